What follows belongs to an exercise in optimizing a design on an open flow for small area, a short achievable clock period and few clock cycles; a production flow would make more cautious choices.
At most, simulation tests tie the RTL to the original design; equivalence was not proved.
Runs are listed by start time; runs that overlapped did not see each other's results, and the first one shown may already differ from the original design.
The series may have gaps, and a smaller design here may also do less where the tests do not look.
The RTL of runs 1 to 4, 6, 8, 16 to 19, 22 and 23 was laid out without a check of its function.
Power figures rest on the tool's default switching activity, not on a simulated workload.

`design.v`:
```
module vs_layout (
    input  wire        clk,
    input  wire        rst,
    input  wire        start,
    input  wire [4:0]  fmt,
    input  wire [14:0] w,
    input  wire [14:0] h,
    output reg         done,
    output reg  [3:0]  errcode,    
    output reg  [1:0]  nplanes,
    output reg  [31:0] total,
    output reg  [14:0] p0_w, p1_w, p2_w,
    output reg  [14:0] p0_h, p1_h, p2_h,
    output reg  [16:0] p0_stride, p1_stride, p2_stride,
    output reg  [31:0] p0_offset, p1_offset, p2_offset,
    output reg  [31:0] p0_size, p1_size, p2_size,
    output reg  [1:0]  p0_role, p1_role, p2_role
);
  localparam ROLE_Y = 2'd0;
  localparam ROLE_U = 2'd1;
  localparam ROLE_V = 2'd2;
  reg        busy;
  reg [4:0]  fmt_r;
  reg [14:0] w_r, h_r;
  always @(posedge clk) begin
    if (rst) begin
      busy <= 1'b0;
    end else begin
      busy <= start;
    end
    if (start) begin
      fmt_r <= fmt;
      w_r   <= w;
      h_r   <= h;
    end
  end
  wire [16:0] w17      = {2'b00, w_r};
  wire [16:0] round4_w = (w17 + 17'd3) & ~17'd3;
  wire [16:0] round8_w = (w17 + 17'd7) & ~17'd7;
  wire [16:0] round16_w = (w17 + 17'd15) & ~17'd15;
  wire [16:0] w3       = w17 * 17'd3;
  wire [16:0] round4_3w = (w3 + 17'd3) & ~17'd3;
  wire [16:0] w2       = {w17[15:0], 1'b0};
  wire [16:0] round4_2w = (w2 + 17'd3) & ~17'd3;
  wire [16:0] half4_w  = round4_w >> 1;
  wire [16:0] round4_half4_w = (half4_w + 17'd3) & ~17'd3;
  wire [14:0] cdiv2_w  = (w_r >> 1) + {14'd0, w_r[0]};
  wire [14:0] cdiv4_w  = (w_r >> 2) + {14'd0, (w_r[1:0] != 2'd0)};
  wire [14:0] cdiv2_h  = (h_r >> 1) + {14'd0, h_r[0]};
  wire [15:0] round2_h = {1'b0, h_r} + {15'd0, h_r[0]};
  reg [1:0]  n;
  reg [14:0] lw0, lw1, lw2, lh0, lh1, lh2;
  reg [15:0] ah0, ah1, ah2;
  reg [16:0] st0, st1, st2;
  reg [1:0]  rl0, rl1, rl2;
  always @(*) begin
    n   = 2'd1;
    lw0 = w_r;  lh0 = h_r;  ah0 = {1'b0, h_r};  st0 = 17'd0;  rl0 = ROLE_Y;
    lw1 = 15'd0; lh1 = 15'd0; ah1 = 16'd0; st1 = 17'd0; rl1 = ROLE_Y;
    lw2 = 15'd0; lh2 = 15'd0; ah2 = 16'd0; st2 = 17'd0; rl2 = ROLE_Y;
    case (fmt_r)
      5'd0, 5'd1, 5'd2, 5'd3, 5'd4, 5'd5, 5'd6, 5'd7, 5'd8: begin
        st0 = {w17[14:0], 2'b00};
      end
      5'd10, 5'd11, 5'd12: begin
        st0 = round4_3w;
      end
      5'd14, 5'd15, 5'd16, 5'd20, 5'd21, 5'd22: begin
        st0 = round4_2w;
      end
      5'd23: begin
        st0 = round4_w;
      end
      5'd9: begin    
        n   = 2'd3;
        st0 = round4_w;
        lw1 = w_r; lh1 = h_r; ah1 = {1'b0, h_r}; st1 = round4_w; rl1 = ROLE_U;
        lw2 = w_r; lh2 = h_r; ah2 = {1'b0, h_r}; st2 = round4_w; rl2 = ROLE_V;
      end
      5'd13: begin   
        n   = 2'd3;
        st0 = round4_w;
        lw1 = cdiv2_w; lh1 = h_r; ah1 = {1'b0, h_r}; st1 = round8_w >> 1; rl1 = ROLE_U;
        lw2 = cdiv2_w; lh2 = h_r; ah2 = {1'b0, h_r}; st2 = round8_w >> 1; rl2 = ROLE_V;
      end
      5'd19: begin   
        n   = 2'd3;
        st0 = round4_w;
        lw1 = cdiv4_w; lh1 = h_r; ah1 = {1'b0, h_r}; st1 = round16_w >> 2; rl1 = ROLE_U;
        lw2 = cdiv4_w; lh2 = h_r; ah2 = {1'b0, h_r}; st2 = round16_w >> 2; rl2 = ROLE_V;
      end
      5'd17, 5'd18: begin   
        n   = 2'd3;
        st0 = round4_w;
        ah0 = round2_h;
        lw1 = cdiv2_w; lh1 = cdiv2_h; ah1 = {1'b0, cdiv2_h}; st1 = round4_half4_w;
        lw2 = cdiv2_w; lh2 = cdiv2_h; ah2 = {1'b0, cdiv2_h}; st2 = round4_half4_w;
        rl1 = (fmt_r == 5'd17) ? ROLE_U : ROLE_V;
        rl2 = (fmt_r == 5'd17) ? ROLE_V : ROLE_U;
      end
      default: ;
    endcase
  end
  wire [32:0] sz0 = {16'd0, st0} * {17'd0, ah0};
  wire [32:0] sz1 = {16'd0, st1} * {17'd0, ah1};
  wire [32:0] sz2 = {16'd0, st2} * {17'd0, ah2};
  wire [31:0] off1 = sz0[31:0];
  wire [31:0] off2 = sz0[31:0] + sz1[31:0];
  wire [31:0] tot  = sz0[31:0] + sz1[31:0] + sz2[31:0];
  wire [3:0] ec = (fmt_r > 5'd23) ? 4'd1 : (w_r == 15'd0 || h_r == 15'd0) ? 4'd6 : 4'd0;
  always @(posedge clk) begin
    if (rst) begin
      done <= 1'b0;
    end else begin
      done <= busy;
    end
    if (busy) begin
      errcode   <= ec;
      nplanes   <= n;
      total     <= tot;
      p0_w <= lw0; p0_h <= lh0; p0_stride <= st0; p0_offset <= 32'd0; p0_size <= sz0[31:0]; p0_role <= rl0;
      p1_w <= lw1; p1_h <= lh1; p1_stride <= st1; p1_offset <= (n == 2'd3) ? off1 : 32'd0;
      p1_size <= sz1[31:0]; p1_role <= rl1;
      p2_w <= lw2; p2_h <= lh2; p2_stride <= st2; p2_offset <= (n == 2'd3) ? off2 : 32'd0;
      p2_size <= sz2[31:0]; p2_role <= rl2;
    end
  end
endmodule
```
`run.sh`:
```
#!/bin/bash
# synth_recipe.tcl (not shown) runs the flow's synth.tcl, then flattens the netlist and writes it again
# the make line also repeats each setting of config.mk as NAME=value (left out here)
make -C /OpenROAD-flow-scripts/flow DESIGN_CONFIG=/design/flow/config.mk WORK_HOME=/design/flow/orfs CLKGATE_MAP_FILE= SYNTH_SCRIPT=/design/flow/synth_recipe.tcl finish
```
`constraint.sdc`:
```
create_clock -name core_clock -period 14.0 [get_ports {clk}]
set_input_delay 2.8000 -clock core_clock [delete_from_list [all_inputs] [get_ports {clk}]]
set_output_delay 2.8000 -clock core_clock [all_outputs]
set_load 0.01 [all_outputs]
```
`config.mk`:
```
export PLATFORM = sky130hd
export DESIGN_NAME = vs_layout
export DESIGN_NICKNAME = vs_layout
export VERILOG_FILES = /design/flow/design.v
export SDC_FILE = /design/flow/constraint.sdc
export NUM_CORES = 4
export LEC_CHECK = 0
export CAP_MARGIN = 20
export CORE_MARGIN = 2
export CORE_UTILIZATION = 40
export SLEW_MARGIN = 20
```
==> results of run 1 <==
[through the flow]
step / hold slack [ns] / utilization / setup slack, ns / instances / instance area (µm²)
floorplan: 0.424 / - / 2.61 / 3264 / 31400
global placement: 0.452 / 0.457 / 1.17 / 4486 / 35400
detailed placement: 0.471 / 0.457 / 1.07 / 4486 / 35400
CTS: 0.485 / 0.472 / 1.05 / 4548 / 36500
global route: 0.503 / 0.472 / 0.257 / 4548 / 36500
finish: 0.483 / 0.472 / 0.979 / 4549 / 36500
[worst paths after layout]
| check | startpoint | end | cells after the start |
|---|---|---|---|
| min | w_r[7] | p0_w[7] | 0 |
| min reg2reg | w_r[7] | p0_w[7] | 0 |
| max | w_r[2] | total[31] | 49 |
| max reg2reg | w_r[2] | total[31] | 49 |
[cell type report]
class,count,area share
inverters,496,0.0510
diodes,1,0.0000685
clock buffers,39,0.0238
flip-flops and latches,280,0.230
clock inverters,23,0.00730
well taps,1040,0.0356
repair buffers,408,0.108
multi-input cells,2262,0.544
[metal layers]
metal / vias to the layer above / wire length [µm] / GRT usage
li1: 10900 / - / -
met1: 11500 / 41000 / 0.312
met2: 863 / 44600 / 0.387
met3: 160 / 6710 / 0.0453
met4: 4 / 3280 / 0.0786
met5: - / 26 / 0
[cells by family (layout without fill, tap and decap cells)]
family,after synthesis,count (layout),share of synthesized area
simple gates,928,928,0.137
other cells,2,57,0.000241
compound gates,418,418,0.0918
buf+inv,722,966,0.103
mux,13,13,0.00425
fa+ha+maj,637,637,0.336
flops,280,280,0.269
xor+xnor,210,210,0.0591
[cell usage in the layout, fill, tap and decap left out, types with 10 or more instances in the layout]
master	netlist	routed
nor3_1	26	26
and2_1	145	145
o21ai_1	9	13
nor2_1	257	257
buf_4	134	49
clkinv_1	13	19
nand2b_1	27	27
mux2i_1	11	11
o21a_1	31	31
clkdlybuf4s50_1	0	358
a211oi_1	15	15
a21o_1	34	34
conb_1	2	56
and3_1	10	10
a22oi_1	11	11
ha_1	300	300
or3_1	15	15
xnor2_1	164	164
a221o_1	12	12
nand4_1	14	14
fa_1	336	336
nand3_1	41	41
edfxtp_1	278	278
o21ai_0	72	67
nand2_1	345	345
a21oi_1	106	106
xor2_1	45	42
o21bai_1	21	21
clkbuf_16	0	34
nor2b_1	18	18
inv_1	475	475
[sequential cells by signal (all words and copies together) (netlist names)]
name / cells
p1_offset: 30
p1_size: 30
p2_offset: 30
total: 30
p0_size: 29
h_r: 15
p0_h: 15
p0_stride: 15
p0_w: 15
p1_h: 15
p1_w: 15
w_r: 15
p1_stride: 14
fmt_r: 5
errcode: 2
busy: 1
done: 1
nplanes: 1
p1_role: 1
p2_role: 1
==> summary.txt, run 1 <==
- Status: no timing/DRC/antenna violations
- DRT antenna net count: 0
- Worst-path clk slew: 0.06 ns
- Sequential Area: 0.00839 mm²
- Worst slew pin tran: 1.15 ns
- GP Congestion: 0.955
- Synth async-reset ratio: 0
- Largest area contributor in the netlist: edfxtp_1
- All-layer global routing usage: 0.235
- Iteration-0 DRC Markers: 1,795
- Fillcell total: 7,438
- Critical Path AT: 13.32 ns
- Worst hold path class: flip-flop to flip-flop
- Largest net degree at the start of global routing: 73
- Clock latency (worst-skew pair): 0.56 ns
- Mapped Cells: 3,210
- Clock Path Buffers: 3
- Cell variety after synth: 88
- Initial core utilization: 0.404
- Nets: 4,156
- RSZ-0062 raised after global routing: no
- Buf/Inv on CP: 5
- Router iterations before antenna repair: 7
- CTS resizes: 0
- Vias in the first global route: 23,700
- H-tree depth: 2
- Period utilization: 0.930
- I/O pin count: 416
- Vias per cell: 5.14
- Routed len/inst: 21.0 µm
- Sequential-to-total area share from yosys stat: 0.269
- CP most frequent cell: a21oi_1
- Synth-to-layout area growth: 16.9%
- CTS tree: built
- Die area: 0.0803 mm²
- # Max-Cap Violations: 0
- Buffers on Ports: 359
- CP Class: flip-flop to flip-flop
- Number of synthesized flops with an enable pin: 278
- Post-CTS setup buffer count: 0
- Global-route wire length before repair: 145 mm
- # DRC: 0
- Worst setup EP type: flip-flop
- Synth top area cells: edfxtp_1, fa_1, ha_1
- CP max FO: 12
- Max Clk Rate: 0.0768 GHz
- Vias after detailed routing: 23,400
- Top cell type's share of synthesized area: 0.267
- Startpoint Class: flip-flop
- Post-Syn Area: 0.0312 mm²
- Slowest CP cell: a221oi_2
- Antenna violations before repair: 6
- Fin. max-slew vios: 0
- Multi-input logic area: 0.0199 mm²
- Die height: 283 µm
- Worst Clk Skew: 0.0272 ns
- Drt total wl: 95.6 mm
- Core footprint: 0.0773 mm²
- Delay-heaviest family, CP: compound AO/OA/AOI/OAI gates
- R2r setup slk: 0.98 ns
- Synth warn: 1
- Die Wd: 283 µm
- HPWL after detailed placement: 76.6 mm
- Row count: 102
- Slew headroom: 0.226
- Setup TNS: 0 ns
- Synth Register Bits: 280
- Top cells by count, synth: inv_1, nand2_1, fa_1
- CTS root buf: clkbuf_16
- CP peak stage delay: 0.84 ns
- Share of cells above drive strength 1: 0.0408
- Fin crit period: 13.02 ns
- Endpoints failing hold: 0
- WP data required: 14.30 ns
- Cell with the most instances after synthesis: inv_1
- CTS Buf Count: 34
- Main synth FF type: edfxtp_1
- Num Clock Sinks: 280
- Syn Area/Cell: 9.73 µm²
- Overflow left after global routing: 0
- Final setup fails: 0
- Hold Buf Count CTS: 0
Power of run 1 is not shown: default switching activity piles up to over one toggle a cycle in this logic, so the estimate is an artifact.
==> inputs of run 2 (changes only) <==
==> design.v (replaced) <==
module vs_layout (
    input  wire        clk,
    input  wire        rst,
    input  wire        start,
    input  wire [4:0]  fmt,
    input  wire [14:0] w,
    input  wire [14:0] h,
    output reg         done,
    output wire [3:0]  errcode,    
    output wire [1:0]  nplanes,
    output wire [31:0] total,
    output wire [14:0] p0_w, p1_w, p2_w,
    output wire [14:0] p0_h, p1_h, p2_h,
    output wire [16:0] p0_stride, p1_stride, p2_stride,
    output wire [31:0] p0_offset, p1_offset, p2_offset,
    output wire [31:0] p0_size, p1_size, p2_size,
    output wire [1:0]  p0_role, p1_role, p2_role
);
  reg [4:0]  f;
  reg [14:0] wr, hr;
  always @(posedge clk) begin
    done <= start & ~rst;
    f    <= fmt;
    wr   <= w;
    hr   <= h;
  end
  wire c4     = (f <= 5'd8);                                    
  wire c3     = (f >= 5'd10) && (f <= 5'd12);                   
  wire c2     = ((f >= 5'd14) && (f <= 5'd16)) || ((f >= 5'd20) && (f <= 5'd22));
  wire y444   = (f == 5'd9);
  wire y42b   = (f == 5'd13);
  wire y41b   = (f == 5'd19);
  wire i420   = (f == 5'd17) || (f == 5'd18);
  wire planar = y444 | y42b | y41b | i420;
  wire [16:0] w3    = {2'b00, wr} + {1'b0, wr, 1'b0};
  wire [14:0] cd4_3w = (w3 + 17'd3) >> 2;                      
  wire [14:0] cd2_w  = (wr >> 1) + {14'd0, wr[0]};              
  wire [14:0] cd4_w  = (wr >> 2) + {14'd0, |wr[1:0]};           
  wire [14:0] cd8_w  = (wr >> 3) + {14'd0, |wr[2:0]};           
  wire [14:0] cd16_w = (wr >> 4) + {14'd0, |wr[3:0]};           
  wire [14:0] a0 = c4 ? wr : c3 ? cd4_3w : c2 ? cd2_w : cd4_w;
  wire [13:0] a1 = y444 ? cd4_w[13:0] : (y42b | i420) ? cd8_w[13:0] : y41b ? cd16_w[13:0] : 14'd0;
  wire        odd = i420 & hr[0];
  wire [14:0] hb1 = i420 ? {1'b0, hr[14:1]} : hr;
  wire [29:0] q0 = a0 * hr + (odd ? {15'd0, a0} : 30'd0);
  wire [27:0] q1 = a1 * hb1 + (odd ? {14'd0, a1} : 28'd0);
  wire [29:0] q01 = q0 + {2'b00, q1};
  wire [29:0] qt  = q0 + {1'b0, q1, 1'b0};
  assign errcode = (f > 5'd23) ? 4'd1 : (wr == 15'd0 || hr == 15'd0) ? 4'd6 : 4'd0;
  assign nplanes = planar ? 2'd3 : 2'd1;
  assign total   = {qt, 2'b00};
  assign p0_w      = wr;
  assign p0_h      = hr;
  assign p0_stride = {a0, 2'b00};
  assign p0_offset = 32'd0;
  assign p0_size   = {q0, 2'b00};
  assign p0_role   = 2'd0;
  wire [14:0] pw = y444 ? wr : y41b ? cd4_w : cd2_w;
  wire [14:0] ph = i420 ? hb1 + {14'd0, hr[0]} : hr;
  assign p1_w      = planar ? pw : 15'd0;
  assign p1_h      = planar ? ph : 15'd0;
  assign p1_stride = {1'b0, a1, 2'b00};
  assign p1_offset = planar ? {q0, 2'b00} : 32'd0;
  assign p1_size   = {2'b00, q1, 2'b00};
  assign p1_role   = planar ? ((f == 5'd18) ? 2'd2 : 2'd1) : 2'd0;
  assign p2_w      = p1_w;
  assign p2_h      = p1_h;
  assign p2_stride = p1_stride;
  assign p2_offset = planar ? {q01, 2'b00} : 32'd0;
  assign p2_size   = p1_size;
  assign p2_role   = planar ? ((f == 5'd18) ? 2'd1 : 2'd2) : 2'd0;
endmodule
==> summary.txt, run 2 <==
- All-layer global routing usage: 0.287
- Mux cell area share after synthesis: 0.0120
- Synth warn: 1
- Main synth FF type: dfxtp_1
- Adder-Cell Fraction of Synth Area: 0.458
- I/O pin count: 416
- Min Hold Slack: 2.92 ns
- Post-Syn Area: 0.0233 mm²
- Sequential-to-total area share from yosys stat: 0.0309
- CP max FO: 10
- Clock Path Buffers: 2
- Core footprint: 0.0577 mm²
- Top flop regs: hr: 15 flops, wr: 15 flops, f: 5 flops
- Share of cells above drive strength 1: 0.0743
- Cell with the most instances after synthesis: inv_1
- Worst setup EP type: output pin
- CP peak stage delay: 0.57 ns
- Worst slew pin tran: 1.11 ns
- Worst-path clk slew: 0.08 ns
- Met3 usage: 0.0721
- Vias per cell: 5.34
- Busiest grt layer: met2
- Hold Buf Count CTS: 0
- Simple-gate share of the synthesized area: 0.188
- Final setup fails: 0
- # diodes: 0
- Status: no timing/DRC/antenna violations
- CTS tree: built
- Post-synthesis compound-gate area fraction: 0.113
- Global-route wire length before repair: 132 mm
- Slowest CP cell: clkdlybuf4s50_1
- Synth top area cells: fa_1, ha_1, inv_1
- Setup TNS: 0 ns
- Nets: 3,964
- CP most frequent cell: fa_1
- Endpoints failing hold: 0
- Fin crit period: 13.56 ns
- Vias in the first global route: 22,000
- WP data required: 11.20 ns
- Fin util: 0.491
- Die area: 0.0603 mm²
- Die height: 246 µm
- Grt met2 use: 0.440
- CP startpoint: wr[6]
- Fillcell total: 5,654
- Num Clock Sinks: 36
- Largest net degree at the start of global routing: 60
- Period utilization: 0.969
- Synth-to-layout area growth: 21.3%
- CP Class: flip-flop to output pin
- DRT antenna net count: 0
- Slew headroom: 0.257
- Router iterations before antenna repair: 5
- Initial core utilization: 0.404
- Die Wd: 246 µm
- Top cell type's share of synthesized area: 0.299
- Most common cell after layout, fill and taps aside: inv_1
- Largest family of logic cells by synthesized area: adder cells
- Cell variety after synth: 79
- CTS Buf Count: 5
- H-tree depth: 2
- # Max-Cap Violations: 0
- Syn Area/Cell: 7.94 µm²
- Synth Register Bits: 36
- Number of synthesized flops with an enable pin: 0
- Overflow left after global routing: 0
- GP Congestion: 0.966
- Antenna violations before repair: 2
- Buffers on Ports: 355
- Vias after detailed routing: 21,600
- Hold Crit Depth: 1
- Xor and xnor area share after synthesis: 0.0611
- Fin. max-slew vios: 0
- Top cells by count, synth: inv_1, nand2_1, fa_1
- Routed len/inst: 21.4 µm
- Hold path endpoint: hr[13]
- CTS root buf: clkbuf_16
- Row count: 88
- Mapped Cells: 2,937
- Startpoint Class: flip-flop
- Sequential Area: 722 µm²
- # DRC: 0
- Largest area contributor in the netlist: fa_1
- Commonest non-fill, non-tap cells in the layout: inv_1, nand2_1, clkdlybuf4s50_1
- Max Clk Rate: 0.0737 GHz
- Worst hold path class: input port to flip-flop
- Iteration-0 DRC Markers: 1,754
- M1 GR Usage: 0.391
- Hold Crit Start: h[13]
- HPWL after detailed placement: 72.9 mm
- Synth async-reset ratio: 0
- Drt total wl: 86.8 mm
- Critical Path AT: 10.76 ns
- Multi-input logic area: 0.0199 mm²
run 2: changes by cell type after synthesis, moves of 10 or more:
cell / previous run / this run
a221o_1: 12 / 2
o21a_1: 31 / 16
dfxtp_1: 2 / 36
nor2b_1: 18 / 29
a21oi_1: 106 / 117
mux2i_1: 11 / 22
xnor2_1: 164 / 120
fa_1: 336 / 349
nand2_1: 345 / 364
clkbuf_1: 79 / 95
edfxtp_1: 278 / 0
nor2_1: 257 / 243
a21o_1: 34 / 53
run 2: layout make-up:
type                       instances  area share
clock buffer                       5     0.00442
clock inverter                     3     0.00164
inverter                         475      0.0630
multi-input combinational       2244       0.701
sequential                        36      0.0255
tap                              765      0.0338
timing repair buffer             520       0.170
run 2: layer usage:
layer / up-vias / wire, µm
met2: 935 / 38300
li1: 9811 / -
met3: 120 / 8920
met4: 4 / 3230
met1: 10700 / 36300
met5: - / 27
run 2: how the worst max path moves through the flow:
stage | end | slack, ns | depth (start not counted)
after floorplan | p2_offset[28] | 1.13 | 43
after global placement | total[31] | 0.45 | 42
after detailed placement | p2_offset[28] | 0.21 | 42
after CTS | p2_offset[28] | 0.01 | 45
after global routing | total[30] | -0.0002 | 41
final | p2_offset[30] | 0.44 | 37
run 2: cells by family after synthesis:
logic type / after synthesis
simple gates: 948
buf+inv: 717
flops: 36
other cells: 2
mux: 27
compound gates: 402
xor+xnor: 161
fa+ha+maj: 644
run 2: through the flow:
step | area, µm² | std cells | setup WS [ns]
floorplan | 23600 | 2997 | 1.13
global placement | 27900 | 4036 | 0.452
detailed placement | 27900 | 4036 | 0.212
CTS | 28100 | 4044 | 0.00953
global route | 28300 | 4048 | -0.000248
finish | 28300 | 4048 | 0.438
run 2: repair_timing:
item	in CTS	in global routing
pin swaps	0	4
setup endpoints to repair	2	19
gates resized for setup	6	41
setup buffers	0	4
run 2: critical path, delay by kind of cell (launching register included):
| kind | cells | cell delay (ns) |
|---|---|---|
| fa+ha+maj | 9 | 4.03 |
| simple gates | 9 | 2.20 |
| compound gates | 9 | 1.68 |
| buf+inv | 7 | 1.30 |
| flops | 1 | 0.55 |
| xor+xnor | 2 | 0.47 |
| mux | 1 | 0.25 |
Power of run 2 is left out for the same reason.
==> inputs of run 3 (changes only) <==
--- a/design.v
+++ b/design.v
@@ -17,6 +17,18 @@
     output wire [1:0]  p0_role, p1_role, p2_role
 );
+  wire i4     = (fmt <= 5'd8);
+  wire i3     = (fmt >= 5'd10) && (fmt <= 5'd12);
+  wire i2     = ((fmt >= 5'd14) && (fmt <= 5'd16)) || ((fmt >= 5'd20) && (fmt <= 5'd22));
+  wire ii420  = (fmt == 5'd17) || (fmt == 5'd18);
+  wire [16:0] in_w3   = {2'b00, w} + {1'b0, w, 1'b0} + 17'd3;
+  wire [14:0] in_a0   = i4 ? w :
+                        i3 ? in_w3[16:2] :
+                        i2 ? ((w >> 1) + {14'd0, w[0]}) :
+                             ((w >> 2) + {14'd0, |w[1:0]});
+  wire        in_odd  = ii420 & h[0];
+  wire [29:0] in_q0   = in_a0 * h + (in_odd ? {15'd0, in_a0} : 30'd0);
   reg [4:0]  f;
   reg [14:0] wr, hr;
+  reg [29:0] q0;
   always @(posedge clk) begin
     done <= start & ~rst;
@@ -24,7 +36,8 @@
     wr   <= w;
     hr   <= h;
+    q0   <= in_q0;
   end
-  wire c4     = (f <= 5'd8);                                    
-  wire c3     = (f >= 5'd10) && (f <= 5'd12);                   
+  wire c4     = (f <= 5'd8);
+  wire c3     = (f >= 5'd10) && (f <= 5'd12);
   wire c2     = ((f >= 5'd14) && (f <= 5'd16)) || ((f >= 5'd20) && (f <= 5'd22));
   wire y444   = (f == 5'd9);
@@ -33,6 +46,5 @@
   wire i420   = (f == 5'd17) || (f == 5'd18);
   wire planar = y444 | y42b | y41b | i420;
-  wire [16:0] w3    = {2'b00, wr} + {1'b0, wr, 1'b0};
-  wire [14:0] cd4_3w = (w3 + 17'd3) >> 2;                      
+  wire [14:0] cd4_3w = ({2'b00, wr} + {1'b0, wr, 1'b0} + 17'd3) >> 2;    
   wire [14:0] cd2_w  = (wr >> 1) + {14'd0, wr[0]};              
   wire [14:0] cd4_w  = (wr >> 2) + {14'd0, |wr[1:0]};           
@@ -41,8 +53,10 @@
   wire [14:0] a0 = c4 ? wr : c3 ? cd4_3w : c2 ? cd2_w : cd4_w;
   wire [13:0] a1 = y444 ? cd4_w[13:0] : (y42b | i420) ? cd8_w[13:0] : y41b ? cd16_w[13:0] : 14'd0;
-  wire        odd = i420 & hr[0];
-  wire [14:0] hb1 = i420 ? {1'b0, hr[14:1]} : hr;
-  wire [29:0] q0 = a0 * hr + (odd ? {15'd0, a0} : 30'd0);
-  wire [27:0] q1 = a1 * hb1 + (odd ? {14'd0, a1} : 28'd0);
+  wire [1:0]  t   = y42b ? {1'b0, cd4_w[0]} :
+                    i420 ? {1'b0, cd4_w[0]} :
+                    y41b ? (2'd0 - cd4_w[1:0]) : 2'd0;
+  wire        ec0 = i420 & t[0] & hr[0];
+  wire [29:0] u   = q0 + (t[0] ? {15'd0, hr} : 30'd0) + (t[1] ? {14'd0, hr, 1'b0} : 30'd0) + {29'd0, ec0};
+  wire [27:0] q1  = y444 ? q0[27:0] : y42b ? u[28:1] : (y41b | i420) ? u[29:2] : 28'd0;
   wire [29:0] q01 = q0 + {2'b00, q1};
   wire [29:0] qt  = q0 + {1'b0, q1, 1'b0};
@@ -57,5 +71,5 @@
   assign p0_role   = 2'd0;
   wire [14:0] pw = y444 ? wr : y41b ? cd4_w : cd2_w;
-  wire [14:0] ph = i420 ? hb1 + {14'd0, hr[0]} : hr;
+  wire [14:0] ph = i420 ? (hr >> 1) + {14'd0, hr[0]} : hr;
   assign p1_w      = planar ? pw : 15'd0;
   assign p1_h      = planar ? ph : 15'd0;
==> summary.txt, run 3 <==
- Routed len/inst: 20.7 µm
- GP Congestion: 0.958
- All-layer global routing usage: 0.267
- M1 GR Usage: 0.375
- Vias after detailed routing: 18,700
- Period utilization: 0.895
- CP peak stage delay: 0.75 ns
- Hold Buf Count CTS: 0
- Switching fraction of total power: 0.535
- # diodes: 0
- CP endpoint: total[31]
- Int Pwr: 0.00260 W
- Worst setup EP type: output pin
- Busiest grt layer: met2
- Syn Area/Cell: 7.81 µm²
- Largest net degree at the start of global routing: 70
- Most common cell after layout, fill and taps aside: clkdlybuf4s50_1
- Cell with the most instances after synthesis: inv_1
- Die area: 0.0524 mm²
- Overflow left after global routing: 0
- Synth top area cells: fa_1, ha_1, dfxtp_1
- Buffers on Ports: 355
- Sequential share of power: 0.081
- Critical Path AT: 9.72 ns
- I/O pin count: 416
- Final setup fails: 0
- Sequential-to-total area share from yosys stat: 0.0653
- Iteration-0 DRC Markers: 1,258
- Synth-to-layout area growth: 18.3%
- Synth warn: 1
- Worst slew pin tran: 1.04 ns
- Global-route wire length before repair: 110 mm
- Mapped Cells: 2,592
- Commonest non-fill, non-tap cells in the layout: clkdlybuf4s50_1, inv_1, nand2_1
- Main synth FF type: dfxtp_1
- Endpoints failing hold: 0
- Row count: 82
- VDD IR max: 306 µV
- Synth async-reset ratio: 0
- # DRC: 0
- Met3 usage: 0.0271
- Max Clk Rate: 0.0798 GHz
- DP Area: 0.0236 mm²
- Grt met2 use: 0.443
- Drt total wl: 71.9 mm
- Num Clock Sinks: 66
- Cell variety after synth: 75
- DRT antenna net count: 0
- Pwr dens: 233 mW/mm²
- Largest area contributor in the netlist: fa_1
- Clock Path Buffers: 2
- CTS Buf Count: 9
- CTS root buf: clkbuf_16
- Setup TNS: 0 ns
- Core footprint: 0.0501 mm²
- Top flop regs: q0: 30 flops, hr: 15 flops, wr: 15 flops
- Slew headroom: 0.301
- CP Class: flip-flop to output pin
- HPWL after detailed placement: 59.4 mm
- Synth Register Bits: 66
- Die height: 229 µm
- Share of cells above drive strength 1: 0.0271
- H-tree depth: 3
- Worst-path clk slew: 0.06 ns
- CP most frequent cell: ha_1
- Vias per cell: 5.39
- Slowest CP cell: nor2_1
- Post-Syn Area: 0.0202 mm²
- Fin. max-slew vios: 0
- Die Wd: 229 µm
- Nets: 3,291
- Register name with the most flops: q0
- Comb pwr share: 0.876
- Leak: 11.1 nW
- Largest register FFs: 30
- Vias in the first global route: 18,600
- Post-CTS setup buffer count: 0
- CP max FO: 15
- Status: no timing/DRC/antenna violations
- Startpoint Class: flip-flop
- RSZ-0062 raised after global routing: no
- Number of synthesized flops with an enable pin: 0
- Fin crit period: 12.52 ns
- WP data required: 11.20 ns
- Worst hold path class: input port to flip-flop
- CTS tree: built
- Top cell type's share of synthesized area: 0.196
- CP startpoint: wr[1]
- Router iterations before antenna repair: 5
- Net Switching: 0.00299 W
- Initial core utilization: 0.404
- Antenna violations before repair: 0
- CTS resizes: 0
- # Max-Cap Violations: 0
- Clock share of power: 0.043
- Design area: 0.0239 mm²
- Top cells by count, synth: inv_1, nand2_1, ha_1
[run 3: changes by cell type after synthesis, moves of 21 or more]
cell | before | now
inv_1 | 469 | 304
fa_1 | 349 | 198
nor2_1 | 243 | 142
nand2_1 | 364 | 264
and2_1 | 154 | 89
nand3_1 | 36 | 81
nor2b_1 | 29 | 72
ha_1 | 295 | 256
dfxtp_1 | 36 | 66
a21oi_1 | 117 | 144
o21ai_0 | 75 | 99
and3_1 | 17 | 38
[run 3: metal layers]
metal | part of all wire | wire length [µm] | vias to the layer above
met4 | 0.017 | 1190 | 0
met2 | 0.46 | 33400 | 631
li1 | - | - | 8838
met5 | 0 | 0 | -
met3 | 0.051 | 3670 | 74
met1 | 0.47 | 33700 | 9191
[run 3: kinds of logic after synthesis]
| group | count (synthesis) | synth area share |
|---|---|---|
| simple gates | 801 | 0.193 |
| buf+inv | 546 | 0.128 |
| compound gates | 491 | 0.157 |
| fa+ha+maj | 455 | 0.355 |
| xor+xnor | 191 | 0.0827 |
| flops | 66 | 0.0653 |
| mux | 40 | 0.0199 |
| other cells | 2 | 0.000371 |
[run 3: how the worst min path moves through the flow]
stage / startpoint / to / depth (start not counted) / slack [ns]
floorplan: fmt[0] / f[0] / 0 / 2.83
global placement: rst / done / 2 / 3.35
detailed placement: rst / done / 2 / 3.36
CTS: rst / done / 2 / 2.97
global route: rst / done / 2 / 2.97
finish: rst / done / 2 / 2.99
[run 3: stage by stage]
| stage | hold WS, ns | utilization | total power [W] | cells | worst slack, ns |
|---|---|---|---|---|---|
| finish | 2.99 | 0.478 | 0.00559 | 3476 | 1.48 |
| global route | 2.97 | 0.478 | 0.00622 | 3476 | 0.909 |
| CTS | 2.97 | 0.478 | 0.00561 | 3476 | 1.44 |
| global placement | 3.35 | 0.472 | 0.00525 | 3460 | 1.92 |
| detailed placement | 3.36 | 0.472 | 0.00532 | 3460 | 1.88 |
| floorplan | 2.83 | - | 0.00396 | 2651 | 3.80 |
[run 3: area by class of cell]
type | count | area [µm²]
Clock buffer | 9 | 225
Clock inverter | 7 | 82.6
Fill cell | 5003 | 26100
Inverter | 308 | 1160
Multi-Input combinational cell | 2039 | 16600
Sequential cell | 66 | 1320
Tap cell | 672 | 841
Timing Repair Buffer | 375 | 3700
[run 3: power by group through the flow]
stage	clock network (W)	registers, W	logic, W
2_1_floorplan	0	0.000387	0.00358
4_1_cts	0.000247	0.000450	0.00491
3_5_place_dp	0	0.000454	0.00487
6_report	0.000241	0.000453	0.00489
3_3_place_gp	0	0.000456	0.00480
5_1_grt	0.000254	0.000457	0.00551
[run 3: critical path: cells and delay by family, from the launching register on]
kind	cells	cell delay [ns]
multiplexers	1	0.11
AND/OR/NAND/NOR	4	1.38
flip-flops	1	0.48
adder cells (fa/ha/maj)	7	2.41
AO/OA/AOI/OAI	11	3.52
buffers and inverters	5	0.93
XOR/XNOR	3	0.47
==> inputs of run 4 (changes only) <==
==> design.v (replaced) <==
module vs_layout (
    input  wire        clk,
    input  wire        rst,
    input  wire        start,
    input  wire [4:0]  fmt,
    input  wire [14:0] w,
    input  wire [14:0] h,
    output reg         done,
    output wire [3:0]  errcode,    
    output wire [1:0]  nplanes,
    output wire [31:0] total,
    output wire [14:0] p0_w, p1_w, p2_w,
    output wire [14:0] p0_h, p1_h, p2_h,
    output wire [16:0] p0_stride, p1_stride, p2_stride,
    output wire [31:0] p0_offset, p1_offset, p2_offset,
    output wire [31:0] p0_size, p1_size, p2_size,
    output wire [1:0]  p0_role, p1_role, p2_role
);
  wire i4   = (fmt <= 5'd8);                                    
  wire i3   = (fmt >= 5'd10) && (fmt <= 5'd12);                 
  wire i2   = ((fmt >= 5'd14) && (fmt <= 5'd16)) || ((fmt >= 5'd20) && (fmt <= 5'd22));
  wire i420 = (fmt == 5'd17) || (fmt == 5'd18);
  wire [16:0] w3p3 = {2'b00, w} + {1'b0, w, 1'b0} + 17'd3;
  wire [14:0] cw2  = (w >> 1) + {14'd0, w[0]};
  wire [14:0] cw4  = (w >> 2) + {14'd0, |w[1:0]};
  wire [14:0] a0   = i4 ? w : i3 ? w3p3[16:2] : i2 ? cw2 : cw4;
  wire [15:0] r0 = h[0] ? (i420 ? {a0, 1'b0} : {1'b0, a0}) : 16'd0;
  wire [14:0] pp1 = a0 & {15{h[1]}};
  wire [14:0] pp2 = a0 & {15{h[2]}};
  wire [14:0] pp3 = a0 & {15{h[3]}};
  wire [14:0] pp4 = a0 & {15{h[4]}};
  wire [14:0] pp5 = a0 & {15{h[5]}};
  wire [14:0] pp6 = a0 & {15{h[6]}};
  wire [14:0] pp7 = a0 & {15{h[7]}};
  wire [14:0] pp8 = a0 & {15{h[8]}};
  wire [14:0] pp9 = a0 & {15{h[9]}};
  wire [14:0] pp10 = a0 & {15{h[10]}};
  wire [14:0] pp11 = a0 & {15{h[11]}};
  wire [14:0] pp12 = a0 & {15{h[12]}};
  wire [14:0] pp13 = a0 & {15{h[13]}};
  wire [14:0] pp14 = a0 & {15{h[14]}};
  wire t1 = r0[13] ^ pp1[12];
  wire t2 = r0[13] & pp1[12];
  wire t3 = r0[14] ^ pp1[13] ^ pp2[12];
  wire t4 = (r0[14] & pp1[13]) | (r0[14] & pp2[12]) | (pp1[13] & pp2[12]);
  wire t5 = pp3[11] ^ pp4[10];
  wire t6 = pp3[11] & pp4[10];
  wire t7 = r0[15] ^ pp1[14] ^ pp2[13];
  wire t8 = (r0[15] & pp1[14]) | (r0[15] & pp2[13]) | (pp1[14] & pp2[13]);
  wire t9 = pp3[12] ^ pp4[11] ^ pp5[10];
  wire t10 = (pp3[12] & pp4[11]) | (pp3[12] & pp5[10]) | (pp4[11] & pp5[10]);
  wire t11 = pp2[14] ^ pp3[13] ^ pp4[12];
  wire t12 = (pp2[14] & pp3[13]) | (pp2[14] & pp4[12]) | (pp3[13] & pp4[12]);
  wire t13 = r0[9] ^ pp1[8];
  wire t14 = r0[9] & pp1[8];
  wire t15 = r0[10] ^ pp1[9] ^ pp2[8];
  wire t16 = (r0[10] & pp1[9]) | (r0[10] & pp2[8]) | (pp1[9] & pp2[8]);
  wire t17 = pp3[7] ^ pp4[6];
  wire t18 = pp3[7] & pp4[6];
  wire t19 = r0[11] ^ pp1[10] ^ pp2[9];
  wire t20 = (r0[11] & pp1[10]) | (r0[11] & pp2[9]) | (pp1[10] & pp2[9]);
  wire t21 = pp3[8] ^ pp4[7] ^ pp5[6];
  wire t22 = (pp3[8] & pp4[7]) | (pp3[8] & pp5[6]) | (pp4[7] & pp5[6]);
  wire t23 = pp6[5] ^ pp7[4];
  wire t24 = pp6[5] & pp7[4];
  wire t25 = r0[12] ^ pp1[11] ^ pp2[10];
  wire t26 = (r0[12] & pp1[11]) | (r0[12] & pp2[10]) | (pp1[11] & pp2[10]);
  wire t27 = pp3[9] ^ pp4[8] ^ pp5[7];
  wire t28 = (pp3[9] & pp4[8]) | (pp3[9] & pp5[7]) | (pp4[8] & pp5[7]);
  wire t29 = pp6[6] ^ pp7[5] ^ pp8[4];
  wire t30 = (pp6[6] & pp7[5]) | (pp6[6] & pp8[4]) | (pp7[5] & pp8[4]);
  wire t31 = pp9[3] ^ pp10[2];
  wire t32 = pp9[3] & pp10[2];
  wire t33 = t1 ^ pp2[11] ^ pp3[10];
  wire t34 = (t1 & pp2[11]) | (t1 & pp3[10]) | (pp2[11] & pp3[10]);
  wire t35 = pp4[9] ^ pp5[8] ^ pp6[7];
  wire t36 = (pp4[9] & pp5[8]) | (pp4[9] & pp6[7]) | (pp5[8] & pp6[7]);
  wire t37 = pp7[6] ^ pp8[5] ^ pp9[4];
  wire t38 = (pp7[6] & pp8[5]) | (pp7[6] & pp9[4]) | (pp8[5] & pp9[4]);
  wire t39 = pp10[3] ^ pp11[2] ^ pp12[1];
  wire t40 = (pp10[3] & pp11[2]) | (pp10[3] & pp12[1]) | (pp11[2] & pp12[1]);
  wire t41 = t2 ^ t3 ^ t5;
  wire t42 = (t2 & t3) | (t2 & t5) | (t3 & t5);
  wire t43 = pp5[9] ^ pp6[8] ^ pp7[7];
  wire t44 = (pp5[9] & pp6[8]) | (pp5[9] & pp7[7]) | (pp6[8] & pp7[7]);
  wire t45 = pp8[6] ^ pp9[5] ^ pp10[4];
  wire t46 = (pp8[6] & pp9[5]) | (pp8[6] & pp10[4]) | (pp9[5] & pp10[4]);
  wire t47 = pp11[3] ^ pp12[2] ^ pp13[1];
  wire t48 = (pp11[3] & pp12[2]) | (pp11[3] & pp13[1]) | (pp12[2] & pp13[1]);
  wire t49 = t4 ^ t6 ^ t7;
  wire t50 = (t4 & t6) | (t4 & t7) | (t6 & t7);
  wire t51 = t9 ^ pp6[9] ^ pp7[8];
  wire t52 = (t9 & pp6[9]) | (t9 & pp7[8]) | (pp6[9] & pp7[8]);
  wire t53 = pp8[7] ^ pp9[6] ^ pp10[5];
  wire t54 = (pp8[7] & pp9[6]) | (pp8[7] & pp10[5]) | (pp9[6] & pp10[5]);
  wire t55 = pp11[4] ^ pp12[3] ^ pp13[2];
  wire t56 = (pp11[4] & pp12[3]) | (pp11[4] & pp13[2]) | (pp12[3] & pp13[2]);
  wire t57 = t8 ^ t10 ^ t11;
  wire t58 = (t8 & t10) | (t8 & t11) | (t10 & t11);
  wire t59 = pp5[11] ^ pp6[10] ^ pp7[9];
  wire t60 = (pp5[11] & pp6[10]) | (pp5[11] & pp7[9]) | (pp6[10] & pp7[9]);
  wire t61 = pp8[8] ^ pp9[7] ^ pp10[6];
  wire t62 = (pp8[8] & pp9[7]) | (pp8[8] & pp10[6]) | (pp9[7] & pp10[6]);
  wire t63 = pp11[5] ^ pp12[4] ^ pp13[3];
  wire t64 = (pp11[5] & pp12[4]) | (pp11[5] & pp13[3]) | (pp12[4] & pp13[3]);
  wire t65 = t12 ^ pp3[14] ^ pp4[13];
  wire t66 = (t12 & pp3[14]) | (t12 & pp4[13]) | (pp3[14] & pp4[13]);
  wire t67 = pp5[12] ^ pp6[11] ^ pp7[10];
  wire t68 = (pp5[12] & pp6[11]) | (pp5[12] & pp7[10]) | (pp6[11] & pp7[10]);
  wire t69 = pp8[9] ^ pp9[8] ^ pp10[7];
  wire t70 = (pp8[9] & pp9[8]) | (pp8[9] & pp10[7]) | (pp9[8] & pp10[7]);
  wire t71 = pp11[6] ^ pp12[5] ^ pp13[4];
  wire t72 = (pp11[6] & pp12[5]) | (pp11[6] & pp13[4]) | (pp12[5] & pp13[4]);
  wire t73 = pp4[14] ^ pp5[13] ^ pp6[12];
  wire t74 = (pp4[14] & pp5[13]) | (pp4[14] & pp6[12]) | (pp5[13] & pp6[12]);
  wire t75 = pp7[11] ^ pp8[10] ^ pp9[9];
  wire t76 = (pp7[11] & pp8[10]) | (pp7[11] & pp9[9]) | (pp8[10] & pp9[9]);
  wire t77 = pp10[8] ^ pp11[7] ^ pp12[6];
  wire t78 = (pp10[8] & pp11[7]) | (pp10[8] & pp12[6]) | (pp11[7] & pp12[6]);
  wire t79 = pp5[14] ^ pp6[13] ^ pp7[12];
  wire t80 = (pp5[14] & pp6[13]) | (pp5[14] & pp7[12]) | (pp6[13] & pp7[12]);
  wire t81 = pp8[11] ^ pp9[10] ^ pp10[9];
  wire t82 = (pp8[11] & pp9[10]) | (pp8[11] & pp10[9]) | (pp9[10] & pp10[9]);
  wire t83 = pp6[14] ^ pp7[13] ^ pp8[12];
  wire t84 = (pp6[14] & pp7[13]) | (pp6[14] & pp8[12]) | (pp7[13] & pp8[12]);
  wire t85 = r0[6] ^ pp1[5];
  wire t86 = r0[6] & pp1[5];
  wire t87 = r0[7] ^ pp1[6] ^ pp2[5];
  wire t88 = (r0[7] & pp1[6]) | (r0[7] & pp2[5]) | (pp1[6] & pp2[5]);
  wire t89 = pp3[4] ^ pp4[3];
  wire t90 = pp3[4] & pp4[3];
  wire t91 = r0[8] ^ pp1[7] ^ pp2[6];
  wire t92 = (r0[8] & pp1[7]) | (r0[8] & pp2[6]) | (pp1[7] & pp2[6]);
  wire t93 = pp3[5] ^ pp4[4] ^ pp5[3];
  wire t94 = (pp3[5] & pp4[4]) | (pp3[5] & pp5[3]) | (pp4[4] & pp5[3]);
  wire t95 = pp6[2] ^ pp7[1];
  wire t96 = pp6[2] & pp7[1];
  wire t97 = t13 ^ pp2[7] ^ pp3[6];
  wire t98 = (t13 & pp2[7]) | (t13 & pp3[6]) | (pp2[7] & pp3[6]);
  wire t99 = pp4[5] ^ pp5[4] ^ pp6[3];
  wire t100 = (pp4[5] & pp5[4]) | (pp4[5] & pp6[3]) | (pp5[4] & pp6[3]);
  wire t101 = pp7[2] ^ pp8[1] ^ pp9[0];
  wire t102 = (pp7[2] & pp8[1]) | (pp7[2] & pp9[0]) | (pp8[1] & pp9[0]);
  wire t103 = t14 ^ t15 ^ t17;
  wire t104 = (t14 & t15) | (t14 & t17) | (t15 & t17);
  wire t105 = pp5[5] ^ pp6[4] ^ pp7[3];
  wire t106 = (pp5[5] & pp6[4]) | (pp5[5] & pp7[3]) | (pp6[4] & pp7[3]);
  wire t107 = pp8[2] ^ pp9[1] ^ pp10[0];
  wire t108 = (pp8[2] & pp9[1]) | (pp8[2] & pp10[0]) | (pp9[1] & pp10[0]);
  wire t109 = t16 ^ t18 ^ t19;
  wire t110 = (t16 & t18) | (t16 & t19) | (t18 & t19);
  wire t111 = t21 ^ t23 ^ pp8[3];
  wire t112 = (t21 & t23) | (t21 & pp8[3]) | (t23 & pp8[3]);
  wire t113 = pp9[2] ^ pp10[1] ^ pp11[0];
  wire t114 = (pp9[2] & pp10[1]) | (pp9[2] & pp11[0]) | (pp10[1] & pp11[0]);
  wire t115 = t20 ^ t22 ^ t24;
  wire t116 = (t20 & t22) | (t20 & t24) | (t22 & t24);
  wire t117 = t25 ^ t27 ^ t29;
  wire t118 = (t25 & t27) | (t25 & t29) | (t27 & t29);
  wire t119 = t31 ^ pp11[1] ^ pp12[0];
  wire t120 = (t31 & pp11[1]) | (t31 & pp12[0]) | (pp11[1] & pp12[0]);
  wire t121 = t26 ^ t28 ^ t30;
  wire t122 = (t26 & t28) | (t26 & t30) | (t28 & t30);
  wire t123 = t32 ^ t33 ^ t35;
  wire t124 = (t32 & t33) | (t32 & t35) | (t33 & t35);
  wire t125 = t37 ^ t39 ^ pp13[0];
  wire t126 = (t37 & t39) | (t37 & pp13[0]) | (t39 & pp13[0]);
  wire t127 = t34 ^ t36 ^ t38;
  wire t128 = (t34 & t36) | (t34 & t38) | (t36 & t38);
  wire t129 = t40 ^ t41 ^ t43;
  wire t130 = (t40 & t41) | (t40 & t43) | (t41 & t43);
  wire t131 = t45 ^ t47 ^ pp14[0];
  wire t132 = (t45 & t47) | (t45 & pp14[0]) | (t47 & pp14[0]);
  wire t133 = t42 ^ t44 ^ t46;
  wire t134 = (t42 & t44) | (t42 & t46) | (t44 & t46);
  wire t135 = t48 ^ t49 ^ t51;
  wire t136 = (t48 & t49) | (t48 & t51) | (t49 & t51);
  wire t137 = t53 ^ t55 ^ pp14[1];
  wire t138 = (t53 & t55) | (t53 & pp14[1]) | (t55 & pp14[1]);
  wire t139 = t50 ^ t52 ^ t54;
  wire t140 = (t50 & t52) | (t50 & t54) | (t52 & t54);
  wire t141 = t56 ^ t57 ^ t59;
  wire t142 = (t56 & t57) | (t56 & t59) | (t57 & t59);
  wire t143 = t61 ^ t63 ^ pp14[2];
  wire t144 = (t61 & t63) | (t61 & pp14[2]) | (t63 & pp14[2]);
  wire t145 = t58 ^ t60 ^ t62;
  wire t146 = (t58 & t60) | (t58 & t62) | (t60 & t62);
  wire t147 = t64 ^ t65 ^ t67;
  wire t148 = (t64 & t65) | (t64 & t67) | (t65 & t67);
  wire t149 = t69 ^ t71 ^ pp14[3];
  wire t150 = (t69 & t71) | (t69 & pp14[3]) | (t71 & pp14[3]);
  wire t151 = t66 ^ t68 ^ t70;
  wire t152 = (t66 & t68) | (t66 & t70) | (t68 & t70);
  wire t153 = t72 ^ t73 ^ t75;
  wire t154 = (t72 & t73) | (t72 & t75) | (t73 & t75);
  wire t155 = t77 ^ pp13[5] ^ pp14[4];
  wire t156 = (t77 & pp13[5]) | (t77 & pp14[4]) | (pp13[5] & pp14[4]);
  wire t157 = t74 ^ t76 ^ t78;
  wire t158 = (t74 & t76) | (t74 & t78) | (t76 & t78);
  wire t159 = t79 ^ t81 ^ pp11[8];
  wire t160 = (t79 & t81) | (t79 & pp11[8]) | (t81 & pp11[8]);
  wire t161 = pp12[7] ^ pp13[6] ^ pp14[5];
  wire t162 = (pp12[7] & pp13[6]) | (pp12[7] & pp14[5]) | (pp13[6] & pp14[5]);
  wire t163 = t80 ^ t82 ^ t83;
  wire t164 = (t80 & t82) | (t80 & t83) | (t82 & t83);
  wire t165 = pp9[11] ^ pp10[10] ^ pp11[9];
  wire t166 = (pp9[11] & pp10[10]) | (pp9[11] & pp11[9]) | (pp10[10] & pp11[9]);
  wire t167 = pp12[8] ^ pp13[7] ^ pp14[6];
  wire t168 = (pp12[8] & pp13[7]) | (pp12[8] & pp14[6]) | (pp13[7] & pp14[6]);
  wire t169 = t84 ^ pp7[14] ^ pp8[13];
  wire t170 = (t84 & pp7[14]) | (t84 & pp8[13]) | (pp7[14] & pp8[13]);
  wire t171 = pp9[12] ^ pp10[11] ^ pp11[10];
  wire t172 = (pp9[12] & pp10[11]) | (pp9[12] & pp11[10]) | (pp10[11] & pp11[10]);
  wire t173 = pp12[9] ^ pp13[8] ^ pp14[7];
  wire t174 = (pp12[9] & pp13[8]) | (pp12[9] & pp14[7]) | (pp13[8] & pp14[7]);
  wire t175 = pp8[14] ^ pp9[13] ^ pp10[12];
  wire t176 = (pp8[14] & pp9[13]) | (pp8[14] & pp10[12]) | (pp9[13] & pp10[12]);
  wire t177 = pp11[11] ^ pp12[10] ^ pp13[9];
  wire t178 = (pp11[11] & pp12[10]) | (pp11[11] & pp13[9]) | (pp12[10] & pp13[9]);
  wire t179 = pp9[14] ^ pp10[13] ^ pp11[12];
  wire t180 = (pp9[14] & pp10[13]) | (pp9[14] & pp11[12]) | (pp10[13] & pp11[12]);
  wire t181 = r0[4] ^ pp1[3];
  wire t182 = r0[4] & pp1[3];
  wire t183 = r0[5] ^ pp1[4] ^ pp2[3];
  wire t184 = (r0[5] & pp1[4]) | (r0[5] & pp2[3]) | (pp1[4] & pp2[3]);
  wire t185 = pp3[2] ^ pp4[1];
  wire t186 = pp3[2] & pp4[1];
  wire t187 = t85 ^ pp2[4] ^ pp3[3];
  wire t188 = (t85 & pp2[4]) | (t85 & pp3[3]) | (pp2[4] & pp3[3]);
  wire t189 = pp4[2] ^ pp5[1] ^ pp6[0];
  wire t190 = (pp4[2] & pp5[1]) | (pp4[2] & pp6[0]) | (pp5[1] & pp6[0]);
  wire t191 = t86 ^ t87 ^ t89;
  wire t192 = (t86 & t87) | (t86 & t89) | (t87 & t89);
  wire t193 = pp5[2] ^ pp6[1] ^ pp7[0];
  wire t194 = (pp5[2] & pp6[1]) | (pp5[2] & pp7[0]) | (pp6[1] & pp7[0]);
  wire t195 = t88 ^ t90 ^ t91;
  wire t196 = (t88 & t90) | (t88 & t91) | (t90 & t91);
  wire t197 = t93 ^ t95 ^ pp8[0];
  wire t198 = (t93 & t95) | (t93 & pp8[0]) | (t95 & pp8[0]);
  wire t199 = t92 ^ t94 ^ t96;
  wire t200 = (t92 & t94) | (t92 & t96) | (t94 & t96);
  wire t201 = t97 ^ t99 ^ t101;
  wire t202 = (t97 & t99) | (t97 & t101) | (t99 & t101);
  wire t203 = t98 ^ t100 ^ t102;
  wire t204 = (t98 & t100) | (t98 & t102) | (t100 & t102);
  wire t205 = t103 ^ t105 ^ t107;
  wire t206 = (t103 & t105) | (t103 & t107) | (t105 & t107);
  wire t207 = t104 ^ t106 ^ t108;
  wire t208 = (t104 & t106) | (t104 & t108) | (t106 & t108);
  wire t209 = t109 ^ t111 ^ t113;
  wire t210 = (t109 & t111) | (t109 & t113) | (t111 & t113);
  wire t211 = t110 ^ t112 ^ t114;
  wire t212 = (t110 & t112) | (t110 & t114) | (t112 & t114);
  wire t213 = t115 ^ t117 ^ t119;
  wire t214 = (t115 & t117) | (t115 & t119) | (t117 & t119);
  wire t215 = t116 ^ t118 ^ t120;
  wire t216 = (t116 & t118) | (t116 & t120) | (t118 & t120);
  wire t217 = t121 ^ t123 ^ t125;
  wire t218 = (t121 & t123) | (t121 & t125) | (t123 & t125);
  wire t219 = t122 ^ t124 ^ t126;
  wire t220 = (t122 & t124) | (t122 & t126) | (t124 & t126);
  wire t221 = t127 ^ t129 ^ t131;
  wire t222 = (t127 & t129) | (t127 & t131) | (t129 & t131);
  wire t223 = t128 ^ t130 ^ t132;
  wire t224 = (t128 & t130) | (t128 & t132) | (t130 & t132);
  wire t225 = t133 ^ t135 ^ t137;
  wire t226 = (t133 & t135) | (t133 & t137) | (t135 & t137);
  wire t227 = t134 ^ t136 ^ t138;
  wire t228 = (t134 & t136) | (t134 & t138) | (t136 & t138);
  wire t229 = t139 ^ t141 ^ t143;
  wire t230 = (t139 & t141) | (t139 & t143) | (t141 & t143);
  wire t231 = t140 ^ t142 ^ t144;
  wire t232 = (t140 & t142) | (t140 & t144) | (t142 & t144);
  wire t233 = t145 ^ t147 ^ t149;
  wire t234 = (t145 & t147) | (t145 & t149) | (t147 & t149);
  wire t235 = t146 ^ t148 ^ t150;
  wire t236 = (t146 & t148) | (t146 & t150) | (t148 & t150);
  wire t237 = t151 ^ t153 ^ t155;
  wire t238 = (t151 & t153) | (t151 & t155) | (t153 & t155);
  wire t239 = t152 ^ t154 ^ t156;
  wire t240 = (t152 & t154) | (t152 & t156) | (t154 & t156);
  wire t241 = t157 ^ t159 ^ t161;
  wire t242 = (t157 & t159) | (t157 & t161) | (t159 & t161);
  wire t243 = t158 ^ t160 ^ t162;
  wire t244 = (t158 & t160) | (t158 & t162) | (t160 & t162);
  wire t245 = t163 ^ t165 ^ t167;
  wire t246 = (t163 & t165) | (t163 & t167) | (t165 & t167);
  wire t247 = t164 ^ t166 ^ t168;
  wire t248 = (t164 & t166) | (t164 & t168) | (t166 & t168);
  wire t249 = t169 ^ t171 ^ t173;
  wire t250 = (t169 & t171) | (t169 & t173) | (t171 & t173);
  wire t251 = t170 ^ t172 ^ t174;
  wire t252 = (t170 & t172) | (t170 & t174) | (t172 & t174);
  wire t253 = t175 ^ t177 ^ pp14[8];
  wire t254 = (t175 & t177) | (t175 & pp14[8]) | (t177 & pp14[8]);
  wire t255 = t176 ^ t178 ^ t179;
  wire t256 = (t176 & t178) | (t176 & t179) | (t178 & t179);
  wire t257 = pp12[11] ^ pp13[10] ^ pp14[9];
  wire t258 = (pp12[11] & pp13[10]) | (pp12[11] & pp14[9]) | (pp13[10] & pp14[9]);
  wire t259 = t180 ^ pp10[14] ^ pp11[13];
  wire t260 = (t180 & pp10[14]) | (t180 & pp11[13]) | (pp10[14] & pp11[13]);
  wire t261 = pp12[12] ^ pp13[11] ^ pp14[10];
  wire t262 = (pp12[12] & pp13[11]) | (pp12[12] & pp14[10]) | (pp13[11] & pp14[10]);
  wire t263 = pp11[14] ^ pp12[13] ^ pp13[12];
  wire t264 = (pp11[14] & pp12[13]) | (pp11[14] & pp13[12]) | (pp12[13] & pp13[12]);
  wire t265 = r0[3] ^ pp1[2];
  wire t266 = r0[3] & pp1[2];
  wire t267 = t181 ^ pp2[2] ^ pp3[1];
  wire t268 = (t181 & pp2[2]) | (t181 & pp3[1]) | (pp2[2] & pp3[1]);
  wire t269 = t182 ^ t183 ^ t185;
  wire t270 = (t182 & t183) | (t182 & t185) | (t183 & t185);
  wire t271 = t184 ^ t186 ^ t187;
  wire t272 = (t184 & t186) | (t184 & t187) | (t186 & t187);
  wire t273 = t188 ^ t190 ^ t191;
  wire t274 = (t188 & t190) | (t188 & t191) | (t190 & t191);
  wire t275 = t192 ^ t194 ^ t195;
  wire t276 = (t192 & t194) | (t192 & t195) | (t194 & t195);
  wire t277 = t196 ^ t198 ^ t199;
  wire t278 = (t196 & t198) | (t196 & t199) | (t198 & t199);
  wire t279 = t200 ^ t202 ^ t203;
  wire t280 = (t200 & t202) | (t200 & t203) | (t202 & t203);
  wire t281 = t204 ^ t206 ^ t207;
  wire t282 = (t204 & t206) | (t204 & t207) | (t206 & t207);
  wire t283 = t208 ^ t210 ^ t211;
  wire t284 = (t208 & t210) | (t208 & t211) | (t210 & t211);
  wire t285 = t212 ^ t214 ^ t215;
  wire t286 = (t212 & t214) | (t212 & t215) | (t214 & t215);
  wire t287 = t216 ^ t218 ^ t219;
  wire t288 = (t216 & t218) | (t216 & t219) | (t218 & t219);
  wire t289 = t220 ^ t222 ^ t223;
  wire t290 = (t220 & t222) | (t220 & t223) | (t222 & t223);
  wire t291 = t224 ^ t226 ^ t227;
  wire t292 = (t224 & t226) | (t224 & t227) | (t226 & t227);
  wire t293 = t228 ^ t230 ^ t231;
  wire t294 = (t228 & t230) | (t228 & t231) | (t230 & t231);
  wire t295 = t232 ^ t234 ^ t235;
  wire t296 = (t232 & t234) | (t232 & t235) | (t234 & t235);
  wire t297 = t236 ^ t238 ^ t239;
  wire t298 = (t236 & t238) | (t236 & t239) | (t238 & t239);
  wire t299 = t240 ^ t242 ^ t243;
  wire t300 = (t240 & t242) | (t240 & t243) | (t242 & t243);
  wire t301 = t244 ^ t246 ^ t247;
  wire t302 = (t244 & t246) | (t244 & t247) | (t246 & t247);
  wire t303 = t248 ^ t250 ^ t251;
  wire t304 = (t248 & t250) | (t248 & t251) | (t250 & t251);
  wire t305 = t252 ^ t254 ^ t255;
  wire t306 = (t252 & t254) | (t252 & t255) | (t254 & t255);
  wire t307 = t256 ^ t258 ^ t259;
  wire t308 = (t256 & t258) | (t256 & t259) | (t258 & t259);
  wire t309 = t260 ^ t262 ^ t263;
  wire t310 = (t260 & t262) | (t260 & t263) | (t262 & t263);
  wire t311 = t264 ^ pp12[14] ^ pp13[13];
  wire t312 = (t264 & pp12[14]) | (t264 & pp13[13]) | (pp12[14] & pp13[13]);
  wire t313 = r0[2] ^ pp1[1];
  wire t314 = r0[2] & pp1[1];
  wire t315 = t265 ^ pp2[1] ^ pp3[0];
  wire t316 = (t265 & pp2[1]) | (t265 & pp3[0]) | (pp2[1] & pp3[0]);
  wire t317 = t266 ^ t267 ^ pp4[0];
  wire t318 = (t266 & t267) | (t266 & pp4[0]) | (t267 & pp4[0]);
  wire t319 = t268 ^ t269 ^ pp5[0];
  wire t320 = (t268 & t269) | (t268 & pp5[0]) | (t269 & pp5[0]);
  wire t321 = t270 ^ t271 ^ t189;
  wire t322 = (t270 & t271) | (t270 & t189) | (t271 & t189);
  wire t323 = t272 ^ t273 ^ t193;
  wire t324 = (t272 & t273) | (t272 & t193) | (t273 & t193);
  wire t325 = t274 ^ t275 ^ t197;
  wire t326 = (t274 & t275) | (t274 & t197) | (t275 & t197);
  wire t327 = t276 ^ t277 ^ t201;
  wire t328 = (t276 & t277) | (t276 & t201) | (t277 & t201);
  wire t329 = t278 ^ t279 ^ t205;
  wire t330 = (t278 & t279) | (t278 & t205) | (t279 & t205);
  wire t331 = t280 ^ t281 ^ t209;
  wire t332 = (t280 & t281) | (t280 & t209) | (t281 & t209);
  wire t333 = t282 ^ t283 ^ t213;
  wire t334 = (t282 & t283) | (t282 & t213) | (t283 & t213);
  wire t335 = t284 ^ t285 ^ t217;
  wire t336 = (t284 & t285) | (t284 & t217) | (t285 & t217);
  wire t337 = t286 ^ t287 ^ t221;
  wire t338 = (t286 & t287) | (t286 & t221) | (t287 & t221);
  wire t339 = t288 ^ t289 ^ t225;
  wire t340 = (t288 & t289) | (t288 & t225) | (t289 & t225);
  wire t341 = t290 ^ t291 ^ t229;
  wire t342 = (t290 & t291) | (t290 & t229) | (t291 & t229);
  wire t343 = t292 ^ t293 ^ t233;
  wire t344 = (t292 & t293) | (t292 & t233) | (t293 & t233);
  wire t345 = t294 ^ t295 ^ t237;
  wire t346 = (t294 & t295) | (t294 & t237) | (t295 & t237);
  wire t347 = t296 ^ t297 ^ t241;
  wire t348 = (t296 & t297) | (t296 & t241) | (t297 & t241);
  wire t349 = t298 ^ t299 ^ t245;
  wire t350 = (t298 & t299) | (t298 & t245) | (t299 & t245);
  wire t351 = t300 ^ t301 ^ t249;
  wire t352 = (t300 & t301) | (t300 & t249) | (t301 & t249);
  wire t353 = t302 ^ t303 ^ t253;
  wire t354 = (t302 & t303) | (t302 & t253) | (t303 & t253);
  wire t355 = t304 ^ t305 ^ t257;
  wire t356 = (t304 & t305) | (t304 & t257) | (t305 & t257);
  wire t357 = t306 ^ t307 ^ t261;
  wire t358 = (t306 & t307) | (t306 & t261) | (t307 & t261);
  wire t359 = t308 ^ t309 ^ pp14[11];
  wire t360 = (t308 & t309) | (t308 & pp14[11]) | (t309 & pp14[11]);
  wire t361 = t310 ^ t311 ^ pp14[12];
  wire t362 = (t310 & t311) | (t310 & pp14[12]) | (t311 & pp14[12]);
  wire t363 = t312 ^ pp13[14] ^ pp14[13];
  wire t364 = (t312 & pp13[14]) | (t312 & pp14[13]) | (pp13[14] & pp14[13]);
  wire [29:0] sum_s = {1'b0, t364, t362, t360, t358, t356, t354, t352, t350, t348, t346, t344, t342, t340, t338, t336, t334, t332, t330, t328, t326, t324, t322, t320, t318, t316, t314, t313, r0[1], r0[0]};
  wire [29:0] sum_c = {1'b0, pp14[14], t363, t361, t359, t357, t355, t353, t351, t349, t347, t345, t343, t341, t339, t337, t335, t333, t331, t329, t327, t325, t323, t321, t319, t317, t315, pp2[0], pp1[0], 1'b0};
  reg [14:0] wr, hr, a0r;
  reg [29:0] qs, qc;
  reg        planar, y444, y42b, y41b, c420, yv12, e_fmt, e_dim;
  always @(posedge clk) begin
    done   <= start & ~rst;
    wr     <= w;
    hr     <= h;
    a0r    <= a0;
    qs     <= sum_s;
    qc     <= sum_c;
    y444   <= (fmt == 5'd9);
    y42b   <= (fmt == 5'd13);
    y41b   <= (fmt == 5'd19);
    c420   <= i420;
    yv12   <= (fmt == 5'd18);
    planar <= (fmt == 5'd9) || (fmt == 5'd13) || (fmt == 5'd19) || i420;
    e_fmt  <= (fmt > 5'd23);
    e_dim  <= (w == 15'd0) || (h == 15'd0);
  end
  wire [29:0] q0 = qs + qc;
  wire [1:0]  t   = (y42b | c420) ? {1'b0, a0r[0]} : y41b ? (2'd0 - a0r[1:0]) : 2'd0;
  wire        ec0 = c420 & t[0] & hr[0];
  wire [29:0] u   = qs + qc + (t[0] ? {15'd0, hr} : 30'd0) + (t[1] ? {14'd0, hr, 1'b0} : 30'd0)
                  + {29'd0, ec0};
  wire [27:0] q1  = y444 ? q0[27:0] : y42b ? u[28:1] : (y41b | c420) ? u[29:2] : 28'd0;
  wire [13:0] u1_2 = (a0r[14:1] + {13'd0, a0r[0]});              
  wire [13:0] u1_4 = (a0r[14:2] + {13'd0, |a0r[1:0]});           
  wire [13:0] a1  = y444 ? a0r[13:0] : y42b ? u1_2 : y41b ? u1_4 : c420 ? u1_2 : 14'd0;
  wire [29:0] q01 = q0 + {2'b00, q1};
  wire [29:0] qt  = q0 + {1'b0, q1, 1'b0};
  assign errcode = e_fmt ? 4'd1 : e_dim ? 4'd6 : 4'd0;
  assign nplanes = planar ? 2'd3 : 2'd1;
  assign total   = {qt, 2'b00};
  assign p0_w      = wr;
  assign p0_h      = hr;
  assign p0_stride = {a0r, 2'b00};
  assign p0_offset = 32'd0;
  assign p0_size   = {q0, 2'b00};
  assign p0_role   = 2'd0;
  wire [14:0] cw2r = (wr >> 1) + {14'd0, wr[0]};
  wire [14:0] pw   = y444 ? wr : y41b ? a0r : cw2r;
  wire [14:0] ph   = c420 ? (hr >> 1) + {14'd0, hr[0]} : hr;
  assign p1_w      = planar ? pw : 15'd0;
  assign p1_h      = planar ? ph : 15'd0;
  assign p1_stride = {1'b0, a1, 2'b00};
  assign p1_offset = planar ? {q0, 2'b00} : 32'd0;
  assign p1_size   = {2'b00, q1, 2'b00};
  assign p1_role   = planar ? (yv12 ? 2'd2 : 2'd1) : 2'd0;
  assign p2_w      = p1_w;
  assign p2_h      = p1_h;
  assign p2_stride = p1_stride;
  assign p2_offset = planar ? {q01, 2'b00} : 32'd0;
  assign p2_size   = p1_size;
  assign p2_role   = planar ? (yv12 ? 2'd1 : 2'd2) : 2'd0;
endmodule
--- a/config.mk
+++ b/config.mk
@@ -8,4 +8,5 @@
 export CAP_MARGIN = 20
 export CORE_MARGIN = 2
-export CORE_UTILIZATION = 40
+export CORE_UTILIZATION = 55
+export SETUP_SLACK_MARGIN = 4.5
 export SLEW_MARGIN = 20
==> summary.txt, run 4 <==
- Status: no timing/DRC/antenna violations
- Post-synthesis compound-gate area fraction: 0.154
- Setup slack after layout: 3.98 ns
- Commonest non-fill, non-tap cells in the layout: clkdlybuf4s50_1, inv_1, nor2_1
- Endpoints failing hold: 0
- Worst-path clk slew: 0.08 ns
- Place WS: 2.31 ns
- Top flop regs: qs: 29 flops, qc: 28 flops
- Mux cell area share after synthesis: 0.00992
- All-layer global routing usage: 0.335
- Synth async-reset ratio: 0
- Number of synthesized flops with an enable pin: 0
- Setup TNS: 0 ns
- Main synth FF type: dfxtp_1
- Largest register FFs: 29
- # diodes: 0
- Num Clock Sinks: 111
- Share of cells above drive strength 1: 0.134
- Buffers on Ports: 355
- Largest area contributor in the netlist: fa_1
- # DRC: 0
- Slowest CP cell: fa_1
- Post-Syn Area: 0.0189 mm²
- Most common cell after layout, fill and taps aside: clkdlybuf4s50_1
- Hold Crit Depth: 2
- Cell with the most instances after synthesis: inv_1
- Startpoint Class: flip-flop
- Router iterations before antenna repair: 5
- Adder-Cell Fraction of Synth Area: 0.306
- Vias in the first global route: 17,700
- GP Congestion: 0.944
- Fin crit period: 10.02 ns
- Synth Register Bits: 111
- Die Wd: 189 µm
- Vias after detailed routing: 18,000
- Initial core utilization: 0.561
- Min Hold Slack: 3.00 ns
- Largest family of logic cells by synthesized area: adder cells
- RSZ-0062 raised after global routing: yes
- Iteration-0 DRC Markers: 1,328
- DRT antenna net count: 0
- CTS Buf Count: 9
- Final setup fails: 0
- Syn Area/Cell: 7.94 µm²
- Top cell type's share of synthesized area: 0.198
- Critical Path AT: 7.22 ns
- Worst setup EP type: output pin
- Nets: 3,083
- Core footprint: 0.0337 mm²
- CTS tree: built
- HPWL after detailed placement: 47.3 mm
- Sequential-to-total area share from yosys stat: 0.117
- Xor and xnor area share after synthesis: 0.0795
- Global-route wire length before repair: 95.7 mm
- Max Clk Rate: 0.0998 GHz
- H-tree depth: 3
- Routed len/inst: 19.6 µm
- Clock Path Buffers: 2
- Synth-to-layout area growth: 27.4%
- Simple-gate share of the synthesized area: 0.199
- Period utilization: 0.716
- CTS root buf: clkbuf_16
- Synth top area cells: fa_1, dfxtp_1, ha_1
- Drt total wl: 61.8 mm
- CP Class: flip-flop to output pin
- Largest net degree at the start of global routing: 101
- Antenna violations before repair: 0
- Synth warn: 1
- CP peak stage delay: 0.50 ns
- Hold Buf Count CTS: 0
- Cell variety after synth: 90
- Overflow left after global routing: 0
- WP data required: 11.20 ns
- # Max-Cap Violations: 0
- Worst slew pin tran: 1.17 ns
- Mapped Cells: 2,383
- Die height: 189 µm
- Register name with the most flops: qs
- Slew headroom: 0.215
- Worst hold path class: input port to flip-flop
- Fin. max-slew vios: 0
- CP max FO: 4
- Vias per cell: 5.70
- Die area: 0.0359 mm²
- I/O pin count: 416
- Row count: 67
- Top cells by count, synth: inv_1, nor2_1, fa_1, nand2_1, ha_1
-- run 4: changes by cell type after synthesis, sizes merged, moves of 15 or more --
cell,previous run,this run
a31oi,25,10
xnor2,135,110
ha,256,163
nor2,143,204
nand3,81,49
a21o,60,45
nand2,264,188
o211ai,24,9
nor2b,72,89
mux2i,38,12
and2,90,110
dfxtp,66,111
o21ai,105,84
-- run 4: per-layer routing --
layer	track usage	routed length, µm
met5	0	0
met4	0.127	2140
met3	0.0295	3870
met2	0.578	30200
met1	0.438	25600
-- run 4: what timing repair did --
item / CTS / global route
pin swaps: 84 / 48
resized for setup: 195 / 105
setup endpoints to repair: 67 / 41
setup buffers: 78 / 21
-- run 4: cell type report --
class                   count  area [µm²]
clock inverters             7        76.3
fillers                  2700        9610
inverters                 295        1110
multi-input cells        1803       15400
well taps                 448         561
clock buffers               9         225
repair buffers            475        4430
flip-flops and latches    111        2240
-- run 4: critical path, delay by kind of cell, from the launching register on --
kind	cells	cell delay [ns]
buffers and inverters	5	0.54
AO/OA/AOI/OAI	11	2.53
AND/OR/NAND/NOR	9	1.76
XOR/XNOR	3	0.48
flip-flops	1	0.33
adder cells (fa/ha/maj)	4	1.21
-- run 4: metrics by stage --
step | instances | util | area, µm²
2_1_floorplan | 2442 | - | 19200
3_3_place_gp | 3033 | 0.656 | 22100
3_5_place_dp | 3033 | 0.656 | 22100
4_1_cts | 3127 | 0.703 | 23700
5_1_grt | 3148 | 0.715 | 24100
6_report | 3148 | 0.715 | 24100
-- run 4: final timing paths --
path / start / endpoint / slack [ns]
max: qc[6] / total[30] / 3.98
min: rst / done / 3.00
-- run 4: kinds of logic after synthesis --
kind of cell,count (synthesis)
AO/OA/AOI/OAI,447
XOR/XNOR,167
adder cells (fa/ha/maj),351
buffers and inverters,528
flip-flops,111
multiplexers,18
other,2
AND/OR/NAND/NOR,759
Power of run 4 is not shown: the default activity estimate is doubtful for this run.
==> inputs of run 5 (changes only) <==
--- a/design.v
+++ b/design.v
@@ -408,4 +408,6 @@
   reg [14:0] wr, hr, a0r;
   reg [29:0] qs, qc;
+  reg [1:0]  t;
+  reg        ec0;
   reg        planar, y444, y42b, y41b, c420, yv12, e_fmt, e_dim;
   always @(posedge clk) begin
@@ -422,18 +424,1035 @@
     yv12   <= (fmt == 5'd18);
     planar <= (fmt == 5'd9) || (fmt == 5'd13) || (fmt == 5'd19) || i420;
+    t      <= ((fmt == 5'd13) || i420) ? {1'b0, a0[0]} : (fmt == 5'd19) ? (2'd0 - a0[1:0]) : 2'd0;
+    ec0    <= i420 & a0[0] & h[0];
     e_fmt  <= (fmt > 5'd23);
     e_dim  <= (w == 15'd0) || (h == 15'd0);
   end
-  wire [29:0] q0 = qs + qc;
-  wire [1:0]  t   = (y42b | c420) ? {1'b0, a0r[0]} : y41b ? (2'd0 - a0r[1:0]) : 2'd0;
-  wire        ec0 = c420 & t[0] & hr[0];
-  wire [29:0] u   = qs + qc + (t[0] ? {15'd0, hr} : 30'd0) + (t[1] ? {14'd0, hr, 1'b0} : 30'd0)
-                  + {29'd0, ec0};
+  wire [29:0] q0, u;
+  wire o1 = qs[0] & qc[0];
+  wire o2 = qs[1] & qc[1];
+  wire o3 = qs[2] & qc[2];
+  wire o4 = qs[3] & qc[3];
+  wire o5 = qs[4] & qc[4];
+  wire o6 = qs[5] & qc[5];
+  wire o7 = qs[6] & qc[6];
+  wire o8 = qs[7] & qc[7];
+  wire o9 = qs[8] & qc[8];
+  wire o10 = qs[9] & qc[9];
+  wire o11 = qs[10] & qc[10];
+  wire o12 = qs[11] & qc[11];
+  wire o13 = qs[12] & qc[12];
+  wire o14 = qs[13] & qc[13];
+  wire o15 = qs[14] & qc[14];
+  wire o16 = qs[15] & qc[15];
+  wire o17 = qs[16] & qc[16];
+  wire o18 = qs[17] & qc[17];
+  wire o19 = qs[18] & qc[18];
+  wire o20 = qs[19] & qc[19];
+  wire o21 = qs[20] & qc[20];
+  wire o22 = qs[21] & qc[21];
+  wire o23 = qs[22] & qc[22];
+  wire o24 = qs[23] & qc[23];
+  wire o25 = qs[24] & qc[24];
+  wire o26 = qs[25] & qc[25];
+  wire o27 = qs[26] & qc[26];
+  wire o28 = qs[27] & qc[27];
+  wire o29 = qs[28] & qc[28];
+  wire o30 = qs[29] & qc[29];
+  wire o31 = qs[0] ^ qc[0];
+  wire o32 = qs[1] ^ qc[1];
+  wire o33 = qs[2] ^ qc[2];
+  wire o34 = qs[3] ^ qc[3];
+  wire o35 = qs[4] ^ qc[4];
+  wire o36 = qs[5] ^ qc[5];
+  wire o37 = qs[6] ^ qc[6];
+  wire o38 = qs[7] ^ qc[7];
+  wire o39 = qs[8] ^ qc[8];
+  wire o40 = qs[9] ^ qc[9];
+  wire o41 = qs[10] ^ qc[10];
+  wire o42 = qs[11] ^ qc[11];
+  wire o43 = qs[12] ^ qc[12];
+  wire o44 = qs[13] ^ qc[13];
+  wire o45 = qs[14] ^ qc[14];
+  wire o46 = qs[15] ^ qc[15];
+  wire o47 = qs[16] ^ qc[16];
+  wire o48 = qs[17] ^ qc[17];
+  wire o49 = qs[18] ^ qc[18];
+  wire o50 = qs[19] ^ qc[19];
+  wire o51 = qs[20] ^ qc[20];
+  wire o52 = qs[21] ^ qc[21];
+  wire o53 = qs[22] ^ qc[22];
+  wire o54 = qs[23] ^ qc[23];
+  wire o55 = qs[24] ^ qc[24];
+  wire o56 = qs[25] ^ qc[25];
+  wire o57 = qs[26] ^ qc[26];
+  wire o58 = qs[27] ^ qc[27];
+  wire o59 = qs[28] ^ qc[28];
+  wire o60 = qs[29] ^ qc[29];
+  wire o61 = o2 | (o32 & o1);
+  wire o62 = o32 & o31;
+  wire o63 = o4 | (o34 & o3);
+  wire o64 = o34 & o33;
+  wire o65 = o6 | (o36 & o5);
+  wire o66 = o36 & o35;
+  wire o67 = o8 | (o38 & o7);
+  wire o68 = o38 & o37;
+  wire o69 = o10 | (o40 & o9);
+  wire o70 = o40 & o39;
+  wire o71 = o12 | (o42 & o11);
+  wire o72 = o42 & o41;
+  wire o73 = o14 | (o44 & o13);
+  wire o74 = o44 & o43;
+  wire o75 = o16 | (o46 & o15);
+  wire o76 = o46 & o45;
+  wire o77 = o18 | (o48 & o17);
+  wire o78 = o48 & o47;
+  wire o79 = o20 | (o50 & o19);
+  wire o80 = o50 & o49;
+  wire o81 = o22 | (o52 & o21);
+  wire o82 = o52 & o51;
+  wire o83 = o24 | (o54 & o23);
+  wire o84 = o54 & o53;
+  wire o85 = o26 | (o56 & o25);
+  wire o86 = o56 & o55;
+  wire o87 = o28 | (o58 & o27);
+  wire o88 = o58 & o57;
+  wire o89 = o30 | (o60 & o29);
+  wire o90 = o60 & o59;
+  wire o91 = o3 | (o33 & o61);
+  wire o92 = o33 & o62;
+  wire o93 = o63 | (o64 & o61);
+  wire o94 = o64 & o62;
+  wire o95 = o7 | (o37 & o65);
+  wire o96 = o37 & o66;
+  wire o97 = o67 | (o68 & o65);
+  wire o98 = o68 & o66;
+  wire o99 = o11 | (o41 & o69);
+  wire o100 = o41 & o70;
+  wire o101 = o71 | (o72 & o69);
+  wire o102 = o72 & o70;
+  wire o103 = o15 | (o45 & o73);
+  wire o104 = o45 & o74;
+  wire o105 = o75 | (o76 & o73);
+  wire o106 = o76 & o74;
+  wire o107 = o19 | (o49 & o77);
+  wire o108 = o49 & o78;
+  wire o109 = o79 | (o80 & o77);
+  wire o110 = o80 & o78;
+  wire o111 = o23 | (o53 & o81);
+  wire o112 = o53 & o82;
+  wire o113 = o83 | (o84 & o81);
+  wire o114 = o84 & o82;
+  wire o115 = o27 | (o57 & o85);
+  wire o116 = o57 & o86;
+  wire o117 = o87 | (o88 & o85);
+  wire o118 = o88 & o86;
+  wire o119 = o5 | (o35 & o93);
+  wire o120 = o35 & o94;
+  wire o121 = o65 | (o66 & o93);
+  wire o122 = o66 & o94;
+  wire o123 = o95 | (o96 & o93);
+  wire o124 = o96 & o94;
+  wire o125 = o97 | (o98 & o93);
+  wire o126 = o98 & o94;
+  wire o127 = o13 | (o43 & o101);
+  wire o128 = o43 & o102;
+  wire o129 = o73 | (o74 & o101);
+  wire o130 = o74 & o102;
+  wire o131 = o103 | (o104 & o101);
+  wire o132 = o104 & o102;
+  wire o133 = o105 | (o106 & o101);
+  wire o134 = o106 & o102;
+  wire o135 = o21 | (o51 & o109);
+  wire o136 = o51 & o110;
+  wire o137 = o81 | (o82 & o109);
+  wire o138 = o82 & o110;
+  wire o139 = o111 | (o112 & o109);
+  wire o140 = o112 & o110;
+  wire o141 = o113 | (o114 & o109);
+  wire o142 = o114 & o110;
+  wire o143 = o29 | (o59 & o117);
+  wire o144 = o59 & o118;
+  wire o145 = o89 | (o90 & o117);
+  wire o146 = o90 & o118;
+  wire o147 = o9 | (o39 & o125);
+  wire o148 = o39 & o126;
+  wire o149 = o69 | (o70 & o125);
+  wire o150 = o70 & o126;
+  wire o151 = o99 | (o100 & o125);
+  wire o152 = o100 & o126;
+  wire o153 = o101 | (o102 & o125);
+  wire o154 = o102 & o126;
+  wire o155 = o127 | (o128 & o125);
+  wire o156 = o128 & o126;
+  wire o157 = o129 | (o130 & o125);
+  wire o158 = o130 & o126;
+  wire o159 = o131 | (o132 & o125);
+  wire o160 = o132 & o126;
+  wire o161 = o133 | (o134 & o125);
+  wire o162 = o134 & o126;
+  wire o163 = o25 | (o55 & o141);
+  wire o164 = o55 & o142;
+  wire o165 = o85 | (o86 & o141);
+  wire o166 = o86 & o142;
+  wire o167 = o115 | (o116 & o141);
+  wire o168 = o116 & o142;
+  wire o169 = o117 | (o118 & o141);
+  wire o170 = o118 & o142;
+  wire o171 = o143 | (o144 & o141);
+  wire o172 = o144 & o142;
+  wire o173 = o145 | (o146 & o141);
+  wire o174 = o146 & o142;
+  wire o175 = o17 | (o47 & o161);
+  wire o176 = o47 & o162;
+  wire o177 = o77 | (o78 & o161);
+  wire o178 = o78 & o162;
+  wire o179 = o107 | (o108 & o161);
+  wire o180 = o108 & o162;
+  wire o181 = o109 | (o110 & o161);
+  wire o182 = o110 & o162;
+  wire o183 = o135 | (o136 & o161);
+  wire o184 = o136 & o162;
+  wire o185 = o137 | (o138 & o161);
+  wire o186 = o138 & o162;
+  wire o187 = o139 | (o140 & o161);
+  wire o188 = o140 & o162;
+  wire o189 = o141 | (o142 & o161);
+  wire o190 = o142 & o162;
+  wire o191 = o163 | (o164 & o161);
+  wire o192 = o164 & o162;
+  wire o193 = o165 | (o166 & o161);
+  wire o194 = o166 & o162;
+  wire o195 = o167 | (o168 & o161);
+  wire o196 = o168 & o162;
+  wire o197 = o169 | (o170 & o161);
+  wire o198 = o170 & o162;
+  wire o199 = o171 | (o172 & o161);
+  wire o200 = o172 & o162;
+  wire o201 = o173 | (o174 & o161);
+  wire o202 = o174 & o162;
+  wire o203 = o32 ^ o1;
+  wire o204 = o33 ^ o61;
+  wire o205 = o34 ^ o91;
+  wire o206 = o35 ^ o93;
+  wire o207 = o36 ^ o119;
+  wire o208 = o37 ^ o121;
+  wire o209 = o38 ^ o123;
+  wire o210 = o39 ^ o125;
+  wire o211 = o40 ^ o147;
+  wire o212 = o41 ^ o149;
+  wire o213 = o42 ^ o151;
+  wire o214 = o43 ^ o153;
+  wire o215 = o44 ^ o155;
+  wire o216 = o45 ^ o157;
+  wire o217 = o46 ^ o159;
+  wire o218 = o47 ^ o161;
+  wire o219 = o48 ^ o175;
+  wire o220 = o49 ^ o177;
+  wire o221 = o50 ^ o179;
+  wire o222 = o51 ^ o181;
+  wire o223 = o52 ^ o183;
+  wire o224 = o53 ^ o185;
+  wire o225 = o54 ^ o187;
+  wire o226 = o55 ^ o189;
+  wire o227 = o56 ^ o191;
+  wire o228 = o57 ^ o193;
+  wire o229 = o58 ^ o195;
+  wire o230 = o59 ^ o197;
+  wire o231 = o60 ^ o199;
+  wire o232 = qs[0] ^ qc[0];
+  wire o233 = qs[0] & qc[0];
+  wire o234 = qs[1] ^ qc[1] ^ (t[1] & hr[0]);
+  wire o235 = (qs[1] & qc[1]) | (qs[1] & (t[1] & hr[0])) | (qc[1] & (t[1] & hr[0]));
+  wire o236 = qs[2] ^ qc[2] ^ (t[1] & hr[1]);
+  wire o237 = (qs[2] & qc[2]) | (qs[2] & (t[1] & hr[1])) | (qc[2] & (t[1] & hr[1]));
+  wire o238 = qs[3] ^ qc[3] ^ (t[1] & hr[2]);
+  wire o239 = (qs[3] & qc[3]) | (qs[3] & (t[1] & hr[2])) | (qc[3] & (t[1] & hr[2]));
+  wire o240 = qs[4] ^ qc[4] ^ (t[1] & hr[3]);
+  wire o241 = (qs[4] & qc[4]) | (qs[4] & (t[1] & hr[3])) | (qc[4] & (t[1] & hr[3]));
+  wire o242 = qs[5] ^ qc[5] ^ (t[1] & hr[4]);
+  wire o243 = (qs[5] & qc[5]) | (qs[5] & (t[1] & hr[4])) | (qc[5] & (t[1] & hr[4]));
+  wire o244 = qs[6] ^ qc[6] ^ (t[1] & hr[5]);
+  wire o245 = (qs[6] & qc[6]) | (qs[6] & (t[1] & hr[5])) | (qc[6] & (t[1] & hr[5]));
+  wire o246 = qs[7] ^ qc[7] ^ (t[1] & hr[6]);
+  wire o247 = (qs[7] & qc[7]) | (qs[7] & (t[1] & hr[6])) | (qc[7] & (t[1] & hr[6]));
+  wire o248 = qs[8] ^ qc[8] ^ (t[1] & hr[7]);
+  wire o249 = (qs[8] & qc[8]) | (qs[8] & (t[1] & hr[7])) | (qc[8] & (t[1] & hr[7]));
+  wire o250 = qs[9] ^ qc[9] ^ (t[1] & hr[8]);
+  wire o251 = (qs[9] & qc[9]) | (qs[9] & (t[1] & hr[8])) | (qc[9] & (t[1] & hr[8]));
+  wire o252 = qs[10] ^ qc[10] ^ (t[1] & hr[9]);
+  wire o253 = (qs[10] & qc[10]) | (qs[10] & (t[1] & hr[9])) | (qc[10] & (t[1] & hr[9]));
+  wire o254 = qs[11] ^ qc[11] ^ (t[1] & hr[10]);
+  wire o255 = (qs[11] & qc[11]) | (qs[11] & (t[1] & hr[10])) | (qc[11] & (t[1] & hr[10]));
+  wire o256 = qs[12] ^ qc[12] ^ (t[1] & hr[11]);
+  wire o257 = (qs[12] & qc[12]) | (qs[12] & (t[1] & hr[11])) | (qc[12] & (t[1] & hr[11]));
+  wire o258 = qs[13] ^ qc[13] ^ (t[1] & hr[12]);
+  wire o259 = (qs[13] & qc[13]) | (qs[13] & (t[1] & hr[12])) | (qc[13] & (t[1] & hr[12]));
+  wire o260 = qs[14] ^ qc[14] ^ (t[1] & hr[13]);
+  wire o261 = (qs[14] & qc[14]) | (qs[14] & (t[1] & hr[13])) | (qc[14] & (t[1] & hr[13]));
+  wire o262 = qs[15] ^ qc[15];
+  wire o263 = qs[15] & qc[15];
+  wire o264 = o232 ^ (t[0] & hr[0]);
+  wire o265 = o232 & (t[0] & hr[0]);
+  wire o266 = o233 ^ o234 ^ (t[0] & hr[1]);
+  wire o267 = (o233 & o234) | (o233 & (t[0] & hr[1])) | (o234 & (t[0] & hr[1]));
+  wire o268 = o235 ^ o236 ^ (t[0] & hr[2]);
+  wire o269 = (o235 & o236) | (o235 & (t[0] & hr[2])) | (o236 & (t[0] & hr[2]));
+  wire o270 = o237 ^ o238 ^ (t[0] & hr[3]);
+  wire o271 = (o237 & o238) | (o237 & (t[0] & hr[3])) | (o238 & (t[0] & hr[3]));
+  wire o272 = o239 ^ o240 ^ (t[0] & hr[4]);
+  wire o273 = (o239 & o240) | (o239 & (t[0] & hr[4])) | (o240 & (t[0] & hr[4]));
+  wire o274 = o241 ^ o242 ^ (t[0] & hr[5]);
+  wire o275 = (o241 & o242) | (o241 & (t[0] & hr[5])) | (o242 & (t[0] & hr[5]));
+  wire o276 = o243 ^ o244 ^ (t[0] & hr[6]);
+  wire o277 = (o243 & o244) | (o243 & (t[0] & hr[6])) | (o244 & (t[0] & hr[6]));
+  wire o278 = o245 ^ o246 ^ (t[0] & hr[7]);
+  wire o279 = (o245 & o246) | (o245 & (t[0] & hr[7])) | (o246 & (t[0] & hr[7]));
+  wire o280 = o247 ^ o248 ^ (t[0] & hr[8]);
+  wire o281 = (o247 & o248) | (o247 & (t[0] & hr[8])) | (o248 & (t[0] & hr[8]));
+  wire o282 = o249 ^ o250 ^ (t[0] & hr[9]);
+  wire o283 = (o249 & o250) | (o249 & (t[0] & hr[9])) | (o250 & (t[0] & hr[9]));
+  wire o284 = o251 ^ o252 ^ (t[0] & hr[10]);
+  wire o285 = (o251 & o252) | (o251 & (t[0] & hr[10])) | (o252 & (t[0] & hr[10]));
+  wire o286 = o253 ^ o254 ^ (t[0] & hr[11]);
+  wire o287 = (o253 & o254) | (o253 & (t[0] & hr[11])) | (o254 & (t[0] & hr[11]));
+  wire o288 = o255 ^ o256 ^ (t[0] & hr[12]);
+  wire o289 = (o255 & o256) | (o255 & (t[0] & hr[12])) | (o256 & (t[0] & hr[12]));
+  wire o290 = o257 ^ o258 ^ (t[0] & hr[13]);
+  wire o291 = (o257 & o258) | (o257 & (t[0] & hr[13])) | (o258 & (t[0] & hr[13]));
+  wire o292 = o259 ^ o260 ^ (t[0] & hr[14]);
+  wire o293 = (o259 & o260) | (o259 & (t[0] & hr[14])) | (o260 & (t[0] & hr[14]));
+  wire o294 = o261 ^ o262 ^ (t[1] & hr[14]);
+  wire o295 = (o261 & o262) | (o261 & (t[1] & hr[14])) | (o262 & (t[1] & hr[14]));
+  wire o296 = o263 ^ qs[16] ^ qc[16];
+  wire o297 = (o263 & qs[16]) | (o263 & qc[16]) | (qs[16] & qc[16]);
+  wire o298 = qs[17] ^ qc[17];
+  wire o299 = qs[17] & qc[17];
+  wire o300 = qs[18] ^ qc[18];
+  wire o301 = qs[18] & qc[18];
+  wire o302 = qs[19] ^ qc[19];
+  wire o303 = qs[19] & qc[19];
+  wire o304 = qs[20] ^ qc[20];
+  wire o305 = qs[20] & qc[20];
+  wire o306 = qs[21] ^ qc[21];
+  wire o307 = qs[21] & qc[21];
+  wire o308 = qs[22] ^ qc[22];
+  wire o309 = qs[22] & qc[22];
+  wire o310 = qs[23] ^ qc[23];
+  wire o311 = qs[23] & qc[23];
+  wire o312 = qs[24] ^ qc[24];
+  wire o313 = qs[24] & qc[24];
+  wire o314 = qs[25] ^ qc[25];
+  wire o315 = qs[25] & qc[25];
+  wire o316 = qs[26] ^ qc[26];
+  wire o317 = qs[26] & qc[26];
+  wire o318 = qs[27] ^ qc[27];
+  wire o319 = qs[27] & qc[27];
+  wire o320 = qs[28] ^ qc[28];
+  wire o321 = qs[28] & qc[28];
+  wire o322 = qs[29] ^ qc[29];
+  wire o323 = qs[29] & qc[29];
+  wire o324 = o264 & ec0;
+  wire o325 = o265 & o266;
+  wire o326 = o267 & o268;
+  wire o327 = o269 & o270;
+  wire o328 = o271 & o272;
+  wire o329 = o273 & o274;
+  wire o330 = o275 & o276;
+  wire o331 = o277 & o278;
+  wire o332 = o279 & o280;
+  wire o333 = o281 & o282;
+  wire o334 = o283 & o284;
+  wire o335 = o285 & o286;
+  wire o336 = o287 & o288;
+  wire o337 = o289 & o290;
+  wire o338 = o291 & o292;
+  wire o339 = o293 & o294;
+  wire o340 = o295 & o296;
+  wire o341 = o297 & o298;
+  wire o342 = o299 & o300;
+  wire o343 = o301 & o302;
+  wire o344 = o303 & o304;
+  wire o345 = o305 & o306;
+  wire o346 = o307 & o308;
+  wire o347 = o309 & o310;
+  wire o348 = o311 & o312;
+  wire o349 = o313 & o314;
+  wire o350 = o315 & o316;
+  wire o351 = o317 & o318;
+  wire o352 = o319 & o320;
+  wire o353 = o321 & o322;
+  wire o354 = o264 ^ ec0;
+  wire o355 = o265 ^ o266;
+  wire o356 = o267 ^ o268;
+  wire o357 = o269 ^ o270;
+  wire o358 = o271 ^ o272;
+  wire o359 = o273 ^ o274;
+  wire o360 = o275 ^ o276;
+  wire o361 = o277 ^ o278;
+  wire o362 = o279 ^ o280;
+  wire o363 = o281 ^ o282;
+  wire o364 = o283 ^ o284;
+  wire o365 = o285 ^ o286;
+  wire o366 = o287 ^ o288;
+  wire o367 = o289 ^ o290;
+  wire o368 = o291 ^ o292;
+  wire o369 = o293 ^ o294;
+  wire o370 = o295 ^ o296;
+  wire o371 = o297 ^ o298;
+  wire o372 = o299 ^ o300;
+  wire o373 = o301 ^ o302;
+  wire o374 = o303 ^ o304;
+  wire o375 = o305 ^ o306;
+  wire o376 = o307 ^ o308;
+  wire o377 = o309 ^ o310;
+  wire o378 = o311 ^ o312;
+  wire o379 = o313 ^ o314;
+  wire o380 = o315 ^ o316;
+  wire o381 = o317 ^ o318;
+  wire o382 = o319 ^ o320;
+  wire o383 = o321 ^ o322;
+  wire o384 = o325 | (o355 & o324);
+  wire o385 = o355 & o354;
+  wire o386 = o327 | (o357 & o326);
+  wire o387 = o357 & o356;
+  wire o388 = o329 | (o359 & o328);
+  wire o389 = o359 & o358;
+  wire o390 = o331 | (o361 & o330);
+  wire o391 = o361 & o360;
+  wire o392 = o333 | (o363 & o332);
+  wire o393 = o363 & o362;
+  wire o394 = o335 | (o365 & o334);
+  wire o395 = o365 & o364;
+  wire o396 = o337 | (o367 & o336);
+  wire o397 = o367 & o366;
+  wire o398 = o339 | (o369 & o338);
+  wire o399 = o369 & o368;
+  wire o400 = o341 | (o371 & o340);
+  wire o401 = o371 & o370;
+  wire o402 = o343 | (o373 & o342);
+  wire o403 = o373 & o372;
+  wire o404 = o345 | (o375 & o344);
+  wire o405 = o375 & o374;
+  wire o406 = o347 | (o377 & o346);
+  wire o407 = o377 & o376;
+  wire o408 = o349 | (o379 & o348);
+  wire o409 = o379 & o378;
+  wire o410 = o351 | (o381 & o350);
+  wire o411 = o381 & o380;
+  wire o412 = o353 | (o383 & o352);
+  wire o413 = o383 & o382;
+  wire o414 = o326 | (o356 & o384);
+  wire o415 = o356 & o385;
+  wire o416 = o386 | (o387 & o384);
+  wire o417 = o387 & o385;
+  wire o418 = o330 | (o360 & o388);
+  wire o419 = o360 & o389;
+  wire o420 = o390 | (o391 & o388);
+  wire o421 = o391 & o389;
+  wire o422 = o334 | (o364 & o392);
+  wire o423 = o364 & o393;
+  wire o424 = o394 | (o395 & o392);
+  wire o425 = o395 & o393;
+  wire o426 = o338 | (o368 & o396);
+  wire o427 = o368 & o397;
+  wire o428 = o398 | (o399 & o396);
+  wire o429 = o399 & o397;
+  wire o430 = o342 | (o372 & o400);
+  wire o431 = o372 & o401;
+  wire o432 = o402 | (o403 & o400);
+  wire o433 = o403 & o401;
+  wire o434 = o346 | (o376 & o404);
+  wire o435 = o376 & o405;
+  wire o436 = o406 | (o407 & o404);
+  wire o437 = o407 & o405;
+  wire o438 = o350 | (o380 & o408);
+  wire o439 = o380 & o409;
+  wire o440 = o410 | (o411 & o408);
+  wire o441 = o411 & o409;
+  wire o442 = o328 | (o358 & o416);
+  wire o443 = o358 & o417;
+  wire o444 = o388 | (o389 & o416);
+  wire o445 = o389 & o417;
+  wire o446 = o418 | (o419 & o416);
+  wire o447 = o419 & o417;
+  wire o448 = o420 | (o421 & o416);
+  wire o449 = o421 & o417;
+  wire o450 = o336 | (o366 & o424);
+  wire o451 = o366 & o425;
+  wire o452 = o396 | (o397 & o424);
+  wire o453 = o397 & o425;
+  wire o454 = o426 | (o427 & o424);
+  wire o455 = o427 & o425;
+  wire o456 = o428 | (o429 & o424);
+  wire o457 = o429 & o425;
+  wire o458 = o344 | (o374 & o432);
+  wire o459 = o374 & o433;
+  wire o460 = o404 | (o405 & o432);
+  wire o461 = o405 & o433;
+  wire o462 = o434 | (o435 & o432);
+  wire o463 = o435 & o433;
+  wire o464 = o436 | (o437 & o432);
+  wire o465 = o437 & o433;
+  wire o466 = o352 | (o382 & o440);
+  wire o467 = o382 & o441;
+  wire o468 = o412 | (o413 & o440);
+  wire o469 = o413 & o441;
+  wire o470 = o332 | (o362 & o448);
+  wire o471 = o362 & o449;
+  wire o472 = o392 | (o393 & o448);
+  wire o473 = o393 & o449;
+  wire o474 = o422 | (o423 & o448);
+  wire o475 = o423 & o449;
+  wire o476 = o424 | (o425 & o448);
+  wire o477 = o425 & o449;
+  wire o478 = o450 | (o451 & o448);
+  wire o479 = o451 & o449;
+  wire o480 = o452 | (o453 & o448);
+  wire o481 = o453 & o449;
+  wire o482 = o454 | (o455 & o448);
+  wire o483 = o455 & o449;
+  wire o484 = o456 | (o457 & o448);
+  wire o485 = o457 & o449;
+  wire o486 = o348 | (o378 & o464);
+  wire o487 = o378 & o465;
+  wire o488 = o408 | (o409 & o464);
+  wire o489 = o409 & o465;
+  wire o490 = o438 | (o439 & o464);
+  wire o491 = o439 & o465;
+  wire o492 = o440 | (o441 & o464);
+  wire o493 = o441 & o465;
+  wire o494 = o466 | (o467 & o464);
+  wire o495 = o467 & o465;
+  wire o496 = o468 | (o469 & o464);
+  wire o497 = o469 & o465;
+  wire o498 = o340 | (o370 & o484);
+  wire o499 = o370 & o485;
+  wire o500 = o400 | (o401 & o484);
+  wire o501 = o401 & o485;
+  wire o502 = o430 | (o431 & o484);
+  wire o503 = o431 & o485;
+  wire o504 = o432 | (o433 & o484);
+  wire o505 = o433 & o485;
+  wire o506 = o458 | (o459 & o484);
+  wire o507 = o459 & o485;
+  wire o508 = o460 | (o461 & o484);
+  wire o509 = o461 & o485;
+  wire o510 = o462 | (o463 & o484);
+  wire o511 = o463 & o485;
+  wire o512 = o464 | (o465 & o484);
+  wire o513 = o465 & o485;
+  wire o514 = o486 | (o487 & o484);
+  wire o515 = o487 & o485;
+  wire o516 = o488 | (o489 & o484);
+  wire o517 = o489 & o485;
+  wire o518 = o490 | (o491 & o484);
+  wire o519 = o491 & o485;
+  wire o520 = o492 | (o493 & o484);
+  wire o521 = o493 & o485;
+  wire o522 = o494 | (o495 & o484);
+  wire o523 = o495 & o485;
+  wire o524 = o496 | (o497 & o484);
+  wire o525 = o497 & o485;
+  wire o526 = o355 ^ o324;
+  wire o527 = o356 ^ o384;
+  wire o528 = o357 ^ o414;
+  wire o529 = o358 ^ o416;
+  wire o530 = o359 ^ o442;
+  wire o531 = o360 ^ o444;
+  wire o532 = o361 ^ o446;
+  wire o533 = o362 ^ o448;
+  wire o534 = o363 ^ o470;
+  wire o535 = o364 ^ o472;
+  wire o536 = o365 ^ o474;
+  wire o537 = o366 ^ o476;
+  wire o538 = o367 ^ o478;
+  wire o539 = o368 ^ o480;
+  wire o540 = o369 ^ o482;
+  wire o541 = o370 ^ o484;
+  wire o542 = o371 ^ o498;
+  wire o543 = o372 ^ o500;
+  wire o544 = o373 ^ o502;
+  wire o545 = o374 ^ o504;
+  wire o546 = o375 ^ o506;
+  wire o547 = o376 ^ o508;
+  wire o548 = o377 ^ o510;
+  wire o549 = o378 ^ o512;
+  wire o550 = o379 ^ o514;
+  wire o551 = o380 ^ o516;
+  wire o552 = o381 ^ o518;
+  wire o553 = o382 ^ o520;
+  wire o554 = o383 ^ o522;
+  assign q0 = {o231, o230, o229, o228, o227, o226, o225, o224, o223, o222, o221, o220, o219, o218, o217, o216, o215, o214, o213, o212, o211, o210, o209, o208, o207, o206, o205, o204, o203, o31};
+  assign u = {o554, o553, o552, o551, o550, o549, o548, o547, o546, o545, o544, o543, o542, o541, o540, o539, o538, o537, o536, o535, o534, o533, o532, o531, o530, o529, o528, o527, o526, o354};
   wire [27:0] q1  = y444 ? q0[27:0] : y42b ? u[28:1] : (y41b | c420) ? u[29:2] : 28'd0;
   wire [13:0] u1_2 = (a0r[14:1] + {13'd0, a0r[0]});              
   wire [13:0] u1_4 = (a0r[14:2] + {13'd0, |a0r[1:0]});           
   wire [13:0] a1  = y444 ? a0r[13:0] : y42b ? u1_2 : y41b ? u1_4 : c420 ? u1_2 : 14'd0;
-  wire [29:0] q01 = q0 + {2'b00, q1};
-  wire [29:0] qt  = q0 + {1'b0, q1, 1'b0};
+  wire [29:0] q01, qt;
+  wire o555 = q0[0] & q1[0];
+  wire o556 = q0[1] & q1[1];
+  wire o557 = q0[2] & q1[2];
+  wire o558 = q0[3] & q1[3];
+  wire o559 = q0[4] & q1[4];
+  wire o560 = q0[5] & q1[5];
+  wire o561 = q0[6] & q1[6];
+  wire o562 = q0[7] & q1[7];
+  wire o563 = q0[8] & q1[8];
+  wire o564 = q0[9] & q1[9];
+  wire o565 = q0[10] & q1[10];
+  wire o566 = q0[11] & q1[11];
+  wire o567 = q0[12] & q1[12];
+  wire o568 = q0[13] & q1[13];
+  wire o569 = q0[14] & q1[14];
+  wire o570 = q0[15] & q1[15];
+  wire o571 = q0[16] & q1[16];
+  wire o572 = q0[17] & q1[17];
+  wire o573 = q0[18] & q1[18];
+  wire o574 = q0[19] & q1[19];
+  wire o575 = q0[20] & q1[20];
+  wire o576 = q0[21] & q1[21];
+  wire o577 = q0[22] & q1[22];
+  wire o578 = q0[23] & q1[23];
+  wire o579 = q0[24] & q1[24];
+  wire o580 = q0[25] & q1[25];
+  wire o581 = q0[26] & q1[26];
+  wire o582 = q0[27] & q1[27];
+  wire o583 = q0[28] & 1'b0;
+  wire o584 = q0[29] & 1'b0;
+  wire o585 = q0[0] ^ q1[0];
+  wire o586 = q0[1] ^ q1[1];
+  wire o587 = q0[2] ^ q1[2];
+  wire o588 = q0[3] ^ q1[3];
+  wire o589 = q0[4] ^ q1[4];
+  wire o590 = q0[5] ^ q1[5];
+  wire o591 = q0[6] ^ q1[6];
+  wire o592 = q0[7] ^ q1[7];
+  wire o593 = q0[8] ^ q1[8];
+  wire o594 = q0[9] ^ q1[9];
+  wire o595 = q0[10] ^ q1[10];
+  wire o596 = q0[11] ^ q1[11];
+  wire o597 = q0[12] ^ q1[12];
+  wire o598 = q0[13] ^ q1[13];
+  wire o599 = q0[14] ^ q1[14];
+  wire o600 = q0[15] ^ q1[15];
+  wire o601 = q0[16] ^ q1[16];
+  wire o602 = q0[17] ^ q1[17];
+  wire o603 = q0[18] ^ q1[18];
+  wire o604 = q0[19] ^ q1[19];
+  wire o605 = q0[20] ^ q1[20];
+  wire o606 = q0[21] ^ q1[21];
+  wire o607 = q0[22] ^ q1[22];
+  wire o608 = q0[23] ^ q1[23];
+  wire o609 = q0[24] ^ q1[24];
+  wire o610 = q0[25] ^ q1[25];
+  wire o611 = q0[26] ^ q1[26];
+  wire o612 = q0[27] ^ q1[27];
+  wire o613 = q0[28] ^ 1'b0;
+  wire o614 = q0[29] ^ 1'b0;
+  wire o615 = o556 | (o586 & o555);
+  wire o616 = o586 & o585;
+  wire o617 = o558 | (o588 & o557);
+  wire o618 = o588 & o587;
+  wire o619 = o560 | (o590 & o559);
+  wire o620 = o590 & o589;
+  wire o621 = o562 | (o592 & o561);
+  wire o622 = o592 & o591;
+  wire o623 = o564 | (o594 & o563);
+  wire o624 = o594 & o593;
+  wire o625 = o566 | (o596 & o565);
+  wire o626 = o596 & o595;
+  wire o627 = o568 | (o598 & o567);
+  wire o628 = o598 & o597;
+  wire o629 = o570 | (o600 & o569);
+  wire o630 = o600 & o599;
+  wire o631 = o572 | (o602 & o571);
+  wire o632 = o602 & o601;
+  wire o633 = o574 | (o604 & o573);
+  wire o634 = o604 & o603;
+  wire o635 = o576 | (o606 & o575);
+  wire o636 = o606 & o605;
+  wire o637 = o578 | (o608 & o577);
+  wire o638 = o608 & o607;
+  wire o639 = o580 | (o610 & o579);
+  wire o640 = o610 & o609;
+  wire o641 = o582 | (o612 & o581);
+  wire o642 = o612 & o611;
+  wire o643 = o584 | (o614 & o583);
+  wire o644 = o614 & o613;
+  wire o645 = o557 | (o587 & o615);
+  wire o646 = o587 & o616;
+  wire o647 = o617 | (o618 & o615);
+  wire o648 = o618 & o616;
+  wire o649 = o561 | (o591 & o619);
+  wire o650 = o591 & o620;
+  wire o651 = o621 | (o622 & o619);
+  wire o652 = o622 & o620;
+  wire o653 = o565 | (o595 & o623);
+  wire o654 = o595 & o624;
+  wire o655 = o625 | (o626 & o623);
+  wire o656 = o626 & o624;
+  wire o657 = o569 | (o599 & o627);
+  wire o658 = o599 & o628;
+  wire o659 = o629 | (o630 & o627);
+  wire o660 = o630 & o628;
+  wire o661 = o573 | (o603 & o631);
+  wire o662 = o603 & o632;
+  wire o663 = o633 | (o634 & o631);
+  wire o664 = o634 & o632;
+  wire o665 = o577 | (o607 & o635);
+  wire o666 = o607 & o636;
+  wire o667 = o637 | (o638 & o635);
+  wire o668 = o638 & o636;
+  wire o669 = o581 | (o611 & o639);
+  wire o670 = o611 & o640;
+  wire o671 = o641 | (o642 & o639);
+  wire o672 = o642 & o640;
+  wire o673 = o559 | (o589 & o647);
+  wire o674 = o589 & o648;
+  wire o675 = o619 | (o620 & o647);
+  wire o676 = o620 & o648;
+  wire o677 = o649 | (o650 & o647);
+  wire o678 = o650 & o648;
+  wire o679 = o651 | (o652 & o647);
+  wire o680 = o652 & o648;
+  wire o681 = o567 | (o597 & o655);
+  wire o682 = o597 & o656;
+  wire o683 = o627 | (o628 & o655);
+  wire o684 = o628 & o656;
+  wire o685 = o657 | (o658 & o655);
+  wire o686 = o658 & o656;
+  wire o687 = o659 | (o660 & o655);
+  wire o688 = o660 & o656;
+  wire o689 = o575 | (o605 & o663);
+  wire o690 = o605 & o664;
+  wire o691 = o635 | (o636 & o663);
+  wire o692 = o636 & o664;
+  wire o693 = o665 | (o666 & o663);
+  wire o694 = o666 & o664;
+  wire o695 = o667 | (o668 & o663);
+  wire o696 = o668 & o664;
+  wire o697 = o583 | (o613 & o671);
+  wire o698 = o613 & o672;
+  wire o699 = o643 | (o644 & o671);
+  wire o700 = o644 & o672;
+  wire o701 = o563 | (o593 & o679);
+  wire o702 = o593 & o680;
+  wire o703 = o623 | (o624 & o679);
+  wire o704 = o624 & o680;
+  wire o705 = o653 | (o654 & o679);
+  wire o706 = o654 & o680;
+  wire o707 = o655 | (o656 & o679);
+  wire o708 = o656 & o680;
+  wire o709 = o681 | (o682 & o679);
+  wire o710 = o682 & o680;
+  wire o711 = o683 | (o684 & o679);
+  wire o712 = o684 & o680;
+  wire o713 = o685 | (o686 & o679);
+  wire o714 = o686 & o680;
+  wire o715 = o687 | (o688 & o679);
+  wire o716 = o688 & o680;
+  wire o717 = o579 | (o609 & o695);
+  wire o718 = o609 & o696;
+  wire o719 = o639 | (o640 & o695);
+  wire o720 = o640 & o696;
+  wire o721 = o669 | (o670 & o695);
+  wire o722 = o670 & o696;
+  wire o723 = o671 | (o672 & o695);
+  wire o724 = o672 & o696;
+  wire o725 = o697 | (o698 & o695);
+  wire o726 = o698 & o696;
+  wire o727 = o699 | (o700 & o695);
+  wire o728 = o700 & o696;
+  wire o729 = o571 | (o601 & o715);
+  wire o730 = o601 & o716;
+  wire o731 = o631 | (o632 & o715);
+  wire o732 = o632 & o716;
+  wire o733 = o661 | (o662 & o715);
+  wire o734 = o662 & o716;
+  wire o735 = o663 | (o664 & o715);
+  wire o736 = o664 & o716;
+  wire o737 = o689 | (o690 & o715);
+  wire o738 = o690 & o716;
+  wire o739 = o691 | (o692 & o715);
+  wire o740 = o692 & o716;
+  wire o741 = o693 | (o694 & o715);
+  wire o742 = o694 & o716;
+  wire o743 = o695 | (o696 & o715);
+  wire o744 = o696 & o716;
+  wire o745 = o717 | (o718 & o715);
+  wire o746 = o718 & o716;
+  wire o747 = o719 | (o720 & o715);
+  wire o748 = o720 & o716;
+  wire o749 = o721 | (o722 & o715);
+  wire o750 = o722 & o716;
+  wire o751 = o723 | (o724 & o715);
+  wire o752 = o724 & o716;
+  wire o753 = o725 | (o726 & o715);
+  wire o754 = o726 & o716;
+  wire o755 = o727 | (o728 & o715);
+  wire o756 = o728 & o716;
+  wire o757 = o586 ^ o555;
+  wire o758 = o587 ^ o615;
+  wire o759 = o588 ^ o645;
+  wire o760 = o589 ^ o647;
+  wire o761 = o590 ^ o673;
+  wire o762 = o591 ^ o675;
+  wire o763 = o592 ^ o677;
+  wire o764 = o593 ^ o679;
+  wire o765 = o594 ^ o701;
+  wire o766 = o595 ^ o703;
+  wire o767 = o596 ^ o705;
+  wire o768 = o597 ^ o707;
+  wire o769 = o598 ^ o709;
+  wire o770 = o599 ^ o711;
+  wire o771 = o600 ^ o713;
+  wire o772 = o601 ^ o715;
+  wire o773 = o602 ^ o729;
+  wire o774 = o603 ^ o731;
+  wire o775 = o604 ^ o733;
+  wire o776 = o605 ^ o735;
+  wire o777 = o606 ^ o737;
+  wire o778 = o607 ^ o739;
+  wire o779 = o608 ^ o741;
+  wire o780 = o609 ^ o743;
+  wire o781 = o610 ^ o745;
+  wire o782 = o611 ^ o747;
+  wire o783 = o612 ^ o749;
+  wire o784 = o613 ^ o751;
+  wire o785 = o614 ^ o753;
+  wire o786 = q0[0] & 1'b0;
+  wire o787 = q0[1] & q1[0];
+  wire o788 = q0[2] & q1[1];
+  wire o789 = q0[3] & q1[2];
+  wire o790 = q0[4] & q1[3];
+  wire o791 = q0[5] & q1[4];
+  wire o792 = q0[6] & q1[5];
+  wire o793 = q0[7] & q1[6];
+  wire o794 = q0[8] & q1[7];
+  wire o795 = q0[9] & q1[8];
+  wire o796 = q0[10] & q1[9];
+  wire o797 = q0[11] & q1[10];
+  wire o798 = q0[12] & q1[11];
+  wire o799 = q0[13] & q1[12];
+  wire o800 = q0[14] & q1[13];
+  wire o801 = q0[15] & q1[14];
+  wire o802 = q0[16] & q1[15];
+  wire o803 = q0[17] & q1[16];
+  wire o804 = q0[18] & q1[17];
+  wire o805 = q0[19] & q1[18];
+  wire o806 = q0[20] & q1[19];
+  wire o807 = q0[21] & q1[20];
+  wire o808 = q0[22] & q1[21];
+  wire o809 = q0[23] & q1[22];
+  wire o810 = q0[24] & q1[23];
+  wire o811 = q0[25] & q1[24];
+  wire o812 = q0[26] & q1[25];
+  wire o813 = q0[27] & q1[26];
+  wire o814 = q0[28] & q1[27];
+  wire o815 = q0[29] & 1'b0;
+  wire o816 = q0[0] ^ 1'b0;
+  wire o817 = q0[1] ^ q1[0];
+  wire o818 = q0[2] ^ q1[1];
+  wire o819 = q0[3] ^ q1[2];
+  wire o820 = q0[4] ^ q1[3];
+  wire o821 = q0[5] ^ q1[4];
+  wire o822 = q0[6] ^ q1[5];
+  wire o823 = q0[7] ^ q1[6];
+  wire o824 = q0[8] ^ q1[7];
+  wire o825 = q0[9] ^ q1[8];
+  wire o826 = q0[10] ^ q1[9];
+  wire o827 = q0[11] ^ q1[10];
+  wire o828 = q0[12] ^ q1[11];
+  wire o829 = q0[13] ^ q1[12];
+  wire o830 = q0[14] ^ q1[13];
+  wire o831 = q0[15] ^ q1[14];
+  wire o832 = q0[16] ^ q1[15];
+  wire o833 = q0[17] ^ q1[16];
+  wire o834 = q0[18] ^ q1[17];
+  wire o835 = q0[19] ^ q1[18];
+  wire o836 = q0[20] ^ q1[19];
+  wire o837 = q0[21] ^ q1[20];
+  wire o838 = q0[22] ^ q1[21];
+  wire o839 = q0[23] ^ q1[22];
+  wire o840 = q0[24] ^ q1[23];
+  wire o841 = q0[25] ^ q1[24];
+  wire o842 = q0[26] ^ q1[25];
+  wire o843 = q0[27] ^ q1[26];
+  wire o844 = q0[28] ^ q1[27];
+  wire o845 = q0[29] ^ 1'b0;
+  wire o846 = o787 | (o817 & o786);
+  wire o847 = o817 & o816;
+  wire o848 = o789 | (o819 & o788);
+  wire o849 = o819 & o818;
+  wire o850 = o791 | (o821 & o790);
+  wire o851 = o821 & o820;
+  wire o852 = o793 | (o823 & o792);
+  wire o853 = o823 & o822;
+  wire o854 = o795 | (o825 & o794);
+  wire o855 = o825 & o824;
+  wire o856 = o797 | (o827 & o796);
+  wire o857 = o827 & o826;
+  wire o858 = o799 | (o829 & o798);
+  wire o859 = o829 & o828;
+  wire o860 = o801 | (o831 & o800);
+  wire o861 = o831 & o830;
+  wire o862 = o803 | (o833 & o802);
+  wire o863 = o833 & o832;
+  wire o864 = o805 | (o835 & o804);
+  wire o865 = o835 & o834;
+  wire o866 = o807 | (o837 & o806);
+  wire o867 = o837 & o836;
+  wire o868 = o809 | (o839 & o808);
+  wire o869 = o839 & o838;
+  wire o870 = o811 | (o841 & o810);
+  wire o871 = o841 & o840;
+  wire o872 = o813 | (o843 & o812);
+  wire o873 = o843 & o842;
+  wire o874 = o815 | (o845 & o814);
+  wire o875 = o845 & o844;
+  wire o876 = o788 | (o818 & o846);
+  wire o877 = o818 & o847;
+  wire o878 = o848 | (o849 & o846);
+  wire o879 = o849 & o847;
+  wire o880 = o792 | (o822 & o850);
+  wire o881 = o822 & o851;
+  wire o882 = o852 | (o853 & o850);
+  wire o883 = o853 & o851;
+  wire o884 = o796 | (o826 & o854);
+  wire o885 = o826 & o855;
+  wire o886 = o856 | (o857 & o854);
+  wire o887 = o857 & o855;
+  wire o888 = o800 | (o830 & o858);
+  wire o889 = o830 & o859;
+  wire o890 = o860 | (o861 & o858);
+  wire o891 = o861 & o859;
+  wire o892 = o804 | (o834 & o862);
+  wire o893 = o834 & o863;
+  wire o894 = o864 | (o865 & o862);
+  wire o895 = o865 & o863;
+  wire o896 = o808 | (o838 & o866);
+  wire o897 = o838 & o867;
+  wire o898 = o868 | (o869 & o866);
+  wire o899 = o869 & o867;
+  wire o900 = o812 | (o842 & o870);
+  wire o901 = o842 & o871;
+  wire o902 = o872 | (o873 & o870);
+  wire o903 = o873 & o871;
+  wire o904 = o790 | (o820 & o878);
+  wire o905 = o820 & o879;
+  wire o906 = o850 | (o851 & o878);
+  wire o907 = o851 & o879;
+  wire o908 = o880 | (o881 & o878);
+  wire o909 = o881 & o879;
+  wire o910 = o882 | (o883 & o878);
+  wire o911 = o883 & o879;
+  wire o912 = o798 | (o828 & o886);
+  wire o913 = o828 & o887;
+  wire o914 = o858 | (o859 & o886);
+  wire o915 = o859 & o887;
+  wire o916 = o888 | (o889 & o886);
+  wire o917 = o889 & o887;
+  wire o918 = o890 | (o891 & o886);
+  wire o919 = o891 & o887;
+  wire o920 = o806 | (o836 & o894);
+  wire o921 = o836 & o895;
+  wire o922 = o866 | (o867 & o894);
+  wire o923 = o867 & o895;
+  wire o924 = o896 | (o897 & o894);
+  wire o925 = o897 & o895;
+  wire o926 = o898 | (o899 & o894);
+  wire o927 = o899 & o895;
+  wire o928 = o814 | (o844 & o902);
+  wire o929 = o844 & o903;
+  wire o930 = o874 | (o875 & o902);
+  wire o931 = o875 & o903;
+  wire o932 = o794 | (o824 & o910);
+  wire o933 = o824 & o911;
+  wire o934 = o854 | (o855 & o910);
+  wire o935 = o855 & o911;
+  wire o936 = o884 | (o885 & o910);
+  wire o937 = o885 & o911;
+  wire o938 = o886 | (o887 & o910);
+  wire o939 = o887 & o911;
+  wire o940 = o912 | (o913 & o910);
+  wire o941 = o913 & o911;
+  wire o942 = o914 | (o915 & o910);
+  wire o943 = o915 & o911;
+  wire o944 = o916 | (o917 & o910);
+  wire o945 = o917 & o911;
+  wire o946 = o918 | (o919 & o910);
+  wire o947 = o919 & o911;
+  wire o948 = o810 | (o840 & o926);
+  wire o949 = o840 & o927;
+  wire o950 = o870 | (o871 & o926);
+  wire o951 = o871 & o927;
+  wire o952 = o900 | (o901 & o926);
+  wire o953 = o901 & o927;
+  wire o954 = o902 | (o903 & o926);
+  wire o955 = o903 & o927;
+  wire o956 = o928 | (o929 & o926);
+  wire o957 = o929 & o927;
+  wire o958 = o930 | (o931 & o926);
+  wire o959 = o931 & o927;
+  wire o960 = o802 | (o832 & o946);
+  wire o961 = o832 & o947;
+  wire o962 = o862 | (o863 & o946);
+  wire o963 = o863 & o947;
+  wire o964 = o892 | (o893 & o946);
+  wire o965 = o893 & o947;
+  wire o966 = o894 | (o895 & o946);
+  wire o967 = o895 & o947;
+  wire o968 = o920 | (o921 & o946);
+  wire o969 = o921 & o947;
+  wire o970 = o922 | (o923 & o946);
+  wire o971 = o923 & o947;
+  wire o972 = o924 | (o925 & o946);
+  wire o973 = o925 & o947;
+  wire o974 = o926 | (o927 & o946);
+  wire o975 = o927 & o947;
+  wire o976 = o948 | (o949 & o946);
+  wire o977 = o949 & o947;
+  wire o978 = o950 | (o951 & o946);
+  wire o979 = o951 & o947;
+  wire o980 = o952 | (o953 & o946);
+  wire o981 = o953 & o947;
+  wire o982 = o954 | (o955 & o946);
+  wire o983 = o955 & o947;
+  wire o984 = o956 | (o957 & o946);
+  wire o985 = o957 & o947;
+  wire o986 = o958 | (o959 & o946);
+  wire o987 = o959 & o947;
+  wire o988 = o817 ^ o786;
+  wire o989 = o818 ^ o846;
+  wire o990 = o819 ^ o876;
+  wire o991 = o820 ^ o878;
+  wire o992 = o821 ^ o904;
+  wire o993 = o822 ^ o906;
+  wire o994 = o823 ^ o908;
+  wire o995 = o824 ^ o910;
+  wire o996 = o825 ^ o932;
+  wire o997 = o826 ^ o934;
+  wire o998 = o827 ^ o936;
+  wire o999 = o828 ^ o938;
+  wire o1000 = o829 ^ o940;
+  wire o1001 = o830 ^ o942;
+  wire o1002 = o831 ^ o944;
+  wire o1003 = o832 ^ o946;
+  wire o1004 = o833 ^ o960;
+  wire o1005 = o834 ^ o962;
+  wire o1006 = o835 ^ o964;
+  wire o1007 = o836 ^ o966;
+  wire o1008 = o837 ^ o968;
+  wire o1009 = o838 ^ o970;
+  wire o1010 = o839 ^ o972;
+  wire o1011 = o840 ^ o974;
+  wire o1012 = o841 ^ o976;
+  wire o1013 = o842 ^ o978;
+  wire o1014 = o843 ^ o980;
+  wire o1015 = o844 ^ o982;
+  wire o1016 = o845 ^ o984;
+  assign q01 = {o785, o784, o783, o782, o781, o780, o779, o778, o777, o776, o775, o774, o773, o772, o771, o770, o769, o768, o767, o766, o765, o764, o763, o762, o761, o760, o759, o758, o757, o585};
+  assign qt = {o1016, o1015, o1014, o1013, o1012, o1011, o1010, o1009, o1008, o1007, o1006, o1005, o1004, o1003, o1002, o1001, o1000, o999, o998, o997, o996, o995, o994, o993, o992, o991, o990, o989, o988, o816};
   assign errcode = e_fmt ? 4'd1 : e_dim ? 4'd6 : 4'd0;
   assign nplanes = planar ? 2'd3 : 2'd1;
--- a/config.mk
+++ b/config.mk
@@ -8,5 +8,5 @@
 export CAP_MARGIN = 20
 export CORE_MARGIN = 2
-export CORE_UTILIZATION = 55
-export SETUP_SLACK_MARGIN = 4.5
+export CORE_UTILIZATION = 60
+export SETUP_SLACK_MARGIN = 5
 export SLEW_MARGIN = 20
==> summary.txt, run 5 <==
- Overflow left after global routing: 0
- I/O pin count: 416
- Fin crit period: 9.14 ns
- # diodes: 0
- Iteration-0 DRC Markers: 1,216
- CP Class: flip-flop to output pin
- CP peak stage delay: 0.53 ns
- Die Wd: 185 µm
- Status: no timing/DRC/antenna violations
- Vias in the first global route: 16,600
- Top cell type's share of synthesized area: 0.226
- Cell variety after synth: 86
- VDD IR max: 299 µV
- Slowest CP cell: fa_1
- Startpoint Class: flip-flop
- WP data required: 11.20 ns
- Critical Path AT: 6.34 ns
- Nets: 3,011
- Most common cell after layout, fill and taps aside: clkdlybuf4s50_1
- Synth warn: 1
- Drt total wl: 58.4 mm
- # DRC: 0
- Max Clk Rate: 0.109 GHz
- CP max FO: 8
- Buffers on Ports: 355
- Vias per cell: 5.62
- Period utilization: 0.653
- HPWL after detailed placement: 44.8 mm
- Top cells by count, synth: inv_1, fa_1, buf_4
- Antenna violations before repair: 0
- Fin util: 0.743
- CTS Buf Count: 17
- Initial core utilization: 0.605
- Setup slack after layout: 4.86 ns
- Hold Buf Count CTS: 0
- Setup TNS: 0 ns
- Synth Register Bits: 114
- Fin. max-slew vios: 0
- Global-route wire length before repair: 89.1 mm
- DRT antenna net count: 0
- Fillcell total: 2,507
- Pwr dens: 249 mW/mm²
- Sequential-to-total area share from yosys stat: 0.117
- CP most frequent cell: buf_4
- Mapped Cells: 2,346
- Share of cells above drive strength 1: 0.115
- Largest area contributor in the netlist: fa_1
- Place WS: 4.15 ns
- Synth top area cells: fa_1, dfxtp_1, ha_1
- CTS root buf: clkbuf_16
- CTS tree: built
- Syn Area/Cell: 8.35 µm²
- Vias after detailed routing: 17,000
- Synth async-reset ratio: 0
- Main synth FF type: dfxtp_1
- Worst hold path class: input port to flip-flop
- GP Congestion: 0.944
- Row count: 66
- Number of synthesized flops with an enable pin: 0
- Commonest non-fill, non-tap cells in the layout: clkdlybuf4s50_1, inv_1, fa_1
- Cell with the most instances after synthesis: inv_1
- Top flop regs: qc: 28 flops, qs: 28 flops
- Worst slew pin tran: 1.01 ns
- Slew headroom: 0.325
- RSZ-0062 raised after global routing: yes
- All-layer global routing usage: 0.336
- # Max-Cap Violations: 0
- Router iterations before antenna repair: 5
- Leak: 11.0 nW
- Post-Syn Area: 0.0196 mm²
- Min Hold Slack: 2.68 ns
- Num Clock Sinks: 114
- Clock Path Buffers: 2
- Final setup fails: 0
- Largest net degree at the start of global routing: 95
- Synth-to-layout area growth: 22.9%
- Worst setup EP type: output pin
- Worst-path clk slew: 0.06 ns
- Die area: 0.0341 mm²
- H-tree depth: 4
- Die height: 185 µm
- Endpoints failing hold: 0
- Routed len/inst: 19.2 µm
- Core footprint: 0.0324 mm²
[run 5: cell type report]
type	count	area, µm²	share of cell area
repair buffers	441	4200	0.175
flip-flops and latches	114	2310	0.0959
multi-input cells	1724	15400	0.639
inverters	281	1050	0.0438
clock inverters	15	156	0.00650
well taps	442	553	0.0230
clock buffers	17	425	0.0177
[run 5: repair_timing]
item | in CTS | in global routing
setup buffers | 40 | 31
endpoints found under the setup margin | 48 | 50
resized for setup | 148 | 99
pin swaps | 48 | 49
gates cloned | 0 | 0
[run 5: layer usage]
layer,vias up,track usage,wire length [µm]
li1,7847,-,-
met1,8354,0.440,24200
met3,115,0.0391,4050
met5,-,0,0
met2,728,0.572,28200
met4,0,0.124,1970
[run 5: where the power goes]
group	internal [W]	switching [W]	total (W)
combinational	0.00233	0.00271	0.00504
clock	0.000263	0.000161	0.000423
sequential	0.000425	0.0000952	0.000520
total	0.00302	0.00297	0.00599
[run 5: metrics by stage]
| stage | total power, W | area, µm² | cells |
|---|---|---|---|
| after floorplan | 0.00367 | 19800 | 2405 |
| after detailed placement | 0.00493 | 22200 | 2931 |
| after global placement | 0.00480 | 22200 | 2931 |
| final | 0.00599 | 24100 | 3034 |
| after CTS | 0.00568 | 23500 | 3003 |
| after global routing | 0.00645 | 24100 | 3034 |
[run 5: critical path, delay by kind of cell (launching register included)]
kind	cells	cell delay, ns
compound gates	12	2.31
flops	1	0.37
buf+inv	5	0.80
fa+ha+maj	4	1.54
simple gates	6	0.90
[run 5: path summary, 6_finish.rpt]
kind              start            end  cells after the start
hold / removal     w[3]          wr[3]                      1
setup / recovery   t[1]  p2_offset[30]                     27
[run 5: cell families after synthesis]
family                     synth area share
muxes                               0.00684
adders and majority gates             0.337
other                              0.000384
and+or+nand+nor                       0.188
DFF                                   0.117
AOI/OAI and AO/OA                     0.140
buffers and inverters                 0.148
xor gates and xnor gates             0.0635
Testbench counts for the RTL of run 5, summed over its fixed seeds: cycles 3,200.
==> inputs of run 6 (changes only) <==
--- a/design.v
+++ b/design.v
@@ -21,8 +21,320 @@
   wire i2   = ((fmt >= 5'd14) && (fmt <= 5'd16)) || ((fmt >= 5'd20) && (fmt <= 5'd22));
   wire i420 = (fmt == 5'd17) || (fmt == 5'd18);
-  wire [16:0] w3p3 = {2'b00, w} + {1'b0, w, 1'b0} + 17'd3;
-  wire [14:0] cw2  = (w >> 1) + {14'd0, w[0]};
-  wire [14:0] cw4  = (w >> 2) + {14'd0, |w[1:0]};
-  wire [14:0] a0   = i4 ? w : i3 ? w3p3[16:2] : i2 ? cw2 : cw4;
+  wire [14:0] c3w, cw2, cw4;
+  wire ad1 = 1'b1 & 1'b1;
+  wire ad2 = w[0] & ~w[2];
+  wire ad3 = w[1] & ~w[3];
+  wire ad4 = w[2] & ~w[4];
+  wire ad5 = w[3] & ~w[5];
+  wire ad6 = w[4] & ~w[6];
+  wire ad7 = w[5] & ~w[7];
+  wire ad8 = w[6] & ~w[8];
+  wire ad9 = w[7] & ~w[9];
+  wire ad10 = w[8] & ~w[10];
+  wire ad11 = w[9] & ~w[11];
+  wire ad12 = w[10] & ~w[12];
+  wire ad13 = w[11] & ~w[13];
+  wire ad14 = w[12] & ~w[14];
+  wire ad15 = w[13] & 1'b1;
+  wire ad16 = w[14] & 1'b1;
+  wire ad17 = 1'b1 ^ 1'b1;
+  wire ad18 = w[0] ^ ~w[2];
+  wire ad19 = w[1] ^ ~w[3];
+  wire ad20 = w[2] ^ ~w[4];
+  wire ad21 = w[3] ^ ~w[5];
+  wire ad22 = w[4] ^ ~w[6];
+  wire ad23 = w[5] ^ ~w[7];
+  wire ad24 = w[6] ^ ~w[8];
+  wire ad25 = w[7] ^ ~w[9];
+  wire ad26 = w[8] ^ ~w[10];
+  wire ad27 = w[9] ^ ~w[11];
+  wire ad28 = w[10] ^ ~w[12];
+  wire ad29 = w[11] ^ ~w[13];
+  wire ad30 = w[12] ^ ~w[14];
+  wire ad31 = w[13] ^ 1'b1;
+  wire ad32 = w[14] ^ 1'b1;
+  wire ad33 = ad2 | (ad18 & ad1);
+  wire ad34 = ad18 & ad17;
+  wire ad35 = ad4 | (ad20 & ad3);
+  wire ad36 = ad20 & ad19;
+  wire ad37 = ad6 | (ad22 & ad5);
+  wire ad38 = ad22 & ad21;
+  wire ad39 = ad8 | (ad24 & ad7);
+  wire ad40 = ad24 & ad23;
+  wire ad41 = ad10 | (ad26 & ad9);
+  wire ad42 = ad26 & ad25;
+  wire ad43 = ad12 | (ad28 & ad11);
+  wire ad44 = ad28 & ad27;
+  wire ad45 = ad14 | (ad30 & ad13);
+  wire ad46 = ad30 & ad29;
+  wire ad47 = ad16 | (ad32 & ad15);
+  wire ad48 = ad32 & ad31;
+  wire ad49 = ad3 | (ad19 & ad33);
+  wire ad50 = ad19 & ad34;
+  wire ad51 = ad35 | (ad36 & ad33);
+  wire ad52 = ad36 & ad34;
+  wire ad53 = ad7 | (ad23 & ad37);
+  wire ad54 = ad23 & ad38;
+  wire ad55 = ad39 | (ad40 & ad37);
+  wire ad56 = ad40 & ad38;
+  wire ad57 = ad11 | (ad27 & ad41);
+  wire ad58 = ad27 & ad42;
+  wire ad59 = ad43 | (ad44 & ad41);
+  wire ad60 = ad44 & ad42;
+  wire ad61 = ad15 | (ad31 & ad45);
+  wire ad62 = ad31 & ad46;
+  wire ad63 = ad47 | (ad48 & ad45);
+  wire ad64 = ad48 & ad46;
+  wire ad65 = ad5 | (ad21 & ad51);
+  wire ad66 = ad21 & ad52;
+  wire ad67 = ad37 | (ad38 & ad51);
+  wire ad68 = ad38 & ad52;
+  wire ad69 = ad53 | (ad54 & ad51);
+  wire ad70 = ad54 & ad52;
+  wire ad71 = ad55 | (ad56 & ad51);
+  wire ad72 = ad56 & ad52;
+  wire ad73 = ad13 | (ad29 & ad59);
+  wire ad74 = ad29 & ad60;
+  wire ad75 = ad45 | (ad46 & ad59);
+  wire ad76 = ad46 & ad60;
+  wire ad77 = ad61 | (ad62 & ad59);
+  wire ad78 = ad62 & ad60;
+  wire ad79 = ad63 | (ad64 & ad59);
+  wire ad80 = ad64 & ad60;
+  wire ad81 = ad9 | (ad25 & ad71);
+  wire ad82 = ad25 & ad72;
+  wire ad83 = ad41 | (ad42 & ad71);
+  wire ad84 = ad42 & ad72;
+  wire ad85 = ad57 | (ad58 & ad71);
+  wire ad86 = ad58 & ad72;
+  wire ad87 = ad59 | (ad60 & ad71);
+  wire ad88 = ad60 & ad72;
+  wire ad89 = ad73 | (ad74 & ad71);
+  wire ad90 = ad74 & ad72;
+  wire ad91 = ad75 | (ad76 & ad71);
+  wire ad92 = ad76 & ad72;
+  wire ad93 = ad77 | (ad78 & ad71);
+  wire ad94 = ad78 & ad72;
+  wire ad95 = ad79 | (ad80 & ad71);
+  wire ad96 = ad80 & ad72;
+  wire ad97 = ad18 ^ ad1;
+  wire ad98 = ad19 ^ ad33;
+  wire ad99 = ad20 ^ ad49;
+  wire ad100 = ad21 ^ ad51;
+  wire ad101 = ad22 ^ ad65;
+  wire ad102 = ad23 ^ ad67;
+  wire ad103 = ad24 ^ ad69;
+  wire ad104 = ad25 ^ ad71;
+  wire ad105 = ad26 ^ ad81;
+  wire ad106 = ad27 ^ ad83;
+  wire ad107 = ad28 ^ ad85;
+  wire ad108 = ad29 ^ ad87;
+  wire ad109 = ad30 ^ ad89;
+  wire ad110 = ad31 ^ ad91;
+  wire ad111 = ad32 ^ ad93;
+  wire ad112 = w[1] & w[0];
+  wire ad113 = w[2] & 1'b0;
+  wire ad114 = w[3] & 1'b0;
+  wire ad115 = w[4] & 1'b0;
+  wire ad116 = w[5] & 1'b0;
+  wire ad117 = w[6] & 1'b0;
+  wire ad118 = w[7] & 1'b0;
+  wire ad119 = w[8] & 1'b0;
+  wire ad120 = w[9] & 1'b0;
+  wire ad121 = w[10] & 1'b0;
+  wire ad122 = w[11] & 1'b0;
+  wire ad123 = w[12] & 1'b0;
+  wire ad124 = w[13] & 1'b0;
+  wire ad125 = w[14] & 1'b0;
+  wire ad126 = 1'b0 & 1'b0;
+  wire ad127 = w[1] ^ w[0];
+  wire ad128 = w[2] ^ 1'b0;
+  wire ad129 = w[3] ^ 1'b0;
+  wire ad130 = w[4] ^ 1'b0;
+  wire ad131 = w[5] ^ 1'b0;
+  wire ad132 = w[6] ^ 1'b0;
+  wire ad133 = w[7] ^ 1'b0;
+  wire ad134 = w[8] ^ 1'b0;
+  wire ad135 = w[9] ^ 1'b0;
+  wire ad136 = w[10] ^ 1'b0;
+  wire ad137 = w[11] ^ 1'b0;
+  wire ad138 = w[12] ^ 1'b0;
+  wire ad139 = w[13] ^ 1'b0;
+  wire ad140 = w[14] ^ 1'b0;
+  wire ad141 = 1'b0 ^ 1'b0;
+  wire ad142 = ad113 | (ad128 & ad112);
+  wire ad143 = ad128 & ad127;
+  wire ad144 = ad115 | (ad130 & ad114);
+  wire ad145 = ad130 & ad129;
+  wire ad146 = ad117 | (ad132 & ad116);
+  wire ad147 = ad132 & ad131;
+  wire ad148 = ad119 | (ad134 & ad118);
+  wire ad149 = ad134 & ad133;
+  wire ad150 = ad121 | (ad136 & ad120);
+  wire ad151 = ad136 & ad135;
+  wire ad152 = ad123 | (ad138 & ad122);
+  wire ad153 = ad138 & ad137;
+  wire ad154 = ad125 | (ad140 & ad124);
+  wire ad155 = ad140 & ad139;
+  wire ad156 = ad114 | (ad129 & ad142);
+  wire ad157 = ad129 & ad143;
+  wire ad158 = ad144 | (ad145 & ad142);
+  wire ad159 = ad145 & ad143;
+  wire ad160 = ad118 | (ad133 & ad146);
+  wire ad161 = ad133 & ad147;
+  wire ad162 = ad148 | (ad149 & ad146);
+  wire ad163 = ad149 & ad147;
+  wire ad164 = ad122 | (ad137 & ad150);
+  wire ad165 = ad137 & ad151;
+  wire ad166 = ad152 | (ad153 & ad150);
+  wire ad167 = ad153 & ad151;
+  wire ad168 = ad126 | (ad141 & ad154);
+  wire ad169 = ad141 & ad155;
+  wire ad170 = ad116 | (ad131 & ad158);
+  wire ad171 = ad131 & ad159;
+  wire ad172 = ad146 | (ad147 & ad158);
+  wire ad173 = ad147 & ad159;
+  wire ad174 = ad160 | (ad161 & ad158);
+  wire ad175 = ad161 & ad159;
+  wire ad176 = ad162 | (ad163 & ad158);
+  wire ad177 = ad163 & ad159;
+  wire ad178 = ad124 | (ad139 & ad166);
+  wire ad179 = ad139 & ad167;
+  wire ad180 = ad154 | (ad155 & ad166);
+  wire ad181 = ad155 & ad167;
+  wire ad182 = ad168 | (ad169 & ad166);
+  wire ad183 = ad169 & ad167;
+  wire ad184 = ad120 | (ad135 & ad176);
+  wire ad185 = ad135 & ad177;
+  wire ad186 = ad150 | (ad151 & ad176);
+  wire ad187 = ad151 & ad177;
+  wire ad188 = ad164 | (ad165 & ad176);
+  wire ad189 = ad165 & ad177;
+  wire ad190 = ad166 | (ad167 & ad176);
+  wire ad191 = ad167 & ad177;
+  wire ad192 = ad178 | (ad179 & ad176);
+  wire ad193 = ad179 & ad177;
+  wire ad194 = ad180 | (ad181 & ad176);
+  wire ad195 = ad181 & ad177;
+  wire ad196 = ad182 | (ad183 & ad176);
+  wire ad197 = ad183 & ad177;
+  wire ad198 = ad128 ^ ad112;
+  wire ad199 = ad129 ^ ad142;
+  wire ad200 = ad130 ^ ad156;
+  wire ad201 = ad131 ^ ad158;
+  wire ad202 = ad132 ^ ad170;
+  wire ad203 = ad133 ^ ad172;
+  wire ad204 = ad134 ^ ad174;
+  wire ad205 = ad135 ^ ad176;
+  wire ad206 = ad136 ^ ad184;
+  wire ad207 = ad137 ^ ad186;
+  wire ad208 = ad138 ^ ad188;
+  wire ad209 = ad139 ^ ad190;
+  wire ad210 = ad140 ^ ad192;
+  wire ad211 = ad141 ^ ad194;
+  wire ad212 = w[2] & (w[1] | w[0]);
+  wire ad213 = w[3] & 1'b0;
+  wire ad214 = w[4] & 1'b0;
+  wire ad215 = w[5] & 1'b0;
+  wire ad216 = w[6] & 1'b0;
+  wire ad217 = w[7] & 1'b0;
+  wire ad218 = w[8] & 1'b0;
+  wire ad219 = w[9] & 1'b0;
+  wire ad220 = w[10] & 1'b0;
+  wire ad221 = w[11] & 1'b0;
+  wire ad222 = w[12] & 1'b0;
+  wire ad223 = w[13] & 1'b0;
+  wire ad224 = w[14] & 1'b0;
+  wire ad225 = 1'b0 & 1'b0;
+  wire ad226 = 1'b0 & 1'b0;
+  wire ad227 = w[2] ^ (w[1] | w[0]);
+  wire ad228 = w[3] ^ 1'b0;
+  wire ad229 = w[4] ^ 1'b0;
+  wire ad230 = w[5] ^ 1'b0;
+  wire ad231 = w[6] ^ 1'b0;
+  wire ad232 = w[7] ^ 1'b0;
+  wire ad233 = w[8] ^ 1'b0;
+  wire ad234 = w[9] ^ 1'b0;
+  wire ad235 = w[10] ^ 1'b0;
+  wire ad236 = w[11] ^ 1'b0;
+  wire ad237 = w[12] ^ 1'b0;
+  wire ad238 = w[13] ^ 1'b0;
+  wire ad239 = w[14] ^ 1'b0;
+  wire ad240 = 1'b0 ^ 1'b0;
+  wire ad241 = 1'b0 ^ 1'b0;
+  wire ad242 = ad213 | (ad228 & ad212);
+  wire ad243 = ad228 & ad227;
+  wire ad244 = ad215 | (ad230 & ad214);
+  wire ad245 = ad230 & ad229;
+  wire ad246 = ad217 | (ad232 & ad216);
+  wire ad247 = ad232 & ad231;
+  wire ad248 = ad219 | (ad234 & ad218);
+  wire ad249 = ad234 & ad233;
+  wire ad250 = ad221 | (ad236 & ad220);
+  wire ad251 = ad236 & ad235;
+  wire ad252 = ad223 | (ad238 & ad222);
+  wire ad253 = ad238 & ad237;
+  wire ad254 = ad225 | (ad240 & ad224);
+  wire ad255 = ad240 & ad239;
+  wire ad256 = ad214 | (ad229 & ad242);
+  wire ad257 = ad229 & ad243;
+  wire ad258 = ad244 | (ad245 & ad242);
+  wire ad259 = ad245 & ad243;
+  wire ad260 = ad218 | (ad233 & ad246);
+  wire ad261 = ad233 & ad247;
+  wire ad262 = ad248 | (ad249 & ad246);
+  wire ad263 = ad249 & ad247;
+  wire ad264 = ad222 | (ad237 & ad250);
+  wire ad265 = ad237 & ad251;
+  wire ad266 = ad252 | (ad253 & ad250);
+  wire ad267 = ad253 & ad251;
+  wire ad268 = ad226 | (ad241 & ad254);
+  wire ad269 = ad241 & ad255;
+  wire ad270 = ad216 | (ad231 & ad258);
+  wire ad271 = ad231 & ad259;
+  wire ad272 = ad246 | (ad247 & ad258);
+  wire ad273 = ad247 & ad259;
+  wire ad274 = ad260 | (ad261 & ad258);
+  wire ad275 = ad261 & ad259;
+  wire ad276 = ad262 | (ad263 & ad258);
+  wire ad277 = ad263 & ad259;
+  wire ad278 = ad224 | (ad239 & ad266);
+  wire ad279 = ad239 & ad267;
+  wire ad280 = ad254 | (ad255 & ad266);
+  wire ad281 = ad255 & ad267;
+  wire ad282 = ad268 | (ad269 & ad266);
+  wire ad283 = ad269 & ad267;
+  wire ad284 = ad220 | (ad235 & ad276);
+  wire ad285 = ad235 & ad277;
+  wire ad286 = ad250 | (ad251 & ad276);
+  wire ad287 = ad251 & ad277;
+  wire ad288 = ad264 | (ad265 & ad276);
+  wire ad289 = ad265 & ad277;
+  wire ad290 = ad266 | (ad267 & ad276);
+  wire ad291 = ad267 & ad277;
+  wire ad292 = ad278 | (ad279 & ad276);
+  wire ad293 = ad279 & ad277;
+  wire ad294 = ad280 | (ad281 & ad276);
+  wire ad295 = ad281 & ad277;
+  wire ad296 = ad282 | (ad283 & ad276);
+  wire ad297 = ad283 & ad277;
+  wire ad298 = ad228 ^ ad212;
+  wire ad299 = ad229 ^ ad242;
+  wire ad300 = ad230 ^ ad256;
+  wire ad301 = ad231 ^ ad258;
+  wire ad302 = ad232 ^ ad270;
+  wire ad303 = ad233 ^ ad272;
+  wire ad304 = ad234 ^ ad274;
+  wire ad305 = ad235 ^ ad276;
+  wire ad306 = ad236 ^ ad284;
+  wire ad307 = ad237 ^ ad286;
+  wire ad308 = ad238 ^ ad288;
+  wire ad309 = ad239 ^ ad290;
+  wire ad310 = ad240 ^ ad292;
+  wire ad311 = ad241 ^ ad294;
+  assign c3w = {ad111, ad110, ad109, ad108, ad107, ad106, ad105, ad104, ad103, ad102, ad101, ad100, ad99, ad98, ad97};
+  assign cw2 = {ad211, ad210, ad209, ad208, ad207, ad206, ad205, ad204, ad203, ad202, ad201, ad200, ad199, ad198, ad127};
+  assign cw4 = {ad311, ad310, ad309, ad308, ad307, ad306, ad305, ad304, ad303, ad302, ad301, ad300, ad299, ad298, ad227};
+  wire [14:0] a0   = i4 ? w : i3 ? c3w : i2 ? cw2 : cw4;
   wire [15:0] r0 = h[0] ? (i420 ? {a0, 1'b0} : {1'b0, a0}) : 16'd0;
   wire [14:0] pp1 = a0 & {15{h[1]}};
==> flow/run.sh (new file) <==
#!/bin/bash
# The standard layout, with the port buffers made of the plain buffer
# sky130_fd_sc_hd__buf_1 instead of ORFS's default choice (a delay cell).
set -euo pipefail
cd "$(dirname "$0")/.."
export BUFFER_PORTS_ARGS="-buffer_cell sky130_fd_sc_hd__buf_1"
bash standard.sh > standard_flow.log 2>&1
==> standard.sh (new file) <==
#!/bin/bash
# synth_recipe.tcl (not shown) runs the flow's synth.tcl, then flattens the netlist and writes it again
# the make line also repeats each setting of config.mk as NAME=value (left out here)
make -C /OpenROAD-flow-scripts/flow DESIGN_CONFIG=/design/flow/config.mk WORK_HOME=/design/flow/orfs CLKGATE_MAP_FILE= SYNTH_SCRIPT=/design/flow/synth_recipe.tcl "${@:-finish}"
removed: run.sh
==> summary.txt, run 6 <==
- Status: no timing/DRC/antenna violations
- Worst hold path class: input port to flip-flop
- Most common cell after layout, fill and taps aside: buf_1
- Die height: 182 µm
- # Max-Cap Violations: 0
- Global-route wire length before repair: 87.4 mm
- Largest net degree at the start of global routing: 90
- Synth Register Bits: 114
- Main synth FF type: dfxtp_1
- Hold Crit Start: rst
- Die area: 0.0333 mm²
- Synth-to-layout area growth: 10.5%
- Synth top area cells: fa_1, dfxtp_1, ha_1
- Num Clock Sinks: 114
- Row count: 65
- Nets: 2,936
- RSZ-0062 raised after global routing: yes
- Clock Path Buffers: 2
- Fin. max-slew vios: 0
- Period utilization: 0.659
- CP peak stage delay: 0.55 ns
- Max Clk Rate: 0.108 GHz
- GP Congestion: 0.947
- Drt total wl: 55.4 mm
- Sequential Area: 0.00230 mm²
- Multi-input logic area: 0.0148 mm²
- Slowest CP cell: fa_1
- DRT antenna net count: 0
- CTS Buf Count: 17
- Sequential-to-total area share from yosys stat: 0.120
- Largest area contributor in the netlist: fa_1
- Initial core utilization: 0.606
- Commonest non-fill, non-tap cells in the layout: buf_1, inv_1, fa_1
- HPWL after detailed placement: 43.0 mm
- Mapped Cells: 2,309
- All-layer global routing usage: 0.333
- CP max FO: 6
- CP most frequent cell: a21o_1
- Hold Crit Depth: 2
- CP Class: flip-flop to output pin
- Syn Area/Cell: 8.27 µm²
- Antenna violations before repair: 1
- Top cell type's share of synthesized area: 0.235
- Synth warn: 1
- Startpoint Class: flip-flop
- Post-Syn Area: 0.0191 mm²
- Vias in the first global route: 16,000
- Routed len/inst: 18.9 µm
- Synth async-reset ratio: 0
- Worst-path clk slew: 0.05 ns
- H-tree depth: 4
- Cell variety after synth: 69
- Share of cells above drive strength 1: 0.0890
- Vias after detailed routing: 16,600
- Number of synthesized flops with an enable pin: 0
- Fin crit period: 9.23 ns
- Iteration-0 DRC Markers: 1,121
- Delay-heaviest family, CP: compound AO/OA/AOI/OAI gates
- Fillcell total: 2,737
- Critical Path AT: 6.43 ns
- Setup TNS: 0 ns
- Buffers on Ports: 355
- Worst setup EP type: output pin
- # DRC: 0
- Overflow left after global routing: 0
- CTS root buf: clkbuf_16
- Router iterations before antenna repair: 5
- Top cells by count, synth: inv_1, fa_1, buf_4
- Hold path endpoint: done
- Die Wd: 182 µm
- # diodes: 0
- Core footprint: 0.0315 mm²
- Top flop regs: qc: 28 flops, qs: 28 flops
- Vias per cell: 5.65
- Final setup fails: 0
- CTS tree: built
- Slew headroom: 0.340
- WP data required: 11.20 ns
- Endpoints failing hold: 0
- I/O pin count: 416
- Worst slew pin tran: 0.991 ns
- Buf/Inv on CP: 4
- Cell with the most instances after synthesis: inv_1
==> run 6: worst max-delay path by stage <==
stage,end,start,cells after the start,slack [ns]
floorplan,p2_offset[30],hr[4],23,5.05
global placement,total[31],t[1],25,4.31
detailed placement,total[31],t[1],24,4.14
CTS,total[29],t[1],26,4.93
global route,p2_offset[30],t[1],24,4.59
finish,total[29],t[1],26,4.77
==> run 6: logic make-up (layout without fill, tap and decap cells) <==
logic type,count (synthesis),in the layout,synth area share
buf+inv,568,728,0.151
xor+xnor,131,131,0.0601
compound gates,388,388,0.136
mux,15,15,0.00793
flops,114,114,0.120
simple gates,708,708,0.186
other cells,2,61,0.000393
fa+ha+maj,383,383,0.339
==> run 6: metal layers <==
layer | GRT usage | routed length [µm] | vias up
li1 | - | - | 7670
met1 | 0.453 | 24100 | 8128
met2 | 0.561 | 26300 | 666
met3 | 0.0411 | 3570 | 98
met4 | 0.0923 | 1310 | 2
met5 | 0 | 9 | -
==> run 6: area by class of cell <==
cell class              count  area share
clock inverters            14     0.00955
flip-flops and latches    114       0.109
inverters                 280      0.0498
repair buffers            417      0.0871
clock buffers              17      0.0202
well taps                 402      0.0238
multi-input cells        1686       0.700
==> run 6: timing repair <==
| item | CTS | global route |
|---|---|---|
| resized for setup | 87 | 55 |
| setup buffers | 26 | 14 |
| endpoints found under the setup margin | 36 | 52 |
| hold buffers | 0 | 0 |
| pin swaps | 42 | 32 |
==> run 6: stage by stage <==
step / util / std cells / area [µm²] / setup WS (ns) / hold WS (ns)
6_report: 0.670 / 2930 / 21100 / 4.77 / 2.54
5_1_grt: 0.670 / 2930 / 21100 / 4.59 / 2.54
4_1_cts: 0.660 / 2916 / 20800 / 4.93 / 2.52
3_5_place_dp: 0.620 / 2859 / 19500 / 4.14 / 2.96
3_3_place_gp: 0.620 / 2859 / 19500 / 4.31 / 2.95
2_1_floorplan: - / 2368 / 19300 / 5.05 / 2.83
Power of run 6 is not shown: the default activity estimate is doubtful for this run.
==> inputs of run 7 (changes only) <==
==> design.v: back to that of run 5 <==
==> summary.txt, run 7 <==
- Status: no timing/DRC/antenna violations
- Min Hold Slack: 2.55 ns
- CTS root buf: clkbuf_16
- Initial core utilization: 0.605
- Endpoints failing hold: 0
- Row count: 66
- Worst setup EP type: output pin
- All-layer global routing usage: 0.327
- Top flop regs: qc: 28 flops, qs: 28 flops
- GP Congestion: 0.905
- I/O pin count: 416
- Die height: 185 µm
- Critical Path AT: 6.28 ns
- Buffers on Ports: 355
- Most common cell after layout, fill and taps aside: buf_1
- Drt total wl: 56.5 mm
- Num Clock Sinks: 114
- Max Clk Rate: 0.110 GHz
- Overflow left after global routing: 0
- Cell with the most instances after synthesis: inv_1
- Slew headroom: 0.324
- H-tree depth: 4
- Syn Area/Cell: 8.35 µm²
- Iteration-0 DRC Markers: 988
- CP peak stage delay: 0.52 ns
- Main synth FF type: dfxtp_1
- Post-Syn Area: 0.0196 mm²
- Mapped Cells: 2,346
- Die Wd: 185 µm
- Die area: 0.0341 mm²
- Multi-input logic area: 0.0153 mm²
- Sequential-to-total area share from yosys stat: 0.117
- Worst slew pin tran: 1.01 ns
- Startpoint Class: flip-flop
- Period utilization: 0.649
- Vias in the first global route: 16,000
- WP data required: 11.20 ns
- Hold Buf Count CTS: 0
- CP most frequent cell: buf_6
- Clock Path Buffers: 2
- Fillcell total: 2,858
- Synth async-reset ratio: 0
- HPWL after detailed placement: 43.4 mm
- Slowest CP cell: fa_1
- Share of cells above drive strength 1: 0.104
- Largest area contributor in the netlist: fa_1
- CP Class: flip-flop to output pin
- Core footprint: 0.0324 mm²
- Number of synthesized flops with an enable pin: 0
- Worst hold path class: input port to flip-flop
- CP max FO: 7
- # Max-Cap Violations: 0
- Router iterations before antenna repair: 6
- Fin. max-slew vios: 0
- Top cells by count, synth: inv_1, fa_1, buf_4
- Setup TNS: 0 ns
- Synth-to-layout area growth: 10.9%
- DRT antenna net count: 0
- Cell variety after synth: 86
- Commonest non-fill, non-tap cells in the layout: buf_1, inv_1, fa_1
- Vias after detailed routing: 16,800
- Synth top area cells: fa_1, dfxtp_1, ha_1
- Final setup fails: 0
- Nets: 2,993
- Top cell type's share of synthesized area: 0.226
- Sequential Area: 0.00232 mm²
- Global-route wire length before repair: 87.0 mm
- Synth Register Bits: 114
- Routed len/inst: 18.7 µm
- Largest net degree at the start of global routing: 95
- CTS tree: built
- Vias per cell: 5.56
- Synth warn: 1
- CTS Buf Count: 17
- RSZ-0062 raised after global routing: yes
- Antenna violations before repair: 2
- Fin crit period: 9.08 ns
- # DRC: 0
- Worst-path clk slew: 0.05 ns
- # diodes: 0
[run 7: cell count changes after synthesis, sizes merged, moves of 15 or more]
cell	change
ha	+15
clkbuf	-20
xnor2	+25
and2	+36
a211oi	-15
buf	+18
nor2	-61
[run 7: final timing paths]
check | cells past startpoint | endpoint | slack, ns | startpoint
setup / recovery | 26 | p2_offset[27] | 4.92 | t[1]
hold / removal | 2 | done | 2.55 | rst
[run 7: per-layer routing]
| layer | share of wire | vias up | GRT usage |
|---|---|---|---|
| met2 | 0.47 | 650 | 0.534 |
| met1 | 0.43 | 8179 | 0.441 |
| met3 | 0.062 | 119 | 0.0411 |
| li1 | - | 7806 | - |
| met5 | 0 | - | 0 |
| met4 | 0.037 | 0 | 0.130 |
[run 7: stage by stage]
stage	cell area (µm²)	util	std cells	setup slack, ns
after floorplan	19800	-	2405	5.17
after detailed placement	20000	0.618	2935	4.52
after CTS	21000	0.647	2978	4.99
after global routing	21700	0.671	3015	4.73
final	21700	0.671	3015	4.92
after global placement	20000	0.618	2935	4.69
[run 7: repair_timing]
item / in CTS / in global routing
resized for setup: 67 / 115
cloned: 0 / 0
pin swaps: 22 / 64
endpoints found under the hold margin: 0 / 0
setup buffers: 12 / 37
setup endpoints to repair: 35 / 37
[run 7: logic make-up (layout without fill, tap and decap cells)]
| logic type | Yosys count | after routing | share of synthesized area |
|---|---|---|---|
| xor gates and xnor gates | 142 | 142 | 0.0635 |
| DFF | 114 | 114 | 0.117 |
| AOI/OAI and AO/OA | 404 | 404 | 0.140 |
| buffers and inverters | 567 | 735 | 0.148 |
| and+or+nand+nor | 709 | 709 | 0.188 |
| other | 2 | 61 | 0.000384 |
| adders and majority gates | 395 | 395 | 0.337 |
| muxes | 13 | 13 | 0.00684 |
[run 7: worst max-delay path, delay by kind of cell, from the launching register on]
kind / cells / cell delay (ns)
AO/OA/AOI/OAI: 14 / 2.61
adder cells (fa/ha/maj): 4 / 1.56
buffers and inverters: 4 / 0.55
flip-flops: 1 / 0.36
AND/OR/NAND/NOR: 4 / 0.76
[run 7: final cells by class]
class,instances,area share
multi-input cells,1724,0.705
flip-flops and latches,114,0.107
repair buffers,423,0.0873
inverters,281,0.0486
well taps,442,0.0255
clock buffers,17,0.0196
clock inverters,14,0.00720
Testbench counts for the RTL of run 7, summed over its fixed seeds: cycles 3,200.
Power of run 7 is not shown: the default activity estimate is doubtful for this run.
==> inputs of run 8 (changes only) <==
==> design.v: back to that of run 6 <==
==> flow/run.sh (replaced) <==
#!/bin/bash
# The standard layout, with the port buffers made of the plain buffer
# sky130_fd_sc_hd__buf_1 instead of ORFS's default choice (a delay cell),
# and timing repair aiming at a larger setup margin.
set -euo pipefail
cd "$(dirname "$0")/.."
export BUFFER_PORTS_ARGS="-buffer_cell sky130_fd_sc_hd__buf_1"
bash standard.sh SETUP_SLACK_MARGIN=8 finish > standard_flow.log 2>&1
==> summary.txt, run 8 <==
- Status: no timing/DRC/antenna violations
- Worst hold path class: input port to flip-flop
- Antenna violations before repair: 0
- Setup TNS: 0 ns
- Fin. max-slew vios: 0
- Die area: 0.0333 mm²
- Mux cell area share after synthesis: 0.00793
- Fillcell total: 2,195
- Synth Register Bits: 114
- Delay-heaviest family, CP: compound AO/OA/AOI/OAI gates
- Largest area contributor in the netlist: fa_1
- CTS root buf: clkbuf_16
- Die Wd: 182 µm
- Synth warn: 1
- # Max-Cap Violations: 0
- Period utilization: 0.654
- Endpoints failing hold: 0
- I/O pin count: 416
- Top cell type's share of synthesized area: 0.235
- Router iterations before antenna repair: 5
- All-layer global routing usage: 0.344
- CTS tree: built
- Top cells by count, synth: inv_1, fa_1, buf_4
- # diodes: 0
- Buf/Inv on CP: 6
- Post-synthesis compound-gate area fraction: 0.136
- Worst-path clk slew: 0.06 ns
- Hold Crit Depth: 1
- CTS Buf Count: 17
- Worst setup EP type: output pin
- GP Congestion: 0.959
- Global-route wire length before repair: 90.4 mm
- Worst slew pin tran: 1.13 ns
- RSZ-0062 raised after global routing: yes
- Share of cells above drive strength 1: 0.323
- Synth-to-layout area growth: 28.5%
- Row count: 65
- Slowest CP cell: fa_1
- Most common cell after layout, fill and taps aside: buf_1
- Drt total wl: 59.8 mm
- Vias in the first global route: 17,200
- Adder-Cell Fraction of Synth Area: 0.339
- Final setup fails: 0
- Largest net degree at the start of global routing: 77
- Cell variety after synth: 69
- CP max FO: 6
- Post-Syn Area: 0.0191 mm²
- Nets: 3,089
- Sequential Area: 0.00233 mm²
- Syn Area/Cell: 8.27 µm²
- Synth async-reset ratio: 0
- Vias after detailed routing: 17,500
- Vias per cell: 5.68
- Initial core utilization: 0.606
- Commonest non-fill, non-tap cells in the layout: buf_1, inv_1, buf_4
- Top flop regs: qc: 28 flops, qs: 28 flops
- # DRC: 0
- Num Clock Sinks: 114
- Die height: 182 µm
- H-tree depth: 4
- CP Class: flip-flop to output pin
- Overflow left after global routing: 0
- Buffers on Ports: 355
- Multi-input logic area: 0.0165 mm²
- Simple-gate share of the synthesized area: 0.186
- Fin crit period: 9.15 ns
- Sequential-to-total area share from yosys stat: 0.120
- Slew headroom: 0.244
- CP Depth: 26
- DRT antenna net count: 0
- Routed len/inst: 19.4 µm
- HPWL after detailed placement: 42.8 mm
- Synth top area cells: fa_1, dfxtp_1, ha_1
- Iteration-0 DRC Markers: 1,129
- Max Clk Rate: 0.109 GHz
- Clock Path Buffers: 2
- Startpoint Class: flip-flop
- Mapped Cells: 2,309
- Core footprint: 0.0315 mm²
- Cell with the most instances after synthesis: inv_1
- CP peak stage delay: 0.55 ns
- Xor and xnor area share after synthesis: 0.0601
- Largest family of logic cells by synthesized area: adder cells
- Fin util: 0.779
- Critical Path AT: 6.35 ns
- Number of synthesized flops with an enable pin: 0
- WP data required: 11.20 ns
- Main synth FF type: dfxtp_1
==> run 8: cell count changes in the layout (fill, tap and decap cells not counted), moves of 73 or more <==
cell   change
buf_1     -88
buf_4     +99
fa_1      -93
fa_2      +96
inv_1     -77
inv_2     +73
==> run 8: cells by family (layout without fill, tap and decap cells) <==
group | Yosys count | after routing
simple gates | 708 | 709
buf+inv | 568 | 881
compound gates | 388 | 388
fa+ha+maj | 383 | 383
xor+xnor | 131 | 131
flops | 114 | 114
mux | 15 | 15
other cells | 2 | 61
==> run 8: path summary, 6_finish.rpt <==
kind | startpoint | to | slack, ns
worst min-delay path | w[8] | wr[8] | 2.49
worst max-delay path | t[1] | p2_offset[29] | 4.85
==> run 8: layout make-up <==
class	instances	share of cell area
Clock buffer	19	0.0176
Clock inverter	13	0.00740
Inverter	280	0.0439
Multi-Input combinational cell	1687	0.671
Sequential cell	114	0.0950
Tap cell	402	0.0205
Timing Repair Buffer	569	0.144
==> run 8: per-layer routing <==
metal,routed length [µm],GRT usage,vias to the layer above
li1,-,-,7992
met3,3230,0.0377,148
met5,0,0,-
met4,2090,0.139,0
met2,29500,0.594,723
met1,25000,0.444,8653
==> run 8: metrics by stage <==
| stage | std cells | setup WS [ns] | hold slack (ns) | area (µm²) |
|---|---|---|---|---|
| after global placement | 2861 | 5.03 | 2.95 | 20500 |
| after floorplan | 2368 | 5.75 | 2.83 | 20500 |
| after detailed placement | 2861 | 4.92 | 2.97 | 20500 |
| after CTS | 3026 | 4.84 | 2.47 | 23300 |
| after global routing | 3084 | 4.53 | 2.48 | 24500 |
| final | 3084 | 4.85 | 2.49 | 24500 |
==> run 8: what timing repair did <==
item / in CTS / in global routing
gates cloned: 0 / 2
pin swaps: 121 / 118
hold buffers: 0 / 0
setup buffers: 133 / 56
hold endpoints to repair: 0 / 0
setup endpoints to repair: 196 / 207
gates resized for setup: 320 / 220
Power of run 8 is not shown: the default activity estimate is doubtful for this run.
==> inputs of run 9 (changes only) <==
--- a/design.v
+++ b/design.v
@@ -718,8 +718,10 @@
   wire [29:0] sum_s = {1'b0, t364, t362, t360, t358, t356, t354, t352, t350, t348, t346, t344, t342, t340, t338, t336, t334, t332, t330, t328, t326, t324, t322, t320, t318, t316, t314, t313, r0[1], r0[0]};
   wire [29:0] sum_c = {1'b0, pp14[14], t363, t361, t359, t357, t355, t353, t351, t349, t347, t345, t343, t341, t339, t337, t335, t333, t331, t329, t327, t325, t323, t321, t319, t317, t315, pp2[0], pp1[0], 1'b0};
+  wire [1:0]  t  = ((fmt == 5'd13) || i420) ? {1'b0, a0[0]} : (fmt == 5'd19) ? (2'd0 - a0[1:0]) : 2'd0;
+  wire [16:0] tv = (t[0] ? {2'b00, h} : 17'd0) + (t[1] ? {1'b0, h, 1'b0} : 17'd0)
+                 + {16'd0, i420 & t[0] & h[0]};
   reg [14:0] wr, hr, a0r;
   reg [29:0] qs, qc;
-  reg [1:0]  t;
-  reg        ec0;
+  reg [16:0] tr;    
   reg        planar, y444, y42b, y41b, c420, yv12, e_fmt, e_dim;
   always @(posedge clk) begin
@@ -736,6 +738,5 @@
     yv12   <= (fmt == 5'd18);
     planar <= (fmt == 5'd9) || (fmt == 5'd13) || (fmt == 5'd19) || i420;
-    t      <= ((fmt == 5'd13) || i420) ? {1'b0, a0[0]} : (fmt == 5'd19) ? (2'd0 - a0[1:0]) : 2'd0;
-    ec0    <= i420 & a0[0] & h[0];
+    tr     <= tv;
     e_fmt  <= (fmt > 5'd23);
     e_dim  <= (w == 15'd0) || (h == 15'd0);
@@ -975,327 +976,295 @@
   wire o232 = qs[0] ^ qc[0];
   wire o233 = qs[0] & qc[0];
-  wire o234 = qs[1] ^ qc[1] ^ (t[1] & hr[0]);
-  wire o235 = (qs[1] & qc[1]) | (qs[1] & (t[1] & hr[0])) | (qc[1] & (t[1] & hr[0]));
-  wire o236 = qs[2] ^ qc[2] ^ (t[1] & hr[1]);
-  wire o237 = (qs[2] & qc[2]) | (qs[2] & (t[1] & hr[1])) | (qc[2] & (t[1] & hr[1]));
-  wire o238 = qs[3] ^ qc[3] ^ (t[1] & hr[2]);
-  wire o239 = (qs[3] & qc[3]) | (qs[3] & (t[1] & hr[2])) | (qc[3] & (t[1] & hr[2]));
-  wire o240 = qs[4] ^ qc[4] ^ (t[1] & hr[3]);
-  wire o241 = (qs[4] & qc[4]) | (qs[4] & (t[1] & hr[3])) | (qc[4] & (t[1] & hr[3]));
-  wire o242 = qs[5] ^ qc[5] ^ (t[1] & hr[4]);
-  wire o243 = (qs[5] & qc[5]) | (qs[5] & (t[1] & hr[4])) | (qc[5] & (t[1] & hr[4]));
-  wire o244 = qs[6] ^ qc[6] ^ (t[1] & hr[5]);
-  wire o245 = (qs[6] & qc[6]) | (qs[6] & (t[1] & hr[5])) | (qc[6] & (t[1] & hr[5]));
-  wire o246 = qs[7] ^ qc[7] ^ (t[1] & hr[6]);
-  wire o247 = (qs[7] & qc[7]) | (qs[7] & (t[1] & hr[6])) | (qc[7] & (t[1] & hr[6]));
-  wire o248 = qs[8] ^ qc[8] ^ (t[1] & hr[7]);
-  wire o249 = (qs[8] & qc[8]) | (qs[8] & (t[1] & hr[7])) | (qc[8] & (t[1] & hr[7]));
-  wire o250 = qs[9] ^ qc[9] ^ (t[1] & hr[8]);
-  wire o251 = (qs[9] & qc[9]) | (qs[9] & (t[1] & hr[8])) | (qc[9] & (t[1] & hr[8]));
-  wire o252 = qs[10] ^ qc[10] ^ (t[1] & hr[9]);
-  wire o253 = (qs[10] & qc[10]) | (qs[10] & (t[1] & hr[9])) | (qc[10] & (t[1] & hr[9]));
-  wire o254 = qs[11] ^ qc[11] ^ (t[1] & hr[10]);
-  wire o255 = (qs[11] & qc[11]) | (qs[11] & (t[1] & hr[10])) | (qc[11] & (t[1] & hr[10]));
-  wire o256 = qs[12] ^ qc[12] ^ (t[1] & hr[11]);
-  wire o257 = (qs[12] & qc[12]) | (qs[12] & (t[1] & hr[11])) | (qc[12] & (t[1] & hr[11]));
-  wire o258 = qs[13] ^ qc[13] ^ (t[1] & hr[12]);
-  wire o259 = (qs[13] & qc[13]) | (qs[13] & (t[1] & hr[12])) | (qc[13] & (t[1] & hr[12]));
-  wire o260 = qs[14] ^ qc[14] ^ (t[1] & hr[13]);
-  wire o261 = (qs[14] & qc[14]) | (qs[14] & (t[1] & hr[13])) | (qc[14] & (t[1] & hr[13]));
-  wire o262 = qs[15] ^ qc[15];
-  wire o263 = qs[15] & qc[15];
-  wire o264 = o232 ^ (t[0] & hr[0]);
-  wire o265 = o232 & (t[0] & hr[0]);
-  wire o266 = o233 ^ o234 ^ (t[0] & hr[1]);
-  wire o267 = (o233 & o234) | (o233 & (t[0] & hr[1])) | (o234 & (t[0] & hr[1]));
-  wire o268 = o235 ^ o236 ^ (t[0] & hr[2]);
-  wire o269 = (o235 & o236) | (o235 & (t[0] & hr[2])) | (o236 & (t[0] & hr[2]));
-  wire o270 = o237 ^ o238 ^ (t[0] & hr[3]);
-  wire o271 = (o237 & o238) | (o237 & (t[0] & hr[3])) | (o238 & (t[0] & hr[3]));
-  wire o272 = o239 ^ o240 ^ (t[0] & hr[4]);
-  wire o273 = (o239 & o240) | (o239 & (t[0] & hr[4])) | (o240 & (t[0] & hr[4]));
-  wire o274 = o241 ^ o242 ^ (t[0] & hr[5]);
-  wire o275 = (o241 & o242) | (o241 & (t[0] & hr[5])) | (o242 & (t[0] & hr[5]));
-  wire o276 = o243 ^ o244 ^ (t[0] & hr[6]);
-  wire o277 = (o243 & o244) | (o243 & (t[0] & hr[6])) | (o244 & (t[0] & hr[6]));
-  wire o278 = o245 ^ o246 ^ (t[0] & hr[7]);
-  wire o279 = (o245 & o246) | (o245 & (t[0] & hr[7])) | (o246 & (t[0] & hr[7]));
-  wire o280 = o247 ^ o248 ^ (t[0] & hr[8]);
-  wire o281 = (o247 & o248) | (o247 & (t[0] & hr[8])) | (o248 & (t[0] & hr[8]));
-  wire o282 = o249 ^ o250 ^ (t[0] & hr[9]);
-  wire o283 = (o249 & o250) | (o249 & (t[0] & hr[9])) | (o250 & (t[0] & hr[9]));
-  wire o284 = o251 ^ o252 ^ (t[0] & hr[10]);
-  wire o285 = (o251 & o252) | (o251 & (t[0] & hr[10])) | (o252 & (t[0] & hr[10]));
-  wire o286 = o253 ^ o254 ^ (t[0] & hr[11]);
-  wire o287 = (o253 & o254) | (o253 & (t[0] & hr[11])) | (o254 & (t[0] & hr[11]));
-  wire o288 = o255 ^ o256 ^ (t[0] & hr[12]);
-  wire o289 = (o255 & o256) | (o255 & (t[0] & hr[12])) | (o256 & (t[0] & hr[12]));
-  wire o290 = o257 ^ o258 ^ (t[0] & hr[13]);
-  wire o291 = (o257 & o258) | (o257 & (t[0] & hr[13])) | (o258 & (t[0] & hr[13]));
-  wire o292 = o259 ^ o260 ^ (t[0] & hr[14]);
-  wire o293 = (o259 & o260) | (o259 & (t[0] & hr[14])) | (o260 & (t[0] & hr[14]));
-  wire o294 = o261 ^ o262 ^ (t[1] & hr[14]);
-  wire o295 = (o261 & o262) | (o261 & (t[1] & hr[14])) | (o262 & (t[1] & hr[14]));
-  wire o296 = o263 ^ qs[16] ^ qc[16];
-  wire o297 = (o263 & qs[16]) | (o263 & qc[16]) | (qs[16] & qc[16]);
-  wire o298 = qs[17] ^ qc[17];
-  wire o299 = qs[17] & qc[17];
-  wire o300 = qs[18] ^ qc[18];
-  wire o301 = qs[18] & qc[18];
-  wire o302 = qs[19] ^ qc[19];
-  wire o303 = qs[19] & qc[19];
-  wire o304 = qs[20] ^ qc[20];
-  wire o305 = qs[20] & qc[20];
-  wire o306 = qs[21] ^ qc[21];
-  wire o307 = qs[21] & qc[21];
-  wire o308 = qs[22] ^ qc[22];
-  wire o309 = qs[22] & qc[22];
-  wire o310 = qs[23] ^ qc[23];
-  wire o311 = qs[23] & qc[23];
-  wire o312 = qs[24] ^ qc[24];
-  wire o313 = qs[24] & qc[24];
-  wire o314 = qs[25] ^ qc[25];
-  wire o315 = qs[25] & qc[25];
-  wire o316 = qs[26] ^ qc[26];
-  wire o317 = qs[26] & qc[26];
-  wire o318 = qs[27] ^ qc[27];
-  wire o319 = qs[27] & qc[27];
-  wire o320 = qs[28] ^ qc[28];
-  wire o321 = qs[28] & qc[28];
-  wire o322 = qs[29] ^ qc[29];
-  wire o323 = qs[29] & qc[29];
-  wire o324 = o264 & ec0;
-  wire o325 = o265 & o266;
-  wire o326 = o267 & o268;
-  wire o327 = o269 & o270;
-  wire o328 = o271 & o272;
-  wire o329 = o273 & o274;
-  wire o330 = o275 & o276;
-  wire o331 = o277 & o278;
-  wire o332 = o279 & o280;
-  wire o333 = o281 & o282;
-  wire o334 = o283 & o284;
-  wire o335 = o285 & o286;
-  wire o336 = o287 & o288;
-  wire o337 = o289 & o290;
-  wire o338 = o291 & o292;
-  wire o339 = o293 & o294;
-  wire o340 = o295 & o296;
-  wire o341 = o297 & o298;
-  wire o342 = o299 & o300;
-  wire o343 = o301 & o302;
-  wire o344 = o303 & o304;
-  wire o345 = o305 & o306;
-  wire o346 = o307 & o308;
-  wire o347 = o309 & o310;
-  wire o348 = o311 & o312;
-  wire o349 = o313 & o314;
-  wire o350 = o315 & o316;
-  wire o351 = o317 & o318;
-  wire o352 = o319 & o320;
-  wire o353 = o321 & o322;
-  wire o354 = o264 ^ ec0;
-  wire o355 = o265 ^ o266;
-  wire o356 = o267 ^ o268;
-  wire o357 = o269 ^ o270;
-  wire o358 = o271 ^ o272;
-  wire o359 = o273 ^ o274;
-  wire o360 = o275 ^ o276;
-  wire o361 = o277 ^ o278;
-  wire o362 = o279 ^ o280;
-  wire o363 = o281 ^ o282;
-  wire o364 = o283 ^ o284;
-  wire o365 = o285 ^ o286;
-  wire o366 = o287 ^ o288;
-  wire o367 = o289 ^ o290;
-  wire o368 = o291 ^ o292;
-  wire o369 = o293 ^ o294;
-  wire o370 = o295 ^ o296;
-  wire o371 = o297 ^ o298;
-  wire o372 = o299 ^ o300;
-  wire o373 = o301 ^ o302;
-  wire o374 = o303 ^ o304;
-  wire o375 = o305 ^ o306;
-  wire o376 = o307 ^ o308;
-  wire o377 = o309 ^ o310;
-  wire o378 = o311 ^ o312;
-  wire o379 = o313 ^ o314;
-  wire o380 = o315 ^ o316;
-  wire o381 = o317 ^ o318;
-  wire o382 = o319 ^ o320;
-  wire o383 = o321 ^ o322;
-  wire o384 = o325 | (o355 & o324);
-  wire o385 = o355 & o354;
-  wire o386 = o327 | (o357 & o326);
-  wire o387 = o357 & o356;
-  wire o388 = o329 | (o359 & o328);
-  wire o389 = o359 & o358;
-  wire o390 = o331 | (o361 & o330);
-  wire o391 = o361 & o360;
-  wire o392 = o333 | (o363 & o332);
-  wire o393 = o363 & o362;
-  wire o394 = o335 | (o365 & o334);
-  wire o395 = o365 & o364;
-  wire o396 = o337 | (o367 & o336);
-  wire o397 = o367 & o366;
-  wire o398 = o339 | (o369 & o338);
-  wire o399 = o369 & o368;
-  wire o400 = o341 | (o371 & o340);
-  wire o401 = o371 & o370;
-  wire o402 = o343 | (o373 & o342);
-  wire o403 = o373 & o372;
-  wire o404 = o345 | (o375 & o344);
-  wire o405 = o375 & o374;
-  wire o406 = o347 | (o377 & o346);
-  wire o407 = o377 & o376;
-  wire o408 = o349 | (o379 & o348);
-  wire o409 = o379 & o378;
-  wire o410 = o351 | (o381 & o350);
-  wire o411 = o381 & o380;
-  wire o412 = o353 | (o383 & o352);
-  wire o413 = o383 & o382;
-  wire o414 = o326 | (o356 & o384);
-  wire o415 = o356 & o385;
-  wire o416 = o386 | (o387 & o384);
-  wire o417 = o387 & o385;
-  wire o418 = o330 | (o360 & o388);
-  wire o419 = o360 & o389;
-  wire o420 = o390 | (o391 & o388);
-  wire o421 = o391 & o389;
-  wire o422 = o334 | (o364 & o392);
-  wire o423 = o364 & o393;
-  wire o424 = o394 | (o395 & o392);
-  wire o425 = o395 & o393;
-  wire o426 = o338 | (o368 & o396);
-  wire o427 = o368 & o397;
-  wire o428 = o398 | (o399 & o396);
-  wire o429 = o399 & o397;
-  wire o430 = o342 | (o372 & o400);
-  wire o431 = o372 & o401;
-  wire o432 = o402 | (o403 & o400);
-  wire o433 = o403 & o401;
-  wire o434 = o346 | (o376 & o404);
-  wire o435 = o376 & o405;
-  wire o436 = o406 | (o407 & o404);
-  wire o437 = o407 & o405;
-  wire o438 = o350 | (o380 & o408);
-  wire o439 = o380 & o409;
-  wire o440 = o410 | (o411 & o408);
-  wire o441 = o411 & o409;
-  wire o442 = o328 | (o358 & o416);
-  wire o443 = o358 & o417;
-  wire o444 = o388 | (o389 & o416);
-  wire o445 = o389 & o417;
+  wire o234 = qs[1] ^ qc[1] ^ tr[1];
+  wire o235 = (qs[1] & qc[1]) | (qs[1] & tr[1]) | (qc[1] & tr[1]);
+  wire o236 = qs[2] ^ qc[2] ^ tr[2];
+  wire o237 = (qs[2] & qc[2]) | (qs[2] & tr[2]) | (qc[2] & tr[2]);
+  wire o238 = qs[3] ^ qc[3] ^ tr[3];
+  wire o239 = (qs[3] & qc[3]) | (qs[3] & tr[3]) | (qc[3] & tr[3]);
+  wire o240 = qs[4] ^ qc[4] ^ tr[4];
+  wire o241 = (qs[4] & qc[4]) | (qs[4] & tr[4]) | (qc[4] & tr[4]);
+  wire o242 = qs[5] ^ qc[5] ^ tr[5];
+  wire o243 = (qs[5] & qc[5]) | (qs[5] & tr[5]) | (qc[5] & tr[5]);
+  wire o244 = qs[6] ^ qc[6] ^ tr[6];
+  wire o245 = (qs[6] & qc[6]) | (qs[6] & tr[6]) | (qc[6] & tr[6]);
+  wire o246 = qs[7] ^ qc[7] ^ tr[7];
+  wire o247 = (qs[7] & qc[7]) | (qs[7] & tr[7]) | (qc[7] & tr[7]);
+  wire o248 = qs[8] ^ qc[8] ^ tr[8];
+  wire o249 = (qs[8] & qc[8]) | (qs[8] & tr[8]) | (qc[8] & tr[8]);
+  wire o250 = qs[9] ^ qc[9] ^ tr[9];
+  wire o251 = (qs[9] & qc[9]) | (qs[9] & tr[9]) | (qc[9] & tr[9]);
+  wire o252 = qs[10] ^ qc[10] ^ tr[10];
+  wire o253 = (qs[10] & qc[10]) | (qs[10] & tr[10]) | (qc[10] & tr[10]);
+  wire o254 = qs[11] ^ qc[11] ^ tr[11];
+  wire o255 = (qs[11] & qc[11]) | (qs[11] & tr[11]) | (qc[11] & tr[11]);
+  wire o256 = qs[12] ^ qc[12] ^ tr[12];
+  wire o257 = (qs[12] & qc[12]) | (qs[12] & tr[12]) | (qc[12] & tr[12]);
+  wire o258 = qs[13] ^ qc[13] ^ tr[13];
+  wire o259 = (qs[13] & qc[13]) | (qs[13] & tr[13]) | (qc[13] & tr[13]);
+  wire o260 = qs[14] ^ qc[14] ^ tr[14];
+  wire o261 = (qs[14] & qc[14]) | (qs[14] & tr[14]) | (qc[14] & tr[14]);
+  wire o262 = qs[15] ^ qc[15] ^ tr[15];
+  wire o263 = (qs[15] & qc[15]) | (qs[15] & tr[15]) | (qc[15] & tr[15]);
+  wire o264 = qs[16] ^ qc[16] ^ tr[16];
+  wire o265 = (qs[16] & qc[16]) | (qs[16] & tr[16]) | (qc[16] & tr[16]);
+  wire o266 = qs[17] ^ qc[17];
+  wire o267 = qs[17] & qc[17];
+  wire o268 = qs[18] ^ qc[18];
+  wire o269 = qs[18] & qc[18];
+  wire o270 = qs[19] ^ qc[19];
+  wire o271 = qs[19] & qc[19];
+  wire o272 = qs[20] ^ qc[20];
+  wire o273 = qs[20] & qc[20];
+  wire o274 = qs[21] ^ qc[21];
+  wire o275 = qs[21] & qc[21];
+  wire o276 = qs[22] ^ qc[22];
+  wire o277 = qs[22] & qc[22];
+  wire o278 = qs[23] ^ qc[23];
+  wire o279 = qs[23] & qc[23];
+  wire o280 = qs[24] ^ qc[24];
+  wire o281 = qs[24] & qc[24];
+  wire o282 = qs[25] ^ qc[25];
+  wire o283 = qs[25] & qc[25];
+  wire o284 = qs[26] ^ qc[26];
+  wire o285 = qs[26] & qc[26];
+  wire o286 = qs[27] ^ qc[27];
+  wire o287 = qs[27] & qc[27];
+  wire o288 = qs[28] ^ qc[28];
+  wire o289 = qs[28] & qc[28];
+  wire o290 = qs[29] ^ qc[29];
+  wire o291 = qs[29] & qc[29];
+  wire o292 = o232 & tr[0];
+  wire o293 = o233 & o234;
+  wire o294 = o235 & o236;
+  wire o295 = o237 & o238;
+  wire o296 = o239 & o240;
+  wire o297 = o241 & o242;
+  wire o298 = o243 & o244;
+  wire o299 = o245 & o246;
+  wire o300 = o247 & o248;
+  wire o301 = o249 & o250;
+  wire o302 = o251 & o252;
+  wire o303 = o253 & o254;
+  wire o304 = o255 & o256;
+  wire o305 = o257 & o258;
+  wire o306 = o259 & o260;
+  wire o307 = o261 & o262;
+  wire o308 = o263 & o264;
+  wire o309 = o265 & o266;
+  wire o310 = o267 & o268;
+  wire o311 = o269 & o270;
+  wire o312 = o271 & o272;
+  wire o313 = o273 & o274;
+  wire o314 = o275 & o276;
+  wire o315 = o277 & o278;
+  wire o316 = o279 & o280;
+  wire o317 = o281 & o282;
+  wire o318 = o283 & o284;
+  wire o319 = o285 & o286;
+  wire o320 = o287 & o288;
+  wire o321 = o289 & o290;
+  wire o322 = o232 ^ tr[0];
+  wire o323 = o233 ^ o234;
+  wire o324 = o235 ^ o236;
+  wire o325 = o237 ^ o238;
+  wire o326 = o239 ^ o240;
+  wire o327 = o241 ^ o242;
+  wire o328 = o243 ^ o244;
+  wire o329 = o245 ^ o246;
+  wire o330 = o247 ^ o248;
+  wire o331 = o249 ^ o250;
+  wire o332 = o251 ^ o252;
+  wire o333 = o253 ^ o254;
+  wire o334 = o255 ^ o256;
+  wire o335 = o257 ^ o258;
+  wire o336 = o259 ^ o260;
+  wire o337 = o261 ^ o262;
+  wire o338 = o263 ^ o264;
+  wire o339 = o265 ^ o266;
+  wire o340 = o267 ^ o268;
+  wire o341 = o269 ^ o270;
+  wire o342 = o271 ^ o272;
+  wire o343 = o273 ^ o274;
+  wire o344 = o275 ^ o276;
+  wire o345 = o277 ^ o278;
+  wire o346 = o279 ^ o280;
+  wire o347 = o281 ^ o282;
+  wire o348 = o283 ^ o284;
+  wire o349 = o285 ^ o286;
+  wire o350 = o287 ^ o288;
+  wire o351 = o289 ^ o290;
+  wire o352 = o293 | (o323 & o292);
+  wire o353 = o323 & o322;
+  wire o354 = o295 | (o325 & o294);
+  wire o355 = o325 & o324;
+  wire o356 = o297 | (o327 & o296);
+  wire o357 = o327 & o326;
+  wire o358 = o299 | (o329 & o298);
+  wire o359 = o329 & o328;
+  wire o360 = o301 | (o331 & o300);
+  wire o361 = o331 & o330;
+  wire o362 = o303 | (o333 & o302);
+  wire o363 = o333 & o332;
+  wire o364 = o305 | (o335 & o304);
+  wire o365 = o335 & o334;
+  wire o366 = o307 | (o337 & o306);
+  wire o367 = o337 & o336;
+  wire o368 = o309 | (o339 & o308);
+  wire o369 = o339 & o338;
+  wire o370 = o311 | (o341 & o310);
+  wire o371 = o341 & o340;
+  wire o372 = o313 | (o343 & o312);
+  wire o373 = o343 & o342;
+  wire o374 = o315 | (o345 & o314);
+  wire o375 = o345 & o344;
+  wire o376 = o317 | (o347 & o316);
+  wire o377 = o347 & o346;
+  wire o378 = o319 | (o349 & o318);
+  wire o379 = o349 & o348;
+  wire o380 = o321 | (o351 & o320);
+  wire o381 = o351 & o350;
+  wire o382 = o294 | (o324 & o352);
+  wire o383 = o324 & o353;
+  wire o384 = o354 | (o355 & o352);
+  wire o385 = o355 & o353;
+  wire o386 = o298 | (o328 & o356);
+  wire o387 = o328 & o357;
+  wire o388 = o358 | (o359 & o356);
+  wire o389 = o359 & o357;
+  wire o390 = o302 | (o332 & o360);
+  wire o391 = o332 & o361;
+  wire o392 = o362 | (o363 & o360);
+  wire o393 = o363 & o361;
+  wire o394 = o306 | (o336 & o364);
+  wire o395 = o336 & o365;
+  wire o396 = o366 | (o367 & o364);
+  wire o397 = o367 & o365;
+  wire o398 = o310 | (o340 & o368);
+  wire o399 = o340 & o369;
+  wire o400 = o370 | (o371 & o368);
+  wire o401 = o371 & o369;
+  wire o402 = o314 | (o344 & o372);
+  wire o403 = o344 & o373;
+  wire o404 = o374 | (o375 & o372);
+  wire o405 = o375 & o373;
+  wire o406 = o318 | (o348 & o376);
+  wire o407 = o348 & o377;
+  wire o408 = o378 | (o379 & o376);
+  wire o409 = o379 & o377;
+  wire o410 = o296 | (o326 & o384);
+  wire o411 = o326 & o385;
+  wire o412 = o356 | (o357 & o384);
+  wire o413 = o357 & o385;
+  wire o414 = o386 | (o387 & o384);
+  wire o415 = o387 & o385;
+  wire o416 = o388 | (o389 & o384);
+  wire o417 = o389 & o385;
+  wire o418 = o304 | (o334 & o392);
+  wire o419 = o334 & o393;
+  wire o420 = o364 | (o365 & o392);
+  wire o421 = o365 & o393;
+  wire o422 = o394 | (o395 & o392);
+  wire o423 = o395 & o393;
+  wire o424 = o396 | (o397 & o392);
+  wire o425 = o397 & o393;
+  wire o426 = o312 | (o342 & o400);
+  wire o427 = o342 & o401;
+  wire o428 = o372 | (o373 & o400);
+  wire o429 = o373 & o401;
+  wire o430 = o402 | (o403 & o400);
+  wire o431 = o403 & o401;
+  wire o432 = o404 | (o405 & o400);
+  wire o433 = o405 & o401;
+  wire o434 = o320 | (o350 & o408);
+  wire o435 = o350 & o409;
+  wire o436 = o380 | (o381 & o408);
+  wire o437 = o381 & o409;
+  wire o438 = o300 | (o330 & o416);
+  wire o439 = o330 & o417;
+  wire o440 = o360 | (o361 & o416);
+  wire o441 = o361 & o417;
+  wire o442 = o390 | (o391 & o416);
+  wire o443 = o391 & o417;
+  wire o444 = o392 | (o393 & o416);
+  wire o445 = o393 & o417;
   wire o446 = o418 | (o419 & o416);
   wire o447 = o419 & o417;
   wire o448 = o420 | (o421 & o416);
   wire o449 = o421 & o417;
-  wire o450 = o336 | (o366 & o424);
-  wire o451 = o366 & o425;
-  wire o452 = o396 | (o397 & o424);
-  wire o453 = o397 & o425;
-  wire o454 = o426 | (o427 & o424);
-  wire o455 = o427 & o425;
-  wire o456 = o428 | (o429 & o424);
-  wire o457 = o429 & o425;
-  wire o458 = o344 | (o374 & o432);
-  wire o459 = o374 & o433;
-  wire o460 = o404 | (o405 & o432);
-  wire o461 = o405 & o433;
+  wire o450 = o422 | (o423 & o416);
+  wire o451 = o423 & o417;
+  wire o452 = o424 | (o425 & o416);
+  wire o453 = o425 & o417;
+  wire o454 = o316 | (o346 & o432);
+  wire o455 = o346 & o433;
+  wire o456 = o376 | (o377 & o432);
+  wire o457 = o377 & o433;
+  wire o458 = o406 | (o407 & o432);
+  wire o459 = o407 & o433;
+  wire o460 = o408 | (o409 & o432);
+  wire o461 = o409 & o433;
   wire o462 = o434 | (o435 & o432);
   wire o463 = o435 & o433;
   wire o464 = o436 | (o437 & o432);
   wire o465 = o437 & o433;
-  wire o466 = o352 | (o382 & o440);
-  wire o467 = o382 & o441;
-  wire o468 = o412 | (o413 & o440);
-  wire o469 = o413 & o441;
-  wire o470 = o332 | (o362 & o448);
-  wire o471 = o362 & o449;
-  wire o472 = o392 | (o393 & o448);
-  wire o473 = o393 & o449;
-  wire o474 = o422 | (o423 & o448);
-  wire o475 = o423 & o449;
-  wire o476 = o424 | (o425 & o448);
-  wire o477 = o425 & o449;
-  wire o478 = o450 | (o451 & o448);
-  wire o479 = o451 & o449;
-  wire o480 = o452 | (o453 & o448);
-  wire o481 = o453 & o449;
-  wire o482 = o454 | (o455 & o448);
-  wire o483 = o455 & o449;
-  wire o484 = o456 | (o457 & o448);
-  wire o485 = o457 & o449;
-  wire o486 = o348 | (o378 & o464);
-  wire o487 = o378 & o465;
-  wire o488 = o408 | (o409 & o464);
-  wire o489 = o409 & o465;
-  wire o490 = o438 | (o439 & o464);
-  wire o491 = o439 & o465;
-  wire o492 = o440 | (o441 & o464);
-  wire o493 = o441 & o465;
-  wire o494 = o466 | (o467 & o464);
-  wire o495 = o467 & o465;
-  wire o496 = o468 | (o469 & o464);
-  wire o497 = o469 & o465;
-  wire o498 = o340 | (o370 & o484);
-  wire o499 = o370 & o485;
-  wire o500 = o400 | (o401 & o484);
-  wire o501 = o401 & o485;
-  wire o502 = o430 | (o431 & o484);
-  wire o503 = o431 & o485;
-  wire o504 = o432 | (o433 & o484);
-  wire o505 = o433 & o485;
-  wire o506 = o458 | (o459 & o484);
-  wire o507 = o459 & o485;
-  wire o508 = o460 | (o461 & o484);
-  wire o509 = o461 & o485;
-  wire o510 = o462 | (o463 & o484);
-  wire o511 = o463 & o485;
-  wire o512 = o464 | (o465 & o484);
-  wire o513 = o465 & o485;
-  wire o514 = o486 | (o487 & o484);
-  wire o515 = o487 & o485;
-  wire o516 = o488 | (o489 & o484);
-  wire o517 = o489 & o485;
-  wire o518 = o490 | (o491 & o484);
-  wire o519 = o491 & o485;
-  wire o520 = o492 | (o493 & o484);
-  wire o521 = o493 & o485;
-  wire o522 = o494 | (o495 & o484);
-  wire o523 = o495 & o485;
-  wire o524 = o496 | (o497 & o484);
-  wire o525 = o497 & o485;
-  wire o526 = o355 ^ o324;
-  wire o527 = o356 ^ o384;
-  wire o528 = o357 ^ o414;
-  wire o529 = o358 ^ o416;
-  wire o530 = o359 ^ o442;
-  wire o531 = o360 ^ o444;
-  wire o532 = o361 ^ o446;
-  wire o533 = o362 ^ o448;
-  wire o534 = o363 ^ o470;
-  wire o535 = o364 ^ o472;
-  wire o536 = o365 ^ o474;
-  wire o537 = o366 ^ o476;
-  wire o538 = o367 ^ o478;
-  wire o539 = o368 ^ o480;
-  wire o540 = o369 ^ o482;
-  wire o541 = o370 ^ o484;
-  wire o542 = o371 ^ o498;
-  wire o543 = o372 ^ o500;
-  wire o544 = o373 ^ o502;
-  wire o545 = o374 ^ o504;
-  wire o546 = o375 ^ o506;
-  wire o547 = o376 ^ o508;
-  wire o548 = o377 ^ o510;
-  wire o549 = o378 ^ o512;
-  wire o550 = o379 ^ o514;
-  wire o551 = o380 ^ o516;
-  wire o552 = o381 ^ o518;
-  wire o553 = o382 ^ o520;
-  wire o554 = o383 ^ o522;
+  wire o466 = o308 | (o338 & o452);
+  wire o467 = o338 & o453;
+  wire o468 = o368 | (o369 & o452);
+  wire o469 = o369 & o453;
+  wire o470 = o398 | (o399 & o452);
+  wire o471 = o399 & o453;
+  wire o472 = o400 | (o401 & o452);
+  wire o473 = o401 & o453;
+  wire o474 = o426 | (o427 & o452);
+  wire o475 = o427 & o453;
+  wire o476 = o428 | (o429 & o452);
+  wire o477 = o429 & o453;
+  wire o478 = o430 | (o431 & o452);
+  wire o479 = o431 & o453;
+  wire o480 = o432 | (o433 & o452);
+  wire o481 = o433 & o453;
+  wire o482 = o454 | (o455 & o452);
+  wire o483 = o455 & o453;
+  wire o484 = o456 | (o457 & o452);
+  wire o485 = o457 & o453;
+  wire o486 = o458 | (o459 & o452);
+  wire o487 = o459 & o453;
+  wire o488 = o460 | (o461 & o452);
+  wire o489 = o461 & o453;
+  wire o490 = o462 | (o463 & o452);
+  wire o491 = o463 & o453;
+  wire o492 = o464 | (o465 & o452);
+  wire o493 = o465 & o453;
+  wire o494 = o323 ^ o292;
+  wire o495 = o324 ^ o352;
+  wire o496 = o325 ^ o382;
+  wire o497 = o326 ^ o384;
+  wire o498 = o327 ^ o410;
+  wire o499 = o328 ^ o412;
+  wire o500 = o329 ^ o414;
+  wire o501 = o330 ^ o416;
+  wire o502 = o331 ^ o438;
+  wire o503 = o332 ^ o440;
+  wire o504 = o333 ^ o442;
+  wire o505 = o334 ^ o444;
+  wire o506 = o335 ^ o446;
+  wire o507 = o336 ^ o448;
+  wire o508 = o337 ^ o450;
+  wire o509 = o338 ^ o452;
+  wire o510 = o339 ^ o466;
+  wire o511 = o340 ^ o468;
+  wire o512 = o341 ^ o470;
+  wire o513 = o342 ^ o472;
+  wire o514 = o343 ^ o474;
+  wire o515 = o344 ^ o476;
+  wire o516 = o345 ^ o478;
+  wire o517 = o346 ^ o480;
+  wire o518 = o347 ^ o482;
+  wire o519 = o348 ^ o484;
+  wire o520 = o349 ^ o486;
+  wire o521 = o350 ^ o488;
+  wire o522 = o351 ^ o490;
   assign q0 = {o231, o230, o229, o228, o227, o226, o225, o224, o223, o222, o221, o220, o219, o218, o217, o216, o215, o214, o213, o212, o211, o210, o209, o208, o207, o206, o205, o204, o203, o31};
-  assign u = {o554, o553, o552, o551, o550, o549, o548, o547, o546, o545, o544, o543, o542, o541, o540, o539, o538, o537, o536, o535, o534, o533, o532, o531, o530, o529, o528, o527, o526, o354};
+  assign u = {o522, o521, o520, o519, o518, o517, o516, o515, o514, o513, o512, o511, o510, o509, o508, o507, o506, o505, o504, o503, o502, o501, o500, o499, o498, o497, o496, o495, o494, o322};
   wire [27:0] q1  = y444 ? q0[27:0] : y42b ? u[28:1] : (y41b | c420) ? u[29:2] : 28'd0;
   wire [13:0] u1_2 = (a0r[14:1] + {13'd0, a0r[0]});              
@@ -1303,468 +1272,468 @@
   wire [13:0] a1  = y444 ? a0r[13:0] : y42b ? u1_2 : y41b ? u1_4 : c420 ? u1_2 : 14'd0;
   wire [29:0] q01, qt;
-  wire o555 = q0[0] & q1[0];
-  wire o556 = q0[1] & q1[1];
-  wire o557 = q0[2] & q1[2];
-  wire o558 = q0[3] & q1[3];
-  wire o559 = q0[4] & q1[4];
-  wire o560 = q0[5] & q1[5];
-  wire o561 = q0[6] & q1[6];
-  wire o562 = q0[7] & q1[7];
-  wire o563 = q0[8] & q1[8];
-  wire o564 = q0[9] & q1[9];
-  wire o565 = q0[10] & q1[10];
-  wire o566 = q0[11] & q1[11];
-  wire o567 = q0[12] & q1[12];
-  wire o568 = q0[13] & q1[13];
-  wire o569 = q0[14] & q1[14];
-  wire o570 = q0[15] & q1[15];
-  wire o571 = q0[16] & q1[16];
-  wire o572 = q0[17] & q1[17];
-  wire o573 = q0[18] & q1[18];
-  wire o574 = q0[19] & q1[19];
-  wire o575 = q0[20] & q1[20];
-  wire o576 = q0[21] & q1[21];
-  wire o577 = q0[22] & q1[22];
-  wire o578 = q0[23] & q1[23];
-  wire o579 = q0[24] & q1[24];
-  wire o580 = q0[25] & q1[25];
-  wire o581 = q0[26] & q1[26];
-  wire o582 = q0[27] & q1[27];
-  wire o583 = q0[28] & 1'b0;
-  wire o584 = q0[29] & 1'b0;
-  wire o585 = q0[0] ^ q1[0];
-  wire o586 = q0[1] ^ q1[1];
-  wire o587 = q0[2] ^ q1[2];
-  wire o588 = q0[3] ^ q1[3];
-  wire o589 = q0[4] ^ q1[4];
-  wire o590 = q0[5] ^ q1[5];
-  wire o591 = q0[6] ^ q1[6];
-  wire o592 = q0[7] ^ q1[7];
-  wire o593 = q0[8] ^ q1[8];
-  wire o594 = q0[9] ^ q1[9];
-  wire o595 = q0[10] ^ q1[10];
-  wire o596 = q0[11] ^ q1[11];
-  wire o597 = q0[12] ^ q1[12];
-  wire o598 = q0[13] ^ q1[13];
-  wire o599 = q0[14] ^ q1[14];
-  wire o600 = q0[15] ^ q1[15];
-  wire o601 = q0[16] ^ q1[16];
-  wire o602 = q0[17] ^ q1[17];
-  wire o603 = q0[18] ^ q1[18];
-  wire o604 = q0[19] ^ q1[19];
-  wire o605 = q0[20] ^ q1[20];
-  wire o606 = q0[21] ^ q1[21];
-  wire o607 = q0[22] ^ q1[22];
-  wire o608 = q0[23] ^ q1[23];
-  wire o609 = q0[24] ^ q1[24];
-  wire o610 = q0[25] ^ q1[25];
-  wire o611 = q0[26] ^ q1[26];
-  wire o612 = q0[27] ^ q1[27];
-  wire o613 = q0[28] ^ 1'b0;
-  wire o614 = q0[29] ^ 1'b0;
-  wire o615 = o556 | (o586 & o555);
-  wire o616 = o586 & o585;
-  wire o617 = o558 | (o588 & o557);
-  wire o618 = o588 & o587;
-  wire o619 = o560 | (o590 & o559);
-  wire o620 = o590 & o589;
-  wire o621 = o562 | (o592 & o561);
-  wire o622 = o592 & o591;
-  wire o623 = o564 | (o594 & o563);
-  wire o624 = o594 & o593;
-  wire o625 = o566 | (o596 & o565);
-  wire o626 = o596 & o595;
-  wire o627 = o568 | (o598 & o567);
-  wire o628 = o598 & o597;
-  wire o629 = o570 | (o600 & o569);
-  wire o630 = o600 & o599;
-  wire o631 = o572 | (o602 & o571);
-  wire o632 = o602 & o601;
-  wire o633 = o574 | (o604 & o573);
-  wire o634 = o604 & o603;
-  wire o635 = o576 | (o606 & o575);
-  wire o636 = o606 & o605;
-  wire o637 = o578 | (o608 & o577);
-  wire o638 = o608 & o607;
-  wire o639 = o580 | (o610 & o579);
-  wire o640 = o610 & o609;
-  wire o641 = o582 | (o612 & o581);
-  wire o642 = o612 & o611;
-  wire o643 = o584 | (o614 & o583);
-  wire o644 = o614 & o613;
-  wire o645 = o557 | (o587 & o615);
-  wire o646 = o587 & o616;
-  wire o647 = o617 | (o618 & o615);
-  wire o648 = o618 & o616;
-  wire o649 = o561 | (o591 & o619);
-  wire o650 = o591 & o620;
-  wire o651 = o621 | (o622 & o619);
-  wire o652 = o622 & o620;
-  wire o653 = o565 | (o595 & o623);
-  wire o654 = o595 & o624;
-  wire o655 = o625 | (o626 & o623);
-  wire o656 = o626 & o624;
-  wire o657 = o569 | (o599 & o627);
-  wire o658 = o599 & o628;
-  wire o659 = o629 | (o630 & o627);
-  wire o660 = o630 & o628;
-  wire o661 = o573 | (o603 & o631);
-  wire o662 = o603 & o632;
-  wire o663 = o633 | (o634 & o631);
-  wire o664 = o634 & o632;
-  wire o665 = o577 | (o607 & o635);
-  wire o666 = o607 & o636;
-  wire o667 = o637 | (o638 & o635);
-  wire o668 = o638 & o636;
-  wire o669 = o581 | (o611 & o639);
-  wire o670 = o611 & o640;
-  wire o671 = o641 | (o642 & o639);
-  wire o672 = o642 & o640;
-  wire o673 = o559 | (o589 & o647);
-  wire o674 = o589 & o648;
-  wire o675 = o619 | (o620 & o647);
-  wire o676 = o620 & o648;
+  wire o523 = q0[0] & q1[0];
+  wire o524 = q0[1] & q1[1];
+  wire o525 = q0[2] & q1[2];
+  wire o526 = q0[3] & q1[3];
+  wire o527 = q0[4] & q1[4];
+  wire o528 = q0[5] & q1[5];
+  wire o529 = q0[6] & q1[6];
+  wire o530 = q0[7] & q1[7];
+  wire o531 = q0[8] & q1[8];
+  wire o532 = q0[9] & q1[9];
+  wire o533 = q0[10] & q1[10];
+  wire o534 = q0[11] & q1[11];
+  wire o535 = q0[12] & q1[12];
+  wire o536 = q0[13] & q1[13];
+  wire o537 = q0[14] & q1[14];
+  wire o538 = q0[15] & q1[15];
+  wire o539 = q0[16] & q1[16];
+  wire o540 = q0[17] & q1[17];
+  wire o541 = q0[18] & q1[18];
+  wire o542 = q0[19] & q1[19];
+  wire o543 = q0[20] & q1[20];
+  wire o544 = q0[21] & q1[21];
+  wire o545 = q0[22] & q1[22];
+  wire o546 = q0[23] & q1[23];
+  wire o547 = q0[24] & q1[24];
+  wire o548 = q0[25] & q1[25];
+  wire o549 = q0[26] & q1[26];
+  wire o550 = q0[27] & q1[27];
+  wire o551 = q0[28] & 1'b0;
+  wire o552 = q0[29] & 1'b0;
+  wire o553 = q0[0] ^ q1[0];
+  wire o554 = q0[1] ^ q1[1];
+  wire o555 = q0[2] ^ q1[2];
+  wire o556 = q0[3] ^ q1[3];
+  wire o557 = q0[4] ^ q1[4];
+  wire o558 = q0[5] ^ q1[5];
+  wire o559 = q0[6] ^ q1[6];
+  wire o560 = q0[7] ^ q1[7];
+  wire o561 = q0[8] ^ q1[8];
+  wire o562 = q0[9] ^ q1[9];
+  wire o563 = q0[10] ^ q1[10];
+  wire o564 = q0[11] ^ q1[11];
+  wire o565 = q0[12] ^ q1[12];
+  wire o566 = q0[13] ^ q1[13];
+  wire o567 = q0[14] ^ q1[14];
+  wire o568 = q0[15] ^ q1[15];
+  wire o569 = q0[16] ^ q1[16];
+  wire o570 = q0[17] ^ q1[17];
+  wire o571 = q0[18] ^ q1[18];
+  wire o572 = q0[19] ^ q1[19];
+  wire o573 = q0[20] ^ q1[20];
+  wire o574 = q0[21] ^ q1[21];
+  wire o575 = q0[22] ^ q1[22];
+  wire o576 = q0[23] ^ q1[23];
+  wire o577 = q0[24] ^ q1[24];
+  wire o578 = q0[25] ^ q1[25];
+  wire o579 = q0[26] ^ q1[26];
+  wire o580 = q0[27] ^ q1[27];
+  wire o581 = q0[28] ^ 1'b0;
+  wire o582 = q0[29] ^ 1'b0;
+  wire o583 = o524 | (o554 & o523);
+  wire o584 = o554 & o553;
+  wire o585 = o526 | (o556 & o525);
+  wire o586 = o556 & o555;
+  wire o587 = o528 | (o558 & o527);
+  wire o588 = o558 & o557;
+  wire o589 = o530 | (o560 & o529);
+  wire o590 = o560 & o559;
+  wire o591 = o532 | (o562 & o531);
+  wire o592 = o562 & o561;
+  wire o593 = o534 | (o564 & o533);
+  wire o594 = o564 & o563;
+  wire o595 = o536 | (o566 & o535);
+  wire o596 = o566 & o565;
+  wire o597 = o538 | (o568 & o537);
+  wire o598 = o568 & o567;
+  wire o599 = o540 | (o570 & o539);
+  wire o600 = o570 & o569;
+  wire o601 = o542 | (o572 & o541);
+  wire o602 = o572 & o571;
+  wire o603 = o544 | (o574 & o543);
+  wire o604 = o574 & o573;
+  wire o605 = o546 | (o576 & o545);
+  wire o606 = o576 & o575;
+  wire o607 = o548 | (o578 & o547);
+  wire o608 = o578 & o577;
+  wire o609 = o550 | (o580 & o549);
+  wire o610 = o580 & o579;
+  wire o611 = o552 | (o582 & o551);
+  wire o612 = o582 & o581;
+  wire o613 = o525 | (o555 & o583);
+  wire o614 = o555 & o584;
+  wire o615 = o585 | (o586 & o583);
+  wire o616 = o586 & o584;
+  wire o617 = o529 | (o559 & o587);
+  wire o618 = o559 & o588;
+  wire o619 = o589 | (o590 & o587);
+  wire o620 = o590 & o588;
+  wire o621 = o533 | (o563 & o591);
+  wire o622 = o563 & o592;
+  wire o623 = o593 | (o594 & o591);
+  wire o624 = o594 & o592;
+  wire o625 = o537 | (o567 & o595);
+  wire o626 = o567 & o596;
+  wire o627 = o597 | (o598 & o595);
+  wire o628 = o598 & o596;
+  wire o629 = o541 | (o571 & o599);
+  wire o630 = o571 & o600;
+  wire o631 = o601 | (o602 & o599);
+  wire o632 = o602 & o600;
+  wire o633 = o545 | (o575 & o603);
+  wire o634 = o575 & o604;
+  wire o635 = o605 | (o606 & o603);
+  wire o636 = o606 & o604;
+  wire o637 = o549 | (o579 & o607);
+  wire o638 = o579 & o608;
+  wire o639 = o609 | (o610 & o607);
+  wire o640 = o610 & o608;
+  wire o641 = o527 | (o557 & o615);
+  wire o642 = o557 & o616;
+  wire o643 = o587 | (o588 & o615);
+  wire o644 = o588 & o616;
+  wire o645 = o617 | (o618 & o615);
+  wire o646 = o618 & o616;
+  wire o647 = o619 | (o620 & o615);
+  wire o648 = o620 & o616;
+  wire o649 = o535 | (o565 & o623);
+  wire o650 = o565 & o624;
+  wire o651 = o595 | (o596 & o623);
+  wire o652 = o596 & o624;
+  wire o653 = o625 | (o626 & o623);
+  wire o654 = o626 & o624;
+  wire o655 = o627 | (o628 & o623);
+  wire o656 = o628 & o624;
+  wire o657 = o543 | (o573 & o631);
+  wire o658 = o573 & o632;
+  wire o659 = o603 | (o604 & o631);
+  wire o660 = o604 & o632;
+  wire o661 = o633 | (o634 & o631);
+  wire o662 = o634 & o632;
+  wire o663 = o635 | (o636 & o631);
+  wire o664 = o636 & o632;
+  wire o665 = o551 | (o581 & o639);
+  wire o666 = o581 & o640;
+  wire o667 = o611 | (o612 & o639);
+  wire o668 = o612 & o640;
+  wire o669 = o531 | (o561 & o647);
+  wire o670 = o561 & o648;
+  wire o671 = o591 | (o592 & o647);
+  wire o672 = o592 & o648;
+  wire o673 = o621 | (o622 & o647);
+  wire o674 = o622 & o648;
+  wire o675 = o623 | (o624 & o647);
+  wire o676 = o624 & o648;
   wire o677 = o649 | (o650 & o647);
   wire o678 = o650 & o648;
   wire o679 = o651 | (o652 & o647);
   wire o680 = o652 & o648;
-  wire o681 = o567 | (o597 & o655);
-  wire o682 = o597 & o656;
-  wire o683 = o627 | (o628 & o655);
-  wire o684 = o628 & o656;
-  wire o685 = o657 | (o658 & o655);
-  wire o686 = o658 & o656;
-  wire o687 = o659 | (o660 & o655);
-  wire o688 = o660 & o656;
-  wire o689 = o575 | (o605 & o663);
-  wire o690 = o605 & o664;
-  wire o691 = o635 | (o636 & o663);
-  wire o692 = o636 & o664;
+  wire o681 = o653 | (o654 & o647);
+  wire o682 = o654 & o648;
+  wire o683 = o655 | (o656 & o647);
+  wire o684 = o656 & o648;
+  wire o685 = o547 | (o577 & o663);
+  wire o686 = o577 & o664;
+  wire o687 = o607 | (o608 & o663);
+  wire o688 = o608 & o664;
+  wire o689 = o637 | (o638 & o663);
+  wire o690 = o638 & o664;
+  wire o691 = o639 | (o640 & o663);
+  wire o692 = o640 & o664;
   wire o693 = o665 | (o666 & o663);
   wire o694 = o666 & o664;
   wire o695 = o667 | (o668 & o663);
   wire o696 = o668 & o664;
-  wire o697 = o583 | (o613 & o671);
-  wire o698 = o613 & o672;
-  wire o699 = o643 | (o644 & o671);
-  wire o700 = o644 & o672;
-  wire o701 = o563 | (o593 & o679);
-  wire o702 = o593 & o680;
-  wire o703 = o623 | (o624 & o679);
-  wire o704 = o624 & o680;
-  wire o705 = o653 | (o654 & o679);
-  wire o706 = o654 & o680;
-  wire o707 = o655 | (o656 & o679);
-  wire o708 = o656 & o680;
-  wire o709 = o681 | (o682 & o679);
-  wire o710 = o682 & o680;
-  wire o711 = o683 | (o684 & o679);
-  wire o712 = o684 & o680;
-  wire o713 = o685 | (o686 & o679);
-  wire o714 = o686 & o680;
-  wire o715 = o687 | (o688 & o679);
-  wire o716 = o688 & o680;
-  wire o717 = o579 | (o609 & o695);
-  wire o718 = o609 & o696;
-  wire o719 = o639 | (o640 & o695);
-  wire o720 = o640 & o696;
-  wire o721 = o669 | (o670 & o695);
-  wire o722 = o670 & o696;
-  wire o723 = o671 | (o672 & o695);
-  wire o724 = o672 & o696;
-  wire o725 = o697 | (o698 & o695);
-  wire o726 = o698 & o696;
-  wire o727 = o699 | (o700 & o695);
-  wire o728 = o700 & o696;
-  wire o729 = o571 | (o601 & o715);
-  wire o730 = o601 & o716;
-  wire o731 = o631 | (o632 & o715);
-  wire o732 = o632 & o716;
-  wire o733 = o661 | (o662 & o715);
-  wire o734 = o662 & o716;
-  wire o735 = o663 | (o664 & o715);
-  wire o736 = o664 & o716;
-  wire o737 = o689 | (o690 & o715);
-  wire o738 = o690 & o716;
-  wire o739 = o691 | (o692 & o715);
-  wire o740 = o692 & o716;
-  wire o741 = o693 | (o694 & o715);
-  wire o742 = o694 & o716;
-  wire o743 = o695 | (o696 & o715);
-  wire o744 = o696 & o716;
-  wire o745 = o717 | (o718 & o715);
-  wire o746 = o718 & o716;
-  wire o747 = o719 | (o720 & o715);
-  wire o748 = o720 & o716;
-  wire o749 = o721 | (o722 & o715);
-  wire o750 = o722 & o716;
-  wire o751 = o723 | (o724 & o715);
-  wire o752 = o724 & o716;
-  wire o753 = o725 | (o726 & o715);
-  wire o754 = o726 & o716;
-  wire o755 = o727 | (o728 & o715);
-  wire o756 = o728 & o716;
-  wire o757 = o586 ^ o555;
-  wire o758 = o587 ^ o615;
-  wire o759 = o588 ^ o645;
-  wire o760 = o589 ^ o647;
-  wire o761 = o590 ^ o673;
-  wire o762 = o591 ^ o675;
-  wire o763 = o592 ^ o677;
-  wire o764 = o593 ^ o679;
-  wire o765 = o594 ^ o701;
-  wire o766 = o595 ^ o703;
-  wire o767 = o596 ^ o705;
-  wire o768 = o597 ^ o707;
-  wire o769 = o598 ^ o709;
-  wire o770 = o599 ^ o711;
-  wire o771 = o600 ^ o713;
-  wire o772 = o601 ^ o715;
-  wire o773 = o602 ^ o729;
-  wire o774 = o603 ^ o731;
-  wire o775 = o604 ^ o733;
-  wire o776 = o605 ^ o735;
-  wire o777 = o606 ^ o737;
-  wire o778 = o607 ^ o739;
-  wire o779 = o608 ^ o741;
-  wire o780 = o609 ^ o743;
-  wire o781 = o610 ^ o745;
-  wire o782 = o611 ^ o747;
-  wire o783 = o612 ^ o749;
-  wire o784 = o613 ^ o751;
-  wire o785 = o614 ^ o753;
-  wire o786 = q0[0] & 1'b0;
-  wire o787 = q0[1] & q1[0];
-  wire o788 = q0[2] & q1[1];
-  wire o789 = q0[3] & q1[2];
-  wire o790 = q0[4] & q1[3];
-  wire o791 = q0[5] & q1[4];
-  wire o792 = q0[6] & q1[5];
-  wire o793 = q0[7] & q1[6];
-  wire o794 = q0[8] & q1[7];
-  wire o795 = q0[9] & q1[8];
-  wire o796 = q0[10] & q1[9];
-  wire o797 = q0[11] & q1[10];
-  wire o798 = q0[12] & q1[11];
-  wire o799 = q0[13] & q1[12];
-  wire o800 = q0[14] & q1[13];
-  wire o801 = q0[15] & q1[14];
-  wire o802 = q0[16] & q1[15];
-  wire o803 = q0[17] & q1[16];
-  wire o804 = q0[18] & q1[17];
-  wire o805 = q0[19] & q1[18];
-  wire o806 = q0[20] & q1[19];
-  wire o807 = q0[21] & q1[20];
-  wire o808 = q0[22] & q1[21];
-  wire o809 = q0[23] & q1[22];
-  wire o810 = q0[24] & q1[23];
-  wire o811 = q0[25] & q1[24];
-  wire o812 = q0[26] & q1[25];
-  wire o813 = q0[27] & q1[26];
-  wire o814 = q0[28] & q1[27];
-  wire o815 = q0[29] & 1'b0;
-  wire o816 = q0[0] ^ 1'b0;
-  wire o817 = q0[1] ^ q1[0];
-  wire o818 = q0[2] ^ q1[1];
-  wire o819 = q0[3] ^ q1[2];
-  wire o820 = q0[4] ^ q1[3];
-  wire o821 = q0[5] ^ q1[4];
-  wire o822 = q0[6] ^ q1[5];
-  wire o823 = q0[7] ^ q1[6];
-  wire o824 = q0[8] ^ q1[7];
-  wire o825 = q0[9] ^ q1[8];
-  wire o826 = q0[10] ^ q1[9];
-  wire o827 = q0[11] ^ q1[10];
-  wire o828 = q0[12] ^ q1[11];
-  wire o829 = q0[13] ^ q1[12];
-  wire o830 = q0[14] ^ q1[13];
-  wire o831 = q0[15] ^ q1[14];
-  wire o832 = q0[16] ^ q1[15];
-  wire o833 = q0[17] ^ q1[16];
-  wire o834 = q0[18] ^ q1[17];
-  wire o835 = q0[19] ^ q1[18];
-  wire o836 = q0[20] ^ q1[19];
-  wire o837 = q0[21] ^ q1[20];
-  wire o838 = q0[22] ^ q1[21];
-  wire o839 = q0[23] ^ q1[22];
-  wire o840 = q0[24] ^ q1[23];
-  wire o841 = q0[25] ^ q1[24];
-  wire o842 = q0[26] ^ q1[25];
-  wire o843 = q0[27] ^ q1[26];
-  wire o844 = q0[28] ^ q1[27];
-  wire o845 = q0[29] ^ 1'b0;
-  wire o846 = o787 | (o817 & o786);
-  wire o847 = o817 & o816;
-  wire o848 = o789 | (o819 & o788);
-  wire o849 = o819 & o818;
-  wire o850 = o791 | (o821 & o790);
-  wire o851 = o821 & o820;
-  wire o852 = o793 | (o823 & o792);
-  wire o853 = o823 & o822;
-  wire o854 = o795 | (o825 & o794);
-  wire o855 = o825 & o824;
-  wire o856 = o797 | (o827 & o796);
-  wire o857 = o827 & o826;
-  wire o858 = o799 | (o829 & o798);
-  wire o859 = o829 & o828;
-  wire o860 = o801 | (o831 & o800);
-  wire o861 = o831 & o830;
-  wire o862 = o803 | (o833 & o802);
-  wire o863 = o833 & o832;
-  wire o864 = o805 | (o835 & o804);
-  wire o865 = o835 & o834;
-  wire o866 = o807 | (o837 & o806);
-  wire o867 = o837 & o836;
-  wire o868 = o809 | (o839 & o808);
-  wire o869 = o839 & o838;
-  wire o870 = o811 | (o841 & o810);
-  wire o871 = o841 & o840;
-  wire o872 = o813 | (o843 & o812);
-  wire o873 = o843 & o842;
-  wire o874 = o815 | (o845 & o814);
-  wire o875 = o845 & o844;
-  wire o876 = o788 | (o818 & o846);
-  wire o877 = o818 & o847;
-  wire o878 = o848 | (o849 & o846);
-  wire o879 = o849 & o847;
-  wire o880 = o792 | (o822 & o850);
-  wire o881 = o822 & o851;
-  wire o882 = o852 | (o853 & o850);
-  wire o883 = o853 & o851;
-  wire o884 = o796 | (o826 & o854);
-  wire o885 = o826 & o855;
-  wire o886 = o856 | (o857 & o854);
-  wire o887 = o857 & o855;
-  wire o888 = o800 | (o830 & o858);
-  wire o889 = o830 & o859;
-  wire o890 = o860 | (o861 & o858);
-  wire o891 = o861 & o859;
-  wire o892 = o804 | (o834 & o862);
-  wire o893 = o834 & o863;
-  wire o894 = o864 | (o865 & o862);
-  wire o895 = o865 & o863;
-  wire o896 = o808 | (o838 & o866);
-  wire o897 = o838 & o867;
-  wire o898 = o868 | (o869 & o866);
-  wire o899 = o869 & o867;
-  wire o900 = o812 | (o842 & o870);
-  wire o901 = o842 & o871;
-  wire o902 = o872 | (o873 & o870);
-  wire o903 = o873 & o871;
-  wire o904 = o790 | (o820 & o878);
-  wire o905 = o820 & o879;
-  wire o906 = o850 | (o851 & o878);
-  wire o907 = o851 & o879;
+  wire o697 = o539 | (o569 & o683);
+  wire o698 = o569 & o684;
+  wire o699 = o599 | (o600 & o683);
+  wire o700 = o600 & o684;
+  wire o701 = o629 | (o630 & o683);
+  wire o702 = o630 & o684;
+  wire o703 = o631 | (o632 & o683);
+  wire o704 = o632 & o684;
+  wire o705 = o657 | (o658 & o683);
+  wire o706 = o658 & o684;
+  wire o707 = o659 | (o660 & o683);
+  wire o708 = o660 & o684;
+  wire o709 = o661 | (o662 & o683);
+  wire o710 = o662 & o684;
+  wire o711 = o663 | (o664 & o683);
+  wire o712 = o664 & o684;
+  wire o713 = o685 | (o686 & o683);
+  wire o714 = o686 & o684;
+  wire o715 = o687 | (o688 & o683);
+  wire o716 = o688 & o684;
+  wire o717 = o689 | (o690 & o683);
+  wire o718 = o690 & o684;
+  wire o719 = o691 | (o692 & o683);
+  wire o720 = o692 & o684;
+  wire o721 = o693 | (o694 & o683);
+  wire o722 = o694 & o684;
+  wire o723 = o695 | (o696 & o683);
+  wire o724 = o696 & o684;
+  wire o725 = o554 ^ o523;
+  wire o726 = o555 ^ o583;
+  wire o727 = o556 ^ o613;
+  wire o728 = o557 ^ o615;
+  wire o729 = o558 ^ o641;
+  wire o730 = o559 ^ o643;
+  wire o731 = o560 ^ o645;
+  wire o732 = o561 ^ o647;
+  wire o733 = o562 ^ o669;
+  wire o734 = o563 ^ o671;
+  wire o735 = o564 ^ o673;
+  wire o736 = o565 ^ o675;
+  wire o737 = o566 ^ o677;
+  wire o738 = o567 ^ o679;
+  wire o739 = o568 ^ o681;
+  wire o740 = o569 ^ o683;
+  wire o741 = o570 ^ o697;
+  wire o742 = o571 ^ o699;
+  wire o743 = o572 ^ o701;
+  wire o744 = o573 ^ o703;
+  wire o745 = o574 ^ o705;
+  wire o746 = o575 ^ o707;
+  wire o747 = o576 ^ o709;
+  wire o748 = o577 ^ o711;
+  wire o749 = o578 ^ o713;
+  wire o750 = o579 ^ o715;
+  wire o751 = o580 ^ o717;
+  wire o752 = o581 ^ o719;
+  wire o753 = o582 ^ o721;
+  wire o754 = q0[0] & 1'b0;
+  wire o755 = q0[1] & q1[0];
+  wire o756 = q0[2] & q1[1];
+  wire o757 = q0[3] & q1[2];
+  wire o758 = q0[4] & q1[3];
+  wire o759 = q0[5] & q1[4];
+  wire o760 = q0[6] & q1[5];
+  wire o761 = q0[7] & q1[6];
+  wire o762 = q0[8] & q1[7];
+  wire o763 = q0[9] & q1[8];
+  wire o764 = q0[10] & q1[9];
+  wire o765 = q0[11] & q1[10];
+  wire o766 = q0[12] & q1[11];
+  wire o767 = q0[13] & q1[12];
+  wire o768 = q0[14] & q1[13];
+  wire o769 = q0[15] & q1[14];
+  wire o770 = q0[16] & q1[15];
+  wire o771 = q0[17] & q1[16];
+  wire o772 = q0[18] & q1[17];
+  wire o773 = q0[19] & q1[18];
+  wire o774 = q0[20] & q1[19];
+  wire o775 = q0[21] & q1[20];
+  wire o776 = q0[22] & q1[21];
+  wire o777 = q0[23] & q1[22];
+  wire o778 = q0[24] & q1[23];
+  wire o779 = q0[25] & q1[24];
+  wire o780 = q0[26] & q1[25];
+  wire o781 = q0[27] & q1[26];
+  wire o782 = q0[28] & q1[27];
+  wire o783 = q0[29] & 1'b0;
+  wire o784 = q0[0] ^ 1'b0;
+  wire o785 = q0[1] ^ q1[0];
+  wire o786 = q0[2] ^ q1[1];
+  wire o787 = q0[3] ^ q1[2];
+  wire o788 = q0[4] ^ q1[3];
+  wire o789 = q0[5] ^ q1[4];
+  wire o790 = q0[6] ^ q1[5];
+  wire o791 = q0[7] ^ q1[6];
+  wire o792 = q0[8] ^ q1[7];
+  wire o793 = q0[9] ^ q1[8];
+  wire o794 = q0[10] ^ q1[9];
+  wire o795 = q0[11] ^ q1[10];
+  wire o796 = q0[12] ^ q1[11];
+  wire o797 = q0[13] ^ q1[12];
+  wire o798 = q0[14] ^ q1[13];
+  wire o799 = q0[15] ^ q1[14];
+  wire o800 = q0[16] ^ q1[15];
+  wire o801 = q0[17] ^ q1[16];
+  wire o802 = q0[18] ^ q1[17];
+  wire o803 = q0[19] ^ q1[18];
+  wire o804 = q0[20] ^ q1[19];
+  wire o805 = q0[21] ^ q1[20];
+  wire o806 = q0[22] ^ q1[21];
+  wire o807 = q0[23] ^ q1[22];
+  wire o808 = q0[24] ^ q1[23];
+  wire o809 = q0[25] ^ q1[24];
+  wire o810 = q0[26] ^ q1[25];
+  wire o811 = q0[27] ^ q1[26];
+  wire o812 = q0[28] ^ q1[27];
+  wire o813 = q0[29] ^ 1'b0;
+  wire o814 = o755 | (o785 & o754);
+  wire o815 = o785 & o784;
+  wire o816 = o757 | (o787 & o756);
+  wire o817 = o787 & o786;
+  wire o818 = o759 | (o789 & o758);
+  wire o819 = o789 & o788;
+  wire o820 = o761 | (o791 & o760);
+  wire o821 = o791 & o790;
+  wire o822 = o763 | (o793 & o762);
+  wire o823 = o793 & o792;
+  wire o824 = o765 | (o795 & o764);
+  wire o825 = o795 & o794;
+  wire o826 = o767 | (o797 & o766);
+  wire o827 = o797 & o796;
+  wire o828 = o769 | (o799 & o768);
+  wire o829 = o799 & o798;
+  wire o830 = o771 | (o801 & o770);
+  wire o831 = o801 & o800;
+  wire o832 = o773 | (o803 & o772);
+  wire o833 = o803 & o802;
+  wire o834 = o775 | (o805 & o774);
+  wire o835 = o805 & o804;
+  wire o836 = o777 | (o807 & o776);
+  wire o837 = o807 & o806;
+  wire o838 = o779 | (o809 & o778);
+  wire o839 = o809 & o808;
+  wire o840 = o781 | (o811 & o780);
+  wire o841 = o811 & o810;
+  wire o842 = o783 | (o813 & o782);
+  wire o843 = o813 & o812;
+  wire o844 = o756 | (o786 & o814);
+  wire o845 = o786 & o815;
+  wire o846 = o816 | (o817 & o814);
+  wire o847 = o817 & o815;
+  wire o848 = o760 | (o790 & o818);
+  wire o849 = o790 & o819;
+  wire o850 = o820 | (o821 & o818);
+  wire o851 = o821 & o819;
+  wire o852 = o764 | (o794 & o822);
+  wire o853 = o794 & o823;
+  wire o854 = o824 | (o825 & o822);
+  wire o855 = o825 & o823;
+  wire o856 = o768 | (o798 & o826);
+  wire o857 = o798 & o827;
+  wire o858 = o828 | (o829 & o826);
+  wire o859 = o829 & o827;
+  wire o860 = o772 | (o802 & o830);
+  wire o861 = o802 & o831;
+  wire o862 = o832 | (o833 & o830);
+  wire o863 = o833 & o831;
+  wire o864 = o776 | (o806 & o834);
+  wire o865 = o806 & o835;
+  wire o866 = o836 | (o837 & o834);
+  wire o867 = o837 & o835;
+  wire o868 = o780 | (o810 & o838);
+  wire o869 = o810 & o839;
+  wire o870 = o840 | (o841 & o838);
+  wire o871 = o841 & o839;
+  wire o872 = o758 | (o788 & o846);
+  wire o873 = o788 & o847;
+  wire o874 = o818 | (o819 & o846);
+  wire o875 = o819 & o847;
+  wire o876 = o848 | (o849 & o846);
+  wire o877 = o849 & o847;
+  wire o878 = o850 | (o851 & o846);
+  wire o879 = o851 & o847;
+  wire o880 = o766 | (o796 & o854);
+  wire o881 = o796 & o855;
+  wire o882 = o826 | (o827 & o854);
+  wire o883 = o827 & o855;
+  wire o884 = o856 | (o857 & o854);
+  wire o885 = o857 & o855;
+  wire o886 = o858 | (o859 & o854);
+  wire o887 = o859 & o855;
+  wire o888 = o774 | (o804 & o862);
+  wire o889 = o804 & o863;
+  wire o890 = o834 | (o835 & o862);
+  wire o891 = o835 & o863;
+  wire o892 = o864 | (o865 & o862);
+  wire o893 = o865 & o863;
+  wire o894 = o866 | (o867 & o862);
+  wire o895 = o867 & o863;
+  wire o896 = o782 | (o812 & o870);
+  wire o897 = o812 & o871;
+  wire o898 = o842 | (o843 & o870);
+  wire o899 = o843 & o871;
+  wire o900 = o762 | (o792 & o878);
+  wire o901 = o792 & o879;
+  wire o902 = o822 | (o823 & o878);
+  wire o903 = o823 & o879;
+  wire o904 = o852 | (o853 & o878);
+  wire o905 = o853 & o879;
+  wire o906 = o854 | (o855 & o878);
+  wire o907 = o855 & o879;
   wire o908 = o880 | (o881 & o878);
   wire o909 = o881 & o879;
   wire o910 = o882 | (o883 & o878);
   wire o911 = o883 & o879;
-  wire o912 = o798 | (o828 & o886);
-  wire o913 = o828 & o887;
-  wire o914 = o858 | (o859 & o886);
-  wire o915 = o859 & o887;
-  wire o916 = o888 | (o889 & o886);
-  wire o917 = o889 & o887;
-  wire o918 = o890 | (o891 & o886);
-  wire o919 = o891 & o887;
-  wire o920 = o806 | (o836 & o894);
-  wire o921 = o836 & o895;
-  wire o922 = o866 | (o867 & o894);
-  wire o923 = o867 & o895;
+  wire o912 = o884 | (o885 & o878);
+  wire o913 = o885 & o879;
+  wire o914 = o886 | (o887 & o878);
+  wire o915 = o887 & o879;
+  wire o916 = o778 | (o808 & o894);
+  wire o917 = o808 & o895;
+  wire o918 = o838 | (o839 & o894);
+  wire o919 = o839 & o895;
+  wire o920 = o868 | (o869 & o894);
+  wire o921 = o869 & o895;
+  wire o922 = o870 | (o871 & o894);
+  wire o923 = o871 & o895;
   wire o924 = o896 | (o897 & o894);
   wire o925 = o897 & o895;
   wire o926 = o898 | (o899 & o894);
   wire o927 = o899 & o895;
-  wire o928 = o814 | (o844 & o902);
-  wire o929 = o844 & o903;
-  wire o930 = o874 | (o875 & o902);
-  wire o931 = o875 & o903;
-  wire o932 = o794 | (o824 & o910);
-  wire o933 = o824 & o911;
-  wire o934 = o854 | (o855 & o910);
-  wire o935 = o855 & o911;
-  wire o936 = o884 | (o885 & o910);
-  wire o937 = o885 & o911;
-  wire o938 = o886 | (o887 & o910);
-  wire o939 = o887 & o911;
-  wire o940 = o912 | (o913 & o910);
-  wire o941 = o913 & o911;
-  wire o942 = o914 | (o915 & o910);
-  wire o943 = o915 & o911;
-  wire o944 = o916 | (o917 & o910);
-  wire o945 = o917 & o911;
-  wire o946 = o918 | (o919 & o910);
-  wire o947 = o919 & o911;
-  wire o948 = o810 | (o840 & o926);
-  wire o949 = o840 & o927;
-  wire o950 = o870 | (o871 & o926);
-  wire o951 = o871 & o927;
-  wire o952 = o900 | (o901 & o926);
-  wire o953 = o901 & o927;
-  wire o954 = o902 | (o903 & o926);
-  wire o955 = o903 & o927;
-  wire o956 = o928 | (o929 & o926);
-  wire o957 = o929 & o927;
-  wire o958 = o930 | (o931 & o926);
-  wire o959 = o931 & o927;
-  wire o960 = o802 | (o832 & o946);
-  wire o961 = o832 & o947;
-  wire o962 = o862 | (o863 & o946);
-  wire o963 = o863 & o947;
-  wire o964 = o892 | (o893 & o946);
-  wire o965 = o893 & o947;
-  wire o966 = o894 | (o895 & o946);
-  wire o967 = o895 & o947;
-  wire o968 = o920 | (o921 & o946);
-  wire o969 = o921 & o947;
-  wire o970 = o922 | (o923 & o946);
-  wire o971 = o923 & o947;
-  wire o972 = o924 | (o925 & o946);
-  wire o973 = o925 & o947;
-  wire o974 = o926 | (o927 & o946);
-  wire o975 = o927 & o947;
-  wire o976 = o948 | (o949 & o946);
-  wire o977 = o949 & o947;
-  wire o978 = o950 | (o951 & o946);
-  wire o979 = o951 & o947;
-  wire o980 = o952 | (o953 & o946);
-  wire o981 = o953 & o947;
-  wire o982 = o954 | (o955 & o946);
-  wire o983 = o955 & o947;
-  wire o984 = o956 | (o957 & o946);
-  wire o985 = o957 & o947;
-  wire o986 = o958 | (o959 & o946);
-  wire o987 = o959 & o947;
-  wire o988 = o817 ^ o786;
-  wire o989 = o818 ^ o846;
-  wire o990 = o819 ^ o876;
-  wire o991 = o820 ^ o878;
-  wire o992 = o821 ^ o904;
-  wire o993 = o822 ^ o906;
-  wire o994 = o823 ^ o908;
-  wire o995 = o824 ^ o910;
-  wire o996 = o825 ^ o932;
-  wire o997 = o826 ^ o934;
-  wire o998 = o827 ^ o936;
-  wire o999 = o828 ^ o938;
-  wire o1000 = o829 ^ o940;
-  wire o1001 = o830 ^ o942;
-  wire o1002 = o831 ^ o944;
-  wire o1003 = o832 ^ o946;
-  wire o1004 = o833 ^ o960;
-  wire o1005 = o834 ^ o962;
-  wire o1006 = o835 ^ o964;
-  wire o1007 = o836 ^ o966;
-  wire o1008 = o837 ^ o968;
-  wire o1009 = o838 ^ o970;
-  wire o1010 = o839 ^ o972;
-  wire o1011 = o840 ^ o974;
-  wire o1012 = o841 ^ o976;
-  wire o1013 = o842 ^ o978;
-  wire o1014 = o843 ^ o980;
-  wire o1015 = o844 ^ o982;
-  wire o1016 = o845 ^ o984;
-  assign q01 = {o785, o784, o783, o782, o781, o780, o779, o778, o777, o776, o775, o774, o773, o772, o771, o770, o769, o768, o767, o766, o765, o764, o763, o762, o761, o760, o759, o758, o757, o585};
-  assign qt = {o1016, o1015, o1014, o1013, o1012, o1011, o1010, o1009, o1008, o1007, o1006, o1005, o1004, o1003, o1002, o1001, o1000, o999, o998, o997, o996, o995, o994, o993, o992, o991, o990, o989, o988, o816};
+  wire o928 = o770 | (o800 & o914);
+  wire o929 = o800 & o915;
+  wire o930 = o830 | (o831 & o914);
+  wire o931 = o831 & o915;
+  wire o932 = o860 | (o861 & o914);
+  wire o933 = o861 & o915;
+  wire o934 = o862 | (o863 & o914);
+  wire o935 = o863 & o915;
+  wire o936 = o888 | (o889 & o914);
+  wire o937 = o889 & o915;
+  wire o938 = o890 | (o891 & o914);
+  wire o939 = o891 & o915;
+  wire o940 = o892 | (o893 & o914);
+  wire o941 = o893 & o915;
+  wire o942 = o894 | (o895 & o914);
+  wire o943 = o895 & o915;
+  wire o944 = o916 | (o917 & o914);
+  wire o945 = o917 & o915;
+  wire o946 = o918 | (o919 & o914);
+  wire o947 = o919 & o915;
+  wire o948 = o920 | (o921 & o914);
+  wire o949 = o921 & o915;
+  wire o950 = o922 | (o923 & o914);
+  wire o951 = o923 & o915;
+  wire o952 = o924 | (o925 & o914);
+  wire o953 = o925 & o915;
+  wire o954 = o926 | (o927 & o914);
+  wire o955 = o927 & o915;
+  wire o956 = o785 ^ o754;
+  wire o957 = o786 ^ o814;
+  wire o958 = o787 ^ o844;
+  wire o959 = o788 ^ o846;
+  wire o960 = o789 ^ o872;
+  wire o961 = o790 ^ o874;
+  wire o962 = o791 ^ o876;
+  wire o963 = o792 ^ o878;
+  wire o964 = o793 ^ o900;
+  wire o965 = o794 ^ o902;
+  wire o966 = o795 ^ o904;
+  wire o967 = o796 ^ o906;
+  wire o968 = o797 ^ o908;
+  wire o969 = o798 ^ o910;
+  wire o970 = o799 ^ o912;
+  wire o971 = o800 ^ o914;
+  wire o972 = o801 ^ o928;
+  wire o973 = o802 ^ o930;
+  wire o974 = o803 ^ o932;
+  wire o975 = o804 ^ o934;
+  wire o976 = o805 ^ o936;
+  wire o977 = o806 ^ o938;
+  wire o978 = o807 ^ o940;
+  wire o979 = o808 ^ o942;
+  wire o980 = o809 ^ o944;
+  wire o981 = o810 ^ o946;
+  wire o982 = o811 ^ o948;
+  wire o983 = o812 ^ o950;
+  wire o984 = o813 ^ o952;
+  assign q01 = {o753, o752, o751, o750, o749, o748, o747, o746, o745, o744, o743, o742, o741, o740, o739, o738, o737, o736, o735, o734, o733, o732, o731, o730, o729, o728, o727, o726, o725, o553};
+  assign qt = {o984, o983, o982, o981, o980, o979, o978, o977, o976, o975, o974, o973, o972, o971, o970, o969, o968, o967, o966, o965, o964, o963, o962, o961, o960, o959, o958, o957, o956, o784};
   assign errcode = e_fmt ? 4'd1 : e_dim ? 4'd6 : 4'd0;
   assign nplanes = planar ? 2'd3 : 2'd1;
==> flow/run.sh (replaced) <==
#!/bin/bash
# The standard layout, with the port buffers made of the plain buffer
# sky130_fd_sc_hd__buf_1 instead of ORFS's default choice (a delay cell).
set -euo pipefail
cd "$(dirname "$0")/.."
export BUFFER_PORTS_ARGS="-buffer_cell sky130_fd_sc_hd__buf_1"
bash standard.sh > standard_flow.log 2>&1
==> summary.txt, run 9 <==
- Synth top area cells: fa_1, dfxtp_1, ha_1
- Worst setup EP type: output pin
- # diodes: 0
- Routed len/inst: 18.2 µm
- Vias in the first global route: 16,000
- Die height: 186 µm
- Setup TNS: 0 ns
- Iteration-0 DRC Markers: 971
- Sequential share of power: 0.122
- Clock Path Buffers: 2
- Initial core utilization: 0.608
- Period utilization: 0.628
- Hold path endpoint: done
- Fin crit period: 8.79 ns
- Row count: 66
- Global-route wire length before repair: 84.8 mm
- Critical Path AT: 5.99 ns
- CP Class: flip-flop to output pin
- Final setup fails: 0
- DRT antenna net count: 0
- Worst-path clk slew: 0.06 ns
- Antenna violations before repair: 0
- HPWL after detailed placement: 42.4 mm
- Pwr dens: 226 mW/mm²
- RSZ-0062 raised after global routing: no
- CTS root buf: clkbuf_16
- Num Clock Sinks: 128
- # Max-Cap Violations: 0
- Die area: 0.0344 mm²
- Largest family of logic cells by synthesized area: adder cells
- Status: no timing/DRC/antenna violations
- Slowest CP cell: fa_1
- DP Area: 0.0202 mm²
- Switching fraction of total power: 0.539
- Vias after detailed routing: 16,600
- Worst hold path class: input port to flip-flop
- Power, Total: 0.00475 W
- CP peak stage delay: 0.54 ns
- Hold Buf Count CTS: 0
- Int Pwr: 0.00219 W
- Simple-gate share of the synthesized area: 0.189
- Largest net degree at the start of global routing: 103
- CTS Buf Count: 17
- Synth-to-layout area growth: 6.18%
- WP data required: 11.20 ns
- CTS tree: built
- Mapped Cells: 2,353
- Die Wd: 186 µm
- Vias per cell: 5.54
- I/O pin count: 416
- Main synth FF type: dfxtp_1
- Router iterations before antenna repair: 7
- Top cells by count, synth: inv_1, fa_1, buf_4
- Hold Crit Start: rst
- Net Switching: 0.00256 W
- Mux cell area share after synthesis: 0.00785
- Max Clk Rate: 0.114 GHz
- Most common cell after layout, fill and taps aside: buf_1
- Synth warn: 1
- Endpoints failing hold: 0
- Sequential-to-total area share from yosys stat: 0.130
- GP Congestion: 0.928
- Commonest non-fill, non-tap cells in the layout: buf_1, inv_1, fa_1
- Synth Register Bits: 128
- Fin. max-slew vios: 0
- Placed Instances: 2,949
- Number of synthesized flops with an enable pin: 0
- Core footprint: 0.0325 mm²
- CP max FO: 5
- Drt total wl: 54.3 mm
- Buffers on Ports: 355
- H-tree depth: 4
- Xor and xnor area share after synthesis: 0.0636
- Post-Syn Area: 0.0198 mm²
- Comb pwr share: 0.777
- # DRC: 0
- Nets: 2,955
- Design area: 0.0210 mm²
- Hold Crit Depth: 2
- Post-synthesis compound-gate area fraction: 0.142
- Cell variety after synth: 89
- Cell with the most instances after synthesis: inv_1
- Startpoint Class: flip-flop
- VDD IR max: 294 µV
- Final Non-Filler Cells: 2,989
- All-layer global routing usage: 0.316
- CP Cell Sequence: fa_1, ha_1, a211o_1, a21oi_4, o31ai_4, a21boi_2, o21bai_2, a21o_1, a31oi_1, xnor2_1, a221oi_2, nor2_2, ha_1, and3_1, a221o_1, a21oi_1, o21ai_0, a41oi_2, buf_4, buf_4, nor2b_1, o21ai_0, a2111oi_0, buf_1
- Adder-Cell Fraction of Synth Area: 0.322
- Clock share of power: 0.101
- Syn Area/Cell: 8.40 µm²
- Slew headroom: 0.212
- Leak: 9.63 nW
- Share of cells above drive strength 1: 0.0499
- Top flop regs: qc: 28 flops, qs: 28 flops, tr: 17 flops
- Largest area contributor in the netlist: fa_1
- Worst slew pin tran: 1.18 ns
- Synth async-reset ratio: 0
- Min Hold Slack: 2.52 ns
- Overflow left after global routing: 0
- Top cell type's share of synthesized area: 0.214
## run 9: worst max path at each step
stage,startpoint,end,slack [ns],cells past startpoint
after floorplan,qs[5],p2_offset[27],5.74,19
after global placement,fmt[1],qc[16],5.19,18
after detailed placement,w[3],qc[15],5.08,22
after CTS,qs[5],p2_offset[31],5.02,24
after global routing,qs[2],p2_offset[27],4.82,24
final,qs[2],p2_offset[27],5.21,24
## run 9: per-layer routing
| layer | global-route usage | vias up | share of wire |
|---|---|---|---|
| li1 | - | 7817 | - |
| met1 | 0.429 | 8017 | 0.44 |
| met2 | 0.503 | 626 | 0.45 |
| met3 | 0.0614 | 103 | 0.074 |
| met4 | 0.111 | 0 | 0.032 |
| met5 | 0 | - | 0 |
## run 9: kinds of logic after synthesis
| family | after synthesis |
|---|---|
| xor+xnor | 141 |
| other cells | 2 |
| mux | 14 |
| fa+ha+maj | 383 |
| compound gates | 413 |
| buf+inv | 547 |
| flops | 128 |
| simple gates | 725 |
## run 9: what timing repair did
item / CTS / global route
gates resized for setup: 3 / 22
setup endpoints to repair: 5 / 16
endpoints found under the hold margin: 0 / 0
setup buffers: 0 / 8
pin swaps: 0 / 4
## run 9: per-stage QoR
stage | worst slack, ns | utilization
2_1_floorplan | 5.74 | -
3_3_place_gp | 5.19 | 0.622
3_5_place_dp | 5.08 | 0.622
4_1_cts | 5.02 | 0.641
5_1_grt | 4.82 | 0.645
6_report | 5.21 | 0.645
## run 9: area by class of cell
class,instances,area [µm²]
multi-input cells,1737,14700
fillers,2975,11500
flip-flops and latches,128,2560
repair buffers,393,1620
inverters,257,965
well taps,442,553
clock buffers,18,429
clock inverters,14,203
## run 9: critical path, delay by kind of cell, from the launching register on
kind,cells,cell delay (ns)
adder cells (fa/ha/maj),3,1.24
AND/OR/NAND/NOR,3,0.50
XOR/XNOR,1,0.12
buffers and inverters,3,0.53
flip-flops,1,0.34
AO/OA/AOI/OAI,14,2.87
## run 9: power by group through the flow
stage / Combinational (W) / Clock [W] / Sequential (W)
floorplan: 0.00302 / 0 / 0.000529
global placement: 0.00351 / 0 / 0.000578
detailed placement: 0.00360 / 0 / 0.000581
CTS: 0.00362 / 0.000484 / 0.000573
global route: 0.00416 / 0.000500 / 0.000587
finish: 0.00369 / 0.000480 / 0.000577
Testbench counts for the RTL of run 9, summed over its fixed seeds: cycles 3,200.
==> inputs of run 10 (changes only) <==
--- a/config.mk
+++ b/config.mk
@@ -9,4 +9,4 @@
 export CORE_MARGIN = 2
 export CORE_UTILIZATION = 60
-export SETUP_SLACK_MARGIN = 5
+export SETUP_SLACK_MARGIN = 3
 export SLEW_MARGIN = 20
==> summary.txt, run 10 <==
- Die Wd: 186 µm
- Status: no timing/DRC/antenna violations
- Pwr dens: 225 mW/mm²
- RSZ-0062 raised after global routing: no
- Synth Register Bits: 128
- Sequential-to-total area share from yosys stat: 0.130
- DP Area: 0.0202 mm²
- Period utilization: 0.658
- Leak: 9.56 nW
- Top cell type's share of synthesized area: 0.214
- Main synth FF type: dfxtp_1
- Startpoint Class: flip-flop
- Setup TNS: 0 ns
- Power, Total: 0.00469 W
- Clock Path Buffers: 2
- Synth top area cells: fa_1, dfxtp_1, ha_1
- Most common cell after layout, fill and taps aside: buf_1
- Mapped Cells: 2,353
- Share of cells above drive strength 1: 0.0425
- Worst slew pin tran: 1.17 ns
- Vias per cell: 5.51
- Worst setup EP type: output pin
- Fin crit period: 9.21 ns
- Min Hold Slack: 2.52 ns
- # diodes: 0
- Largest net degree at the start of global routing: 103
- Antenna violations before repair: 0
- Vias in the first global route: 16,000
- Overflow left after global routing: 0
- # DRC: 0
- Router iterations before antenna repair: 7
- I/O pin count: 416
- Worst-path clk slew: 0.06 ns
- Hold Buf Count CTS: 0
- Num Clock Sinks: 128
- # Max-Cap Violations: 0
- Synth-to-layout area growth: 5.47%
- WP data required: 11.20 ns
- Buffers on Ports: 355
- CTS resizes: 0
- Post-Syn Area: 0.0198 mm²
- Vias after detailed routing: 16,400
- GP Congestion: 0.928
- CP max FO: 5
- Cell variety after synth: 89
- Worst hold path class: input port to flip-flop
- Fin. max-slew vios: 0
- CTS root buf: clkbuf_16
- Number of synthesized flops with an enable pin: 0
- Critical Path AT: 6.41 ns
- H-tree depth: 4
- Row count: 66
- Design area: 0.0209 mm²
- HPWL after detailed placement: 42.4 mm
- All-layer global routing usage: 0.316
- Drt total wl: 54.1 mm
- Largest area contributor in the netlist: fa_1
- Iteration-0 DRC Markers: 900
- Endpoints failing hold: 0
- Commonest non-fill, non-tap cells in the layout: buf_1, inv_1, fa_1
- Die area: 0.0344 mm²
- Final setup fails: 0
- Top cells by count, synth: inv_1, fa_1, buf_4
- Cell with the most instances after synthesis: inv_1
- Slew headroom: 0.217
- Synth warn: 1
- Synth async-reset ratio: 0
- Top flop regs: qc: 28 flops, qs: 28 flops, tr: 17 flops
- CP Class: flip-flop to output pin
- CTS Buf Count: 17
- Die height: 186 µm
- Post-CTS setup buffer count: 0
- VDD IR max: 294 µV
- Global-route wire length before repair: 84.8 mm
- Routed len/inst: 18.1 µm
- Nets: 2,947
- DRT antenna net count: 0
- Core footprint: 0.0325 mm²
- Max Clk Rate: 0.109 GHz
- CTS tree: built
- Initial core utilization: 0.608
- Syn Area/Cell: 8.40 µm²
-- run 10: layer usage --
layer,track usage,up-vias,share of wire
met1,0.429,7925,0.44
li1,-,7806,-
met5,0,-,0
met3,0.0614,90,0.073
met2,0.503,611,0.46
met4,0.111,0,0.030
-- run 10: final timing paths --
check	start	cells past startpoint	to
worst max-delay path	qs[5]	24	p2_offset[31]
worst min-delay path	rst	2	done
-- run 10: cell type report --
type                            count  area [µm²]
Multi-Input combinational cell   1737       14600
Fill cell                        2979       11700
Sequential cell                   128        2560
Timing Repair Buffer              385        1560
Inverter                          257         965
Tap cell                          442         553
Clock buffer                       18         429
Clock inverter                     14         203
-- run 10: power by group --
part	switching [W]	internal, W	leakage, nW
combinational	0.00224	0.00139	8.19
clock	0.000178	0.000301	0.306
sequential	0.000114	0.000464	1.07
-- run 10: logic make-up (layout without fill, tap and decap cells) --
kind of cell / after synthesis / in the layout / synth area share
mux: 14 / 14 / 0.00785
flops: 128 / 128 / 0.130
simple gates: 725 / 725 / 0.189
xor+xnor: 141 / 141 / 0.0636
fa+ha+maj: 383 / 383 / 0.322
buf+inv: 547 / 674 / 0.145
other cells: 2 / 61 / 0.000380
compound gates: 413 / 413 / 0.142
-- run 10: stage by stage --
step,worst slack (ns),utilization,instances
3_5_place_dp,5.08,0.622,2949
3_3_place_gp,5.19,0.622,2949
6_report,4.79,0.641,2981
4_1_cts,4.78,0.641,2981
5_1_grt,4.29,0.641,2981
2_1_floorplan,5.74,-,2412
-- run 10: critical path, stage by stage (launching register included) --
cell      delay, ns
dfxtp_1        0.33
fa_1           0.48
ha_1           0.36
a2111o_1       0.39
a21oi_2        0.19
o31ai_2        0.16
a21boi_2       0.19
o21bai_1       0.12
a21o_1         0.21
a31oi_1        0.19
xnor2_1        0.16
a22oi_1        0.08
o21ai_0        0.64
ha_1           0.40
and3_1         0.24
a221o_1        0.35
a21oi_1        0.18
o21ai_0        0.13
a41oi_2        0.27
o21ai_1        0.20
nand3_1        0.14
a22oi_1        0.08
xnor2_1        0.13
a21boi_1       0.15
buf_1          0.17
==> inputs of run 11 (changes only) <==
--- a/config.mk
+++ b/config.mk
@@ -6,7 +6,8 @@
 export NUM_CORES = 4
 export LEC_CHECK = 0
+export ABC_AREA = 1
 export CAP_MARGIN = 20
 export CORE_MARGIN = 2
 export CORE_UTILIZATION = 60
-export SETUP_SLACK_MARGIN = 3
+export SETUP_SLACK_MARGIN = 5
 export SLEW_MARGIN = 20
==> summary.txt, run 11 <==
- Status: no timing/DRC/antenna violations
- Design area: 0.0218 mm²
- Main synth FF type: dfxtp_1
- Worst-path clk slew: 0.06 ns
- GP Congestion: 0.942
- Pwr dens: 220 mW/mm²
- Vias after detailed routing: 19,600
- Overflow left after global routing: 0
- CTS Buf Count: 17
- Vias per cell: 5.37
- Commonest non-fill, non-tap cells in the layout: nand2_1, inv_1, buf_1
- CTS tree: built
- Core footprint: 0.0344 mm²
- Vias in the first global route: 18,500
- Leak: 11.5 nW
- Router iterations before antenna repair: 7
- Antenna violations before repair: 0
- Row count: 68
- Fin. max-slew vios: 0
- Worst slew pin tran: 0.795 ns
- DP Area: 0.0212 mm²
- Worst setup EP type: output pin
- Top cells by count, synth: nand2_1, inv_1, nor2_1
- # DRC: 0
- DRT antenna net count: 0
- Endpoints failing hold: 0
- CP Class: flip-flop to output pin
- Worst hold path class: input port to flip-flop
- H-tree depth: 4
- Hold Crit Depth: 2
- Synth warn: 1
- Sequential-to-total area share from yosys stat: 0.123
- Fin crit period: 8.48 ns
- Global-route wire length before repair: 96.2 mm
- Routed len/inst: 16.5 µm
- Synth top area cells: fa_1, dfxtp_1, nand2_1
- Hold Buf Count CTS: 0
- Nets: 3,607
- Largest net degree at the start of global routing: 52
- Mapped Cells: 3,014
- Largest area contributor in the netlist: fa_1
- Startpoint Class: flip-flop
- CP max FO: 13
- Drt total wl: 60.4 mm
- Initial core utilization: 0.607
- RSZ-0062 raised after global routing: no
- WP data required: 11.20 ns
- Number of synthesized flops with an enable pin: 0
- Period utilization: 0.606
- Synth async-reset ratio: 0
- CP most frequent cell: nand2_1
- Die height: 190 µm
- CTS root buf: clkbuf_16
- Max Clk Rate: 0.118 GHz
- Sequential Area: 0.00256 mm²
- Cell with the most instances after synthesis: nand2_1
- Share of cells above drive strength 1: 0.0375
- CP Cell Sequence: fa_1, ha_1, nand3_1, nand3_1, nand2_1, nand2_1, nand2_1, nand2_1, fa_1, xor2_1, a22oi_1, o21ai_2, ha_1, nand2_1, nor4_1, nand2_1, nand2_1, nand2_1, nand3_1, nand2_1, nand2_1, nand2_1, nor2_1, buf_1
- CTS resizes: 0
- Buffers on Ports: 355
- Most common cell after layout, fill and taps aside: nand2_1
- # diodes: 0
- HPWL after detailed placement: 49.2 mm
- Post-CTS setup buffer count: 0
- Slowest CP cell: fa_1
- Die Wd: 190 µm
- Synth Register Bits: 128
- Top flop regs: qc: 28 flops, qs: 28 flops, tr: 17 flops
- Post-Syn Area: 0.0209 mm²
- Synth-to-layout area growth: 4.73%
- Critical Path AT: 5.68 ns
- Top cell type's share of synthesized area: 0.203
- All-layer global routing usage: 0.334
- Cell variety after synth: 56
- Syn Area/Cell: 6.92 µm²
- Setup TNS: 0 ns
- Slew headroom: 0.468
- # Max-Cap Violations: 0
- Die area: 0.0363 mm²
- Multi-input logic area: 0.0148 mm²
- CP peak stage delay: 0.55 ns
- Clock Path Buffers: 2
- VDD IR max: 252 µV
- Fillcell total: 3,233
- Iteration-0 DRC Markers: 1,280
- Final setup fails: 0
- Num Clock Sinks: 128
- I/O pin count: 416
-- run 11: changes by cell type in the layout (fill, tap and decap cells not counted), sizes merged, moves of 95 or more --
cell	previous run	this run
nand3	43	207
inv	262	522
nor2	107	320
and2	160	15
nand2	195	673
nor2b	95	0
-- run 11: final timing paths --
kind / startpoint / to / slack, ns
max: qs[2] / p2_offset[29] / 5.52
min: rst / done / 2.50
-- run 11: critical path, delay by kind of cell, from the launching register on --
| kind | cells | cell delay, ns |
|---|---|---|
| AO/OA/AOI/OAI | 2 | 0.43 |
| XOR/XNOR | 1 | 0.17 |
| adder cells (fa/ha/maj) | 4 | 1.82 |
| buffers and inverters | 1 | 0.16 |
| flip-flops | 1 | 0.37 |
| AND/OR/NAND/NOR | 16 | 2.26 |
-- run 11: through the flow --
step	utilization	setup WS, ns	std cells	power, W	hold WS, ns
2_1_floorplan	-	6.49	3073	0.00366	2.83
3_3_place_gp	0.618	5.66	3622	0.00419	2.96
3_5_place_dp	0.618	5.57	3622	0.00431	2.96
4_1_cts	0.635	5.09	3654	0.00477	2.49
5_1_grt	0.635	5.12	3654	0.00535	2.51
6_report	0.635	5.52	3654	0.00481	2.50
-- run 11: final cells by class --
type,count,area share
clock buffer,18,0.0201
clock inverter,14,0.00647
inverter,521,0.0895
multi-input combinational,2154,0.676
sequential,128,0.117
tap,455,0.0261
timing repair buffer,364,0.0641
-- run 11: power breakdown --
| part | internal [W] | switching (W) | leakage (nW) |
|---|---|---|---|
| logic | 0.00130 | 0.00250 | 10.2 |
| registers | 0.000467 | 0.0000964 | 1.07 |
| clock network | 0.000254 | 0.000195 | 0.280 |
-- run 11: metal layers --
layer / vias up / GRT usage / part of all wire
li1: 9490 / - / -
met1: 9153 / 0.459 / 0.44
met2: 852 / 0.539 / 0.45
met3: 121 / 0.0421 / 0.072
met4: 0 / 0.122 / 0.033
met5: - / 0 / 0
-- run 11: logic make-up after synthesis --
| kind of cell | count (synthesis) | synth area share |
|---|---|---|
| and+or+nand+nor | 1295 | 0.265 |
| AOI/OAI and AO/OA | 345 | 0.0958 |
| adders and majority gates | 383 | 0.306 |
| buffers and inverters | 791 | 0.180 |
| xor gates and xnor gates | 70 | 0.0294 |
| other | 2 | 0.000360 |
| DFF | 128 | 0.123 |
==> inputs of run 12 (changes only) <==
--- a/config.mk
+++ b/config.mk
@@ -6,8 +6,7 @@
 export NUM_CORES = 4
 export LEC_CHECK = 0
-export ABC_AREA = 1
 export CAP_MARGIN = 20
 export CORE_MARGIN = 2
-export CORE_UTILIZATION = 60
+export CORE_UTILIZATION = 68
 export SETUP_SLACK_MARGIN = 5
 export SLEW_MARGIN = 20
==> summary.txt, run 12 <==
- Fin util: 0.725
- CP Class: flip-flop to output pin
- Top cell type's share of synthesized area: 0.214
- Cell with the most instances after synthesis: inv_1
- Worst slew pin tran: 1.19 ns
- Buffers on Ports: 355
- Num Clock Sinks: 128
- Synth warn: 1
- Core footprint: 0.0287 mm²
- Adder-Cell Fraction of Synth Area: 0.322
- Status: no timing/DRC/antenna violations
- Synth async-reset ratio: 0
- Number of synthesized flops with an enable pin: 0
- DRT antenna net count: 0
- Largest family of logic cells by synthesized area: adder cells
- Slowest CP cell: fa_1
- Largest area contributor in the netlist: fa_1
- VDD IR max: 178 µV
- CP Cell Sequence: fa_1, ha_1, a2111o_1, a21oi_4, o31ai_4, a21boi_2, o21bai_1, fa_1, xor2_1, a22oi_1, o21ai_2, buf_4, ha_1, and4_1, nand2_1, a211oi_1, nor2_1, o211ai_1, o31a_1, a21oi_2, o21ai_1, xor2_1, buf_1
- Die area: 0.0305 mm²
- WP data required: 11.20 ns
- Final Non-Filler Cells: 2,925
- Startpoint Class: flip-flop
- I/O pin count: 416
- Iteration-0 DRC Markers: 1,382
- Mux cell area share after synthesis: 0.00785
- Top cells by count, synth: inv_1, fa_1, buf_4
- Most common cell after layout, fill and taps aside: buf_1
- Commonest non-fill, non-tap cells in the layout: buf_1, inv_1, fa_1
- # diodes: 0
- Share of cells above drive strength 1: 0.0468
- CTS root buf: clkbuf_16
- Worst-path clk slew: 0.06 ns
- Initial core utilization: 0.689
- CP max FO: 5
- Met3 usage: 0.0604
- Vias after detailed routing: 16,800
- CTS tree: built
- Fin. max-slew vios: 0
- Syn Area/Cell: 8.40 µm²
- Clock Path Buffers: 2
- Busiest grt layer: met2
- RSZ-0062 raised after global routing: yes
- Antenna violations before repair: 0
- Sequential-to-total area share from yosys stat: 0.130
- Fin crit period: 8.74 ns
- Slew headroom: 0.207
- Simple-gate share of the synthesized area: 0.189
- Xor and xnor area share after synthesis: 0.0636
- Period utilization: 0.625
- CTS Buf Count: 17
- Synth Register Bits: 128
- Multi-input logic area: 0.0146 mm²
- Top flop regs: qc: 28 flops, qs: 28 flops, tr: 17 flops
- Hold Buf Count CTS: 0
- Die Wd: 175 µm
- HPWL after detailed placement: 41.7 mm
- Max Clk Rate: 0.114 GHz
- Worst hold path class: input port to flip-flop
- Critical Path AT: 5.94 ns
- GP Congestion: 0.936
- Mapped Cells: 2,353
- Endpoints failing hold: 0
- Vias per cell: 5.73
- Sequential Area: 0.00256 mm²
- Pwr dens: 227 mW/mm²
- Router iterations before antenna repair: 7
- Hold Crit Depth: 2
- Final setup fails: 0
- Grt met2 use: 0.572
- Worst setup EP type: output pin
- M1 GR Usage: 0.479
- Placed Instances: 2,884
- Overflow left after global routing: 0
- Min Hold Slack: 2.52 ns
- H-tree depth: 4
- All-layer global routing usage: 0.353
- Largest net degree at the start of global routing: 104
- Leak: 9.57 nW
- Synth-to-layout area growth: 5.24%
- # DRC: 0
- Routed len/inst: 18.4 µm
- Cell variety after synth: 89
- Fillcell total: 2,352
- Drt total wl: 53.9 mm
- Row count: 62
- Post-synthesis compound-gate area fraction: 0.142
- Main synth FF type: dfxtp_1
- Synth top area cells: fa_1, dfxtp_1, ha_1
- Nets: 2,949
- Global-route wire length before repair: 85.3 mm
- Vias in the first global route: 16,000
- Die height: 175 µm
- # Max-Cap Violations: 0
- Post-Syn Area: 0.0198 mm²
- Setup TNS: 0 ns
- CP peak stage delay: 0.47 ns
run 12: changes by cell type after synthesis, moves of 19 or more:
cell and change:
a21o_1 +23, nor2_1 -198, a22oi_1 +24, nand2b_1 +19, nand2_1 -460, nand3_1 -161, nor2b_1 +95, inv_1 -243
xnor2_1 +64, and2_1 +144, and3_1 +33, a21oi_1 -64
run 12: layer usage:
layer,vias up,wire length (µm)
met4,0,1850
met2,773,25100
met5,-,0
met1,8038,22500
li1,7819,-
met3,121,4390
run 12: repair_timing:
| item | 4_1_cts | 5_1_grt |
|---|---|---|
| setup buffers | 0 | 9 |
| cloned | 0 | 0 |
| pin swaps | 0 | 3 |
| resized for setup | 2 | 20 |
| setup endpoints to repair | 4 | 18 |
run 12: worst max-delay path: cells and delay by family, from the launching register on:
kind | cells | cell delay [ns]
compound gates | 12 | 2.40
buf+inv | 2 | 0.37
xor+xnor | 2 | 0.32
fa+ha+maj | 4 | 1.62
simple gates | 3 | 0.48
flops | 1 | 0.33
run 12: path summary, 6_finish.rpt:
| check | from | end | slack [ns] |
|---|---|---|---|
| max | qs[5] | total[30] | 5.26 |
| min | rst | done | 2.52 |
run 12: area by class of cell:
cell class,instances,share of cell area
Multi-Input combinational cell,1737,0.704
Clock buffer,18,0.0206
Sequential cell,128,0.123
Tap cell,384,0.0231
Clock inverter,14,0.00758
Timing Repair Buffer,387,0.0756
Inverter,257,0.0464
run 12: power by group:
part           switching, W  leakage (nW)  internal [W]
Clock              0.000178         0.284      0.000265
Sequential         0.000106          1.07      0.000464
Combinational       0.00229          8.22       0.00143
Total               0.00257          9.57       0.00216
run 12: per-stage QoR:
stage          worst slack, ns  cell area [µm²]  total power [W]
3_3_place_gp              5.28            20100          0.00408
2_1_floorplan             5.74            20000          0.00355
5_1_grt                   4.90            20800          0.00515
3_5_place_dp              5.17            20100          0.00418
6_report                  5.26            20800          0.00473
4_1_cts                   4.99            20700          0.00465
run 12: logic make-up after synthesis:
family / Yosys count
compound gates: 413
xor+xnor: 141
fa+ha+maj: 383
buf+inv: 547
flops: 128
mux: 14
other cells: 2
simple gates: 725
==> inputs of run 13 (changes only) <==
--- a/flow/run.sh
+++ b/flow/run.sh
@@ -5,3 +5,3 @@
 cd "$(dirname "$0")/.."
 export BUFFER_PORTS_ARGS="-buffer_cell sky130_fd_sc_hd__buf_1"
-bash standard.sh > standard_flow.log 2>&1
+bash standard.sh SETUP_SLACK_MARGIN=7 finish > standard_flow.log 2>&1
--- a/config.mk
+++ b/config.mk
@@ -6,7 +6,8 @@
 export NUM_CORES = 4
 export LEC_CHECK = 0
+export ABC_AREA = 1
 export CAP_MARGIN = 20
 export CORE_MARGIN = 2
-export CORE_UTILIZATION = 68
+export CORE_UTILIZATION = 60
 export SETUP_SLACK_MARGIN = 5
 export SLEW_MARGIN = 20
==> summary.txt, run 13 <==
- Overflow left after global routing: 0
- Setup slack after layout: 6.50 ns
- Commonest non-fill, non-tap cells in the layout: nand2_1, inv_1, buf_1
- Synth Register Bits: 128
- I/O pin count: 416
- CP most frequent cell: nand2_2
- Endpoints failing hold: 0
- Initial core utilization: 0.607
- CTS root buf: clkbuf_16
- Synth top area cells: fa_1, dfxtp_1, nand2_1
- Synth warn: 1
- All-layer global routing usage: 0.358
- Clock share of power: 0.076
- Routed len/inst: 18.1 µm
- Leak: 12.9 nW
- Int Pwr: 0.00281 W
- H-tree depth: 4
- Cell variety after synth: 56
- Drt total wl: 69.1 mm
- Mapped Cells: 3,014
- Min Hold Slack: 2.50 ns
- Max Clk Rate: 0.133 GHz
- Row count: 68
- RSZ-0062 raised after global routing: yes
- Buf/Inv on CP: 3
- Top flop regs: qc: 28 flops, qs: 28 flops, tr: 17 flops
- Vias in the first global route: 19,700
- CP peak stage delay: 0.61 ns
- Worst-path clk slew: 0.06 ns
- Antenna violations before repair: 1
- Hold Crit Start: rst
- Most common cell after layout, fill and taps aside: nand2_1
- # DRC: 0
- Final Non-Filler Cells: 3,825
- Synth async-reset ratio: 0
- Core footprint: 0.0344 mm²
- Main synth FF type: dfxtp_1
- Post-Syn Area: 0.0209 mm²
- Worst setup EP type: output pin
- Buffers on Ports: 355
- VDD IR max: 390 µV
- Die height: 190 µm
- Share of cells above drive strength 1: 0.241
- Slowest CP cell: fa_2
- Final setup fails: 0
- Delay-heaviest family, CP: adder cells
- Synth-to-layout area growth: 24.2%
- Nets: 3,777
- GP Congestion: 0.926
- Die Wd: 190 µm
- Router iterations before antenna repair: 5
- Startpoint Class: flip-flop
- Critical Path AT: 4.70 ns
- Clock Path Buffers: 2
- Slew headroom: 0.329
- Iteration-0 DRC Markers: 1,820
- Fin. max-slew vios: 0
- Top cells by count, synth: nand2_1, inv_1, nor2_1
- Net Switching: 0.00343 W
- Number of synthesized flops with an enable pin: 0
- CP Class: flip-flop to output pin
- Comb pwr share: 0.833
- CTS tree: built
- HPWL after detailed placement: 49.6 mm
- Syn Area/Cell: 6.92 µm²
- Vias per cell: 5.55
- Top cell type's share of synthesized area: 0.203
- Largest net degree at the start of global routing: 59
- Worst slew pin tran: 1.00 ns
- Global-route wire length before repair: 103 mm
- CP max FO: 7
- Status: no timing/DRC/antenna violations
- CTS Buf Count: 17
- Num Clock Sinks: 128
- Vias after detailed routing: 21,200
- Fin crit period: 7.50 ns
- WP data required: 11.20 ns
- Cell with the most instances after synthesis: nand2_1
- Setup TNS: 0 ns
- Placed Instances: 3,621
- Sequential-to-total area share from yosys stat: 0.123
- Die area: 0.0363 mm²
- Worst hold path class: input port to flip-flop
- Period utilization: 0.535
- Hold Buf Count CTS: 0
- Largest area contributor in the netlist: fa_1
- CP startpoint: tr[7]
- Sequential share of power: 0.091
- Pwr dens: 241 mW/mm²
- Switching fraction of total power: 0.550
- CP Cell Sequence: fa_2, ha_4, nand2_2, inv_2, a21oi_4, nand2_4, fa_2, xor2_2, nand2_1, o21ai_2, nand2_1, o21ai_4, ha_4, a21oi_1, a21boi_2, nand2_2, nand2_2, nand2_4, fa_2, nand2_2, inv_2, buf_6
- DRT antenna net count: 0
- # Max-Cap Violations: 0
- Place WS: 5.94 ns
==> run 13: changes by cell type in the layout (fill, tap and decap cells not counted), moves of 128 or more <==
| cell | previous run | this run |
|---|---|---|
| nand2_1 | 193 | 555 |
| and2_1 | 159 | 11 |
| nor2_1 | 105 | 271 |
| inv_1 | 257 | 431 |
| nand3_1 | 43 | 171 |
==> run 13: path summary, 6_finish.rpt <==
check	slack, ns	endpoint	cells past startpoint
setup / recovery	6.50	p2_offset[18]	22
hold / removal	2.50	done	2
==> run 13: cells by family after synthesis <==
group                    Yosys count  share of synthesized area
AND/OR/NAND/NOR                 1295                      0.265
buffers and inverters            791                      0.180
adder cells (fa/ha/maj)          383                      0.306
AO/OA/AOI/OAI                    345                     0.0958
flip-flops                       128                      0.123
XOR/XNOR                          70                     0.0294
other                              2                   0.000360
==> run 13: power by group through the flow <==
stage          combinational, W  sequential, W  clock [W]
5_1_grt                 0.00570       0.000576   0.000488
2_1_floorplan           0.00316       0.000535          0
3_5_place_dp            0.00381       0.000568          0
4_1_cts                 0.00445       0.000561   0.000475
3_3_place_gp            0.00368       0.000567          0
6_report                0.00520       0.000567   0.000472
==> run 13: routing by layer <==
metal | global-route usage | vias up | part of all wire
met1 | 0.475 | 9977 | 0.40
met5 | 0 | - | 0
met4 | 0.148 | 0 | 0.048
li1 | - | 9838 | -
met3 | 0.0530 | 256 | 0.081
met2 | 0.586 | 1150 | 0.47
==> run 13: per-stage QoR <==
step / total power, W / util / cell area [µm²]
finish: 0.00624 / 0.754 / 25900
global route: 0.00677 / 0.753 / 25900
CTS: 0.00549 / 0.701 / 24100
detailed placement: 0.00438 / 0.627 / 21500
global placement: 0.00425 / 0.627 / 21500
floorplan: 0.00370 / - / 21400
==> run 13: layout make-up <==
type,instances,area [µm²]
antenna,2,5.00
clock buffer,17,425
clock inverter,14,181
fill,2621,8470
inverter,521,2070
multi-input combinational,2155,16900
sequential,128,2590
tap,455,569
timing repair buffer,533,3160
==> run 13: repair_timing <==
| action | 4_1_cts | 5_1_grt |
|---|---|---|
| resized for setup | 327 | 375 |
| endpoints found under the setup margin | 85 | 86 |
| pin swaps | 121 | 162 |
| gates cloned | 1 | 1 |
| setup buffers | 99 | 70 |
==> inputs of run 14 (changes only) <==
--- a/flow/run.sh
+++ b/flow/run.sh
@@ -5,3 +5,3 @@
 cd "$(dirname "$0")/.."
 export BUFFER_PORTS_ARGS="-buffer_cell sky130_fd_sc_hd__buf_1"
-bash standard.sh SETUP_SLACK_MARGIN=7 finish > standard_flow.log 2>&1
+bash standard.sh SETUP_SLACK_MARGIN=6.4 finish > standard_flow.log 2>&1
==> summary.txt, run 14 <==
- Status: no timing/DRC/antenna violations
- Max Clk Rate: 0.134 GHz
- Slowest CP cell: fa_1
- CP max FO: 6
- Slew headroom: 0.478
- RSZ-0062 raised after global routing: yes
- GP Congestion: 0.942
- WL met3: 4.02 mm
- Iteration-0 DRC Markers: 1,311
- CTS Buf Count: 17
- H-tree depth: 4
- DRT antenna net count: 0
- Router iterations before antenna repair: 5
- WP data required: 11.20 ns
- Cell with the most instances after synthesis: nand2_1
- CP Class: flip-flop to output pin
- Synth warn: 1
- # diodes: 0
- Sequential-to-total area share from yosys stat: 0.123
- Period utilization: 0.533
- Top flop regs: qc: 28 flops, qs: 28 flops, tr: 17 flops
- Cell variety after synth: 56
- Commonest non-fill, non-tap cells in the layout: nand2_1, inv_1, buf_1
- Vias in the first global route: 18,800
- Die Wd: 190 µm
- Syn Area/Cell: 6.92 µm²
- Mapped Cells: 3,014
- All-layer global routing usage: 0.338
- Fillcell total: 3,093
- Startpoint Class: flip-flop
- Hold Buf Count CTS: 0
- # DRC: 0
- Core footprint: 0.0344 mm²
- Endpoints failing hold: 0
- Fin crit period: 7.47 ns
- CP peak stage delay: 0.50 ns
- Critical Path AT: 4.67 ns
- # Max-Cap Violations: 0
- Synth Register Bits: 128
- Routed len/inst: 16.9 µm
- Setup slack after layout: 6.53 ns
- HPWL after detailed placement: 49.2 mm
- CP Depth: 23
- Most common cell after layout, fill and taps aside: nand2_1
- Hold Crit Depth: 2
- Antenna violations before repair: 0
- Overflow left after global routing: 0
- VDD IR max: 273 µV
- Main synth FF type: dfxtp_1
- Pwr dens: 232 mW/mm²
- Nets: 3,641
- Wire length on met1: 27.3 mm
- CP Cell Sequence: fa_1, ha_4, nand2_1, nor3_4, and2_4, nand2_2, nand2_4, fa_2, a22oi_2, o21ai_2, buf_4, ha_1, a21oi_4, o21bai_1, nand2_1, nand2_2, nand2_2, nand3_4, a21oi_1, nand2_1, nand2_1, nand2_1, buf_1
- Buffers on Ports: 355
- Buf/Inv on CP: 2
- I/O pin count: 416
- Setup TNS: 0 ns
- Global-route wire length before repair: 97.5 mm
- Worst hold path class: input port to flip-flop
- Top cells by count, synth: nand2_1, inv_1, nor2_1
- DP Area: 0.0212 mm²
- Die height: 190 µm
- Num Clock Sinks: 128
- Synth async-reset ratio: 0
- Place WS: 5.57 ns
- Row count: 68
- Worst slew pin tran: 0.780 ns
- Delay-heaviest family, CP: adder cells
- Vias after detailed routing: 19,900
- Number of synthesized flops with an enable pin: 0
- Synth-to-layout area growth: 10.1%
- Drt total wl: 62.3 mm
- Multi-input logic area: 0.0156 mm²
- Largest net degree at the start of global routing: 52
- Worst-path clk slew: 0.07 ns
- Leak: 11.8 nW
- Largest area contributor in the netlist: fa_1
- Metal2 WL: 28.8 mm
- Vias per cell: 5.40
- Worst setup EP type: output pin
- Fin. max-slew vios: 0
- CP most frequent cell: nand2_1
- Initial core utilization: 0.607
- Die area: 0.0363 mm²
- Design area: 0.0230 mm²
- Sequential Area: 0.00258 mm²
- CTS root buf: clkbuf_16
- Top layer used by detailed routing: met4
- Synth top area cells: fa_1, dfxtp_1, nand2_1
- Post-Syn Area: 0.0209 mm²
- Final setup fails: 0
- Clock Path Buffers: 2
- Top cell type's share of synthesized area: 0.203
- Share of cells above drive strength 1: 0.0974
- CTS tree: built
## run 14: cell counts after synthesis
No cell type changed its count.
## run 14: final cells by class
cell class	instances	area share
sequential	128	0.112
tap	455	0.0248
inverter	521	0.0857
clock inverter	14	0.00616
timing repair buffer	398	0.0737
multi-input combinational	2154	0.678
clock buffer	18	0.0191
## run 14: worst paths after layout
path,start,endpoint,slack [ns]
max,qc[13],total[28],6.53
min,rst,done,2.51
## run 14: logic make-up (layout without fill, tap and decap cells)
| kind of cell | after synthesis | after routing | synth area share |
|---|---|---|---|
| and+or+nand+nor | 1295 | 1295 | 0.265 |
| adders and majority gates | 383 | 383 | 0.306 |
| xor gates and xnor gates | 70 | 70 | 0.0294 |
| buffers and inverters | 791 | 951 | 0.180 |
| DFF | 128 | 128 | 0.123 |
| AOI/OAI and AO/OA | 345 | 345 | 0.0958 |
| other | 2 | 61 | 0.000360 |
## run 14: routing by layer
layer,vias up,global-route usage
met3,126,0.0418
met4,0,0.126
li1,9562,-
met1,9416,0.462
met2,822,0.550
met5,-,0
## run 14: stage by stage
step / util / power, W / cells / hold slack (ns)
2_1_floorplan: - / 0.00366 / 3073 / 2.83
3_3_place_gp: 0.618 / 0.00419 / 3622 / 2.96
3_5_place_dp: 0.618 / 0.00431 / 3622 / 2.96
4_1_cts: 0.646 / 0.00491 / 3669 / 2.49
5_1_grt: 0.668 / 0.00586 / 3688 / 2.51
6_report: 0.668 / 0.00532 / 3688 / 2.51
## run 14: timing repair
action | CTS | global route
pin swaps | 18 | 55
endpoints found under the hold margin | 0 | 0
resized for setup | 69 | 143
setup buffers | 15 | 19
endpoints found under the setup margin | 66 | 67
## run 14: report_power, final
part / internal (W) / leakage [nW] / switching, W
clock: 0.000254 / 0.280 / 0.000195
combinational: 0.00156 / 10.5 / 0.00275
sequential: 0.000470 / 1.07 / 0.0000961
==> inputs of run 15 (changes only) <==
--- a/flow/run.sh
+++ b/flow/run.sh
@@ -5,3 +5,3 @@
 cd "$(dirname "$0")/.."
 export BUFFER_PORTS_ARGS="-buffer_cell sky130_fd_sc_hd__buf_1"
-bash standard.sh SETUP_SLACK_MARGIN=6.4 finish > standard_flow.log 2>&1
+bash standard.sh SETUP_SLACK_MARGIN=6 finish > standard_flow.log 2>&1
==> summary.txt, run 15 <==
- VDD IR max: 253 µV
- Setup TNS: 0 ns
- CTS tree: built
- Leak: 11.6 nW
- I/O pin count: 416
- Number of synthesized flops with an enable pin: 0
- Routed len/inst: 16.6 µm
- Post-Syn Area: 0.0209 mm²
- Main synth FF type: dfxtp_1
- Syn Area/Cell: 6.92 µm²
- Hold Crit Start: rst
- Largest net degree at the start of global routing: 52
- CTS root buf: clkbuf_16
- Top flop regs: qc: 28 flops, qs: 28 flops, tr: 17 flops
- Initial core utilization: 0.607
- H-tree depth: 4
- Cell variety after synth: 56
- Max Clk Rate: 0.127 GHz
- Die Wd: 190 µm
- Drt total wl: 60.7 mm
- Num Clock Sinks: 128
- Share of cells above drive strength 1: 0.0558
- Synth Register Bits: 128
- Worst hold path class: input port to flip-flop
- Period utilization: 0.561
- Pwr dens: 222 mW/mm²
- GP Congestion: 0.942
- Place WS: 5.57 ns
- Buffers on Ports: 355
- CP Class: flip-flop to output pin
- Min Hold Slack: 2.51 ns
- Worst slew pin tran: 0.793 ns
- DRT antenna net count: 0
- Synth-to-layout area growth: 6.08%
- Cell with the most instances after synthesis: nand2_1
- Critical Path AT: 5.05 ns
- Top cells by count, synth: nand2_1, inv_1, nor2_1
- Fillcell total: 3,200
- WP data required: 11.20 ns
- Hold Buf Count CTS: 0
- Synth async-reset ratio: 0
- Hold path endpoint: done
- Startpoint Class: flip-flop
- Status: no timing/DRC/antenna violations
- Global-route wire length before repair: 96.3 mm
- Hold Crit Depth: 2
- Final setup fails: 0
- Die height: 190 µm
- Synth warn: 1
- Nets: 3,617
- Commonest non-fill, non-tap cells in the layout: nand2_1, inv_1, buf_1
- Fin. max-slew vios: 0
- Overflow left after global routing: 0
- Antenna violations before repair: 0
- Vias per cell: 5.38
- Top cell type's share of synthesized area: 0.203
- RSZ-0062 raised after global routing: no
- Endpoints failing hold: 0
- # DRC: 0
- CP max FO: 7
- Core footprint: 0.0344 mm²
- # diodes: 0
- Sequential-to-total area share from yosys stat: 0.123
- Slew headroom: 0.470
- All-layer global routing usage: 0.334
- Worst-path clk slew: 0.06 ns
- # Max-Cap Violations: 0
- CTS Buf Count: 17
- CP startpoint: qs[5]
- Most common cell after layout, fill and taps aside: nand2_1
- Worst setup EP type: output pin
- Mapped Cells: 3,014
- HPWL after detailed placement: 49.2 mm
- Router iterations before antenna repair: 5
- Clock Path Buffers: 2
- Die area: 0.0363 mm²
- Vias after detailed routing: 19,700
- Vias in the first global route: 18,500
- Iteration-0 DRC Markers: 1,318
- Row count: 68
- Fin crit period: 7.85 ns
- Largest area contributor in the netlist: fa_1
- Fin util: 0.644
- Setup slack after layout: 6.15 ns
- Synth top area cells: fa_1, dfxtp_1, nand2_1
==> run 15: through the flow <==
| stage | instances | total power (W) | instance area, µm² |
|---|---|---|---|
| after floorplan | 3073 | 0.00366 | 21100 |
| after global placement | 3622 | 0.00419 | 21200 |
| after detailed placement | 3622 | 0.00431 | 21200 |
| after CTS | 3655 | 0.00479 | 21900 |
| after global routing | 3664 | 0.00546 | 22100 |
| final | 3664 | 0.00492 | 22100 |
==> run 15: worst max path at each step <==
stage               cells after the start            end  slack (ns)
floorplan                              25         qc[15]        6.49
global placement                       24  p2_offset[29]        5.66
detailed placement                     24  p2_offset[29]        5.57
CTS                                    22  p2_offset[18]        5.99
global route                           22  p2_offset[19]        5.97
finish                                 22  p2_offset[18]        6.15
==> run 15: repair_timing <==
action                                  4_1_cts  5_1_grt
setup buffers                                 1        9
endpoints found under the setup margin       28       58
pin swaps                                     1        8
hold endpoints to repair                      0        0
gates resized for setup                      12       49
==> run 15: cell type report <==
cell class                      instances  area (µm²)  area share
Clock buffer                           18         439      0.0199
Clock inverter                         14         141     0.00639
Inverter                              521        1960      0.0886
Multi-Input combinational cell       2154       15000       0.676
Sequential cell                       128        2570       0.116
Tap cell                              455         569      0.0257
Timing Repair Buffer                  374        1490      0.0671
==> run 15: cells by family after synthesis <==
kind of cell	after synthesis	synth area share
XOR/XNOR	70	0.0294
AND/OR/NAND/NOR	1295	0.265
flip-flops	128	0.123
adder cells (fa/ha/maj)	383	0.306
buffers and inverters	791	0.180
other	2	0.000360
AO/OA/AOI/OAI	345	0.0958
==> run 15: critical path, cell delays in order (launching register included) <==
cell     delay (ns)
dfxtp_1        0.34
fa_1           0.48
ha_1           0.35
nand2_1        0.08
nand2_1        0.06
a21oi_1        0.16
nand2_2        0.13
buf_4          0.17
nand2_1        0.09
nand2_4        0.07
fa_2           0.40
xor2_2         0.16
a22oi_2        0.17
o21ai_2        0.10
ha_1           0.37
a21oi_1        0.16
o21ai_0        0.17
a21oi_2        0.18
nand2_2        0.14
fa_1           0.55
nand2_1        0.05
inv_1          0.09
buf_1          0.15
==> run 15: per-layer routing <==
metal  GRT usage  part of all wire  vias up
li1            -                 -     9512
met1       0.461              0.44     9224
met2       0.540              0.46      840
met3      0.0409             0.068      123
met4       0.123             0.033        0
met5           0                 0        -
==> run 15: power by group <==
group	switching [W]	internal, W
Sequential	0.0000961	0.000468
Clock	0.000193	0.000254
Combinational	0.00256	0.00135
==> inputs of run 16 (changes only) <==
==> design.v: back to that of run 6 <==
==> summary.txt, run 16 <==
- Status: no timing/DRC/antenna violations
- Clock Path Buffers: 2
- Worst setup EP type: output pin
- Global-route wire length before repair: 102 mm
- Vias in the first global route: 18,900
- Main synth FF type: dfxtp_1
- Final setup fails: 0
- Synth async-reset ratio: 0
- Synth Register Bits: 114
- CP Class: flip-flop to output pin
- Most common cell after layout, fill and taps aside: nand2_1
- Core footprint: 0.0335 mm²
- Share of cells above drive strength 1: 0.145
- Router iterations before antenna repair: 7
- Hold Buf Count CTS: 0
- Cell variety after synth: 63
- WP data required: 11.20 ns
- Slew headroom: 0.224
- Top flop regs: qc: 28 flops, qs: 28 flops
- Buffers on Ports: 355
- Grt met2 use: 0.604
- CP startpoint: t[1]
- Antenna violations before repair: 0
- HPWL after detailed placement: 51.0 mm
- Busiest grt layer: met2
- Row count: 67
- Iteration-0 DRC Markers: 1,497
- Num Clock Sinks: 114
- # Max-Cap Violations: 0
- Startpoint Class: flip-flop
- Hold Crit Start: rst
- RSZ-0062 raised after global routing: yes
- Fin crit period: 8.29 ns
- Commonest non-fill, non-tap cells in the layout: nand2_1, inv_1, buf_1
- Synth top area cells: fa_1, nand2_1, dfxtp_1
- CP most frequent cell: nand2_4
- Worst slew pin tran: 1.16 ns
- DRT antenna net count: 0
- Overflow left after global routing: 0
- CTS tree: built
- All-layer global routing usage: 0.364
- Nets: 3,636
- Post-Syn Area: 0.0204 mm²
- Die Wd: 189 µm
- Die height: 189 µm
- Setup TNS: 0 ns
- Critical Path AT: 5.49 ns
- Fin. max-slew vios: 0
- CP peak stage delay: 0.54 ns
- Place WS: 5.08 ns
- CTS Buf Count: 17
- Initial core utilization: 0.609
- Hold Crit Depth: 2
- M1 GR Usage: 0.498
- Slowest CP cell: fa_1
- CTS root buf: clkbuf_16
- Met3 usage: 0.0402
- Worst-path clk slew: 0.06 ns
- Top cells by count, synth: nand2_1, inv_1, nor2_1
- # diodes: 0
- H-tree depth: 4
- Period utilization: 0.592
- Drt total wl: 66.3 mm
- CP max FO: 8
- Routed len/inst: 18.0 µm
- Largest net degree at the start of global routing: 74
- Die area: 0.0355 mm²
- Synth-to-layout area growth: 14.2%
- Sequential-to-total area share from yosys stat: 0.112
- Synth warn: 1
- Endpoints failing hold: 0
- Setup slack after layout: 5.71 ns
- Cell with the most instances after synthesis: nand2_1
- Top cell type's share of synthesized area: 0.220
- # DRC: 0
- GP Congestion: 0.971
- Worst hold path class: input port to flip-flop
- Number of synthesized flops with an enable pin: 0
- Max Clk Rate: 0.121 GHz
- Syn Area/Cell: 6.87 µm²
- Mapped Cells: 2,972
- Vias after detailed routing: 20,100
- I/O pin count: 416
- Largest area contributor in the netlist: fa_1
- Fillcell total: 2,943
- CP endpoint: p2_offset[20]
- Vias per cell: 5.46
-- run 16: cell types whose count changed in the layout (fill, tap and decap cells not counted), sizes merged, moves of 12 or more --
cell / before / now
buf: 366 / 415
nand3: 207 / 178
ha: 172 / 158
nand2: 673 / 691
clkbuf: 26 / 38
fa: 211 / 224
a21oi: 162 / 150
inv: 522 / 567
dfxtp: 128 / 114
-- run 16: repair_timing --
action                                  4_1_cts  5_1_grt
pin swaps                                    68       70
endpoints found under the setup margin       52       68
setup buffers                                42       31
resized for setup                           147      250
gates cloned                                  0        0
-- run 16: cell type report --
cell class,count,area [µm²],area share
Clock buffer,18,439,0.0188
Multi-Input combinational cell,2080,15600,0.669
Tap cell,448,561,0.0240
Timing Repair Buffer,435,2100,0.0898
Clock inverter,14,178,0.00762
Inverter,568,2150,0.0921
Sequential cell,114,2310,0.0989
-- run 16: worst min path at each step --
stage / endpoint
after CTS: done
after global placement: done
after floorplan: hr[0]
after global routing: wr[0]
final: done
after detailed placement: done
-- run 16: stage by stage --
stage | area (µm²) | cells | utilization | hold WS (ns)
6_report | 23300 | 3677 | 0.696 | 2.53
5_1_grt | 23300 | 3677 | 0.696 | 2.54
4_1_cts | 22200 | 3646 | 0.662 | 2.52
3_5_place_dp | 20800 | 3572 | 0.619 | 2.97
3_3_place_gp | 20800 | 3572 | 0.619 | 2.95
2_1_floorplan | 20700 | 3031 | - | 2.83
-- run 16: logic make-up after synthesis --
kind of cell / share of synthesized area
AOI/OAI and AO/OA: 0.0899
adders and majority gates: 0.316
buffers and inverters: 0.196
DFF: 0.112
muxes: 0.000551
and+or+nand+nor: 0.259
xor gates and xnor gates: 0.0270
other: 0.000368
-- run 16: worst max-delay path, delay by kind of cell (launching register included) --
family / cells / cell delay (ns)
compound gates: 6 / 0.85
xor+xnor: 1 / 0.17
flops: 1 / 0.41
simple gates: 11 / 0.88
fa+ha+maj: 5 / 1.80
buf+inv: 8 / 0.94
-- run 16: routing by layer --
metal / routed length [µm] / vias to the layer above
li1: - / 9364
met1: 27700 / 9605
met2: 30800 / 978
met3: 5430 / 143
met4: 2410 / 0
met5: 0 / -
Power of run 16 is not shown: the default activity estimate is doubtful for this run.
==> run 17: too many edits to list; what changed since run 16 <==
design.v: 1793 -> 1722 lines; modules unchanged: 0
  vs_layout: edited, 1793 -> 1722 lines, shown in part
==> module vs_layout, changes in run 17, first 40 of 1819 lines <==
@@ -718,8 +718,10 @@
   wire [29:0] sum_s = {1'b0, t364, t362, t360, t358, t356, t354, t352, t350, t348, t346, t344, t342, t340, t338, t336, t334, t332, t330, t328, t326, t324, t322, t320, t318, t316, t314, t313, r0[1], r0[0]};
   wire [29:0] sum_c = {1'b0, pp14[14], t363, t361, t359, t357, t355, t353, t351, t349, t347, t345, t343, t341, t339, t337, t335, t333, t331, t329, t327, t325, t323, t321, t319, t317, t315, pp2[0], pp1[0], 1'b0};
+  wire [1:0]  t  = ((fmt == 5'd13) || i420) ? {1'b0, a0[0]} : (fmt == 5'd19) ? (2'd0 - a0[1:0]) : 2'd0;
+  wire [16:0] tv = (t[0] ? {2'b00, h} : 17'd0) + (t[1] ? {1'b0, h, 1'b0} : 17'd0)
+                 + {16'd0, i420 & t[0] & h[0]};
   reg [14:0] wr, hr, a0r;
   reg [29:0] qs, qc;
-  reg [1:0]  t;
-  reg        ec0;
+  reg [16:0] tr;    
   reg        planar, y444, y42b, y41b, c420, yv12, e_fmt, e_dim;
   always @(posedge clk) begin
@@ -736,6 +738,5 @@
     yv12   <= (fmt == 5'd18);
     planar <= (fmt == 5'd9) || (fmt == 5'd13) || (fmt == 5'd19) || i420;
-    t      <= ((fmt == 5'd13) || i420) ? {1'b0, a0[0]} : (fmt == 5'd19) ? (2'd0 - a0[1:0]) : 2'd0;
-    ec0    <= i420 & a0[0] & h[0];
+    tr     <= tv;
     e_fmt  <= (fmt > 5'd23);
     e_dim  <= (w == 15'd0) || (h == 15'd0);
@@ -832,470 +833,398 @@
   wire o89 = o30 | (o60 & o29);
   wire o90 = o60 & o59;
-  wire o91 = o3 | (o33 & o61);
-  wire o92 = o33 & o62;
-  wire o93 = o63 | (o64 & o61);
-  wire o94 = o64 & o62;
-  wire o95 = o7 | (o37 & o65);
-  wire o96 = o37 & o66;
-  wire o97 = o67 | (o68 & o65);
-  wire o98 = o68 & o66;
-  wire o99 = o11 | (o41 & o69);
-  wire o100 = o41 & o70;
-  wire o101 = o71 | (o72 & o69);
-  wire o102 = o72 & o70;
-  wire o103 = o15 | (o45 & o73);
-  wire o104 = o45 & o74;
-  wire o105 = o75 | (o76 & o73);
-  wire o106 = o76 & o74;
==> flow/run.sh (replaced) <==
#!/bin/bash
# The standard layout, with the port buffers made of the plain buffer
# sky130_fd_sc_hd__buf_1 instead of ORFS's default choice (a delay cell),
# and timing repair aiming at a setup slack of 6.2 ns.
set -euo pipefail
cd "$(dirname "$0")/.."
export BUFFER_PORTS_ARGS="-buffer_cell sky130_fd_sc_hd__buf_1"
bash standard.sh SETUP_SLACK_MARGIN=6.2 finish > standard_flow.log 2>&1
--- a/config.mk
+++ b/config.mk
@@ -9,5 +9,5 @@
 export CAP_MARGIN = 20
 export CORE_MARGIN = 2
-export CORE_UTILIZATION = 60
+export CORE_UTILIZATION = 68
 export SETUP_SLACK_MARGIN = 5
 export SLEW_MARGIN = 20
==> summary.txt, run 17 <==
- Cell with the most instances after synthesis: nand2_1
- Status: no timing/DRC/antenna violations
- Antenna violations before repair: 2
- Vias after detailed routing: 20,000
- Number of synthesized flops with an enable pin: 0
- Fin. max-slew vios: 0
- Worst-path clk slew: 0.06 ns
- Die height: 178 µm
- All-layer global routing usage: 0.375
- HPWL after detailed placement: 48.2 mm
- Cell variety after synth: 57
- Synth top area cells: fa_1, dfxtp_1, nand2_1
- Synth async-reset ratio: 0
- Row count: 63
- Worst slew pin tran: 1.10 ns
- CTS root buf: clkbuf_16
- Commonest non-fill, non-tap cells in the layout: nand2_1, inv_1, buf_1
- Drt total wl: 61.7 mm
- H-tree depth: 4
- Sequential-to-total area share from yosys stat: 0.124
- Worst setup EP type: output pin
- Core footprint: 0.0298 mm²
- Router iterations before antenna repair: 8
- Post-Syn Area: 0.0207 mm²
- Top cells by count, synth: nand2_1, inv_1, nor2_1
- Main synth FF type: dfxtp_1
- Global-route wire length before repair: 93.8 mm
- Vias in the first global route: 18,700
- Setup slack after layout: 6.36 ns
- # Max-Cap Violations: 0
- Hold Buf Count CTS: 0
- Clock Path Buffers: 2
- Worst hold path class: input port to flip-flop
- RSZ-0062 raised after global routing: no
- Routed len/inst: 17.4 µm
- Vias per cell: 5.65
- WP data required: 11.20 ns
- DRT antenna net count: 0
- Slowest CP cell: fa_1
- Initial core utilization: 0.695
- Mapped Cells: 2,941
- Slew headroom: 0.270
- I/O pin count: 416
- CTS tree: built
- Synth-to-layout area growth: 8.72%
- CP peak stage delay: 0.60 ns
- Period utilization: 0.546
- Iteration-0 DRC Markers: 1,616
- Max Clk Rate: 0.131 GHz
- Largest net degree at the start of global routing: 61
- CTS Buf Count: 17
- CP Class: flip-flop to output pin
- Top flop regs: qc: 28 flops, qs: 28 flops, tr: 17 flops
- Overflow left after global routing: 0
- CP Cell Sequence: fa_1, ha_4, nand2_1, nand2_1, a21oi_2, nand2_4, fa_1, xnor2_1, o22ai_1, nor2_2, nor2_4, ha_4, a21o_1, a31oi_1, nand2_2, nand2_1, nand2_2, fa_1, xnor2_1, nor2_1, buf_2
- CP max FO: 7
- Fin crit period: 7.64 ns
- GP Congestion: 0.982
- Final Non-Filler Cells: 3,543
- Buffers on Ports: 355
- Final setup fails: 0
- Share of cells above drive strength 1: 0.0876
- Startpoint Class: flip-flop
- Largest area contributor in the netlist: fa_1
- Num Clock Sinks: 128
- Synth warn: 1
- Placed Instances: 3,482
- Syn Area/Cell: 7.04 µm²
- Die area: 0.0319 mm²
- Place WS: 5.57 ns
- Top cell type's share of synthesized area: 0.214
- Synth Register Bits: 128
- # DRC: 0
- Endpoints failing hold: 0
- Most common cell after layout, fill and taps aside: nand2_1
- Nets: 3,570
- Setup TNS: 0 ns
- Critical Path AT: 4.84 ns
- Die Wd: 178 µm
-- run 17: path summary, 6_finish.rpt --
kind,start,to,slack [ns],cells past startpoint
hold / removal,rst,done,2.53,2
setup / recovery,tr[5],p2_offset[19],6.36,21
-- run 17: area by class of cell --
class	instances	area (µm²)
inverters	518	1950
flip-flops and latches	128	2570
diodes	1	2.50
clock inverters	15	110
clock buffers	17	425
multi-input cells	2086	15300
fillers	2432	7290
well taps	390	488
repair buffers	388	1620
-- run 17: routing by layer --
| layer | GRT usage | wire length, µm | part of all wire |
|---|---|---|---|
| met1 | 0.494 | 24800 | 0.40 |
| met2 | 0.613 | 28500 | 0.46 |
| met3 | 0.0516 | 5480 | 0.089 |
| met4 | 0.172 | 2900 | 0.047 |
| met5 | 0 | 0 | 0 |
-- run 17: cell families after synthesis --
logic type      after synthesis  synth area share
flops                       128             0.124
compound gates              348            0.0975
other cells                   2          0.000363
simple gates               1212             0.249
xor+xnor                     72            0.0305
buf+inv                     786             0.182
fa+ha+maj                   393             0.318
-- run 17: per-stage QoR --
| step | hold slack (ns) | utilization | instance area [µm²] |
|---|---|---|---|
| after floorplan | 2.83 | - | 20900 |
| after global placement | 2.96 | 0.704 | 21000 |
| after detailed placement | 2.97 | 0.704 | 21000 |
| after CTS | 2.52 | 0.730 | 21800 |
| after global routing | 2.52 | 0.755 | 22500 |
| final | 2.53 | 0.755 | 22500 |
-- run 17: worst max-delay path: cells and delay by family, from the launching register on --
family	cells	cell delay, ns
adders and majority gates	5	1.97
and+or+nand+nor	9	0.99
AOI/OAI and AO/OA	4	0.70
DFF	1	0.31
xor gates and xnor gates	2	0.28
buffers and inverters	1	0.17
-- run 17: what timing repair did --
action | 4_1_cts | 5_1_grt
gates cloned | 0 | 0
setup buffers | 7 | 21
setup endpoints to repair | 43 | 62
pin swaps | 8 | 33
gates resized for setup | 50 | 121
Power of run 17 is not shown: the default activity estimate is doubtful for this run.
==> inputs of run 18 (changes only) <==
--- a/config.mk
+++ b/config.mk
@@ -9,5 +9,5 @@
 export CAP_MARGIN = 20
 export CORE_MARGIN = 2
-export CORE_UTILIZATION = 68
+export CORE_UTILIZATION = 60
 export SETUP_SLACK_MARGIN = 5
 export SLEW_MARGIN = 20
==> summary.txt, run 18 <==
- H-tree depth: 4
- CP Class: flip-flop to output pin
- Router iterations before antenna repair: 6
- Endpoints failing hold: 0
- CTS root buf: clkbuf_16
- CTS Buf Count: 17
- Largest area contributor in the netlist: fa_1
- Overflow left after global routing: 0
- Period utilization: 0.546
- Antenna violations before repair: 0
- Row count: 68
- Initial core utilization: 0.604
- Clock Path Buffers: 2
- Die height: 190 µm
- # DRC: 0
- CP max FO: 13
- Setup TNS: 0 ns
- Nets: 3,578
- Top cells by count, synth: nand2_1, inv_1, nor2_1
- Worst setup EP type: output pin
- Drt total wl: 62.6 mm
- Fillcell total: 3,149
- Placed Instances: 3,549
- RSZ-0062 raised after global routing: yes
- Synth Register Bits: 128
- Worst-path clk slew: 0.06 ns
- All-layer global routing usage: 0.344
- Final setup fails: 0
- Fin. max-slew vios: 0
- Die area: 0.0360 mm²
- Core footprint: 0.0343 mm²
- Synth top area cells: fa_1, dfxtp_1, nand2_1
- Routed len/inst: 17.3 µm
- Die Wd: 190 µm
- Max Clk Rate: 0.131 GHz
- Num Clock Sinks: 128
- # diodes: 0
- Buffers on Ports: 355
- GP Congestion: 0.948
- Fin crit period: 7.65 ns
- WP data required: 11.20 ns
- Largest net degree at the start of global routing: 80
- Syn Area/Cell: 7.04 µm²
- Vias per cell: 5.46
- Synth-to-layout area growth: 10.3%
- Vias in the first global route: 18,800
- Worst slew pin tran: 0.834 ns
- Top cell type's share of synthesized area: 0.214
- # Max-Cap Violations: 0
- Mapped Cells: 2,941
- HPWL after detailed placement: 49.5 mm
- Top flop regs: qc: 28 flops, qs: 28 flops, tr: 17 flops
- Synth async-reset ratio: 0
- Cell variety after synth: 57
- Commonest non-fill, non-tap cells in the layout: nand2_1, inv_1, buf_1
- CTS tree: built
- Sequential-to-total area share from yosys stat: 0.124
- Final Non-Filler Cells: 3,615
- Synth warn: 1
- Main synth FF type: dfxtp_1
- Hold Buf Count CTS: 0
- Slew headroom: 0.444
- Share of cells above drive strength 1: 0.0962
- Vias after detailed routing: 19,700
- DRT antenna net count: 0
- Post-Syn Area: 0.0207 mm²
- I/O pin count: 416
- Critical Path AT: 4.85 ns
- Iteration-0 DRC Markers: 1,444
- Most common cell after layout, fill and taps aside: nand2_1
- Number of synthesized flops with an enable pin: 0
- Worst hold path class: input port to flip-flop
- Startpoint Class: flip-flop
- Status: no timing/DRC/antenna violations
- Global-route wire length before repair: 97.4 mm
- Cell with the most instances after synthesis: nand2_1
run 18: worst max-delay path: stages, from the launching register on:
cell and delay (ns):
dfxtp_1 0.33, fa_1 0.60, ha_4 0.23, nand2_1 0.05, nand2_1 0.07, nand2_1 0.08, nand2_2 0.10, a21oi_4 0.24
nand2_8 0.12, fa_2 0.49, a21oi_1 0.16, o21a_1 0.18, a21oi_4 0.05, buf_4 0.19, ha_1 0.21, a21oi_2 0.18
nor2_1 0.08, nor2_2 0.16, o21bai_2 0.11, nand2_2 0.09, nand3_4 0.14, a21oi_2 0.19, nand3_1 0.09, nand2_1 0.10
buf_1 0.16
run 18: logic make-up (layout without fill, tap and decap cells):
| logic type | after synthesis | in the layout | synth area share |
|---|---|---|---|
| xor gates and xnor gates | 72 | 72 | 0.0305 |
| AOI/OAI and AO/OA | 348 | 348 | 0.0975 |
| DFF | 128 | 128 | 0.124 |
| and+or+nand+nor | 1212 | 1212 | 0.249 |
| adders and majority gates | 393 | 393 | 0.318 |
| other | 2 | 61 | 0.000363 |
| buffers and inverters | 786 | 946 | 0.182 |
run 18: area by class of cell:
type	instances	area, µm²	share of cell area
Multi-Input combinational cell	2086	15500	0.677
Clock inverter	13	153	0.00668
Inverter	518	1960	0.0858
Sequential cell	128	2570	0.113
Tap cell	455	569	0.0249
Clock buffer	19	443	0.0194
Timing Repair Buffer	396	1680	0.0737
run 18: stage by stage:
stage | setup WS, ns | utilization | cell area (µm²) | hold WS [ns]
detailed placement | 5.41 | 0.615 | 21100 | 2.96
global placement | 5.55 | 0.615 | 21100 | 2.95
finish | 6.35 | 0.666 | 22800 | 2.51
CTS | 6.15 | 0.640 | 22000 | 2.49
floorplan | 6.46 | - | 20900 | 2.83
global route | 6.07 | 0.666 | 22800 | 2.50
run 18: per-layer routing:
layer  up-vias  routed length, µm  GRT usage
li1       9298                  -          -
met1      9384              26600      0.453
met2       923              29200      0.569
met3       123               4590     0.0502
met4         0               2220      0.143
met5         -                  0          0
run 18: timing repair:
| item | CTS | global route |
|---|---|---|
| gates resized for setup | 58 | 148 |
| pin swaps | 11 | 34 |
| endpoints found under the setup margin | 54 | 65 |
| setup buffers | 5 | 29 |
run 18: worst paths after layout:
| kind | slack [ns] | from | depth (start not counted) | to |
|---|---|---|---|---|
| setup / recovery | 6.35 | qs[9] | 24 | total[28] |
| hold / removal | 2.51 | rst | 2 | done |
Power of run 18 is not shown: the default activity estimate is doubtful for this run.
==> inputs of run 19 (changes only) <==
--- a/flow/run.sh
+++ b/flow/run.sh
@@ -6,3 +6,3 @@
 cd "$(dirname "$0")/.."
 export BUFFER_PORTS_ARGS="-buffer_cell sky130_fd_sc_hd__buf_1"
-bash standard.sh SETUP_SLACK_MARGIN=6.2 finish > standard_flow.log 2>&1
+bash standard.sh SETUP_SLACK_MARGIN=6.2 RECOVER_POWER=50 finish > standard_flow.log 2>&1
==> summary.txt, run 19 <==
- HPWL after detailed placement: 49.5 mm
- Main synth FF type: dfxtp_1
- Cell variety after synth: 57
- DRT antenna net count: 0
- Vias per cell: 5.45
- Startpoint Class: input port
- Cell with the most instances after synthesis: nand2_1
- Buffers on Ports: 355
- CTS tree: built
- Overflow left after global routing: 0
- Failing Checks: max-capacitance violations, max-slew violations
- GP Congestion: 0.948
- Fin crit period: 8.79 ns
- RSZ-0062 raised after global routing: yes
- Initial core utilization: 0.604
- Top flop regs: qc: 28 flops, qs: 28 flops, tr: 17 flops
- Synth-to-layout area growth: 9.51%
- Routed len/inst: 17.3 µm
- Worst setup EP type: flip-flop
- Final setup fails: 0
- Mapped Cells: 2,941
- Number of synthesized flops with an enable pin: 0
- # DRC: 0
- Row count: 68
- Final Non-Filler Cells: 3,615
- Post-Syn Area: 0.0207 mm²
- All-layer global routing usage: 0.344
- Antenna violations before repair: 0
- Iteration-0 DRC Markers: 1,407
- Top cell type's share of synthesized area: 0.214
- Largest net degree at the start of global routing: 80
- Synth top area cells: fa_1, dfxtp_1, nand2_1
- Slew headroom: -0.944
- I/O pin count: 416
- Placed Instances: 3,549
- Share of cells above drive strength 1: 0.0823
- Clock Path Buffers: 2
- Fin. max-slew vios: 106
- Global-route wire length before repair: 97.4 mm
- Die Wd: 190 µm
- Num Clock Sinks: 128
- Most common cell after layout, fill and taps aside: nand2_1
- Worst hold path class: input port to flip-flop
- Fin util: 0.661
- H-tree depth: 4
- # Max-Cap Violations: 3
- Router iterations before antenna repair: 6
- Die height: 190 µm
- Worst-path clk slew: 0.06 ns
- Worst slew pin tran: 2.92 ns
- CP Class: input port to flip-flop
- Commonest non-fill, non-tap cells in the layout: nand2_1, inv_1, nor2_1
- Core footprint: 0.0343 mm²
- Synth async-reset ratio: 0
- CTS Buf Count: 17
- Nets: 3,578
- Vias in the first global route: 18,800
- WP data required: 14.37 ns
- Drt total wl: 62.6 mm
- Status: complete, but fails checks
- Die area: 0.0360 mm²
- Synth warn: 1
- Largest area contributor in the netlist: fa_1
- Period utilization: 0.628
- Setup TNS: 0 ns
- Sequential-to-total area share from yosys stat: 0.124
- Syn Area/Cell: 7.04 µm²
- Max Clk Rate: 0.114 GHz
- Critical Path AT: 9.16 ns
- Top cells by count, synth: nand2_1, inv_1, nor2_1
- CP max FO: 18
- # diodes: 0
- Endpoints failing hold: 0
- CTS root buf: clkbuf_16
- Min Hold Slack: 2.51 ns
- Vias after detailed routing: 19,700
- Synth Register Bits: 128
-- run 19: per-stage QoR --
| step | setup slack (ns) | cell area [µm²] |
|---|---|---|
| 5_1_grt | 4.77 | 22700 |
| 3_5_place_dp | 5.41 | 21100 |
| 3_3_place_gp | 5.55 | 21100 |
| 2_1_floorplan | 6.46 | 20900 |
| 4_1_cts | 6.15 | 22000 |
| 6_report | 5.21 | 22700 |
-- run 19: cell families after synthesis --
group / share of synthesized area
AO/OA/AOI/OAI: 0.0975
flip-flops: 0.124
buffers and inverters: 0.182
adder cells (fa/ha/maj): 0.318
XOR/XNOR: 0.0305
AND/OR/NAND/NOR: 0.249
other: 0.000363
-- run 19: worst max-delay path: stages --
cell and delay, ns:
buf_1 0.14, nor2_1 0.26, nor2_1 0.09, nor2_1 0.90, inv_1 0.58, nand2_1 0.19
inv_1 0.07, a21oi_1 1.42, nand2_2 0.07, nand2_2 0.15, nand2_1 0.58, nor2_2 0.32
inv_1 0.09, fa_1 0.47, o21ai_0 0.48, nand3_1 0.14, o2111ai_1 0.17, a21oi_1 0.13
nor2_1 0.09
-- run 19: what timing repair did --
item                       in CTS  in global routing
gates resized for setup        58                148
setup buffers                   5                 29
hold buffers                    0                  0
setup endpoints to repair      54                 65
pin swaps                      11                 34
-- run 19: layout make-up --
| class | instances | area (µm²) |
|---|---|---|
| fill | 3174 | 11600 |
| sequential | 128 | 2570 |
| multi-input combinational | 2086 | 15300 |
| clock inverter | 13 | 153 |
| inverter | 518 | 1960 |
| clock buffer | 19 | 443 |
| timing repair buffer | 396 | 1650 |
| tap | 455 | 569 |
-- run 19: final timing paths --
path / slack (ns) / cells after the start / endpoint / from
setup / recovery: 5.21 / 19 / tr[16] / fmt[1]
hold / removal: 2.51 / 2 / done / rst
-- run 19: routing by layer --
layer,vias to the layer above,routed length [µm],track usage
li1,9300,-,-
met1,9414,26700,0.453
met2,870,29200,0.569
met3,119,4510,0.0502
met4,0,2200,0.143
met5,-,0,0
Power of run 19 is not shown: the default activity estimate is doubtful for this run.
==> inputs of run 20 (changes only) <==
==> design.v: back to that of run 9 <==
==> flow/run.sh (replaced) <==
#!/bin/bash
# The standard layout, with the port buffers made of the plain buffer
# sky130_fd_sc_hd__buf_1 instead of ORFS's default choice (a delay cell),
# and timing repair aiming at a setup slack of 6.4 ns.
set -euo pipefail
cd "$(dirname "$0")/.."
export BUFFER_PORTS_ARGS="-buffer_cell sky130_fd_sc_hd__buf_1"
bash standard.sh SETUP_SLACK_MARGIN=6.4 finish > standard_flow.log 2>&1
==> summary.txt, run 20 <==
- Fillcell total: 3,093
- RSZ-0062 raised after global routing: yes
- Placed Instances: 3,622
- Slew headroom: 0.478
- Syn Area/Cell: 6.92 µm²
- Drt total wl: 62.3 mm
- Global-route wire length before repair: 97.5 mm
- Most common cell after layout, fill and taps aside: nand2_1
- CP most frequent cell: nand2_1
- Main synth FF type: dfxtp_1
- Antenna violations before repair: 0
- Synth top area cells: fa_1, dfxtp_1, nand2_1
- Hold Buf Count CTS: 0
- Cell with the most instances after synthesis: nand2_1
- Cell variety after synth: 56
- Worst-path clk slew: 0.07 ns
- Period utilization: 0.533
- Synth Register Bits: 128
- Die area: 0.0363 mm²
- CP endpoint: total[28]
- Top cells by count, synth: nand2_1, inv_1, nor2_1
- Iteration-0 DRC Markers: 1,311
- # DRC: 0
- DRT antenna net count: 0
- Initial core utilization: 0.607
- Leak: 11.8 nW
- Final setup fails: 0
- CP max FO: 6
- # diodes: 0
- Mapped Cells: 3,014
- CP Class: flip-flop to output pin
- CTS root buf: clkbuf_16
- Routed len/inst: 16.9 µm
- Die height: 190 µm
- CTS Buf Count: 17
- VDD IR max: 273 µV
- # Max-Cap Violations: 0
- WP data required: 11.20 ns
- Top flop regs: qc: 28 flops, qs: 28 flops, tr: 17 flops
- Min Hold Slack: 2.51 ns
- Overflow left after global routing: 0
- Fin crit period: 7.47 ns
- Critical Path AT: 4.67 ns
- Endpoints failing hold: 0
- Commonest non-fill, non-tap cells in the layout: nand2_1, inv_1, buf_1
- Top cell type's share of synthesized area: 0.203
- Pwr dens: 232 mW/mm²
- HPWL after detailed placement: 49.2 mm
- Vias per cell: 5.40
- Row count: 68
- Status: no timing/DRC/antenna violations
- Max Clk Rate: 0.134 GHz
- Worst slew pin tran: 0.780 ns
- Router iterations before antenna repair: 5
- Setup TNS: 0 ns
- Synth async-reset ratio: 0
- Worst setup EP type: output pin
- Num Clock Sinks: 128
- Vias after detailed routing: 19,900
- Synth-to-layout area growth: 10.1%
- Largest net degree at the start of global routing: 52
- Synth warn: 1
- Worst hold path class: input port to flip-flop
- Post-Syn Area: 0.0209 mm²
- Core footprint: 0.0344 mm²
- Fin. max-slew vios: 0
- Final Non-Filler Cells: 3,688
- All-layer global routing usage: 0.338
- Clock Path Buffers: 2
- I/O pin count: 416
- GP Congestion: 0.942
- Largest area contributor in the netlist: fa_1
- CP peak stage delay: 0.50 ns
- CTS tree: built
- Die Wd: 190 µm
- Nets: 3,641
- Sequential-to-total area share from yosys stat: 0.123
- CP startpoint: qc[13]
- Startpoint Class: flip-flop
- H-tree depth: 4
- Number of synthesized flops with an enable pin: 0
- Vias in the first global route: 18,800
- Share of cells above drive strength 1: 0.0974
- Slowest CP cell: fa_1
- CP Cell Sequence: fa_1, ha_4, nand2_1, nor3_4, and2_4, nand2_2, nand2_4, fa_2, a22oi_2, o21ai_2, buf_4, ha_1, a21oi_4, o21bai_1, nand2_1, nand2_2, nand2_2, nand3_4, a21oi_1, nand2_1, nand2_1, nand2_1, buf_1
- Buffers on Ports: 355
-- run 20: changes by cell type in the layout (fill, tap and decap cells not counted), moves of 10 or more --
cell	change
nand2_4	+10
nor2_1	-25
buf_1	+12
o21ai_0	-13
nand2_1	+62
nand3_1	+29
clkbuf_1	-34
-- run 20: where the power goes --
part	total (W)	switching (W)	internal, W
registers	0.000566	0.0000961	0.000470
clock network	0.000449	0.000195	0.000254
logic	0.00431	0.00275	0.00156
total	0.00532	0.00304	0.00228
-- run 20: what timing repair did --
| action | 4_1_cts | 5_1_grt |
|---|---|---|
| setup endpoints to repair | 66 | 67 |
| setup buffers | 15 | 19 |
| pin swaps | 18 | 55 |
| gates resized for setup | 69 | 143 |
-- run 20: cell families (layout without fill, tap and decap cells) --
family / count (synthesis) / in the layout / share of synthesized area
AOI/OAI and AO/OA: 345 / 345 / 0.0958
xor gates and xnor gates: 70 / 70 / 0.0294
buffers and inverters: 791 / 951 / 0.180
and+or+nand+nor: 1295 / 1295 / 0.265
other: 2 / 61 / 0.000360
DFF: 128 / 128 / 0.123
adders and majority gates: 383 / 383 / 0.306
-- run 20: layout make-up --
cell class,count,area [µm²],area share
Clock buffer,18,439,0.0191
Clock inverter,14,141,0.00616
Inverter,521,1970,0.0857
Multi-Input combinational cell,2154,15600,0.678
Sequential cell,128,2580,0.112
Tap cell,455,569,0.0248
Timing Repair Buffer,398,1690,0.0737
-- run 20: metal layers --
layer | up-vias | GRT usage | part of all wire
met1 | 9416 | 0.462 | 0.44
met5 | - | 0 | 0
met3 | 126 | 0.0418 | 0.064
met4 | 0 | 0.126 | 0.035
met2 | 822 | 0.550 | 0.46
li1 | 9562 | - | -
-- run 20: critical path: cells and delay by family, from the launching register on --
kind | cells | cell delay, ns
buf+inv | 2 | 0.31
fa+ha+maj | 4 | 1.49
simple gates | 12 | 1.27
compound gates | 5 | 0.80
flops | 1 | 0.34
-- run 20: worst min-delay path by stage --
stage          from  endpoint  slack (ns)  cells after the start
2_1_floorplan  h[0]     hr[0]        2.83                      0
3_3_place_gp    rst      done        2.96                      2
3_5_place_dp    rst      done        2.96                      2
4_1_cts         rst      done        2.49                      2
5_1_grt         rst      done        2.51                      2
6_report        rst      done        2.51                      2
-- run 20: per-stage QoR --
step	cell area (µm²)	utilization	setup slack, ns	total power (W)
floorplan	21100	-	6.49	0.00366
global placement	21200	0.618	5.66	0.00419
detailed placement	21200	0.618	5.57	0.00431
CTS	22200	0.646	6.40	0.00491
global route	23000	0.668	6.28	0.00586
finish	23000	0.668	6.53	0.00532
Testbench counts for the RTL of run 20, summed over its fixed seeds: cycles 3,200.
==> inputs of run 21 (changes only) <==
--- a/config.mk
+++ b/config.mk
@@ -10,4 +10,5 @@
 export CORE_MARGIN = 2
 export CORE_UTILIZATION = 60
+export PLACE_DENSITY = 0.72
 export SETUP_SLACK_MARGIN = 5
 export SLEW_MARGIN = 20
==> summary.txt, run 21 <==
- Top cell type's share of synthesized area: 0.203
- CP Class: input port to flip-flop
- Most common cell after layout, fill and taps aside: nand2_1
- # DRC: 0
- Overflow left after global routing: 0
- Worst slew pin tran: 1.01 ns
- Commonest non-fill, non-tap cells in the layout: nand2_1, inv_1, buf_1
- Synth-to-layout area growth: 10.9%
- Initial core utilization: 0.607
- Top layer used by detailed routing: met4
- Setup slack after layout: 6.54 ns
- Period utilization: 0.533
- Clock Path Buffers: 2
- CP max FO: 11
- Core footprint: 0.0344 mm²
- CTS root buf: clkbuf_16
- Syn Area/Cell: 6.92 µm²
- Worst-path clk slew: 0.06 ns
- Top flop regs: qc: 28 flops, qs: 28 flops, tr: 17 flops
- Fin. max-slew vios: 0
- Row count: 68
- Largest area contributor in the netlist: fa_1
- Global-route wire length before repair: 97.8 mm
- Slew headroom: 0.320
- Routed len/inst: 17.0 µm
- Setup TNS: 0 ns
- Nets: 3,657
- HPWL after detailed placement: 49.7 mm
- VDD IR max: 241 µV
- Drt total wl: 63.0 mm
- Fin crit period: 7.46 ns
- Leak: 11.9 nW
- Die Wd: 190 µm
- # diodes: 0
- Critical Path AT: 7.76 ns
- Min Hold Slack: 2.51 ns
- # Max-Cap Violations: 0
- H-tree depth: 4
- Main synth FF type: dfxtp_1
- Synth top area cells: fa_1, dfxtp_1, nand2_1
- Sequential-to-total area share from yosys stat: 0.123
- Cell variety after synth: 56
- Vias per cell: 5.45
- Place WS: 5.59 ns
- Antenna violations before repair: 0
- Vias in the first global route: 19,100
- Post-Syn Area: 0.0209 mm²
- All-layer global routing usage: 0.340
- Status: no timing/DRC/antenna violations
- Startpoint Class: input port
- Synth Register Bits: 128
- Synth warn: 1
- Mapped Cells: 3,014
- Endpoints failing hold: 0
- Largest net degree at the start of global routing: 77
- Metal2 WL: 29.6 mm
- CTS Buf Count: 17
- Share of cells above drive strength 1: 0.103
- I/O pin count: 416
- Die area: 0.0363 mm²
- WL met3: 4.30 mm
- Synth async-reset ratio: 0
- Final setup fails: 0
- Hold Buf Count CTS: 0
- Number of synthesized flops with an enable pin: 0
- Iteration-0 DRC Markers: 1,575
- Num Clock Sinks: 128
- GP Congestion: 0.968
- Worst setup EP type: flip-flop
- CTS tree: built
- Pwr dens: 230 mW/mm²
- Vias after detailed routing: 20,200
- DRT antenna net count: 0
- Top cells by count, synth: nand2_1, inv_1, nor2_1
- Die height: 190 µm
- Worst hold path class: input port to flip-flop
- RSZ-0062 raised after global routing: yes
- Router iterations before antenna repair: 8
- Wire length on met1: 27.3 mm
- Cell with the most instances after synthesis: nand2_1
- WP data required: 14.30 ns
- Buffers on Ports: 355
- Max Clk Rate: 0.134 GHz
-- run 21: cell count changes in the layout (fill, tap and decap cells not counted), moves of 3 or more --
| cell | delta |
|---|---|
| buf_4 | +15 |
| inv_6 | -6 |
| clkbuf_4 | +4 |
| clkbuf_1 | +3 |
| clkbuf_2 | -6 |
-- run 21: per-stage QoR --
| stage | instance area [µm²] | cells | util | total power [W] |
|---|---|---|---|---|
| 6_report | 23100 | 3704 | 0.673 | 0.00533 |
| 3_5_place_dp | 21200 | 3622 | 0.618 | 0.00432 |
| 2_1_floorplan | 21100 | 3073 | - | 0.00366 |
| 4_1_cts | 22200 | 3668 | 0.646 | 0.00491 |
| 3_3_place_gp | 21200 | 3622 | 0.618 | 0.00420 |
| 5_1_grt | 23100 | 3704 | 0.673 | 0.00586 |
-- run 21: what timing repair did --
item	in CTS	in global routing
setup buffers	14	36
gates resized for setup	75	148
endpoints found under the setup margin	65	63
pin swaps	16	65
-- run 21: kinds of logic (layout without fill, tap and decap cells) --
kind of cell             count (synthesis)  count (layout)  share of synthesized area
buffers and inverters                  791             967                      0.180
AO/OA/AOI/OAI                          345             345                     0.0958
XOR/XNOR                                70              70                     0.0294
adder cells (fa/ha/maj)                383             383                      0.306
AND/OR/NAND/NOR                       1295            1295                      0.265
other                                    2              61                   0.000360
flip-flops                             128             128                      0.123
-- run 21: final timing paths --
check | depth (start not counted) | start | endpoint | slack [ns]
worst max-delay path | 23 | w[1] | qc[14] | 6.54
worst min-delay path | 2 | rst | done | 2.51
-- run 21: power breakdown --
group,switching (W),internal (W),total (W)
Combinational,0.00272,0.00158,0.00430
Clock,0.000176,0.000281,0.000456
Sequential,0.0000971,0.000471,0.000568
-- run 21: area by class of cell --
class / count / area (µm²)
timing repair buffer: 414 / 1830
inverter: 521 / 1970
sequential: 128 / 2580
multi-input combinational: 2154 / 15600
clock buffer: 20 / 437
clock inverter: 12 / 158
fill: 3102 / 11300
tap: 455 / 569
-- run 21: routing by layer --
layer,global-route usage,up-vias
li1,-,9594
met1,0.457,9600
met2,0.570,860
met3,0.0394,130
met4,0.110,0
met5,0,-
-- run 21: critical path, cell delays in order --
cell and delay, ns:
buf_2 0.13, inv_1 0.10, ha_1 0.18, inv_1 0.05, ha_2 0.18, ha_4 0.17, nand3_4 0.11, inv_4 0.06
buf_4 0.13, ha_1 0.18, xnor2_1 0.13, o211ai_1 0.20, nand3_1 0.11, nand2_2 0.29, inv_2 0.21, nor2_1 0.19
fa_1 0.48, fa_1 0.56, inv_1 0.06, fa_1 0.42, fa_1 0.52, inv_1 0.05, fa_1 0.43
==> inputs of run 22 (changes only) <==
--- a/design.v
+++ b/design.v
@@ -343,379 +343,304 @@
   wire [14:0] pp4 = a0 & {15{h[4]}};
   wire [14:0] pp5 = a0 & {15{h[5]}};
-  wire [14:0] pp6 = a0 & {15{h[6]}};
-  wire [14:0] pp7 = a0 & {15{h[7]}};
-  wire [14:0] pp8 = a0 & {15{h[8]}};
-  wire [14:0] pp9 = a0 & {15{h[9]}};
-  wire [14:0] pp10 = a0 & {15{h[10]}};
-  wire [14:0] pp11 = a0 & {15{h[11]}};
-  wire [14:0] pp12 = a0 & {15{h[12]}};
-  wire [14:0] pp13 = a0 & {15{h[13]}};
-  wire [14:0] pp14 = a0 & {15{h[14]}};
-  wire t1 = r0[13] ^ pp1[12];
-  wire t2 = r0[13] & pp1[12];
-  wire t3 = r0[14] ^ pp1[13] ^ pp2[12];
-  wire t4 = (r0[14] & pp1[13]) | (r0[14] & pp2[12]) | (pp1[13] & pp2[12]);
-  wire t5 = pp3[11] ^ pp4[10];
-  wire t6 = pp3[11] & pp4[10];
-  wire t7 = r0[15] ^ pp1[14] ^ pp2[13];
-  wire t8 = (r0[15] & pp1[14]) | (r0[15] & pp2[13]) | (pp1[14] & pp2[13]);
-  wire t9 = pp3[12] ^ pp4[11] ^ pp5[10];
-  wire t10 = (pp3[12] & pp4[11]) | (pp3[12] & pp5[10]) | (pp4[11] & pp5[10]);
-  wire t11 = pp2[14] ^ pp3[13] ^ pp4[12];
-  wire t12 = (pp2[14] & pp3[13]) | (pp2[14] & pp4[12]) | (pp3[13] & pp4[12]);
-  wire t13 = r0[9] ^ pp1[8];
-  wire t14 = r0[9] & pp1[8];
-  wire t15 = r0[10] ^ pp1[9] ^ pp2[8];
-  wire t16 = (r0[10] & pp1[9]) | (r0[10] & pp2[8]) | (pp1[9] & pp2[8]);
-  wire t17 = pp3[7] ^ pp4[6];
-  wire t18 = pp3[7] & pp4[6];
-  wire t19 = r0[11] ^ pp1[10] ^ pp2[9];
-  wire t20 = (r0[11] & pp1[10]) | (r0[11] & pp2[9]) | (pp1[10] & pp2[9]);
-  wire t21 = pp3[8] ^ pp4[7] ^ pp5[6];
-  wire t22 = (pp3[8] & pp4[7]) | (pp3[8] & pp5[6]) | (pp4[7] & pp5[6]);
-  wire t23 = pp6[5] ^ pp7[4];
-  wire t24 = pp6[5] & pp7[4];
-  wire t25 = r0[12] ^ pp1[11] ^ pp2[10];
-  wire t26 = (r0[12] & pp1[11]) | (r0[12] & pp2[10]) | (pp1[11] & pp2[10]);
-  wire t27 = pp3[9] ^ pp4[8] ^ pp5[7];
-  wire t28 = (pp3[9] & pp4[8]) | (pp3[9] & pp5[7]) | (pp4[8] & pp5[7]);
-  wire t29 = pp6[6] ^ pp7[5] ^ pp8[4];
-  wire t30 = (pp6[6] & pp7[5]) | (pp6[6] & pp8[4]) | (pp7[5] & pp8[4]);
-  wire t31 = pp9[3] ^ pp10[2];
-  wire t32 = pp9[3] & pp10[2];
-  wire t33 = t1 ^ pp2[11] ^ pp3[10];
-  wire t34 = (t1 & pp2[11]) | (t1 & pp3[10]) | (pp2[11] & pp3[10]);
-  wire t35 = pp4[9] ^ pp5[8] ^ pp6[7];
-  wire t36 = (pp4[9] & pp5[8]) | (pp4[9] & pp6[7]) | (pp5[8] & pp6[7]);
-  wire t37 = pp7[6] ^ pp8[5] ^ pp9[4];
-  wire t38 = (pp7[6] & pp8[5]) | (pp7[6] & pp9[4]) | (pp8[5] & pp9[4]);
-  wire t39 = pp10[3] ^ pp11[2] ^ pp12[1];
-  wire t40 = (pp10[3] & pp11[2]) | (pp10[3] & pp12[1]) | (pp11[2] & pp12[1]);
-  wire t41 = t2 ^ t3 ^ t5;
-  wire t42 = (t2 & t3) | (t2 & t5) | (t3 & t5);
-  wire t43 = pp5[9] ^ pp6[8] ^ pp7[7];
-  wire t44 = (pp5[9] & pp6[8]) | (pp5[9] & pp7[7]) | (pp6[8] & pp7[7]);
-  wire t45 = pp8[6] ^ pp9[5] ^ pp10[4];
-  wire t46 = (pp8[6] & pp9[5]) | (pp8[6] & pp10[4]) | (pp9[5] & pp10[4]);
-  wire t47 = pp11[3] ^ pp12[2] ^ pp13[1];
-  wire t48 = (pp11[3] & pp12[2]) | (pp11[3] & pp13[1]) | (pp12[2] & pp13[1]);
-  wire t49 = t4 ^ t6 ^ t7;
-  wire t50 = (t4 & t6) | (t4 & t7) | (t6 & t7);
-  wire t51 = t9 ^ pp6[9] ^ pp7[8];
-  wire t52 = (t9 & pp6[9]) | (t9 & pp7[8]) | (pp6[9] & pp7[8]);
-  wire t53 = pp8[7] ^ pp9[6] ^ pp10[5];
-  wire t54 = (pp8[7] & pp9[6]) | (pp8[7] & pp10[5]) | (pp9[6] & pp10[5]);
-  wire t55 = pp11[4] ^ pp12[3] ^ pp13[2];
-  wire t56 = (pp11[4] & pp12[3]) | (pp11[4] & pp13[2]) | (pp12[3] & pp13[2]);
-  wire t57 = t8 ^ t10 ^ t11;
-  wire t58 = (t8 & t10) | (t8 & t11) | (t10 & t11);
-  wire t59 = pp5[11] ^ pp6[10] ^ pp7[9];
-  wire t60 = (pp5[11] & pp6[10]) | (pp5[11] & pp7[9]) | (pp6[10] & pp7[9]);
-  wire t61 = pp8[8] ^ pp9[7] ^ pp10[6];
-  wire t62 = (pp8[8] & pp9[7]) | (pp8[8] & pp10[6]) | (pp9[7] & pp10[6]);
-  wire t63 = pp11[5] ^ pp12[4] ^ pp13[3];
-  wire t64 = (pp11[5] & pp12[4]) | (pp11[5] & pp13[3]) | (pp12[4] & pp13[3]);
-  wire t65 = t12 ^ pp3[14] ^ pp4[13];
-  wire t66 = (t12 & pp3[14]) | (t12 & pp4[13]) | (pp3[14] & pp4[13]);
-  wire t67 = pp5[12] ^ pp6[11] ^ pp7[10];
-  wire t68 = (pp5[12] & pp6[11]) | (pp5[12] & pp7[10]) | (pp6[11] & pp7[10]);
-  wire t69 = pp8[9] ^ pp9[8] ^ pp10[7];
-  wire t70 = (pp8[9] & pp9[8]) | (pp8[9] & pp10[7]) | (pp9[8] & pp10[7]);
-  wire t71 = pp11[6] ^ pp12[5] ^ pp13[4];
-  wire t72 = (pp11[6] & pp12[5]) | (pp11[6] & pp13[4]) | (pp12[5] & pp13[4]);
-  wire t73 = pp4[14] ^ pp5[13] ^ pp6[12];
-  wire t74 = (pp4[14] & pp5[13]) | (pp4[14] & pp6[12]) | (pp5[13] & pp6[12]);
-  wire t75 = pp7[11] ^ pp8[10] ^ pp9[9];
-  wire t76 = (pp7[11] & pp8[10]) | (pp7[11] & pp9[9]) | (pp8[10] & pp9[9]);
-  wire t77 = pp10[8] ^ pp11[7] ^ pp12[6];
-  wire t78 = (pp10[8] & pp11[7]) | (pp10[8] & pp12[6]) | (pp11[7] & pp12[6]);
-  wire t79 = pp5[14] ^ pp6[13] ^ pp7[12];
-  wire t80 = (pp5[14] & pp6[13]) | (pp5[14] & pp7[12]) | (pp6[13] & pp7[12]);
-  wire t81 = pp8[11] ^ pp9[10] ^ pp10[9];
-  wire t82 = (pp8[11] & pp9[10]) | (pp8[11] & pp10[9]) | (pp9[10] & pp10[9]);
-  wire t83 = pp6[14] ^ pp7[13] ^ pp8[12];
-  wire t84 = (pp6[14] & pp7[13]) | (pp6[14] & pp8[12]) | (pp7[13] & pp8[12]);
-  wire t85 = r0[6] ^ pp1[5];
-  wire t86 = r0[6] & pp1[5];
-  wire t87 = r0[7] ^ pp1[6] ^ pp2[5];
-  wire t88 = (r0[7] & pp1[6]) | (r0[7] & pp2[5]) | (pp1[6] & pp2[5]);
-  wire t89 = pp3[4] ^ pp4[3];
-  wire t90 = pp3[4] & pp4[3];
-  wire t91 = r0[8] ^ pp1[7] ^ pp2[6];
-  wire t92 = (r0[8] & pp1[7]) | (r0[8] & pp2[6]) | (pp1[7] & pp2[6]);
-  wire t93 = pp3[5] ^ pp4[4] ^ pp5[3];
-  wire t94 = (pp3[5] & pp4[4]) | (pp3[5] & pp5[3]) | (pp4[4] & pp5[3]);
-  wire t95 = pp6[2] ^ pp7[1];
-  wire t96 = pp6[2] & pp7[1];
-  wire t97 = t13 ^ pp2[7] ^ pp3[6];
-  wire t98 = (t13 & pp2[7]) | (t13 & pp3[6]) | (pp2[7] & pp3[6]);
-  wire t99 = pp4[5] ^ pp5[4] ^ pp6[3];
-  wire t100 = (pp4[5] & pp5[4]) | (pp4[5] & pp6[3]) | (pp5[4] & pp6[3]);
-  wire t101 = pp7[2] ^ pp8[1] ^ pp9[0];
-  wire t102 = (pp7[2] & pp8[1]) | (pp7[2] & pp9[0]) | (pp8[1] & pp9[0]);
-  wire t103 = t14 ^ t15 ^ t17;
-  wire t104 = (t14 & t15) | (t14 & t17) | (t15 & t17);
-  wire t105 = pp5[5] ^ pp6[4] ^ pp7[3];
-  wire t106 = (pp5[5] & pp6[4]) | (pp5[5] & pp7[3]) | (pp6[4] & pp7[3]);
-  wire t107 = pp8[2] ^ pp9[1] ^ pp10[0];
-  wire t108 = (pp8[2] & pp9[1]) | (pp8[2] & pp10[0]) | (pp9[1] & pp10[0]);
-  wire t109 = t16 ^ t18 ^ t19;
-  wire t110 = (t16 & t18) | (t16 & t19) | (t18 & t19);
-  wire t111 = t21 ^ t23 ^ pp8[3];
-  wire t112 = (t21 & t23) | (t21 & pp8[3]) | (t23 & pp8[3]);
-  wire t113 = pp9[2] ^ pp10[1] ^ pp11[0];
-  wire t114 = (pp9[2] & pp10[1]) | (pp9[2] & pp11[0]) | (pp10[1] & pp11[0]);
-  wire t115 = t20 ^ t22 ^ t24;
-  wire t116 = (t20 & t22) | (t20 & t24) | (t22 & t24);
-  wire t117 = t25 ^ t27 ^ t29;
-  wire t118 = (t25 & t27) | (t25 & t29) | (t27 & t29);
-  wire t119 = t31 ^ pp11[1] ^ pp12[0];
-  wire t120 = (t31 & pp11[1]) | (t31 & pp12[0]) | (pp11[1] & pp12[0]);
-  wire t121 = t26 ^ t28 ^ t30;
-  wire t122 = (t26 & t28) | (t26 & t30) | (t28 & t30);
-  wire t123 = t32 ^ t33 ^ t35;
-  wire t124 = (t32 & t33) | (t32 & t35) | (t33 & t35);
-  wire t125 = t37 ^ t39 ^ pp13[0];
-  wire t126 = (t37 & t39) | (t37 & pp13[0]) | (t39 & pp13[0]);
-  wire t127 = t34 ^ t36 ^ t38;
-  wire t128 = (t34 & t36) | (t34 & t38) | (t36 & t38);
-  wire t129 = t40 ^ t41 ^ t43;
-  wire t130 = (t40 & t41) | (t40 & t43) | (t41 & t43);
-  wire t131 = t45 ^ t47 ^ pp14[0];
-  wire t132 = (t45 & t47) | (t45 & pp14[0]) | (t47 & pp14[0]);
-  wire t133 = t42 ^ t44 ^ t46;
-  wire t134 = (t42 & t44) | (t42 & t46) | (t44 & t46);
-  wire t135 = t48 ^ t49 ^ t51;
-  wire t136 = (t48 & t49) | (t48 & t51) | (t49 & t51);
-  wire t137 = t53 ^ t55 ^ pp14[1];
-  wire t138 = (t53 & t55) | (t53 & pp14[1]) | (t55 & pp14[1]);
-  wire t139 = t50 ^ t52 ^ t54;
-  wire t140 = (t50 & t52) | (t50 & t54) | (t52 & t54);
-  wire t141 = t56 ^ t57 ^ t59;
-  wire t142 = (t56 & t57) | (t56 & t59) | (t57 & t59);
-  wire t143 = t61 ^ t63 ^ pp14[2];
-  wire t144 = (t61 & t63) | (t61 & pp14[2]) | (t63 & pp14[2]);
-  wire t145 = t58 ^ t60 ^ t62;
-  wire t146 = (t58 & t60) | (t58 & t62) | (t60 & t62);
-  wire t147 = t64 ^ t65 ^ t67;
-  wire t148 = (t64 & t65) | (t64 & t67) | (t65 & t67);
-  wire t149 = t69 ^ t71 ^ pp14[3];
-  wire t150 = (t69 & t71) | (t69 & pp14[3]) | (t71 & pp14[3]);
-  wire t151 = t66 ^ t68 ^ t70;
-  wire t152 = (t66 & t68) | (t66 & t70) | (t68 & t70);
-  wire t153 = t72 ^ t73 ^ t75;
-  wire t154 = (t72 & t73) | (t72 & t75) | (t73 & t75);
-  wire t155 = t77 ^ pp13[5] ^ pp14[4];
-  wire t156 = (t77 & pp13[5]) | (t77 & pp14[4]) | (pp13[5] & pp14[4]);
-  wire t157 = t74 ^ t76 ^ t78;
-  wire t158 = (t74 & t76) | (t74 & t78) | (t76 & t78);
-  wire t159 = t79 ^ t81 ^ pp11[8];
-  wire t160 = (t79 & t81) | (t79 & pp11[8]) | (t81 & pp11[8]);
-  wire t161 = pp12[7] ^ pp13[6] ^ pp14[5];
-  wire t162 = (pp12[7] & pp13[6]) | (pp12[7] & pp14[5]) | (pp13[6] & pp14[5]);
-  wire t163 = t80 ^ t82 ^ t83;
-  wire t164 = (t80 & t82) | (t80 & t83) | (t82 & t83);
-  wire t165 = pp9[11] ^ pp10[10] ^ pp11[9];
-  wire t166 = (pp9[11] & pp10[10]) | (pp9[11] & pp11[9]) | (pp10[10] & pp11[9]);
-  wire t167 = pp12[8] ^ pp13[7] ^ pp14[6];
-  wire t168 = (pp12[8] & pp13[7]) | (pp12[8] & pp14[6]) | (pp13[7] & pp14[6]);
-  wire t169 = t84 ^ pp7[14] ^ pp8[13];
-  wire t170 = (t84 & pp7[14]) | (t84 & pp8[13]) | (pp7[14] & pp8[13]);
-  wire t171 = pp9[12] ^ pp10[11] ^ pp11[10];
-  wire t172 = (pp9[12] & pp10[11]) | (pp9[12] & pp11[10]) | (pp10[11] & pp11[10]);
-  wire t173 = pp12[9] ^ pp13[8] ^ pp14[7];
-  wire t174 = (pp12[9] & pp13[8]) | (pp12[9] & pp14[7]) | (pp13[8] & pp14[7]);
-  wire t175 = pp8[14] ^ pp9[13] ^ pp10[12];
-  wire t176 = (pp8[14] & pp9[13]) | (pp8[14] & pp10[12]) | (pp9[13] & pp10[12]);
-  wire t177 = pp11[11] ^ pp12[10] ^ pp13[9];
-  wire t178 = (pp11[11] & pp12[10]) | (pp11[11] & pp13[9]) | (pp12[10] & pp13[9]);
-  wire t179 = pp9[14] ^ pp10[13] ^ pp11[12];
-  wire t180 = (pp9[14] & pp10[13]) | (pp9[14] & pp11[12]) | (pp10[13] & pp11[12]);
-  wire t181 = r0[4] ^ pp1[3];
-  wire t182 = r0[4] & pp1[3];
-  wire t183 = r0[5] ^ pp1[4] ^ pp2[3];
-  wire t184 = (r0[5] & pp1[4]) | (r0[5] & pp2[3]) | (pp1[4] & pp2[3]);
-  wire t185 = pp3[2] ^ pp4[1];
-  wire t186 = pp3[2] & pp4[1];
-  wire t187 = t85 ^ pp2[4] ^ pp3[3];
-  wire t188 = (t85 & pp2[4]) | (t85 & pp3[3]) | (pp2[4] & pp3[3]);
-  wire t189 = pp4[2] ^ pp5[1] ^ pp6[0];
-  wire t190 = (pp4[2] & pp5[1]) | (pp4[2] & pp6[0]) | (pp5[1] & pp6[0]);
-  wire t191 = t86 ^ t87 ^ t89;
-  wire t192 = (t86 & t87) | (t86 & t89) | (t87 & t89);
-  wire t193 = pp5[2] ^ pp6[1] ^ pp7[0];
-  wire t194 = (pp5[2] & pp6[1]) | (pp5[2] & pp7[0]) | (pp6[1] & pp7[0]);
-  wire t195 = t88 ^ t90 ^ t91;
-  wire t196 = (t88 & t90) | (t88 & t91) | (t90 & t91);
-  wire t197 = t93 ^ t95 ^ pp8[0];
-  wire t198 = (t93 & t95) | (t93 & pp8[0]) | (t95 & pp8[0]);
-  wire t199 = t92 ^ t94 ^ t96;
-  wire t200 = (t92 & t94) | (t92 & t96) | (t94 & t96);
-  wire t201 = t97 ^ t99 ^ t101;
-  wire t202 = (t97 & t99) | (t97 & t101) | (t99 & t101);
-  wire t203 = t98 ^ t100 ^ t102;
-  wire t204 = (t98 & t100) | (t98 & t102) | (t100 & t102);
-  wire t205 = t103 ^ t105 ^ t107;
-  wire t206 = (t103 & t105) | (t103 & t107) | (t105 & t107);
-  wire t207 = t104 ^ t106 ^ t108;
-  wire t208 = (t104 & t106) | (t104 & t108) | (t106 & t108);
-  wire t209 = t109 ^ t111 ^ t113;
-  wire t210 = (t109 & t111) | (t109 & t113) | (t111 & t113);
-  wire t211 = t110 ^ t112 ^ t114;
-  wire t212 = (t110 & t112) | (t110 & t114) | (t112 & t114);
-  wire t213 = t115 ^ t117 ^ t119;
-  wire t214 = (t115 & t117) | (t115 & t119) | (t117 & t119);
-  wire t215 = t116 ^ t118 ^ t120;
-  wire t216 = (t116 & t118) | (t116 & t120) | (t118 & t120);
-  wire t217 = t121 ^ t123 ^ t125;
-  wire t218 = (t121 & t123) | (t121 & t125) | (t123 & t125);
-  wire t219 = t122 ^ t124 ^ t126;
-  wire t220 = (t122 & t124) | (t122 & t126) | (t124 & t126);
-  wire t221 = t127 ^ t129 ^ t131;
-  wire t222 = (t127 & t129) | (t127 & t131) | (t129 & t131);
-  wire t223 = t128 ^ t130 ^ t132;
-  wire t224 = (t128 & t130) | (t128 & t132) | (t130 & t132);
-  wire t225 = t133 ^ t135 ^ t137;
-  wire t226 = (t133 & t135) | (t133 & t137) | (t135 & t137);
-  wire t227 = t134 ^ t136 ^ t138;
-  wire t228 = (t134 & t136) | (t134 & t138) | (t136 & t138);
-  wire t229 = t139 ^ t141 ^ t143;
-  wire t230 = (t139 & t141) | (t139 & t143) | (t141 & t143);
-  wire t231 = t140 ^ t142 ^ t144;
-  wire t232 = (t140 & t142) | (t140 & t144) | (t142 & t144);
-  wire t233 = t145 ^ t147 ^ t149;
-  wire t234 = (t145 & t147) | (t145 & t149) | (t147 & t149);
-  wire t235 = t146 ^ t148 ^ t150;
-  wire t236 = (t146 & t148) | (t146 & t150) | (t148 & t150);
-  wire t237 = t151 ^ t153 ^ t155;
-  wire t238 = (t151 & t153) | (t151 & t155) | (t153 & t155);
-  wire t239 = t152 ^ t154 ^ t156;
-  wire t240 = (t152 & t154) | (t152 & t156) | (t154 & t156);
-  wire t241 = t157 ^ t159 ^ t161;
-  wire t242 = (t157 & t159) | (t157 & t161) | (t159 & t161);
-  wire t243 = t158 ^ t160 ^ t162;
-  wire t244 = (t158 & t160) | (t158 & t162) | (t160 & t162);
-  wire t245 = t163 ^ t165 ^ t167;
-  wire t246 = (t163 & t165) | (t163 & t167) | (t165 & t167);
-  wire t247 = t164 ^ t166 ^ t168;
-  wire t248 = (t164 & t166) | (t164 & t168) | (t166 & t168);
-  wire t249 = t169 ^ t171 ^ t173;
-  wire t250 = (t169 & t171) | (t169 & t173) | (t171 & t173);
-  wire t251 = t170 ^ t172 ^ t174;
-  wire t252 = (t170 & t172) | (t170 & t174) | (t172 & t174);
-  wire t253 = t175 ^ t177 ^ pp14[8];
-  wire t254 = (t175 & t177) | (t175 & pp14[8]) | (t177 & pp14[8]);
-  wire t255 = t176 ^ t178 ^ t179;
-  wire t256 = (t176 & t178) | (t176 & t179) | (t178 & t179);
-  wire t257 = pp12[11] ^ pp13[10] ^ pp14[9];
-  wire t258 = (pp12[11] & pp13[10]) | (pp12[11] & pp14[9]) | (pp13[10] & pp14[9]);
-  wire t259 = t180 ^ pp10[14] ^ pp11[13];
-  wire t260 = (t180 & pp10[14]) | (t180 & pp11[13]) | (pp10[14] & pp11[13]);
-  wire t261 = pp12[12] ^ pp13[11] ^ pp14[10];
-  wire t262 = (pp12[12] & pp13[11]) | (pp12[12] & pp14[10]) | (pp13[11] & pp14[10]);
-  wire t263 = pp11[14] ^ pp12[13] ^ pp13[12];
-  wire t264 = (pp11[14] & pp12[13]) | (pp11[14] & pp13[12]) | (pp12[13] & pp13[12]);
-  wire t265 = r0[3] ^ pp1[2];
-  wire t266 = r0[3] & pp1[2];
-  wire t267 = t181 ^ pp2[2] ^ pp3[1];
-  wire t268 = (t181 & pp2[2]) | (t181 & pp3[1]) | (pp2[2] & pp3[1]);
-  wire t269 = t182 ^ t183 ^ t185;
-  wire t270 = (t182 & t183) | (t182 & t185) | (t183 & t185);
-  wire t271 = t184 ^ t186 ^ t187;
-  wire t272 = (t184 & t186) | (t184 & t187) | (t186 & t187);
-  wire t273 = t188 ^ t190 ^ t191;
-  wire t274 = (t188 & t190) | (t188 & t191) | (t190 & t191);
-  wire t275 = t192 ^ t194 ^ t195;
-  wire t276 = (t192 & t194) | (t192 & t195) | (t194 & t195);
-  wire t277 = t196 ^ t198 ^ t199;
-  wire t278 = (t196 & t198) | (t196 & t199) | (t198 & t199);
-  wire t279 = t200 ^ t202 ^ t203;
-  wire t280 = (t200 & t202) | (t200 & t203) | (t202 & t203);
-  wire t281 = t204 ^ t206 ^ t207;
-  wire t282 = (t204 & t206) | (t204 & t207) | (t206 & t207);
-  wire t283 = t208 ^ t210 ^ t211;
-  wire t284 = (t208 & t210) | (t208 & t211) | (t210 & t211);
-  wire t285 = t212 ^ t214 ^ t215;
-  wire t286 = (t212 & t214) | (t212 & t215) | (t214 & t215);
-  wire t287 = t216 ^ t218 ^ t219;
-  wire t288 = (t216 & t218) | (t216 & t219) | (t218 & t219);
-  wire t289 = t220 ^ t222 ^ t223;
-  wire t290 = (t220 & t222) | (t220 & t223) | (t222 & t223);
-  wire t291 = t224 ^ t226 ^ t227;
-  wire t292 = (t224 & t226) | (t224 & t227) | (t226 & t227);
-  wire t293 = t228 ^ t230 ^ t231;
-  wire t294 = (t228 & t230) | (t228 & t231) | (t230 & t231);
-  wire t295 = t232 ^ t234 ^ t235;
-  wire t296 = (t232 & t234) | (t232 & t235) | (t234 & t235);
-  wire t297 = t236 ^ t238 ^ t239;
-  wire t298 = (t236 & t238) | (t236 & t239) | (t238 & t239);
-  wire t299 = t240 ^ t242 ^ t243;
-  wire t300 = (t240 & t242) | (t240 & t243) | (t242 & t243);
-  wire t301 = t244 ^ t246 ^ t247;
-  wire t302 = (t244 & t246) | (t244 & t247) | (t246 & t247);
-  wire t303 = t248 ^ t250 ^ t251;
-  wire t304 = (t248 & t250) | (t248 & t251) | (t250 & t251);
-  wire t305 = t252 ^ t254 ^ t255;
-  wire t306 = (t252 & t254) | (t252 & t255) | (t254 & t255);
-  wire t307 = t256 ^ t258 ^ t259;
-  wire t308 = (t256 & t258) | (t256 & t259) | (t258 & t259);
-  wire t309 = t260 ^ t262 ^ t263;
-  wire t310 = (t260 & t262) | (t260 & t263) | (t262 & t263);
-  wire t311 = t264 ^ pp12[14] ^ pp13[13];
-  wire t312 = (t264 & pp12[14]) | (t264 & pp13[13]) | (pp12[14] & pp13[13]);
-  wire t313 = r0[2] ^ pp1[1];
-  wire t314 = r0[2] & pp1[1];
-  wire t315 = t265 ^ pp2[1] ^ pp3[0];
-  wire t316 = (t265 & pp2[1]) | (t265 & pp3[0]) | (pp2[1] & pp3[0]);
-  wire t317 = t266 ^ t267 ^ pp4[0];
-  wire t318 = (t266 & t267) | (t266 & pp4[0]) | (t267 & pp4[0]);
-  wire t319 = t268 ^ t269 ^ pp5[0];
-  wire t320 = (t268 & t269) | (t268 & pp5[0]) | (t269 & pp5[0]);
-  wire t321 = t270 ^ t271 ^ t189;
-  wire t322 = (t270 & t271) | (t270 & t189) | (t271 & t189);
-  wire t323 = t272 ^ t273 ^ t193;
-  wire t324 = (t272 & t273) | (t272 & t193) | (t273 & t193);
-  wire t325 = t274 ^ t275 ^ t197;
-  wire t326 = (t274 & t275) | (t274 & t197) | (t275 & t197);
-  wire t327 = t276 ^ t277 ^ t201;
-  wire t328 = (t276 & t277) | (t276 & t201) | (t277 & t201);
-  wire t329 = t278 ^ t279 ^ t205;
-  wire t330 = (t278 & t279) | (t278 & t205) | (t279 & t205);
-  wire t331 = t280 ^ t281 ^ t209;
-  wire t332 = (t280 & t281) | (t280 & t209) | (t281 & t209);
-  wire t333 = t282 ^ t283 ^ t213;
-  wire t334 = (t282 & t283) | (t282 & t213) | (t283 & t213);
-  wire t335 = t284 ^ t285 ^ t217;
-  wire t336 = (t284 & t285) | (t284 & t217) | (t285 & t217);
-  wire t337 = t286 ^ t287 ^ t221;
-  wire t338 = (t286 & t287) | (t286 & t221) | (t287 & t221);
-  wire t339 = t288 ^ t289 ^ t225;
-  wire t340 = (t288 & t289) | (t288 & t225) | (t289 & t225);
-  wire t341 = t290 ^ t291 ^ t229;
-  wire t342 = (t290 & t291) | (t290 & t229) | (t291 & t229);
-  wire t343 = t292 ^ t293 ^ t233;
-  wire t344 = (t292 & t293) | (t292 & t233) | (t293 & t233);
-  wire t345 = t294 ^ t295 ^ t237;
-  wire t346 = (t294 & t295) | (t294 & t237) | (t295 & t237);
-  wire t347 = t296 ^ t297 ^ t241;
-  wire t348 = (t296 & t297) | (t296 & t241) | (t297 & t241);
-  wire t349 = t298 ^ t299 ^ t245;
-  wire t350 = (t298 & t299) | (t298 & t245) | (t299 & t245);
-  wire t351 = t300 ^ t301 ^ t249;
-  wire t352 = (t300 & t301) | (t300 & t249) | (t301 & t249);
-  wire t353 = t302 ^ t303 ^ t253;
-  wire t354 = (t302 & t303) | (t302 & t253) | (t303 & t253);
-  wire t355 = t304 ^ t305 ^ t257;
-  wire t356 = (t304 & t305) | (t304 & t257) | (t305 & t257);
-  wire t357 = t306 ^ t307 ^ t261;
-  wire t358 = (t306 & t307) | (t306 & t261) | (t307 & t261);
-  wire t359 = t308 ^ t309 ^ pp14[11];
-  wire t360 = (t308 & t309) | (t308 & pp14[11]) | (t309 & pp14[11]);
-  wire t361 = t310 ^ t311 ^ pp14[12];
-  wire t362 = (t310 & t311) | (t310 & pp14[12]) | (t311 & pp14[12]);
-  wire t363 = t312 ^ pp13[14] ^ pp14[13];
-  wire t364 = (t312 & pp13[14]) | (t312 & pp14[13]) | (pp13[14] & pp14[13]);
-  wire [29:0] sum_s = {1'b0, t364, t362, t360, t358, t356, t354, t352, t350, t348, t346, t344, t342, t340, t338, t336, t334, t332, t330, t328, t326, t324, t322, t320, t318, t316, t314, t313, r0[1], r0[0]};
-  wire [29:0] sum_c = {1'b0, pp14[14], t363, t361, t359, t357, t355, t353, t351, t349, t347, t345, t343, t341, t339, t337, t335, t333, t331, t329, t327, t325, t323, t321, t319, t317, t315, pp2[0], pp1[0], 1'b0};
+  wire [10:0] hu = {1'b0, h[14:6], 1'b0};
+  wire [15:0] a0x = {1'b0, a0};
+  wire bo0 = hu[1] ^ hu[0];
+  wire bt0 = (hu[2] & ~hu[1] & ~hu[0]) | (~hu[2] & hu[1] & hu[0]);
+  wire bn0 = hu[2];
+  wire [15:0] bx0 = (({16{bo0}} & a0x) | ({16{bt0}} & {a0x[14:0], 1'b0})) ^ {16{bn0}};
+  wire bo1 = hu[3] ^ hu[2];
+  wire bt1 = (hu[4] & ~hu[3] & ~hu[2]) | (~hu[4] & hu[3] & hu[2]);
+  wire bn1 = hu[4];
+  wire [15:0] bx1 = (({16{bo1}} & a0x) | ({16{bt1}} & {a0x[14:0], 1'b0})) ^ {16{bn1}};
+  wire bo2 = hu[5] ^ hu[4];
+  wire bt2 = (hu[6] & ~hu[5] & ~hu[4]) | (~hu[6] & hu[5] & hu[4]);
+  wire bn2 = hu[6];
+  wire [15:0] bx2 = (({16{bo2}} & a0x) | ({16{bt2}} & {a0x[14:0], 1'b0})) ^ {16{bn2}};
+  wire bo3 = hu[7] ^ hu[6];
+  wire bt3 = (hu[8] & ~hu[7] & ~hu[6]) | (~hu[8] & hu[7] & hu[6]);
+  wire bn3 = hu[8];
+  wire [15:0] bx3 = (({16{bo3}} & a0x) | ({16{bt3}} & {a0x[14:0], 1'b0})) ^ {16{bn3}};
+  wire bo4 = hu[9] ^ hu[8];
+  wire bt4 = (hu[10] & ~hu[9] & ~hu[8]) | (~hu[10] & hu[9] & hu[8]);
+  wire bn4 = hu[10];
+  wire [15:0] bx4 = (({16{bo4}} & a0x) | ({16{bt4}} & {a0x[14:0], 1'b0})) ^ {16{bn4}};
+  wire t1 = r0[10] ^ pp1[9];
+  wire t2 = r0[10] & pp1[9];
+  wire t3 = r0[11] ^ pp1[10];
+  wire t4 = r0[11] & pp1[10];
+  wire t5 = r0[12] ^ pp1[11] ^ pp2[10];
+  wire t6 = (r0[12] & pp1[11]) | (r0[12] & pp2[10]) | (pp1[11] & pp2[10]);
+  wire t7 = pp3[9] ^ pp4[8];
+  wire t8 = pp3[9] & pp4[8];
+  wire t9 = r0[13] ^ pp1[12] ^ pp2[11];
+  wire t10 = (r0[13] & pp1[12]) | (r0[13] & pp2[11]) | (pp1[12] & pp2[11]);
+  wire t11 = pp3[10] ^ pp4[9];
+  wire t12 = pp3[10] & pp4[9];
+  wire t13 = r0[14] ^ pp1[13] ^ pp2[12];
+  wire t14 = (r0[14] & pp1[13]) | (r0[14] & pp2[12]) | (pp1[13] & pp2[12]);
+  wire t15 = pp3[11] ^ pp4[10] ^ pp5[9];
+  wire t16 = (pp3[11] & pp4[10]) | (pp3[11] & pp5[9]) | (pp4[10] & pp5[9]);
+  wire t17 = r0[15] ^ pp1[14] ^ pp2[13];
+  wire t18 = (r0[15] & pp1[14]) | (r0[15] & pp2[13]) | (pp1[14] & pp2[13]);
+  wire t19 = pp3[12] ^ pp4[11] ^ pp5[10];
+  wire t20 = (pp3[12] & pp4[11]) | (pp3[12] & pp5[10]) | (pp4[11] & pp5[10]);
+  wire t21 = pp2[14] ^ pp3[13] ^ pp4[12];
+  wire t22 = (pp2[14] & pp3[13]) | (pp2[14] & pp4[12]) | (pp3[13] & pp4[12]);
+  wire t23 = r0[6] ^ pp1[5] ^ pp2[4];
+  wire t24 = (r0[6] & pp1[5]) | (r0[6] & pp2[4]) | (pp1[5] & pp2[4]);
+  wire t25 = r0[7] ^ pp1[6] ^ pp2[5];
+  wire t26 = (r0[7] & pp1[6]) | (r0[7] & pp2[5]) | (pp1[6] & pp2[5]);
+  wire t27 = r0[8] ^ pp1[7] ^ pp2[6];
+  wire t28 = (r0[8] & pp1[7]) | (r0[8] & pp2[6]) | (pp1[7] & pp2[6]);
+  wire t29 = pp3[5] ^ pp4[4] ^ pp5[3];
+  wire t30 = (pp3[5] & pp4[4]) | (pp3[5] & pp5[3]) | (pp4[4] & pp5[3]);
+  wire t31 = r0[9] ^ pp1[8] ^ pp2[7];
+  wire t32 = (r0[9] & pp1[8]) | (r0[9] & pp2[7]) | (pp1[8] & pp2[7]);
+  wire t33 = pp3[6] ^ pp4[5] ^ pp5[4];
+  wire t34 = (pp3[6] & pp4[5]) | (pp3[6] & pp5[4]) | (pp4[5] & pp5[4]);
+  wire t35 = t1 ^ pp2[8] ^ pp3[7];
+  wire t36 = (t1 & pp2[8]) | (t1 & pp3[7]) | (pp2[8] & pp3[7]);
+  wire t37 = pp4[6] ^ pp5[5] ^ bx0[4];
+  wire t38 = (pp4[6] & pp5[5]) | (pp4[6] & bx0[4]) | (pp5[5] & bx0[4]);
+  wire t39 = bx1[2] ^ bx2[0];
+  wire t40 = bx1[2] & bx2[0];
+  wire t41 = t2 ^ t3 ^ pp2[9];
+  wire t42 = (t2 & t3) | (t2 & pp2[9]) | (t3 & pp2[9]);
+  wire t43 = pp3[8] ^ pp4[7] ^ pp5[6];
+  wire t44 = (pp3[8] & pp4[7]) | (pp3[8] & pp5[6]) | (pp4[7] & pp5[6]);
+  wire t45 = bx0[5] ^ bx1[3] ^ bx2[1];
+  wire t46 = (bx0[5] & bx1[3]) | (bx0[5] & bx2[1]) | (bx1[3] & bx2[1]);
+  wire t47 = t4 ^ t5 ^ t7;
+  wire t48 = (t4 & t5) | (t4 & t7) | (t5 & t7);
+  wire t49 = pp5[7] ^ bx0[6] ^ bx1[4];
+  wire t50 = (pp5[7] & bx0[6]) | (pp5[7] & bx1[4]) | (bx0[6] & bx1[4]);
+  wire t51 = bx2[2] ^ bx3[0] ^ bn3;
+  wire t52 = (bx2[2] & bx3[0]) | (bx2[2] & bn3) | (bx3[0] & bn3);
+  wire t53 = t6 ^ t8 ^ t9;
+  wire t54 = (t6 & t8) | (t6 & t9) | (t8 & t9);
+  wire t55 = t11 ^ pp5[8] ^ bx0[7];
+  wire t56 = (t11 & pp5[8]) | (t11 & bx0[7]) | (pp5[8] & bx0[7]);
+  wire t57 = bx1[5] ^ bx2[3] ^ bx3[1];
+  wire t58 = (bx1[5] & bx2[3]) | (bx1[5] & bx3[1]) | (bx2[3] & bx3[1]);
+  wire t59 = t10 ^ t12 ^ t13;
+  wire t60 = (t10 & t12) | (t10 & t13) | (t12 & t13);
+  wire t61 = t15 ^ bx0[8] ^ bx1[6];
+  wire t62 = (t15 & bx0[8]) | (t15 & bx1[6]) | (bx0[8] & bx1[6]);
+  wire t63 = bx2[4] ^ bx3[2] ^ bx4[0];
+  wire t64 = (bx2[4] & bx3[2]) | (bx2[4] & bx4[0]) | (bx3[2] & bx4[0]);
+  wire t65 = t14 ^ t16 ^ t17;
+  wire t66 = (t14 & t16) | (t14 & t17) | (t16 & t17);
+  wire t67 = t19 ^ bx0[9] ^ bx1[7];
+  wire t68 = (t19 & bx0[9]) | (t19 & bx1[7]) | (bx0[9] & bx1[7]);
+  wire t69 = bx2[5] ^ bx3[3] ^ bx4[1];
+  wire t70 = (bx2[5] & bx3[3]) | (bx2[5] & bx4[1]) | (bx3[3] & bx4[1]);
+  wire t71 = t18 ^ t20 ^ t21;
+  wire t72 = (t18 & t20) | (t18 & t21) | (t20 & t21);
+  wire t73 = pp5[11] ^ bx0[10] ^ bx1[8];
+  wire t74 = (pp5[11] & bx0[10]) | (pp5[11] & bx1[8]) | (bx0[10] & bx1[8]);
+  wire t75 = bx2[6] ^ bx3[4] ^ bx4[2];
+  wire t76 = (bx2[6] & bx3[4]) | (bx2[6] & bx4[2]) | (bx3[4] & bx4[2]);
+  wire t77 = t22 ^ pp3[14] ^ pp4[13];
+  wire t78 = (t22 & pp3[14]) | (t22 & pp4[13]) | (pp3[14] & pp4[13]);
+  wire t79 = pp5[12] ^ bx0[11] ^ bx1[9];
+  wire t80 = (pp5[12] & bx0[11]) | (pp5[12] & bx1[9]) | (bx0[11] & bx1[9]);
+  wire t81 = bx2[7] ^ bx3[5] ^ bx4[3];
+  wire t82 = (bx2[7] & bx3[5]) | (bx2[7] & bx4[3]) | (bx3[5] & bx4[3]);
+  wire t83 = pp4[14] ^ pp5[13] ^ bx0[12];
+  wire t84 = (pp4[14] & pp5[13]) | (pp4[14] & bx0[12]) | (pp5[13] & bx0[12]);
+  wire t85 = bx1[10] ^ bx2[8] ^ bx3[6];
+  wire t86 = (bx1[10] & bx2[8]) | (bx1[10] & bx3[6]) | (bx2[8] & bx3[6]);
+  wire t87 = pp5[14] ^ bx0[13] ^ bx1[11];
+  wire t88 = (pp5[14] & bx0[13]) | (pp5[14] & bx1[11]) | (bx0[13] & bx1[11]);
+  wire t89 = r0[4] ^ pp1[3];
+  wire t90 = r0[4] & pp1[3];
+  wire t91 = r0[5] ^ pp1[4] ^ pp2[3];
+  wire t92 = (r0[5] & pp1[4]) | (r0[5] & pp2[3]) | (pp1[4] & pp2[3]);
+  wire t93 = pp3[2] ^ pp4[1];
+  wire t94 = pp3[2] & pp4[1];
+  wire t95 = t23 ^ pp3[3] ^ pp4[2];
+  wire t96 = (t23 & pp3[3]) | (t23 & pp4[2]) | (pp3[3] & pp4[2]);
+  wire t97 = pp5[1] ^ bx0[0] ^ bn0;
+  wire t98 = (pp5[1] & bx0[0]) | (pp5[1] & bn0) | (bx0[0] & bn0);
+  wire t99 = t24 ^ t25 ^ pp3[4];
+  wire t100 = (t24 & t25) | (t24 & pp3[4]) | (t25 & pp3[4]);
+  wire t101 = pp4[3] ^ pp5[2] ^ bx0[1];
+  wire t102 = (pp4[3] & pp5[2]) | (pp4[3] & bx0[1]) | (pp5[2] & bx0[1]);
+  wire t103 = t26 ^ t27 ^ t29;
+  wire t104 = (t26 & t27) | (t26 & t29) | (t27 & t29);
+  wire t105 = bx0[2] ^ bx1[0] ^ bn1;
+  wire t106 = (bx0[2] & bx1[0]) | (bx0[2] & bn1) | (bx1[0] & bn1);
+  wire t107 = t28 ^ t30 ^ t31;
+  wire t108 = (t28 & t30) | (t28 & t31) | (t30 & t31);
+  wire t109 = t33 ^ bx0[3] ^ bx1[1];
+  wire t110 = (t33 & bx0[3]) | (t33 & bx1[1]) | (bx0[3] & bx1[1]);
+  wire t111 = t32 ^ t34 ^ t35;
+  wire t112 = (t32 & t34) | (t32 & t35) | (t34 & t35);
+  wire t113 = t37 ^ t39 ^ bn2;
+  wire t114 = (t37 & t39) | (t37 & bn2) | (t39 & bn2);
+  wire t115 = t36 ^ t38 ^ t40;
+  wire t116 = (t36 & t38) | (t36 & t40) | (t38 & t40);
+  wire t117 = t41 ^ t43 ^ t45;
+  wire t118 = (t41 & t43) | (t41 & t45) | (t43 & t45);
+  wire t119 = t42 ^ t44 ^ t46;
+  wire t120 = (t42 & t44) | (t42 & t46) | (t44 & t46);
+  wire t121 = t47 ^ t49 ^ t51;
+  wire t122 = (t47 & t49) | (t47 & t51) | (t49 & t51);
+  wire t123 = t48 ^ t50 ^ t52;
+  wire t124 = (t48 & t50) | (t48 & t52) | (t50 & t52);
+  wire t125 = t53 ^ t55 ^ t57;
+  wire t126 = (t53 & t55) | (t53 & t57) | (t55 & t57);
+  wire t127 = t54 ^ t56 ^ t58;
+  wire t128 = (t54 & t56) | (t54 & t58) | (t56 & t58);
+  wire t129 = t59 ^ t61 ^ t63;
+  wire t130 = (t59 & t61) | (t59 & t63) | (t61 & t63);
+  wire t131 = t60 ^ t62 ^ t64;
+  wire t132 = (t60 & t62) | (t60 & t64) | (t62 & t64);
+  wire t133 = t65 ^ t67 ^ t69;
+  wire t134 = (t65 & t67) | (t65 & t69) | (t67 & t69);
+  wire t135 = t66 ^ t68 ^ t70;
+  wire t136 = (t66 & t68) | (t66 & t70) | (t68 & t70);
+  wire t137 = t71 ^ t73 ^ t75;
+  wire t138 = (t71 & t73) | (t71 & t75) | (t73 & t75);
+  wire t139 = t72 ^ t74 ^ t76;
+  wire t140 = (t72 & t74) | (t72 & t76) | (t74 & t76);
+  wire t141 = t77 ^ t79 ^ t81;
+  wire t142 = (t77 & t79) | (t77 & t81) | (t79 & t81);
+  wire t143 = t78 ^ t80 ^ t82;
+  wire t144 = (t78 & t80) | (t78 & t82) | (t80 & t82);
+  wire t145 = t83 ^ t85 ^ bx4[4];
+  wire t146 = (t83 & t85) | (t83 & bx4[4]) | (t85 & bx4[4]);
+  wire t147 = t84 ^ t86 ^ t87;
+  wire t148 = (t84 & t86) | (t84 & t87) | (t86 & t87);
+  wire t149 = bx2[9] ^ bx3[7] ^ bx4[5];
+  wire t150 = (bx2[9] & bx3[7]) | (bx2[9] & bx4[5]) | (bx3[7] & bx4[5]);
+  wire t151 = t88 ^ bx0[14] ^ bx1[12];
+  wire t152 = (t88 & bx0[14]) | (t88 & bx1[12]) | (bx0[14] & bx1[12]);
+  wire t153 = bx2[10] ^ bx3[8] ^ bx4[6];
+  wire t154 = (bx2[10] & bx3[8]) | (bx2[10] & bx4[6]) | (bx3[8] & bx4[6]);
+  wire t155 = bx0[15] ^ bx1[13] ^ bx2[11];
+  wire t156 = (bx0[15] & bx1[13]) | (bx0[15] & bx2[11]) | (bx1[13] & bx2[11]);
+  wire t157 = bx3[9] ^ bx4[7];
+  wire t158 = bx3[9] & bx4[7];
+  wire t159 = ~bn0 ^ bx1[14] ^ bx2[12];
+  wire t160 = (~bn0 & bx1[14]) | (~bn0 & bx2[12]) | (bx1[14] & bx2[12]);
+  wire t161 = bx3[10] ^ bx4[8] ^ 1'b1;
+  wire t162 = (bx3[10] & bx4[8]) | (bx3[10] & 1'b1) | (bx4[8] & 1'b1);
+  wire t163 = bx1[15] ^ bx2[13] ^ bx3[11];
+  wire t164 = (bx1[15] & bx2[13]) | (bx1[15] & bx3[11]) | (bx2[13] & bx3[11]);
+  wire t165 = bx4[9] ^ 1'b1;
+  wire t166 = bx4[9] & 1'b1;
+  wire t167 = ~bn1 ^ bx2[14] ^ bx3[12];
+  wire t168 = (~bn1 & bx2[14]) | (~bn1 & bx3[12]) | (bx2[14] & bx3[12]);
+  wire t169 = bx2[15] ^ bx3[13];
+  wire t170 = bx2[15] & bx3[13];
+  wire t171 = r0[3] ^ pp1[2];
+  wire t172 = r0[3] & pp1[2];
+  wire t173 = t89 ^ pp2[2] ^ pp3[1];
+  wire t174 = (t89 & pp2[2]) | (t89 & pp3[1]) | (pp2[2] & pp3[1]);
+  wire t175 = t90 ^ t91 ^ t93;
+  wire t176 = (t90 & t91) | (t90 & t93) | (t91 & t93);
+  wire t177 = t92 ^ t94 ^ t95;
+  wire t178 = (t92 & t94) | (t92 & t95) | (t94 & t95);
+  wire t179 = t96 ^ t98 ^ t99;
+  wire t180 = (t96 & t98) | (t96 & t99) | (t98 & t99);
+  wire t181 = t100 ^ t102 ^ t103;
+  wire t182 = (t100 & t102) | (t100 & t103) | (t102 & t103);
+  wire t183 = t104 ^ t106 ^ t107;
+  wire t184 = (t104 & t106) | (t104 & t107) | (t106 & t107);
+  wire t185 = t108 ^ t110 ^ t111;
+  wire t186 = (t108 & t110) | (t108 & t111) | (t110 & t111);
+  wire t187 = t112 ^ t114 ^ t115;
+  wire t188 = (t112 & t114) | (t112 & t115) | (t114 & t115);
+  wire t189 = t116 ^ t118 ^ t119;
+  wire t190 = (t116 & t118) | (t116 & t119) | (t118 & t119);
+  wire t191 = t120 ^ t122 ^ t123;
+  wire t192 = (t120 & t122) | (t120 & t123) | (t122 & t123);
+  wire t193 = t124 ^ t126 ^ t127;
+  wire t194 = (t124 & t126) | (t124 & t127) | (t126 & t127);
+  wire t195 = t128 ^ t130 ^ t131;
+  wire t196 = (t128 & t130) | (t128 & t131) | (t130 & t131);
+  wire t197 = t132 ^ t134 ^ t135;
+  wire t198 = (t132 & t134) | (t132 & t135) | (t134 & t135);
+  wire t199 = t136 ^ t138 ^ t139;
+  wire t200 = (t136 & t138) | (t136 & t139) | (t138 & t139);
+  wire t201 = t140 ^ t142 ^ t143;
+  wire t202 = (t140 & t142) | (t140 & t143) | (t142 & t143);
+  wire t203 = t144 ^ t146 ^ t147;
+  wire t204 = (t144 & t146) | (t144 & t147) | (t146 & t147);
+  wire t205 = t148 ^ t150 ^ t151;
+  wire t206 = (t148 & t150) | (t148 & t151) | (t150 & t151);
+  wire t207 = t152 ^ t154 ^ t155;
+  wire t208 = (t152 & t154) | (t152 & t155) | (t154 & t155);
+  wire t209 = t156 ^ t158 ^ t159;
+  wire t210 = (t156 & t158) | (t156 & t159) | (t158 & t159);
+  wire t211 = t160 ^ t162 ^ t163;
+  wire t212 = (t160 & t162) | (t160 & t163) | (t162 & t163);
+  wire t213 = t164 ^ t166 ^ t167;
+  wire t214 = (t164 & t166) | (t164 & t167) | (t166 & t167);
+  wire t215 = t168 ^ t169 ^ bx4[11];
+  wire t216 = (t168 & t169) | (t168 & bx4[11]) | (t169 & bx4[11]);
+  wire t217 = t170 ^ ~bn2 ^ bx3[14];
+  wire t218 = (t170 & ~bn2) | (t170 & bx3[14]) | (~bn2 & bx3[14]);
+  wire t219 = bx3[15] ^ bx4[13];
+  wire t220 = bx3[15] & bx4[13];
+  wire t221 = r0[2] ^ pp1[1];
+  wire t222 = r0[2] & pp1[1];
+  wire t223 = t171 ^ pp2[1] ^ pp3[0];
+  wire t224 = (t171 & pp2[1]) | (t171 & pp3[0]) | (pp2[1] & pp3[0]);
+  wire t225 = t172 ^ t173 ^ pp4[0];
+  wire t226 = (t172 & t173) | (t172 & pp4[0]) | (t173 & pp4[0]);
+  wire t227 = t174 ^ t175 ^ pp5[0];
+  wire t228 = (t174 & t175) | (t174 & pp5[0]) | (t175 & pp5[0]);
+  wire t229 = t176 ^ t177 ^ t97;
+  wire t230 = (t176 & t177) | (t176 & t97) | (t177 & t97);
+  wire t231 = t178 ^ t179 ^ t101;
+  wire t232 = (t178 & t179) | (t178 & t101) | (t179 & t101);
+  wire t233 = t180 ^ t181 ^ t105;
+  wire t234 = (t180 & t181) | (t180 & t105) | (t181 & t105);
+  wire t235 = t182 ^ t183 ^ t109;
+  wire t236 = (t182 & t183) | (t182 & t109) | (t183 & t109);
+  wire t237 = t184 ^ t185 ^ t113;
+  wire t238 = (t184 & t185) | (t184 & t113) | (t185 & t113);
+  wire t239 = t186 ^ t187 ^ t117;
+  wire t240 = (t186 & t187) | (t186 & t117) | (t187 & t117);
+  wire t241 = t188 ^ t189 ^ t121;
+  wire t242 = (t188 & t189) | (t188 & t121) | (t189 & t121);
+  wire t243 = t190 ^ t191 ^ t125;
+  wire t244 = (t190 & t191) | (t190 & t125) | (t191 & t125);
+  wire t245 = t192 ^ t193 ^ t129;
+  wire t246 = (t192 & t193) | (t192 & t129) | (t193 & t129);
+  wire t247 = t194 ^ t195 ^ t133;
+  wire t248 = (t194 & t195) | (t194 & t133) | (t195 & t133);
+  wire t249 = t196 ^ t197 ^ t137;
+  wire t250 = (t196 & t197) | (t196 & t137) | (t197 & t137);
+  wire t251 = t198 ^ t199 ^ t141;
+  wire t252 = (t198 & t199) | (t198 & t141) | (t199 & t141);
+  wire t253 = t200 ^ t201 ^ t145;
+  wire t254 = (t200 & t201) | (t200 & t145) | (t201 & t145);
+  wire t255 = t202 ^ t203 ^ t149;
+  wire t256 = (t202 & t203) | (t202 & t149) | (t203 & t149);
+  wire t257 = t204 ^ t205 ^ t153;
+  wire t258 = (t204 & t205) | (t204 & t153) | (t205 & t153);
+  wire t259 = t206 ^ t207 ^ t157;
+  wire t260 = (t206 & t207) | (t206 & t157) | (t207 & t157);
+  wire t261 = t208 ^ t209 ^ t161;
+  wire t262 = (t208 & t209) | (t208 & t161) | (t209 & t161);
+  wire t263 = t210 ^ t211 ^ t165;
+  wire t264 = (t210 & t211) | (t210 & t165) | (t211 & t165);
+  wire t265 = t212 ^ t213 ^ bx4[10];
+  wire t266 = (t212 & t213) | (t212 & bx4[10]) | (t213 & bx4[10]);
+  wire t267 = t214 ^ t215 ^ 1'b1;
+  wire t268 = (t214 & t215) | (t214 & 1'b1) | (t215 & 1'b1);
+  wire t269 = t216 ^ t217 ^ bx4[12];
+  wire t270 = (t216 & t217) | (t216 & bx4[12]) | (t217 & bx4[12]);
+  wire t271 = t218 ^ t219 ^ 1'b1;
+  wire t272 = (t218 & t219) | (t218 & 1'b1) | (t219 & 1'b1);
+  wire t273 = t220 ^ ~bn3 ^ bx4[14];
+  wire t274 = (t220 & ~bn3) | (t220 & bx4[14]) | (~bn3 & bx4[14]);
+  wire t275 = bx4[15] ^ 1'b1;
+  wire t276 = bx4[15] & 1'b1;
+  wire [29:0] sum_s = {t274, t272, t270, t268, t266, t264, t262, t260, t258, t256, t254, t252, t250, t248, t246, t244, t242, t240, t238, t236, t234, t232, t230, t228, t226, t224, t222, t221, r0[1], r0[0]};
+  wire [29:0] sum_c = {t275, t273, t271, t269, t267, t265, t263, t261, t259, t257, t255, t253, t251, t249, t247, t245, t243, t241, t239, t237, t235, t233, t231, t229, t227, t225, t223, pp2[0], pp1[0], 1'b0};
   wire [1:0]  t  = ((fmt == 5'd13) || i420) ? {1'b0, a0[0]} : (fmt == 5'd19) ? (2'd0 - a0[1:0]) : 2'd0;
   wire [16:0] tv = (t[0] ? {2'b00, h} : 17'd0) + (t[1] ? {1'b0, h, 1'b0} : 17'd0)
--- a/config.mk
+++ b/config.mk
@@ -10,5 +10,4 @@
 export CORE_MARGIN = 2
 export CORE_UTILIZATION = 60
-export PLACE_DENSITY = 0.72
 export SETUP_SLACK_MARGIN = 5
 export SLEW_MARGIN = 20
==> summary.txt, run 22 <==
- Clock Path Buffers: 2
- Top cell type's share of synthesized area: 0.158
- Row count: 66
- Num Clock Sinks: 130
- Nets: 3,452
- # DRC: 0
- Vias per cell: 5.62
- Iteration-0 DRC Markers: 1,490
- Worst hold path class: input port to flip-flop
- CTS Buf Count: 17
- RSZ-0062 raised after global routing: yes
- Top cells by count, synth: nand2_1, inv_1, nor2_1
- CTS root buf: clkbuf_16
- Fin crit period: 7.81 ns
- All-layer global routing usage: 0.342
- Synth async-reset ratio: 0
- Final Non-Filler Cells: 3,536
- Router iterations before antenna repair: 10
- Global-route wire length before repair: 96.0 mm
- Delay-heaviest family, CP: adder cells
- # Max-Cap Violations: 0
- Register name with the most flops: qs
- Hold path endpoint: done
- Placed Instances: 3,437
- Syn Area/Cell: 7.05 µm²
- Routed len/inst: 18.1 µm
- Commonest non-fill, non-tap cells in the layout: nand2_1, inv_1, buf_1
- Hold Crit Start: rst
- Vias in the first global route: 18,400
- Die Wd: 187 µm
- Buf/Inv on CP: 5
- WP data required: 11.20 ns
- Overflow left after global routing: 0
- Sequential-to-total area share from yosys stat: 0.130
- Main synth FF type: dfxtp_1
- CTS tree: built
- Hold Buf Count CTS: 0
- CP peak stage delay: 0.52 ns
- Synth Register Bits: 130
- Most common cell after layout, fill and taps aside: nand2_1
- Worst-path clk slew: 0.06 ns
- Core footprint: 0.0327 mm²
- Slew headroom: 0.454
- Drt total wl: 64.0 mm
- Share of cells above drive strength 1: 0.150
- DRT antenna net count: 0
- Synth warn: 1
- Largest area contributor in the netlist: fa_1
- Slowest CP cell: fa_1
- H-tree depth: 4
- GP Congestion: 0.971
- Final setup fails: 0
- Endpoints failing hold: 0
- Worst slew pin tran: 0.813 ns
- Die height: 187 µm
- Startpoint Class: flip-flop
- Synth-to-layout area growth: 13.1%
- Critical Path AT: 5.01 ns
- Worst setup EP type: output pin
- Antenna violations before repair: 0
- Vias after detailed routing: 19,900
- Number of synthesized flops with an enable pin: 0
- Top flop regs: qs: 30 flops, qc: 29 flops, tr: 17 flops
- CP max FO: 5
- Period utilization: 0.558
- I/O pin count: 416
- Setup TNS: 0 ns
- Mapped Cells: 2,841
- Synth top area cells: fa_1, dfxtp_1, ha_1
- Cell variety after synth: 62
- CP most frequent cell: nand2_1
- HPWL after detailed placement: 48.3 mm
- # diodes: 0
- Status: no timing/DRC/antenna violations
- Max Clk Rate: 0.128 GHz
- Largest net degree at the start of global routing: 49
- Die area: 0.0349 mm²
- Largest register FFs: 30
- Cell with the most instances after synthesis: nand2_1
- Initial core utilization: 0.613
- Buffers on Ports: 355
- Hold Crit Depth: 2
- Post-Syn Area: 0.0200 mm²
- CP Class: flip-flop to output pin
- Fin. max-slew vios: 0
==> run 22: changes by cell type after synthesis, moves of 30 or more <==
cell     change
fa_1        -53
nand2_1    -154
xor2_1      +58
o22ai_1     +43
inv_1       -66
nand3_1     -30
==> run 22: cell type report <==
class	count	area, µm²
flip-flops and latches	130	2610
well taps	442	553
fillers	2928	10000
clock buffers	19	443
clock inverters	13	104
inverters	462	1750
multi-input cells	2030	15100
repair buffers	440	2070
==> run 22: cell families after synthesis <==
kind of cell    count (synthesis)  synth area share
flops                         130             0.130
buf+inv                       740             0.183
simple gates                 1065             0.227
fa+ha+maj                     333             0.267
other cells                     2          0.000375
xor+xnor                      127            0.0555
compound gates                444             0.137
==> run 22: per-stage QoR <==
step,util,hold WS (ns),setup WS (ns),instance area (µm²)
floorplan,-,2.83,6.43,20300
global placement,0.622,2.95,5.99,20400
detailed placement,0.622,2.97,5.85,20400
CTS,0.659,2.52,6.37,21500
global route,0.693,2.53,5.97,22700
finish,0.693,2.53,6.19,22700
==> run 22: layer usage <==
| metal | share of wire | GRT usage |
|---|---|---|
| met5 | 0 | 0 |
| met4 | 0.043 | 0.137 |
| met3 | 0.085 | 0.0491 |
| met2 | 0.46 | 0.569 |
| met1 | 0.41 | 0.447 |
==> run 22: repair_timing <==
| item | CTS | global route |
|---|---|---|
| resized for setup | 105 | 231 |
| setup buffers | 28 | 39 |
| endpoints found under the setup margin | 45 | 63 |
| pin swaps | 43 | 83 |
==> run 22: worst max path at each step <==
stage	start	cells past startpoint	to
6_report	qs[3]	26	total[19]
5_1_grt	qs[3]	28	total[31]
4_1_cts	tr[9]	21	p2_offset[19]
3_5_place_dp	qs[3]	25	total[28]
3_3_place_gp	w[1]	25	qc[15]
2_1_floorplan	qs[3]	26	total[28]
Power of run 22 is not shown: the default activity estimate is doubtful for this run.
==> inputs of run 23 (changes only) <==
--- a/design.v
+++ b/design.v
@@ -341,7 +341,5 @@
   wire [14:0] pp2 = a0 & {15{h[2]}};
   wire [14:0] pp3 = a0 & {15{h[3]}};
-  wire [14:0] pp4 = a0 & {15{h[4]}};
-  wire [14:0] pp5 = a0 & {15{h[5]}};
-  wire [10:0] hu = {1'b0, h[14:6], 1'b0};
+  wire [12:0] hu = {1'b0, h[14:4], 1'b0};
   wire [15:0] a0x = {1'b0, a0};
   wire bo0 = hu[1] ^ hu[0];
@@ -365,282 +363,270 @@
   wire bn4 = hu[10];
   wire [15:0] bx4 = (({16{bo4}} & a0x) | ({16{bt4}} & {a0x[14:0], 1'b0})) ^ {16{bn4}};
-  wire t1 = r0[10] ^ pp1[9];
-  wire t2 = r0[10] & pp1[9];
-  wire t3 = r0[11] ^ pp1[10];
-  wire t4 = r0[11] & pp1[10];
-  wire t5 = r0[12] ^ pp1[11] ^ pp2[10];
-  wire t6 = (r0[12] & pp1[11]) | (r0[12] & pp2[10]) | (pp1[11] & pp2[10]);
-  wire t7 = pp3[9] ^ pp4[8];
-  wire t8 = pp3[9] & pp4[8];
-  wire t9 = r0[13] ^ pp1[12] ^ pp2[11];
-  wire t10 = (r0[13] & pp1[12]) | (r0[13] & pp2[11]) | (pp1[12] & pp2[11]);
-  wire t11 = pp3[10] ^ pp4[9];
-  wire t12 = pp3[10] & pp4[9];
-  wire t13 = r0[14] ^ pp1[13] ^ pp2[12];
-  wire t14 = (r0[14] & pp1[13]) | (r0[14] & pp2[12]) | (pp1[13] & pp2[12]);
-  wire t15 = pp3[11] ^ pp4[10] ^ pp5[9];
-  wire t16 = (pp3[11] & pp4[10]) | (pp3[11] & pp5[9]) | (pp4[10] & pp5[9]);
-  wire t17 = r0[15] ^ pp1[14] ^ pp2[13];
-  wire t18 = (r0[15] & pp1[14]) | (r0[15] & pp2[13]) | (pp1[14] & pp2[13]);
-  wire t19 = pp3[12] ^ pp4[11] ^ pp5[10];
-  wire t20 = (pp3[12] & pp4[11]) | (pp3[12] & pp5[10]) | (pp4[11] & pp5[10]);
-  wire t21 = pp2[14] ^ pp3[13] ^ pp4[12];
-  wire t22 = (pp2[14] & pp3[13]) | (pp2[14] & pp4[12]) | (pp3[13] & pp4[12]);
-  wire t23 = r0[6] ^ pp1[5] ^ pp2[4];
-  wire t24 = (r0[6] & pp1[5]) | (r0[6] & pp2[4]) | (pp1[5] & pp2[4]);
-  wire t25 = r0[7] ^ pp1[6] ^ pp2[5];
-  wire t26 = (r0[7] & pp1[6]) | (r0[7] & pp2[5]) | (pp1[6] & pp2[5]);
-  wire t27 = r0[8] ^ pp1[7] ^ pp2[6];
-  wire t28 = (r0[8] & pp1[7]) | (r0[8] & pp2[6]) | (pp1[7] & pp2[6]);
-  wire t29 = pp3[5] ^ pp4[4] ^ pp5[3];
-  wire t30 = (pp3[5] & pp4[4]) | (pp3[5] & pp5[3]) | (pp4[4] & pp5[3]);
-  wire t31 = r0[9] ^ pp1[8] ^ pp2[7];
-  wire t32 = (r0[9] & pp1[8]) | (r0[9] & pp2[7]) | (pp1[8] & pp2[7]);
-  wire t33 = pp3[6] ^ pp4[5] ^ pp5[4];
-  wire t34 = (pp3[6] & pp4[5]) | (pp3[6] & pp5[4]) | (pp4[5] & pp5[4]);
-  wire t35 = t1 ^ pp2[8] ^ pp3[7];
-  wire t36 = (t1 & pp2[8]) | (t1 & pp3[7]) | (pp2[8] & pp3[7]);
-  wire t37 = pp4[6] ^ pp5[5] ^ bx0[4];
-  wire t38 = (pp4[6] & pp5[5]) | (pp4[6] & bx0[4]) | (pp5[5] & bx0[4]);
-  wire t39 = bx1[2] ^ bx2[0];
-  wire t40 = bx1[2] & bx2[0];
-  wire t41 = t2 ^ t3 ^ pp2[9];
-  wire t42 = (t2 & t3) | (t2 & pp2[9]) | (t3 & pp2[9]);
-  wire t43 = pp3[8] ^ pp4[7] ^ pp5[6];
-  wire t44 = (pp3[8] & pp4[7]) | (pp3[8] & pp5[6]) | (pp4[7] & pp5[6]);
-  wire t45 = bx0[5] ^ bx1[3] ^ bx2[1];
-  wire t46 = (bx0[5] & bx1[3]) | (bx0[5] & bx2[1]) | (bx1[3] & bx2[1]);
-  wire t47 = t4 ^ t5 ^ t7;
-  wire t48 = (t4 & t5) | (t4 & t7) | (t5 & t7);
-  wire t49 = pp5[7] ^ bx0[6] ^ bx1[4];
-  wire t50 = (pp5[7] & bx0[6]) | (pp5[7] & bx1[4]) | (bx0[6] & bx1[4]);
-  wire t51 = bx2[2] ^ bx3[0] ^ bn3;
-  wire t52 = (bx2[2] & bx3[0]) | (bx2[2] & bn3) | (bx3[0] & bn3);
-  wire t53 = t6 ^ t8 ^ t9;
-  wire t54 = (t6 & t8) | (t6 & t9) | (t8 & t9);
-  wire t55 = t11 ^ pp5[8] ^ bx0[7];
-  wire t56 = (t11 & pp5[8]) | (t11 & bx0[7]) | (pp5[8] & bx0[7]);
-  wire t57 = bx1[5] ^ bx2[3] ^ bx3[1];
-  wire t58 = (bx1[5] & bx2[3]) | (bx1[5] & bx3[1]) | (bx2[3] & bx3[1]);
-  wire t59 = t10 ^ t12 ^ t13;
-  wire t60 = (t10 & t12) | (t10 & t13) | (t12 & t13);
-  wire t61 = t15 ^ bx0[8] ^ bx1[6];
-  wire t62 = (t15 & bx0[8]) | (t15 & bx1[6]) | (bx0[8] & bx1[6]);
-  wire t63 = bx2[4] ^ bx3[2] ^ bx4[0];
-  wire t64 = (bx2[4] & bx3[2]) | (bx2[4] & bx4[0]) | (bx3[2] & bx4[0]);
-  wire t65 = t14 ^ t16 ^ t17;
-  wire t66 = (t14 & t16) | (t14 & t17) | (t16 & t17);
-  wire t67 = t19 ^ bx0[9] ^ bx1[7];
-  wire t68 = (t19 & bx0[9]) | (t19 & bx1[7]) | (bx0[9] & bx1[7]);
-  wire t69 = bx2[5] ^ bx3[3] ^ bx4[1];
-  wire t70 = (bx2[5] & bx3[3]) | (bx2[5] & bx4[1]) | (bx3[3] & bx4[1]);
-  wire t71 = t18 ^ t20 ^ t21;
-  wire t72 = (t18 & t20) | (t18 & t21) | (t20 & t21);
-  wire t73 = pp5[11] ^ bx0[10] ^ bx1[8];
-  wire t74 = (pp5[11] & bx0[10]) | (pp5[11] & bx1[8]) | (bx0[10] & bx1[8]);
-  wire t75 = bx2[6] ^ bx3[4] ^ bx4[2];
-  wire t76 = (bx2[6] & bx3[4]) | (bx2[6] & bx4[2]) | (bx3[4] & bx4[2]);
-  wire t77 = t22 ^ pp3[14] ^ pp4[13];
-  wire t78 = (t22 & pp3[14]) | (t22 & pp4[13]) | (pp3[14] & pp4[13]);
-  wire t79 = pp5[12] ^ bx0[11] ^ bx1[9];
-  wire t80 = (pp5[12] & bx0[11]) | (pp5[12] & bx1[9]) | (bx0[11] & bx1[9]);
-  wire t81 = bx2[7] ^ bx3[5] ^ bx4[3];
-  wire t82 = (bx2[7] & bx3[5]) | (bx2[7] & bx4[3]) | (bx3[5] & bx4[3]);
-  wire t83 = pp4[14] ^ pp5[13] ^ bx0[12];
-  wire t84 = (pp4[14] & pp5[13]) | (pp4[14] & bx0[12]) | (pp5[13] & bx0[12]);
-  wire t85 = bx1[10] ^ bx2[8] ^ bx3[6];
-  wire t86 = (bx1[10] & bx2[8]) | (bx1[10] & bx3[6]) | (bx2[8] & bx3[6]);
-  wire t87 = pp5[14] ^ bx0[13] ^ bx1[11];
-  wire t88 = (pp5[14] & bx0[13]) | (pp5[14] & bx1[11]) | (bx0[13] & bx1[11]);
-  wire t89 = r0[4] ^ pp1[3];
-  wire t90 = r0[4] & pp1[3];
-  wire t91 = r0[5] ^ pp1[4] ^ pp2[3];
-  wire t92 = (r0[5] & pp1[4]) | (r0[5] & pp2[3]) | (pp1[4] & pp2[3]);
-  wire t93 = pp3[2] ^ pp4[1];
-  wire t94 = pp3[2] & pp4[1];
-  wire t95 = t23 ^ pp3[3] ^ pp4[2];
-  wire t96 = (t23 & pp3[3]) | (t23 & pp4[2]) | (pp3[3] & pp4[2]);
-  wire t97 = pp5[1] ^ bx0[0] ^ bn0;
-  wire t98 = (pp5[1] & bx0[0]) | (pp5[1] & bn0) | (bx0[0] & bn0);
-  wire t99 = t24 ^ t25 ^ pp3[4];
-  wire t100 = (t24 & t25) | (t24 & pp3[4]) | (t25 & pp3[4]);
-  wire t101 = pp4[3] ^ pp5[2] ^ bx0[1];
-  wire t102 = (pp4[3] & pp5[2]) | (pp4[3] & bx0[1]) | (pp5[2] & bx0[1]);
-  wire t103 = t26 ^ t27 ^ t29;
-  wire t104 = (t26 & t27) | (t26 & t29) | (t27 & t29);
-  wire t105 = bx0[2] ^ bx1[0] ^ bn1;
-  wire t106 = (bx0[2] & bx1[0]) | (bx0[2] & bn1) | (bx1[0] & bn1);
-  wire t107 = t28 ^ t30 ^ t31;
-  wire t108 = (t28 & t30) | (t28 & t31) | (t30 & t31);
-  wire t109 = t33 ^ bx0[3] ^ bx1[1];
-  wire t110 = (t33 & bx0[3]) | (t33 & bx1[1]) | (bx0[3] & bx1[1]);
-  wire t111 = t32 ^ t34 ^ t35;
-  wire t112 = (t32 & t34) | (t32 & t35) | (t34 & t35);
-  wire t113 = t37 ^ t39 ^ bn2;
-  wire t114 = (t37 & t39) | (t37 & bn2) | (t39 & bn2);
-  wire t115 = t36 ^ t38 ^ t40;
-  wire t116 = (t36 & t38) | (t36 & t40) | (t38 & t40);
-  wire t117 = t41 ^ t43 ^ t45;
-  wire t118 = (t41 & t43) | (t41 & t45) | (t43 & t45);
-  wire t119 = t42 ^ t44 ^ t46;
-  wire t120 = (t42 & t44) | (t42 & t46) | (t44 & t46);
-  wire t121 = t47 ^ t49 ^ t51;
-  wire t122 = (t47 & t49) | (t47 & t51) | (t49 & t51);
-  wire t123 = t48 ^ t50 ^ t52;
-  wire t124 = (t48 & t50) | (t48 & t52) | (t50 & t52);
-  wire t125 = t53 ^ t55 ^ t57;
-  wire t126 = (t53 & t55) | (t53 & t57) | (t55 & t57);
-  wire t127 = t54 ^ t56 ^ t58;
-  wire t128 = (t54 & t56) | (t54 & t58) | (t56 & t58);
-  wire t129 = t59 ^ t61 ^ t63;
-  wire t130 = (t59 & t61) | (t59 & t63) | (t61 & t63);
-  wire t131 = t60 ^ t62 ^ t64;
-  wire t132 = (t60 & t62) | (t60 & t64) | (t62 & t64);
-  wire t133 = t65 ^ t67 ^ t69;
-  wire t134 = (t65 & t67) | (t65 & t69) | (t67 & t69);
-  wire t135 = t66 ^ t68 ^ t70;
-  wire t136 = (t66 & t68) | (t66 & t70) | (t68 & t70);
-  wire t137 = t71 ^ t73 ^ t75;
-  wire t138 = (t71 & t73) | (t71 & t75) | (t73 & t75);
-  wire t139 = t72 ^ t74 ^ t76;
-  wire t140 = (t72 & t74) | (t72 & t76) | (t74 & t76);
-  wire t141 = t77 ^ t79 ^ t81;
-  wire t142 = (t77 & t79) | (t77 & t81) | (t79 & t81);
-  wire t143 = t78 ^ t80 ^ t82;
-  wire t144 = (t78 & t80) | (t78 & t82) | (t80 & t82);
-  wire t145 = t83 ^ t85 ^ bx4[4];
-  wire t146 = (t83 & t85) | (t83 & bx4[4]) | (t85 & bx4[4]);
-  wire t147 = t84 ^ t86 ^ t87;
-  wire t148 = (t84 & t86) | (t84 & t87) | (t86 & t87);
-  wire t149 = bx2[9] ^ bx3[7] ^ bx4[5];
-  wire t150 = (bx2[9] & bx3[7]) | (bx2[9] & bx4[5]) | (bx3[7] & bx4[5]);
-  wire t151 = t88 ^ bx0[14] ^ bx1[12];
-  wire t152 = (t88 & bx0[14]) | (t88 & bx1[12]) | (bx0[14] & bx1[12]);
-  wire t153 = bx2[10] ^ bx3[8] ^ bx4[6];
-  wire t154 = (bx2[10] & bx3[8]) | (bx2[10] & bx4[6]) | (bx3[8] & bx4[6]);
-  wire t155 = bx0[15] ^ bx1[13] ^ bx2[11];
-  wire t156 = (bx0[15] & bx1[13]) | (bx0[15] & bx2[11]) | (bx1[13] & bx2[11]);
-  wire t157 = bx3[9] ^ bx4[7];
-  wire t158 = bx3[9] & bx4[7];
-  wire t159 = ~bn0 ^ bx1[14] ^ bx2[12];
-  wire t160 = (~bn0 & bx1[14]) | (~bn0 & bx2[12]) | (bx1[14] & bx2[12]);
-  wire t161 = bx3[10] ^ bx4[8] ^ 1'b1;
-  wire t162 = (bx3[10] & bx4[8]) | (bx3[10] & 1'b1) | (bx4[8] & 1'b1);
-  wire t163 = bx1[15] ^ bx2[13] ^ bx3[11];
-  wire t164 = (bx1[15] & bx2[13]) | (bx1[15] & bx3[11]) | (bx2[13] & bx3[11]);
-  wire t165 = bx4[9] ^ 1'b1;
-  wire t166 = bx4[9] & 1'b1;
-  wire t167 = ~bn1 ^ bx2[14] ^ bx3[12];
-  wire t168 = (~bn1 & bx2[14]) | (~bn1 & bx3[12]) | (bx2[14] & bx3[12]);
-  wire t169 = bx2[15] ^ bx3[13];
-  wire t170 = bx2[15] & bx3[13];
-  wire t171 = r0[3] ^ pp1[2];
-  wire t172 = r0[3] & pp1[2];
-  wire t173 = t89 ^ pp2[2] ^ pp3[1];
-  wire t174 = (t89 & pp2[2]) | (t89 & pp3[1]) | (pp2[2] & pp3[1]);
-  wire t175 = t90 ^ t91 ^ t93;
-  wire t176 = (t90 & t91) | (t90 & t93) | (t91 & t93);
-  wire t177 = t92 ^ t94 ^ t95;
-  wire t178 = (t92 & t94) | (t92 & t95) | (t94 & t95);
-  wire t179 = t96 ^ t98 ^ t99;
-  wire t180 = (t96 & t98) | (t96 & t99) | (t98 & t99);
-  wire t181 = t100 ^ t102 ^ t103;
-  wire t182 = (t100 & t102) | (t100 & t103) | (t102 & t103);
-  wire t183 = t104 ^ t106 ^ t107;
-  wire t184 = (t104 & t106) | (t104 & t107) | (t106 & t107);
-  wire t185 = t108 ^ t110 ^ t111;
-  wire t186 = (t108 & t110) | (t108 & t111) | (t110 & t111);
-  wire t187 = t112 ^ t114 ^ t115;
-  wire t188 = (t112 & t114) | (t112 & t115) | (t114 & t115);
-  wire t189 = t116 ^ t118 ^ t119;
-  wire t190 = (t116 & t118) | (t116 & t119) | (t118 & t119);
-  wire t191 = t120 ^ t122 ^ t123;
-  wire t192 = (t120 & t122) | (t120 & t123) | (t122 & t123);
-  wire t193 = t124 ^ t126 ^ t127;
-  wire t194 = (t124 & t126) | (t124 & t127) | (t126 & t127);
-  wire t195 = t128 ^ t130 ^ t131;
-  wire t196 = (t128 & t130) | (t128 & t131) | (t130 & t131);
-  wire t197 = t132 ^ t134 ^ t135;
-  wire t198 = (t132 & t134) | (t132 & t135) | (t134 & t135);
-  wire t199 = t136 ^ t138 ^ t139;
-  wire t200 = (t136 & t138) | (t136 & t139) | (t138 & t139);
-  wire t201 = t140 ^ t142 ^ t143;
-  wire t202 = (t140 & t142) | (t140 & t143) | (t142 & t143);
-  wire t203 = t144 ^ t146 ^ t147;
-  wire t204 = (t144 & t146) | (t144 & t147) | (t146 & t147);
-  wire t205 = t148 ^ t150 ^ t151;
-  wire t206 = (t148 & t150) | (t148 & t151) | (t150 & t151);
-  wire t207 = t152 ^ t154 ^ t155;
-  wire t208 = (t152 & t154) | (t152 & t155) | (t154 & t155);
-  wire t209 = t156 ^ t158 ^ t159;
-  wire t210 = (t156 & t158) | (t156 & t159) | (t158 & t159);
-  wire t211 = t160 ^ t162 ^ t163;
-  wire t212 = (t160 & t162) | (t160 & t163) | (t162 & t163);
-  wire t213 = t164 ^ t166 ^ t167;
-  wire t214 = (t164 & t166) | (t164 & t167) | (t166 & t167);
-  wire t215 = t168 ^ t169 ^ bx4[11];
-  wire t216 = (t168 & t169) | (t168 & bx4[11]) | (t169 & bx4[11]);
-  wire t217 = t170 ^ ~bn2 ^ bx3[14];
-  wire t218 = (t170 & ~bn2) | (t170 & bx3[14]) | (~bn2 & bx3[14]);
-  wire t219 = bx3[15] ^ bx4[13];
-  wire t220 = bx3[15] & bx4[13];
-  wire t221 = r0[2] ^ pp1[1];
-  wire t222 = r0[2] & pp1[1];
-  wire t223 = t171 ^ pp2[1] ^ pp3[0];
-  wire t224 = (t171 & pp2[1]) | (t171 & pp3[0]) | (pp2[1] & pp3[0]);
-  wire t225 = t172 ^ t173 ^ pp4[0];
-  wire t226 = (t172 & t173) | (t172 & pp4[0]) | (t173 & pp4[0]);
-  wire t227 = t174 ^ t175 ^ pp5[0];
-  wire t228 = (t174 & t175) | (t174 & pp5[0]) | (t175 & pp5[0]);
-  wire t229 = t176 ^ t177 ^ t97;
-  wire t230 = (t176 & t177) | (t176 & t97) | (t177 & t97);
-  wire t231 = t178 ^ t179 ^ t101;
-  wire t232 = (t178 & t179) | (t178 & t101) | (t179 & t101);
-  wire t233 = t180 ^ t181 ^ t105;
-  wire t234 = (t180 & t181) | (t180 & t105) | (t181 & t105);
-  wire t235 = t182 ^ t183 ^ t109;
-  wire t236 = (t182 & t183) | (t182 & t109) | (t183 & t109);
-  wire t237 = t184 ^ t185 ^ t113;
-  wire t238 = (t184 & t185) | (t184 & t113) | (t185 & t113);
-  wire t239 = t186 ^ t187 ^ t117;
-  wire t240 = (t186 & t187) | (t186 & t117) | (t187 & t117);
-  wire t241 = t188 ^ t189 ^ t121;
-  wire t242 = (t188 & t189) | (t188 & t121) | (t189 & t121);
-  wire t243 = t190 ^ t191 ^ t125;
-  wire t244 = (t190 & t191) | (t190 & t125) | (t191 & t125);
-  wire t245 = t192 ^ t193 ^ t129;
-  wire t246 = (t192 & t193) | (t192 & t129) | (t193 & t129);
-  wire t247 = t194 ^ t195 ^ t133;
-  wire t248 = (t194 & t195) | (t194 & t133) | (t195 & t133);
-  wire t249 = t196 ^ t197 ^ t137;
-  wire t250 = (t196 & t197) | (t196 & t137) | (t197 & t137);
-  wire t251 = t198 ^ t199 ^ t141;
-  wire t252 = (t198 & t199) | (t198 & t141) | (t199 & t141);
-  wire t253 = t200 ^ t201 ^ t145;
-  wire t254 = (t200 & t201) | (t200 & t145) | (t201 & t145);
-  wire t255 = t202 ^ t203 ^ t149;
-  wire t256 = (t202 & t203) | (t202 & t149) | (t203 & t149);
-  wire t257 = t204 ^ t205 ^ t153;
-  wire t258 = (t204 & t205) | (t204 & t153) | (t205 & t153);
-  wire t259 = t206 ^ t207 ^ t157;
-  wire t260 = (t206 & t207) | (t206 & t157) | (t207 & t157);
-  wire t261 = t208 ^ t209 ^ t161;
-  wire t262 = (t208 & t209) | (t208 & t161) | (t209 & t161);
-  wire t263 = t210 ^ t211 ^ t165;
-  wire t264 = (t210 & t211) | (t210 & t165) | (t211 & t165);
-  wire t265 = t212 ^ t213 ^ bx4[10];
-  wire t266 = (t212 & t213) | (t212 & bx4[10]) | (t213 & bx4[10]);
-  wire t267 = t214 ^ t215 ^ 1'b1;
-  wire t268 = (t214 & t215) | (t214 & 1'b1) | (t215 & 1'b1);
-  wire t269 = t216 ^ t217 ^ bx4[12];
-  wire t270 = (t216 & t217) | (t216 & bx4[12]) | (t217 & bx4[12]);
-  wire t271 = t218 ^ t219 ^ 1'b1;
-  wire t272 = (t218 & t219) | (t218 & 1'b1) | (t219 & 1'b1);
-  wire t273 = t220 ^ ~bn3 ^ bx4[14];
-  wire t274 = (t220 & ~bn3) | (t220 & bx4[14]) | (~bn3 & bx4[14]);
-  wire t275 = bx4[15] ^ 1'b1;
-  wire t276 = bx4[15] & 1'b1;
-  wire [29:0] sum_s = {t274, t272, t270, t268, t266, t264, t262, t260, t258, t256, t254, t252, t250, t248, t246, t244, t242, t240, t238, t236, t234, t232, t230, t228, t226, t224, t222, t221, r0[1], r0[0]};
-  wire [29:0] sum_c = {t275, t273, t271, t269, t267, t265, t263, t261, t259, t257, t255, t253, t251, t249, t247, t245, t243, t241, t239, t237, t235, t233, t231, t229, t227, t225, t223, pp2[0], pp1[0], 1'b0};
+  wire bo5 = hu[11] ^ hu[10];
+  wire bt5 = (hu[12] & ~hu[11] & ~hu[10]) | (~hu[12] & hu[11] & hu[10]);
+  wire bn5 = hu[12];
+  wire [15:0] bx5 = (({16{bo5}} & a0x) | ({16{bt5}} & {a0x[14:0], 1'b0})) ^ {16{bn5}};
+  wire t1 = r0[12] ^ pp1[11];
+  wire t2 = r0[12] & pp1[11];
+  wire t3 = r0[13] ^ pp1[12];
+  wire t4 = r0[13] & pp1[12];
+  wire t5 = r0[14] ^ pp1[13] ^ pp2[12];
+  wire t6 = (r0[14] & pp1[13]) | (r0[14] & pp2[12]) | (pp1[13] & pp2[12]);
+  wire t7 = r0[15] ^ pp1[14] ^ pp2[13];
+  wire t8 = (r0[15] & pp1[14]) | (r0[15] & pp2[13]) | (pp1[14] & pp2[13]);
+  wire t9 = r0[6] ^ pp1[5];
+  wire t10 = r0[6] & pp1[5];
+  wire t11 = r0[7] ^ pp1[6];
+  wire t12 = r0[7] & pp1[6];
+  wire t13 = r0[8] ^ pp1[7] ^ pp2[6];
+  wire t14 = (r0[8] & pp1[7]) | (r0[8] & pp2[6]) | (pp1[7] & pp2[6]);
+  wire t15 = pp3[5] ^ bx0[4];
+  wire t16 = pp3[5] & bx0[4];
+  wire t17 = r0[9] ^ pp1[8] ^ pp2[7];
+  wire t18 = (r0[9] & pp1[8]) | (r0[9] & pp2[7]) | (pp1[8] & pp2[7]);
+  wire t19 = pp3[6] ^ bx0[5];
+  wire t20 = pp3[6] & bx0[5];
+  wire t21 = r0[10] ^ pp1[9] ^ pp2[8];
+  wire t22 = (r0[10] & pp1[9]) | (r0[10] & pp2[8]) | (pp1[9] & pp2[8]);
+  wire t23 = pp3[7] ^ bx0[6] ^ bx1[4];
+  wire t24 = (pp3[7] & bx0[6]) | (pp3[7] & bx1[4]) | (bx0[6] & bx1[4]);
+  wire t25 = bx2[2] ^ bx3[0];
+  wire t26 = bx2[2] & bx3[0];
+  wire t27 = r0[11] ^ pp1[10] ^ pp2[9];
+  wire t28 = (r0[11] & pp1[10]) | (r0[11] & pp2[9]) | (pp1[10] & pp2[9]);
+  wire t29 = pp3[8] ^ bx0[7] ^ bx1[5];
+  wire t30 = (pp3[8] & bx0[7]) | (pp3[8] & bx1[5]) | (bx0[7] & bx1[5]);
+  wire t31 = bx2[3] ^ bx3[1];
+  wire t32 = bx2[3] & bx3[1];
+  wire t33 = t1 ^ pp2[10] ^ pp3[9];
+  wire t34 = (t1 & pp2[10]) | (t1 & pp3[9]) | (pp2[10] & pp3[9]);
+  wire t35 = bx0[8] ^ bx1[6] ^ bx2[4];
+  wire t36 = (bx0[8] & bx1[6]) | (bx0[8] & bx2[4]) | (bx1[6] & bx2[4]);
+  wire t37 = bx3[2] ^ bx4[0] ^ bn4;
+  wire t38 = (bx3[2] & bx4[0]) | (bx3[2] & bn4) | (bx4[0] & bn4);
+  wire t39 = t2 ^ t3 ^ pp2[11];
+  wire t40 = (t2 & t3) | (t2 & pp2[11]) | (t3 & pp2[11]);
+  wire t41 = pp3[10] ^ bx0[9] ^ bx1[7];
+  wire t42 = (pp3[10] & bx0[9]) | (pp3[10] & bx1[7]) | (bx0[9] & bx1[7]);
+  wire t43 = bx2[5] ^ bx3[3] ^ bx4[1];
+  wire t44 = (bx2[5] & bx3[3]) | (bx2[5] & bx4[1]) | (bx3[3] & bx4[1]);
+  wire t45 = t4 ^ t5 ^ pp3[11];
+  wire t46 = (t4 & t5) | (t4 & pp3[11]) | (t5 & pp3[11]);
+  wire t47 = bx0[10] ^ bx1[8] ^ bx2[6];
+  wire t48 = (bx0[10] & bx1[8]) | (bx0[10] & bx2[6]) | (bx1[8] & bx2[6]);
+  wire t49 = bx3[4] ^ bx4[2] ^ bx5[0];
+  wire t50 = (bx3[4] & bx4[2]) | (bx3[4] & bx5[0]) | (bx4[2] & bx5[0]);
+  wire t51 = t6 ^ t7 ^ pp3[12];
+  wire t52 = (t6 & t7) | (t6 & pp3[12]) | (t7 & pp3[12]);
+  wire t53 = bx0[11] ^ bx1[9] ^ bx2[7];
+  wire t54 = (bx0[11] & bx1[9]) | (bx0[11] & bx2[7]) | (bx1[9] & bx2[7]);
+  wire t55 = bx3[5] ^ bx4[3] ^ bx5[1];
+  wire t56 = (bx3[5] & bx4[3]) | (bx3[5] & bx5[1]) | (bx4[3] & bx5[1]);
+  wire t57 = t8 ^ pp2[14] ^ pp3[13];
+  wire t58 = (t8 & pp2[14]) | (t8 & pp3[13]) | (pp2[14] & pp3[13]);
+  wire t59 = bx0[12] ^ bx1[10] ^ bx2[8];
+  wire t60 = (bx0[12] & bx1[10]) | (bx0[12] & bx2[8]) | (bx1[10] & bx2[8]);
+  wire t61 = bx3[6] ^ bx4[4] ^ bx5[2];
+  wire t62 = (bx3[6] & bx4[4]) | (bx3[6] & bx5[2]) | (bx4[4] & bx5[2]);
+  wire t63 = pp3[14] ^ bx0[13] ^ bx1[11];
+  wire t64 = (pp3[14] & bx0[13]) | (pp3[14] & bx1[11]) | (bx0[13] & bx1[11]);
+  wire t65 = bx2[9] ^ bx3[7] ^ bx4[5];
+  wire t66 = (bx2[9] & bx3[7]) | (bx2[9] & bx4[5]) | (bx3[7] & bx4[5]);
+  wire t67 = bx0[14] ^ bx1[12] ^ bx2[10];
+  wire t68 = (bx0[14] & bx1[12]) | (bx0[14] & bx2[10]) | (bx1[12] & bx2[10]);
+  wire t69 = bx0[15] ^ bx1[13];
+  wire t70 = bx0[15] & bx1[13];
+  wire t71 = ~bn0 ^ bx1[14] ^ bx2[12];
+  wire t72 = (~bn0 & bx1[14]) | (~bn0 & bx2[12]) | (bx1[14] & bx2[12]);
+  wire t73 = bx1[15] ^ bx2[13];
+  wire t74 = bx1[15] & bx2[13];
+  wire t75 = r0[4] ^ pp1[3] ^ pp2[2];
+  wire t76 = (r0[4] & pp1[3]) | (r0[4] & pp2[2]) | (pp1[3] & pp2[2]);
+  wire t77 = r0[5] ^ pp1[4] ^ pp2[3];
+  wire t78 = (r0[5] & pp1[4]) | (r0[5] & pp2[3]) | (pp1[4] & pp2[3]);
+  wire t79 = t9 ^ pp2[4] ^ pp3[3];
+  wire t80 = (t9 & pp2[4]) | (t9 & pp3[3]) | (pp2[4] & pp3[3]);
+  wire t81 = bx0[2] ^ bx1[0];
+  wire t82 = bx0[2] & bx1[0];
+  wire t83 = t10 ^ t11 ^ pp2[5];
+  wire t84 = (t10 & t11) | (t10 & pp2[5]) | (t11 & pp2[5]);
+  wire t85 = pp3[4] ^ bx0[3] ^ bx1[1];
+  wire t86 = (pp3[4] & bx0[3]) | (pp3[4] & bx1[1]) | (bx0[3] & bx1[1]);
+  wire t87 = t12 ^ t13 ^ t15;
+  wire t88 = (t12 & t13) | (t12 & t15) | (t13 & t15);
+  wire t89 = bx1[2] ^ bx2[0] ^ bn2;
+  wire t90 = (bx1[2] & bx2[0]) | (bx1[2] & bn2) | (bx2[0] & bn2);
+  wire t91 = t14 ^ t16 ^ t17;
+  wire t92 = (t14 & t16) | (t14 & t17) | (t16 & t17);
+  wire t93 = t19 ^ bx1[3] ^ bx2[1];
+  wire t94 = (t19 & bx1[3]) | (t19 & bx2[1]) | (bx1[3] & bx2[1]);
+  wire t95 = t18 ^ t20 ^ t21;
+  wire t96 = (t18 & t20) | (t18 & t21) | (t20 & t21);
+  wire t97 = t23 ^ t25 ^ bn3;
+  wire t98 = (t23 & t25) | (t23 & bn3) | (t25 & bn3);
+  wire t99 = t22 ^ t24 ^ t26;
+  wire t100 = (t22 & t24) | (t22 & t26) | (t24 & t26);
+  wire t101 = t27 ^ t29 ^ t31;
+  wire t102 = (t27 & t29) | (t27 & t31) | (t29 & t31);
+  wire t103 = t28 ^ t30 ^ t32;
+  wire t104 = (t28 & t30) | (t28 & t32) | (t30 & t32);
+  wire t105 = t33 ^ t35 ^ t37;
+  wire t106 = (t33 & t35) | (t33 & t37) | (t35 & t37);
+  wire t107 = t34 ^ t36 ^ t38;
+  wire t108 = (t34 & t36) | (t34 & t38) | (t36 & t38);
+  wire t109 = t39 ^ t41 ^ t43;
+  wire t110 = (t39 & t41) | (t39 & t43) | (t41 & t43);
+  wire t111 = t40 ^ t42 ^ t44;
+  wire t112 = (t40 & t42) | (t40 & t44) | (t42 & t44);
+  wire t113 = t45 ^ t47 ^ t49;
+  wire t114 = (t45 & t47) | (t45 & t49) | (t47 & t49);
+  wire t115 = t46 ^ t48 ^ t50;
+  wire t116 = (t46 & t48) | (t46 & t50) | (t48 & t50);
+  wire t117 = t51 ^ t53 ^ t55;
+  wire t118 = (t51 & t53) | (t51 & t55) | (t53 & t55);
+  wire t119 = t52 ^ t54 ^ t56;
+  wire t120 = (t52 & t54) | (t52 & t56) | (t54 & t56);
+  wire t121 = t57 ^ t59 ^ t61;
+  wire t122 = (t57 & t59) | (t57 & t61) | (t59 & t61);
+  wire t123 = t58 ^ t60 ^ t62;
+  wire t124 = (t58 & t60) | (t58 & t62) | (t60 & t62);
+  wire t125 = t63 ^ t65 ^ bx5[3];
+  wire t126 = (t63 & t65) | (t63 & bx5[3]) | (t65 & bx5[3]);
+  wire t127 = t64 ^ t66 ^ t67;
+  wire t128 = (t64 & t66) | (t64 & t67) | (t66 & t67);
+  wire t129 = bx3[8] ^ bx4[6] ^ bx5[4];
+  wire t130 = (bx3[8] & bx4[6]) | (bx3[8] & bx5[4]) | (bx4[6] & bx5[4]);
+  wire t131 = t68 ^ t69 ^ bx2[11];
+  wire t132 = (t68 & t69) | (t68 & bx2[11]) | (t69 & bx2[11]);
+  wire t133 = bx3[9] ^ bx4[7] ^ bx5[5];
+  wire t134 = (bx3[9] & bx4[7]) | (bx3[9] & bx5[5]) | (bx4[7] & bx5[5]);
+  wire t135 = t70 ^ t71 ^ bx3[10];
+  wire t136 = (t70 & t71) | (t70 & bx3[10]) | (t71 & bx3[10]);
+  wire t137 = bx4[8] ^ bx5[6] ^ 1'b1;
+  wire t138 = (bx4[8] & bx5[6]) | (bx4[8] & 1'b1) | (bx5[6] & 1'b1);
+  wire t139 = t72 ^ t73 ^ bx3[11];
+  wire t140 = (t72 & t73) | (t72 & bx3[11]) | (t73 & bx3[11]);
+  wire t141 = bx4[9] ^ bx5[7] ^ 1'b1;
+  wire t142 = (bx4[9] & bx5[7]) | (bx4[9] & 1'b1) | (bx5[7] & 1'b1);
+  wire t143 = t74 ^ ~bn1 ^ bx2[14];
+  wire t144 = (t74 & ~bn1) | (t74 & bx2[14]) | (~bn1 & bx2[14]);
+  wire t145 = bx3[12] ^ bx4[10] ^ bx5[8];
+  wire t146 = (bx3[12] & bx4[10]) | (bx3[12] & bx5[8]) | (bx4[10] & bx5[8]);
+  wire t147 = bx2[15] ^ bx3[13] ^ bx4[11];
+  wire t148 = (bx2[15] & bx3[13]) | (bx2[15] & bx4[11]) | (bx3[13] & bx4[11]);
+  wire t149 = bx5[9] ^ 1'b1;
+  wire t150 = bx5[9] & 1'b1;
+  wire t151 = ~bn2 ^ bx3[14] ^ bx4[12];
+  wire t152 = (~bn2 & bx3[14]) | (~bn2 & bx4[12]) | (bx3[14] & bx4[12]);
+  wire t153 = bx3[15] ^ bx4[13];
+  wire t154 = bx3[15] & bx4[13];
+  wire t155 = r0[3] ^ pp1[2];
+  wire t156 = r0[3] & pp1[2];
+  wire t157 = t75 ^ pp3[1] ^ bx0[0];
+  wire t158 = (t75 & pp3[1]) | (t75 & bx0[0]) | (pp3[1] & bx0[0]);
+  wire t159 = t76 ^ t77 ^ pp3[2];
+  wire t160 = (t76 & t77) | (t76 & pp3[2]) | (t77 & pp3[2]);
+  wire t161 = t78 ^ t79 ^ t81;
+  wire t162 = (t78 & t79) | (t78 & t81) | (t79 & t81);
+  wire t163 = t80 ^ t82 ^ t83;
+  wire t164 = (t80 & t82) | (t80 & t83) | (t82 & t83);
+  wire t165 = t84 ^ t86 ^ t87;
+  wire t166 = (t84 & t86) | (t84 & t87) | (t86 & t87);
+  wire t167 = t88 ^ t90 ^ t91;
+  wire t168 = (t88 & t90) | (t88 & t91) | (t90 & t91);
+  wire t169 = t92 ^ t94 ^ t95;
+  wire t170 = (t92 & t94) | (t92 & t95) | (t94 & t95);
+  wire t171 = t96 ^ t98 ^ t99;
+  wire t172 = (t96 & t98) | (t96 & t99) | (t98 & t99);
+  wire t173 = t100 ^ t102 ^ t103;
+  wire t174 = (t100 & t102) | (t100 & t103) | (t102 & t103);
+  wire t175 = t104 ^ t106 ^ t107;
+  wire t176 = (t104 & t106) | (t104 & t107) | (t106 & t107);
+  wire t177 = t108 ^ t110 ^ t111;
+  wire t178 = (t108 & t110) | (t108 & t111) | (t110 & t111);
+  wire t179 = t112 ^ t114 ^ t115;
+  wire t180 = (t112 & t114) | (t112 & t115) | (t114 & t115);
+  wire t181 = t116 ^ t118 ^ t119;
+  wire t182 = (t116 & t118) | (t116 & t119) | (t118 & t119);
+  wire t183 = t120 ^ t122 ^ t123;
+  wire t184 = (t120 & t122) | (t120 & t123) | (t122 & t123);
+  wire t185 = t124 ^ t126 ^ t127;
+  wire t186 = (t124 & t126) | (t124 & t127) | (t126 & t127);
+  wire t187 = t128 ^ t130 ^ t131;
+  wire t188 = (t128 & t130) | (t128 & t131) | (t130 & t131);
+  wire t189 = t132 ^ t134 ^ t135;
+  wire t190 = (t132 & t134) | (t132 & t135) | (t134 & t135);
+  wire t191 = t136 ^ t138 ^ t139;
+  wire t192 = (t136 & t138) | (t136 & t139) | (t138 & t139);
+  wire t193 = t140 ^ t142 ^ t143;
+  wire t194 = (t140 & t142) | (t140 & t143) | (t142 & t143);
+  wire t195 = t144 ^ t146 ^ t147;
+  wire t196 = (t144 & t146) | (t144 & t147) | (t146 & t147);
+  wire t197 = t148 ^ t150 ^ t151;
+  wire t198 = (t148 & t150) | (t148 & t151) | (t150 & t151);
+  wire t199 = t152 ^ t153 ^ bx5[11];
+  wire t200 = (t152 & t153) | (t152 & bx5[11]) | (t153 & bx5[11]);
+  wire t201 = t154 ^ ~bn3 ^ bx4[14];
+  wire t202 = (t154 & ~bn3) | (t154 & bx4[14]) | (~bn3 & bx4[14]);
+  wire t203 = bx4[15] ^ bx5[13];
+  wire t204 = bx4[15] & bx5[13];
+  wire t205 = r0[2] ^ pp1[1];
+  wire t206 = r0[2] & pp1[1];
+  wire t207 = t155 ^ pp2[1] ^ pp3[0];
+  wire t208 = (t155 & pp2[1]) | (t155 & pp3[0]) | (pp2[1] & pp3[0]);
+  wire t209 = t156 ^ t157 ^ bn0;
+  wire t210 = (t156 & t157) | (t156 & bn0) | (t157 & bn0);
+  wire t211 = t158 ^ t159 ^ bx0[1];
+  wire t212 = (t158 & t159) | (t158 & bx0[1]) | (t159 & bx0[1]);
+  wire t213 = t160 ^ t161 ^ bn1;
+  wire t214 = (t160 & t161) | (t160 & bn1) | (t161 & bn1);
+  wire t215 = t162 ^ t163 ^ t85;
+  wire t216 = (t162 & t163) | (t162 & t85) | (t163 & t85);
+  wire t217 = t164 ^ t165 ^ t89;
+  wire t218 = (t164 & t165) | (t164 & t89) | (t165 & t89);
+  wire t219 = t166 ^ t167 ^ t93;
+  wire t220 = (t166 & t167) | (t166 & t93) | (t167 & t93);
+  wire t221 = t168 ^ t169 ^ t97;
+  wire t222 = (t168 & t169) | (t168 & t97) | (t169 & t97);
+  wire t223 = t170 ^ t171 ^ t101;
+  wire t224 = (t170 & t171) | (t170 & t101) | (t171 & t101);
+  wire t225 = t172 ^ t173 ^ t105;
+  wire t226 = (t172 & t173) | (t172 & t105) | (t173 & t105);
+  wire t227 = t174 ^ t175 ^ t109;
+  wire t228 = (t174 & t175) | (t174 & t109) | (t175 & t109);
+  wire t229 = t176 ^ t177 ^ t113;
+  wire t230 = (t176 & t177) | (t176 & t113) | (t177 & t113);
+  wire t231 = t178 ^ t179 ^ t117;
+  wire t232 = (t178 & t179) | (t178 & t117) | (t179 & t117);
+  wire t233 = t180 ^ t181 ^ t121;
+  wire t234 = (t180 & t181) | (t180 & t121) | (t181 & t121);
+  wire t235 = t182 ^ t183 ^ t125;
+  wire t236 = (t182 & t183) | (t182 & t125) | (t183 & t125);
+  wire t237 = t184 ^ t185 ^ t129;
+  wire t238 = (t184 & t185) | (t184 & t129) | (t185 & t129);
+  wire t239 = t186 ^ t187 ^ t133;
+  wire t240 = (t186 & t187) | (t186 & t133) | (t187 & t133);
+  wire t241 = t188 ^ t189 ^ t137;
+  wire t242 = (t188 & t189) | (t188 & t137) | (t189 & t137);
+  wire t243 = t190 ^ t191 ^ t141;
+  wire t244 = (t190 & t191) | (t190 & t141) | (t191 & t141);
+  wire t245 = t192 ^ t193 ^ t145;
+  wire t246 = (t192 & t193) | (t192 & t145) | (t193 & t145);
+  wire t247 = t194 ^ t195 ^ t149;
+  wire t248 = (t194 & t195) | (t194 & t149) | (t195 & t149);
+  wire t249 = t196 ^ t197 ^ bx5[10];
+  wire t250 = (t196 & t197) | (t196 & bx5[10]) | (t197 & bx5[10]);
+  wire t251 = t198 ^ t199 ^ 1'b1;
+  wire t252 = (t198 & t199) | (t198 & 1'b1) | (t199 & 1'b1);
+  wire t253 = t200 ^ t201 ^ bx5[12];
+  wire t254 = (t200 & t201) | (t200 & bx5[12]) | (t201 & bx5[12]);
+  wire t255 = t202 ^ t203 ^ 1'b1;
+  wire t256 = (t202 & t203) | (t202 & 1'b1) | (t203 & 1'b1);
+  wire t257 = t204 ^ ~bn4 ^ bx5[14];
+  wire t258 = (t204 & ~bn4) | (t204 & bx5[14]) | (~bn4 & bx5[14]);
+  wire t259 = bx5[15] ^ 1'b1;
+  wire t260 = bx5[15] & 1'b1;
+  wire [29:0] sum_s = {t258, t256, t254, t252, t250, t248, t246, t244, t242, t240, t238, t236, t234, t232, t230, t228, t226, t224, t222, t220, t218, t216, t214, t212, t210, t208, t206, t205, r0[1], r0[0]};
+  wire [29:0] sum_c = {t259, t257, t255, t253, t251, t249, t247, t245, t243, t241, t239, t237, t235, t233, t231, t229, t227, t225, t223, t221, t219, t217, t215, t213, t211, t209, t207, pp2[0], pp1[0], 1'b0};
   wire [1:0]  t  = ((fmt == 5'd13) || i420) ? {1'b0, a0[0]} : (fmt == 5'd19) ? (2'd0 - a0[1:0]) : 2'd0;
   wire [16:0] tv = (t[0] ? {2'b00, h} : 17'd0) + (t[1] ? {1'b0, h, 1'b0} : 17'd0)
==> summary.txt, run 23 <==
- Synth-to-layout area growth: 11.5%
- RSZ-0062 raised after global routing: yes
- All-layer global routing usage: 0.348
- # DRC: 0
- Status: no timing/DRC/antenna violations
- Core footprint: 0.0333 mm²
- Routed len/inst: 17.7 µm
- Iteration-0 DRC Markers: 1,511
- Syn Area/Cell: 6.95 µm²
- HPWL after detailed placement: 48.7 mm
- Slowest CP cell: fa_1
- Final setup fails: 0
- Top cell type's share of synthesized area: 0.145
- CTS root buf: clkbuf_16
- Mux cell area share after synthesis: 0
- Hold Crit Start: rst
- Simple-gate share of the synthesized area: 0.232
- Xor and xnor area share after synthesis: 0.0612
- Worst setup EP type: output pin
- I/O pin count: 416
- H-tree depth: 4
- Slew headroom: 0.287
- Row count: 67
- Global-route wire length before repair: 97.7 mm
- Clock Path Buffers: 2
- # Max-Cap Violations: 0
- Commonest non-fill, non-tap cells in the layout: nand2_1, inv_1, buf_1
- Main synth FF type: dfxtp_1
- Num Clock Sinks: 130
- CP max FO: 3
- Number of synthesized flops with an enable pin: 0
- DRT antenna net count: 0
- Fin crit period: 7.82 ns
- Setup TNS: 0 ns
- Worst hold path class: input port to flip-flop
- Initial core utilization: 0.604
- Drt total wl: 63.4 mm
- Nets: 3,487
- WP data required: 11.20 ns
- Critical Path AT: 5.02 ns
- Hold Buf Count CTS: 0
- CP startpoint: tr[9]
- Period utilization: 0.558
- Fin. max-slew vios: 0
- Adder-Cell Fraction of Synth Area: 0.257
- Vias per cell: 5.56
- Delay-heaviest family, CP: compound AO/OA/AOI/OAI gates
- Max Clk Rate: 0.128 GHz
- Largest area contributor in the netlist: fa_1
- Cell with the most instances after synthesis: nand2_1
- CTS Buf Count: 17
- Die Wd: 187 µm
- Cell variety after synth: 64
- Register name with the most flops: qs
- Top flop regs: qs: 30 flops, qc: 29 flops, tr: 17 flops
- CP Cell Sequence: fa_1, ha_4, a21o_1, a21oi_2, o21bai_2, a21oi_2, nand2_4, fa_2, xnor2_2, o21ai_1, inv_1, a22oi_2, buf_12, ha_4, a21o_1, a21oi_2, o21bai_2, nand2_1, nand2_2, a21oi_4, o21ai_0, a21oi_2, xor2_1, buf_2
- Synth warn: 1
- Mapped Cells: 2,894
- Largest net degree at the start of global routing: 88
- Worst slew pin tran: 1.07 ns
- Post-Syn Area: 0.0201 mm²
- Sequential-to-total area share from yosys stat: 0.129
- Die area: 0.0350 mm²
- CP most frequent cell: a21oi_2
- CTS tree: built
- Synth async-reset ratio: 0
- CP Class: flip-flop to output pin
- Most common cell after layout, fill and taps aside: nand2_1
- Synth Register Bits: 130
- GP Congestion: 0.959
- Startpoint Class: flip-flop
- CP peak stage delay: 0.58 ns
- Router iterations before antenna repair: 5
- Die height: 187 µm
- Share of cells above drive strength 1: 0.128
- Vias in the first global route: 18,500
- Endpoints failing hold: 0
- Buf/Inv on CP: 3
- Largest register FFs: 30
- Post-synthesis compound-gate area fraction: 0.139
- Synth top area cells: fa_1, dfxtp_1, ha_1
- Top cells by count, synth: nand2_1, inv_1, nor2_1
- Overflow left after global routing: 0
- Antenna violations before repair: 1
- Largest family of logic cells by synthesized area: adder cells
- # diodes: 0
- Buffers on Ports: 355
- Worst-path clk slew: 0.06 ns
- Vias after detailed routing: 19,900
## run 23: cell types whose count changed in the layout (fill, tap and decap cells not counted), sizes merged, moves of 8 or more
cell | before | now
nand2 | 516 | 564
a21oi | 140 | 148
nand3 | 181 | 207
nor2 | 295 | 267
clkbuf | 34 | 26
xor2 | 106 | 115
fa | 158 | 146
## run 23: final cells by class
class	count	area, µm²
Multi-Input combinational cell	2081	14900
Fill cell	3037	10900
Timing Repair Buffer	434	2010
Tap cell	448	561
Clock inverter	14	133
Clock buffer	17	425
Sequential cell	130	2620
Inverter	460	1740
## run 23: cells by family (layout without fill, tap and decap cells)
group / count (synthesis) / count (layout)
AO/OA/AOI/OAI: 452 / 452
AND/OR/NAND/NOR: 1104 / 1104
buffers and inverters: 742 / 925
XOR/XNOR: 139 / 139
adder cells (fa/ha/maj): 325 / 325
flip-flops: 130 / 130
other: 2 / 61
## run 23: final timing paths
path | to | slack (ns) | cells past startpoint
worst max-delay path | total[29] | 6.18 | 24
worst min-delay path | done | 2.51 | 2
## run 23: layer usage
metal	global-route usage	wire, µm
met1	0.474	27100
met2	0.565	28700
met3	0.0507	5430
met4	0.123	2090
met5	0	0
## run 23: repair_timing
item	4_1_cts	5_1_grt
pin swaps	44	59
resized for setup	107	162
setup buffers	31	31
hold endpoints to repair	0	0
endpoints found under the setup margin	44	54
## run 23: per-stage QoR
stage | instances | cell area [µm²] | setup slack [ns] | hold WS, ns | utilization
floorplan | 2953 | 20300 | 6.41 | 2.83 | -
global placement | 3491 | 20400 | 6.03 | 2.95 | 0.614
detailed placement | 3491 | 20400 | 5.83 | 2.95 | 0.614
CTS | 3553 | 21600 | 6.32 | 2.50 | 0.650
global route | 3584 | 22400 | 5.94 | 2.51 | 0.673
finish | 3584 | 22400 | 6.18 | 2.51 | 0.673
Power of run 23 is not shown: the default activity estimate is doubtful for this run.
==> inputs of run 24 (changes only) <==
==> design.v: back to that of run 9 <==
==> flow/run.sh (replaced) <==
#!/bin/bash
# The standard layout, with the port buffers made of the plain buffer
# sky130_fd_sc_hd__buf_1 instead of ORFS's default choice (a delay cell),
# and timing repair aiming at a setup slack of 6.6 ns.
set -euo pipefail
cd "$(dirname "$0")/.."
export BUFFER_PORTS_ARGS="-buffer_cell sky130_fd_sc_hd__buf_1"
bash standard.sh SETUP_SLACK_MARGIN=6.6 finish > standard_flow.log 2>&1
==> summary.txt, run 24 <==
- Sequential-to-total area share from yosys stat: 0.123
- Pwr dens: 237 mW/mm²
- Synth warn: 1
- Share of cells above drive strength 1: 0.151
- Cell variety after synth: 56
- Largest area contributor in the netlist: fa_1
- Fin crit period: 7.42 ns
- Most common cell after layout, fill and taps aside: nand2_1
- Leak: 12.3 nW
- WP data required: 11.20 ns
- CP peak stage delay: 0.60 ns
- Post-Syn Area: 0.0209 mm²
- Synth async-reset ratio: 0
- Worst-path clk slew: 0.07 ns
- CTS Buf Count: 17
- HPWL after detailed placement: 49.9 mm
- Largest net degree at the start of global routing: 77
- Synth top area cells: fa_1, dfxtp_1, nand2_1
- Routed len/inst: 17.3 µm
- Fin. max-slew vios: 0
- Main synth FF type: dfxtp_1
- I/O pin count: 416
- Vias in the first global route: 19,100
- Final setup fails: 0
- CTS root buf: clkbuf_16
- CP Cell Sequence: fa_1, ha_4, nand2_2, nand2_2, a21oi_4, nand2_4, nand2_4, nand2_4, fa_2, xor2_2, a22oi_2, o21ai_2, ha_4, nand2_4, nor4_4, nand2_2, nand2_4, fa_2, nand2_2, inv_2, buf_6
- Buffers on Ports: 355
- Endpoints failing hold: 0
- # DRC: 0
- Vias per cell: 5.47
- Power, Total: 0.00567 W
- Vias after detailed routing: 20,500
- Fillcell total: 3,021
- CP Class: flip-flop to output pin
- Top cell type's share of synthesized area: 0.203
- # Max-Cap Violations: 0
- Slew headroom: 0.298
- Overflow left after global routing: 0
- CP most frequent cell: nand2_4
- Status: no timing/DRC/antenna violations
- CP max FO: 6
- Hold Crit Start: w[1]
- Top flop regs: qc: 28 flops, qs: 28 flops, tr: 17 flops
- Worst setup EP type: output pin
- # diodes: 0
- Commonest non-fill, non-tap cells in the layout: nand2_1, inv_1, buf_1
- Global-route wire length before repair: 99.0 mm
- Antenna violations before repair: 0
- Clock Path Buffers: 2
- Router iterations before antenna repair: 5
- Hold Crit Depth: 1
- Initial core utilization: 0.607
- Max Clk Rate: 0.135 GHz
- Critical Path AT: 4.62 ns
- DRT antenna net count: 0
- Mapped Cells: 3,014
- Syn Area/Cell: 6.92 µm²
- Synth-to-layout area growth: 14.9%
- Worst slew pin tran: 1.05 ns
- GP Congestion: 0.945
- All-layer global routing usage: 0.344
- Row count: 68
- Drt total wl: 64.9 mm
- CP startpoint: tr[5]
- H-tree depth: 4
- Startpoint Class: flip-flop
- Num Clock Sinks: 128
- Die height: 190 µm
- Worst hold path class: input port to flip-flop
- Number of synthesized flops with an enable pin: 0
- Iteration-0 DRC Markers: 1,345
- Setup TNS: 0 ns
- Core footprint: 0.0344 mm²
- Slowest CP cell: fa_1
- VDD IR max: 303 µV
- Die Wd: 190 µm
- Min Hold Slack: 2.48 ns
- Synth Register Bits: 128
- Hold path endpoint: wr[1]
- Period utilization: 0.530
- Cell with the most instances after synthesis: nand2_1
- Top cells by count, synth: nand2_1, inv_1, nor2_1
- Die area: 0.0363 mm²
- Nets: 3,695
- RSZ-0062 raised after global routing: yes
- CTS tree: built
run 24: area by class of cell:
type / instances / area, µm² / area share
multi-input combinational: 2154 / 16000 / 0.669
sequential: 128 / 2590 / 0.108
timing repair buffer: 452 / 2190 / 0.0913
inverter: 521 / 1980 / 0.0828
tap: 455 / 569 / 0.0238
clock buffer: 17 / 425 / 0.0177
clock inverter: 14 / 180 / 0.00752
run 24: what timing repair did:
action / 4_1_cts / 5_1_grt
pin swaps: 49 / 103
endpoints found under the setup margin: 73 / 68
setup buffers: 39 / 49
resized for setup: 146 / 245
hold buffers: 0 / 0
run 24: metal layers:
layer	wire length, µm	up-vias	track usage
met2	30100	947	0.570
met5	0	-	0
met1	27700	9681	0.461
li1	-	9666	-
met4	2600	0	0.132
met3	4570	179	0.0412
run 24: worst max path at each step:
stage                    endpoint  slack (ns)  depth (start not counted)
floorplan                  qc[15]        6.58                         24
global placement           qc[17]        5.80                         24
detailed placement         qc[17]        5.63                         21
CTS                 p2_offset[30]        6.57                         23
global route        p2_offset[30]        6.41                         26
finish              p2_offset[18]        6.58                         21
run 24: report_power, final:
group / leakage [nW] / switching (W) / total [W] / internal, W
registers: 1.07 / 0.0000959 / 0.000567 / 0.000471
logic: 10.9 / 0.00288 / 0.00463 / 0.00176
clock network: 0.292 / 0.000187 / 0.000469 / 0.000282
run 24: worst max-delay path, delay by kind of cell (launching register included):
family                     cells  cell delay [ns]
xor gates and xnor gates       1             0.19
buffers and inverters          2             0.15
DFF                            1             0.32
adders and majority gates      5             2.01
and+or+nand+nor               10             1.04
AOI/OAI and AO/OA              3             0.48
run 24: kinds of logic after synthesis:
logic type | share of synthesized area
compound gates | 0.0958
fa+ha+maj | 0.306
flops | 0.123
xor+xnor | 0.0294
other cells | 0.000360
simple gates | 0.265
buf+inv | 0.180
run 24: metrics by stage:
stage / utilization / cells / cell area, µm² / setup slack [ns]
2_1_floorplan: - / 3073 / 21100 / 6.58
3_3_place_gp: 0.618 / 3622 / 21200 / 5.80
3_5_place_dp: 0.618 / 3622 / 21200 / 5.63
4_1_cts: 0.661 / 3692 / 22700 / 6.57
5_1_grt: 0.697 / 3741 / 24000 / 6.41
6_report: 0.697 / 3741 / 24000 / 6.58
Testbench counts for the RTL of run 24, summed over its fixed seeds: cycles 3,200.
==> inputs of run 25 (changes only) <==
==> flow/run.sh (replaced) <==
#!/bin/bash
# The standard layout, with the port buffers made of the plain buffer
# sky130_fd_sc_hd__buf_1 instead of ORFS's default choice (a delay cell),
# and timing repair aiming at a setup slack of 6.4 ns.
set -euo pipefail
cd "$(dirname "$0")/.."
export BUFFER_PORTS_ARGS="-buffer_cell sky130_fd_sc_hd__buf_1"
bash standard.sh SETUP_SLACK_MARGIN=6.4 finish > standard_flow.log 2>&1
--- a/config.mk
+++ b/config.mk
@@ -10,4 +10,6 @@
 export CORE_MARGIN = 2
 export CORE_UTILIZATION = 60
+export CTS_CLUSTER_DIAMETER = 120
+export CTS_CLUSTER_SIZE = 40
 export SETUP_SLACK_MARGIN = 5
 export SLEW_MARGIN = 20
==> summary.txt, run 25 <==
- Vias after detailed routing: 19,900
- Synth warn: 1
- Row count: 68
- Place WS: 5.57 ns
- Clock Path Buffers: 2
- I/O pin count: 416
- Multi-input logic area: 0.0156 mm²
- Core footprint: 0.0344 mm²
- Sequential Area: 0.00258 mm²
- CTS tree: built
- Buffers on Ports: 355
- Die Wd: 190 µm
- # DRC: 0
- Number of synthesized flops with an enable pin: 0
- Worst hold path class: input port to flip-flop
- Worst setup EP type: output pin
- Setup TNS: 0 ns
- Most common cell after layout, fill and taps aside: nand2_1
- Vias in the first global route: 18,800
- VDD IR max: 273 µV
- CTS root buf: clkbuf_16
- Synth Register Bits: 128
- Fillcell total: 3,093
- H-tree depth: 4
- Int Pwr: 0.00228 W
- Fin. max-slew vios: 0
- WP data required: 11.20 ns
- GP Congestion: 0.942
- DRT antenna net count: 0
- Adder-Cell Fraction of Synth Area: 0.306
- Sequential-to-total area share from yosys stat: 0.123
- Design area: 0.0230 mm²
- Setup slack after layout: 6.53 ns
- Largest family of logic cells by synthesized area: adder cells
- Overflow left after global routing: 0
- Cell variety after synth: 56
- Drt total wl: 62.3 mm
- Nets: 3,641
- # diodes: 0
- Share of cells above drive strength 1: 0.0974
- RSZ-0062 raised after global routing: yes
- CP max FO: 6
- HPWL after detailed placement: 49.2 mm
- Antenna violations before repair: 0
- Synth top area cells: fa_1, dfxtp_1, nand2_1
- Router iterations before antenna repair: 5
- Worst-path clk slew: 0.07 ns
- Main synth FF type: dfxtp_1
- Worst slew pin tran: 0.780 ns
- Initial core utilization: 0.607
- Die area: 0.0363 mm²
- Simple-gate share of the synthesized area: 0.265
- Top flop regs: qc: 28 flops, qs: 28 flops, tr: 17 flops
- Xor and xnor area share after synthesis: 0.0294
- Switching fraction of total power: 0.571
- Sequential share of power: 0.106
- Post-Syn Area: 0.0209 mm²
- Largest net degree at the start of global routing: 52
- Largest area contributor in the netlist: fa_1
- Top cell type's share of synthesized area: 0.203
- Commonest non-fill, non-tap cells in the layout: nand2_1, inv_1, buf_1
- CP startpoint: qc[13]
- DP Area: 0.0212 mm²
- Die height: 190 µm
- Status: no timing/DRC/antenna violations
- Endpoints failing hold: 0
- Leak: 11.8 nW
- All-layer global routing usage: 0.338
- Num Clock Sinks: 128
- Slew headroom: 0.478
- Mapped Cells: 3,014
- Synth-to-layout area growth: 10.1%
- Vias per cell: 5.40
- Top cells by count, synth: nand2_1, inv_1, nor2_1
- Cell with the most instances after synthesis: nand2_1
- Net Switching: 0.00304 W
- Fin util: 0.668
- Fin crit period: 7.47 ns
- Iteration-0 DRC Markers: 1,311
- Critical Path AT: 4.67 ns
- Clock share of power: 0.084
- Global-route wire length before repair: 97.5 mm
- # Max-Cap Violations: 0
- CTS Buf Count: 17
- CP endpoint: total[28]
- Max Clk Rate: 0.134 GHz
- Hold Buf Count CTS: 0
- CP Class: flip-flop to output pin
- Syn Area/Cell: 6.92 µm²
- Post-synthesis compound-gate area fraction: 0.0958
- Mux cell area share after synthesis: 0
- Comb pwr share: 0.809
- Period utilization: 0.533
- Synth async-reset ratio: 0
- Final setup fails: 0
- Pwr dens: 232 mW/mm²
- Startpoint Class: flip-flop
- Routed len/inst: 16.9 µm
run 25: timing repair:
| item | in CTS | in global routing |
|---|---|---|
| gates resized for setup | 69 | 143 |
| setup buffers | 15 | 19 |
| endpoints found under the setup margin | 66 | 67 |
| pin swaps | 18 | 55 |
run 25: kinds of logic (layout without fill, tap and decap cells):
family,after synthesis,after routing
simple gates,1295,1295
buf+inv,791,951
fa+ha+maj,383,383
compound gates,345,345
flops,128,128
xor+xnor,70,70
other cells,2,61
run 25: through the flow:
step,power (W),instances,hold WS (ns)
4_1_cts,0.00491,3669,2.49
3_5_place_dp,0.00431,3622,2.96
6_report,0.00532,3688,2.51
3_3_place_gp,0.00419,3622,2.96
5_1_grt,0.00586,3688,2.51
2_1_floorplan,0.00366,3073,2.83
run 25: worst min-delay path by stage:
stage / startpoint / end / cells after the start
after floorplan: h[0] / hr[0] / 0
after global placement: rst / done / 2
after detailed placement: rst / done / 2
after CTS: rst / done / 2
after global routing: rst / done / 2
final: rst / done / 2
run 25: area by class of cell:
class / instances / area share
multi-input cells: 2154 / 0.678
flip-flops and latches: 128 / 0.112
inverters: 521 / 0.0857
repair buffers: 398 / 0.0737
well taps: 455 / 0.0248
clock buffers: 18 / 0.0191
clock inverters: 14 / 0.00616
run 25: power groups by stage:
stage / Sequential (W) / Combinational (W) / Clock [W]
floorplan: 0.000535 / 0.00312 / 0
global placement: 0.000569 / 0.00362 / 0
detailed placement: 0.000571 / 0.00374 / 0
CTS: 0.000563 / 0.00389 / 0.000452
global route: 0.000576 / 0.00481 / 0.000467
finish: 0.000566 / 0.00431 / 0.000449
run 25: routing by layer:
metal  up-vias  GRT usage  wire length (µm)
li1       9562          -                 -
met1      9416      0.462             27300
met2       822      0.550             28800
met3       126     0.0418              4020
met4         0      0.126              2150
met5         -          0                 0
run 25: worst max-delay path: stages, from the launching register on:
cell and delay [ns]:
dfxtp_2 0.34, fa_1 0.50, ha_4 0.30, nand2_1 0.09, nor3_4 0.25, and2_4 0.18
nand2_2 0.06, nand2_4 0.08, fa_2 0.46, a22oi_2 0.24, o21ai_2 0.11, buf_4 0.19
ha_1 0.23, a21oi_4 0.14, o21bai_1 0.11, nand2_1 0.10, nand2_2 0.09, nand2_2 0.09
nand3_4 0.12, a21oi_1 0.20, nand2_1 0.08, nand2_1 0.08, nand2_1 0.05, buf_1 0.12
==> inputs of run 26 (changes only) <==
--- a/config.mk
+++ b/config.mk
@@ -9,7 +9,5 @@
 export CAP_MARGIN = 20
 export CORE_MARGIN = 2
-export CORE_UTILIZATION = 60
-export CTS_CLUSTER_DIAMETER = 120
-export CTS_CLUSTER_SIZE = 40
+export CORE_UTILIZATION = 64
 export SETUP_SLACK_MARGIN = 5
 export SLEW_MARGIN = 20
==> summary.txt, run 26 <==
- VDD IR max: 233 µV
- HPWL after detailed placement: 49.6 mm
- Row count: 66
- Antenna violations before repair: 0
- Synth async-reset ratio: 0
- Top layer used by detailed routing: met4
- Iteration-0 DRC Markers: 1,696
- Nets: 3,645
- # diodes: 0
- DRT antenna net count: 0
- CTS tree: built
- Fin crit period: 7.47 ns
- Top cells by count, synth: nand2_1, inv_1, nor2_1
- Share of cells above drive strength 1: 0.0970
- Synth-to-layout area growth: 10.2%
- Fillcell total: 2,803
- Core footprint: 0.0323 mm²
- Synth Register Bits: 128
- Buffers on Ports: 355
- Drt total wl: 63.2 mm
- Leak: 11.9 nW
- Status: no timing/DRC/antenna violations
- CTS root buf: clkbuf_16
- Synth top area cells: fa_1, dfxtp_1, nand2_1
- Routed len/inst: 17.2 µm
- Design area: 0.0230 mm²
- Overflow left after global routing: 0
- # Max-Cap Violations: 0
- Wire length on met1: 25.7 mm
- Fin. max-slew vios: 0
- Metal2 WL: 29.3 mm
- Die area: 0.0340 mm²
- Hold Buf Count CTS: 0
- Synth warn: 1
- CP max FO: 9
- RSZ-0062 raised after global routing: yes
- CTS Buf Count: 17
- Die height: 185 µm
- Critical Path AT: 7.79 ns
- Largest area contributor in the netlist: fa_1
- Startpoint Class: input port
- Sequential-to-total area share from yosys stat: 0.123
- CP Class: input port to flip-flop
- Worst hold path class: input port to flip-flop
- # DRC: 0
- I/O pin count: 416
- Router iterations before antenna repair: 6
- Die Wd: 185 µm
- Num Clock Sinks: 128
- Initial core utilization: 0.646
- Main synth FF type: dfxtp_1
- Global-route wire length before repair: 98.6 mm
- Largest net degree at the start of global routing: 53
- Period utilization: 0.534
- Final setup fails: 0
- WP data required: 14.32 ns
- Syn Area/Cell: 6.92 µm²
- Clock Path Buffers: 2
- GP Congestion: 0.954
- Slew headroom: 0.330
- All-layer global routing usage: 0.367
- Setup TNS: 0 ns
- Top flop regs: qc: 28 flops, qs: 28 flops, tr: 17 flops
- Mapped Cells: 3,014
- Endpoints failing hold: 0
- Top cell type's share of synthesized area: 0.203
- Most common cell after layout, fill and taps aside: nand2_1
- Post-Syn Area: 0.0209 mm²
- Vias per cell: 5.53
- DP Area: 0.0212 mm²
- Worst setup EP type: flip-flop
- Vias after detailed routing: 20,300
- Worst slew pin tran: 1.00 ns
- Commonest non-fill, non-tap cells in the layout: nand2_1, inv_1, buf_1
- Pwr dens: 236 mW/mm²
- Max Clk Rate: 0.134 GHz
- WL met3: 5.84 mm
- H-tree depth: 4
- Cell with the most instances after synthesis: nand2_1
- Vias in the first global route: 19,200
- Number of synthesized flops with an enable pin: 0
- Worst-path clk slew: 0.07 ns
- Cell variety after synth: 56
[run 26: power breakdown]
part           leakage [nW]  switching [W]  internal [W]
logic                  10.5        0.00281       0.00160
registers              1.07       0.000101      0.000469
clock network         0.268       0.000190      0.000252
total                  11.9        0.00310       0.00232
[run 26: per-stage QoR]
| stage | worst slack (ns) | instances | hold WS (ns) | utilization | total power, W |
|---|---|---|---|---|---|
| 2_1_floorplan | 6.49 | 3073 | 2.83 | - | 0.00366 |
| 5_1_grt | 6.32 | 3679 | 2.50 | 0.711 | 0.00593 |
| 6_report | 6.53 | 3679 | 2.49 | 0.711 | 0.00542 |
| 3_3_place_gp | 5.76 | 3608 | 2.95 | 0.657 | 0.00420 |
| 3_5_place_dp | 5.61 | 3608 | 2.96 | 0.657 | 0.00436 |
| 4_1_cts | 6.34 | 3651 | 2.51 | 0.684 | 0.00493 |
[run 26: final cells by class]
cell class	count	area [µm²]	area share
tap	442	553	0.0241
timing repair buffer	402	1740	0.0755
inverter	521	1970	0.0856
clock buffer	19	443	0.0193
multi-input combinational	2154	15600	0.678
clock inverter	13	126	0.00550
sequential	128	2570	0.112
[run 26: kinds of logic (layout without fill, tap and decap cells)]
logic type,Yosys count,in the layout,synth area share
and+or+nand+nor,1295,1295,0.265
adders and majority gates,383,383,0.306
AOI/OAI and AO/OA,345,345,0.0958
xor gates and xnor gates,70,70,0.0294
other,2,61,0.000360
DFF,128,128,0.123
buffers and inverters,791,955,0.180
[run 26: final timing paths]
kind              start     end  slack [ns]  cells after the start
hold / removal     w[0]   wr[0]        2.49                      1
setup / recovery   w[3]  qc[12]        6.53                     20
[run 26: critical path, stage by stage]
cell and delay, ns:
buf_2 0.22, inv_1 0.14, ha_1 0.23, a21oi_2 0.15, nand2_1 0.12, nand2_1 0.10, nand2_2 0.12, fa_1 0.41
xor2_1 0.15, o211ai_1 0.22, o21ai_2 0.22, inv_2 0.23, nor2_1 0.09, fa_1 0.55, fa_1 0.56, inv_1 0.05
fa_1 0.41, fa_1 0.52, inv_1 0.06, fa_1 0.44
[run 26: metal layers]
| layer | vias up | GRT usage |
|---|---|---|
| met5 | - | 0 |
| met4 | 0 | 0.156 |
| met3 | 146 | 0.0565 |
| met2 | 1108 | 0.602 |
| met1 | 9526 | 0.484 |
| li1 | 9564 | - |
[run 26: timing repair]
action | in CTS | in global routing
resized for setup | 61 | 155
setup buffers | 11 | 28
endpoints found under the setup margin | 67 | 67
pin swaps | 15 | 42

-- port drivers added, routing unchanged --
No port has a modelled driver above. Below, the same layouts with a new extraction and two added sets of constraints.
Step 1, drivers: a clkbuf_16 drives clk and a buf_2 each remaining input, both assumed.
Step 2 moves the port delays by t, midway between the first and last clock arrival at a register: inputs arrive t later, outputs are due t later. That takes back most of the time a late clock gives input paths.
a / b / c = ideal / step 1 / step 2; a / b = the first two.
run	t, ns	setup slack, ns	worst register clock-pin slew, ns
run 1	0.618	0.979 / 0.979 / 0.979	0.07 / 0.07
run 2	0.362	0.438 / 0.390 / 0.752	0.08 / 0.08
run 3	0.405	1.475 / 1.431 / 1.836	0.07 / 0.07
run 4	0.407	3.976 / 3.929 / 4.336	0.09 / 0.09
run 5	0.463	4.864 / 4.815 / 4.863	0.06 / 0.06
run 6	0.459	4.768 / 4.719 / 4.984	0.06 / 0.06
run 7	0.454	4.920 / 4.874 / 4.945	0.06 / 0.06
run 8	0.472	4.851 / 4.806 / 5.278	0.06 / 0.06
run 9	0.476	5.206 / 5.153 / 5.010	0.07 / 0.07
run 10	0.475	4.794 / 4.742 / 5.024	0.07 / 0.07
run 11	0.494	5.520 / 5.469 / 5.564	0.08 / 0.08
run 12	0.477	5.255 / 5.206 / 5.119	0.07 / 0.07
run 13	0.491	6.504 / 6.452 / 6.283	0.07 / 0.07
run 14	0.490	6.532 / 6.481 / 6.119	0.08 / 0.08
run 15	0.489	6.146 / 6.095 / 5.757	0.08 / 0.08
run 16	0.471	5.707 / 5.658 / 5.847	0.06 / 0.06
run 17	0.483	6.356 / 6.307 / 5.908	0.07 / 0.07
run 18	0.484	6.354 / 6.303 / 6.013	0.07 / 0.07
run 19	0.483	5.209 / 5.240 / 4.757	0.07 / 0.07
run 20	0.490	6.532 / 6.481 / 6.119	0.08 / 0.08
run 21	0.479	6.543 / 6.511 / 6.095	0.07 / 0.07
run 22	0.479	6.190 / 6.141 / 6.229	0.07 / 0.07
run 23	0.480	6.184 / 6.136 / 6.245	0.07 / 0.07
run 24	0.490	6.578 / 6.527 / 6.296	0.07 / 0.07
run 25	0.490	6.532 / 6.481 / 6.119	0.08 / 0.08
run 26	0.490	6.526 / 6.482 / 6.067	0.07 / 0.07
For run 26, which loses most, drivers alone change the setup slack by -0.044 ns; drivers and shift together by -0.459 ns.
